Background: an optimization exercise with open tools, aiming at small area, a short achievable clock period and few clock cycles. Do not read the settings as production practice.
Where RTL was checked, it was by simulation tests only, not by an equivalence proof against the original.
Runs are listed by start time; runs that overlapped did not see each other's results, and the first one shown may already differ from the original design.
Not every run is shown, and edits may drop behaviour that the tests do not exercise.
Only the layout flow was run in runs 3, 4, 9, 11 to 13 and 29; the RTL was not checked for function there.
Power figures rest on the tool's default switching activity, not on a simulated workload.

<file path="flow/design.v">
module syncchan (
    input             clk,
    input             rst,           
    input      [8:0]  prog_len,      
    input      [63:0] sprite,        
    output     [7:0]  prog_addr,
    input      [15:0] prog_data,
    input             rel_valid,     
    input      [7:0]  rel_data,
    output            held,          
    output reg        tx_valid,      
    output reg [7:0]  tx_data,
    output reg        io_rd,
    output reg        io_wr,
    output reg [15:0] io_addr,
    output reg [7:0]  io_wdata,
    input      [7:0]  io_rdata,
    output reg        draw_valid,
    output reg [1:0]  draw_op,       
    output reg [8:0]  draw_x,
    output reg [7:0]  draw_y,
    output            done,
    output            fault,
    output     [1:0]  fault_cause,   
    output     [15:0] fault_info     
);
    localparam [15:0] JOY_ADDR        = 16'h001F;
    localparam [15:0] MOUSE_SEL_ADDR  = 16'h00DD;
    localparam [15:0] MOUSE_DATA_ADDR = 16'h00DF;
    localparam [7:0]  MSEL_X = 8'h01, MSEL_Y = 8'h02, MSEL_B = 8'h03;
    localparam [7:0]  PX_RESET = 8'd128, PY_RESET = 8'd96, WPOS_RESET = 8'd0;
    localparam [7:0] OP_WAIT = 8'h01, OP_EMITC = 8'h02, OP_EMITHI = 8'h03, OP_EMITH = 8'h04,
                     OP_KSAMP = 8'h05, OP_JSAMP = 8'h06, OP_MSAMP = 8'h07, OP_PSTEP = 8'h08,
                     OP_RENDER = 8'h09, OP_PBTN = 8'h0A, OP_PSCR = 8'h0B, OP_JMP = 8'h0C;
    localparam [1:0] S_FETCH = 2'd0, S_EXEC = 2'd1, S_DONE = 2'd2, S_FAULT = 2'd3;
    localparam [1:0] F_ILLEGAL = 2'd1, F_UNWRITTEN = 2'd2, F_BADTARGET = 2'd3;
    reg [1:0]  state;
    reg [8:0]  pc;
    reg [15:0] ir;
    reg [6:0]  step;
    reg [7:0]  rel;
    reg [1:0]  fcause;
    reg [15:0] finfo;
    reg [7:0] kf [0:7];
    reg [7:0] joy;
    reg [7:0] mx, my, mb, pmx, pmy, pmb;
    reg [7:0] ppx, ppy, pwpos;
    reg       kf_v, joy_v, m_v, pm_v, pp_v;
    reg [7:0] px, py, wpos;
    assign prog_addr   = pc[7:0];
    assign done        = (state == S_DONE);
    assign fault       = (state == S_FAULT);
    assign fault_cause = fcause;
    assign fault_info  = finfo;
    wire [7:0] op  = ir[15:8];
    wire [7:0] arg = ir[7:0];
    reg illegal;
    always @(*) begin
        case (op)
            OP_WAIT, OP_KSAMP, OP_JSAMP, OP_MSAMP, OP_PSTEP, OP_RENDER, OP_PSCR:
                illegal = (arg != 8'h00);
            OP_EMITC, OP_EMITHI, OP_JMP:
                illegal = 1'b0;
            OP_EMITH:
                illegal = (arg > 8'h17);
            OP_PBTN:
                illegal = (arg > 8'h03);
            default:
                illegal = 1'b1;
        endcase
    end
    wire [7:0] dx = mx - pmx;
    wire [7:0] dy = my - pmy;
    wire [3:0] dwn = mb[7:4] - pmb[7:4];
    wire [7:0] dw = {{4{dwn[3]}}, dwn};
    reg [7:0] xr;           
    reg       xr_bad;       
    reg [7:0] xr_name;      
    always @(*) begin
        xr = 8'h00; xr_bad = 1'b0; xr_name = arg;
        case (arg[4:0])
            5'h00, 5'h01, 5'h02, 5'h03, 5'h04, 5'h05, 5'h06, 5'h07:
                begin xr = kf[arg[2:0]]; xr_bad = !kf_v; end
            5'h08: begin xr = joy; xr_bad = !joy_v; end
            5'h09: begin xr = mx;  xr_bad = !m_v; end
            5'h0A: begin xr = my;  xr_bad = !m_v; end
            5'h0B: begin xr = mb;  xr_bad = !m_v; end
            5'h0C: begin xr = pmx; xr_bad = !pm_v; end
            5'h0D: begin xr = pmy; xr_bad = !pm_v; end
            5'h0E: begin xr = pmb; xr_bad = !pm_v; end
            5'h0F: begin xr = dx; xr_bad = !m_v || !pm_v; xr_name = m_v ? 8'h0C : 8'h09; end
            5'h10: begin xr = dy; xr_bad = !m_v || !pm_v; xr_name = m_v ? 8'h0D : 8'h0A; end
            5'h11: begin xr = dw; xr_bad = !m_v || !pm_v; xr_name = m_v ? 8'h0E : 8'h0B; end
            5'h12: begin xr = px; end
            5'h13: begin xr = py; end
            5'h14: begin xr = ppx;   xr_bad = !pp_v; end
            5'h15: begin xr = ppy;   xr_bad = !pp_v; end
            5'h16: begin xr = wpos; end
            5'h17: begin xr = pwpos; xr_bad = !pp_v; end
            default: ;
        endcase
    end
    function [7:0] hexchar(input [3:0] n);
        hexchar = (n <= 4'd9) ? (8'h30 + {4'h0, n}) : (8'h37 + {4'h0, n});
    endfunction
    function [15:0] kb_sel(input [2:0] i);
        case (i)
            3'd0: kb_sel = 16'hFEFE;
            3'd1: kb_sel = 16'hFDFE;
            3'd2: kb_sel = 16'hFBFE;
            3'd3: kb_sel = 16'hF7FE;
            3'd4: kb_sel = 16'hEFFE;
            3'd5: kb_sel = 16'hDFFE;
            3'd6: kb_sel = 16'hBFFE;
            default: kb_sel = 16'h7FFE;
        endcase
    endfunction
    wire [7:0] px_next = px + dx;
    wire signed [9:0] y1 = $signed({2'b00, py}) + $signed({{2{dy[7]}}, dy});
    wire signed [9:0] w1 = $signed({2'b00, wpos}) + $signed({{6{dwn[3]}}, dwn});
    wire [7:0] py_next = (y1 > 10'sd191) ? 8'd1 :
                         (y1 < 10'sd0)   ? 8'd192 : y1[7:0];
    wire [7:0] wpos_next = (w1 < 10'sd0)   ? 8'd0 :
                           (w1 > 10'sd191) ? 8'd191 : w1[7:0];
    wire       pass = step[6];
    wire [2:0] ci   = step[2:0];
    wire [2:0] cj   = step[5:3];
    wire [7:0] ax   = pass ? px : ppx;        
    wire [7:0] ay   = pass ? py : ppy;
    wire [8:0] cx   = {1'b0, ax} + {6'd0, ci};
    wire [8:0] cy   = {1'b0, ay} + {6'd0, cj};
    wire signed [10:0] ni = $signed({2'b00, cx}) - $signed({3'b000, px});
    wire signed [10:0] nj = $signed({2'b00, cy}) - $signed({3'b000, py});
    wire in_n = (ni >= 11'sd0) && (ni <= 11'sd7) && (nj >= 11'sd0) && (nj <= 11'sd7);
    wire mem_n = in_n && sprite[{nj[2:0], ~ni[2:0]}];
    wire mem_a = sprite[{cj, ~ci}];    
    wire render_emit = pass ? mem_a : (mem_a && !mem_n);
    wire exec = (state == S_EXEC);
    assign held = exec && !illegal && (op == OP_WAIT) && (rel == 8'h00);
    reg        cmd_fault;
    reg [1:0]  cmd_fcause;
    reg [15:0] cmd_finfo;
    reg        cmd_last;        
    always @(*) begin
        tx_valid = 1'b0; tx_data = 8'h00;
        io_rd = 1'b0; io_wr = 1'b0; io_addr = 16'h0000; io_wdata = 8'h00;
        draw_valid = 1'b0; draw_op = 2'd0; draw_x = 9'd0; draw_y = 8'd0;
        cmd_fault = 1'b0; cmd_fcause = 2'd0; cmd_finfo = 16'h0000;
        cmd_last = 1'b0;
        if (exec) begin
            if (illegal) begin
                cmd_fault = 1'b1; cmd_fcause = F_ILLEGAL; cmd_finfo = ir;
            end else begin
                case (op)
                    OP_WAIT: cmd_last = (rel != 8'h00);
                    OP_EMITC: begin
                        tx_valid = 1'b1; tx_data = arg; cmd_last = 1'b1;
                    end
                    OP_EMITHI: begin
                        tx_valid = 1'b1;
                        tx_data = step[0] ? hexchar(arg[3:0]) : hexchar(arg[7:4]);
                        cmd_last = step[0];
                    end
                    OP_EMITH: begin
                        if (xr_bad) begin
                            cmd_fault = 1'b1; cmd_fcause = F_UNWRITTEN; cmd_finfo = {8'h00, xr_name};
                        end else begin
                            tx_valid = 1'b1;
                            tx_data = step[0] ? hexchar(xr[3:0]) : hexchar(xr[7:4]);
                            cmd_last = step[0];
                        end
                    end
                    OP_KSAMP: begin
                        io_rd = 1'b1; io_addr = kb_sel(step[2:0]);
                        cmd_last = (step[2:0] == 3'd7);
                    end
                    OP_JSAMP: begin
                        io_rd = 1'b1; io_addr = JOY_ADDR; cmd_last = 1'b1;
                    end
                    OP_MSAMP: begin
                        case (step[2:0])
                            3'd0: begin io_wr = 1'b1; io_addr = MOUSE_SEL_ADDR; io_wdata = MSEL_X; end
                            3'd2: begin io_wr = 1'b1; io_addr = MOUSE_SEL_ADDR; io_wdata = MSEL_Y; end
                            3'd4: begin io_wr = 1'b1; io_addr = MOUSE_SEL_ADDR; io_wdata = MSEL_B; end
                            default: begin io_rd = 1'b1; io_addr = MOUSE_DATA_ADDR; end
                        endcase
                        cmd_last = (step[2:0] == 3'd5);
                    end
                    OP_PSTEP: begin
                        if (!m_v) begin
                            cmd_fault = 1'b1; cmd_fcause = F_UNWRITTEN; cmd_finfo = 16'h0009;
                        end else if (!pm_v) begin
                            cmd_fault = 1'b1; cmd_fcause = F_UNWRITTEN; cmd_finfo = 16'h000C;
                        end else
                            cmd_last = 1'b1;
                    end
                    OP_RENDER: begin
                        if (!pp_v) begin
                            cmd_fault = 1'b1; cmd_fcause = F_UNWRITTEN; cmd_finfo = 16'h0014;
                        end else begin
                            draw_valid = render_emit;
                            draw_op = pass ? 2'd1 : 2'd0;
                            draw_x = cx; draw_y = cy[7:0];
                            cmd_last = (step == 7'd127);
                        end
                    end
                    OP_PBTN: begin
                        if (!m_v) begin
                            cmd_fault = 1'b1; cmd_fcause = F_UNWRITTEN; cmd_finfo = 16'h000B;
                        end else begin
                            draw_valid = 1'b1; draw_op = 2'd2;
                            draw_x = {7'd0, arg[1:0]}; draw_y = {7'd0, mb[{1'b0, arg[1:0]}]};
                            cmd_last = 1'b1;
                        end
                    end
                    OP_PSCR: begin
                        if (!pp_v) begin
                            cmd_fault = 1'b1; cmd_fcause = F_UNWRITTEN; cmd_finfo = 16'h0017;
                        end else begin
                            draw_valid = 1'b1; draw_op = 2'd3;
                            draw_x = {1'b0, pwpos}; draw_y = wpos;
                            cmd_last = 1'b1;
                        end
                    end
                    OP_JMP: begin
                        if ({1'b0, arg} >= prog_len) begin
                            cmd_fault = 1'b1; cmd_fcause = F_BADTARGET; cmd_finfo = {8'h00, arg};
                        end
                    end
                    default: ;
                endcase
            end
        end
    end
    always @(posedge clk) begin
        if (rst) begin
            state  <= S_FETCH;
            pc     <= 9'd0;
            ir     <= 16'h0000;
            step   <= 7'd0;
            rel    <= 8'h00;
            fcause <= 2'd0;
            finfo  <= 16'h0000;
            kf_v <= 1'b0; joy_v <= 1'b0; m_v <= 1'b0; pm_v <= 1'b0; pp_v <= 1'b0;
            px <= PX_RESET; py <= PY_RESET; wpos <= WPOS_RESET;
        end else begin
            if (rel_valid)
                rel <= rel_data;
            case (state)
                S_FETCH: begin
                    if (pc == prog_len)
                        state <= S_DONE;
                    else begin
                        ir    <= prog_data;
                        step  <= 7'd0;
                        state <= S_EXEC;
                    end
                end
                S_EXEC: begin
                    if (cmd_fault) begin
                        state  <= S_FAULT;
                        fcause <= cmd_fcause;
                        finfo  <= cmd_finfo;
                    end else begin
                        step <= step + 7'd1;
                        case (op)
                            OP_WAIT:
                                if (rel != 8'h00) rel <= 8'h00;    
                            OP_KSAMP:
                                kf[step[2:0]] <= io_rdata | 8'hE0;
                            OP_JSAMP: begin
                                joy <= io_rdata; joy_v <= 1'b1;
                            end
                            OP_MSAMP:
                                case (step[2:0])
                                    3'd0: begin pmx <= mx; pmy <= my; pmb <= mb; pm_v <= m_v; end
                                    3'd1: mx <= io_rdata;
                                    3'd3: my <= 8'd255 - io_rdata;
                                    3'd5: begin mb <= io_rdata; m_v <= 1'b1; end
                                    default: ;
                                endcase
                            OP_PSTEP: begin
                                ppx <= px; ppy <= py; pwpos <= wpos; pp_v <= 1'b1;
                                px <= px_next; py <= py_next; wpos <= wpos_next;
                            end
                            default: ;
                        endcase
                        if (op == OP_KSAMP && step[2:0] == 3'd7)
                            kf_v <= 1'b1;
                        if (op == OP_JMP) begin
                            pc    <= {1'b0, arg};
                            state <= S_FETCH;
                        end else if (cmd_last) begin
                            pc    <= pc + 9'd1;
                            state <= S_FETCH;
                        end
                    end
                end
                default: ;    
            endcase
        end
    end
endmodule
</file>
<file path="flow/run.sh">
#!/bin/bash
# synth_recipe.tcl (not shown) runs the flow's synth.tcl, then flattens the netlist and writes it again
# the make line also repeats each setting of config.mk as NAME=value (left out here)
make -C /OpenROAD-flow-scripts/flow DESIGN_CONFIG=/design/flow/config.mk WORK_HOME=/design/flow/orfs CLKGATE_MAP_FILE= SYNTH_SCRIPT=/design/flow/synth_recipe.tcl finish
</file>
<file path="flow/config.mk">
export PLATFORM = sky130hd
export DESIGN_NAME = syncchan
export DESIGN_NICKNAME = syncchan
export VERILOG_FILES = /design/flow/design.v
export SDC_FILE = /design/flow/constraint.sdc
export NUM_CORES = 4
export LEC_CHECK = 0
export CAP_MARGIN = 20
export CORE_MARGIN = 2
export CORE_UTILIZATION = 40
export SLEW_MARGIN = 20
</file>
<file path="flow/constraint.sdc">
create_clock -name core_clock -period 10.0 [get_ports {clk}]
set_input_delay 2.0000 -clock core_clock [delete_from_list [all_inputs] [get_ports {clk}]]
set_output_delay 2.0000 -clock core_clock [all_outputs]
set_load 0.01 [all_outputs]
</file>
==> impl_table.tex, run 1 <==
\begin{tabular}{lr}
\hline
Metric & Value \\
\hline
\multicolumn{2}{l}{\textbf{Logic synthesis}} \\
Netlist area before placement & about 15000 um\^{}2 \\
Mean Syn Cell Area & around 9.6 um\^{}2 \\
Synthesis warning total & 1 \\
Library cells used by synthesis & 98 \\
Sequential share of the synthesized area & between 30\% and 40\% \\
FFs w/ async S/R, synth & 0\% \\
Area share of the largest cell type after synthesis & between 20\% and 30\% \\
Mapped Cells & 1600 \\
Number of enable flip-flop cells after synthesis & 120 \\
Most frequently used flop master after synthesis & sky130\_fd\_sc\_hd\_\_edfxtp\_1 \\
Flops \& latches, synth & between 200 and 250 \\
Post-synthesis cell type with the largest combined area & sky130\_fd\_sc\_hd\_\_edfxtp\_1 \\
Leading cell types by total area after synthesis & sky130\_fd\_sc\_hd\_\_edfxtp\_1 (23\%), sky130\_fd\_sc\_hd\_\_dfxtp\_1 (12\%), sky130\_fd\_sc\_hd\_\_ha\_1 (7.5\%) \\
\multicolumn{2}{l}{\textbf{Layout}} \\
Commonest cells after routing, fill and taps aside & sky130\_fd\_sc\_hd\_\_clkdlybuf4s50\_1 (184), sky130\_fd\_sc\_hd\_\_nor2\_1 (138), sky130\_fd\_sc\_hd\_\_edfxtp\_1 (120) \\
Share of post-route cells with drive strength above 1 & under 10\% \\
Synth-to-layout area growth & 19.6\% \\
Utilization after layout & between 40\% and 50\% \\
Most common cell after layout, fill and taps aside & sky130\_fd\_sc\_hd\_\_clkdlybuf4s50\_1 \\
Total number of nets in the final design & 1943 \\
Diodes inserted & 0 \\
Fill cell count & approximately 3500 \\
\multicolumn{2}{l}{\textbf{Clocking}} \\
Resized Gates After CTS & 0 \\
Setup Buffers After CTS & 0 \\
Maximum root-to-sink buffer count & 3 \\
Maximum level of the CTS H-tree & 1 \\
Clock tree from TritonCTS & done \\
Source-to-sink clock delay at the later pin of the worst-skew pair & $\sim$0.55 ns \\
Clock sinks & roughly 210 \\
Clock-pin transition on the worst setup and hold timing paths & roughly 0.060 ns \\
Count of hold buffers inserted by post-cts repair & 0 \\
Clk root buf & sky130\_fd\_sc\_hd\_\_clkbuf\_16 \\
Number of buffers created by CTS & 26 \\
\multicolumn{2}{l}{\textbf{Floorplanning}} \\
Effective utilization at floorplan & between 40\% and 50\% \\
I/O pin count & approximately 190 \\
Horizontal die dimension & 200 um \\
Row cnt & $\sim$70 \\
Core region area & approximately 38000 um\^{}2 \\
Total Die Area & approximately 40000 um\^{}2 \\
Die span in y & roughly 200 um \\
\multicolumn{2}{l}{\textbf{STA}} \\
Share of the clock period used by the worst path & about four fifths \\
Max transition margin & a little over a quarter \\
Final number of max-transition violations & 0 \\
Minimum period implied by the final worst setup slack & roughly 8.1 ns \\
Unrepaired setup endpoints after global routing & no \\
Setup TNS after final layout & 0 ns \\
Highest clock rate & 0.123 GHz \\
Setup violations, final & 0 \\
Tightest Pin Transition & 1.09 ns \\
Final number of hold-violating endpoints & 0 \\
Final Skew & $\sim$0.034 ns \\
\multicolumn{2}{l}{\textbf{Global route}} \\
Highest-utilization routing layer at the global route stage & met2 \\
Met2 usage in global routing & $\sim$43\% \\
Met1 track demand over resource & about a third \\
Global-route wire length before repair & 78.9 mm \\
M3 GR Usage & under 10\% \\
Remaining global-route overflow & 0 \\
Number of global-route vias before repair & $\sim$13000 \\
Initial antenna violation count & 0 \\
Total global-route track usage & 25.9\% \\
Maximum number of pins on one net before global-route repair & 60 \\
\multicolumn{2}{l}{\textbf{Worst setup path}} \\
Signal arrival time at the worst endpoint & 6.13 ns \\
CP Data Required Time & around 8.0 ns \\
Kind of critical path & flop to output pin \\
CP endpoint kind & output pin \\
Worst-path maximum fanout & 22 \\
Launching element type of the critical path & flop \\
\multicolumn{2}{l}{\textbf{Job}} \\
\# Max-Cap Violations & 0 \\
\multicolumn{2}{l}{\textbf{Drt}} \\
Detailed router's first-iteration violation count & roughly 1200 \\
Via count of the routed design & about 14000 \\
Number of antenna-violating nets in the routed design & 0 \\
DRC viols & 0 \\
Total iterations of the first detailed-routing run & 6 \\
Total detailed-routing wirelength & between 50 and 60 mm \\
DR WL/cell & between 20 and 25 um \\
Routed via count divided by cell count & 5.97 \\
\multicolumn{2}{l}{\textbf{Min path}} \\
Worst hold path type & flop to flop \\
\multicolumn{2}{l}{\textbf{Placed design}} \\
Post-detail-place hpwl & about 40 mm \\
Port Buffers & 185 \\
Global placement routability congestion & between 0.9 and 1 \\
\multicolumn{2}{l}{\textbf{Power and ir drop}} \\
Part of the power in the clock network & approximately 37\% \\
Static Leakage & roughly 6.6 nW \\
Share of power burned in registers & between 40\% and 50\% \\
Internal power & $\sim$1.7 mW \\
Share of total power consumed by net switching & 30.5\% \\
Fraction of power consumed by combinational cells & around 22\% \\
Power density normalized to cell area & around 130 nW/um\^{}2 \\
Net Switching & 0.750 mW \\
Worst-case vdd ir drop & 122 uV \\
\multicolumn{2}{l}{\textbf{Status}} \\
Outcome & timing/DRC/antenna clean \\
\hline
\end{tabular}
power by group through the flow:
| stage | sequential (mW) | combinational (mW) | clock (mW) |
|---|---|---|---|
| 5_1_grt | 1.00 | 0.587 | 0.967 |
| 2_1_floorplan | 0.980 | 0.374 | 0 |
| 3_5_place_dp | 1.02 | 0.530 | 0 |
| 6_report | 0.999 | 0.544 | 0.919 |
| 3_3_place_gp | 1.02 | 0.524 | 0 |
| 4_1_cts | 0.998 | 0.534 | 0.934 |
layout make-up:
| cell class | instances | area [um^2] | area share, % |
|---|---|---|---|
| timing repair buffer | 206 | 2000 | 10.9 |
| clock buffer | 38 | 733 | 3.99 |
| multi-input combinational | 1188 | 9070 | 49.4 |
| clock inverter | 10 | 96.3 | 0.525 |
| sequential | 212 | 5450 | 29.7 |
| tap | 511 | 639 | 3.48 |
| inverter | 99 | 372 | 2.02 |
synth_stat cells (all sizes together), types with 21 or more instances:
master	number
inv	98
xnor2	40
nor2	141
a22oi	28
nor2b	30
mux4	51
nand2b	24
clkbuf	52
a22o	22
buf	54
mux2i	38
nor3	36
o21ai	62
dfxtp	92
nand3	33
nand2	116
a211oi	25
xor2	21
ha	92
nor4	23
edfxtp	120
a21oi	115
metal layers:
layer | routed length (um) | vias to the layer above
met5 | 0 | -
met4 | 1860 | 0
met3 | 3460 | 90
met2 | 24600 | 552
met1 | 22200 | 6601
li1 | - | 6266
path summary, 6_finish.rpt:
| path | cells past startpoint | startpoint | endpoint | slack [ns] |
|---|---|---|---|---|
| setup / recovery | 14 | ir[0] | tx_data[1] | 1.87 |
| hold / removal | 1 | joy_v | joy_v | 0.46 |
| setup reg to reg | 10 | ir[0] | mb[4] | 4.22 |
| hold reg to reg | 1 | joy_v | joy_v | 0.46 |
flip-flops by register name, summed over array words and instances, names as in the netlist, 9 cells and up, named ones only:
signal	count
finfo	16
kf	40
pc	9
ir	16
per-stage QoR:
stage | hold slack [ns] | area [um^2] | worst slack (ns) | power (mW) | std cells
floorplan | 0.428 | 15400 | 2.80 | 1.35 | 1605
global placement | 0.437 | 17500 | 2.78 | 1.54 | 2216
detailed placement | 0.448 | 17500 | 2.67 | 1.55 | 2216
CTS | 0.462 | 18400 | 2.05 | 2.47 | 2264
global route | 0.493 | 18400 | 1.53 | 2.56 | 2264
finish | 0.463 | 18400 | 1.87 | 2.46 | 2264
worst max-delay path, cell delays in order, from the launching register on:
cell	delay, ns
sky130_fd_sc_hd__dfxtp_1	0.65
sky130_fd_sc_hd__inv_1	0.28
sky130_fd_sc_hd__ha_1	0.61
sky130_fd_sc_hd__or4_1	0.75
sky130_fd_sc_hd__nand4b_1	0.15
sky130_fd_sc_hd__o211ai_1	0.09
sky130_fd_sc_hd__nor4_1	0.72
sky130_fd_sc_hd__inv_1	0.11
sky130_fd_sc_hd__ha_1	0.22
sky130_fd_sc_hd__or2_2	0.31
sky130_fd_sc_hd__a22oi_1	0.46
sky130_fd_sc_hd__mux2i_1	0.25
sky130_fd_sc_hd__a21oi_1	0.08
sky130_fd_sc_hd__o22ai_1	0.29
sky130_fd_sc_hd__clkdlybuf4s50_1	0.60
kinds of logic (layout without fill, tap and decap cells):
logic type,count (synthesis),in the layout,share of synthesized area (%)
buffers and inverters,205,353,5.85
AO/OA/AOI/OAI,411,411,18.5
adder cells (fa/ha/maj),102,102,8.80
multiplexers,99,99,10.7
flip-flops,212,212,35.5
XOR/XNOR,61,61,3.48
other,1,6,0.0244
AND/OR/NAND/NOR,509,509,17.2
Testbench counts, summed over its fixed seeds: cycles 26,408.
==> run 2: changes to the inputs <==
==> flow/design.v (replaced) <==
module syncchan (
    input             clk,
    input             rst,           
    input      [8:0]  prog_len,      
    input      [63:0] sprite,        
    output     [7:0]  prog_addr,
    input      [15:0] prog_data,
    input             rel_valid,     
    input      [7:0]  rel_data,
    output            held,          
    output reg        tx_valid,      
    output reg [7:0]  tx_data,
    output reg        io_rd,
    output reg        io_wr,
    output reg [15:0] io_addr,
    output reg [7:0]  io_wdata,
    input      [7:0]  io_rdata,
    output reg        draw_valid,
    output reg [1:0]  draw_op,       
    output reg [8:0]  draw_x,
    output reg [7:0]  draw_y,
    output            done,
    output            fault,
    output     [1:0]  fault_cause,   
    output     [15:0] fault_info     
);
    localparam [7:0]  PX_RESET = 8'd128, PY_RESET = 8'd96, WPOS_RESET = 8'd0;
    localparam [7:0] OP_WAIT = 8'h01, OP_EMITC = 8'h02, OP_EMITHI = 8'h03, OP_EMITH = 8'h04,
                     OP_KSAMP = 8'h05, OP_JSAMP = 8'h06, OP_MSAMP = 8'h07, OP_PSTEP = 8'h08,
                     OP_RENDER = 8'h09, OP_PBTN = 8'h0A, OP_PSCR = 8'h0B, OP_JMP = 8'h0C;
    localparam [1:0] S_FETCH = 2'd0, S_EXEC = 2'd1, S_DONE = 2'd2, S_FAULT = 2'd3;
    localparam [1:0] F_ILLEGAL = 2'd1, F_UNWRITTEN = 2'd2, F_BADTARGET = 2'd3;
    reg [1:0]  state;
    reg [8:0]  na;           
    reg [15:0] ir;           
    reg [2:0]  step;
    reg        rel;          
    reg        rrun;         
    reg        rpass;        
    reg [2:0]  rj;           
    reg [7:0]  rem;          
    reg [4:0] kf [0:7];      
    reg [7:0] joy;
    reg [7:0] mx, my, mb, pmx, pmy, pmb;
    reg [7:0] ppx, ppy, pwpos;
    reg       kf_v, joy_v, m_v, pm_v, pp_v;
    reg [7:0] px, py, wpos;
    wire [7:0] op  = ir[15:8];
    wire [7:0] arg = ir[7:0];
    wire exec = (state == S_EXEC);
    wire is_jmp = (op == OP_JMP);
    assign prog_addr = (exec && is_jmp) ? arg : na[7:0];
    assign done  = (state == S_DONE);
    assign fault = (state == S_FAULT);
    reg illegal;
    always @(*) begin
        case (op)
            OP_WAIT, OP_KSAMP, OP_JSAMP, OP_MSAMP, OP_PSTEP, OP_RENDER, OP_PSCR:
                illegal = (arg != 8'h00);
            OP_EMITC, OP_EMITHI, OP_JMP:
                illegal = 1'b0;
            OP_EMITH:
                illegal = (arg > 8'h17);
            OP_PBTN:
                illegal = (arg > 8'h03);
            default:
                illegal = 1'b1;
        endcase
    end
    wire [7:0] dx = mx - pmx;
    wire [7:0] dy = my - pmy;
    wire [3:0] dwn = mb[7:4] - pmb[7:4];
    wire [7:0] dw = {{4{dwn[3]}}, dwn};
    reg [7:0] xr;
    reg       xr_bad;
    reg [7:0] xr_name;
    always @(*) begin
        xr = 8'h00; xr_bad = 1'b0; xr_name = arg;
        case (arg[4:0])
            5'h00, 5'h01, 5'h02, 5'h03, 5'h04, 5'h05, 5'h06, 5'h07:
                begin xr = {3'b111, kf[arg[2:0]]}; xr_bad = !kf_v; end
            5'h08: begin xr = joy; xr_bad = !joy_v; end
            5'h09: begin xr = mx;  xr_bad = !m_v; end
            5'h0A: begin xr = my;  xr_bad = !m_v; end
            5'h0B: begin xr = mb;  xr_bad = !m_v; end
            5'h0C: begin xr = pmx; xr_bad = !pm_v; end
            5'h0D: begin xr = pmy; xr_bad = !pm_v; end
            5'h0E: begin xr = pmb; xr_bad = !pm_v; end
            5'h0F: begin xr = dx; xr_bad = !m_v || !pm_v; xr_name = m_v ? 8'h0C : 8'h09; end
            5'h10: begin xr = dy; xr_bad = !m_v || !pm_v; xr_name = m_v ? 8'h0D : 8'h0A; end
            5'h11: begin xr = dw; xr_bad = !m_v || !pm_v; xr_name = m_v ? 8'h0E : 8'h0B; end
            5'h12: begin xr = px; end
            5'h13: begin xr = py; end
            5'h14: begin xr = ppx;   xr_bad = !pp_v; end
            5'h15: begin xr = ppy;   xr_bad = !pp_v; end
            5'h16: begin xr = wpos; end
            5'h17: begin xr = pwpos; xr_bad = !pp_v; end
            default: ;
        endcase
    end
    function [7:0] hexchar(input [3:0] n);
        hexchar = (n <= 4'd9) ? (8'h30 + {4'h0, n}) : (8'h37 + {4'h0, n});
    endfunction
    reg        cmd_fault;
    reg [1:0]  cmd_fcause;
    reg [7:0]  cmd_fname;
    always @(*) begin
        cmd_fault = 1'b0; cmd_fcause = F_UNWRITTEN; cmd_fname = 8'h00;
        if (illegal) begin
            cmd_fault = 1'b1; cmd_fcause = F_ILLEGAL;
        end else
            case (op)
                OP_EMITH:  begin cmd_fault = xr_bad; cmd_fname = xr_name; end
                OP_PSTEP:  begin cmd_fault = !m_v || !pm_v; cmd_fname = m_v ? 8'h0C : 8'h09; end
                OP_RENDER: begin cmd_fault = !pp_v; cmd_fname = 8'h14; end
                OP_PBTN:   begin cmd_fault = !m_v;  cmd_fname = 8'h0B; end
                OP_PSCR:   begin cmd_fault = !pp_v; cmd_fname = 8'h17; end
                OP_JMP:    begin cmd_fault = ({1'b0, arg} >= prog_len); cmd_fcause = F_BADTARGET;
                                 cmd_fname = arg; end
                default: ;
            endcase
    end
    assign fault_cause = cmd_fcause;
    assign fault_info  = (cmd_fcause == F_ILLEGAL) ? ir : {8'h00, cmd_fname};
    wire [7:0] px_next = px + dx;
    wire signed [9:0] y1 = $signed({2'b00, py}) + $signed({{2{dy[7]}}, dy});
    wire signed [9:0] w1 = $signed({2'b00, wpos}) + $signed({{6{dwn[3]}}, dwn});
    wire [7:0] py_next = (y1 > 10'sd191) ? 8'd1 :
                         (y1 < 10'sd0)   ? 8'd192 : y1[7:0];
    wire [7:0] wpos_next = (w1 < 10'sd0)   ? 8'd0 :
                           (w1 > 10'sd191) ? 8'd191 : w1[7:0];
    wire [8:0] ddx = {1'b0, ppx} - {1'b0, px};
    wire [8:0] ddy = {1'b0, ppy} - {1'b0, py};
    wire ovx = (ddx[8:3] == 6'b000000) || (ddx[8:3] == 6'b111111 && ddx[2:0] != 3'd0);
    wire ovy = (ddy[8:3] == 6'b000000) || (ddy[8:3] == 6'b111111 && ddy[2:0] != 3'd0);
    wire       lp = rrun ? (rpass | (rj == 3'd7)) : 1'b0;
    wire [2:0] lj = rrun ? rj + 3'd1 : 3'd0;
    function [7:0] srow(input [2:0] j);    
        integer c;
        for (c = 0; c < 8; c = c + 1)
            srow[c] = sprite[{j, 3'd7 - c[2:0]}];
    endfunction
    wire [7:0] arow = srow(lj);
    wire [3:0] nj4 = {1'b0, lj} + ddy[3:0];         
    wire       nj_in = ovy && !nj4[3];
    wire [7:0] nrow = srow(nj4[2:0]);
    wire [15:0] nrow_ext = ddx[8] ? {nrow, 8'h00} : {8'h00, nrow};
    wire [2:0]  sh_amt = ddx[2:0];
    wire [15:0] nsh_w = nrow_ext >> sh_amt;
    wire [7:0]  nsh = (ovx && nj_in) ? nsh_w[7:0] : 8'h00;
    wire [7:0]  lmask = lp ? arow : (arow & ~nsh);
    reg [2:0] c0;
    integer k;
    always @(*) begin
        c0 = 3'd0;
        for (k = 7; k >= 0; k = k - 1)
            if (rem[k]) c0 = k[2:0];
    end
    wire [7:0] rem_rest = rem & ~(8'd1 << c0);
    wire       rlast_row = (rem_rest == 8'h00);
    wire       rend = rlast_row && rpass && (rj == 3'd7);
    wire [7:0] rax = rpass ? px : ppx;
    wire [7:0] ray = rpass ? py : ppy;
    wire go = rel | (rel_valid & (rel_data != 8'h00));
    assign held = exec && (ir == 16'h0100) && !rel;
    wire [3:0] hexnib = (op == OP_EMITHI) ? (step[0] ? arg[3:0] : arg[7:4])
                                          : (step[0] ? xr[3:0]  : xr[7:4]);
    always @(*) begin
        tx_data  = (op == OP_EMITC) ? arg : hexchar(hexnib);
        io_addr  = (op == OP_KSAMP) ? {~(8'd1 << step), 8'hFE} :
                   (op == OP_JSAMP) ? 16'h001F : {8'h00, 6'b110111, step[0], 1'b1};
        io_wdata = {6'd0, (op[1:0] == 2'b11 && !step[0]) ? step[2:1] + 2'd1 : 2'd0};
        case (op[1:0])
            2'b01:   begin draw_op = {1'b0, rpass}; draw_x = {1'b0, rax} + {6'd0, c0}; draw_y = ray + {5'd0, rj}; end
            2'b10:   begin draw_op = 2'd2; draw_x = {7'd0, arg[1:0]}; draw_y = {7'd0, mb[arg[1:0]]}; end
            default: begin draw_op = 2'd3; draw_x = {1'b0, pwpos}; draw_y = wpos; end
        endcase
    end
    reg cmd_last;
    always @(*) begin
        tx_valid = 1'b0; io_rd = 1'b0; io_wr = 1'b0; draw_valid = 1'b0;
        cmd_last = 1'b0;
        if (exec && !cmd_fault) begin
            case (op)
                OP_WAIT: cmd_last = go;
                OP_EMITC: begin tx_valid = 1'b1; cmd_last = 1'b1; end
                OP_EMITHI, OP_EMITH: begin tx_valid = 1'b1; cmd_last = step[0]; end
                OP_KSAMP: begin io_rd = 1'b1; cmd_last = (step == 3'd7); end
                OP_JSAMP: begin io_rd = 1'b1; cmd_last = 1'b1; end
                OP_MSAMP: begin
                    io_rd = step[0]; io_wr = !step[0];
                    cmd_last = (step == 3'd5);
                end
                OP_PSTEP: cmd_last = 1'b1;
                OP_RENDER: begin
                    draw_valid = rrun && (rem != 8'h00);
                    cmd_last = rrun && rend;
                end
                OP_PBTN, OP_PSCR: begin draw_valid = 1'b1; cmd_last = 1'b1; end
                OP_JMP: cmd_last = 1'b1;
                default: ;
            endcase
        end
    end
    wire fetch = (state == S_FETCH) || (exec && cmd_last);
    wire at_end = !(exec && is_jmp) && (na == prog_len);
    always @(posedge clk) begin
        if (rst) begin
            state <= S_FETCH;
            na    <= 9'd0;
            rel   <= 1'b0;
            kf_v <= 1'b0; joy_v <= 1'b0; m_v <= 1'b0; pm_v <= 1'b0; pp_v <= 1'b0;
            px <= PX_RESET; py <= PY_RESET; wpos <= WPOS_RESET;
        end else begin
            if (exec && op == OP_WAIT && !illegal && go)
                rel <= 1'b0;                         
            else if (rel_valid)
                rel <= (rel_data != 8'h00);
            if (exec && cmd_fault)
                state <= S_FAULT;
            else if (fetch) begin
                if (at_end)
                    state <= S_DONE;
                else begin
                    state <= S_EXEC;
                    na    <= {1'b0, prog_addr} + 9'd1;
                end
            end
            if (exec && !cmd_fault) begin
                step <= step + 3'd1;
                case (op)
                    OP_KSAMP: begin
                        kf[step] <= io_rdata[4:0];
                        if (step == 3'd7) kf_v <= 1'b1;
                    end
                    OP_JSAMP: begin
                        joy <= io_rdata; joy_v <= 1'b1;
                    end
                    OP_MSAMP:
                        case (step)
                            3'd0: begin pmx <= mx; pmy <= my; pmb <= mb; pm_v <= m_v; end
                            3'd1: mx <= io_rdata;
                            3'd3: my <= ~io_rdata;
                            3'd5: begin mb <= io_rdata; m_v <= 1'b1; end
                            default: ;
                        endcase
                    OP_PSTEP: begin
                        ppx <= px; ppy <= py; pwpos <= wpos; pp_v <= 1'b1;
                        px <= px_next; py <= py_next; wpos <= wpos_next;
                    end
                    default: ;
                endcase
            end
        end
        if (exec && op == OP_RENDER) begin
            if (!rrun || rlast_row) begin
                rrun  <= 1'b1;
                rpass <= lp;
                rj    <= lj;
                rem   <= lmask;
            end else
                rem <= rem_rest;
        end else
            rrun <= 1'b0;
        if (fetch) begin
            ir   <= prog_data;
            step <= 3'd0;
            rrun <= 1'b0;
        end
    end
endmodule
==> run 2 against run 1 <==
Against the previous run: total power down 13%; clock skew down 0.020 ns; routed wire length is 1.7% lower; critical endpoint unchanged; global-route usage up 0.64 points; core utilization shrank 0.35 points; via count shrank 3.0%; first-iteration DRC count rose by 6.0%; count of clock-buffer cells in the layout shrank 21; clock power shrank 26%; setup slack better by 0.74 ns; fmax up 10%; highest routed layer is now met5; critical path depth unchanged; critical path type unchanged.
==> impl_table.tex, run 2 <==
\begin{tabular}{lr}
\hline
Metric & Value \\
\hline
\multicolumn{2}{l}{\textbf{Logic synthesis}} \\
Library cells used by synthesis & 88 (was 98) \\
Synthesis warning total & 1 (unchanged) \\
Area share of the largest cell type after synthesis & 29.7\% (was 23.5\%) \\
Mapped Cells & 1554 (was 1600) \\
Number of enable flip-flop cells after synthesis & 148 (was 120) \\
Post-synthesis cell type with the largest combined area & sky130\_fd\_sc\_hd\_\_edfxtp\_1 (unchanged) \\
Mean Syn Cell Area & 9.61 um\^{}2 (was 9.60 um\^{}2) \\
Flops \& latches, synth & 196 (was 212) \\
Most frequently used flop master after synthesis & sky130\_fd\_sc\_hd\_\_edfxtp\_1 (unchanged) \\
Sequential share of the synthesized area & 36.2\% (was 35.5\%) \\
Netlist area before placement & 14900 um\^{}2 (was 15400 um\^{}2) \\
Post-synth top cells & sky130\_fd\_sc\_hd\_\_edfxtp\_1 (148), sky130\_fd\_sc\_hd\_\_inv\_1 (118), sky130\_fd\_sc\_hd\_\_nor2\_1 (117), sky130\_fd\_sc\_hd\_\_ha\_1 (94), sky130\_fd\_sc\_hd\_\_nand2\_1 (90) (was sky130\_fd\_sc\_hd\_\_nor2\_1 (140), sky130\_fd\_sc\_hd\_\_edfxtp\_1 (120), sky130\_fd\_sc\_hd\_\_nand2\_1 (116), sky130\_fd\_sc\_hd\_\_a21oi\_1 (115), sky130\_fd\_sc\_hd\_\_inv\_1 (98)) \\
Most instantiated library cell after synthesis & sky130\_fd\_sc\_hd\_\_edfxtp\_1 (was sky130\_fd\_sc\_hd\_\_nor2\_1) \\
Leading cell types by total area after synthesis & sky130\_fd\_sc\_hd\_\_edfxtp\_1 (30\%), sky130\_fd\_sc\_hd\_\_ha\_1 (7.9\%), sky130\_fd\_sc\_hd\_\_dfxtp\_1 (6.4\%) (was sky130\_fd\_sc\_hd\_\_edfxtp\_1 (23\%), sky130\_fd\_sc\_hd\_\_dfxtp\_1 (12\%), sky130\_fd\_sc\_hd\_\_ha\_1 (7.5\%)) \\
FFs w/ async S/R, synth & 0\% (unchanged) \\
\multicolumn{2}{l}{\textbf{Placed design}} \\
Global placement routability congestion & 0.953 (was 0.928) \\
Total placed instance area & 17200 um\^{}2 (was 17500 um\^{}2) \\
Post-detail-place hpwl & 40.5 mm (was 40.1 mm) \\
Setup slack at placement & 2.89 ns (was 2.67 ns) \\
Port Buffers & 182 (was 185) \\
\multicolumn{2}{l}{\textbf{Global route}} \\
Initial antenna violation count & 1 (was 0) \\
Total global-route track usage & 26.6\% (was 25.9\%) \\
Number of global-route vias before repair & 12700 (was 13100) \\
Global-route wire length before repair & 77.9 mm (was 78.9 mm) \\
Maximum number of pins on one net before global-route repair & 41 (was 60) \\
Remaining global-route overflow & 0 (unchanged) \\
\multicolumn{2}{l}{\textbf{Min path}} \\
Worst Hold Launch & joy\_v (unchanged) \\
Worst hold path type & flop to flop (unchanged) \\
\multicolumn{2}{l}{\textbf{Layout}} \\
Total number of nets in the final design & 1909 (was 1943) \\
Commonest cells after routing, fill and taps aside & sky130\_fd\_sc\_hd\_\_clkdlybuf4s50\_1 (182), sky130\_fd\_sc\_hd\_\_edfxtp\_1 (148), sky130\_fd\_sc\_hd\_\_inv\_1 (118) (was sky130\_fd\_sc\_hd\_\_clkdlybuf4s50\_1 (184), sky130\_fd\_sc\_hd\_\_nor2\_1 (138), sky130\_fd\_sc\_hd\_\_edfxtp\_1 (120)) \\
Synth-to-layout area growth & 18.6\% (was 19.6\%) \\
Diodes inserted & 0 (unchanged) \\
Utilization after layout & 48.3\% (was 48.6\%) \\
Most common cell after layout, fill and taps aside & sky130\_fd\_sc\_hd\_\_clkdlybuf4s50\_1 (unchanged) \\
Share of post-route cells with drive strength above 1 & 7.72\% (was 9.53\%) \\
Largest register FFs & 40 (unchanged) \\
Post-route design area & 17700 um\^{}2 (was 18400 um\^{}2) \\
Fill cell count & 3425 (was 3530) \\
\multicolumn{2}{l}{\textbf{Drt}} \\
Detailed router's first-iteration violation count & 1253 (was 1182) \\
Total iterations of the first detailed-routing run & 6 (unchanged) \\
Total detailed-routing wirelength & 51.3 mm (was 52.2 mm) \\
DRC viols & 0 (unchanged) \\
Number of antenna-violating nets in the routed design & 0 (unchanged) \\
Via count of the routed design & 13100 (was 13500) \\
Routed via count divided by cell count & 6.01 (was 5.97) \\
DR WL/cell & 23.5 um (was 23.0 um) \\
\multicolumn{2}{l}{\textbf{Status}} \\
Outcome & timing/DRC/antenna clean (unchanged) \\
\multicolumn{2}{l}{\textbf{Clocking}} \\
Maximum level of the CTS H-tree & 4 (was 1) \\
Count of hold buffers inserted by post-cts repair & 0 (unchanged) \\
Maximum root-to-sink buffer count & 2 (was 3) \\
Setup Buffers After CTS & 0 (unchanged) \\
Clock-pin transition on the worst setup and hold timing paths & 0.08 ns (was 0.06 ns) \\
Clock sinks & 196 (was 212) \\
Clock tree from TritonCTS & done (unchanged) \\
Resized Gates After CTS & 0 (unchanged) \\
Number of buffers created by CTS & 17 (was 26) \\
Source-to-sink clock delay at the later pin of the worst-skew pair & 0.46 ns (was 0.55 ns) \\
Clk root buf & sky130\_fd\_sc\_hd\_\_clkbuf\_16 (unchanged) \\
\multicolumn{2}{l}{\textbf{Worst setup path}} \\
Number of cells traversed by the worst register-to-register path & 10 (unchanged) \\
Launching element type of the critical path & flop (unchanged) \\
CP endpoint kind & output pin (unchanged) \\
Worst R2R Start & ir[0] (unchanged) \\
Origin of the worst setup path & ir[0] (unchanged) \\
R2R Setup Slk & 5.32 ns (was 4.22 ns) \\
Signal arrival time at the worst endpoint & 5.39 ns (was 6.13 ns) \\
Kind of critical path & flop to output pin (unchanged) \\
Critical path capture point & tx\_data[1] (unchanged) \\
CP Data Required Time & 8.00 ns (about the same) \\
Worst-path maximum fanout & 19 (was 22) \\
Reg2reg end & mx[6] (was mb[4]) \\
\multicolumn{2}{l}{\textbf{STA}} \\
Final number of max-transition violations & 0 (unchanged) \\
Final Skew & 0.0134 ns (was 0.0336 ns) \\
Tightest Pin Transition & 1.08 ns (was 1.09 ns) \\
Setup violations, final & 0 (unchanged) \\
Max transition margin & 28.0\% (was 27.5\%) \\
Final number of hold-violating endpoints & 0 (unchanged) \\
Setup slack after layout & 2.61 ns (was 1.87 ns) \\
Highest clock rate & 0.135 GHz (was 0.123 GHz) \\
Share of the clock period used by the worst path & 73.9\% (was 81.3\%) \\
Setup TNS after final layout & 0 ns (unchanged) \\
Minimum period implied by the final worst setup slack & 7.39 ns (was 8.13 ns) \\
Unrepaired setup endpoints after global routing & no (unchanged) \\
\multicolumn{2}{l}{\textbf{Floorplanning}} \\
Die span in y & 197 um (was 200 um) \\
Effective utilization at floorplan & 40.7\% (about the same) \\
Horizontal die dimension & 197 um (was 200 um) \\
I/O pin count & 192 (unchanged) \\
Row cnt & 70 (was 71) \\
Total Die Area & 38900 um\^{}2 (was 40000 um\^{}2) \\
Core region area & 36700 um\^{}2 (was 37800 um\^{}2) \\
\multicolumn{2}{l}{\textbf{Power and ir drop}} \\
Worst-case vdd ir drop & 143 uV (was 122 uV) \\
Power density normalized to cell area & 121 nW/um\^{}2 (was 134 nW/um\^{}2) \\
Static Leakage & 6.72 nW (was 6.60 nW) \\
\multicolumn{2}{l}{\textbf{Job}} \\
\# Max-Cap Violations & 0 (unchanged) \\
\hline
\end{tabular}
==> run 2: worst min-delay path by stage <==
stage	slack (ns)	endpoint	cells past startpoint
5_1_grt	0.52	joy_v	2
3_5_place_dp	0.47	joy_v	2
2_1_floorplan	0.44	pmb[2]	0
4_1_cts	0.49	joy_v	2
6_report	0.49	joy_v	2
3_3_place_gp	0.45	kf_v	2
==> run 2: critical path, cell delays in order, from the launching register on <==
cell	delay, ns
sky130_fd_sc_hd__edfxtp_1	0.90
sky130_fd_sc_hd__buf_4	0.38
sky130_fd_sc_hd__and3b_1	0.41
sky130_fd_sc_hd__nand2_1	0.11
sky130_fd_sc_hd__or3b_2	0.52
sky130_fd_sc_hd__o211a_1	0.18
sky130_fd_sc_hd__and4b_1	0.22
sky130_fd_sc_hd__o2bb2ai_1	0.20
sky130_fd_sc_hd__ha_1	0.27
sky130_fd_sc_hd__or2_2	0.31
sky130_fd_sc_hd__nand2_1	0.06
sky130_fd_sc_hd__o32ai_1	0.16
sky130_fd_sc_hd__or3_1	0.35
sky130_fd_sc_hd__a31oi_1	0.25
sky130_fd_sc_hd__clkdlybuf4s50_1	0.59
==> run 2: area by class of cell <==
cell class | count | area, um^2 | area share (%)
flip-flops and latches | 196 | 5410 | 30.5
multi-input cells | 1165 | 8780 | 49.5
well taps | 468 | 586 | 3.30
clock buffers | 17 | 425 | 2.40
inverters | 120 | 455 | 2.57
clock inverters | 15 | 136 | 0.770
repair buffers | 197 | 1930 | 10.9
==> run 2: layer usage <==
layer	global-route usage [%]	wire length, um	vias up	share of wire [%]
met5	0	9	-	0.018
met4	8.19	1300	2	2.5
met3	4.05	3210	69	6.3
met2	43.1	23800	478	46
met1	36.5	23000	6422	45
li1	-	-	6127	-
==> run 2: through the flow <==
step                std cells  power [mW]  hold slack (ns)
floorplan                1561        1.23            0.435
global placement         2146        1.47            0.455
detailed placement       2146        1.47            0.468
CTS                      2178        2.14            0.487
global route             2178        2.22            0.517
finish                   2178        2.14            0.489
==> run 2: kinds of logic after synthesis <==
kind of cell	share of synthesized area, %
simple gates	16.5
compound gates	18.4
buf+inv	5.44
flops	36.2
mux	10.4
fa+ha+maj	9.28
xor+xnor	3.81
other cells	0.0503
==> run 2: power by group <==
part,leakage [nW],switching [mW],internal (mW),total [mW]
registers,1.77,0.0448,0.893,0.938
clock network,0.278,0.351,0.331,0.682
logic,4.67,0.289,0.233,0.521
total,6.72,0.685,1.46,2.14
Testbench counts for the RTL of run 2, summed over its fixed seeds: cycles 11,866.
==> run 3: changes to the inputs <==
--- a/flow/design.v
+++ b/flow/design.v
@@ -36,4 +36,5 @@
     reg [2:0]  step;
     reg        rel;          
+    reg        badtgt;       
     reg        rrun;         
     reg        rpass;        
@@ -100,5 +101,13 @@
     end
     function [7:0] hexchar(input [3:0] n);
-        hexchar = (n <= 4'd9) ? (8'h30 + {4'h0, n}) : (8'h37 + {4'h0, n});
+        case (n)
+            4'hA: hexchar = 8'h41;
+            4'hB: hexchar = 8'h42;
+            4'hC: hexchar = 8'h43;
+            4'hD: hexchar = 8'h44;
+            4'hE: hexchar = 8'h45;
+            4'hF: hexchar = 8'h46;
+            default: hexchar = {4'h3, n};
+        endcase
     endfunction
     reg        cmd_fault;
@@ -116,5 +125,5 @@
                 OP_PBTN:   begin cmd_fault = !m_v;  cmd_fname = 8'h0B; end
                 OP_PSCR:   begin cmd_fault = !pp_v; cmd_fname = 8'h17; end
-                OP_JMP:    begin cmd_fault = ({1'b0, arg} >= prog_len); cmd_fcause = F_BADTARGET;
+                OP_JMP:    begin cmd_fault = badtgt; cmd_fcause = F_BADTARGET;
                                  cmd_fname = arg; end
                 default: ;
@@ -265,4 +274,5 @@
         if (fetch) begin
             ir   <= prog_data;
+            badtgt <= ({1'b0, prog_data[7:0]} >= prog_len);
             step <= 3'd0;
             rrun <= 1'b0;
--- a/flow/config.mk
+++ b/flow/config.mk
@@ -9,3 +9,4 @@
 export CORE_MARGIN = 2
 export CORE_UTILIZATION = 40
+export SETUP_SLACK_MARGIN = 5
 export SLEW_MARGIN = 20
==> run 3 against run 2 <==
Against the previous run: still clean; first-iteration DRC count down 12%; via count is essentially flat; setup slack gained 1.9 ns; critical path type unchanged; highest routed layer is now met4.
==> impl_table.tex, run 3 <==
\begin{tabular}{lr}
\hline
Metric & Value \\
\hline
\multicolumn{2}{l}{\textbf{Drt}} \\
DR WL/cell & 22.6 um (was 23.5 um) \\
Number of antenna-violating nets in the routed design & 0 (unchanged) \\
Routed via count divided by cell count & 5.87 (was 6.01) \\
DRC viols & 0 (unchanged) \\
Detailed router's first-iteration violation count & 1107 (was 1253) \\
Total detailed-routing wirelength & 50.4 mm (was 51.3 mm) \\
Via count of the routed design & 13100 (about the same) \\
Total iterations of the first detailed-routing run & 8 (was 6) \\
\multicolumn{2}{l}{\textbf{Logic synthesis}} \\
Flops \& latches, synth & 197 (was 196) \\
Number of enable flip-flop cells after synthesis & 149 (was 148) \\
Area share of the largest cell type after synthesis & 30.4\% (was 29.7\%) \\
Xor/xnor share of the synthesized area & 4.17\% (was 3.81\%) \\
Mean Syn Cell Area & 9.49 um\^{}2 (was 9.61 um\^{}2) \\
Post-synthesis cell type with the largest combined area & sky130\_fd\_sc\_hd\_\_edfxtp\_1 (unchanged) \\
Dominant combinational cell family by area after synthesis & simple AND/OR/NAND/NOR gates (was compound AO/OA/AOI/OAI gates) \\
Sequential share of the synthesized area & 37.0\% (was 36.2\%) \\
Post-synth top cells & sky130\_fd\_sc\_hd\_\_edfxtp\_1 (149), sky130\_fd\_sc\_hd\_\_nor2\_1 (121), sky130\_fd\_sc\_hd\_\_inv\_1 (115), sky130\_fd\_sc\_hd\_\_nand3\_1 (112), sky130\_fd\_sc\_hd\_\_ha\_1 (92) (was sky130\_fd\_sc\_hd\_\_edfxtp\_1 (148), sky130\_fd\_sc\_hd\_\_inv\_1 (118), sky130\_fd\_sc\_hd\_\_nor2\_1 (117), sky130\_fd\_sc\_hd\_\_ha\_1 (94), sky130\_fd\_sc\_hd\_\_nand2\_1 (90)) \\
FFs w/ async S/R, synth & 0\% (unchanged) \\
Compound-Gate Fraction of Synth Area & 15.9\% (was 18.4\%) \\
Library cells used by synthesis & 87 (was 88) \\
Most instantiated library cell after synthesis & sky130\_fd\_sc\_hd\_\_edfxtp\_1 (unchanged) \\
Most frequently used flop master after synthesis & sky130\_fd\_sc\_hd\_\_edfxtp\_1 (unchanged) \\
Fraction of synthesized area in multiplexers & 10.2\% (was 10.4\%) \\
Synthesis warning total & 1 (unchanged) \\
Leading cell types by total area after synthesis & sky130\_fd\_sc\_hd\_\_edfxtp\_1 (30\%), sky130\_fd\_sc\_hd\_\_ha\_1 (7.8\%), sky130\_fd\_sc\_hd\_\_dfxtp\_1 (6.5\%) (was sky130\_fd\_sc\_hd\_\_edfxtp\_1 (30\%), sky130\_fd\_sc\_hd\_\_ha\_1 (7.9\%), sky130\_fd\_sc\_hd\_\_dfxtp\_1 (6.4\%)) \\
Adder and majority gate portion of the synthesized area & 9.39\% (was 9.28\%) \\
Simple-gate share of the synthesized area & 17.4\% (was 16.5\%) \\
Netlist area before placement & 14700 um\^{}2 (was 14900 um\^{}2) \\
Mapped Cells & 1550 (was 1554) \\
\multicolumn{2}{l}{\textbf{Placed design}} \\
Number of cells after detailed placement & 2126 (was 2146) \\
Global placement routability congestion & 0.949 (was 0.953) \\
Total placed instance area & 16800 um\^{}2 (was 17200 um\^{}2) \\
Post-detail-place hpwl & 37.8 mm (was 40.5 mm) \\
Port Buffers & 182 (unchanged) \\
\multicolumn{2}{l}{\textbf{Clocking}} \\
Source-to-sink clock delay at the later pin of the worst-skew pair & 0.46 ns (about the same) \\
Clk root buf & sky130\_fd\_sc\_hd\_\_clkbuf\_16 (unchanged) \\
Clock tree from TritonCTS & done (unchanged) \\
Clock-pin transition on the worst setup and hold timing paths & 0.09 ns (was 0.08 ns) \\
Maximum root-to-sink buffer count & 2 (unchanged) \\
Number of buffers created by CTS & 17 (unchanged) \\
Count of hold buffers inserted by post-cts repair & 0 (unchanged) \\
Clock sinks & 197 (was 196) \\
Maximum level of the CTS H-tree & 4 (unchanged) \\
\multicolumn{2}{l}{\textbf{STA}} \\
Tightest Pin Transition & 0.964 ns (was 1.08 ns) \\
Setup violations, final & 0 (unchanged) \\
Minimum period implied by the final worst setup slack & 5.54 ns (was 7.39 ns) \\
Setup TNS after final layout & 0 ns (unchanged) \\
Unrepaired setup endpoints after global routing & yes (was no) \\
Final number of hold-violating endpoints & 0 (unchanged) \\
Max transition margin & 35.7\% (was 28.0\%) \\
Share of the clock period used by the worst path & 55.4\% (was 73.9\%) \\
Highest clock rate & 0.180 GHz (was 0.135 GHz) \\
Final Skew & 0.0140 ns (was 0.0134 ns) \\
Final number of max-transition violations & 0 (unchanged) \\
\multicolumn{2}{l}{\textbf{Worst setup path}} \\
CP delay by family, top & simple AND/OR/NAND/NOR gates (unchanged) \\
CP endpoint kind & output pin (unchanged) \\
Highest-delay cell along the critical path & sky130\_fd\_sc\_hd\_\_edfxtp\_1 (unchanged) \\
Signal arrival time at the worst endpoint & 3.54 ns (was 5.39 ns) \\
Buffering stage count on the worst path with inverters included & 3 (was 2) \\
Kind of critical path & flop to output pin (unchanged) \\
CP Data Required Time & 8.00 ns (about the same) \\
CP max stage delay & 0.49 ns (was 0.90 ns) \\
Cell-by-cell listing of the critical path & buf\_4 -> and3b\_1 -> buf\_12 -> and3\_1 -> a311o\_1 -> nor4\_1 -> a311oi\_2 -> a21oi\_1 -> nor2b\_2 -> nand2\_1 -> a22o\_1 -> buf\_2 (was buf\_4 -> and3b\_1 -> nand2\_1 -> or3b\_2 -> o211a\_1 -> and4b\_1 -> o2bb2ai\_1 -> ha\_1 -> or2\_2 -> nand2\_1 -> o32ai\_1 -> or3\_1 -> a31oi\_1 -> clkdlybuf4s50\_1) \\
Worst-path maximum fanout & 29 (was 19) \\
Launching element type of the critical path & flop (unchanged) \\
\multicolumn{2}{l}{\textbf{Global route}} \\
Initial antenna violation count & 0 (was 1) \\
Remaining global-route overflow & 0 (unchanged) \\
Global-route wire length before repair & 76.1 mm (was 77.9 mm) \\
Total global-route track usage & 26.0\% (was 26.6\%) \\
Number of global-route vias before repair & 12800 (was 12700) \\
Maximum number of pins on one net before global-route repair & 51 (was 41) \\
\multicolumn{2}{l}{\textbf{Layout}} \\
Post-route design area & 18500 um\^{}2 (was 17700 um\^{}2) \\
Diodes inserted & 0 (unchanged) \\
Post-route insts no fill & 2231 (was 2178) \\
Commonest cells after routing, fill and taps aside & sky130\_fd\_sc\_hd\_\_edfxtp\_1 (149), sky130\_fd\_sc\_hd\_\_clkdlybuf4s50\_1 (143), sky130\_fd\_sc\_hd\_\_nor2\_1 (112) (was sky130\_fd\_sc\_hd\_\_clkdlybuf4s50\_1 (182), sky130\_fd\_sc\_hd\_\_edfxtp\_1 (148), sky130\_fd\_sc\_hd\_\_inv\_1 (118)) \\
Synth-to-layout area growth & 25.7\% (was 18.6\%) \\
Largest register FFs & 40 (unchanged) \\
Share of post-route cells with drive strength above 1 & 16.7\% (was 7.72\%) \\
Most common cell after layout, fill and taps aside & sky130\_fd\_sc\_hd\_\_edfxtp\_1 (was sky130\_fd\_sc\_hd\_\_clkdlybuf4s50\_1) \\
Total number of nets in the final design & 1961 (was 1909) \\
\multicolumn{2}{l}{\textbf{Floorplanning}} \\
Core region area & 36400 um\^{}2 (was 36700 um\^{}2) \\
Effective utilization at floorplan & 40.4\% (was 40.7\%) \\
Die span in y & 196 um (was 197 um) \\
Row cnt & 70 (unchanged) \\
I/O pin count & 192 (unchanged) \\
Horizontal die dimension & 196 um (was 197 um) \\
Total Die Area & 38300 um\^{}2 (was 38900 um\^{}2) \\
\multicolumn{2}{l}{\textbf{Power and ir drop}} \\
Worst-case vdd ir drop & 110 uV (was 143 uV) \\
Power density normalized to cell area & 107 nW/um\^{}2 (was 121 nW/um\^{}2) \\
Static Leakage & 7.41 nW (was 6.72 nW) \\
\multicolumn{2}{l}{\textbf{Job}} \\
\# Max-Cap Violations & 0 (unchanged) \\
\multicolumn{2}{l}{\textbf{Min path}} \\
Worst hold path type & flop to flop (unchanged) \\
\multicolumn{2}{l}{\textbf{Status}} \\
Outcome & timing/DRC/antenna clean (unchanged) \\
\hline
\end{tabular}
==> run 3: cell count changes in the layout (fill, tap and decap cells not counted), moves of 13 or more <==
| cell | before | now |
|---|---|---|
| sky130_fd_sc_hd__o211ai_1 | 24 | 2 |
| sky130_fd_sc_hd__nand3_1 | 36 | 109 |
| sky130_fd_sc_hd__buf_4 | 15 | 82 |
| sky130_fd_sc_hd__xnor2_1 | 41 | 28 |
| sky130_fd_sc_hd__o21ai_1 | 1 | 16 |
| sky130_fd_sc_hd__clkdlybuf4s50_1 | 182 | 143 |
| sky130_fd_sc_hd__a22oi_1 | 17 | 4 |
==> run 3: final cells by class <==
| type | instances | area (um^2) |
|---|---|---|
| Inverter | 116 | 435 |
| Tap cell | 468 | 586 |
| Sequential cell | 197 | 5440 |
| Clock buffer | 17 | 425 |
| Clock inverter | 15 | 234 |
| Fill cell | 3385 | 17900 |
| Timing Repair Buffer | 267 | 2430 |
| Multi-Input combinational cell | 1151 | 8930 |
==> run 3: power by group <==
group | switching, mW | internal (mW)
clock | 0.405 | 0.359
sequential | 0.0187 | 0.885
combinational | 0.164 | 0.152
==> run 3: worst reg2reg max path, delay by kind of cell, from the launching register on <==
| family | cells | cell delay [ns] |
|---|---|---|
| buf+inv | 1 | 0.16 |
| simple gates | 1 | 0.47 |
| fa+ha+maj | 3 | 1.02 |
| mux | 2 | 0.63 |
| xor+xnor | 1 | 0.53 |
| compound gates | 4 | 0.89 |
| flops | 1 | 0.68 |
==> run 3: cells by family (layout without fill, tap and decap cells) <==
group | Yosys count | after routing
XOR/XNOR | 70 | 70
flip-flops | 197 | 197
AO/OA/AOI/OAI | 358 | 358
multiplexers | 104 | 104
other | 2 | 9
adder cells (fa/ha/maj) | 104 | 104
AND/OR/NAND/NOR | 506 | 506
buffers and inverters | 209 | 415
==> run 3: path summary, 6_finish.rpt <==
| check | start | end | cells after the start | slack (ns) |
|---|---|---|---|---|
| worst max register to register | rj[0] | rem[7] | 12 | 5.44 |
| worst min register to register | kf_v | kf_v | 2 | 0.49 |
| worst min-delay path | kf_v | kf_v | 2 | 0.49 |
| worst max-delay path | ir[4] | tx_data[2] | 12 | 4.46 |
==> run 3: what timing repair did <==
action / 4_1_cts / 5_1_grt
pin swaps: 24 / 18
setup buffers: 50 / 23
endpoints found under the setup margin: 55 / 54
resized for setup: 143 / 67
==> run 3: layer usage <==
| metal | vias to the layer above | wire, um | global-route usage [%] |
|---|---|---|---|
| met1 | 6380 | 21800 | 33.7 |
| met5 | - | 0 | 0 |
| li1 | 6095 | - | - |
| met3 | 89 | 3010 | 4.13 |
| met4 | 0 | 1900 | 10.9 |
| met2 | 528 | 23700 | 43.3 |
==> run 3: per-stage QoR <==
| step | total power [mW] | hold slack [ns] | setup WS, ns | util (%) |
|---|---|---|---|---|
| 2_1_floorplan | 1.06 | 0.438 | 5.24 | - |
| 3_3_place_gp | 1.20 | 0.456 | 3.99 | 46.1 |
| 3_5_place_dp | 1.20 | 0.468 | 3.92 | 46.1 |
| 4_1_cts | 1.98 | 0.486 | 4.51 | 49.8 |
| 5_1_grt | 2.05 | 0.510 | 4.35 | 50.7 |
| 6_report | 1.98 | 0.490 | 4.46 | 50.7 |
==> run 4: changes to the inputs <==
==> flow/design.v (replaced) <==
module syncchan (
    input             clk,
    input             rst,           
    input      [8:0]  prog_len,      
    input      [63:0] sprite,        
    output     [7:0]  prog_addr,
    input      [15:0] prog_data,
    input             rel_valid,     
    input      [7:0]  rel_data,
    output            held,          
    output reg        tx_valid,      
    output reg [7:0]  tx_data,
    output reg        io_rd,
    output reg        io_wr,
    output reg [15:0] io_addr,
    output reg [7:0]  io_wdata,
    input      [7:0]  io_rdata,
    output reg        draw_valid,
    output reg [1:0]  draw_op,       
    output reg [8:0]  draw_x,
    output reg [7:0]  draw_y,
    output            done,
    output            fault,
    output     [1:0]  fault_cause,   
    output     [15:0] fault_info     
);
    localparam [7:0]  PX_RESET = 8'd128, PY_RESET = 8'd96, WPOS_RESET = 8'd0;
    localparam [7:0] OP_WAIT = 8'h01, OP_EMITC = 8'h02, OP_EMITHI = 8'h03, OP_EMITH = 8'h04,
                     OP_KSAMP = 8'h05, OP_JSAMP = 8'h06, OP_MSAMP = 8'h07, OP_PSTEP = 8'h08,
                     OP_RENDER = 8'h09, OP_PBTN = 8'h0A, OP_PSCR = 8'h0B, OP_JMP = 8'h0C;
    localparam [1:0] S_FETCH = 2'd0, S_EXEC = 2'd1, S_DONE = 2'd2, S_FAULT = 2'd3;
    localparam [1:0] F_ILLEGAL = 2'd1, F_UNWRITTEN = 2'd2, F_BADTARGET = 2'd3;
    reg [1:0]  state;
    reg [8:0]  na;           
    reg [15:0] ir;           
    reg        ir_fault;     
    reg [1:0]  ir_fcause;
    reg        ir_wait;      
    reg        ir_jmp;       
    reg [2:0]  step;
    reg        rel;          
    reg        rpass;        
    reg [2:0]  rj;           
    reg [7:0]  rem;          
    reg [4:0] kf [0:7];      
    reg [7:0] joy;
    reg [7:0] mx, my, mb, pmx, pmy, pmb;
    reg [7:0] dxr, dyr;      
    reg [3:0] dwr;           
    reg [7:0] ppx, ppy, pwpos;
    reg       kf_v, joy_v, m_v, pm_v, pp_v;
    reg [7:0] px, py, wpos;
    reg [3:0] sdx, sdy;
    reg       sfar;
    wire [7:0] op  = ir[15:8];
    wire [7:0] arg = ir[7:0];
    wire exec = (state == S_EXEC);
    wire run  = exec && !ir_fault;
    assign prog_addr = (exec && ir_jmp) ? arg : na[7:0];
    assign done  = (state == S_DONE);
    assign fault = (state == S_FAULT);
    function [7:0] hexchar(input [3:0] n);
        case (n)
            4'hA: hexchar = 8'h41;
            4'hB: hexchar = 8'h42;
            4'hC: hexchar = 8'h43;
            4'hD: hexchar = 8'h44;
            4'hE: hexchar = 8'h45;
            4'hF: hexchar = 8'h46;
            default: hexchar = {4'h3, n};
        endcase
    endfunction
    wire [7:0] dw = {{4{dwr[3]}}, dwr};
    reg [7:0] xr;
    always @(*) begin
        case (arg[4:0])
            5'h00, 5'h01, 5'h02, 5'h03, 5'h04, 5'h05, 5'h06, 5'h07:
                   xr = {3'b111, kf[arg[2:0]]};
            5'h08: xr = joy;
            5'h09: xr = mx;
            5'h0A: xr = my;
            5'h0B: xr = mb;
            5'h0C: xr = pmx;
            5'h0D: xr = pmy;
            5'h0E: xr = pmb;
            5'h0F: xr = dxr;
            5'h10: xr = dyr;
            5'h11: xr = dw;
            5'h12: xr = px;
            5'h13: xr = py;
            5'h14: xr = ppx;
            5'h15: xr = ppy;
            5'h16: xr = wpos;
            5'h17: xr = pwpos;
            default: xr = 8'h00;
        endcase
    end
    wire [8:0] x1 = {1'b0, px} + {dxr[7], dxr};
    wire signed [9:0] y1 = $signed({2'b00, py}) + $signed({{2{dyr[7]}}, dyr});
    wire signed [9:0] w1 = $signed({2'b00, wpos}) + $signed({{6{dwr[3]}}, dwr});
    wire [7:0] px_next = x1[7:0];
    wire       y_hi = (y1 > 10'sd191);
    wire       y_lo = (y1 < 10'sd0);
    wire [7:0] py_next = y_hi ? 8'd1 : y_lo ? 8'd192 : y1[7:0];
    wire [7:0] wpos_next = (w1 < 10'sd0)   ? 8'd0 :
                           (w1 > 10'sd191) ? 8'd191 : w1[7:0];
    wire dx_small = (dxr[7:3] == 5'b00000) || (dxr[7:3] == 5'b11111 && dxr[2:0] != 3'd0);
    wire dy_small = (dyr[7:3] == 5'b00000) || (dyr[7:3] == 5'b11111 && dyr[2:0] != 3'd0);
    wire x_wrap = x1[8];
    wire [3:0] sdx_next = 4'd0 - dxr[3:0];
    wire [3:0] sdy_next = 4'd0 - dyr[3:0];
    wire       sfar_next = !dx_small || !dy_small || x_wrap || y_hi || y_lo;
    wire is_pstep = (op == OP_PSTEP);
    wire [2:0] c0;                    
    wire [7:0] rax = rpass ? px : ppx;
    wire [7:0] ray = rpass ? py : ppy;
    wire [3:0] hexnib = (op == OP_EMITHI) ? (step[0] ? arg[3:0] : arg[7:4])
                                          : (step[0] ? xr[3:0]  : xr[7:4]);
    always @(*) begin
        tx_data  = (op == OP_EMITC) ? arg : hexchar(hexnib);
        io_addr  = (op == OP_KSAMP) ? {~(8'd1 << step), 8'hFE} :
                   (op == OP_JSAMP) ? 16'h001F : {8'h00, 6'b110111, step[0], 1'b1};
        io_wdata = {6'd0, (op[1:0] == 2'b11 && !step[0]) ? step[2:1] + 2'd1 : 2'd0};
        case (op[1:0])
            2'b01:   begin draw_op = {1'b0, rpass}; draw_x = {1'b0, rax} + {6'd0, c0}; draw_y = ray + {5'd0, rj}; end
            2'b10:   begin draw_op = 2'd2; draw_x = {7'd0, arg[1:0]}; draw_y = {7'd0, mb[arg[1:0]]}; end
            default: begin draw_op = 2'd3; draw_x = {1'b0, pwpos}; draw_y = wpos; end
        endcase
    end
    wire go = rel | (rel_valid & (rel_data != 8'h00));
    assign held = exec && ir_wait && !rel;
    wire [7:0] rem_rest;
    wire       rlast_row = (rem_rest == 8'h00);
    wire       rend = rlast_row && rpass && (rj == 3'd7);
    reg cmd_last;
    always @(*) begin
        tx_valid = 1'b0; io_rd = 1'b0; io_wr = 1'b0; draw_valid = 1'b0;
        cmd_last = 1'b0;
        if (run) begin
            case (op)
                OP_WAIT: cmd_last = go;
                OP_EMITC: begin tx_valid = 1'b1; cmd_last = 1'b1; end
                OP_EMITHI, OP_EMITH: begin tx_valid = 1'b1; cmd_last = step[0]; end
                OP_KSAMP: begin io_rd = 1'b1; cmd_last = (step == 3'd7); end
                OP_JSAMP: begin io_rd = 1'b1; cmd_last = 1'b1; end
                OP_MSAMP: begin
                    io_rd = step[0]; io_wr = !step[0];
                    cmd_last = (step == 3'd5);
                end
                OP_RENDER: begin
                    draw_valid = (rem != 8'h00);
                    cmd_last = rend;
                end
                OP_PBTN, OP_PSCR: begin draw_valid = 1'b1; cmd_last = 1'b1; end
                OP_PSTEP, OP_JMP: cmd_last = 1'b1;
                default: ;
            endcase
        end
    end
    wire wr_kf   = run && op == OP_KSAMP;
    wire wr_joy  = run && op == OP_JSAMP;
    wire ms      = run && op == OP_MSAMP;
    wire wr_pm   = ms && step == 3'd0;
    wire wr_mx   = ms && step == 3'd1;
    wire wr_my   = ms && step == 3'd3;
    wire wr_mb   = ms && step == 3'd5;
    wire wr_ps   = run && is_pstep;
    wire kf_vn  = kf_v  || (wr_kf && step == 3'd7);
    wire joy_vn = joy_v || wr_joy;
    wire m_vn   = m_v   || wr_mb;
    wire pm_vn  = wr_pm ? m_v : pm_v;
    wire pp_vn  = pp_v  || wr_ps;
    wire [7:0] fop  = prog_data[15:8];
    wire [7:0] farg = prog_data[7:0];
    reg f_illegal, f_unw;
    always @(*) begin
        f_illegal = 1'b0; f_unw = 1'b0;
        case (fop)
            OP_WAIT, OP_KSAMP, OP_JSAMP, OP_MSAMP:
                f_illegal = (farg != 8'h00);
            OP_EMITC, OP_EMITHI, OP_JMP: ;
            OP_EMITH: begin
                f_illegal = (farg > 8'h17);
                case (farg[4:0])
                    5'h00, 5'h01, 5'h02, 5'h03, 5'h04, 5'h05, 5'h06, 5'h07: f_unw = !kf_vn;
                    5'h08: f_unw = !joy_vn;
                    5'h09, 5'h0A, 5'h0B: f_unw = !m_vn;
                    5'h0C, 5'h0D, 5'h0E: f_unw = !pm_vn;
                    5'h0F, 5'h10, 5'h11: f_unw = !m_vn || !pm_vn;
                    5'h14, 5'h15, 5'h17: f_unw = !pp_vn;
                    default: ;
                endcase
            end
            OP_PSTEP:  begin f_illegal = (farg != 8'h00); f_unw = !m_vn || !pm_vn; end
            OP_RENDER, OP_PSCR:
                       begin f_illegal = (farg != 8'h00); f_unw = !pp_vn; end
            OP_PBTN:   begin f_illegal = (farg > 8'h03); f_unw = !m_vn; end
            default: f_illegal = 1'b1;
        endcase
    end
    wire f_badtgt = (fop == OP_JMP) && ({1'b0, farg} >= prog_len);
    reg [7:0] fname2;
    always @(*) begin
        case (op)
            OP_EMITH: begin
                case (arg[4:0])
                    5'h0F: fname2 = m_v ? 8'h0C : 8'h09;
                    5'h10: fname2 = m_v ? 8'h0D : 8'h0A;
                    5'h11: fname2 = m_v ? 8'h0E : 8'h0B;
                    default: fname2 = arg;
                endcase
            end
            OP_PSTEP:  fname2 = m_v ? 8'h0C : 8'h09;
            OP_RENDER: fname2 = 8'h14;
            OP_PBTN:   fname2 = 8'h0B;
            OP_PSCR:   fname2 = 8'h17;
            default:   fname2 = arg;        
        endcase
    end
    assign fault_cause = ir_fcause;
    assign fault_info  = (ir_fcause == F_ILLEGAL) ? ir : {8'h00, fname2};
    wire rfetch;                         
    wire [3:0] esdx = wr_ps ? sdx_next : sdx;
    wire [3:0] esdy = wr_ps ? sdy_next : sdy;
    wire       efar = wr_ps ? sfar_next : sfar;
    wire       in_render = run && op == OP_RENDER;
    wire       lp = in_render && (rpass ^ (rj == 3'd7));
    wire [2:0] lj = in_render ? rj + 3'd1 : 3'd0;
    function [7:0] srow(input [2:0] j);    
        integer c;
        for (c = 0; c < 8; c = c + 1)
            srow[c] = sprite[{j, 3'd7 - c[2:0]}];
    endfunction
    wire [7:0] arow = srow(lj);
    wire [3:0] nj4 = {1'b0, lj} + esdy;          
    wire [7:0] nrow = srow(nj4[2:0]);
    wire [15:0] nrow_ext = esdx[3] ? {nrow, 8'h00} : {8'h00, nrow};
    wire [15:0] nsh_w = nrow_ext >> esdx[2:0];
    wire [7:0]  nsh = (efar || nj4[3]) ? 8'h00 : nsh_w[7:0];
    wire [7:0]  lmask = lp ? arow : (arow & ~nsh);
    reg [2:0] c0r;
    integer k;
    always @(*) begin
        c0r = 3'd0;
        for (k = 7; k >= 0; k = k - 1)
            if (rem[k]) c0r = k[2:0];
    end
    assign c0 = c0r;
    assign rem_rest = rem & ~(8'd1 << c0);
    wire fetch = (state == S_FETCH) || (run && cmd_last);
    wire at_end = !(exec && ir_jmp) && (na == prog_len);
    wire fetch_go = fetch && !at_end;
    assign rfetch = fetch_go && (prog_data == 16'h0900);
    always @(posedge clk) begin
        if (rst) begin
            state <= S_FETCH;
            na    <= 9'd0;
            rel   <= 1'b0;
            kf_v <= 1'b0; joy_v <= 1'b0; m_v <= 1'b0; pm_v <= 1'b0; pp_v <= 1'b0;
            px <= PX_RESET; py <= PY_RESET; wpos <= WPOS_RESET;
        end else begin
            if (run && ir_wait && go)
                rel <= 1'b0;                         
            else if (rel_valid)
                rel <= (rel_data != 8'h00);
            if (exec && ir_fault)
                state <= S_FAULT;
            else if (fetch) begin
                if (at_end)
                    state <= S_DONE;
                else begin
                    state <= S_EXEC;
                    na    <= {1'b0, prog_addr} + 9'd1;
                end
            end
            kf_v <= kf_vn; joy_v <= joy_vn; m_v <= m_vn; pm_v <= pm_vn; pp_v <= pp_vn;
            if (wr_ps) begin
                px <= px_next; py <= py_next; wpos <= wpos_next;
            end
        end
        if (run)
            step <= step + 3'd1;
        if (wr_kf) kf[step] <= io_rdata[4:0];
        if (wr_joy) joy <= io_rdata;
        if (wr_pm) begin
            pmx <= mx; pmy <= my; pmb <= mb;
            dxr <= 8'd0; dyr <= 8'd0; dwr <= 4'd0;
        end
        if (wr_mx) begin mx <= io_rdata;  dxr <= io_rdata - pmx; end
        if (wr_my) begin my <= ~io_rdata; dyr <= ~io_rdata - pmy; end
        if (wr_mb) begin mb <= io_rdata;  dwr <= io_rdata[7:4] - pmb[7:4]; end
        if (wr_ps) begin
            ppx <= px; ppy <= py; pwpos <= wpos;
            sdx <= sdx_next; sdy <= sdy_next; sfar <= sfar_next;
        end
        if (rfetch || (in_render && rlast_row)) begin
            rpass <= lp;
            rj    <= lj;
            rem   <= lmask;
        end else if (in_render)
            rem <= rem_rest;
        if (fetch) begin
            ir        <= prog_data;
            step      <= 3'd0;
            ir_fault  <= f_illegal || f_unw || f_badtgt;
            ir_fcause <= f_illegal ? F_ILLEGAL : f_badtgt ? F_BADTARGET : F_UNWRITTEN;
            ir_wait   <= (prog_data == 16'h0100);
            ir_jmp    <= (fop == OP_JMP);
        end
    end
endmodule
==> run 4 against run 3 <==
Against the previous run: first-iteration DRC count increased by 7.1%; cell count increased by 0.81%; synthesized cell count down 2.3%; hold slack worse by 0.031 ns; fmax rose by 4.2%; clock skew down 0.0026 ns; critical path depth unchanged; clock power increased by 25%; global-route usage up 0.97 points; sequential power is 16% higher; die area increased by 2.1%; sequential share of layout area increased by 2.9 points; critical endpoint is now tx_data[0].
==> impl_table.tex, run 4 <==
\begin{tabular}{lr}
\hline
Metric & Value \\
\hline
\multicolumn{2}{l}{\textbf{Worst setup path}} \\
Launching element type of the critical path & flop (unchanged) \\
Kind of critical path & flop to output pin (unchanged) \\
CP endpoint kind & output pin (unchanged) \\
CP Data Required Time & 8.00 ns (about the same) \\
Worst-path maximum fanout & 4 (was 29) \\
Signal arrival time at the worst endpoint & 3.32 ns (was 3.54 ns) \\
\multicolumn{2}{l}{\textbf{Power and ir drop}} \\
Total power after layout & 2.47 mW (was 1.98 mW) \\
Power density normalized to cell area & 126 nW/um\^{}2 (was 107 nW/um\^{}2) \\
Worst-case vdd ir drop & 119 uV (was 110 uV) \\
Static Leakage & 7.59 nW (was 7.41 nW) \\
\multicolumn{2}{l}{\textbf{STA}} \\
Setup violations, final & 0 (unchanged) \\
Final Skew & 0.0114 ns (was 0.0140 ns) \\
Minimum period implied by the final worst setup slack & 5.32 ns (was 5.54 ns) \\
Setup TNS after final layout & 0 ns (unchanged) \\
Max transition margin & 31.8\% (was 35.7\%) \\
Highest clock rate & 0.188 GHz (was 0.180 GHz) \\
Final number of hold-violating endpoints & 0 (unchanged) \\
Final number of max-transition violations & 0 (unchanged) \\
Post-route worst hold slack & 0.458 ns (was 0.490 ns) \\
Share of the clock period used by the worst path & 53.2\% (was 55.4\%) \\
Tightest Pin Transition & 1.02 ns (was 0.964 ns) \\
Unrepaired setup endpoints after global routing & yes (unchanged) \\
\multicolumn{2}{l}{\textbf{Logic synthesis}} \\
Post-synthesis cell type with the largest combined area & sky130\_fd\_sc\_hd\_\_edfxtp\_1 (unchanged) \\
Netlist area before placement & 15000 um\^{}2 (was 14700 um\^{}2) \\
Most frequently used flop master after synthesis & sky130\_fd\_sc\_hd\_\_edfxtp\_1 (unchanged) \\
Flops \& latches, synth & 229 (was 197) \\
Mean Syn Cell Area & 9.92 um\^{}2 (was 9.49 um\^{}2) \\
Leading cell types by total area after synthesis & sky130\_fd\_sc\_hd\_\_edfxtp\_1 (35\%), sky130\_fd\_sc\_hd\_\_dfxtp\_1 (7.5\%), sky130\_fd\_sc\_hd\_\_ha\_1 (6.7\%) (was sky130\_fd\_sc\_hd\_\_edfxtp\_1 (30\%), sky130\_fd\_sc\_hd\_\_ha\_1 (7.8\%), sky130\_fd\_sc\_hd\_\_dfxtp\_1 (6.5\%)) \\
Number of enable flip-flop cells after synthesis & 173 (was 149) \\
Post-synth top cells & sky130\_fd\_sc\_hd\_\_edfxtp\_1 (173), sky130\_fd\_sc\_hd\_\_nor2\_1 (129), sky130\_fd\_sc\_hd\_\_nand2\_1 (121), sky130\_fd\_sc\_hd\_\_inv\_1 (95), sky130\_fd\_sc\_hd\_\_a21oi\_1 (93) (was sky130\_fd\_sc\_hd\_\_edfxtp\_1 (149), sky130\_fd\_sc\_hd\_\_nor2\_1 (121), sky130\_fd\_sc\_hd\_\_inv\_1 (115), sky130\_fd\_sc\_hd\_\_nand3\_1 (112), sky130\_fd\_sc\_hd\_\_ha\_1 (92)) \\
Most instantiated library cell after synthesis & sky130\_fd\_sc\_hd\_\_edfxtp\_1 (unchanged) \\
Library cells used by synthesis & 81 (was 87) \\
Sequential share of the synthesized area & 42.0\% (was 37.0\%) \\
Mapped Cells & 1515 (was 1550) \\
FFs w/ async S/R, synth & 0\% (unchanged) \\
Synthesis warning total & 1 (unchanged) \\
Area share of the largest cell type after synthesis & 34.6\% (was 30.4\%) \\
\multicolumn{2}{l}{\textbf{Placed design}} \\
Global placement routability congestion & 0.942 (was 0.949) \\
Port Buffers & 182 (unchanged) \\
Post-detail-place hpwl & 38.8 mm (was 37.8 mm) \\
\multicolumn{2}{l}{\textbf{Drt}} \\
Via count of the routed design & 13300 (was 13100) \\
DRC viols & 0 (unchanged) \\
Total iterations of the first detailed-routing run & 6 (was 8) \\
Routed via count divided by cell count & 5.93 (was 5.87) \\
Total detailed-routing wirelength & 53.5 mm (was 50.4 mm) \\
Detailed router's first-iteration violation count & 1186 (was 1107) \\
DR WL/cell & 23.8 um (was 22.6 um) \\
Number of antenna-violating nets in the routed design & 0 (unchanged) \\
\multicolumn{2}{l}{\textbf{Floorplanning}} \\
Core region area & 36800 um\^{}2 (was 36400 um\^{}2) \\
Effective utilization at floorplan & 40.8\% (was 40.4\%) \\
Row cnt & 70 (unchanged) \\
Total Die Area & 39100 um\^{}2 (was 38300 um\^{}2) \\
Horizontal die dimension & 198 um (was 196 um) \\
I/O pin count & 192 (unchanged) \\
Die span in y & 198 um (was 196 um) \\
\multicolumn{2}{l}{\textbf{Min path}} \\
Worst hold path type & flop to flop (unchanged) \\
\multicolumn{2}{l}{\textbf{Layout}} \\
Synth-to-layout area growth & 30.1\% (was 25.7\%) \\
Commonest cells after routing, fill and taps aside & sky130\_fd\_sc\_hd\_\_edfxtp\_1 (173), sky130\_fd\_sc\_hd\_\_clkdlybuf4s50\_1 (155), sky130\_fd\_sc\_hd\_\_nor2\_1 (116) (was sky130\_fd\_sc\_hd\_\_edfxtp\_1 (149), sky130\_fd\_sc\_hd\_\_clkdlybuf4s50\_1 (143), sky130\_fd\_sc\_hd\_\_nor2\_1 (112)) \\
Diodes inserted & 0 (unchanged) \\
Largest register FFs & 40 (unchanged) \\
Total number of nets in the final design & 1960 (was 1961) \\
Most common cell after layout, fill and taps aside & sky130\_fd\_sc\_hd\_\_edfxtp\_1 (unchanged) \\
Share of post-route cells with drive strength above 1 & 20.0\% (was 16.7\%) \\
\multicolumn{2}{l}{\textbf{Global route}} \\
Total global-route track usage & 26.9\% (was 26.0\%) \\
Initial antenna violation count & 0 (unchanged) \\
Number of global-route vias before repair & 12700 (was 12800) \\
Maximum number of pins on one net before global-route repair & 45 (was 51) \\
Global-route wire length before repair & 79.3 mm (was 76.1 mm) \\
Remaining global-route overflow & 0 (unchanged) \\
\multicolumn{2}{l}{\textbf{Clocking}} \\
Clk root buf & sky130\_fd\_sc\_hd\_\_clkbuf\_16 (unchanged) \\
Source-to-sink clock delay at the later pin of the worst-skew pair & 0.54 ns (was 0.46 ns) \\
Number of buffers created by CTS & 26 (was 17) \\
Maximum root-to-sink buffer count & 3 (was 2) \\
Clock sinks & 229 (was 197) \\
Count of hold buffers inserted by post-cts repair & 0 (unchanged) \\
Maximum level of the CTS H-tree & 1 (was 4) \\
Clock-pin transition on the worst setup and hold timing paths & 0.06 ns (was 0.09 ns) \\
Clock tree from TritonCTS & done (unchanged) \\
\multicolumn{2}{l}{\textbf{Status}} \\
Outcome & timing/DRC/antenna clean (unchanged) \\
\multicolumn{2}{l}{\textbf{Job}} \\
\# Max-Cap Violations & 0 (unchanged) \\
\hline
\end{tabular}
-- run 4: repair_timing --
action,CTS,global route
pin swaps,40,38
endpoints found under the setup margin,48,38
gates resized for setup,187,79
cloned,3,0
setup buffers,69,29
-- run 4: power breakdown --
group | internal (mW) | switching, mW | total (mW)
clock | 0.564 | 0.391 | 0.955
combinational | 0.227 | 0.235 | 0.462
sequential | 1.03 | 0.0213 | 1.05
total | 1.82 | 0.647 | 2.47
-- run 4: final timing paths --
| check | from | end | slack [ns] | cells past startpoint |
|---|---|---|---|---|
| hold reg to reg | sdy[3] | sdy[3] | 0.46 | 2 |
| setup reg to reg | state[0] | rem[1] | 5.27 | 18 |
| hold / removal | sdy[3] | sdy[3] | 0.46 | 2 |
| setup / recovery | flop | tx_data[0] | 4.68 | 12 |
-- run 4: cells by family (layout without fill, tap and decap cells) --
family	after synthesis	count (layout)	share of synthesized area [%]
adders and majority gates	93	93	8.08
DFF	229	229	42.0
xor gates and xnor gates	68	68	3.96
and+or+nand+nor	483	483	15.8
muxes	93	93	8.75
buffers and inverters	185	444	4.96
AOI/OAI and AO/OA	362	362	16.3
other	2	9	0.0500
-- run 4: per-stage QoR --
stage | worst slack, ns | std cells | utilization, % | cell area (um^2)
floorplan | 5.02 | 1522 | - | 15000
global placement | 3.67 | 2102 | 46.8 | 17200
detailed placement | 3.60 | 2102 | 46.8 | 17200
CTS | 4.59 | 2220 | 51.9 | 19100
global route | 4.61 | 2249 | 53.1 | 19500
finish | 4.68 | 2249 | 53.1 | 19500
-- run 4: per-layer routing --
metal  global-route usage, %  wire length, um
met1                    38.3            23100
met4                    7.32             1630
met3                    4.21             4420
met2                    42.7            24300
met5                       0                0
-- run 4: layout make-up --
cell class | count | area (um^2)
multi-input cells | 1108 | 8620
flip-flops and latches | 229 | 6320
fillers | 3318 | 17200
inverters | 97 | 372
clock buffers | 28 | 679
clock inverters | 18 | 165
repair buffers | 300 | 2800
well taps | 468 | 586
repair inverters | 1 | 5.00
-- run 4: critical path, stage by stage, from the launching register on --
cell and delay [ns]:
sky130_fd_sc_hd__dfxtp_4 0.38, sky130_fd_sc_hd__buf_6 0.11, sky130_fd_sc_hd__mux4_2 0.48, sky130_fd_sc_hd__mux2_4 0.30, sky130_fd_sc_hd__a22o_1 0.23, sky130_fd_sc_hd__or3_1 0.31, sky130_fd_sc_hd__o211ai_1 0.10, sky130_fd_sc_hd__buf_4 0.19
sky130_fd_sc_hd__a21oi_4 0.05, sky130_fd_sc_hd__buf_4 0.13, sky130_fd_sc_hd__xor2_1 0.16, sky130_fd_sc_hd__a21oi_2 0.17, sky130_fd_sc_hd__buf_2 0.16
==> run 5: changes to the inputs <==
==> flow/design.v (replaced) <==
module syncchan (
    input             clk,
    input             rst,           
    input      [8:0]  prog_len,      
    input      [63:0] sprite,        
    output     [7:0]  prog_addr,
    input      [15:0] prog_data,
    input             rel_valid,     
    input      [7:0]  rel_data,
    output            held,          
    output            tx_valid,      
    output     [7:0]  tx_data,
    output            io_rd,
    output            io_wr,
    output     [15:0] io_addr,
    output     [7:0]  io_wdata,
    input      [7:0]  io_rdata,
    output            draw_valid,
    output     [1:0]  draw_op,       
    output     [8:0]  draw_x,
    output     [7:0]  draw_y,
    output            done,
    output            fault,
    output     [1:0]  fault_cause,   
    output     [15:0] fault_info     
);
    localparam [7:0]  PX_RESET = 8'd128, PY_RESET = 8'd96, WPOS_RESET = 8'd0;
    localparam [7:0] OP_WAIT = 8'h01, OP_EMITC = 8'h02, OP_EMITHI = 8'h03, OP_EMITH = 8'h04,
                     OP_KSAMP = 8'h05, OP_JSAMP = 8'h06, OP_MSAMP = 8'h07, OP_PSTEP = 8'h08,
                     OP_RENDER = 8'h09, OP_PBTN = 8'h0A, OP_PSCR = 8'h0B, OP_JMP = 8'h0C;
    localparam [1:0] S_FETCH = 2'd0, S_EXEC = 2'd1, S_DONE = 2'd2, S_FAULT = 2'd3;
    localparam [1:0] F_ILLEGAL = 2'd1, F_UNWRITTEN = 2'd2, F_BADTARGET = 2'd3;
    reg [1:0]  state;
    reg [8:0]  na;           
    reg [15:0] ir;           
    reg        ir_fault;     
    reg [1:0]  ir_fcause;
    reg        ir_wait;      
    reg        ir_jmp;       
    reg        ir_prep;      
    reg [2:0]  step;
    reg        rel;          
    reg [7:0]  txr;          
    reg        rpass;        
    reg [2:0]  rj;           
    reg [7:0]  rem;          
    reg        ax;           
    reg        bv;           
    reg        bop;
    reg [8:0]  bx;
    reg [7:0]  by;
    reg [4:0] kf [0:7];      
    reg [7:0] joy;
    reg [7:0] mx, my, mb, pmx, pmy, pmb;
    reg [7:0] ppx, ppy, pwpos;
    reg       kf_v, joy_v, m_v, pm_v, pp_v;
    reg [7:0] px, py, wpos;
    reg [3:0] sdx, sdy;
    reg       sfar;
    wire [3:0] op  = ir[11:8];
    wire [7:0] arg = ir[7:0];
    wire exec = (state == S_EXEC);
    wire run  = exec && !ir_fault;
    wire is_wait   = (op == 4'h1);
    wire is_emitc  = (op == 4'h2);
    wire is_emithi = (op == 4'h3);
    wire is_emith  = (op == 4'h4);
    wire is_ksamp  = (op == 4'h5);
    wire is_jsamp  = (op == 4'h6);
    wire is_msamp  = (op == 4'h7);
    wire is_pstep  = (op == 4'h8);
    wire is_render = (op == 4'h9);
    wire is_pbtn   = (op == 4'hA);
    wire is_pscr   = (op == 4'hB);
    function [7:0] hexchar(input [3:0] n);
        case (n)
            4'hA: hexchar = 8'h41;
            4'hB: hexchar = 8'h42;
            4'hC: hexchar = 8'h43;
            4'hD: hexchar = 8'h44;
            4'hE: hexchar = 8'h45;
            4'hF: hexchar = 8'h46;
            default: hexchar = {4'h3, n};
        endcase
    endfunction
    wire [7:0] dx = mx - pmx;
    wire [7:0] dy = my - pmy;
    wire [3:0] dwn = mb[7:4] - pmb[7:4];
    wire [7:0] dw = {{4{dwn[3]}}, dwn};
    reg [7:0] xr;
    always @(*) begin
        case (arg[4:0])
            5'h00, 5'h01, 5'h02, 5'h03, 5'h04, 5'h05, 5'h06, 5'h07:
                   xr = {3'b111, kf[arg[2:0]]};
            5'h08: xr = joy;
            5'h09: xr = mx;
            5'h0A: xr = my;
            5'h0B: xr = mb;
            5'h0C: xr = pmx;
            5'h0D: xr = pmy;
            5'h0E: xr = pmb;
            5'h0F: xr = dx;
            5'h10: xr = dy;
            5'h11: xr = dw;
            5'h12: xr = px;
            5'h13: xr = py;
            5'h14: xr = ppx;
            5'h15: xr = ppy;
            5'h16: xr = wpos;
            5'h17: xr = pwpos;
            default: xr = 8'h00;
        endcase
    end
    wire [8:0] x1 = {1'b0, px} + {dx[7], dx};
    wire signed [9:0] y1 = $signed({2'b00, py}) + $signed({{2{dy[7]}}, dy});
    wire signed [9:0] w1 = $signed({2'b00, wpos}) + $signed({{6{dwn[3]}}, dwn});
    wire [7:0] px_next = x1[7:0];
    wire       y_hi = (y1 > 10'sd191);
    wire       y_lo = (y1 < 10'sd0);
    wire [7:0] py_next = y_hi ? 8'd1 : y_lo ? 8'd192 : y1[7:0];
    wire [7:0] wpos_next = (w1 < 10'sd0)   ? 8'd0 :
                           (w1 > 10'sd191) ? 8'd191 : w1[7:0];
    wire dx_small = (dx[7:3] == 5'b00000) || (dx[7:3] == 5'b11111 && dx[2:0] != 3'd0);
    wire dy_small = (dy[7:3] == 5'b00000) || (dy[7:3] == 5'b11111 && dy[2:0] != 3'd0);
    wire x_wrap = x1[8];
    wire [3:0] sdx_next = 4'd0 - dx[3:0];
    wire [3:0] sdy_next = 4'd0 - dy[3:0];
    wire       sfar_next = !dx_small || !dy_small || x_wrap || y_hi || y_lo;
    wire go = rel | (rel_valid & (rel_data != 8'h00));
    assign prog_addr = (exec && ir_jmp) ? arg : na[7:0];
    assign done  = (state == S_DONE);
    assign fault = (state == S_FAULT);
    assign fault_cause = ir_fcause;
    reg [7:0] fname;
    always @(*) begin
        case (op)
            4'h4: begin
                case (arg[4:0])
                    5'h0F: fname = m_v ? 8'h0C : 8'h09;
                    5'h10: fname = m_v ? 8'h0D : 8'h0A;
                    5'h11: fname = m_v ? 8'h0E : 8'h0B;
                    default: fname = arg;
                endcase
            end
            4'h8:    fname = m_v ? 8'h0C : 8'h09;
            4'h9:    fname = 8'h14;
            4'hA:    fname = 8'h0B;
            4'hB:    fname = 8'h17;
            default: fname = arg;
        endcase
    end
    assign fault_info  = (ir_fcause == F_ILLEGAL) ? ir : {8'h00, fname};
    assign held = exec && ir_wait && !rel;
    assign tx_valid = run && (is_emitc || is_emithi || is_emith) && !ir_prep;
    assign tx_data  = txr;
    assign io_rd    = run && (is_ksamp || is_jsamp || (is_msamp && step[0]));
    assign io_wr    = run && is_msamp && !step[0];
    assign io_addr  = is_ksamp ? {~(8'd1 << step), 8'hFE} :
                      is_jsamp ? 16'h001F : {8'h00, 6'b110111, step[0], 1'b1};
    assign io_wdata = {6'd0, (is_msamp && !step[0]) ? step[2:1] + 2'd1 : 2'd0};
    assign draw_valid = run && ((is_render && bv) || is_pbtn || is_pscr);
    assign draw_op = is_render ? {1'b0, bop} : is_pbtn ? 2'd2 : 2'd3;
    assign draw_x  = is_render ? bx : is_pbtn ? {7'd0, arg[1:0]} : {1'b0, pwpos};
    assign draw_y  = is_render ? by : is_pbtn ? {7'd0, mb[arg[1:0]]} : wpos;
    wire [2:0] c0;                    
    wire [7:0] rem_rest;
    wire       rlast_row = (rem_rest == 8'h00);
    reg cmd_last;
    always @(*) begin
        case (op)
            4'h1:          cmd_last = go;
            4'h3, 4'h4:    cmd_last = step[0] && !ir_prep;
            4'h5:          cmd_last = (step == 3'd7);
            4'h7:          cmd_last = (step == 3'd5);
            4'h9:          cmd_last = ax;
            default:       cmd_last = 1'b1;
        endcase
    end
    wire wr_kf   = run && is_ksamp;
    wire wr_joy  = run && is_jsamp;
    wire ms      = run && is_msamp;
    wire wr_pm   = ms && step == 3'd0;
    wire wr_mx   = ms && step == 3'd1;
    wire wr_my   = ms && step == 3'd3;
    wire wr_mb   = ms && step == 3'd5;
    wire wr_ps   = run && is_pstep;
    wire kf_vn  = kf_v  || (wr_kf && step == 3'd7);
    wire joy_vn = joy_v || wr_joy;
    wire m_vn   = m_v   || wr_mb;
    wire pm_vn  = wr_pm ? m_v : pm_v;
    wire pp_vn  = pp_v  || wr_ps;
    wire [7:0] fop  = prog_data[15:8];
    wire [7:0] farg = prog_data[7:0];
    reg       f_illegal, f_unw;
    always @(*) begin
        f_illegal = 1'b0; f_unw = 1'b0;
        case (fop)
            OP_WAIT, OP_KSAMP, OP_JSAMP, OP_MSAMP:
                f_illegal = (farg != 8'h00);
            OP_EMITC, OP_EMITHI, OP_JMP: ;
            OP_EMITH: begin
                f_illegal = (farg > 8'h17);
                case (farg[4:0])
                    5'h00, 5'h01, 5'h02, 5'h03, 5'h04, 5'h05, 5'h06, 5'h07: f_unw = !kf_vn;
                    5'h08: f_unw = !joy_vn;
                    5'h09, 5'h0A, 5'h0B: f_unw = !m_vn;
                    5'h0C, 5'h0D, 5'h0E: f_unw = !pm_vn;
                    5'h0F, 5'h10, 5'h11: f_unw = !m_vn || !pm_vn;
                    5'h14, 5'h15, 5'h17: f_unw = !pp_vn;
                    default: ;
                endcase
            end
            OP_PSTEP: begin
                f_illegal = (farg != 8'h00); f_unw = !m_vn || !pm_vn;
            end
            OP_RENDER: begin f_illegal = (farg != 8'h00); f_unw = !pp_vn; end
            OP_PSCR:   begin f_illegal = (farg != 8'h00); f_unw = !pp_vn; end
            OP_PBTN:   begin f_illegal = (farg > 8'h03);  f_unw = !m_vn; end
            default: f_illegal = 1'b1;
        endcase
    end
    wire f_badtgt = (fop == OP_JMP) && ({1'b0, farg} >= prog_len);
    wire [7:0] joy_f   = wr_joy ? io_rdata : joy;
    wire [3:0] fast_hi = farg[3] ? joy_f[7:4] : {3'b111, kf[farg[2:0]][4]};
    wire       f_slow  = (farg[4:0] > 5'h08) || (wr_kf && farg[4:0] == 5'h07);
    wire [7:0] f_tx    = (fop == OP_EMITC)  ? farg :
                         (fop == OP_EMITHI) ? hexchar(farg[7:4]) : hexchar(fast_hi);
    wire [3:0] esdx = wr_ps ? sdx_next : sdx;
    wire [3:0] esdy = wr_ps ? sdy_next : sdy;
    wire       efar = wr_ps ? sfar_next : sfar;
    wire       in_render = run && is_render;
    wire       lp = in_render && (rpass ^ (rj == 3'd7));
    wire [2:0] lj = in_render ? rj + 3'd1 : 3'd0;
    function [7:0] srow(input [2:0] j);    
        integer c;
        for (c = 0; c < 8; c = c + 1)
            srow[c] = sprite[{j, 3'd7 - c[2:0]}];
    endfunction
    wire [7:0] arow = srow(lj);
    wire [3:0] nj4 = {1'b0, lj} + esdy;          
    wire [7:0] nrow = srow(nj4[2:0]);
    wire [15:0] nrow_ext = esdx[3] ? {nrow, 8'h00} : {8'h00, nrow};
    wire [15:0] nsh_w = nrow_ext >> esdx[2:0];
    wire [7:0]  nsh = (efar || nj4[3]) ? 8'h00 : nsh_w[7:0];
    wire [7:0]  lmask = lp ? arow : (arow & ~nsh);
    reg [2:0] c0r;
    integer k;
    always @(*) begin
        c0r = 3'd0;
        for (k = 7; k >= 0; k = k - 1)
            if (rem[k]) c0r = k[2:0];
    end
    assign c0 = c0r;
    assign rem_rest = rem & ~(8'd1 << c0);
    wire [7:0] rax = rpass ? px : ppx;
    wire [7:0] ray = rpass ? py : ppy;
    wire fetch = (state == S_FETCH) || (run && cmd_last);
    wire at_end = !(exec && ir_jmp) && (na == prog_len);
    wire rfetch = fetch && !at_end && (prog_data == 16'h0900);
    always @(posedge clk) begin
        if (rst) begin
            state <= S_FETCH;
            na    <= 9'd0;
            rel   <= 1'b0;
            kf_v <= 1'b0; joy_v <= 1'b0; m_v <= 1'b0; pm_v <= 1'b0; pp_v <= 1'b0;
            px <= PX_RESET; py <= PY_RESET; wpos <= WPOS_RESET;
        end else begin
            if (run && ir_wait && go)
                rel <= 1'b0;                         
            else if (rel_valid)
                rel <= (rel_data != 8'h00);
            if (exec && ir_fault)
                state <= S_FAULT;
            else if (fetch) begin
                if (at_end)
                    state <= S_DONE;
                else begin
                    state <= S_EXEC;
                    na    <= {1'b0, prog_addr} + 9'd1;
                end
            end
            kf_v <= kf_vn; joy_v <= joy_vn; m_v <= m_vn; pm_v <= pm_vn; pp_v <= pp_vn;
            if (wr_ps) begin
                px <= px_next; py <= py_next; wpos <= wpos_next;
            end
        end
        if (wr_kf) kf[step] <= io_rdata[4:0];
        if (wr_joy) joy <= io_rdata;
        if (wr_pm) begin pmx <= mx; pmy <= my; pmb <= mb; end
        if (wr_mx) mx <= io_rdata;
        if (wr_my) my <= ~io_rdata;
        if (wr_mb) mb <= io_rdata;
        if (wr_ps) begin
            ppx <= px; ppy <= py; pwpos <= wpos;
            sdx <= sdx_next; sdy <= sdy_next; sfar <= sfar_next;
        end
        if (run && ir_prep)
            ir_prep <= 1'b0;
        txr <= hexchar(ir_prep ? xr[7:4] : is_emithi ? arg[3:0] : xr[3:0]);
        if (run && !ir_prep)
            step <= step + 3'd1;
        bop <= rpass;
        bx  <= {1'b0, rax} + {6'd0, c0};
        by  <= ray + {5'd0, rj};
        if (rfetch) begin
            rpass <= 1'b0; rj <= 3'd0; rem <= lmask;
            ax <= 1'b0; bv <= 1'b0;
        end else if (in_render && !ax) begin
            bv  <= (rem != 8'h00);
            if (rlast_row) begin
                if (rpass && rj == 3'd7)
                    ax <= 1'b1;
                else begin
                    rpass <= lp; rj <= lj; rem <= lmask;
                end
            end else
                rem <= rem_rest;
        end
        if (fetch) begin
            ir        <= prog_data;
            step      <= 3'd0;
            ir_fault  <= f_illegal || f_unw || f_badtgt;
            ir_fcause <= f_illegal ? F_ILLEGAL : f_badtgt ? F_BADTARGET : F_UNWRITTEN;
            ir_wait   <= (prog_data == 16'h0100);
            ir_jmp    <= (fop == OP_JMP);
            ir_prep   <= (fop == OP_EMITH) && f_slow;
            txr       <= f_tx;
        end
    end
endmodule
==> run 5 against run 4 <==
Against the previous run: design area decreased by 1.3%; die area grew 6.1%; register-to-register slack got worse by 0.02 ns; highest routed layer unchanged; critical endpoint is now fault_info[0]; non-clock buffer count decreased by 91; cell count rose by 5.1%; largest power group unchanged; via count increased by 4.9%.
==> impl_table.tex, run 5 <==
\begin{tabular}{lr}
\hline
Metric & Value \\
\hline
\multicolumn{2}{l}{\textbf{Layout}} \\
Area taken by multi-input logic gates & 8990 um\^{}2 (was 8620 um\^{}2) \\
Diodes inserted & 0 (unchanged) \\
Fill cell count & 3700 (was 3318) \\
Total number of nets in the final design & 2012 (was 1960) \\
Post-route insts no fill & 2364 (was 2249) \\
Area of all sequential standard cells & 6230 um\^{}2 (was 6320 um\^{}2) \\
Commonest cells after routing, fill and taps aside & sky130\_fd\_sc\_hd\_\_clkdlybuf4s50\_1 (177), sky130\_fd\_sc\_hd\_\_edfxtp\_1 (146), sky130\_fd\_sc\_hd\_\_nand2\_1 (142) (was sky130\_fd\_sc\_hd\_\_edfxtp\_1 (173), sky130\_fd\_sc\_hd\_\_clkdlybuf4s50\_1 (155), sky130\_fd\_sc\_hd\_\_nor2\_1 (116)) \\
Share of post-route cells with drive strength above 1 & 9.62\% (was 20.0\%) \\
Synth-to-layout area growth & 20.9\% (was 30.1\%) \\
Post-route design area & 19300 um\^{}2 (was 19500 um\^{}2) \\
Largest register FFs & 40 (unchanged) \\
Utilization after layout & 48.8\% (was 53.1\%) \\
Most common cell after layout, fill and taps aside & sky130\_fd\_sc\_hd\_\_clkdlybuf4s50\_1 (was sky130\_fd\_sc\_hd\_\_edfxtp\_1) \\
\multicolumn{2}{l}{\textbf{Min path}} \\
Worst hold path type & flop to flop (unchanged) \\
Worst Hold Launch & joy\_v (was sdy[3]) \\
\multicolumn{2}{l}{\textbf{Clocking}} \\
Clock tree from TritonCTS & done (unchanged) \\
Maximum level of the CTS H-tree & 1 (unchanged) \\
Clk root buf & sky130\_fd\_sc\_hd\_\_clkbuf\_16 (unchanged) \\
Maximum root-to-sink buffer count & 3 (unchanged) \\
Clock sinks & 238 (was 229) \\
Count of hold buffers inserted by post-cts repair & 0 (unchanged) \\
Clock-pin transition on the worst setup and hold timing paths & 0.06 ns (about the same) \\
Number of buffers created by CTS & 28 (was 26) \\
Source-to-sink clock delay at the later pin of the worst-skew pair & 0.55 ns (was 0.54 ns) \\
\multicolumn{2}{l}{\textbf{STA}} \\
Final number of max-transition violations & 0 (unchanged) \\
Setup slack after layout & 5.00 ns (was 4.68 ns) \\
Unrepaired setup endpoints after global routing & yes (unchanged) \\
Highest clock rate & 0.200 GHz (was 0.188 GHz) \\
Post-route worst hold slack & 0.468 ns (was 0.458 ns) \\
Final number of hold-violating endpoints & 0 (unchanged) \\
Final Skew & 0.0176 ns (was 0.0114 ns) \\
Setup TNS after final layout & 0 ns (unchanged) \\
Setup violations, final & 0 (unchanged) \\
Max transition margin & 27.5\% (was 31.8\%) \\
Share of the clock period used by the worst path & 50.0\% (was 53.2\%) \\
Tightest Pin Transition & 1.09 ns (was 1.02 ns) \\
Minimum period implied by the final worst setup slack & 5.00 ns (was 5.32 ns) \\
\multicolumn{2}{l}{\textbf{Global route}} \\
Global-route wire length before repair & 82.1 mm (was 79.3 mm) \\
Initial antenna violation count & 1 (was 0) \\
Maximum number of pins on one net before global-route repair & 44 (was 45) \\
Number of global-route vias before repair & 13500 (was 12700) \\
Remaining global-route overflow & 0 (unchanged) \\
Total global-route track usage & 25.7\% (was 26.9\%) \\
\multicolumn{2}{l}{\textbf{Drt}} \\
DRC viols & 0 (unchanged) \\
Number of antenna-violating nets in the routed design & 0 (unchanged) \\
Total iterations of the first detailed-routing run & 5 (was 6) \\
Total detailed-routing wirelength & 54.3 mm (was 53.5 mm) \\
Detailed router's first-iteration violation count & 1239 (was 1186) \\
Via count of the routed design & 14000 (was 13300) \\
Routed via count divided by cell count & 5.92 (was 5.93) \\
DR WL/cell & 23.0 um (was 23.8 um) \\
\multicolumn{2}{l}{\textbf{Worst setup path}} \\
Highest-delay cell along the critical path & sky130\_fd\_sc\_hd\_\_clkdlybuf4s50\_1 (was sky130\_fd\_sc\_hd\_\_mux4\_2) \\
Buffering stage count on the worst path with inverters included & 2 (was 4) \\
CP max stage delay & 0.48 ns (about the same) \\
CP endpoint kind & output pin (unchanged) \\
Worst-path maximum fanout & 23 (was 4) \\
CP delay by family, top & simple AND/OR/NAND/NOR gates (was multiplexers) \\
Origin of the worst setup path & ir[0] \\
CP Data Required Time & 8.00 ns (about the same) \\
Signal arrival time at the worst endpoint & 3.00 ns (was 3.32 ns) \\
Cell-by-cell listing of the critical path & buf\_8 -> or3b\_4 -> nor3\_4 -> o21ai\_1 -> nand2\_1 -> nand2\_2 -> a21o\_1 -> clkdlybuf4s50\_1 (was buf\_6 -> mux4\_2 -> mux2\_4 -> a22o\_1 -> or3\_1 -> o211ai\_1 -> buf\_4 -> a21oi\_4 -> buf\_4 -> xor2\_1 -> a21oi\_2 -> buf\_2) \\
Kind of critical path & flop to output pin (unchanged) \\
Launching element type of the critical path & flop (unchanged) \\
Worst R2R Start & state[0] (unchanged) \\
\multicolumn{2}{l}{\textbf{Placed design}} \\
Global placement routability congestion & 0.953 (was 0.942) \\
Total placed instance area & 18100 um\^{}2 (was 17200 um\^{}2) \\
Number of cells after detailed placement & 2305 (was 2102) \\
Post-detail-place hpwl & 40.9 mm (was 38.8 mm) \\
Setup slack at placement & 3.87 ns (was 3.60 ns) \\
Port Buffers & 182 (unchanged) \\
\multicolumn{2}{l}{\textbf{Floorplanning}} \\
Total Die Area & 41500 um\^{}2 (was 39100 um\^{}2) \\
Row cnt & 73 (was 70) \\
Die span in y & 204 um (was 198 um) \\
I/O pin count & 192 (unchanged) \\
Effective utilization at floorplan & 40.3\% (was 40.8\%) \\
Core region area & 39500 um\^{}2 (was 36800 um\^{}2) \\
Horizontal die dimension & 204 um (was 198 um) \\
\multicolumn{2}{l}{\textbf{Status}} \\
Outcome & timing/DRC/antenna clean (unchanged) \\
\multicolumn{2}{l}{\textbf{Logic synthesis}} \\
Netlist area before placement & 16000 um\^{}2 (was 15000 um\^{}2) \\
Post-synthesis cell type with the largest combined area & sky130\_fd\_sc\_hd\_\_edfxtp\_1 (unchanged) \\
Most instantiated library cell after synthesis & sky130\_fd\_sc\_hd\_\_edfxtp\_1 (unchanged) \\
Number of enable flip-flop cells after synthesis & 146 (was 173) \\
Post-synth top cells & sky130\_fd\_sc\_hd\_\_edfxtp\_1 (146), sky130\_fd\_sc\_hd\_\_nand2\_1 (145), sky130\_fd\_sc\_hd\_\_nor2\_1 (108), sky130\_fd\_sc\_hd\_\_inv\_1 (102), sky130\_fd\_sc\_hd\_\_a21oi\_1 (96) (was sky130\_fd\_sc\_hd\_\_edfxtp\_1 (173), sky130\_fd\_sc\_hd\_\_nor2\_1 (129), sky130\_fd\_sc\_hd\_\_nand2\_1 (121), sky130\_fd\_sc\_hd\_\_inv\_1 (95), sky130\_fd\_sc\_hd\_\_a21oi\_1 (93)) \\
Mapped Cells & 1670 (was 1515) \\
FFs w/ async S/R, synth & 0\% (unchanged) \\
Area share of the largest cell type after synthesis & 27.5\% (was 34.6\%) \\
Sequential share of the synthesized area & 39.0\% (was 42.0\%) \\
Flops \& latches, synth & 238 (was 229) \\
Synthesis warning total & 1 (unchanged) \\
Library cells used by synthesis & 103 (was 81) \\
Leading cell types by total area after synthesis & sky130\_fd\_sc\_hd\_\_edfxtp\_1 (27\%), sky130\_fd\_sc\_hd\_\_dfxtp\_1 (12\%), sky130\_fd\_sc\_hd\_\_ha\_1 (6.1\%) (was sky130\_fd\_sc\_hd\_\_edfxtp\_1 (35\%), sky130\_fd\_sc\_hd\_\_dfxtp\_1 (7.5\%), sky130\_fd\_sc\_hd\_\_ha\_1 (6.7\%)) \\
Most frequently used flop master after synthesis & sky130\_fd\_sc\_hd\_\_edfxtp\_1 (unchanged) \\
Mean Syn Cell Area & 9.55 um\^{}2 (was 9.92 um\^{}2) \\
\multicolumn{2}{l}{\textbf{Power and ir drop}} \\
Worst-case vdd ir drop & 155 uV (was 119 uV) \\
Total power after layout & 2.50 mW (was 2.47 mW) \\
Power density normalized to cell area & 129 nW/um\^{}2 (was 126 nW/um\^{}2) \\
Static Leakage & 7.26 nW (was 7.59 nW) \\
\multicolumn{2}{l}{\textbf{Job}} \\
\# Max-Cap Violations & 0 (unchanged) \\
\hline
\end{tabular}
-- run 5: final cells by class --
class | instances | area share, %
Clock inverter | 13 | 0.973
Inverter | 108 | 2.14
Clock buffer | 39 | 4.01
Timing Repair Buffer | 209 | 10.6
Tap cell | 525 | 3.41
Multi-Input combinational cell | 1232 | 46.6
Sequential cell | 238 | 32.3
-- run 5: per-layer routing --
metal,part of all wire [%],up-vias,wire (um),track usage [%]
li1,-,6517,-,-
met1,43,6756,23600,35.1
met2,45,612,24700,41.6
met3,7.6,104,4130,4.38
met4,3.6,0,1950,8.26
met5,0,-,0,0
-- run 5: final timing paths --
| path | end | cells after the start | slack (ns) |
|---|---|---|---|
| setup / recovery | fault_info[0] | 8 | 5.00 |
| hold reg to reg | joy_v | 2 | 0.47 |
| hold / removal | joy_v | 2 | 0.47 |
| setup reg to reg | rem[3] | 13 | 5.25 |
-- run 5: kinds of logic (layout without fill, tap and decap cells) --
logic type | after synthesis | in the layout | share of synthesized area, %
AO/OA/AOI/OAI | 412 | 412 | 17.7
XOR/XNOR | 59 | 59 | 3.33
adder cells (fa/ha/maj) | 88 | 88 | 7.31
buffers and inverters | 207 | 369 | 5.51
flip-flops | 238 | 238 | 39.0
multiplexers | 92 | 92 | 8.39
other | 2 | 9 | 0.0471
AND/OR/NAND/NOR | 572 | 572 | 18.7
-- run 5: worst min-delay path: stages (launching register included) --
cell	delay, ns
sky130_fd_sc_hd__dfxtp_1	0.30
sky130_fd_sc_hd__nor2_1	0.06
sky130_fd_sc_hd__nor2_1	0.07
-- run 5: report_power, final --
| part | switching, mW | internal [mW] | leakage (nW) |
|---|---|---|---|
| Clock | 0.416 | 0.666 | 0.472 |
| Sequential | 0.0220 | 1.06 | 2.08 |
| Combinational | 0.182 | 0.155 | 4.70 |
-- run 5: what timing repair did --
item	4_1_cts	5_1_grt
setup buffers	4	3
setup endpoints to repair	31	32
resized for setup	26	13
pin swaps	2	0
Testbench counts for the RTL of run 5, summed over its fixed seeds: cycles 11,866.
==> run 6: changes to the inputs <==
==> flow/flow/run.sh (new file) <==
#!/bin/bash
set -euo pipefail
sed 's/SETUP_SLACK_MARGIN=5/SETUP_SLACK_MARGIN=7/' standard.sh > standard_m.sh
bash standard_m.sh > standard.log 2>&1
==> flow/standard.sh (new file) <==
#!/bin/bash
# synth_recipe.tcl (not shown) runs the flow's synth.tcl, then flattens the netlist and writes it again
# the make line also repeats each setting of config.mk as NAME=value (left out here)
make -C /OpenROAD-flow-scripts/flow DESIGN_CONFIG=/design/flow/config.mk WORK_HOME=/design/flow/orfs CLKGATE_MAP_FILE= SYNTH_SCRIPT=/design/flow/synth_recipe.tcl "${@:-finish}"
removed: flow/run.sh
==> run 6 against run 5 <==
Against the previous run: still clean; cell count up 12%; critical path depth unchanged; die area unchanged; via count is 14% higher; register-to-register slack improved by 0.52 ns; global-route usage grew 4.0 points; non-clock buffer count grew 287; setup slack improved by 0.45 ns; total power increased by 7.8%; core utilization increased by 13 points; combinational power up 62%; sequential cell count stayed put; critical endpoint is now fault_info[4].
==> impl_table.tex, run 6 <==
\begin{tabular}{lr}
\hline
Metric & Value \\
\hline
\multicolumn{2}{l}{\textbf{Status}} \\
Outcome & timing/DRC/antenna clean (unchanged) \\
\multicolumn{2}{l}{\textbf{Worst setup path}} \\
CP Data Required Time & 8.00 ns (about the same) \\
Cell-by-cell listing of the critical path & buf\_12 -> or3b\_4 -> nor3\_4 -> o21ai\_2 -> nand2\_2 -> nand2\_4 -> a32o\_2 -> buf\_6 (was buf\_8 -> or3b\_4 -> nor3\_4 -> o21ai\_1 -> nand2\_1 -> nand2\_2 -> a21o\_1 -> clkdlybuf4s50\_1) \\
CP delay by family, top & simple AND/OR/NAND/NOR gates (unchanged) \\
Launching element type of the critical path & flop (unchanged) \\
Buffering stage count on the worst path with inverters included & 2 (unchanged) \\
R2R Setup Slk & 5.77 ns (was 5.25 ns) \\
Worst-path maximum fanout & 7 (was 23) \\
Signal arrival time at the worst endpoint & 2.55 ns (was 3.00 ns) \\
CP endpoint kind & output pin (unchanged) \\
Kind of critical path & flop to output pin (unchanged) \\
CP max stage delay & 0.43 ns (was 0.48 ns) \\
Highest-delay cell along the critical path & sky130\_fd\_sc\_hd\_\_edfxtp\_1 (was sky130\_fd\_sc\_hd\_\_clkdlybuf4s50\_1) \\
\multicolumn{2}{l}{\textbf{Layout}} \\
Total number of nets in the final design & 2302 (was 2012) \\
Largest register FFs & 40 (unchanged) \\
Synth-to-layout area growth & 52.7\% (was 20.9\%) \\
Commonest cells after routing, fill and taps aside & sky130\_fd\_sc\_hd\_\_buf\_6 (170), sky130\_fd\_sc\_hd\_\_buf\_4 (169), sky130\_fd\_sc\_hd\_\_edfxtp\_1 (146) (was sky130\_fd\_sc\_hd\_\_clkdlybuf4s50\_1 (177), sky130\_fd\_sc\_hd\_\_edfxtp\_1 (146), sky130\_fd\_sc\_hd\_\_nand2\_1 (142)) \\
Share of post-route cells with drive strength above 1 & 40.0\% (was 9.62\%) \\
Area taken by multi-input logic gates & 11100 um\^{}2 (was 8990 um\^{}2) \\
Area of all sequential standard cells & 6250 um\^{}2 (was 6230 um\^{}2) \\
Fill cell count & 3178 (was 3700) \\
Utilization after layout & 61.6\% (was 48.8\%) \\
Diodes inserted & 0 (unchanged) \\
Post-route insts no fill & 2654 (was 2364) \\
Most common cell after layout, fill and taps aside & sky130\_fd\_sc\_hd\_\_buf\_6 (was sky130\_fd\_sc\_hd\_\_clkdlybuf4s50\_1) \\
\multicolumn{2}{l}{\textbf{Drt}} \\
DRC viols & 0 (unchanged) \\
Detailed router's first-iteration violation count & 1686 (was 1239) \\
Total iterations of the first detailed-routing run & 5 (unchanged) \\
Via count of the routed design & 16000 (was 14000) \\
Number of antenna-violating nets in the routed design & 0 (unchanged) \\
Total detailed-routing wirelength & 64.9 mm (was 54.3 mm) \\
DR WL/cell & 24.5 um (was 23.0 um) \\
Routed via count divided by cell count & 6.03 (was 5.92) \\
\multicolumn{2}{l}{\textbf{Logic synthesis}} \\
Mapped Cells & 1670 (unchanged) \\
Mean Syn Cell Area & 9.55 um\^{}2 (unchanged) \\
Number of enable flip-flop cells after synthesis & 146 (unchanged) \\
Most instantiated library cell after synthesis & sky130\_fd\_sc\_hd\_\_edfxtp\_1 (unchanged) \\
Flops \& latches, synth & 238 (unchanged) \\
Sequential share of the synthesized area & 39.0\% (unchanged) \\
Synthesis warning total & 1 (unchanged) \\
Post-synthesis cell type with the largest combined area & sky130\_fd\_sc\_hd\_\_edfxtp\_1 (unchanged) \\
Library cells used by synthesis & 103 (unchanged) \\
Leading cell types by total area after synthesis & sky130\_fd\_sc\_hd\_\_edfxtp\_1 (27\%), sky130\_fd\_sc\_hd\_\_dfxtp\_1 (12\%), sky130\_fd\_sc\_hd\_\_ha\_1 (6.1\%) (unchanged) \\
Most frequently used flop master after synthesis & sky130\_fd\_sc\_hd\_\_edfxtp\_1 (unchanged) \\
Post-synth top cells & sky130\_fd\_sc\_hd\_\_edfxtp\_1 (146), sky130\_fd\_sc\_hd\_\_nand2\_1 (145), sky130\_fd\_sc\_hd\_\_nor2\_1 (108), sky130\_fd\_sc\_hd\_\_inv\_1 (102), sky130\_fd\_sc\_hd\_\_a21oi\_1 (96) (unchanged) \\
Area share of the largest cell type after synthesis & 27.5\% (unchanged) \\
FFs w/ async S/R, synth & 0\% (unchanged) \\
Netlist area before placement & 16000 um\^{}2 (unchanged) \\
\multicolumn{2}{l}{\textbf{Power and ir drop}} \\
Static Leakage & 9.51 nW (was 7.26 nW) \\
Power density normalized to cell area & 110 nW/um\^{}2 (was 129 nW/um\^{}2) \\
Worst-case vdd ir drop & 120 uV (was 155 uV) \\
\multicolumn{2}{l}{\textbf{Global route}} \\
Initial antenna violation count & 1 (unchanged) \\
Global-route wire length before repair & 94.8 mm (was 82.1 mm) \\
Maximum number of pins on one net before global-route repair & 49 (was 44) \\
Remaining global-route overflow & 0 (unchanged) \\
Number of global-route vias before repair & 15600 (was 13500) \\
Total global-route track usage & 29.8\% (was 25.7\%) \\
\multicolumn{2}{l}{\textbf{Clocking}} \\
Maximum level of the CTS H-tree & 1 (unchanged) \\
Clock tree from TritonCTS & done (unchanged) \\
Clock sinks & 238 (unchanged) \\
Maximum root-to-sink buffer count & 3 (unchanged) \\
Clk root buf & sky130\_fd\_sc\_hd\_\_clkbuf\_16 (unchanged) \\
Count of hold buffers inserted by post-cts repair & 0 (unchanged) \\
Clock-pin transition on the worst setup and hold timing paths & 0.07 ns (was 0.06 ns) \\
Number of buffers created by CTS & 28 (unchanged) \\
Source-to-sink clock delay at the later pin of the worst-skew pair & 0.57 ns (was 0.55 ns) \\
\multicolumn{2}{l}{\textbf{Placed design}} \\
Number of cells after detailed placement & 2306 (was 2305) \\
Global placement routability congestion & 0.968 (was 0.953) \\
Post-detail-place hpwl & 41.8 mm (was 40.9 mm) \\
Port Buffers & 182 (unchanged) \\
\multicolumn{2}{l}{\textbf{Floorplanning}} \\
Horizontal die dimension & 204 um (unchanged) \\
Effective utilization at floorplan & 40.3\% (unchanged) \\
Total Die Area & 41500 um\^{}2 (unchanged) \\
I/O pin count & 192 (unchanged) \\
Core region area & 39500 um\^{}2 (unchanged) \\
Row cnt & 73 (unchanged) \\
Die span in y & 204 um (unchanged) \\
\multicolumn{2}{l}{\textbf{STA}} \\
Setup TNS after final layout & 0 ns (unchanged) \\
Post-route worst hold slack & 0.470 ns (was 0.468 ns) \\
Share of the clock period used by the worst path & 45.5\% (was 50.0\%) \\
Max transition margin & 40.7\% (was 27.5\%) \\
Tightest Pin Transition & 0.886 ns (was 1.09 ns) \\
Final number of hold-violating endpoints & 0 (unchanged) \\
Highest clock rate & 0.220 GHz (was 0.200 GHz) \\
Setup violations, final & 0 (unchanged) \\
Final number of max-transition violations & 0 (unchanged) \\
Minimum period implied by the final worst setup slack & 4.55 ns (was 5.00 ns) \\
Unrepaired setup endpoints after global routing & yes (unchanged) \\
Final Skew & 0.0141 ns (was 0.0176 ns) \\
\multicolumn{2}{l}{\textbf{Min path}} \\
Worst hold path type & flop to flop (unchanged) \\
\multicolumn{2}{l}{\textbf{Job}} \\
\# Max-Cap Violations & 0 (unchanged) \\
\hline
\end{tabular}
[run 6: cell count changes in the layout (fill, tap and decap cells not counted), sizes merged, moves of 2 or more]
| cell | delta |
|---|---|
| buf | +369 |
| clkdlybuf4s15 | +5 |
| clkbuf | -5 |
| bufbuf | +2 |
| dlygate4sd2 | +11 |
| clkinv | +3 |
| dlymetal6s2s | +2 |
| clkinvlp | +8 |
| bufinv | -2 |
| clkdlybuf4s50 | -104 |
[run 6: worst min-delay path, cell delays in order, from the launching register on]
cell                      delay (ns)
sky130_fd_sc_hd__dfxtp_1        0.31
sky130_fd_sc_hd__nand2_1        0.05
sky130_fd_sc_hd__nand2_1        0.08
[run 6: metrics by stage]
| stage | area (um^2) | setup slack [ns] | power [mW] |
|---|---|---|---|
| after global routing | 24400 | 5.42 | 2.76 |
| after global placement | 18700 | 4.64 | 1.44 |
| final | 24400 | 5.45 | 2.69 |
| after floorplan | 16700 | 5.77 | 1.30 |
| after CTS | 23100 | 5.51 | 2.63 |
| after detailed placement | 18700 | 4.45 | 1.45 |
[run 6: metal layers]
metal	track usage, %	share of wire, %
met5	0	0
met4	10.8	4.7
met1	39.1	40
met2	49.9	48
met3	4.46	7.4
[run 6: final timing paths]
| path | endpoint | from | cells past startpoint |
|---|---|---|---|
| worst max-delay path | fault_info[4] | ir[0] | 8 |
| worst min-delay path | sdy[2] | sdy[2] | 2 |
| worst max register to register | rem[7] | ir[10] | 20 |
| worst min register to register | sdy[2] | sdy[2] | 2 |
[run 6: timing repair]
item / CTS / global route
endpoints found under the setup margin: 181 / 177
setup buffers: 228 / 55
pin swaps: 111 / 87
gates resized for setup: 757 / 217
cloned: 10 / 3
[run 6: cell type report]
cell class	count	area share [%]
clock buffer	32	3.07
clock inverter	20	0.817
inverter	108	1.91
multi-input combinational	1234	45.4
sequential	238	25.7
tap	525	2.70
timing repair buffer	496	20.4
timing repair inverter	1	0.0360
[run 6: kinds of logic (layout without fill, tap and decap cells)]
kind of cell               count (synthesis)  after routing  share of synthesized area [%]
muxes                                     92             92                           8.39
adders and majority gates                 88             88                           7.31
DFF                                      238            238                           39.0
and+or+nand+nor                          572            574                           18.7
AOI/OAI and AO/OA                        412            412                           17.7
buffers and inverters                    207            657                           5.51
xor gates and xnor gates                  59             59                           3.33
other                                      2              9                         0.0471
[run 6: report_power, final]
group	internal [mW]	total (mW)	switching, mW	leakage [nW]
Combinational	0.279	0.545	0.266	6.97
Clock	0.617	1.07	0.451	0.457
Sequential	1.06	1.08	0.0216	2.09
Total	1.95	2.69	0.739	9.51
==> run 7: changes to the inputs <==
==> flow/run.sh (new file) <==
#!/bin/bash
# synth_recipe.tcl (not shown) runs the flow's synth.tcl, then flattens the netlist and writes it again
# the make line also repeats each setting of config.mk as NAME=value (left out here)
make -C /OpenROAD-flow-scripts/flow DESIGN_CONFIG=/design/flow/config.mk WORK_HOME=/design/flow/orfs CLKGATE_MAP_FILE= SYNTH_SCRIPT=/design/flow/synth_recipe.tcl finish
--- a/flow/config.mk
+++ b/flow/config.mk
@@ -8,5 +8,5 @@
 export CAP_MARGIN = 20
 export CORE_MARGIN = 2
-export CORE_UTILIZATION = 40
+export CORE_UTILIZATION = 65
 export SETUP_SLACK_MARGIN = 5
 export SLEW_MARGIN = 20
removed: flow/flow/run.sh
removed: flow/standard.sh
==> run 7 against run 6 <==
Against the previous run: synthesized cell count unchanged; clock power shrank 8%; first-iteration DRC count up 16%; clock skew is 0.0043 ns higher; sequential power barely moved; sequential share of layout area is 7.0 points higher; count of clock-buffer cells in the layout up 1; register-to-register slack lost 0.53 ns; largest cell class unchanged; critical path depth is 1 higher; routed wire length fell by 19%; hold slack got worse by 0.026 ns; sequential cell count stayed put.
==> impl_table.tex, run 7 <==
\begin{tabular}{lr}
\hline
Metric & Value \\
\hline
\multicolumn{2}{l}{\textbf{Drt}} \\
Metal2 WL & 24.0 mm (was 31.2 mm) \\
Total iterations of the first detailed-routing run & 7 (was 5) \\
Via count of the routed design & 14800 (was 16000) \\
Highest metal layer with signal wires & met5 (was met4) \\
DRC viols & 0 (unchanged) \\
Routed metal-1 wire length & 19.5 mm (was 25.8 mm) \\
Routed via count divided by cell count & 6.79 (was 6.03) \\
Number of antenna-violating nets in the routed design & 0 (unchanged) \\
Detailed router's first-iteration violation count & 1958 (was 1686) \\
DR WL/cell & 24.2 um (was 24.5 um) \\
Wire length on met3 & 5.93 mm (was 4.82 mm) \\
Total detailed-routing wirelength & 52.7 mm (was 64.9 mm) \\
\multicolumn{2}{l}{\textbf{Floorplanning}} \\
Row cnt & 57 (was 73) \\
Horizontal die dimension & 161 um (was 204 um) \\
I/O pin count & 192 (unchanged) \\
Effective utilization at floorplan & 66.0\% (was 40.3\%) \\
Core region area & 24200 um\^{}2 (was 39500 um\^{}2) \\
Die span in y & 161 um (was 204 um) \\
Total Die Area & 25800 um\^{}2 (was 41500 um\^{}2) \\
\multicolumn{2}{l}{\textbf{STA}} \\
Highest clock rate & 0.203 GHz (was 0.220 GHz) \\
Post-route worst hold slack & 0.445 ns (was 0.470 ns) \\
Share of the clock period used by the worst path & 49.3\% (was 45.5\%) \\
Max transition margin & 19.7\% (was 40.7\%) \\
Final number of hold-violating endpoints & 0 (unchanged) \\
Tightest Pin Transition & 1.20 ns (was 0.886 ns) \\
Minimum period implied by the final worst setup slack & 4.93 ns (was 4.55 ns) \\
Setup slack after layout & 5.07 ns (was 5.45 ns) \\
Unrepaired setup endpoints after global routing & yes (unchanged) \\
Final number of max-transition violations & 0 (unchanged) \\
Setup violations, final & 0 (unchanged) \\
Final Skew & 0.0184 ns (was 0.0141 ns) \\
Setup TNS after final layout & 0 ns (unchanged) \\
\multicolumn{2}{l}{\textbf{Global route}} \\
Global-route wire length before repair & 80.5 mm (was 94.8 mm) \\
Remaining global-route overflow & 0 (unchanged) \\
Initial antenna violation count & 1 (unchanged) \\
Maximum number of pins on one net before global-route repair & 50 (was 49) \\
Number of global-route vias before repair & 14100 (was 15600) \\
Total global-route track usage & 40.1\% (was 29.8\%) \\
\multicolumn{2}{l}{\textbf{Min path}} \\
Number of instances on the worst hold path & 0 (was 2) \\
Worst hold path type & flop to flop (unchanged) \\
\multicolumn{2}{l}{\textbf{Placed design}} \\
Number of cells after detailed placement & 2100 (was 2306) \\
Global placement routability congestion & 1.01 (was 0.968) \\
Setup slack at placement & 4.08 ns (was 4.45 ns) \\
Port Buffers & 182 (unchanged) \\
Total placed instance area & 17900 um\^{}2 (was 18700 um\^{}2) \\
Post-detail-place hpwl & 38.6 mm (was 41.8 mm) \\
\multicolumn{2}{l}{\textbf{Power and ir drop}} \\
Power density normalized to cell area & 126 nW/um\^{}2 (was 110 nW/um\^{}2) \\
Part of the power in the clock network & 41.0\% (was 39.7\%) \\
Fraction of power consumed by combinational cells & 14.2\% (was 20.3\%) \\
Internal power & 1.76 mW (was 1.95 mW) \\
Share of power burned in registers & 44.8\% (was 40.0\%) \\
Static Leakage & 7.28 nW (was 9.51 nW) \\
Net Switching & 0.643 mW (was 0.739 mW) \\
Total power after layout & 2.41 mW (was 2.69 mW) \\
Worst-case vdd ir drop & 187 uV (was 120 uV) \\
Share of total power consumed by net switching & 26.7\% (was 27.5\%) \\
\multicolumn{2}{l}{\textbf{Worst setup path}} \\
Kind of critical path & flop to output pin (unchanged) \\
CP Data Required Time & 8.00 ns (about the same) \\
Signal arrival time at the worst endpoint & 2.93 ns (was 2.55 ns) \\
Worst-path maximum fanout & 22 (was 7) \\
Number of cells traversed by the worst register-to-register path & 15 (was 20) \\
Launching element type of the critical path & flop (unchanged) \\
CP endpoint kind & output pin (unchanged) \\
\multicolumn{2}{l}{\textbf{Clocking}} \\
Number of buffers created by CTS & 26 (was 28) \\
Maximum root-to-sink buffer count & 3 (unchanged) \\
Clock sinks & 238 (unchanged) \\
Source-to-sink clock delay at the later pin of the worst-skew pair & 0.55 ns (was 0.57 ns) \\
Clock-pin transition on the worst setup and hold timing paths & 0.06 ns (was 0.07 ns) \\
Maximum level of the CTS H-tree & 1 (unchanged) \\
Count of hold buffers inserted by post-cts repair & 0 (unchanged) \\
Clk root buf & sky130\_fd\_sc\_hd\_\_clkbuf\_16 (unchanged) \\
Clock tree from TritonCTS & done (unchanged) \\
\multicolumn{2}{l}{\textbf{Logic synthesis}} \\
Number of enable flip-flop cells after synthesis & 146 (unchanged) \\
Leading cell types by total area after synthesis & sky130\_fd\_sc\_hd\_\_edfxtp\_1 (27\%), sky130\_fd\_sc\_hd\_\_dfxtp\_1 (12\%), sky130\_fd\_sc\_hd\_\_ha\_1 (6.1\%) (unchanged) \\
FFs w/ async S/R, synth & 0\% (unchanged) \\
Most instantiated library cell after synthesis & sky130\_fd\_sc\_hd\_\_edfxtp\_1 (unchanged) \\
Mapped Cells & 1670 (unchanged) \\
Synthesis warning total & 1 (unchanged) \\
Netlist area before placement & 16000 um\^{}2 (unchanged) \\
Sequential share of the synthesized area & 39.0\% (unchanged) \\
Post-synth top cells & sky130\_fd\_sc\_hd\_\_edfxtp\_1 (146), sky130\_fd\_sc\_hd\_\_nand2\_1 (145), sky130\_fd\_sc\_hd\_\_nor2\_1 (108), sky130\_fd\_sc\_hd\_\_inv\_1 (102), sky130\_fd\_sc\_hd\_\_a21oi\_1 (96) (unchanged) \\
Flops \& latches, synth & 238 (unchanged) \\
Mean Syn Cell Area & 9.55 um\^{}2 (unchanged) \\
Most frequently used flop master after synthesis & sky130\_fd\_sc\_hd\_\_edfxtp\_1 (unchanged) \\
Library cells used by synthesis & 103 (unchanged) \\
Area share of the largest cell type after synthesis & 27.5\% (unchanged) \\
Post-synthesis cell type with the largest combined area & sky130\_fd\_sc\_hd\_\_edfxtp\_1 (unchanged) \\
\multicolumn{2}{l}{\textbf{Layout}} \\
Total number of nets in the final design & 2023 (was 2302) \\
Most common cell after layout, fill and taps aside & sky130\_fd\_sc\_hd\_\_clkdlybuf4s50\_1 (was sky130\_fd\_sc\_hd\_\_buf\_6) \\
Utilization after layout & 78.8\% (was 61.6\%) \\
Post-route insts no fill & 2172 (was 2654) \\
Post-route design area & 19000 um\^{}2 (was 24400 um\^{}2) \\
Largest register FFs & 40 (unchanged) \\
Diodes inserted & 0 (unchanged) \\
Commonest cells after routing, fill and taps aside & sky130\_fd\_sc\_hd\_\_clkdlybuf4s50\_1 (179), sky130\_fd\_sc\_hd\_\_edfxtp\_1 (146), sky130\_fd\_sc\_hd\_\_nand2\_1 (141) (was sky130\_fd\_sc\_hd\_\_buf\_6 (170), sky130\_fd\_sc\_hd\_\_buf\_4 (169), sky130\_fd\_sc\_hd\_\_edfxtp\_1 (146)) \\
Synth-to-layout area growth & 19.4\% (was 52.7\%) \\
Share of post-route cells with drive strength above 1 & 10.4\% (was 40.0\%) \\
\multicolumn{2}{l}{\textbf{Status}} \\
Outcome & timing/DRC/antenna clean (unchanged) \\
\multicolumn{2}{l}{\textbf{Job}} \\
\# Max-Cap Violations & 0 (unchanged) \\
\hline
\end{tabular}
run 7: cell counts after synthesis:
No cell type changed its count.
run 7: cell families (layout without fill, tap and decap cells):
| logic type | after synthesis | after routing | synth area share, % |
|---|---|---|---|
| simple gates | 572 | 572 | 18.7 |
| fa+ha+maj | 88 | 88 | 7.31 |
| other cells | 2 | 9 | 0.0471 |
| flops | 238 | 238 | 39.0 |
| buf+inv | 207 | 378 | 5.51 |
| compound gates | 412 | 412 | 17.7 |
| mux | 92 | 92 | 8.39 |
| xor+xnor | 59 | 59 | 3.33 |
run 7: worst paths after layout:
| kind | start | end | slack (ns) |
|---|---|---|---|
| setup / recovery | ir[2] | fault_info[0] | 5.07 |
| hold / removal | rpass | bop | 0.44 |
| setup reg to reg | ir[10] | rem[3] | 5.24 |
| hold reg to reg | rpass | bop | 0.44 |
run 7: power groups by stage:
stage,Combinational (mW),Clock (mW),Sequential [mW]
2_1_floorplan,0.182,0,1.09
3_3_place_gp,0.305,0,1.10
3_5_place_dp,0.310,0,1.10
4_1_cts,0.325,0.980,1.08
5_1_grt,0.360,1.02,1.08
6_report,0.343,0.986,1.08
run 7: layout make-up:
class	count	area (um^2)
Multi-Input combinational cell	1232	9010
Sequential cell	238	6230
Fill cell	1561	5140
Timing Repair Buffer	222	2130
Clock buffer	33	718
Inverter	108	412
Tap cell	324	405
Clock inverter	15	143
run 7: timing repair:
item,4_1_cts,5_1_grt
gates resized for setup,19,20
pin swaps,3,3
setup endpoints to repair,31,20
setup buffers,13,11
run 7: worst max-delay path, cell delays in order, from the launching register on:
cell	delay, ns
sky130_fd_sc_hd__edfxtp_1	0.39
sky130_fd_sc_hd__buf_4	0.34
sky130_fd_sc_hd__and2_4	0.34
sky130_fd_sc_hd__nand2_2	0.13
sky130_fd_sc_hd__nand2_1	0.12
sky130_fd_sc_hd__o21ai_1	0.08
sky130_fd_sc_hd__nand2_1	0.15
sky130_fd_sc_hd__nand2_4	0.10
sky130_fd_sc_hd__a21o_1	0.21
sky130_fd_sc_hd__clkdlybuf4s50_1	0.51
run 7: per-layer routing:
metal / track usage, % / vias up
met1: 53.1 / 6936
met5: 0 / -
li1: - / 6547
met3: 7.28 / 217
met4: 19.6 / 2
met2: 63.9 / 1054
==> run 8: changes to the inputs <==
--- a/flow/design.v
+++ b/flow/design.v
@@ -41,4 +41,6 @@
     reg [2:0]  step;
     reg        rel;          
+    reg [7:0]  jw_tag;
+    reg        jw_v;
     reg [7:0]  txr;          
     reg        rpass;        
@@ -168,6 +170,7 @@
     reg cmd_last;
     always @(*) begin
-        case (op)
-            4'h1:          cmd_last = go;
+        if (ir_wait)
+            cmd_last = go;
+        else case (op)
             4'h3, 4'h4:    cmd_last = step[0] && !ir_prep;
             4'h5:          cmd_last = (step == 3'd7);
@@ -258,4 +261,5 @@
     wire at_end = !(exec && ir_jmp) && (na == prog_len);
     wire rfetch = fetch && !at_end && (prog_data == 16'h0900);
+    wire fuse = jw_v && (fop == OP_JMP) && (farg == jw_tag);
     always @(posedge clk) begin
         if (rst) begin
@@ -263,4 +267,5 @@
             na    <= 9'd0;
             rel   <= 1'b0;
+            jw_v  <= 1'b0;
             kf_v <= 1'b0; joy_v <= 1'b0; m_v <= 1'b0; pm_v <= 1'b0; pp_v <= 1'b0;
             px <= PX_RESET; py <= PY_RESET; wpos <= WPOS_RESET;
@@ -277,7 +282,9 @@
                 else begin
                     state <= S_EXEC;
-                    na    <= {1'b0, prog_addr} + 9'd1;
+                    na    <= {1'b0, fuse ? farg : prog_addr} + 9'd1;
                 end
             end
+            if (fetch && exec && ir_jmp)
+                jw_v <= (prog_data == 16'h0100);
             kf_v <= kf_vn; joy_v <= joy_vn; m_v <= m_vn; pm_v <= pm_vn; pp_v <= pp_vn;
             if (wr_ps) begin
@@ -317,4 +324,6 @@
                 rem <= rem_rest;
         end
+        if (fetch && exec && ir_jmp)
+            jw_tag <= arg;
         if (fetch) begin
             ir        <= prog_data;
@@ -322,6 +331,6 @@
             ir_fault  <= f_illegal || f_unw || f_badtgt;
             ir_fcause <= f_illegal ? F_ILLEGAL : f_badtgt ? F_BADTARGET : F_UNWRITTEN;
-            ir_wait   <= (prog_data == 16'h0100);
-            ir_jmp    <= (fop == OP_JMP);
+            ir_wait   <= fuse || (prog_data == 16'h0100);
+            ir_jmp    <= !fuse && (fop == OP_JMP);
             ir_prep   <= (fop == OP_EMITH) && f_slow;
             txr       <= f_tx;
--- a/flow/config.mk
+++ b/flow/config.mk
@@ -8,5 +8,5 @@
 export CAP_MARGIN = 20
 export CORE_MARGIN = 2
-export CORE_UTILIZATION = 65
+export CORE_UTILIZATION = 40
 export SETUP_SLACK_MARGIN = 5
 export SLEW_MARGIN = 20
==> run 8 against run 7 <==
Against the previous run: highest routed layer is now met4; synthesized area increased by 2.0%; core utilization decreased by 29 points; via count decreased by 4.0%; still clean; register-to-register slack improved by 0.06 ns; global-route usage decreased by 15 points; non-clock buffer count increased by 13; total power increased by 34%; die area increased by 64%.
==> impl_table.tex, run 8 <==
\begin{tabular}{lr}
\hline
Metric & Value \\
\hline
\multicolumn{2}{l}{\textbf{Floorplanning}} \\
Effective utilization at floorplan & 40.8\% (was 66.0\%) \\
Horizontal die dimension & 206 um (was 161 um) \\
Die span in y & 206 um (was 161 um) \\
Core region area & 39900 um\^{}2 (was 24200 um\^{}2) \\
Row cnt & 73 (was 57) \\
Total Die Area & 42300 um\^{}2 (was 25800 um\^{}2) \\
I/O pin count & 192 (unchanged) \\
\multicolumn{2}{l}{\textbf{Min path}} \\
Worst hold path type & flop to flop (unchanged) \\
Number of instances on the worst hold path & 0 (unchanged) \\
Worst Hold Launch & rpass (unchanged) \\
\multicolumn{2}{l}{\textbf{STA}} \\
Minimum period implied by the final worst setup slack & 4.98 ns (was 4.93 ns) \\
Setup TNS after final layout & 0 ns (unchanged) \\
Final number of hold-violating endpoints & 0 (unchanged) \\
Setup slack after layout & 5.02 ns (was 5.07 ns) \\
Final Skew & 0.0241 ns (was 0.0184 ns) \\
Final number of max-transition violations & 0 (unchanged) \\
Setup violations, final & 0 (unchanged) \\
Highest clock rate & 0.201 GHz (was 0.203 GHz) \\
Tightest Pin Transition & 1.05 ns (was 1.20 ns) \\
Unrepaired setup endpoints after global routing & yes (unchanged) \\
Max transition margin & 29.8\% (was 19.7\%) \\
Share of the clock period used by the worst path & 49.8\% (was 49.3\%) \\
\multicolumn{2}{l}{\textbf{Logic synthesis}} \\
Number of enable flip-flop cells after synthesis & 154 (was 146) \\
Mean Syn Cell Area & 9.60 um\^{}2 (was 9.55 um\^{}2) \\
Post-synth top cells & sky130\_fd\_sc\_hd\_\_edfxtp\_1 (154), sky130\_fd\_sc\_hd\_\_nand2\_1 (127), sky130\_fd\_sc\_hd\_\_nor2\_1 (127), sky130\_fd\_sc\_hd\_\_a21oi\_1 (101), sky130\_fd\_sc\_hd\_\_inv\_1 (96) (was sky130\_fd\_sc\_hd\_\_edfxtp\_1 (146), sky130\_fd\_sc\_hd\_\_nand2\_1 (145), sky130\_fd\_sc\_hd\_\_nor2\_1 (108), sky130\_fd\_sc\_hd\_\_inv\_1 (102), sky130\_fd\_sc\_hd\_\_a21oi\_1 (96)) \\
Most frequently used flop master after synthesis & sky130\_fd\_sc\_hd\_\_edfxtp\_1 (unchanged) \\
Flops \& latches, synth & 247 (was 238) \\
Area share of the largest cell type after synthesis & 28.4\% (was 27.5\%) \\
Synthesis warning total & 1 (unchanged) \\
Mapped Cells & 1695 (was 1670) \\
Leading cell types by total area after synthesis & sky130\_fd\_sc\_hd\_\_edfxtp\_1 (28\%), sky130\_fd\_sc\_hd\_\_dfxtp\_1 (11\%), sky130\_fd\_sc\_hd\_\_ha\_1 (6.0\%) (was sky130\_fd\_sc\_hd\_\_edfxtp\_1 (27\%), sky130\_fd\_sc\_hd\_\_dfxtp\_1 (12\%), sky130\_fd\_sc\_hd\_\_ha\_1 (6.1\%)) \\
Library cells used by synthesis & 92 (was 103) \\
Most instantiated library cell after synthesis & sky130\_fd\_sc\_hd\_\_edfxtp\_1 (unchanged) \\
Sequential share of the synthesized area & 39.8\% (was 39.0\%) \\
Netlist area before placement & 16300 um\^{}2 (was 16000 um\^{}2) \\
Post-synthesis cell type with the largest combined area & sky130\_fd\_sc\_hd\_\_edfxtp\_1 (unchanged) \\
FFs w/ async S/R, synth & 0\% (unchanged) \\
\multicolumn{2}{l}{\textbf{Drt}} \\
Total detailed-routing wirelength & 54.0 mm (was 52.7 mm) \\
DR WL/cell & 22.4 um (was 24.2 um) \\
Detailed router's first-iteration violation count & 1246 (was 1958) \\
DRC viols & 0 (unchanged) \\
Total iterations of the first detailed-routing run & 5 (was 7) \\
Number of antenna-violating nets in the routed design & 0 (unchanged) \\
Via count of the routed design & 14200 (was 14800) \\
Routed via count divided by cell count & 5.89 (was 6.79) \\
\multicolumn{2}{l}{\textbf{Worst setup path}} \\
Signal arrival time at the worst endpoint & 2.98 ns (was 2.93 ns) \\
Number of cells traversed by the worst register-to-register path & 16 (was 15) \\
Buffering stage count on the worst path with inverters included & 2 (unchanged) \\
CP max stage delay & 0.59 ns (was 0.51 ns) \\
R2R Setup Slk & 5.30 ns (was 5.24 ns) \\
CP delay by family, top & buffers and inverters (unchanged) \\
Kind of critical path & flop to output pin (unchanged) \\
CP endpoint kind & output pin (unchanged) \\
Origin of the worst setup path & ir[3] (was ir[2]) \\
CP Data Required Time & 8.00 ns (about the same) \\
Worst-path maximum fanout & 6 (was 22) \\
Launching element type of the critical path & flop (unchanged) \\
Highest-delay cell along the critical path & sky130\_fd\_sc\_hd\_\_clkdlybuf4s50\_1 (unchanged) \\
Levels on crit path & 8 (was 9) \\
Cell-by-cell listing of the critical path & buf\_4 -> nor2b\_4 -> nand2\_1 -> nor3\_4 -> o21bai\_1 -> a22oi\_1 -> o21ai\_1 -> clkdlybuf4s50\_1 (was buf\_4 -> and2\_4 -> nand2\_2 -> nand2\_1 -> o21ai\_1 -> nand2\_1 -> nand2\_4 -> a21o\_1 -> clkdlybuf4s50\_1) \\
Worst R2R Start & ir[8] (was ir[10]) \\
\multicolumn{2}{l}{\textbf{Power and ir drop}} \\
Power density normalized to cell area & 163 nW/um\^{}2 (was 126 nW/um\^{}2) \\
Fraction of power consumed by combinational cells & 29.7\% (was 14.2\%) \\
Share of total power consumed by net switching & 32.5\% (was 26.7\%) \\
Worst-case vdd ir drop & 126 uV (was 187 uV) \\
Static Leakage & 7.66 nW (was 7.28 nW) \\
Part of the power in the clock network & 32.7\% (was 41.0\%) \\
Internal power & 2.18 mW (was 1.76 mW) \\
Share of power burned in registers & 37.6\% (was 44.8\%) \\
Net Switching & 1.05 mW (was 0.643 mW) \\
\multicolumn{2}{l}{\textbf{Layout}} \\
Share of post-route cells with drive strength above 1 & 11.2\% (was 10.4\%) \\
Commonest cells after routing, fill and taps aside & sky130\_fd\_sc\_hd\_\_clkdlybuf4s50\_1 (180), sky130\_fd\_sc\_hd\_\_edfxtp\_1 (154), sky130\_fd\_sc\_hd\_\_nor2\_1 (127) (was sky130\_fd\_sc\_hd\_\_clkdlybuf4s50\_1 (179), sky130\_fd\_sc\_hd\_\_edfxtp\_1 (146), sky130\_fd\_sc\_hd\_\_nand2\_1 (141)) \\
Synth-to-layout area growth & 22.0\% (was 19.4\%) \\
Most common cell after layout, fill and taps aside & sky130\_fd\_sc\_hd\_\_clkdlybuf4s50\_1 (unchanged) \\
Fill cell count & 3647 (was 1561) \\
Diodes inserted & 0 (unchanged) \\
Post-route insts no fill & 2408 (was 2172) \\
Largest register FFs & 40 (unchanged) \\
Utilization after layout & 49.8\% (was 78.8\%) \\
Total number of nets in the final design & 2057 (was 2023) \\
\multicolumn{2}{l}{\textbf{Job}} \\
\# Max-Cap Violations & 0 (unchanged) \\
\multicolumn{2}{l}{\textbf{Global route}} \\
Total global-route track usage & 25.3\% (was 40.1\%) \\
Initial antenna violation count & 1 (unchanged) \\
Remaining global-route overflow & 0 (unchanged) \\
Global-route wire length before repair & 81.8 mm (was 80.5 mm) \\
Number of global-route vias before repair & 13600 (was 14100) \\
Maximum number of pins on one net before global-route repair & 44 (was 50) \\
\multicolumn{2}{l}{\textbf{Clocking}} \\
Maximum root-to-sink buffer count & 3 (unchanged) \\
Clock tree from TritonCTS & done (unchanged) \\
Maximum level of the CTS H-tree & 1 (unchanged) \\
Source-to-sink clock delay at the later pin of the worst-skew pair & 0.57 ns (was 0.55 ns) \\
Clk root buf & sky130\_fd\_sc\_hd\_\_clkbuf\_16 (unchanged) \\
Number of buffers created by CTS & 29 (was 26) \\
Clock sinks & 247 (was 238) \\
Clock-pin transition on the worst setup and hold timing paths & 0.06 ns (about the same) \\
Count of hold buffers inserted by post-cts repair & 0 (unchanged) \\
\multicolumn{2}{l}{\textbf{Placed design}} \\
Number of cells after detailed placement & 2327 (was 2100) \\
Post-detail-place hpwl & 40.5 mm (was 38.6 mm) \\
Port Buffers & 182 (unchanged) \\
Global placement routability congestion & 0.879 (was 1.01) \\
Setup slack at placement & 4.44 ns (was 4.08 ns) \\
\multicolumn{2}{l}{\textbf{Status}} \\
Outcome & timing/DRC/antenna clean (unchanged) \\
\hline
\end{tabular}
==> run 8: cell types whose count changed in the layout (fill, tap and decap cells not counted), moves of 8 or more <==
cell,previous run,this run
sky130_fd_sc_hd__nor3_1,39,30
sky130_fd_sc_hd__and3_1,16,29
sky130_fd_sc_hd__nor2_1,106,127
sky130_fd_sc_hd__a32o_1,5,14
sky130_fd_sc_hd__buf_4,37,48
sky130_fd_sc_hd__o221ai_1,14,6
sky130_fd_sc_hd__edfxtp_1,146,154
sky130_fd_sc_hd__nand2_1,141,123
sky130_fd_sc_hd__nand2b_1,26,16
sky130_fd_sc_hd__a31oi_1,27,11
sky130_fd_sc_hd__xnor2_1,33,46
sky130_fd_sc_hd__nand3_1,69,82
==> run 8: kinds of logic after synthesis <==
kind of cell | count (synthesis) | share of synthesized area (%)
simple gates | 574 | 18.1
compound gates | 402 | 16.9
flops | 247 | 39.8
buf+inv | 205 | 5.17
mux | 101 | 8.65
fa+ha+maj | 87 | 7.10
xor+xnor | 77 | 4.24
other cells | 2 | 0.0461
==> run 8: per-stage QoR <==
| step | hold WS [ns] | total power, mW | instance area (um^2) |
|---|---|---|---|
| finish | 0.423 | 3.23 | 19900 |
| global route | 0.435 | 3.36 | 19900 |
| CTS | 0.429 | 3.23 | 19700 |
| detailed placement | 0.426 | 2.12 | 18500 |
| global placement | 0.406 | 2.11 | 18500 |
| floorplan | 0.354 | 1.72 | 16300 |
==> run 8: power groups by stage <==
stage / clock network (mW) / registers [mW] / logic (mW)
after floorplan: 0 / 1.20 / 0.514
after global routing: 1.12 / 1.22 / 1.02
after CTS: 1.08 / 1.22 / 0.932
after detailed placement: 0 / 1.26 / 0.856
after global placement: 0 / 1.26 / 0.854
final: 1.06 / 1.21 / 0.961
==> run 8: final cells by class <==
cell class	count	area, um^2	area share [%]
multi-input cells	1250	9150	46.1
clock inverters	22	206	1.04
well taps	525	657	3.31
flip-flops and latches	247	6490	32.7
inverters	99	377	1.90
clock buffers	30	729	3.67
repair buffers	235	2250	11.3
==> run 8: routing by layer <==
layer  vias up  routed length, um  track usage (%)
met5         -                  0                0
met4         0               1570             7.55
met3        80               4040             3.88
met2       563              25600             41.1
met1      6906              22900             34.8
li1       6623                  -                -
==> run 8: final timing paths <==
check / endpoint
setup / recovery: fault_info[1]
hold / removal: bop
setup reg to reg: rem[2]
hold reg to reg: bop
==> run 8: worst reg2reg max path, delay by kind of cell, from the launching register on <==
family,cells,cell delay [ns]
and+or+nand+nor,5,0.91
buffers and inverters,2,0.48
muxes,4,1.05
adders and majority gates,2,1.07
DFF,1,0.49
AOI/OAI and AO/OA,3,0.57
==> run 8: what timing repair did <==
action | in CTS | in global routing
hold endpoints to repair | 0 | 0
endpoints found under the setup margin | 44 | 22
gates resized for setup | 25 | 16
pin swaps | 0 | 1
setup buffers | 22 | 7
Testbench counts for the RTL of run 8, summed over its fixed seeds: cycles 11,506.
==> run 9: changes to the inputs <==
--- a/flow/design.v
+++ b/flow/design.v
@@ -8,16 +8,16 @@
     input             rel_valid,     
     input      [7:0]  rel_data,
-    output            held,          
-    output            tx_valid,      
-    output     [7:0]  tx_data,
-    output            io_rd,
-    output            io_wr,
+    output reg        held,          
+    output reg        tx_valid,      
+    output reg [7:0]  tx_data,
+    output reg        io_rd,
+    output reg        io_wr,
     output     [15:0] io_addr,
     output     [7:0]  io_wdata,
     input      [7:0]  io_rdata,
-    output            draw_valid,
-    output     [1:0]  draw_op,       
-    output     [8:0]  draw_x,
-    output     [7:0]  draw_y,
+    output reg        draw_valid,
+    output reg [1:0]  draw_op,       
+    output reg [8:0]  draw_x,
+    output reg [7:0]  draw_y,
     output            done,
     output            fault,
@@ -43,13 +43,11 @@
     reg [7:0]  jw_tag;
     reg        jw_v;
-    reg [7:0]  txr;          
+    reg [7:0]  io_hi;        
+    reg        io_kb, io_joy;    
+    reg [1:0]  io_wd;        
     reg        rpass;        
     reg [2:0]  rj;           
     reg [7:0]  rem;          
     reg        ax;           
-    reg        bv;           
-    reg        bop;
-    reg [8:0]  bx;
-    reg [7:0]  by;
     reg [4:0] kf [0:7];      
     reg [7:0] joy;
@@ -130,8 +128,11 @@
     wire       sfar_next = !dx_small || !dy_small || x_wrap || y_hi || y_lo;
     wire go = rel | (rel_valid & (rel_data != 8'h00));
-    assign prog_addr = (exec && ir_jmp) ? arg : na[7:0];
+    assign prog_addr = na[7:0];
     assign done  = (state == S_DONE);
     assign fault = (state == S_FAULT);
     assign fault_cause = ir_fcause;
+    assign fault_info  = ir;
+    assign io_addr  = {io_hi, ~io_joy, ~io_joy, io_kb, 3'b111, ~io_wr, ~io_kb};
+    assign io_wdata = {6'd0, io_wd};
     reg [7:0] fname;
     always @(*) begin
@@ -152,17 +153,4 @@
         endcase
     end
-    assign fault_info  = (ir_fcause == F_ILLEGAL) ? ir : {8'h00, fname};
-    assign held = exec && ir_wait && !rel;
-    assign tx_valid = run && (is_emitc || is_emithi || is_emith) && !ir_prep;
-    assign tx_data  = txr;
-    assign io_rd    = run && (is_ksamp || is_jsamp || (is_msamp && step[0]));
-    assign io_wr    = run && is_msamp && !step[0];
-    assign io_addr  = is_ksamp ? {~(8'd1 << step), 8'hFE} :
-                      is_jsamp ? 16'h001F : {8'h00, 6'b110111, step[0], 1'b1};
-    assign io_wdata = {6'd0, (is_msamp && !step[0]) ? step[2:1] + 2'd1 : 2'd0};
-    assign draw_valid = run && ((is_render && bv) || is_pbtn || is_pscr);
-    assign draw_op = is_render ? {1'b0, bop} : is_pbtn ? 2'd2 : 2'd3;
-    assign draw_x  = is_render ? bx : is_pbtn ? {7'd0, arg[1:0]} : {1'b0, pwpos};
-    assign draw_y  = is_render ? by : is_pbtn ? {7'd0, mb[arg[1:0]]} : wpos;
     wire [2:0] c0;                    
     wire [7:0] rem_rest;
@@ -259,7 +247,14 @@
     wire [7:0] ray = rpass ? py : ppy;
     wire fetch = (state == S_FETCH) || (run && cmd_last);
-    wire at_end = !(exec && ir_jmp) && (na == prog_len);
-    wire rfetch = fetch && !at_end && (prog_data == 16'h0900);
+    wire at_end = (na == prog_len);
+    wire fetch_go = fetch && !at_end;
+    wire rfetch = fetch_go && (prog_data == 16'h0900);
     wire fuse = jw_v && (fop == OP_JMP) && (farg == jw_tag);
+    wire f_ok = !(f_illegal || f_unw || f_badtgt);
+    wire more = run && !cmd_last;             
+    wire rel_n = (run && ir_wait && go) ? 1'b0 : rel_valid ? (rel_data != 8'h00) : rel;
+    wire [7:0] mb_n    = wr_mb ? io_rdata : mb;
+    wire [7:0] pwpos_n = wr_ps ? wpos : pwpos;
+    wire [7:0] wpos_n  = wr_ps ? wpos_next : wpos;
     always @(posedge clk) begin
         if (rst) begin
@@ -268,4 +263,5 @@
             rel   <= 1'b0;
             jw_v  <= 1'b0;
+            tx_valid <= 1'b0; io_rd <= 1'b0; io_wr <= 1'b0; draw_valid <= 1'b0; held <= 1'b0;
             kf_v <= 1'b0; joy_v <= 1'b0; m_v <= 1'b0; pm_v <= 1'b0; pp_v <= 1'b0;
             px <= PX_RESET; py <= PY_RESET; wpos <= WPOS_RESET;
@@ -282,9 +278,12 @@
                 else begin
                     state <= S_EXEC;
-                    na    <= {1'b0, fuse ? farg : prog_addr} + 9'd1;
+                    na    <= (fop == OP_JMP && !fuse) ? {1'b0, farg} :
+                             {1'b0, fuse ? farg : prog_addr} + 9'd1;
                 end
             end
             if (fetch && exec && ir_jmp)
                 jw_v <= (prog_data == 16'h0100);
+            if (exec && ir_fault && ir_fcause != F_ILLEGAL)
+                ir <= {8'h00, fname};
             kf_v <= kf_vn; joy_v <= joy_vn; m_v <= m_vn; pm_v <= pm_vn; pp_v <= pp_vn;
             if (wr_ps) begin
@@ -304,15 +303,11 @@
         if (run && ir_prep)
             ir_prep <= 1'b0;
-        txr <= hexchar(ir_prep ? xr[7:4] : is_emithi ? arg[3:0] : xr[3:0]);
+        tx_data <= hexchar(ir_prep ? xr[7:4] : is_emithi ? arg[3:0] : xr[3:0]);
         if (run && !ir_prep)
             step <= step + 3'd1;
-        bop <= rpass;
-        bx  <= {1'b0, rax} + {6'd0, c0};
-        by  <= ray + {5'd0, rj};
         if (rfetch) begin
             rpass <= 1'b0; rj <= 3'd0; rem <= lmask;
-            ax <= 1'b0; bv <= 1'b0;
+            ax <= 1'b0;
         end else if (in_render && !ax) begin
-            bv  <= (rem != 8'h00);
             if (rlast_row) begin
                 if (rpass && rj == 3'd7)
@@ -334,5 +329,36 @@
             ir_jmp    <= !fuse && (fop == OP_JMP);
             ir_prep   <= (fop == OP_EMITH) && f_slow;
-            txr       <= f_tx;
+            tx_data   <= f_tx;
+        end
+        if (fetch_go) begin
+            draw_op <= {1'b1, fop[0]};
+            draw_x  <= (fop[0] == 1'b0) ? {7'd0, farg[1:0]} : {1'b0, pwpos_n};
+            draw_y  <= (fop[0] == 1'b0) ? {7'd0, mb_n[farg[1:0]]} : wpos_n;
+            io_hi   <= (fop == OP_KSAMP) ? 8'hFE : 8'h00;
+            io_kb   <= (fop == OP_KSAMP);
+            io_joy  <= (fop == OP_JSAMP);
+            io_wd   <= (fop == OP_MSAMP) ? 2'd1 : 2'd0;
+        end else begin
+            draw_op <= {1'b0, rpass};
+            draw_x  <= {1'b0, rax} + {6'd0, c0};
+            draw_y  <= ray + {5'd0, rj};
+            io_hi   <= {io_hi[6:0], io_hi[7]};
+            io_wd   <= (is_msamp && step[0]) ? {1'b1, step[1]} : 2'd0;
+        end
+        if (!rst) begin
+            if (fetch_go) begin
+                tx_valid   <= f_ok && (fop == OP_EMITC || fop == OP_EMITHI ||
+                                       (fop == OP_EMITH && !f_slow));
+                io_rd      <= f_ok && (fop == OP_KSAMP || fop == OP_JSAMP);
+                io_wr      <= f_ok && (fop == OP_MSAMP);
+                draw_valid <= f_ok && (fop == OP_PBTN || fop == OP_PSCR);
+                held       <= f_ok && (prog_data == 16'h0100 || fuse) && !rel_n;
+            end else begin
+                tx_valid   <= more && (is_emithi || is_emith);
+                io_rd      <= more && (is_ksamp || (is_msamp && !step[0]));
+                io_wr      <= more && is_msamp && step[0];
+                draw_valid <= more && is_render && (rem != 8'h00);
+                held       <= more && ir_wait;
+            end
         end
     end
==> run 9 against run 8 <==
Against the previous run: still clean; routed wire length grew 9.0%; die area is 4.0% higher; clock skew rose by 0.0033 ns; synthesized area is 4.1% higher; design area rose by 2.0%; via count rose by 4.0%; clock power is essentially flat.
==> impl_table.tex, run 9 <==
\begin{tabular}{lr}
\hline
Metric & Value \\
\hline
\multicolumn{2}{l}{\textbf{Status}} \\
Outcome & timing/DRC/antenna clean (unchanged) \\
\multicolumn{2}{l}{\textbf{Layout}} \\
Post-route insts no fill & 2478 (was 2408) \\
Utilization after layout & 48.4\% (was 49.8\%) \\
Commonest cells after routing, fill and taps aside & sky130\_fd\_sc\_hd\_\_clkdlybuf4s50\_1 (181), sky130\_fd\_sc\_hd\_\_nor2\_1 (146), sky130\_fd\_sc\_hd\_\_edfxtp\_1 (144) (was sky130\_fd\_sc\_hd\_\_clkdlybuf4s50\_1 (180), sky130\_fd\_sc\_hd\_\_edfxtp\_1 (154), sky130\_fd\_sc\_hd\_\_nor2\_1 (127)) \\
Synth-to-layout area growth & 19.5\% (was 22.0\%) \\
Largest register FFs & 40 (unchanged) \\
Post-route design area & 20300 um\^{}2 (was 19900 um\^{}2) \\
Share of post-route cells with drive strength above 1 & 9.75\% (was 11.2\%) \\
Most common cell after layout, fill and taps aside & sky130\_fd\_sc\_hd\_\_clkdlybuf4s50\_1 (unchanged) \\
Diodes inserted & 0 (unchanged) \\
Total number of nets in the final design & 2106 (was 2057) \\
\multicolumn{2}{l}{\textbf{Clocking}} \\
Maximum root-to-sink buffer count & 3 (unchanged) \\
Source-to-sink clock delay at the later pin of the worst-skew pair & 0.60 ns (was 0.57 ns) \\
Clock tree from TritonCTS & done (unchanged) \\
Maximum level of the CTS H-tree & 1 (unchanged) \\
Clk root buf & sky130\_fd\_sc\_hd\_\_clkbuf\_16 (unchanged) \\
Clock-pin transition on the worst setup and hold timing paths & 0.06 ns (about the same) \\
Clock sinks & 264 (was 247) \\
Number of buffers created by CTS & 29 (unchanged) \\
\multicolumn{2}{l}{\textbf{STA}} \\
Max transition margin & 24.2\% (was 29.8\%) \\
Share of the clock period used by the worst path & 48.2\% (was 49.8\%) \\
Tightest Pin Transition & 1.14 ns (was 1.05 ns) \\
Final number of hold-violating endpoints & 0 (unchanged) \\
Minimum period implied by the final worst setup slack & 4.82 ns (was 4.98 ns) \\
Unrepaired setup endpoints after global routing & no (was yes) \\
Setup TNS after final layout & 0 ns (unchanged) \\
Setup slack after layout & 5.18 ns (was 5.02 ns) \\
Highest clock rate & 0.207 GHz (was 0.201 GHz) \\
Setup violations, final & 0 (unchanged) \\
Final number of max-transition violations & 0 (unchanged) \\
Post-route worst hold slack & 0.447 ns (was 0.423 ns) \\
Final Skew & 0.0274 ns (was 0.0241 ns) \\
\multicolumn{2}{l}{\textbf{Logic synthesis}} \\
FFs w/ async S/R, synth & 0\% (unchanged) \\
Post-synth top cells & sky130\_fd\_sc\_hd\_\_nor2\_1 (147), sky130\_fd\_sc\_hd\_\_edfxtp\_1 (144), sky130\_fd\_sc\_hd\_\_nand2\_1 (142), sky130\_fd\_sc\_hd\_\_dfxtp\_1 (120), sky130\_fd\_sc\_hd\_\_inv\_1 (104) (was sky130\_fd\_sc\_hd\_\_edfxtp\_1 (154), sky130\_fd\_sc\_hd\_\_nand2\_1 (127), sky130\_fd\_sc\_hd\_\_nor2\_1 (127), sky130\_fd\_sc\_hd\_\_a21oi\_1 (101), sky130\_fd\_sc\_hd\_\_inv\_1 (96)) \\
Library cells used by synthesis & 107 (was 92) \\
Area share of the largest cell type after synthesis & 25.5\% (was 28.4\%) \\
Sequential share of the synthesized area & 39.7\% (was 39.8\%) \\
Post-synthesis cell type with the largest combined area & sky130\_fd\_sc\_hd\_\_edfxtp\_1 (unchanged) \\
Leading cell types by total area after synthesis & sky130\_fd\_sc\_hd\_\_edfxtp\_1 (26\%), sky130\_fd\_sc\_hd\_\_dfxtp\_1 (14\%), sky130\_fd\_sc\_hd\_\_ha\_1 (5.4\%) (was sky130\_fd\_sc\_hd\_\_edfxtp\_1 (28\%), sky130\_fd\_sc\_hd\_\_dfxtp\_1 (11\%), sky130\_fd\_sc\_hd\_\_ha\_1 (6.0\%)) \\
Mapped Cells & 1777 (was 1695) \\
Synthesis warning total & 1 (unchanged) \\
Netlist area before placement & 16900 um\^{}2 (was 16300 um\^{}2) \\
Most frequently used flop master after synthesis & sky130\_fd\_sc\_hd\_\_edfxtp\_1 (unchanged) \\
Mean Syn Cell Area & 9.53 um\^{}2 (was 9.60 um\^{}2) \\
Flops \& latches, synth & 264 (was 247) \\
Most instantiated library cell after synthesis & sky130\_fd\_sc\_hd\_\_nor2\_1 (was sky130\_fd\_sc\_hd\_\_edfxtp\_1) \\
Number of enable flip-flop cells after synthesis & 144 (was 154) \\
\multicolumn{2}{l}{\textbf{Drt}} \\
DRC viols & 0 (unchanged) \\
Detailed router's first-iteration violation count & 1386 (was 1246) \\
Total detailed-routing wirelength & 58.9 mm (was 54.0 mm) \\
DR WL/cell & 23.8 um (was 22.4 um) \\
Total iterations of the first detailed-routing run & 6 (was 5) \\
Via count of the routed design & 14700 (was 14200) \\
Routed via count divided by cell count & 5.95 (was 5.89) \\
Number of antenna-violating nets in the routed design & 0 (unchanged) \\
\multicolumn{2}{l}{\textbf{Floorplanning}} \\
Die span in y & 210 um (was 206 um) \\
Horizontal die dimension & 210 um (was 206 um) \\
Row cnt & 75 (was 73) \\
I/O pin count & 192 (unchanged) \\
Core region area & 41900 um\^{}2 (was 39900 um\^{}2) \\
Effective utilization at floorplan & 40.5\% (was 40.8\%) \\
Total Die Area & 44000 um\^{}2 (was 42300 um\^{}2) \\
\multicolumn{2}{l}{\textbf{Worst setup path}} \\
Signal arrival time at the worst endpoint & 5.16 ns (was 2.98 ns) \\
Origin of the worst setup path & ir[11] (was ir[3]) \\
Worst R2R Start & ir[11] (was ir[8]) \\
Launching element type of the critical path & flop (unchanged) \\
CP Data Required Time & 10.34 ns (was 8.00 ns) \\
Number of cells traversed by the worst register-to-register path & 13 (was 16) \\
Reg2reg end & rem[1] (was rem[2]) \\
Worst-path maximum fanout & 11 (was 6) \\
R2R Setup Slk & 5.18 ns (was 5.30 ns) \\
Kind of critical path & flop to flop (was flop to output pin) \\
CP endpoint kind & flop (was output pin) \\
Critical path capture point & rem[1] (was fault\_info[1]) \\
\multicolumn{2}{l}{\textbf{Global route}} \\
Remaining global-route overflow & 0 (unchanged) \\
Maximum number of pins on one net before global-route repair & 47 (was 44) \\
Initial antenna violation count & 0 (was 1) \\
Total global-route track usage & 26.4\% (was 25.3\%) \\
Global-route wire length before repair & 88.8 mm (was 81.8 mm) \\
Number of global-route vias before repair & 14400 (was 13600) \\
\multicolumn{2}{l}{\textbf{Placed design}} \\
Setup slack at placement & 3.95 ns (was 4.44 ns) \\
Number of cells after detailed placement & 2416 (was 2327) \\
Global placement routability congestion & 0.980 (was 0.879) \\
Port Buffers & 182 (unchanged) \\
Post-detail-place hpwl & 44.1 mm (was 40.5 mm) \\
Total placed instance area & 19100 um\^{}2 (was 18500 um\^{}2) \\
\multicolumn{2}{l}{\textbf{Power and ir drop}} \\
Total power after layout & 2.87 mW (was 3.23 mW) \\
Worst-case vdd ir drop & 139 uV (was 126 uV) \\
Power density normalized to cell area & 142 nW/um\^{}2 (was 163 nW/um\^{}2) \\
Static Leakage & 7.62 nW (was 7.66 nW) \\
\multicolumn{2}{l}{\textbf{Job}} \\
\# Max-Cap Violations & 0 (unchanged) \\
\multicolumn{2}{l}{\textbf{Min path}} \\
Worst hold path type & flop to flop (unchanged) \\
\hline
\end{tabular}
[run 9: cell types whose count changed in the layout (fill, tap and decap cells not counted), moves of 14 or more]
cell	change
sky130_fd_sc_hd__and3_1	-17
sky130_fd_sc_hd__a22o_1	-14
sky130_fd_sc_hd__a32o_1	-14
sky130_fd_sc_hd__nand2_1	+19
sky130_fd_sc_hd__nor2_1	+19
sky130_fd_sc_hd__dfxtp_1	+28
sky130_fd_sc_hd__mux2i_1	+20
sky130_fd_sc_hd__nand3_1	-29
sky130_fd_sc_hd__nor3_1	+17
sky130_fd_sc_hd__o22ai_1	+22
[run 9: power breakdown]
group,switching [mW],total (mW),internal [mW]
Clock,0.464,1.08,0.619
Combinational,0.307,0.544,0.237
Sequential,0.0600,1.25,1.19
[run 9: logic make-up (layout without fill, tap and decap cells)]
| kind of cell | Yosys count | in the layout | synth area share [%] |
|---|---|---|---|
| AO/OA/AOI/OAI | 421 | 421 | 16.8 |
| XOR/XNOR | 68 | 68 | 3.60 |
| adder cells (fa/ha/maj) | 83 | 83 | 6.51 |
| buffers and inverters | 230 | 385 | 5.78 |
| flip-flops | 264 | 264 | 39.7 |
| multiplexers | 121 | 121 | 9.42 |
| other | 2 | 9 | 0.0443 |
| AND/OR/NAND/NOR | 588 | 588 | 18.2 |
[run 9: worst min path at each step]
stage,start,end,slack [ns],cells past startpoint
floorplan,kf_v,kf_v,0.42,2
global placement,mb[1],pmb[1],0.44,0
detailed placement,io_hi[2],io_hi[3],0.44,2
CTS,io_hi[2],io_hi[3],0.45,2
global route,io_hi[2],io_hi[3],0.48,2
finish,io_hi[2],io_hi[3],0.45,2
[run 9: timing repair]
item,4_1_cts,5_1_grt
pin swaps,0,4
endpoints found under the setup margin,40,30
gates resized for setup,9,12
hold endpoints to repair,0,0
hold buffers,0,0
setup buffers,1,7
[run 9: layout make-up]
class	count	area, um^2
Multi-Input combinational cell	1290	9370
Sequential cell	264	6730
Clock inverter	15	146
Timing Repair Buffer	221	2110
Tap cell	539	674
Fill cell	3917	21600
Inverter	110	418
Clock buffer	39	805
[run 9: critical path, cell delays in order (launching register included)]
cell,delay [ns]
sky130_fd_sc_hd__edfxtp_1,0.60
sky130_fd_sc_hd__nor2b_1,0.31
sky130_fd_sc_hd__and3_1,0.30
sky130_fd_sc_hd__nand2_1,0.40
sky130_fd_sc_hd__clkinv_1,0.43
sky130_fd_sc_hd__ha_1,0.55
sky130_fd_sc_hd__xor2_4,0.44
sky130_fd_sc_hd__mux2i_1,0.26
sky130_fd_sc_hd__and3_1,0.25
sky130_fd_sc_hd__a211oi_1,0.22
sky130_fd_sc_hd__a31oi_1,0.10
sky130_fd_sc_hd__o221ai_1,0.28
sky130_fd_sc_hd__nor4b_1,0.29
sky130_fd_sc_hd__o22ai_1,0.11
[run 9: per-layer routing]
metal	GRT usage (%)	vias up	wire, um
li1	-	6814	-
met1	36.0	7230	25900
met2	43.3	583	27400
met3	3.62	106	3670
met4	8.73	0	2030
met5	0	-	0
==> run 10: changes to the inputs <==
==> flow/design.v: back to that of run 8 <==
==> flow/flow/run.sh (new file) <==
#!/bin/bash
set -euo pipefail
sed 's/SETUP_SLACK_MARGIN=5/SETUP_SLACK_MARGIN=6/' standard.sh > standard_m.sh
bash standard_m.sh > standard.log 2>&1
==> flow/standard.sh (new file) <==
#!/bin/bash
# synth_recipe.tcl (not shown) runs the flow's synth.tcl, then flattens the netlist and writes it again
# the make line also repeats each setting of config.mk as NAME=value (left out here)
make -C /OpenROAD-flow-scripts/flow DESIGN_CONFIG=/design/flow/config.mk WORK_HOME=/design/flow/orfs CLKGATE_MAP_FILE= SYNTH_SCRIPT=/design/flow/synth_recipe.tcl "${@:-finish}"
removed: flow/run.sh
==> run 10 against run 9 <==
Against the previous run: still clean; synthesized area shrank 3.9%; total power grew 24%; cell count grew 3.9%; routed wire length grew 3.4%; via count grew 5.0%; core utilization grew 7.8 points; design area grew 11%; sequential cell count shrank 17; clock skew shrank 0.013 ns; global-route usage grew 0.86 points; setup slack gained 0.43 ns; critical endpoint is now fault_info[0]; highest routed layer is now met5.
==> impl_table.tex, run 10 <==
\begin{tabular}{lr}
\hline
Metric & Value \\
\hline
\multicolumn{2}{l}{\textbf{Worst setup path}} \\
Signal arrival time at the worst endpoint & 2.39 ns (was 5.16 ns) \\
Worst-path maximum fanout & 7 (was 11) \\
CP Data Required Time & 8.00 ns (was 10.34 ns) \\
Cell-by-cell listing of the critical path & buf\_8 -> nor2b\_4 -> nand2\_2 -> nor2\_1 -> a31oi\_1 -> o32ai\_1 -> a22oi\_1 -> o21ai\_2 -> buf\_2 (was nor2b\_1 -> and3\_1 -> nand2\_1 -> clkinv\_1 -> ha\_1 -> xor2\_4 -> mux2i\_1 -> and3\_1 -> a211oi\_1 -> a31oi\_1 -> o221ai\_1 -> nor4b\_1 -> o22ai\_1) \\
Launching element type of the critical path & flop (unchanged) \\
CP endpoint kind & output pin (was flop) \\
CP max stage delay & 0.40 ns (was 0.60 ns) \\
Worst R2R Start & my[0] (was ir[11]) \\
Kind of critical path & flop to output pin (was flop to flop) \\
Origin of the worst setup path & ir[3] (was ir[11]) \\
Highest-delay cell along the critical path & sky130\_fd\_sc\_hd\_\_edfxtp\_1 (unchanged) \\
\multicolumn{2}{l}{\textbf{Global route}} \\
Remaining global-route overflow & 0 (unchanged) \\
Maximum number of pins on one net before global-route repair & 44 (was 47) \\
Global-route wire length before repair & 87.2 mm (was 88.8 mm) \\
Initial antenna violation count & 2 (was 0) \\
Total global-route track usage & 27.3\% (was 26.4\%) \\
Number of global-route vias before repair & 14500 (was 14400) \\
\multicolumn{2}{l}{\textbf{Layout}} \\
Synth-to-layout area growth & 37.8\% (was 19.5\%) \\
Area of all sequential standard cells & 6500 um\^{}2 (was 6730 um\^{}2) \\
Post-route insts no fill & 2575 (was 2478) \\
Diodes inserted & 0 (unchanged) \\
Share of post-route cells with drive strength above 1 & 28.0\% (was 9.75\%) \\
Area taken by multi-input logic gates & 10100 um\^{}2 (was 9370 um\^{}2) \\
Most common cell after layout, fill and taps aside & sky130\_fd\_sc\_hd\_\_edfxtp\_1 (was sky130\_fd\_sc\_hd\_\_clkdlybuf4s50\_1) \\
Commonest cells after routing, fill and taps aside & sky130\_fd\_sc\_hd\_\_edfxtp\_1 (154), sky130\_fd\_sc\_hd\_\_buf\_4 (143), sky130\_fd\_sc\_hd\_\_nor2\_1 (115) (was sky130\_fd\_sc\_hd\_\_clkdlybuf4s50\_1 (181), sky130\_fd\_sc\_hd\_\_nor2\_1 (146), sky130\_fd\_sc\_hd\_\_edfxtp\_1 (144)) \\
Fill cell count & 3394 (was 3917) \\
Total number of nets in the final design & 2224 (was 2106) \\
Largest register FFs & 40 (unchanged) \\
\multicolumn{2}{l}{\textbf{Clocking}} \\
Clock-pin transition on the worst setup and hold timing paths & 0.06 ns (about the same) \\
Maximum root-to-sink buffer count & 3 (unchanged) \\
Clk root buf & sky130\_fd\_sc\_hd\_\_clkbuf\_16 (unchanged) \\
Maximum level of the CTS H-tree & 1 (unchanged) \\
Clock tree from TritonCTS & done (unchanged) \\
Source-to-sink clock delay at the later pin of the worst-skew pair & 0.57 ns (was 0.60 ns) \\
Clock sinks & 247 (was 264) \\
Number of buffers created by CTS & 28 (was 29) \\
\multicolumn{2}{l}{\textbf{STA}} \\
Setup slack after layout & 5.61 ns (was 5.18 ns) \\
Tightest Pin Transition & 1.00 ns (was 1.14 ns) \\
Share of the clock period used by the worst path & 43.9\% (was 48.2\%) \\
Final Skew & 0.0146 ns (was 0.0274 ns) \\
Final number of max-transition violations & 0 (unchanged) \\
Unrepaired setup endpoints after global routing & yes (was no) \\
Max transition margin & 32.5\% (was 24.2\%) \\
Setup violations, final & 0 (unchanged) \\
Final number of hold-violating endpoints & 0 (unchanged) \\
Post-route worst hold slack & 0.426 ns (was 0.447 ns) \\
Setup TNS after final layout & 0 ns (unchanged) \\
Highest clock rate & 0.228 GHz (was 0.207 GHz) \\
Minimum period implied by the final worst setup slack & 4.39 ns (was 4.82 ns) \\
\multicolumn{2}{l}{\textbf{Logic synthesis}} \\
Area share of the largest cell type after synthesis & 28.4\% (was 25.5\%) \\
Netlist area before placement & 16300 um\^{}2 (was 16900 um\^{}2) \\
Library cells used by synthesis & 92 (was 107) \\
Post-synthesis cell type with the largest combined area & sky130\_fd\_sc\_hd\_\_edfxtp\_1 (unchanged) \\
Mean Syn Cell Area & 9.60 um\^{}2 (was 9.53 um\^{}2) \\
Sequential share of the synthesized area & 39.8\% (was 39.7\%) \\
Simple-gate share of the synthesized area & 18.1\% (was 18.2\%) \\
Most frequently used flop master after synthesis & sky130\_fd\_sc\_hd\_\_edfxtp\_1 (unchanged) \\
Fraction of synthesized area in multiplexers & 8.65\% (was 9.42\%) \\
Mapped Cells & 1695 (was 1777) \\
Leading cell types by total area after synthesis & sky130\_fd\_sc\_hd\_\_edfxtp\_1 (28\%), sky130\_fd\_sc\_hd\_\_dfxtp\_1 (11\%), sky130\_fd\_sc\_hd\_\_ha\_1 (6.0\%) (was sky130\_fd\_sc\_hd\_\_edfxtp\_1 (26\%), sky130\_fd\_sc\_hd\_\_dfxtp\_1 (14\%), sky130\_fd\_sc\_hd\_\_ha\_1 (5.4\%)) \\
Synthesis warning total & 1 (unchanged) \\
Dominant combinational cell family by area after synthesis & simple AND/OR/NAND/NOR gates (unchanged) \\
FFs w/ async S/R, synth & 0\% (unchanged) \\
Number of enable flip-flop cells after synthesis & 154 (was 144) \\
Flops \& latches, synth & 247 (was 264) \\
Most instantiated library cell after synthesis & sky130\_fd\_sc\_hd\_\_edfxtp\_1 (was sky130\_fd\_sc\_hd\_\_nor2\_1) \\
Post-synth top cells & sky130\_fd\_sc\_hd\_\_edfxtp\_1 (154), sky130\_fd\_sc\_hd\_\_nand2\_1 (127), sky130\_fd\_sc\_hd\_\_nor2\_1 (127), sky130\_fd\_sc\_hd\_\_a21oi\_1 (101), sky130\_fd\_sc\_hd\_\_inv\_1 (96) (was sky130\_fd\_sc\_hd\_\_nor2\_1 (147), sky130\_fd\_sc\_hd\_\_edfxtp\_1 (144), sky130\_fd\_sc\_hd\_\_nand2\_1 (142), sky130\_fd\_sc\_hd\_\_dfxtp\_1 (120), sky130\_fd\_sc\_hd\_\_inv\_1 (104)) \\
Xor/xnor share of the synthesized area & 4.24\% (was 3.60\%) \\
Adder and majority gate portion of the synthesized area & 7.10\% (was 6.51\%) \\
Compound-Gate Fraction of Synth Area & 16.8\% (about the same) \\
\multicolumn{2}{l}{\textbf{Placed design}} \\
Number of cells after detailed placement & 2327 (was 2416) \\
Port Buffers & 182 (unchanged) \\
Setup slack at placement & 4.50 ns (was 3.95 ns) \\
Post-detail-place hpwl & 40.2 mm (was 44.1 mm) \\
Global placement routability congestion & 0.943 (was 0.980) \\
\multicolumn{2}{l}{\textbf{Drt}} \\
Routed via count divided by cell count & 6.01 (was 5.95) \\
Number of antenna-violating nets in the routed design & 0 (unchanged) \\
Via count of the routed design & 15500 (was 14700) \\
Total iterations of the first detailed-routing run & 5 (was 6) \\
DRC viols & 0 (unchanged) \\
DR WL/cell & 23.7 um (was 23.8 um) \\
Detailed router's first-iteration violation count & 1824 (was 1386) \\
Total detailed-routing wirelength & 60.9 mm (was 58.9 mm) \\
\multicolumn{2}{l}{\textbf{Min path}} \\
Worst Hold Launch & rpass (was io\_hi[2]) \\
Worst hold path type & flop to flop (unchanged) \\
\multicolumn{2}{l}{\textbf{Floorplanning}} \\
I/O pin count & 192 (unchanged) \\
Die span in y & 206 um (was 210 um) \\
Effective utilization at floorplan & 40.8\% (was 40.5\%) \\
Core region area & 39900 um\^{}2 (was 41900 um\^{}2) \\
Total Die Area & 42300 um\^{}2 (was 44000 um\^{}2) \\
Row cnt & 73 (was 75) \\
Horizontal die dimension & 206 um (was 210 um) \\
\multicolumn{2}{l}{\textbf{Power and ir drop}} \\
Static Leakage & 9.03 nW (was 7.62 nW) \\
Total power after layout & 3.56 mW (was 2.87 mW) \\
Power density normalized to cell area & 159 nW/um\^{}2 (was 142 nW/um\^{}2) \\
Worst-case vdd ir drop & 117 uV (was 139 uV) \\
\multicolumn{2}{l}{\textbf{Job}} \\
\# Max-Cap Violations & 0 (unchanged) \\
\multicolumn{2}{l}{\textbf{Status}} \\
Outcome & timing/DRC/antenna clean (unchanged) \\
\hline
\end{tabular}
run 10: cell types whose count changed after synthesis, moves of 13 or more:
| cell | before | now |
|---|---|---|
| sky130_fd_sc_hd__nand3_1 | 53 | 82 |
| sky130_fd_sc_hd__dfxtp_1 | 120 | 93 |
| sky130_fd_sc_hd__o22ai_1 | 34 | 12 |
| sky130_fd_sc_hd__mux2i_1 | 65 | 45 |
| sky130_fd_sc_hd__nor2_1 | 147 | 127 |
| sky130_fd_sc_hd__and3_1 | 12 | 30 |
| sky130_fd_sc_hd__nor3_1 | 48 | 32 |
| sky130_fd_sc_hd__nand2_1 | 142 | 127 |
| sky130_fd_sc_hd__a22o_1 | 3 | 17 |
| sky130_fd_sc_hd__a32o_1 | 0 | 14 |
| sky130_fd_sc_hd__a21oi_1 | 88 | 101 |
run 10: final cells by class:
class,instances,area share (%)
repair buffers,401,17.0
clock buffers,41,3.84
flip-flops and latches,247,29.0
well taps,525,2.93
inverters,99,1.86
multi-input cells,1252,45.1
clock inverters,10,0.273
run 10: through the flow:
stage / util, % / cell area, um^2
5_1_grt: 56.2 / 22400
4_1_cts: 54.3 / 21700
6_report: 56.2 / 22400
3_3_place_gp: 46.6 / 18600
3_5_place_dp: 46.6 / 18600
2_1_floorplan: - / 16500
run 10: path summary, 6_finish.rpt:
check	cells after the start	slack, ns	end
worst max-delay path	9	5.61	fault_info[0]
worst min-delay path	0	0.43	bop
worst max register to register	17	5.72	rem[1]
worst min register to register	0	0.43	bop
run 10: worst max-delay path: cells and delay by family, from the launching register on:
family / cells / cell delay [ns]
AND/OR/NAND/NOR: 3 / 0.44
flip-flops: 1 / 0.40
AO/OA/AOI/OAI: 4 / 0.65
buffers and inverters: 2 / 0.33
run 10: logic make-up (layout without fill, tap and decap cells):
kind of cell,after synthesis,in the layout
buffers and inverters,205,551
adders and majority gates,87,87
xor gates and xnor gates,77,77
other,2,9
AOI/OAI and AO/OA,402,403
DFF,247,247
and+or+nand+nor,574,575
muxes,101,101
run 10: power by group:
part | leakage (nW) | switching (mW) | internal (mW)
clock network | 0.467 | 0.430 | 0.596
registers | 2.17 | 0.0674 | 1.15
logic | 6.39 | 0.690 | 0.625
total | 9.03 | 1.19 | 2.37
run 10: timing repair:
item | 4_1_cts | 5_1_grt
gates cloned | 11 | 1
endpoints found under the setup margin | 111 | 85
pin swaps | 85 | 59
resized for setup | 431 | 156
hold buffers | 0 | 0
setup buffers | 137 | 48
run 10: layer usage:
| layer | vias up | global-route usage (%) | part of all wire [%] |
|---|---|---|---|
| li1 | 6958 | - | - |
| met1 | 7469 | 36.5 | 40 |
| met2 | 853 | 43.7 | 46 |
| met3 | 187 | 5.53 | 8.9 |
| met4 | 4 | 9.76 | 4.6 |
| met5 | - | 0 | 0.048 |
Testbench counts for the RTL of run 10, summed over its fixed seeds: cycles 11,506.
==> run 11: changes to the inputs <==
==> flow/design.v: back to that of run 9 <==
==> run 11 against run 10 <==
Against the previous run: still clean; clock skew rose by 0.0078 ns; design area fell by 1.7%; sequential cell count rose by 17; combinational power fell by 53%; first-iteration DRC count fell by 14%; synthesized cell count rose by 4.8%; count of clock-buffer cells in the layout fell by 4; global-route usage rose by 0.61 points; register-to-register slack improved by 0.12 ns; critical path type is now flop to flop.
==> impl_table.tex, run 11 <==
\begin{tabular}{lr}
\hline
Metric & Value \\
\hline
\multicolumn{2}{l}{\textbf{Clocking}} \\
Number of buffers created by CTS & 29 (was 28) \\
Clk root buf & sky130\_fd\_sc\_hd\_\_clkbuf\_16 (unchanged) \\
Maximum level of the CTS H-tree & 1 (unchanged) \\
Clock sinks & 264 (was 247) \\
Source-to-sink clock delay at the later pin of the worst-skew pair & 0.59 ns (was 0.57 ns) \\
Maximum root-to-sink buffer count & 3 (unchanged) \\
Clock tree from TritonCTS & done (unchanged) \\
Clock-pin transition on the worst setup and hold timing paths & 0.06 ns (about the same) \\
Count of hold buffers inserted by post-cts repair & 0 (unchanged) \\
\multicolumn{2}{l}{\textbf{Global route}} \\
Global-route wire length before repair & 93.7 mm (was 87.2 mm) \\
Maximum number of pins on one net before global-route repair & 47 (was 44) \\
Number of global-route vias before repair & 15100 (was 14500) \\
Initial antenna violation count & 2 (unchanged) \\
Total global-route track usage & 27.9\% (was 27.3\%) \\
Remaining global-route overflow & 0 (unchanged) \\
\multicolumn{2}{l}{\textbf{Worst setup path}} \\
Origin of the worst setup path & pmy[0] (was ir[3]) \\
Levels on crit path & 16 (was 9) \\
Buffering stage count on the worst path with inverters included & 1 (was 2) \\
Kind of critical path & flop to flop (was flop to output pin) \\
Number of cells traversed by the worst register-to-register path & 16 (was 17) \\
CP endpoint kind & flop (was output pin) \\
Highest-delay cell along the critical path & sky130\_fd\_sc\_hd\_\_fa\_2 (was sky130\_fd\_sc\_hd\_\_edfxtp\_1) \\
Cell-by-cell listing of the critical path & ha\_4 -> fa\_2 -> ha\_4 -> nand2\_4 -> nand2\_4 -> fa\_2 -> buf\_12 -> mux4\_2 -> mux2\_4 -> a21oi\_2 -> a21oi\_2 -> mux2\_4 -> and3\_4 -> a21oi\_4 -> nor4\_4 -> o22ai\_1 (was buf\_8 -> nor2b\_4 -> nand2\_2 -> nor2\_1 -> a31oi\_1 -> o32ai\_1 -> a22oi\_1 -> o21ai\_2 -> buf\_2) \\
Worst-path maximum fanout & 8 (was 7) \\
CP delay by family, top & adder cells (was compound AO/OA/AOI/OAI gates) \\
Signal arrival time at the worst endpoint & 4.59 ns (was 2.39 ns) \\
Worst R2R Start & pmy[0] (was my[0]) \\
CP Data Required Time & 10.43 ns (was 8.00 ns) \\
Launching element type of the critical path & flop (unchanged) \\
CP max stage delay & 0.64 ns (was 0.40 ns) \\
\multicolumn{2}{l}{\textbf{Drt}} \\
Total iterations of the first detailed-routing run & 6 (was 5) \\
Detailed router's first-iteration violation count & 1575 (was 1824) \\
Number of antenna-violating nets in the routed design & 0 (unchanged) \\
Routed via count divided by cell count & 6.04 (was 6.01) \\
DRC viols & 0 (unchanged) \\
Via count of the routed design & 15400 (was 15500) \\
DR WL/cell & 24.6 um (was 23.7 um) \\
Total detailed-routing wirelength & 62.9 mm (was 60.9 mm) \\
\multicolumn{2}{l}{\textbf{STA}} \\
Max transition margin & 31.2\% (was 32.5\%) \\
Setup TNS after final layout & 0 ns (unchanged) \\
Minimum period implied by the final worst setup slack & 4.16 ns (was 4.39 ns) \\
Setup violations, final & 0 (unchanged) \\
Unrepaired setup endpoints after global routing & yes (unchanged) \\
Tightest Pin Transition & 1.02 ns (was 1.00 ns) \\
Final Skew & 0.0224 ns (was 0.0146 ns) \\
Highest clock rate & 0.241 GHz (was 0.228 GHz) \\
Final number of hold-violating endpoints & 0 (unchanged) \\
Final number of max-transition violations & 0 (unchanged) \\
Share of the clock period used by the worst path & 41.6\% (was 43.9\%) \\
Post-route worst hold slack & 0.446 ns (was 0.426 ns) \\
\multicolumn{2}{l}{\textbf{Floorplanning}} \\
Effective utilization at floorplan & 40.5\% (was 40.8\%) \\
I/O pin count & 192 (unchanged) \\
Core region area & 41900 um\^{}2 (was 39900 um\^{}2) \\
Horizontal die dimension & 210 um (was 206 um) \\
Total Die Area & 44000 um\^{}2 (was 42300 um\^{}2) \\
Row cnt & 75 (was 73) \\
Die span in y & 210 um (was 206 um) \\
\multicolumn{2}{l}{\textbf{Job}} \\
\# Max-Cap Violations & 0 (unchanged) \\
\multicolumn{2}{l}{\textbf{Logic synthesis}} \\
Most frequently used flop master after synthesis & sky130\_fd\_sc\_hd\_\_edfxtp\_1 (unchanged) \\
Post-synth top cells & sky130\_fd\_sc\_hd\_\_nor2\_1 (147), sky130\_fd\_sc\_hd\_\_edfxtp\_1 (144), sky130\_fd\_sc\_hd\_\_nand2\_1 (142), sky130\_fd\_sc\_hd\_\_dfxtp\_1 (120), sky130\_fd\_sc\_hd\_\_inv\_1 (104) (was sky130\_fd\_sc\_hd\_\_edfxtp\_1 (154), sky130\_fd\_sc\_hd\_\_nand2\_1 (127), sky130\_fd\_sc\_hd\_\_nor2\_1 (127), sky130\_fd\_sc\_hd\_\_a21oi\_1 (101), sky130\_fd\_sc\_hd\_\_inv\_1 (96)) \\
FFs w/ async S/R, synth & 0\% (unchanged) \\
Number of enable flip-flop cells after synthesis & 144 (was 154) \\
Area share of the largest cell type after synthesis & 25.5\% (was 28.4\%) \\
Post-synthesis cell type with the largest combined area & sky130\_fd\_sc\_hd\_\_edfxtp\_1 (unchanged) \\
Netlist area before placement & 16900 um\^{}2 (was 16300 um\^{}2) \\
Library cells used by synthesis & 107 (was 92) \\
Mean Syn Cell Area & 9.53 um\^{}2 (was 9.60 um\^{}2) \\
Sequential share of the synthesized area & 39.7\% (was 39.8\%) \\
Most instantiated library cell after synthesis & sky130\_fd\_sc\_hd\_\_nor2\_1 (was sky130\_fd\_sc\_hd\_\_edfxtp\_1) \\
Flops \& latches, synth & 264 (was 247) \\
Mapped Cells & 1777 (was 1695) \\
Synthesis warning total & 1 (unchanged) \\
Leading cell types by total area after synthesis & sky130\_fd\_sc\_hd\_\_edfxtp\_1 (26\%), sky130\_fd\_sc\_hd\_\_dfxtp\_1 (14\%), sky130\_fd\_sc\_hd\_\_ha\_1 (5.4\%) (was sky130\_fd\_sc\_hd\_\_edfxtp\_1 (28\%), sky130\_fd\_sc\_hd\_\_dfxtp\_1 (11\%), sky130\_fd\_sc\_hd\_\_ha\_1 (6.0\%)) \\
\multicolumn{2}{l}{\textbf{Layout}} \\
Largest register FFs & 40 (unchanged) \\
Share of post-route cells with drive strength above 1 & 19.6\% (was 28.0\%) \\
Commonest cells after routing, fill and taps aside & sky130\_fd\_sc\_hd\_\_clkdlybuf4s50\_1 (165), sky130\_fd\_sc\_hd\_\_edfxtp\_1 (144), sky130\_fd\_sc\_hd\_\_nor2\_1 (142) (was sky130\_fd\_sc\_hd\_\_edfxtp\_1 (154), sky130\_fd\_sc\_hd\_\_buf\_4 (143), sky130\_fd\_sc\_hd\_\_nor2\_1 (115)) \\
Most common cell after layout, fill and taps aside & sky130\_fd\_sc\_hd\_\_clkdlybuf4s50\_1 (was sky130\_fd\_sc\_hd\_\_edfxtp\_1) \\
Synth-to-layout area growth & 30.2\% (was 37.8\%) \\
Total number of nets in the final design & 2181 (was 2224) \\
\multicolumn{2}{l}{\textbf{Min path}} \\
Worst Hold Launch & io\_hi[2] (was rpass) \\
Number of instances on the worst hold path & 2 (was 0) \\
Worst hold path type & flop to flop (unchanged) \\
\multicolumn{2}{l}{\textbf{Placed design}} \\
Global placement routability congestion & 0.937 (was 0.943) \\
Port Buffers & 182 (unchanged) \\
Post-detail-place hpwl & 44.6 mm (was 40.2 mm) \\
\multicolumn{2}{l}{\textbf{Status}} \\
Outcome & timing/DRC/antenna clean (unchanged) \\
\multicolumn{2}{l}{\textbf{Power and ir drop}} \\
Static Leakage & 8.36 nW (was 9.03 nW) \\
Power density normalized to cell area & 137 nW/um\^{}2 (was 159 nW/um\^{}2) \\
Worst-case vdd ir drop & 126 uV (was 117 uV) \\
\hline
\end{tabular}
run 11: what timing repair did:
item | 4_1_cts | 5_1_grt
resized for setup | 201 | 77
setup endpoints to repair | 92 | 61
endpoints found under the hold margin | 0 | 0
gates cloned | 6 | 2
pin swaps | 42 | 37
setup buffers | 51 | 26
run 11: logic make-up (layout without fill, tap and decap cells):
| group | Yosys count | count (layout) | synth area share [%] |
|---|---|---|---|
| compound gates | 421 | 421 | 16.8 |
| simple gates | 588 | 589 | 18.2 |
| buf+inv | 230 | 459 | 5.78 |
| mux | 121 | 121 | 9.42 |
| xor+xnor | 68 | 68 | 3.60 |
| other cells | 2 | 12 | 0.0443 |
| flops | 264 | 264 | 39.7 |
| fa+ha+maj | 83 | 83 | 6.51 |
run 11: path summary, 6_finish.rpt:
check | slack [ns] | end
worst max-delay path | 5.84 | rem[7]
worst min-delay path | 0.45 | io_hi[3]
worst max register to register | 5.84 | rem[7]
worst min register to register | 0.45 | io_hi[3]
run 11: worst min-delay path, delay by kind of cell, from the launching register on:
| family | cells | cell delay [ns] |
|---|---|---|
| DFF | 1 | 0.31 |
| and+or+nand+nor | 2 | 0.09 |
run 11: per-stage QoR:
stage | utilization, % | setup slack, ns | total power, mW | instance area [um^2] | std cells
floorplan | - | 5.78 | 1.56 | 17100 | 1784
global route | 52.7 | 5.72 | 3.11 | 22000 | 2554
CTS | 51.4 | 5.81 | 3.00 | 21500 | 2525
global placement | 45.9 | 4.12 | 1.80 | 19200 | 2414
finish | 52.7 | 5.84 | 3.02 | 22100 | 2556
detailed placement | 45.9 | 3.96 | 1.80 | 19200 | 2414
run 11: cell type report:
| cell class | instances | area [um^2] |
|---|---|---|
| inverter | 110 | 439 |
| clock buffer | 37 | 766 |
| fill | 3758 | 19800 |
| clock inverter | 17 | 249 |
| tap | 539 | 674 |
| multi-input combinational | 1291 | 10300 |
| antenna | 3 | 7.51 |
| timing repair buffer | 295 | 2940 |
| sequential | 264 | 6730 |
run 11: metal layers:
layer  global-route usage [%]  vias up  part of all wire (%)
li1                         -     6992                     -
met4                     9.51        0                   3.9
met1                     37.8     7581                    42
met2                     46.0      720                    47
met5                        0        -                     0
met3                     3.73      135                   7.1
run 11: where the power goes:
| group | leakage (nW) | switching (mW) | total [mW] | internal, mW |
|---|---|---|---|---|
| Sequential | 2.28 | 0.0446 | 1.23 | 1.19 |
| Clock | 0.498 | 0.465 | 1.16 | 0.698 |
| Combinational | 5.58 | 0.348 | 0.623 | 0.275 |
| Total | 8.36 | 0.858 | 3.02 | 2.16 |
==> run 12: changes to the inputs <==
==> flow/flow/run.sh (replaced) <==
#!/bin/bash
set -euo pipefail
sed 's/SETUP_SLACK_MARGIN=5/SETUP_SLACK_MARGIN=7/' standard.sh > standard_m.sh
bash standard_m.sh > standard.log 2>&1
==> run 12 against run 11 <==
Against the previous run: via count rose by 6.5%; non-clock buffer count up 153; total power rose by 8.5%; clock skew decreased by 0.0047 ns; sequential share of layout area shrank 3.4 points; core utilization rose by 7.3 points; sequential cell count unchanged; combinational power increased by 42%; cell count up 6.3%; die area unchanged; synthesized area is the same; largest cell class unchanged.
==> impl_table.tex, run 12 <==
\begin{tabular}{lr}
\hline
Metric & Value \\
\hline
\multicolumn{2}{l}{\textbf{Status}} \\
Outcome & timing/DRC/antenna clean (unchanged) \\
\multicolumn{2}{l}{\textbf{Logic synthesis}} \\
Area share of the largest cell type after synthesis & 25.5\% (unchanged) \\
Synthesis warning total & 1 (unchanged) \\
Mapped Cells & 1777 (unchanged) \\
Library cells used by synthesis & 107 (unchanged) \\
Leading cell types by total area after synthesis & sky130\_fd\_sc\_hd\_\_edfxtp\_1 (26\%), sky130\_fd\_sc\_hd\_\_dfxtp\_1 (14\%), sky130\_fd\_sc\_hd\_\_ha\_1 (5.4\%) (unchanged) \\
Most instantiated library cell after synthesis & sky130\_fd\_sc\_hd\_\_nor2\_1 (unchanged) \\
Post-synthesis cell type with the largest combined area & sky130\_fd\_sc\_hd\_\_edfxtp\_1 (unchanged) \\
Post-synth top cells & sky130\_fd\_sc\_hd\_\_nor2\_1 (147), sky130\_fd\_sc\_hd\_\_edfxtp\_1 (144), sky130\_fd\_sc\_hd\_\_nand2\_1 (142), sky130\_fd\_sc\_hd\_\_dfxtp\_1 (120), sky130\_fd\_sc\_hd\_\_inv\_1 (104) (unchanged) \\
Flops \& latches, synth & 264 (unchanged) \\
FFs w/ async S/R, synth & 0\% (unchanged) \\
Most frequently used flop master after synthesis & sky130\_fd\_sc\_hd\_\_edfxtp\_1 (unchanged) \\
Mean Syn Cell Area & 9.53 um\^{}2 (unchanged) \\
Netlist area before placement & 16900 um\^{}2 (unchanged) \\
Sequential share of the synthesized area & 39.7\% (unchanged) \\
Number of enable flip-flop cells after synthesis & 144 (unchanged) \\
\multicolumn{2}{l}{\textbf{Layout}} \\
Most common cell after layout, fill and taps aside & sky130\_fd\_sc\_hd\_\_buf\_4 (was sky130\_fd\_sc\_hd\_\_clkdlybuf4s50\_1) \\
Synth-to-layout area growth & 48.2\% (was 30.2\%) \\
Share of post-route cells with drive strength above 1 & 39.2\% (was 19.6\%) \\
Diodes inserted & 0 (was 3) \\
Fill cell count & 3400 (was 3758) \\
Largest register FFs & 40 (unchanged) \\
Area taken by multi-input logic gates & 11400 um\^{}2 (was 10300 um\^{}2) \\
Commonest cells after routing, fill and taps aside & sky130\_fd\_sc\_hd\_\_buf\_4 (157), sky130\_fd\_sc\_hd\_\_edfxtp\_1 (144), sky130\_fd\_sc\_hd\_\_buf\_6 (129) (was sky130\_fd\_sc\_hd\_\_clkdlybuf4s50\_1 (165), sky130\_fd\_sc\_hd\_\_edfxtp\_1 (144), sky130\_fd\_sc\_hd\_\_nor2\_1 (142)) \\
Area of all sequential standard cells & 6810 um\^{}2 (was 6730 um\^{}2) \\
Total number of nets in the final design & 2345 (was 2181) \\
\multicolumn{2}{l}{\textbf{Drt}} \\
Detailed router's first-iteration violation count & 1545 (was 1575) \\
Routed via count divided by cell count & 6.04 (about the same) \\
DR WL/cell & 24.7 um (was 24.6 um) \\
Total detailed-routing wirelength & 67.2 mm (was 62.9 mm) \\
Total iterations of the first detailed-routing run & 7 (was 6) \\
Number of antenna-violating nets in the routed design & 0 (unchanged) \\
DRC viols & 0 (unchanged) \\
Via count of the routed design & 16400 (was 15400) \\
\multicolumn{2}{l}{\textbf{Worst setup path}} \\
Number of cells traversed by the worst register-to-register path & 14 (was 16) \\
Worst R2R Start & pmy[0] (unchanged) \\
Kind of critical path & flop to flop (unchanged) \\
CP endpoint kind & flop (unchanged) \\
Signal arrival time at the worst endpoint & 4.55 ns (was 4.59 ns) \\
Worst-path maximum fanout & 7 (was 8) \\
R2R Setup Slk & 5.78 ns (was 5.84 ns) \\
CP max stage delay & 0.66 ns (was 0.64 ns) \\
Launching element type of the critical path & flop (unchanged) \\
Cell-by-cell listing of the critical path & ha\_4 -> fa\_2 -> buf\_6 -> inv\_4 -> ha\_4 -> a211o\_1 -> a211oi\_4 -> a2bb2oi\_2 -> xor2\_2 -> o31ai\_2 -> a221oi\_4 -> a31oi\_4 -> nor4\_4 -> o22ai\_1 (was ha\_4 -> fa\_2 -> ha\_4 -> nand2\_4 -> nand2\_4 -> fa\_2 -> buf\_12 -> mux4\_2 -> mux2\_4 -> a21oi\_2 -> a21oi\_2 -> mux2\_4 -> and3\_4 -> a21oi\_4 -> nor4\_4 -> o22ai\_1) \\
Most used cell along the critical path & sky130\_fd\_sc\_hd\_\_ha\_4 \\
Reg2reg end & rem[7] (unchanged) \\
Highest-delay cell along the critical path & sky130\_fd\_sc\_hd\_\_fa\_2 (unchanged) \\
CP Data Required Time & 10.33 ns (was 10.43 ns) \\
\multicolumn{2}{l}{\textbf{Min path}} \\
Worst Hold Launch & mb[1] (was io\_hi[2]) \\
End point of the worst hold path & pmb[1] (was io\_hi[3]) \\
Worst hold path type & flop to flop (unchanged) \\
Number of instances on the worst hold path & 0 (was 2) \\
\multicolumn{2}{l}{\textbf{Clocking}} \\
Maximum root-to-sink buffer count & 3 (unchanged) \\
Clock tree from TritonCTS & done (unchanged) \\
Maximum level of the CTS H-tree & 1 (unchanged) \\
Number of buffers created by CTS & 31 (was 29) \\
Clk root buf & sky130\_fd\_sc\_hd\_\_clkbuf\_16 (unchanged) \\
Source-to-sink clock delay at the later pin of the worst-skew pair & 0.60 ns (was 0.59 ns) \\
Clock-pin transition on the worst setup and hold timing paths & 0.06 ns (about the same) \\
Clock sinks & 264 (unchanged) \\
\multicolumn{2}{l}{\textbf{Job}} \\
\# Max-Cap Violations & 0 (unchanged) \\
\multicolumn{2}{l}{\textbf{Power and ir drop}} \\
Worst-case vdd ir drop & 134 uV (was 126 uV) \\
Total power after layout & 3.27 mW (was 3.02 mW) \\
Static Leakage & 9.81 nW (was 8.36 nW) \\
Power density normalized to cell area & 130 nW/um\^{}2 (was 137 nW/um\^{}2) \\
\multicolumn{2}{l}{\textbf{STA}} \\
Minimum period implied by the final worst setup slack & 4.22 ns (was 4.16 ns) \\
Post-route worst hold slack & 0.464 ns (was 0.446 ns) \\
Final number of max-transition violations & 0 (unchanged) \\
Setup TNS after final layout & 0 ns (unchanged) \\
Tightest Pin Transition & 1.02 ns (about the same) \\
Final Skew & 0.0177 ns (was 0.0224 ns) \\
Unrepaired setup endpoints after global routing & yes (unchanged) \\
Setup violations, final & 0 (unchanged) \\
Final number of hold-violating endpoints & 0 (unchanged) \\
Share of the clock period used by the worst path & 42.2\% (was 41.6\%) \\
Highest clock rate & 0.237 GHz (was 0.241 GHz) \\
Max transition margin & 31.5\% (was 31.2\%) \\
Setup slack after layout & 5.78 ns (was 5.84 ns) \\
\multicolumn{2}{l}{\textbf{Global route}} \\
Number of global-route vias before repair & 16000 (was 15100) \\
Global-route wire length before repair & 98.9 mm (was 93.7 mm) \\
Remaining global-route overflow & 0 (unchanged) \\
Initial antenna violation count & 1 (was 2) \\
Maximum number of pins on one net before global-route repair & 47 (unchanged) \\
Total global-route track usage & 29.4\% (was 27.9\%) \\
\multicolumn{2}{l}{\textbf{Floorplanning}} \\
Row cnt & 75 (unchanged) \\
Core region area & 41900 um\^{}2 (unchanged) \\
I/O pin count & 192 (unchanged) \\
Horizontal die dimension & 210 um (unchanged) \\
Effective utilization at floorplan & 40.5\% (unchanged) \\
Total Die Area & 44000 um\^{}2 (unchanged) \\
Die span in y & 210 um (unchanged) \\
\multicolumn{2}{l}{\textbf{Placed design}} \\
Global placement routability congestion & 0.970 (was 0.937) \\
Post-detail-place hpwl & 43.3 mm (was 44.6 mm) \\
Port Buffers & 182 (unchanged) \\
Setup slack at placement & 4.03 ns (was 3.96 ns) \\
\hline
\end{tabular}
[run 12: cell counts after synthesis]
Identical to the previous run, type by type.
[run 12: logic make-up after synthesis]
| logic type | count (synthesis) | share of synthesized area [%] |
|---|---|---|
| simple gates | 588 | 18.2 |
| compound gates | 421 | 16.8 |
| flops | 264 | 39.7 |
| buf+inv | 230 | 5.78 |
| mux | 121 | 9.42 |
| fa+ha+maj | 83 | 6.51 |
| xor+xnor | 68 | 3.60 |
| other cells | 2 | 0.0443 |
[run 12: per-layer routing]
layer  wire length (um)  track usage [%]
met3               5220             4.85
met1              26800             38.3
met2              32100             49.0
met4               3040             11.9
met5                 18                0
[run 12: worst max-delay path by stage]
stage,from,end,slack (ns),cells past startpoint
final,pmy[0],rem[7],5.78,14
after CTS,my[0],rem[7],5.85,17
after global routing,pmy[0],rem[7],5.69,14
after floorplan,prog_data[6],draw_valid,5.78,10
after global placement,rel_data[5],rem[5],4.14,13
after detailed placement,rel_data[4],rem[4],4.03,13
[run 12: cell type report]
class                      count  area share (%)
sequential                   264            27.1
timing repair inverter         4           0.349
clock inverter                21           0.882
inverter                     110            1.90
multi-input combinational   1296            45.3
tap                          539            2.69
clock buffer                  36            3.24
timing repair buffer         448            18.5
[run 12: repair_timing]
| item | CTS | global route |
|---|---|---|
| setup endpoints to repair | 234 | 243 |
| setup buffers | 172 | 65 |
| pin swaps | 89 | 83 |
| gates cloned | 17 | 3 |
| resized for setup | 801 | 209 |
| hold buffers | 0 | 0 |
[run 12: worst max-delay path, delay by kind of cell (launching register included)]
kind	cells	cell delay [ns]
XOR/XNOR	1	0.22
AND/OR/NAND/NOR	1	0.34
adder cells (fa/ha/maj)	3	1.08
AO/OA/AOI/OAI	7	1.66
flip-flops	1	0.44
buffers and inverters	2	0.17
[run 12: power breakdown]
part	total, mW	internal [mW]	switching [mW]
Combinational	0.883	0.436	0.447
Clock	1.15	0.665	0.488
Sequential	1.24	1.19	0.0473
[run 12: through the flow]
step           instance area [um^2]  cells  utilization (%)
2_1_floorplan                 17800   1784                -
3_3_place_gp                  19600   2404             46.8
3_5_place_dp                  19600   2404             46.8
4_1_cts                       23700   2650             56.6
5_1_grt                       25100   2718             60.0
6_report                      25100   2718             60.0
==> run 13: changes to the inputs <==
--- a/flow/design.v
+++ b/flow/design.v
@@ -217,7 +217,7 @@
     wire [7:0] f_tx    = (fop == OP_EMITC)  ? farg :
                          (fop == OP_EMITHI) ? hexchar(farg[7:4]) : hexchar(fast_hi);
-    wire [3:0] esdx = wr_ps ? sdx_next : sdx;
-    wire [3:0] esdy = wr_ps ? sdy_next : sdy;
-    wire       efar = wr_ps ? sfar_next : sfar;
+    wire [3:0] esdx = sdx;
+    wire [3:0] esdy = sdy;
+    wire       efar = sfar;
     wire       in_render = run && is_render;
     wire       lp = in_render && (rpass ^ (rj == 3'd7));
@@ -278,6 +278,6 @@
                 else begin
                     state <= S_EXEC;
-                    na    <= (fop == OP_JMP && !fuse) ? {1'b0, farg} :
-                             {1'b0, fuse ? farg : prog_addr} + 9'd1;
+                    na    <= fuse ? {1'b0, farg} + 9'd1 :
+                             (fop == OP_JMP) ? {1'b0, farg} : na + 9'd1;
                 end
             end
@@ -299,5 +299,4 @@
         if (wr_ps) begin
             ppx <= px; ppy <= py; pwpos <= wpos;
-            sdx <= sdx_next; sdy <= sdy_next; sfar <= sfar_next;
         end
         if (run && ir_prep)
@@ -321,4 +320,7 @@
         if (fetch && exec && ir_jmp)
             jw_tag <= arg;
+        if (fetch_go && fop == OP_PSTEP) begin
+            sdx <= sdx_next; sdy <= sdy_next; sfar <= sfar_next;
+        end
         if (fetch) begin
             ir        <= prog_data;
==> flow/flow/run.sh (replaced) <==
#!/bin/bash
set -euo pipefail
sed 's/SETUP_SLACK_MARGIN=5/SETUP_SLACK_MARGIN=6/' standard.sh > standard_m.sh
bash standard_m.sh > standard.log 2>&1
==> run 13 against run 12 <==
Against the previous run: clock power barely moved; combinational power fell by 39%; synthesized area fell by 0.92%; design area fell by 16%; sequential power barely moved; first-iteration DRC count fell by 4.5%; non-clock buffer count fell by 175; highest routed layer is now met4.
==> impl_table.tex, run 13 <==
\begin{tabular}{lr}
\hline
Metric & Value \\
\hline
\multicolumn{2}{l}{\textbf{Status}} \\
Outcome & timing/DRC/antenna clean (unchanged) \\
\multicolumn{2}{l}{\textbf{Worst setup path}} \\
Levels on crit path & 10 (was 14) \\
Buffering stage count on the worst path with inverters included & 3 (was 2) \\
CP Data Required Time & 10.48 ns (was 10.33 ns) \\
Origin of the worst setup path & prog\_data[3] (was pmy[0]) \\
Signal arrival time at the worst endpoint & 4.51 ns (was 4.55 ns) \\
Worst-path maximum fanout & 16 (was 7) \\
Kind of critical path & primary input to flop (was flop to flop) \\
CP max stage delay & 0.50 ns (was 0.66 ns) \\
Worst R2R Start & ir\_fault (was pmy[0]) \\
Highest-delay cell along the critical path & sky130\_fd\_sc\_hd\_\_clkdlybuf4s15\_2 (was sky130\_fd\_sc\_hd\_\_fa\_2) \\
CP delay by family, top & buffers and inverters (was compound AO/OA/AOI/OAI gates) \\
Number of cells traversed by the worst register-to-register path & 15 (was 14) \\
Launching element type of the critical path & primary input (was flop) \\
Cell-by-cell listing of the critical path & clkdlybuf4s15\_2 -> clkinv\_1 -> nand3\_1 -> or4\_1 -> a31oi\_1 -> o21a\_1 -> a311oi\_2 -> nand4\_1 -> buf\_4 -> o32ai\_2 (was ha\_4 -> fa\_2 -> buf\_6 -> inv\_4 -> ha\_4 -> a211o\_1 -> a211oi\_4 -> a2bb2oi\_2 -> xor2\_2 -> o31ai\_2 -> a221oi\_4 -> a31oi\_4 -> nor4\_4 -> o22ai\_1) \\
CP endpoint kind & flop (unchanged) \\
\multicolumn{2}{l}{\textbf{Logic synthesis}} \\
Post-synthesis cell type with the largest combined area & sky130\_fd\_sc\_hd\_\_edfxtp\_1 (unchanged) \\
Synthesis warning total & 1 (unchanged) \\
Area share of the largest cell type after synthesis & 27.4\% (was 25.5\%) \\
Flops \& latches, synth & 264 (unchanged) \\
Post-synth top cells & sky130\_fd\_sc\_hd\_\_nand2\_1 (174), sky130\_fd\_sc\_hd\_\_edfxtp\_1 (153), sky130\_fd\_sc\_hd\_\_dfxtp\_1 (111), sky130\_fd\_sc\_hd\_\_inv\_1 (108), sky130\_fd\_sc\_hd\_\_nor2\_1 (97) (was sky130\_fd\_sc\_hd\_\_nor2\_1 (147), sky130\_fd\_sc\_hd\_\_edfxtp\_1 (144), sky130\_fd\_sc\_hd\_\_nand2\_1 (142), sky130\_fd\_sc\_hd\_\_dfxtp\_1 (120), sky130\_fd\_sc\_hd\_\_inv\_1 (104)) \\
Mapped Cells & 1747 (was 1777) \\
Most instantiated library cell after synthesis & sky130\_fd\_sc\_hd\_\_nand2\_1 (was sky130\_fd\_sc\_hd\_\_nor2\_1) \\
FFs w/ async S/R, synth & 0\% (unchanged) \\
Mean Syn Cell Area & 9.61 um\^{}2 (was 9.53 um\^{}2) \\
Sequential share of the synthesized area & 40.6\% (was 39.7\%) \\
Netlist area before placement & 16800 um\^{}2 (was 16900 um\^{}2) \\
Leading cell types by total area after synthesis & sky130\_fd\_sc\_hd\_\_edfxtp\_1 (27\%), sky130\_fd\_sc\_hd\_\_dfxtp\_1 (13\%), sky130\_fd\_sc\_hd\_\_ha\_1 (5.7\%) (was sky130\_fd\_sc\_hd\_\_edfxtp\_1 (26\%), sky130\_fd\_sc\_hd\_\_dfxtp\_1 (14\%), sky130\_fd\_sc\_hd\_\_ha\_1 (5.4\%)) \\
Library cells used by synthesis & 90 (was 107) \\
Most frequently used flop master after synthesis & sky130\_fd\_sc\_hd\_\_edfxtp\_1 (unchanged) \\
Number of enable flip-flop cells after synthesis & 153 (was 144) \\
\multicolumn{2}{l}{\textbf{Clocking}} \\
Maximum level of the CTS H-tree & 1 (unchanged) \\
Number of buffers created by CTS & 31 (unchanged) \\
Count of hold buffers inserted by post-cts repair & 0 (unchanged) \\
Maximum root-to-sink buffer count & 3 (unchanged) \\
Clock sinks & 264 (unchanged) \\
Clk root buf & sky130\_fd\_sc\_hd\_\_clkbuf\_16 (unchanged) \\
Clock-pin transition on the worst setup and hold timing paths & 0.06 ns (about the same) \\
Source-to-sink clock delay at the later pin of the worst-skew pair & 0.57 ns (was 0.60 ns) \\
Clock tree from TritonCTS & done (unchanged) \\
\multicolumn{2}{l}{\textbf{Min path}} \\
Worst hold path type & flop to flop (unchanged) \\
Number of instances on the worst hold path & 2 (was 0) \\
Worst Hold Launch & io\_hi[2] (was mb[1]) \\
\multicolumn{2}{l}{\textbf{Drt}} \\
DRC viols & 0 (unchanged) \\
DR WL/cell & 23.7 um (was 24.7 um) \\
Total iterations of the first detailed-routing run & 5 (was 7) \\
Routed via count divided by cell count & 6.01 (was 6.04) \\
Total detailed-routing wirelength & 59.6 mm (was 67.2 mm) \\
Detailed router's first-iteration violation count & 1475 (was 1545) \\
Number of antenna-violating nets in the routed design & 0 (unchanged) \\
Via count of the routed design & 15100 (was 16400) \\
\multicolumn{2}{l}{\textbf{Layout}} \\
Most common cell after layout, fill and taps aside & sky130\_fd\_sc\_hd\_\_nand2\_1 (was sky130\_fd\_sc\_hd\_\_buf\_4) \\
Share of post-route cells with drive strength above 1 & 15.9\% (was 39.2\%) \\
Largest register FFs & 40 (unchanged) \\
Synth-to-layout area growth & 26.2\% (was 48.2\%) \\
Total number of nets in the final design & 2144 (was 2345) \\
Fill cell count & 3833 (was 3400) \\
Commonest cells after routing, fill and taps aside & sky130\_fd\_sc\_hd\_\_nand2\_1 (172), sky130\_fd\_sc\_hd\_\_clkdlybuf4s50\_1 (166), sky130\_fd\_sc\_hd\_\_edfxtp\_1 (153) (was sky130\_fd\_sc\_hd\_\_buf\_4 (157), sky130\_fd\_sc\_hd\_\_edfxtp\_1 (144), sky130\_fd\_sc\_hd\_\_buf\_6 (129)) \\
Post-route insts no fill & 2515 (was 2718) \\
Utilization after layout & 50.9\% (was 60.0\%) \\
\multicolumn{2}{l}{\textbf{Global route}} \\
Initial antenna violation count & 2 (was 1) \\
Maximum number of pins on one net before global-route repair & 49 (was 47) \\
Global-route wire length before repair & 88.3 mm (was 98.9 mm) \\
Total global-route track usage & 26.3\% (was 29.4\%) \\
Remaining global-route overflow & 0 (unchanged) \\
Number of global-route vias before repair & 14400 (was 16000) \\
\multicolumn{2}{l}{\textbf{STA}} \\
Max transition margin & 27.4\% (was 31.5\%) \\
Share of the clock period used by the worst path & 40.3\% (was 42.2\%) \\
Final number of max-transition violations & 0 (unchanged) \\
Setup TNS after final layout & 0 ns (unchanged) \\
Tightest Pin Transition & 1.08 ns (was 1.02 ns) \\
Final number of hold-violating endpoints & 0 (unchanged) \\
Unrepaired setup endpoints after global routing & yes (unchanged) \\
Final Skew & 0.0163 ns (was 0.0177 ns) \\
Highest clock rate & 0.248 GHz (was 0.237 GHz) \\
Minimum period implied by the final worst setup slack & 4.03 ns (was 4.22 ns) \\
Setup violations, final & 0 (unchanged) \\
\multicolumn{2}{l}{\textbf{Power and ir drop}} \\
Total power after layout & 2.93 mW (was 3.27 mW) \\
Static Leakage & 8.12 nW (was 9.81 nW) \\
Worst-case vdd ir drop & 142 uV (was 134 uV) \\
Power density normalized to cell area & 138 nW/um\^{}2 (was 130 nW/um\^{}2) \\
\multicolumn{2}{l}{\textbf{Placed design}} \\
Port Buffers & 182 (unchanged) \\
Global placement routability congestion & 0.968 (was 0.970) \\
Post-detail-place hpwl & 43.1 mm (was 43.3 mm) \\
Number of cells after detailed placement & 2382 (was 2404) \\
\multicolumn{2}{l}{\textbf{Floorplanning}} \\
Horizontal die dimension & 209 um (was 210 um) \\
Row cnt & 75 (unchanged) \\
Core region area & 41700 um\^{}2 (was 41900 um\^{}2) \\
Effective utilization at floorplan & 40.3\% (was 40.5\%) \\
I/O pin count & 192 (unchanged) \\
Total Die Area & 43600 um\^{}2 (was 44000 um\^{}2) \\
Die span in y & 209 um (was 210 um) \\
\multicolumn{2}{l}{\textbf{Job}} \\
\# Max-Cap Violations & 0 (unchanged) \\
\hline
\end{tabular}
==> run 13: changes by cell type in the layout (fill, tap and decap cells not counted), moves of 21 or more <==
| cell | before | now |
|---|---|---|
| sky130_fd_sc_hd__buf_12 | 28 | 4 |
| sky130_fd_sc_hd__buf_2 | 28 | 3 |
| sky130_fd_sc_hd__buf_4 | 157 | 79 |
| sky130_fd_sc_hd__buf_6 | 129 | 6 |
| sky130_fd_sc_hd__clkdlybuf4s50_1 | 70 | 166 |
| sky130_fd_sc_hd__dfxtp_1 | 75 | 109 |
| sky130_fd_sc_hd__dfxtp_2 | 33 | 0 |
| sky130_fd_sc_hd__ha_1 | 47 | 70 |
| sky130_fd_sc_hd__mux2i_1 | 56 | 26 |
| sky130_fd_sc_hd__nand2_1 | 119 | 172 |
| sky130_fd_sc_hd__nor2_1 | 128 | 95 |
| sky130_fd_sc_hd__nor2b_1 | 9 | 34 |
| sky130_fd_sc_hd__o22ai_1 | 31 | 9 |
| sky130_fd_sc_hd__xnor2_1 | 28 | 49 |
==> run 13: cells by family after synthesis <==
group | Yosys count | synth area share, %
XOR/XNOR | 69 | 3.60
buffers and inverters | 225 | 5.60
flip-flops | 264 | 40.6
AND/OR/NAND/NOR | 588 | 18.0
other | 2 | 0.0447
AO/OA/AOI/OAI | 419 | 17.2
adder cells (fa/ha/maj) | 87 | 6.87
multiplexers | 93 | 8.01
==> run 13: where the power goes <==
group	switching, mW	internal (mW)
Clock	0.460	0.704
Sequential	0.0435	1.19
Combinational	0.297	0.238
Total	0.801	2.13
==> run 13: path summary, 6_finish.rpt <==
kind | slack (ns) | to
worst max-delay path | 5.97 | io_rd
worst min-delay path | 0.44 | io_hi[3]
worst max register to register | 6.01 | rem[7]
worst min register to register | 0.44 | io_hi[3]
==> run 13: tightest hold or removal path: stages, from the launching register on <==
cell and delay (ns):
sky130_fd_sc_hd__dfxtp_1 0.31, sky130_fd_sc_hd__nand2_1 0.05, sky130_fd_sc_hd__nand2_1 0.04
==> run 13: per-layer routing <==
metal	part of all wire, %	GRT usage (%)
met1	44	37.1
met2	44	40.4
met3	8.6	5.15
met4	3.6	9.24
met5	0	0
==> run 13: per-stage QoR <==
step	instance area (um^2)	setup slack, ns	hold WS, ns
6_report	21200	5.97	0.443
5_1_grt	21200	5.86	0.469
3_3_place_gp	19000	4.43	0.434
2_1_floorplan	16900	5.57	0.426
3_5_place_dp	19000	4.32	0.439
4_1_cts	20700	5.92	0.441
==> run 13: area by class of cell <==
class	instances	area, um^2	share of cell area, %
multi-input combinational	1267	9580	45.2
sequential	264	6820	32.2
timing repair buffer	273	2570	12.2
clock buffer	48	987	4.66
antenna	2	5.00	0.0236
clock inverter	9	78.8	0.372
tap	539	674	3.18
timing repair inverter	1	6.26	0.0295
inverter	112	459	2.17
==> run 13: what timing repair did <==
item | CTS | global route
setup endpoints to repair | 138 | 62
gates cloned | 4 | 1
resized for setup | 101 | 65
setup buffers | 36 | 33
pin swaps | 25 | 19
==> run 14: changes to the inputs <==
--- a/flow/design.v
+++ b/flow/design.v
@@ -43,11 +43,11 @@
     reg [7:0]  jw_tag;
     reg        jw_v;
-    reg [7:0]  io_hi;        
     reg        io_kb, io_joy;    
-    reg [1:0]  io_wd;        
     reg        rpass;        
     reg [2:0]  rj;           
     reg [7:0]  rem;          
     reg        ax;           
+    reg        rrun;         
+    reg [3:0]  nj1;          
     reg [4:0] kf [0:7];      
     reg [7:0] joy;
@@ -133,6 +133,7 @@
     assign fault_cause = ir_fcause;
     assign fault_info  = ir;
-    assign io_addr  = {io_hi, ~io_joy, ~io_joy, io_kb, 3'b111, ~io_wr, ~io_kb};
-    assign io_wdata = {6'd0, io_wd};
+    assign io_addr  = {io_kb ? ~(8'd1 << step) : 8'h00,
+                       ~io_joy, ~io_joy, io_kb, 3'b111, ~io_wr, ~io_kb};
+    assign io_wdata = {6'd0, io_wr && (step[2] || step[1]), io_wr && !step[1]};
     reg [7:0] fname;
     always @(*) begin
@@ -220,5 +221,5 @@
     wire [3:0] esdy = sdy;
     wire       efar = sfar;
-    wire       in_render = run && is_render;
+    wire       in_render = rrun;
     wire       lp = in_render && (rpass ^ (rj == 3'd7));
     wire [2:0] lj = in_render ? rj + 3'd1 : 3'd0;
@@ -229,5 +230,5 @@
     endfunction
     wire [7:0] arow = srow(lj);
-    wire [3:0] nj4 = {1'b0, lj} + esdy;          
+    wire [3:0] nj4 = in_render ? nj1 : esdy;     
     wire [7:0] nrow = srow(nj4[2:0]);
     wire [15:0] nrow_ext = esdx[3] ? {nrow, 8'h00} : {8'h00, nrow};
@@ -249,7 +250,6 @@
     wire at_end = (na == prog_len);
     wire fetch_go = fetch && !at_end;
-    wire rfetch = fetch_go && (prog_data == 16'h0900);
+    wire rfetch = fetch_go && (prog_data == 16'h0900);    
     wire fuse = jw_v && (fop == OP_JMP) && (farg == jw_tag);
-    wire f_ok = !(f_illegal || f_unw || f_badtgt);
     wire more = run && !cmd_last;             
     wire rel_n = (run && ir_wait && go) ? 1'b0 : rel_valid ? (rel_data != 8'h00) : rel;
@@ -263,4 +263,5 @@
             rel   <= 1'b0;
             jw_v  <= 1'b0;
+            rrun  <= 1'b0;
             tx_valid <= 1'b0; io_rd <= 1'b0; io_wr <= 1'b0; draw_valid <= 1'b0; held <= 1'b0;
             kf_v <= 1'b0; joy_v <= 1'b0; m_v <= 1'b0; pm_v <= 1'b0; pp_v <= 1'b0;
@@ -276,12 +277,13 @@
                 if (at_end)
                     state <= S_DONE;
-                else begin
+                else
                     state <= S_EXEC;
-                    na    <= fuse ? {1'b0, farg} + 9'd1 :
-                             (fop == OP_JMP) ? {1'b0, farg} : na + 9'd1;
-                end
+                na    <= fuse ? {1'b0, farg} + 9'd1 :
+                         (fop == OP_JMP) ? {1'b0, farg} : na + 9'd1;
             end
             if (fetch && exec && ir_jmp)
                 jw_v <= (prog_data == 16'h0100);
+            if (fetch)
+                rrun <= rfetch && !f_unw;
             if (exec && ir_fault && ir_fcause != F_ILLEGAL)
                 ir <= {8'h00, fname};
@@ -305,6 +307,6 @@
         if (run && !ir_prep)
             step <= step + 3'd1;
-        if (rfetch) begin
-            rpass <= 1'b0; rj <= 3'd0; rem <= lmask;
+        if (fetch) begin
+            rpass <= 1'b0; rj <= 3'd0; rem <= lmask; nj1 <= esdy + 4'd1;
             ax <= 1'b0;
         end else if (in_render && !ax) begin
@@ -313,5 +315,5 @@
                     ax <= 1'b1;
                 else begin
-                    rpass <= lp; rj <= lj; rem <= lmask;
+                    rpass <= lp; rj <= lj; rem <= lmask; nj1 <= nj4 + 4'd1;
                 end
             end else
@@ -320,5 +322,5 @@
         if (fetch && exec && ir_jmp)
             jw_tag <= arg;
-        if (fetch_go && fop == OP_PSTEP) begin
+        if (fetch && fop == OP_PSTEP) begin
             sdx <= sdx_next; sdy <= sdy_next; sfar <= sfar_next;
         end
@@ -333,27 +335,24 @@
             tx_data   <= f_tx;
         end
-        if (fetch_go) begin
+        if (fetch) begin
             draw_op <= {1'b1, fop[0]};
             draw_x  <= (fop[0] == 1'b0) ? {7'd0, farg[1:0]} : {1'b0, pwpos_n};
             draw_y  <= (fop[0] == 1'b0) ? {7'd0, mb_n[farg[1:0]]} : wpos_n;
-            io_hi   <= (fop == OP_KSAMP) ? 8'hFE : 8'h00;
             io_kb   <= (fop == OP_KSAMP);
             io_joy  <= (fop == OP_JSAMP);
-            io_wd   <= (fop == OP_MSAMP) ? 2'd1 : 2'd0;
         end else begin
             draw_op <= {1'b0, rpass};
             draw_x  <= {1'b0, rax} + {6'd0, c0};
             draw_y  <= ray + {5'd0, rj};
-            io_hi   <= {io_hi[6:0], io_hi[7]};
-            io_wd   <= (is_msamp && step[0]) ? {1'b1, step[1]} : 2'd0;
         end
         if (!rst) begin
-            if (fetch_go) begin
-                tx_valid   <= f_ok && (fop == OP_EMITC || fop == OP_EMITHI ||
-                                       (fop == OP_EMITH && !f_slow));
-                io_rd      <= f_ok && (fop == OP_KSAMP || fop == OP_JSAMP);
-                io_wr      <= f_ok && (fop == OP_MSAMP);
-                draw_valid <= f_ok && (fop == OP_PBTN || fop == OP_PSCR);
-                held       <= f_ok && (prog_data == 16'h0100 || fuse) && !rel_n;
+            if (fetch) begin
+                tx_valid   <= !at_end && (fop == OP_EMITC || fop == OP_EMITHI ||
+                              (fop == OP_EMITH && farg[7:5] == 3'd0 && !f_slow && !f_unw));
+                io_rd      <= !at_end && (fop == OP_KSAMP || fop == OP_JSAMP) && farg == 8'h00;
+                io_wr      <= !at_end && fop == OP_MSAMP && farg == 8'h00;
+                draw_valid <= !at_end && ((fop == OP_PBTN && farg[7:2] == 6'd0 && m_vn) ||
+                                          (fop == OP_PSCR && farg == 8'h00 && pp_vn));
+                held       <= !at_end && (prog_data == 16'h0100 || fuse) && !rel_n;
             end else begin
                 tx_valid   <= more && (is_emithi || is_emith);
==> run 14 against run 13 <==
Against the previous run: highest routed layer unchanged; count of clock-buffer cells in the layout shrank 2; still clean on timing, DRC and antenna; sequential cell count decreased by 5; synthesized area is 0.67% higher; clock skew increased by 0.0069 ns; synthesized cell count grew 0.63%; cell count about the same; critical path depth up 2; largest cell class unchanged; core utilization down 0.52 points; hold slack gained 0.030 ns.
==> impl_table.tex, run 14 <==
\begin{tabular}{lr}
\hline
Metric & Value \\
\hline
\multicolumn{2}{l}{\textbf{STA}} \\
Share of the clock period used by the worst path & 39.7\% (was 40.3\%) \\
Highest clock rate & 0.252 GHz (was 0.248 GHz) \\
Setup violations, final & 0 (unchanged) \\
Tightest Pin Transition & 1.05 ns (was 1.08 ns) \\
Final number of max-transition violations & 0 (unchanged) \\
Setup TNS after final layout & 0 ns (unchanged) \\
Setup slack after layout & 6.03 ns (was 5.97 ns) \\
Minimum period implied by the final worst setup slack & 3.97 ns (was 4.03 ns) \\
Post-route worst hold slack & 0.473 ns (was 0.443 ns) \\
Unrepaired setup endpoints after global routing & yes (unchanged) \\
Final Skew & 0.0232 ns (was 0.0163 ns) \\
Final number of hold-violating endpoints & 0 (unchanged) \\
Max transition margin & 28.4\% (was 27.4\%) \\
\multicolumn{2}{l}{\textbf{Floorplanning}} \\
I/O pin count & 192 (unchanged) \\
Horizontal die dimension & 210 um (was 209 um) \\
Effective utilization at floorplan & 40.4\% (was 40.3\%) \\
Row cnt & 75 (unchanged) \\
Core region area & 41900 um\^{}2 (was 41700 um\^{}2) \\
Die span in y & 210 um (was 209 um) \\
Total Die Area & 43900 um\^{}2 (was 43600 um\^{}2) \\
\multicolumn{2}{l}{\textbf{Worst setup path}} \\
CP Data Required Time & 10.46 ns (was 10.48 ns) \\
Reg2reg end & draw\_y[5] (was rem[7]) \\
Worst-path maximum fanout & 25 (was 16) \\
Kind of critical path & primary input to flop (unchanged) \\
Highest-delay cell along the critical path & sky130\_fd\_sc\_hd\_\_or4\_4 (was sky130\_fd\_sc\_hd\_\_clkdlybuf4s15\_2) \\
Cell-by-cell listing of the critical path & dlygate4sd2\_1 -> or4\_4 -> o21ai\_4 -> nand2\_1 -> mux2\_4 -> a21oi\_4 -> buf\_12 -> inv\_16 -> buf\_16 -> nor2\_4 -> inv\_4 -> mux2\_1 (was clkdlybuf4s15\_2 -> clkinv\_1 -> nand3\_1 -> or4\_1 -> a31oi\_1 -> o21a\_1 -> a311oi\_2 -> nand4\_1 -> buf\_4 -> o32ai\_2) \\
R2R Setup Slk & 6.10 ns (was 6.01 ns) \\
Signal arrival time at the worst endpoint & 4.44 ns (was 4.51 ns) \\
CP max stage delay & 0.54 ns (was 0.50 ns) \\
Launching element type of the critical path & primary input (unchanged) \\
CP endpoint kind & flop (unchanged) \\
Number of cells traversed by the worst register-to-register path & 15 (unchanged) \\
\multicolumn{2}{l}{\textbf{Drt}} \\
Total detailed-routing wirelength & 57.9 mm (was 59.6 mm) \\
DR WL/cell & 23.0 um (was 23.7 um) \\
Routed via count divided by cell count & 5.90 (was 6.01) \\
DRC viols & 0 (unchanged) \\
Via count of the routed design & 14800 (was 15100) \\
Detailed router's first-iteration violation count & 1316 (was 1475) \\
Number of antenna-violating nets in the routed design & 0 (unchanged) \\
Total iterations of the first detailed-routing run & 6 (was 5) \\
\multicolumn{2}{l}{\textbf{Logic synthesis}} \\
Netlist area before placement & 16900 um\^{}2 (was 16800 um\^{}2) \\
Sequential share of the synthesized area & 40.0\% (was 40.6\%) \\
Dominant combinational cell family by area after synthesis & simple AND/OR/NAND/NOR gates (unchanged) \\
Most instantiated library cell after synthesis & sky130\_fd\_sc\_hd\_\_edfxtp\_1 (was sky130\_fd\_sc\_hd\_\_nand2\_1) \\
Number of enable flip-flop cells after synthesis & 157 (was 153) \\
Xor/xnor share of the synthesized area & 3.68\% (was 3.60\%) \\
Most frequently used flop master after synthesis & sky130\_fd\_sc\_hd\_\_edfxtp\_1 (unchanged) \\
Area share of the largest cell type after synthesis & 27.9\% (was 27.4\%) \\
Leading cell types by total area after synthesis & sky130\_fd\_sc\_hd\_\_edfxtp\_1 (28\%), sky130\_fd\_sc\_hd\_\_dfxtp\_1 (12\%), sky130\_fd\_sc\_hd\_\_ha\_1 (5.6\%) (was sky130\_fd\_sc\_hd\_\_edfxtp\_1 (27\%), sky130\_fd\_sc\_hd\_\_dfxtp\_1 (13\%), sky130\_fd\_sc\_hd\_\_ha\_1 (5.7\%)) \\
Flops \& latches, synth & 259 (was 264) \\
Simple-gate share of the synthesized area & 17.2\% (was 18.0\%) \\
Post-synth top cells & sky130\_fd\_sc\_hd\_\_edfxtp\_1 (157), sky130\_fd\_sc\_hd\_\_nand2\_1 (144), sky130\_fd\_sc\_hd\_\_nor2\_1 (130), sky130\_fd\_sc\_hd\_\_a21oi\_1 (111), sky130\_fd\_sc\_hd\_\_inv\_1 (103) (was sky130\_fd\_sc\_hd\_\_nand2\_1 (174), sky130\_fd\_sc\_hd\_\_edfxtp\_1 (153), sky130\_fd\_sc\_hd\_\_dfxtp\_1 (111), sky130\_fd\_sc\_hd\_\_inv\_1 (108), sky130\_fd\_sc\_hd\_\_nor2\_1 (97)) \\
Post-synthesis cell type with the largest combined area & sky130\_fd\_sc\_hd\_\_edfxtp\_1 (unchanged) \\
Fraction of synthesized area in multiplexers & 10.1\% (was 8.01\%) \\
Mean Syn Cell Area & 9.61 um\^{}2 (about the same) \\
Synthesis warning total & 1 (unchanged) \\
Mapped Cells & 1758 (was 1747) \\
Compound-Gate Fraction of Synth Area & 16.8\% (was 17.2\%) \\
Adder and majority gate portion of the synthesized area & 6.63\% (was 6.87\%) \\
FFs w/ async S/R, synth & 0\% (unchanged) \\
Library cells used by synthesis & 99 (was 90) \\
\multicolumn{2}{l}{\textbf{Placed design}} \\
Total placed instance area & 19100 um\^{}2 (was 19000 um\^{}2) \\
Number of cells after detailed placement & 2400 (was 2382) \\
Setup slack at placement & 4.24 ns (was 4.32 ns) \\
Port Buffers & 182 (unchanged) \\
Global placement routability congestion & 0.933 (was 0.968) \\
Post-detail-place hpwl & 41.1 mm (was 43.1 mm) \\
\multicolumn{2}{l}{\textbf{Power and ir drop}} \\
Power density normalized to cell area & 140 nW/um\^{}2 (was 138 nW/um\^{}2) \\
Net Switching & 0.861 mW (was 0.801 mW) \\
Fraction of power consumed by combinational cells & 21.7\% (was 18.3\%) \\
Internal power & 2.09 mW (was 2.13 mW) \\
Share of power burned in registers & 42.4\% (was 42.0\%) \\
Part of the power in the clock network & 35.9\% (was 39.7\%) \\
Share of total power consumed by net switching & 29.2\% (was 27.3\%) \\
Worst-case vdd ir drop & 130 uV (was 142 uV) \\
Static Leakage & 7.99 nW (was 8.12 nW) \\
Total power after layout & 2.95 mW (was 2.93 mW) \\
\multicolumn{2}{l}{\textbf{Min path}} \\
Worst hold path type & flop to flop (unchanged) \\
Worst Hold Launch & mb[0] (was io\_hi[2]) \\
Number of instances on the worst hold path & 0 (was 2) \\
End point of the worst hold path & pmb[0] (was io\_hi[3]) \\
\multicolumn{2}{l}{\textbf{Clocking}} \\
Clock tree from TritonCTS & done (unchanged) \\
Clock sinks & 259 (was 264) \\
Maximum level of the CTS H-tree & 1 (unchanged) \\
Source-to-sink clock delay at the later pin of the worst-skew pair & 0.58 ns (was 0.57 ns) \\
Maximum root-to-sink buffer count & 3 (unchanged) \\
Clk root buf & sky130\_fd\_sc\_hd\_\_clkbuf\_16 (unchanged) \\
Clock-pin transition on the worst setup and hold timing paths & 0.06 ns (about the same) \\
Number of buffers created by CTS & 30 (was 31) \\
Count of hold buffers inserted by post-cts repair & 0 (unchanged) \\
\multicolumn{2}{l}{\textbf{Layout}} \\
Commonest cells after routing, fill and taps aside & sky130\_fd\_sc\_hd\_\_edfxtp\_1 (157), sky130\_fd\_sc\_hd\_\_clkdlybuf4s50\_1 (157), sky130\_fd\_sc\_hd\_\_nand2\_1 (136) (was sky130\_fd\_sc\_hd\_\_nand2\_1 (172), sky130\_fd\_sc\_hd\_\_clkdlybuf4s50\_1 (166), sky130\_fd\_sc\_hd\_\_edfxtp\_1 (153)) \\
Largest register FFs & 40 (unchanged) \\
Synth-to-layout area growth & 24.7\% (was 26.2\%) \\
Share of post-route cells with drive strength above 1 & 14.7\% (was 15.9\%) \\
Post-route insts no fill & 2514 (was 2515) \\
Diodes inserted & 0 (was 2) \\
Total number of nets in the final design & 2143 (was 2144) \\
Post-route design area & 21100 um\^{}2 (was 21200 um\^{}2) \\
Utilization after layout & 50.3\% (was 50.9\%) \\
\multicolumn{2}{l}{\textbf{Global route}} \\
Maximum number of pins on one net before global-route repair & 46 (was 49) \\
Remaining global-route overflow & 0 (unchanged) \\
Global-route wire length before repair & 86.5 mm (was 88.3 mm) \\
Initial antenna violation count & 0 (was 2) \\
Number of global-route vias before repair & 14100 (was 14400) \\
Total global-route track usage & 25.6\% (was 26.3\%) \\
\multicolumn{2}{l}{\textbf{Status}} \\
Outcome & timing/DRC/antenna clean (unchanged) \\
\multicolumn{2}{l}{\textbf{Job}} \\
\# Max-Cap Violations & 0 (unchanged) \\
\hline
\end{tabular}
run 14: cell count changes in the layout (fill, tap and decap cells not counted), sizes merged, moves of 10 or more:
cell,delta
o21ai,+41
mux2i,+35
nor2,+35
nand2,-31
a21oi,+22
buf,-15
a2111oi,-11
a211oi,-11
a31oi,-11
or4,-10
xor2,+10
run 14: worst max path at each step:
stage | start | to | slack (ns)
after floorplan | rel_data[1] | nj1[2] | 5.64
after global placement | rel_data[1] | flop | 4.31
after detailed placement | rel_data[0] | flop | 4.24
after CTS | ir[8] | fault_info[8] | 6.00
after global routing | flop | draw_y[5] | 5.95
final | rel_data[5] | flop | 6.03
run 14: layout make-up:
| class | instances | area (um^2) |
|---|---|---|
| Timing Repair Buffer | 261 | 2550 |
| Fill cell | 3843 | 20800 |
| Inverter | 108 | 424 |
| Multi-Input combinational cell | 1290 | 9680 |
| Timing Repair inverter | 1 | 8.76 |
| Clock buffer | 46 | 892 |
| Tap cell | 539 | 674 |
| Clock inverter | 10 | 65.1 |
| Sequential cell | 259 | 6770 |
run 14: critical path: cells and delay by family:
kind / cells / cell delay (ns)
AOI/OAI and AO/OA: 2 / 0.33
and+or+nand+nor: 3 / 0.76
muxes: 2 / 0.59
buffers and inverters: 5 / 0.73
run 14: per-layer routing:
metal | share of wire [%] | track usage, %
met4 | 3.4 | 8.29
met2 | 44 | 39.7
met1 | 45 | 36.6
met5 | 0 | 0
met3 | 7.4 | 3.89
run 14: power groups by stage:
| stage | logic, mW | registers [mW] | clock network (mW) |
|---|---|---|---|
| after floorplan | 0.332 | 1.25 | 0 |
| after global placement | 0.555 | 1.28 | 0 |
| after detailed placement | 0.562 | 1.28 | 0 |
| after CTS | 0.616 | 1.25 | 1.08 |
| after global routing | 0.675 | 1.26 | 1.12 |
| final | 0.639 | 1.25 | 1.06 |
run 14: cell families after synthesis:
| group | Yosys count |
|---|---|
| and+or+nand+nor | 576 |
| AOI/OAI and AO/OA | 424 |
| DFF | 259 |
| buffers and inverters | 216 |
| muxes | 125 |
| adders and majority gates | 85 |
| xor gates and xnor gates | 71 |
| other | 2 |
run 14: repair_timing:
| item | in CTS | in global routing |
|---|---|---|
| setup buffers | 38 | 16 |
| cloned | 4 | 0 |
| gates resized for setup | 79 | 74 |
| pin swaps | 17 | 23 |
| endpoints found under the setup margin | 144 | 37 |
Testbench counts for the RTL of run 14, summed over its fixed seeds: cycles 11,506.
==> run 15: changes to the inputs <==
--- a/flow/design.v
+++ b/flow/design.v
@@ -43,5 +43,7 @@
     reg [7:0]  jw_tag;
     reg        jw_v;
+    reg [7:0]  io_hi;        
     reg        io_kb, io_joy;    
+    reg [1:0]  io_wd;        
     reg        rpass;        
     reg [2:0]  rj;           
@@ -133,7 +135,6 @@
     assign fault_cause = ir_fcause;
     assign fault_info  = ir;
-    assign io_addr  = {io_kb ? ~(8'd1 << step) : 8'h00,
-                       ~io_joy, ~io_joy, io_kb, 3'b111, ~io_wr, ~io_kb};
-    assign io_wdata = {6'd0, io_wr && (step[2] || step[1]), io_wr && !step[1]};
+    assign io_addr  = {io_hi, ~io_joy, ~io_joy, io_kb, 3'b111, ~io_wr, ~io_kb};
+    assign io_wdata = {6'd0, io_wd};
     reg [7:0] fname;
     always @(*) begin
@@ -339,10 +340,14 @@
             draw_x  <= (fop[0] == 1'b0) ? {7'd0, farg[1:0]} : {1'b0, pwpos_n};
             draw_y  <= (fop[0] == 1'b0) ? {7'd0, mb_n[farg[1:0]]} : wpos_n;
+            io_hi   <= (fop == OP_KSAMP) ? 8'hFE : 8'h00;
             io_kb   <= (fop == OP_KSAMP);
             io_joy  <= (fop == OP_JSAMP);
+            io_wd   <= (fop == OP_MSAMP) ? 2'd1 : 2'd0;
         end else begin
             draw_op <= {1'b0, rpass};
             draw_x  <= {1'b0, rax} + {6'd0, c0};
             draw_y  <= ray + {5'd0, rj};
+            io_hi   <= {io_hi[6:0], io_hi[7]};
+            io_wd   <= (is_msamp && step[0]) ? {1'b1, step[1]} : 2'd0;
         end
         if (!rst) begin
==> run 15 against run 14 <==
Against the previous run: synthesized area grew 0.93%; global-route usage is 0.97 points higher; design area rose by 0.58%; cell count about the same; total power increased by 3.9%; core utilization rose by 0.064 points; still clean.
==> impl_table.tex, run 15 <==
\begin{tabular}{lr}
\hline
Metric & Value \\
\hline
\multicolumn{2}{l}{\textbf{Status}} \\
Outcome & timing/DRC/antenna clean (unchanged) \\
\multicolumn{2}{l}{\textbf{Logic synthesis}} \\
Netlist area before placement & 17100 um\^{}2 (was 16900 um\^{}2) \\
Sequential share of the synthesized area & 40.8\% (was 40.0\%) \\
Mapped Cells & 1776 (was 1758) \\
Post-synth top cells & sky130\_fd\_sc\_hd\_\_edfxtp\_1 (157), sky130\_fd\_sc\_hd\_\_nor2\_1 (147), sky130\_fd\_sc\_hd\_\_nand2\_1 (143), sky130\_fd\_sc\_hd\_\_dfxtp\_1 (112), sky130\_fd\_sc\_hd\_\_a21oi\_1 (105) (was sky130\_fd\_sc\_hd\_\_edfxtp\_1 (157), sky130\_fd\_sc\_hd\_\_nand2\_1 (144), sky130\_fd\_sc\_hd\_\_nor2\_1 (130), sky130\_fd\_sc\_hd\_\_a21oi\_1 (111), sky130\_fd\_sc\_hd\_\_inv\_1 (103)) \\
Adder and majority gate portion of the synthesized area & 6.56\% (was 6.63\%) \\
Post-synthesis cell type with the largest combined area & sky130\_fd\_sc\_hd\_\_edfxtp\_1 (unchanged) \\
Library cells used by synthesis & 99 (unchanged) \\
Xor/xnor share of the synthesized area & 3.70\% (was 3.68\%) \\
Simple-gate share of the synthesized area & 17.4\% (was 17.2\%) \\
Most frequently used flop master after synthesis & sky130\_fd\_sc\_hd\_\_edfxtp\_1 (unchanged) \\
Dominant combinational cell family by area after synthesis & simple AND/OR/NAND/NOR gates (unchanged) \\
Most instantiated library cell after synthesis & sky130\_fd\_sc\_hd\_\_edfxtp\_1 (unchanged) \\
Leading cell types by total area after synthesis & sky130\_fd\_sc\_hd\_\_edfxtp\_1 (28\%), sky130\_fd\_sc\_hd\_\_dfxtp\_1 (13\%), sky130\_fd\_sc\_hd\_\_mux2i\_1 (5.7\%) (was sky130\_fd\_sc\_hd\_\_edfxtp\_1 (28\%), sky130\_fd\_sc\_hd\_\_dfxtp\_1 (12\%), sky130\_fd\_sc\_hd\_\_ha\_1 (5.6\%)) \\
Area share of the largest cell type after synthesis & 27.6\% (was 27.9\%) \\
Fraction of synthesized area in multiplexers & 10.0\% (was 10.1\%) \\
Synthesis warning total & 1 (unchanged) \\
Number of enable flip-flop cells after synthesis & 157 (unchanged) \\
Mean Syn Cell Area & 9.60 um\^{}2 (was 9.61 um\^{}2) \\
FFs w/ async S/R, synth & 0\% (unchanged) \\
Compound-Gate Fraction of Synth Area & 16.3\% (was 16.8\%) \\
Flops \& latches, synth & 269 (was 259) \\
\multicolumn{2}{l}{\textbf{Clocking}} \\
Maximum root-to-sink buffer count & 3 (unchanged) \\
Number of buffers created by CTS & 31 (was 30) \\
Clock tree from TritonCTS & done (unchanged) \\
Clock-pin transition on the worst setup and hold timing paths & 0.07 ns (was 0.06 ns) \\
Maximum level of the CTS H-tree & 1 (unchanged) \\
Clk root buf & sky130\_fd\_sc\_hd\_\_clkbuf\_16 (unchanged) \\
Source-to-sink clock delay at the later pin of the worst-skew pair & 0.60 ns (was 0.58 ns) \\
Clock sinks & 269 (was 259) \\
\multicolumn{2}{l}{\textbf{Global route}} \\
Global-route wire length before repair & 89.5 mm (was 86.5 mm) \\
Number of global-route vias before repair & 14300 (was 14100) \\
Maximum number of pins on one net before global-route repair & 40 (was 46) \\
Total global-route track usage & 26.5\% (was 25.6\%) \\
Remaining global-route overflow & 0 (unchanged) \\
Initial antenna violation count & 0 (unchanged) \\
\multicolumn{2}{l}{\textbf{Worst setup path}} \\
Worst-path maximum fanout & 10 (was 25) \\
Launching element type of the critical path & flop (was primary input) \\
CP delay by family, top & flip-flops (was simple AND/OR/NAND/NOR gates) \\
Signal arrival time at the worst endpoint & 1.97 ns (was 4.44 ns) \\
Kind of critical path & flop to output pin (was primary input to flop) \\
CP max stage delay & 0.72 ns (was 0.54 ns) \\
CP endpoint kind & output pin (was flop) \\
CP Data Required Time & 8.00 ns (was 10.46 ns) \\
Highest-delay cell along the critical path & sky130\_fd\_sc\_hd\_\_edfxtp\_1 (was sky130\_fd\_sc\_hd\_\_or4\_4) \\
Buffering stage count on the worst path with inverters included & 1 (was 5) \\
Cell-by-cell listing of the critical path & clkdlybuf4s50\_1 (was dlygate4sd2\_1 -> or4\_4 -> o21ai\_4 -> nand2\_1 -> mux2\_4 -> a21oi\_4 -> buf\_12 -> inv\_16 -> buf\_16 -> nor2\_4 -> inv\_4 -> mux2\_1) \\
\multicolumn{2}{l}{\textbf{STA}} \\
Minimum period implied by the final worst setup slack & 3.97 ns (about the same) \\
Post-route worst hold slack & 0.453 ns (was 0.473 ns) \\
Tightest Pin Transition & 1.10 ns (was 1.05 ns) \\
Max transition margin & 25.7\% (was 28.4\%) \\
Setup TNS after final layout & 0 ns (unchanged) \\
Final number of max-transition violations & 0 (unchanged) \\
Setup violations, final & 0 (unchanged) \\
Final number of hold-violating endpoints & 0 (unchanged) \\
Unrepaired setup endpoints after global routing & yes (unchanged) \\
Highest clock rate & 0.252 GHz (about the same) \\
Share of the clock period used by the worst path & 39.7\% (about the same) \\
Final Skew & 0.0351 ns (was 0.0232 ns) \\
\multicolumn{2}{l}{\textbf{Layout}} \\
Fill cell count & 3829 (was 3843) \\
Share of post-route cells with drive strength above 1 & 12.2\% (was 14.7\%) \\
Commonest cells after routing, fill and taps aside & sky130\_fd\_sc\_hd\_\_clkdlybuf4s50\_1 (166), sky130\_fd\_sc\_hd\_\_edfxtp\_1 (157), sky130\_fd\_sc\_hd\_\_nor2\_1 (146) (was sky130\_fd\_sc\_hd\_\_edfxtp\_1 (157), sky130\_fd\_sc\_hd\_\_clkdlybuf4s50\_1 (157), sky130\_fd\_sc\_hd\_\_nand2\_1 (136)) \\
Diodes inserted & 0 (unchanged) \\
Synth-to-layout area growth & 24.2\% (was 24.7\%) \\
Largest register FFs & 40 (unchanged) \\
Total number of nets in the final design & 2142 (was 2143) \\
Most common cell after layout, fill and taps aside & sky130\_fd\_sc\_hd\_\_clkdlybuf4s50\_1 \\
\multicolumn{2}{l}{\textbf{Placed design}} \\
Global placement routability congestion & 0.981 (was 0.933) \\
Port Buffers & 182 (unchanged) \\
Post-detail-place hpwl & 43.5 mm (was 41.1 mm) \\
\multicolumn{2}{l}{\textbf{Floorplanning}} \\
Total Die Area & 44300 um\^{}2 (was 43900 um\^{}2) \\
I/O pin count & 192 (unchanged) \\
Horizontal die dimension & 210 um (about the same) \\
Die span in y & 210 um (about the same) \\
Core region area & 42000 um\^{}2 (was 41900 um\^{}2) \\
Row cnt & 75 (unchanged) \\
Effective utilization at floorplan & 40.6\% (was 40.4\%) \\
\multicolumn{2}{l}{\textbf{Drt}} \\
Total iterations of the first detailed-routing run & 5 (was 6) \\
Number of antenna-violating nets in the routed design & 0 (unchanged) \\
Total detailed-routing wirelength & 60.8 mm (was 57.9 mm) \\
Via count of the routed design & 15200 (was 14800) \\
DR WL/cell & 24.2 um (was 23.0 um) \\
Routed via count divided by cell count & 6.04 (was 5.90) \\
Detailed router's first-iteration violation count & 1788 (was 1316) \\
DRC viols & 0 (unchanged) \\
\multicolumn{2}{l}{\textbf{Power and ir drop}} \\
Static Leakage & 8.08 nW (was 7.99 nW) \\
Worst-case vdd ir drop & 138 uV (was 130 uV) \\
Power density normalized to cell area & 145 nW/um\^{}2 (was 140 nW/um\^{}2) \\
\multicolumn{2}{l}{\textbf{Job}} \\
\# Max-Cap Violations & 0 (unchanged) \\
\multicolumn{2}{l}{\textbf{Min path}} \\
Worst hold path type & flop to flop (unchanged) \\
\hline
\end{tabular}
-- run 15: metal layers --
layer	global-route usage, %	vias up	share of wire, %
met1	38.0	7342	44
met4	8.04	0	3.4
li1	-	6919	-
met5	0	-	0
met3	4.66	142	8.6
met2	40.9	776	44
-- run 15: worst paths after layout --
path	to	start	cells after the start	slack (ns)
max	fault_info[1]	ir[1]	1	6.03
min	io_hi[6]	io_hi[5]	1	0.45
max reg2reg	sfar	my[0]	15	6.06
min reg2reg	io_hi[6]	io_hi[5]	1	0.45
-- run 15: cell families (layout without fill, tap and decap cells) --
logic type | Yosys count | after routing
flops | 269 | 269
xor+xnor | 72 | 72
buf+inv | 202 | 395
compound gates | 420 | 420
other cells | 2 | 9
fa+ha+maj | 85 | 85
mux | 140 | 140
simple gates | 586 | 586
-- run 15: where the power goes --
| group | internal [mW] | total (mW) | leakage, nW | switching, mW |
|---|---|---|---|---|
| registers | 1.23 | 1.29 | 2.35 | 0.0674 |
| clock network | 0.648 | 1.14 | 0.487 | 0.488 |
| logic | 0.289 | 0.637 | 5.24 | 0.348 |
-- run 15: layout make-up --
| cell class | instances | area (um^2) | share of cell area (%) |
|---|---|---|---|
| clock buffer | 33 | 783 | 3.70 |
| clock inverter | 25 | 226 | 1.07 |
| inverter | 95 | 385 | 1.82 |
| multi-input combinational | 1312 | 9680 | 45.7 |
| sequential | 269 | 6960 | 32.8 |
| tap | 539 | 674 | 3.18 |
| timing repair buffer | 240 | 2470 | 11.6 |
| timing repair inverter | 2 | 17.5 | 0.0827 |
-- run 15: timing repair --
item	CTS	global route
resized for setup	54	65
cloned	7	1
endpoints found under the setup margin	100	56
pin swaps	13	14
setup buffers	18	15
hold buffers	0	0
-- run 15: stage by stage --
step	area, um^2	cells	total power [mW]	worst slack [ns]	utilization [%]
after floorplan	17100	1783	1.61	5.93	-
after CTS	20800	2499	3.06	5.95	49.5
after global placement	19300	2416	1.86	4.76	45.8
after global routing	21200	2515	3.17	5.95	50.4
after detailed placement	19300	2416	1.86	4.74	45.8
final	21200	2515	3.07	6.03	50.4
Testbench counts for the RTL of run 15, summed over its fixed seeds: cycles 11,506.
==> run 16: changes to the inputs <==
--- a/flow/design.v
+++ b/flow/design.v
@@ -43,7 +43,5 @@
     reg [7:0]  jw_tag;
     reg        jw_v;
-    reg [7:0]  io_hi;        
     reg        io_kb, io_joy;    
-    reg [1:0]  io_wd;        
     reg        rpass;        
     reg [2:0]  rj;           
@@ -135,6 +133,7 @@
     assign fault_cause = ir_fcause;
     assign fault_info  = ir;
-    assign io_addr  = {io_hi, ~io_joy, ~io_joy, io_kb, 3'b111, ~io_wr, ~io_kb};
-    assign io_wdata = {6'd0, io_wd};
+    assign io_addr  = {io_kb ? ~(8'd1 << step) : 8'h00,
+                       ~io_joy, ~io_joy, io_kb, 3'b111, ~io_wr, ~io_kb};
+    assign io_wdata = {6'd0, io_wr && (step[2] || step[1]), io_wr && !step[1]};
     reg [7:0] fname;
     always @(*) begin
@@ -340,14 +339,10 @@
             draw_x  <= (fop[0] == 1'b0) ? {7'd0, farg[1:0]} : {1'b0, pwpos_n};
             draw_y  <= (fop[0] == 1'b0) ? {7'd0, mb_n[farg[1:0]]} : wpos_n;
-            io_hi   <= (fop == OP_KSAMP) ? 8'hFE : 8'h00;
             io_kb   <= (fop == OP_KSAMP);
             io_joy  <= (fop == OP_JSAMP);
-            io_wd   <= (fop == OP_MSAMP) ? 2'd1 : 2'd0;
         end else begin
             draw_op <= {1'b0, rpass};
             draw_x  <= {1'b0, rax} + {6'd0, c0};
             draw_y  <= ray + {5'd0, rj};
-            io_hi   <= {io_hi[6:0], io_hi[7]};
-            io_wd   <= (is_msamp && step[0]) ? {1'b1, step[1]} : 2'd0;
         end
         if (!rst) begin
==> flow/flow/run.sh (replaced) <==
#!/bin/bash
set -euo pipefail
sed 's/SETUP_SLACK_MARGIN=5/SETUP_SLACK_MARGIN=6 "BUFFER_PORTS_ARGS=-buffer_cell sky130_fd_sc_hd__buf_1"/' standard.sh > standard_m.sh
bash standard_m.sh > standard.log 2>&1
==> run 16 against run 15 <==
Against the previous run: still clean; sequential share of layout area grew 1.4 points; clock skew shrank 0.024 ns; synthesized area shrank 0.92%; core utilization shrank 3.3 points; clock power is essentially flat; setup slack gained 0.039 ns; cell count shrank 1.1%; routed wire length shrank 6.2%; die area shrank 0.91%; design area shrank 6.9%; synthesized cell count shrank 1.0%; critical path type is now primary input to flop; critical endpoint is now ir[8]; highest routed layer unchanged.
==> impl_table.tex, run 16 <==
\begin{tabular}{lr}
\hline
Metric & Value \\
\hline
\multicolumn{2}{l}{\textbf{Clocking}} \\
Clock tree from TritonCTS & done (unchanged) \\
Number of buffers created by CTS & 29 (was 31) \\
Maximum level of the CTS H-tree & 1 (unchanged) \\
Clock-pin transition on the worst setup and hold timing paths & 0.06 ns (was 0.07 ns) \\
Maximum root-to-sink buffer count & 3 (unchanged) \\
Source-to-sink clock delay at the later pin of the worst-skew pair & 0.57 ns (was 0.60 ns) \\
Count of hold buffers inserted by post-cts repair & 0 (unchanged) \\
Clk root buf & sky130\_fd\_sc\_hd\_\_clkbuf\_16 (unchanged) \\
Clock sinks & 259 (was 269) \\
\multicolumn{2}{l}{\textbf{Layout}} \\
Post-route design area & 19700 um\^{}2 (was 21200 um\^{}2) \\
Post-route insts no fill & 2488 (was 2515) \\
Share of post-route cells with drive strength above 1 & 12.7\% (was 12.2\%) \\
Total number of nets in the final design & 2118 (was 2142) \\
Diodes inserted & 0 (unchanged) \\
Synth-to-layout area growth & 16.7\% (was 24.2\%) \\
Commonest cells after routing, fill and taps aside & sky130\_fd\_sc\_hd\_\_buf\_1 (175), sky130\_fd\_sc\_hd\_\_edfxtp\_1 (157), sky130\_fd\_sc\_hd\_\_nand2\_1 (142) (was sky130\_fd\_sc\_hd\_\_clkdlybuf4s50\_1 (166), sky130\_fd\_sc\_hd\_\_edfxtp\_1 (157), sky130\_fd\_sc\_hd\_\_nor2\_1 (146)) \\
Largest register FFs & 40 (unchanged) \\
Most common cell after layout, fill and taps aside & sky130\_fd\_sc\_hd\_\_buf\_1 (was sky130\_fd\_sc\_hd\_\_clkdlybuf4s50\_1) \\
\multicolumn{2}{l}{\textbf{Global route}} \\
Number of global-route vias before repair & 13900 (was 14300) \\
Initial antenna violation count & 0 (unchanged) \\
Global-route wire length before repair & 84.5 mm (was 89.5 mm) \\
Remaining global-route overflow & 0 (unchanged) \\
Maximum number of pins on one net before global-route repair & 49 (was 40) \\
Total global-route track usage & 24.9\% (was 26.5\%) \\
\multicolumn{2}{l}{\textbf{Worst setup path}} \\
Origin of the worst setup path & rel\_data[5] (was ir[1]) \\
Worst-path maximum fanout & 8 (was 10) \\
Launching element type of the critical path & primary input (was flop) \\
Signal arrival time at the worst endpoint & 4.08 ns (was 1.97 ns) \\
CP Data Required Time & 10.15 ns (was 8.00 ns) \\
Kind of critical path & primary input to flop (was flop to output pin) \\
Worst R2R Start & my[0] (unchanged) \\
CP endpoint kind & flop (was output pin) \\
\multicolumn{2}{l}{\textbf{Logic synthesis}} \\
Leading cell types by total area after synthesis & sky130\_fd\_sc\_hd\_\_edfxtp\_1 (28\%), sky130\_fd\_sc\_hd\_\_dfxtp\_1 (12\%), sky130\_fd\_sc\_hd\_\_ha\_1 (5.6\%) (was sky130\_fd\_sc\_hd\_\_edfxtp\_1 (28\%), sky130\_fd\_sc\_hd\_\_dfxtp\_1 (13\%), sky130\_fd\_sc\_hd\_\_mux2i\_1 (5.7\%)) \\
Sequential share of the synthesized area & 40.0\% (was 40.8\%) \\
Flops \& latches, synth & 259 (was 269) \\
Post-synthesis cell type with the largest combined area & sky130\_fd\_sc\_hd\_\_edfxtp\_1 (unchanged) \\
Library cells used by synthesis & 99 (unchanged) \\
Post-synth top cells & sky130\_fd\_sc\_hd\_\_edfxtp\_1 (157), sky130\_fd\_sc\_hd\_\_nand2\_1 (144), sky130\_fd\_sc\_hd\_\_nor2\_1 (130), sky130\_fd\_sc\_hd\_\_a21oi\_1 (111), sky130\_fd\_sc\_hd\_\_inv\_1 (103) (was sky130\_fd\_sc\_hd\_\_edfxtp\_1 (157), sky130\_fd\_sc\_hd\_\_nor2\_1 (147), sky130\_fd\_sc\_hd\_\_nand2\_1 (143), sky130\_fd\_sc\_hd\_\_dfxtp\_1 (112), sky130\_fd\_sc\_hd\_\_a21oi\_1 (105)) \\
Mapped Cells & 1758 (was 1776) \\
Netlist area before placement & 16900 um\^{}2 (was 17100 um\^{}2) \\
FFs w/ async S/R, synth & 0\% (unchanged) \\
Synthesis warning total & 1 (unchanged) \\
Mean Syn Cell Area & 9.61 um\^{}2 (was 9.60 um\^{}2) \\
Area share of the largest cell type after synthesis & 27.9\% (was 27.6\%) \\
Number of enable flip-flop cells after synthesis & 157 (unchanged) \\
Most frequently used flop master after synthesis & sky130\_fd\_sc\_hd\_\_edfxtp\_1 (unchanged) \\
Most instantiated library cell after synthesis & sky130\_fd\_sc\_hd\_\_edfxtp\_1 (unchanged) \\
\multicolumn{2}{l}{\textbf{STA}} \\
Unrepaired setup endpoints after global routing & no (was yes) \\
Post-route worst hold slack & 0.482 ns (was 0.453 ns) \\
Share of the clock period used by the worst path & 39.3\% (was 39.7\%) \\
Final Skew & 0.0115 ns (was 0.0351 ns) \\
Tightest Pin Transition & 1.08 ns (was 1.10 ns) \\
Setup violations, final & 0 (unchanged) \\
Max transition margin & 28.1\% (was 25.7\%) \\
Setup TNS after final layout & 0 ns (unchanged) \\
Final number of max-transition violations & 0 (unchanged) \\
Setup slack after layout & 6.07 ns (was 6.03 ns) \\
Highest clock rate & 0.255 GHz (was 0.252 GHz) \\
Minimum period implied by the final worst setup slack & 3.93 ns (was 3.97 ns) \\
Final number of hold-violating endpoints & 0 (unchanged) \\
\multicolumn{2}{l}{\textbf{Placed design}} \\
Number of cells after detailed placement & 2401 (was 2416) \\
Total placed instance area & 18000 um\^{}2 (was 19300 um\^{}2) \\
Setup slack at placement & 4.58 ns (was 4.74 ns) \\
Port Buffers & 182 (unchanged) \\
Global placement routability congestion & 0.959 (was 0.981) \\
Post-detail-place hpwl & 40.8 mm (was 43.5 mm) \\
\multicolumn{2}{l}{\textbf{Power and ir drop}} \\
Power density normalized to cell area & 149 nW/um\^{}2 (was 145 nW/um\^{}2) \\
Worst-case vdd ir drop & 146 uV (was 138 uV) \\
Static Leakage & 7.37 nW (was 8.08 nW) \\
\multicolumn{2}{l}{\textbf{Drt}} \\
Total detailed-routing wirelength & 57.0 mm (was 60.8 mm) \\
DR WL/cell & 22.9 um (was 24.2 um) \\
Detailed router's first-iteration violation count & 1468 (was 1788) \\
DRC viols & 0 (unchanged) \\
Routed via count divided by cell count & 5.95 (was 6.04) \\
Total iterations of the first detailed-routing run & 5 (unchanged) \\
Number of antenna-violating nets in the routed design & 0 (unchanged) \\
Via count of the routed design & 14800 (was 15200) \\
\multicolumn{2}{l}{\textbf{Min path}} \\
Worst Hold Launch & pwpos[0] (was io\_hi[5]) \\
Worst hold path type & flop to flop (unchanged) \\
\multicolumn{2}{l}{\textbf{Floorplanning}} \\
Die span in y & 210 um (about the same) \\
Effective utilization at floorplan & 40.4\% (was 40.6\%) \\
Total Die Area & 43900 um\^{}2 (was 44300 um\^{}2) \\
Row cnt & 75 (unchanged) \\
I/O pin count & 192 (unchanged) \\
Horizontal die dimension & 210 um (about the same) \\
Core region area & 41900 um\^{}2 (was 42000 um\^{}2) \\
\multicolumn{2}{l}{\textbf{Job}} \\
\# Max-Cap Violations & 0 (unchanged) \\
\multicolumn{2}{l}{\textbf{Status}} \\
Outcome & timing/DRC/antenna clean (unchanged) \\
\hline
\end{tabular}
run 16: cell count changes in the layout (fill, tap and decap cells not counted), moves of 12 or more:
cell,previous run,this run
sky130_fd_sc_hd__clkdlybuf4s50_1,166,0
sky130_fd_sc_hd__buf_1,0,175
sky130_fd_sc_hd__nor2_1,146,129
sky130_fd_sc_hd__dfxtp_1,112,100
sky130_fd_sc_hd__o21ai_0,76,92
sky130_fd_sc_hd__mux2i_1,94,65
sky130_fd_sc_hd__nand3_1,40,61
run 16: final timing paths:
path	to	slack, ns	cells past startpoint
hold / removal	pwpos[0]	0.48	2
setup / recovery	ir[8]	6.07	9
setup reg to reg	sfar	6.11	16
hold reg to reg	pwpos[0]	0.48	2
run 16: critical path, cell delays in order:
cell and delay [ns]:
sky130_fd_sc_hd__buf_1 0.07, sky130_fd_sc_hd__or4_1 0.53, sky130_fd_sc_hd__o21ai_2 0.18, sky130_fd_sc_hd__nand2_1 0.09
sky130_fd_sc_hd__mux2_4 0.30, sky130_fd_sc_hd__a21oi_4 0.19, sky130_fd_sc_hd__buf_12 0.17, sky130_fd_sc_hd__buf_4 0.15
sky130_fd_sc_hd__nand2_1 0.41
run 16: what timing repair did:
| item | in CTS | in global routing |
|---|---|---|
| pin swaps | 6 | 14 |
| gates cloned | 2 | 4 |
| gates resized for setup | 31 | 52 |
| setup buffers | 14 | 13 |
| endpoints found under the setup margin | 112 | 49 |
run 16: per-layer routing:
metal	vias up	track usage (%)	wire length, um
met5	-	0	0
met4	0	7.04	1490
met3	87	3.53	4420
met2	647	38.8	25300
met1	7225	36.2	25800
li1	6843	-	-
run 16: area by class of cell:
type | count | area [um^2]
Clock inverter | 14 | 136
Tap cell | 539 | 674
Timing Repair Buffer | 237 | 1260
Inverter | 108 | 420
Multi-Input combinational cell | 1291 | 9600
Clock buffer | 40 | 882
Sequential cell | 259 | 6760
Fill cell | 3996 | 22100
run 16: metrics by stage:
step,utilization [%],power [mW]
CTS,46.2,2.91
global placement,43.0,1.76
finish,47.1,2.93
detailed placement,43.0,1.77
global route,47.1,3.03
floorplan,-,1.58
run 16: kinds of logic (layout without fill, tap and decap cells):
family / count (synthesis) / count (layout) / synth area share [%]
AOI/OAI and AO/OA: 424 / 424 / 16.8
xor gates and xnor gates: 71 / 71 / 3.68
adders and majority gates: 85 / 85 / 6.63
buffers and inverters: 216 / 399 / 5.57
DFF: 259 / 259 / 40.0
muxes: 125 / 126 / 10.1
other: 2 / 9 / 0.0444
and+or+nand+nor: 576 / 576 / 17.2
run 16: power by group:
| group | internal, mW | switching [mW] | leakage (nW) | total, mW |
|---|---|---|---|---|
| logic | 0.210 | 0.342 | 4.58 | 0.552 |
| clock network | 0.671 | 0.455 | 0.504 | 1.13 |
| registers | 1.19 | 0.0657 | 2.29 | 1.25 |
Testbench counts for the RTL of run 16, summed over its fixed seeds: cycles 11,506.
==> run 17: changes to the inputs <==
--- a/flow/config.mk
+++ b/flow/config.mk
@@ -9,4 +9,5 @@
 export CORE_MARGIN = 2
 export CORE_UTILIZATION = 40
+export CTS_BUF_LIST = sky130_fd_sc_hd__clkbuf_8
 export SETUP_SLACK_MARGIN = 5
 export SLEW_MARGIN = 20
==> run 17 against run 16 <==
Against the previous run: register-to-register slack gained 0.02 ns; sequential share of layout area grew 0.23 points; first-iteration DRC count grew 10%; setup slack lost 0.090 ns; die area is the same; total power shrank 1.0%; clock skew grew 0.020 ns; largest power group unchanged.
==> impl_table.tex, run 17 <==
\begin{tabular}{lr}
\hline
Metric & Value \\
\hline
\multicolumn{2}{l}{\textbf{STA}} \\
Final Skew & 0.0319 ns (was 0.0115 ns) \\
Final number of hold-violating endpoints & 0 (unchanged) \\
Max transition margin & 29.3\% (was 28.1\%) \\
Share of the clock period used by the worst path & 40.2\% (was 39.3\%) \\
Unrepaired setup endpoints after global routing & yes (was no) \\
Highest clock rate & 0.249 GHz (was 0.255 GHz) \\
Setup TNS after final layout & 0 ns (unchanged) \\
Setup violations, final & 0 (unchanged) \\
Final number of max-transition violations & 0 (unchanged) \\
Tightest Pin Transition & 1.04 ns (was 1.08 ns) \\
Minimum period implied by the final worst setup slack & 4.02 ns (was 3.93 ns) \\
\multicolumn{2}{l}{\textbf{Layout}} \\
Synth-to-layout area growth & 16.0\% (was 16.7\%) \\
Post-route insts no fill & 2514 (was 2488) \\
Most common cell after layout, fill and taps aside & sky130\_fd\_sc\_hd\_\_buf\_1 (unchanged) \\
Utilization after layout & 46.8\% (was 47.1\%) \\
Commonest cells after routing, fill and taps aside & sky130\_fd\_sc\_hd\_\_buf\_1 (175), sky130\_fd\_sc\_hd\_\_edfxtp\_1 (157), sky130\_fd\_sc\_hd\_\_nand2\_1 (142) (unchanged) \\
Fill cell count & 4032 (was 3996) \\
Area taken by multi-input logic gates & 9550 um\^{}2 (was 9600 um\^{}2) \\
Post-route design area & 19600 um\^{}2 (was 19700 um\^{}2) \\
Total number of nets in the final design & 2129 (was 2118) \\
Area of all sequential standard cells & 6760 um\^{}2 (unchanged) \\
Largest register FFs & 40 (unchanged) \\
Share of post-route cells with drive strength above 1 & 13.2\% (was 12.7\%) \\
\multicolumn{2}{l}{\textbf{Power and ir drop}} \\
Share of total power consumed by net switching & 29.5\% (was 29.4\%) \\
Fraction of power consumed by combinational cells & 18.3\% (was 18.8\%) \\
Worst-case vdd ir drop & 111 uV (was 146 uV) \\
Total power after layout & 2.90 mW (was 2.93 mW) \\
Net Switching & 0.858 mW (was 0.863 mW) \\
Power density normalized to cell area & 148 nW/um\^{}2 (was 149 nW/um\^{}2) \\
Static Leakage & 7.39 nW (was 7.37 nW) \\
Internal power & 2.05 mW (was 2.07 mW) \\
Share of power burned in registers & 43.2\% (was 42.8\%) \\
Part of the power in the clock network & 38.5\% (was 38.4\%) \\
\multicolumn{2}{l}{\textbf{Logic synthesis}} \\
Post-synthesis cell type with the largest combined area & sky130\_fd\_sc\_hd\_\_edfxtp\_1 (unchanged) \\
Netlist area before placement & 16900 um\^{}2 (unchanged) \\
Simple-gate share of the synthesized area & 17.2\% (unchanged) \\
Fraction of synthesized area in multiplexers & 10.1\% (unchanged) \\
Mean Syn Cell Area & 9.61 um\^{}2 (unchanged) \\
Leading cell types by total area after synthesis & sky130\_fd\_sc\_hd\_\_edfxtp\_1 (28\%), sky130\_fd\_sc\_hd\_\_dfxtp\_1 (12\%), sky130\_fd\_sc\_hd\_\_ha\_1 (5.6\%) (unchanged) \\
Adder and majority gate portion of the synthesized area & 6.63\% (unchanged) \\
Most frequently used flop master after synthesis & sky130\_fd\_sc\_hd\_\_edfxtp\_1 (unchanged) \\
Library cells used by synthesis & 99 (unchanged) \\
Compound-Gate Fraction of Synth Area & 16.8\% (unchanged) \\
Dominant combinational cell family by area after synthesis & simple AND/OR/NAND/NOR gates (unchanged) \\
Xor/xnor share of the synthesized area & 3.68\% (unchanged) \\
Flops \& latches, synth & 259 (unchanged) \\
Post-synth top cells & sky130\_fd\_sc\_hd\_\_edfxtp\_1 (157), sky130\_fd\_sc\_hd\_\_nand2\_1 (144), sky130\_fd\_sc\_hd\_\_nor2\_1 (130), sky130\_fd\_sc\_hd\_\_a21oi\_1 (111), sky130\_fd\_sc\_hd\_\_inv\_1 (103) (unchanged) \\
Area share of the largest cell type after synthesis & 27.9\% (unchanged) \\
Most instantiated library cell after synthesis & sky130\_fd\_sc\_hd\_\_edfxtp\_1 (unchanged) \\
FFs w/ async S/R, synth & 0\% (unchanged) \\
Mapped Cells & 1758 (unchanged) \\
Number of enable flip-flop cells after synthesis & 157 (unchanged) \\
Sequential share of the synthesized area & 40.0\% (unchanged) \\
Synthesis warning total & 1 (unchanged) \\
\multicolumn{2}{l}{\textbf{Drt}} \\
DRC viols & 0 (unchanged) \\
Total detailed-routing wirelength & 56.9 mm (was 57.0 mm) \\
Total iterations of the first detailed-routing run & 5 (unchanged) \\
Detailed router's first-iteration violation count & 1615 (was 1468) \\
Routed via count divided by cell count & 5.93 (was 5.95) \\
Via count of the routed design & 14900 (was 14800) \\
DR WL/cell & 22.6 um (was 22.9 um) \\
Number of antenna-violating nets in the routed design & 0 (unchanged) \\
\multicolumn{2}{l}{\textbf{Floorplanning}} \\
Die span in y & 210 um (unchanged) \\
Core region area & 41900 um\^{}2 (unchanged) \\
I/O pin count & 192 (unchanged) \\
Horizontal die dimension & 210 um (unchanged) \\
Total Die Area & 43900 um\^{}2 (unchanged) \\
Effective utilization at floorplan & 40.4\% (unchanged) \\
Row cnt & 75 (unchanged) \\
\multicolumn{2}{l}{\textbf{Worst setup path}} \\
Cell-by-cell listing of the critical path & buf\_1 -> or4\_4 -> o21ai\_2 -> nand2\_1 -> mux2\_4 -> a21oi\_4 -> buf\_12 -> inv\_8 -> buf\_16 -> nor2\_4 -> inv\_4 -> mux2\_1 (was buf\_1 -> or4\_1 -> o21ai\_2 -> nand2\_1 -> mux2\_4 -> a21oi\_4 -> buf\_12 -> buf\_4 -> nand2\_1) \\
CP endpoint kind & flop (unchanged) \\
CP max stage delay & 0.53 ns (about the same) \\
Signal arrival time at the worst endpoint & 4.49 ns (was 4.08 ns) \\
Launching element type of the critical path & primary input (unchanged) \\
R2R Setup Slk & 6.13 ns (was 6.11 ns) \\
Worst-path maximum fanout & 38 (was 8) \\
Highest-delay cell along the critical path & sky130\_fd\_sc\_hd\_\_or4\_4 (was sky130\_fd\_sc\_hd\_\_or4\_1) \\
CP Data Required Time & 10.47 ns (was 10.15 ns) \\
CP delay by family, top & simple AND/OR/NAND/NOR gates (unchanged) \\
Buffering stage count on the worst path with inverters included & 5 (was 3) \\
Kind of critical path & primary input to flop (unchanged) \\
\multicolumn{2}{l}{\textbf{Clocking}} \\
Clock sinks & 259 (unchanged) \\
Clock-pin transition on the worst setup and hold timing paths & 0.06 ns (about the same) \\
Clk root buf & sky130\_fd\_sc\_hd\_\_clkbuf\_8 (was sky130\_fd\_sc\_hd\_\_clkbuf\_16) \\
Maximum level of the CTS H-tree & 2 (was 1) \\
Source-to-sink clock delay at the later pin of the worst-skew pair & 0.58 ns (was 0.57 ns) \\
Number of buffers created by CTS & 46 (was 29) \\
Clock tree from TritonCTS & done (unchanged) \\
Maximum root-to-sink buffer count & 3 (unchanged) \\
Count of hold buffers inserted by post-cts repair & 0 (unchanged) \\
\multicolumn{2}{l}{\textbf{Min path}} \\
Worst hold path type & flop to flop (unchanged) \\
\multicolumn{2}{l}{\textbf{Placed design}} \\
Total placed instance area & 18000 um\^{}2 (unchanged) \\
Post-detail-place hpwl & 40.8 mm (unchanged) \\
Port Buffers & 182 (unchanged) \\
Global placement routability congestion & 0.959 (unchanged) \\
Number of cells after detailed placement & 2401 (unchanged) \\
\multicolumn{2}{l}{\textbf{Global route}} \\
Maximum number of pins on one net before global-route repair & 49 (unchanged) \\
Total global-route track usage & 24.6\% (was 24.9\%) \\
Number of global-route vias before repair & 14000 (was 13900) \\
Initial antenna violation count & 1 (was 0) \\
Remaining global-route overflow & 0 (unchanged) \\
Global-route wire length before repair & 83.5 mm (was 84.5 mm) \\
\multicolumn{2}{l}{\textbf{Status}} \\
Outcome & timing/DRC/antenna clean (unchanged) \\
\multicolumn{2}{l}{\textbf{Job}} \\
\# Max-Cap Violations & 0 (unchanged) \\
\hline
\end{tabular}
[run 17: per-stage QoR]
step	hold slack [ns]	worst slack [ns]
floorplan	0.424	5.64
global placement	0.454	4.63
detailed placement	0.466	4.58
CTS	0.480	5.82
global route	0.506	5.92
finish	0.481	5.98
[run 17: layout make-up]
cell class	count	share of cell area (%)
clock buffer	56	3.93
antenna	1	0.0128
multi-input combinational	1291	48.7
sequential	259	34.5
tap	539	3.44
clock inverter	29	1.41
timing repair buffer	231	5.88
inverter	108	2.12
[run 17: cells by family (layout without fill, tap and decap cells)]
logic type / Yosys count / after routing
AOI/OAI and AO/OA: 424 / 424
xor gates and xnor gates: 71 / 71
adders and majority gates: 85 / 85
buffers and inverters: 216 / 424
DFF: 259 / 259
muxes: 125 / 126
other: 2 / 10
and+or+nand+nor: 576 / 576
[run 17: timing repair]
| item | CTS | global route |
|---|---|---|
| resized for setup | 28 | 51 |
| setup buffers | 12 | 11 |
| gates cloned | 0 | 4 |
| setup endpoints to repair | 112 | 66 |
| pin swaps | 5 | 12 |
[run 17: final timing paths]
kind | depth (start not counted) | to | startpoint
setup / recovery | 12 | flop | rel_data[1]
hold / removal | 2 | pwpos[0] | pwpos[0]
setup reg to reg | 14 | sfar | my[1]
hold reg to reg | 2 | pwpos[0] | pwpos[0]
[run 17: power by group through the flow]
| stage | Clock, mW | Combinational, mW | Sequential [mW] |
|---|---|---|---|
| 2_1_floorplan | 0 | 0.332 | 1.25 |
| 3_3_place_gp | 0 | 0.484 | 1.28 |
| 3_5_place_dp | 0 | 0.490 | 1.28 |
| 4_1_cts | 1.13 | 0.499 | 1.25 |
| 5_1_grt | 1.18 | 0.568 | 1.26 |
| 6_report | 1.12 | 0.532 | 1.25 |
[run 17: routing by layer]
| layer | wire, um | vias up | track usage (%) |
|---|---|---|---|
| met5 | 0 | - | 0 |
| met1 | 25700 | 7286 | 35.8 |
| met4 | 1400 | 0 | 7.34 |
| met3 | 4470 | 92 | 3.23 |
| li1 | - | 6866 | - |
| met2 | 25400 | 674 | 38.4 |
[run 17: tightest hold or removal path: cells and delay by family (launching register included)]
family,cells,cell delay [ns]
flops,1,0.32
simple gates,2,0.11
==> run 18: changes to the inputs <==
==> flow/flow/run.sh (replaced) <==
#!/bin/bash
set -euo pipefail
sed 's/SETUP_SLACK_MARGIN=5/SETUP_SLACK_MARGIN=6.3 "BUFFER_PORTS_ARGS=-buffer_cell sky130_fd_sc_hd__buf_1"/' standard.sh > standard_m.sh
bash standard_m.sh > standard.log 2>&1
--- a/flow/config.mk
+++ b/flow/config.mk
@@ -9,5 +9,4 @@
 export CORE_MARGIN = 2
 export CORE_UTILIZATION = 40
-export CTS_BUF_LIST = sky130_fd_sc_hd__clkbuf_8
 export SETUP_SLACK_MARGIN = 5
 export SLEW_MARGIN = 20
==> run 18 against run 17 <==
Against the previous run: still clean on timing, DRC and antenna; first-iteration DRC count grew 1.7%; design area grew 6.4%; combinational power grew 18%; clock skew decreased by 0.0035 ns; cell count increased by 1.4%; sequential share of layout area down 2.0 points; global-route usage up 0.76 points; core utilization increased by 3.0 points; clock power up 6%.
==> impl_table.tex, run 18 <==
\begin{tabular}{lr}
\hline
Metric & Value \\
\hline
\multicolumn{2}{l}{\textbf{Status}} \\
Outcome & timing/DRC/antenna clean (unchanged) \\
\multicolumn{2}{l}{\textbf{Logic synthesis}} \\
Most instantiated library cell after synthesis & sky130\_fd\_sc\_hd\_\_edfxtp\_1 (unchanged) \\
Post-synthesis cell type with the largest combined area & sky130\_fd\_sc\_hd\_\_edfxtp\_1 (unchanged) \\
Mean Syn Cell Area & 9.61 um\^{}2 (unchanged) \\
Flops \& latches, synth & 259 (unchanged) \\
FFs w/ async S/R, synth & 0\% (unchanged) \\
Mapped Cells & 1758 (unchanged) \\
Number of enable flip-flop cells after synthesis & 157 (unchanged) \\
Post-synth top cells & sky130\_fd\_sc\_hd\_\_edfxtp\_1 (157), sky130\_fd\_sc\_hd\_\_nand2\_1 (144), sky130\_fd\_sc\_hd\_\_nor2\_1 (130), sky130\_fd\_sc\_hd\_\_a21oi\_1 (111), sky130\_fd\_sc\_hd\_\_inv\_1 (103) (unchanged) \\
Synthesis warning total & 1 (unchanged) \\
Sequential share of the synthesized area & 40.0\% (unchanged) \\
Most frequently used flop master after synthesis & sky130\_fd\_sc\_hd\_\_edfxtp\_1 (unchanged) \\
Netlist area before placement & 16900 um\^{}2 (unchanged) \\
Library cells used by synthesis & 99 (unchanged) \\
Area share of the largest cell type after synthesis & 27.9\% (unchanged) \\
Leading cell types by total area after synthesis & sky130\_fd\_sc\_hd\_\_edfxtp\_1 (28\%), sky130\_fd\_sc\_hd\_\_dfxtp\_1 (12\%), sky130\_fd\_sc\_hd\_\_ha\_1 (5.6\%) (unchanged) \\
\multicolumn{2}{l}{\textbf{STA}} \\
Share of the clock period used by the worst path & 38.1\% (was 40.2\%) \\
Setup TNS after final layout & 0 ns (unchanged) \\
Tightest Pin Transition & 1.03 ns (was 1.04 ns) \\
Setup violations, final & 0 (unchanged) \\
Highest clock rate & 0.263 GHz (was 0.249 GHz) \\
Unrepaired setup endpoints after global routing & yes (unchanged) \\
Final number of hold-violating endpoints & 0 (unchanged) \\
Final number of max-transition violations & 0 (unchanged) \\
Max transition margin & 31.2\% (was 29.3\%) \\
Minimum period implied by the final worst setup slack & 3.81 ns (was 4.02 ns) \\
Final Skew & 0.0284 ns (was 0.0319 ns) \\
\multicolumn{2}{l}{\textbf{Placed design}} \\
Number of cells after detailed placement & 2402 (was 2401) \\
Global placement routability congestion & 0.930 (was 0.959) \\
Port Buffers & 182 (unchanged) \\
Total placed instance area & 18000 um\^{}2 (about the same) \\
Post-detail-place hpwl & 40.8 mm (about the same) \\
\multicolumn{2}{l}{\textbf{Power and ir drop}} \\
Worst-case vdd ir drop & 164 uV (was 111 uV) \\
Power density normalized to cell area & 147 nW/um\^{}2 (was 148 nW/um\^{}2) \\
Static Leakage & 7.83 nW (was 7.39 nW) \\
\multicolumn{2}{l}{\textbf{Worst setup path}} \\
Worst R2R Start & my[0] (was my[1]) \\
Launching element type of the critical path & primary input (unchanged) \\
Signal arrival time at the worst endpoint & 4.13 ns (was 4.49 ns) \\
R2R Setup Slk & 6.27 ns (was 6.13 ns) \\
Kind of critical path & primary input to flop (unchanged) \\
Number of cells traversed by the worst register-to-register path & 17 (was 14) \\
CP Data Required Time & 10.32 ns (was 10.47 ns) \\
CP endpoint kind & flop (unchanged) \\
Reg2reg end & py[2] (was sfar) \\
Worst-path maximum fanout & 7 (was 38) \\
\multicolumn{2}{l}{\textbf{Layout}} \\
Post-route design area & 20900 um\^{}2 (was 19600 um\^{}2) \\
Largest register FFs & 40 (unchanged) \\
Fill cell count & 3884 (was 4032) \\
Total number of nets in the final design & 2178 (was 2129) \\
Post-route insts no fill & 2548 (was 2514) \\
Commonest cells after routing, fill and taps aside & sky130\_fd\_sc\_hd\_\_buf\_1 (170), sky130\_fd\_sc\_hd\_\_edfxtp\_1 (157), sky130\_fd\_sc\_hd\_\_nand2\_1 (133) (was sky130\_fd\_sc\_hd\_\_buf\_1 (175), sky130\_fd\_sc\_hd\_\_edfxtp\_1 (157), sky130\_fd\_sc\_hd\_\_nand2\_1 (142)) \\
Share of post-route cells with drive strength above 1 & 19.2\% (was 13.2\%) \\
Synth-to-layout area growth & 23.4\% (was 16.0\%) \\
Most common cell after layout, fill and taps aside & sky130\_fd\_sc\_hd\_\_buf\_1 (unchanged) \\
Diodes inserted & 0 (was 1) \\
\multicolumn{2}{l}{\textbf{Global route}} \\
Highest-utilization routing layer at the global route stage & met2 (unchanged) \\
Met2 usage in global routing & 40.7\% (was 38.4\%) \\
Met1 track demand over resource & 36.8\% (was 35.8\%) \\
Initial antenna violation count & 1 (unchanged) \\
Remaining global-route overflow & 0 (unchanged) \\
Maximum number of pins on one net before global-route repair & 47 (was 49) \\
Total global-route track usage & 25.4\% (was 24.6\%) \\
Number of global-route vias before repair & 14100 (was 14000) \\
M3 GR Usage & 3.25\% (was 3.23\%) \\
Global-route wire length before repair & 86.1 mm (was 83.5 mm) \\
\multicolumn{2}{l}{\textbf{Drt}} \\
DRC viols & 0 (unchanged) \\
Total detailed-routing wirelength & 58.5 mm (was 56.9 mm) \\
Routed via count divided by cell count & 5.95 (was 5.93) \\
Total iterations of the first detailed-routing run & 6 (was 5) \\
Via count of the routed design & 15200 (was 14900) \\
DR WL/cell & 23.0 um (was 22.6 um) \\
Number of antenna-violating nets in the routed design & 0 (unchanged) \\
Detailed router's first-iteration violation count & 1643 (was 1615) \\
\multicolumn{2}{l}{\textbf{Min path}} \\
End point of the worst hold path & pmb[0] (was pwpos[0]) \\
Worst Hold Launch & mb[0] (was pwpos[0]) \\
Number of instances on the worst hold path & 0 (was 2) \\
Worst hold path type & flop to flop (unchanged) \\
\multicolumn{2}{l}{\textbf{Floorplanning}} \\
Die span in y & 210 um (unchanged) \\
Total Die Area & 43900 um\^{}2 (unchanged) \\
Effective utilization at floorplan & 40.4\% (unchanged) \\
I/O pin count & 192 (unchanged) \\
Core region area & 41900 um\^{}2 (unchanged) \\
Horizontal die dimension & 210 um (unchanged) \\
Row cnt & 75 (unchanged) \\
\multicolumn{2}{l}{\textbf{Clocking}} \\
Clock tree from TritonCTS & done (unchanged) \\
Maximum level of the CTS H-tree & 1 (was 2) \\
Source-to-sink clock delay at the later pin of the worst-skew pair & 0.59 ns (was 0.58 ns) \\
Clk root buf & sky130\_fd\_sc\_hd\_\_clkbuf\_16 (was sky130\_fd\_sc\_hd\_\_clkbuf\_8) \\
Clock sinks & 259 (unchanged) \\
Number of buffers created by CTS & 29 (was 46) \\
Count of hold buffers inserted by post-cts repair & 0 (unchanged) \\
Clock-pin transition on the worst setup and hold timing paths & 0.06 ns (about the same) \\
Maximum root-to-sink buffer count & 3 (unchanged) \\
\multicolumn{2}{l}{\textbf{Job}} \\
\# Max-Cap Violations & 0 (unchanged) \\
\hline
\end{tabular}
==> run 18: cell count changes in the layout (fill, tap and decap cells not counted), moves of 10 or more <==
cell,change
sky130_fd_sc_hd__clkbuf_16,+31
sky130_fd_sc_hd__a21oi_2,+11
sky130_fd_sc_hd__buf_6,+11
sky130_fd_sc_hd__buf_4,+40
sky130_fd_sc_hd__inv_1,-20
sky130_fd_sc_hd__o21ai_0,-10
sky130_fd_sc_hd__a21oi_1,-12
sky130_fd_sc_hd__clkbuf_8,-53
==> run 18: worst max-delay path, cell delays in order <==
cell                      delay, ns
sky130_fd_sc_hd__buf_1         0.07
sky130_fd_sc_hd__or4_4         0.54
sky130_fd_sc_hd__o21ai_4       0.18
sky130_fd_sc_hd__nand2_2       0.07
sky130_fd_sc_hd__mux2_4        0.28
sky130_fd_sc_hd__a21oi_4       0.16
sky130_fd_sc_hd__buf_12        0.18
sky130_fd_sc_hd__buf_12        0.13
sky130_fd_sc_hd__inv_12        0.04
sky130_fd_sc_hd__nor2_4        0.20
sky130_fd_sc_hd__nor2_1        0.07
sky130_fd_sc_hd__a32o_1        0.20
==> run 18: final cells by class <==
type                    instances  area [um^2]  area share (%)
clock inverters                19          269            1.29
repair inverters                2         25.0           0.120
multi-input cells            1291        10000            48.0
well taps                     539          674            3.23
inverters                     108          430            2.06
clock buffers                  35          800            3.83
flip-flops and latches        259         6770            32.5
repair buffers                295         1870            8.96
==> run 18: worst max-delay path by stage <==
stage / start / to / slack [ns]
6_report: rel_data[2] / rem[1] / 6.19
3_5_place_dp: rel_data[1] / flop / 4.65
4_1_cts: rel_data[6] / flop / 6.17
3_3_place_gp: rel_data[1] / flop / 4.72
5_1_grt: my[0] / py[2] / 6.13
2_1_floorplan: rel_data[1] / nj1[2] / 5.64
==> run 18: metal layers <==
| metal | vias up | share of wire [%] |
|---|---|---|
| met5 | - | 0.022 |
| met4 | 2 | 2.5 |
| met1 | 7406 | 44 |
| met2 | 691 | 45 |
| met3 | 95 | 7.9 |
| li1 | 6959 | - |
==> run 18: timing repair <==
action / CTS / global route
pin swaps: 30 / 39
resized for setup: 114 / 97
endpoints found under the setup margin: 147 / 112
setup buffers: 40 / 39
gates cloned: 7 / 6
==> run 18: kinds of logic (layout without fill, tap and decap cells) <==
group                    count (synthesis)  count (layout)  share of synthesized area, %
adder cells (fa/ha/maj)                 85              85                          6.63
other                                    2               9                        0.0444
AND/OR/NAND/NOR                        576             576                          17.2
AO/OA/AOI/OAI                          424             424                          16.8
flip-flops                             259             259                          40.0
XOR/XNOR                                71              71                          3.68
multiplexers                           125             126                          10.1
buffers and inverters                  216             459                          5.57
==> run 18: report_power, final <==
part | internal [mW] | leakage (nW) | switching (mW)
logic | 0.259 | 5.02 | 0.368
registers | 1.19 | 2.29 | 0.0699
clock network | 0.726 | 0.521 | 0.463
==> run 18: per-stage QoR <==
step / setup slack (ns) / total power [mW] / utilization, % / hold WS [ns]
2_1_floorplan: 5.64 / 1.59 / - / 0.424
3_3_place_gp: 4.72 / 1.76 / 43.1 / 0.459
3_5_place_dp: 4.65 / 1.77 / 43.1 / 0.462
4_1_cts: 6.17 / 3.01 / 47.9 / 0.477
5_1_grt: 6.13 / 3.17 / 49.8 / 0.508
6_report: 6.19 / 3.07 / 49.8 / 0.490
==> run 19: changes to the inputs <==
==> flow/flow/run.sh (replaced) <==
#!/bin/bash
set -euo pipefail
sed 's/SETUP_SLACK_MARGIN=5/SETUP_SLACK_MARGIN=6 "BUFFER_PORTS_ARGS=-buffer_cell sky130_fd_sc_hd__buf_1"/' standard.sh > standard_m.sh
bash standard_m.sh > standard.log 2>&1
--- a/flow/config.mk
+++ b/flow/config.mk
@@ -6,4 +6,5 @@
 export NUM_CORES = 4
 export LEC_CHECK = 0
+export ABC_AREA = 1
 export CAP_MARGIN = 20
 export CORE_MARGIN = 2
==> run 19 against run 18 <==
Against the previous run: still clean on timing, DRC and antenna; fmax down 2.1%; critical path depth down 8; global-route usage down 0.42 points; combinational power up 9.9%; register-to-register slack about the same; core utilization down 4.8 points; clock skew down 0.012 ns; synthesized area up 2.2%; critical path type is now flop to output pin; critical endpoint is now io_addr[11].
==> impl_table.tex, run 19 <==
\begin{tabular}{lr}
\hline
Metric & Value \\
\hline
\multicolumn{2}{l}{\textbf{Logic synthesis}} \\
Mapped Cells & 2329 (was 1758) \\
Library cells used by synthesis & 62 (was 99) \\
Sequential share of the synthesized area & 39.1\% (was 40.0\%) \\
Fraction of synthesized area in multiplexers & 0.232\% (was 10.1\%) \\
Most frequently used flop master after synthesis & sky130\_fd\_sc\_hd\_\_edfxtp\_1 (unchanged) \\
Number of enable flip-flop cells after synthesis & 157 (unchanged) \\
Dominant combinational cell family by area after synthesis & simple AND/OR/NAND/NOR gates (unchanged) \\
Compound-Gate Fraction of Synth Area & 11.9\% (was 16.8\%) \\
Xor/xnor share of the synthesized area & 3.20\% (was 3.68\%) \\
Mean Syn Cell Area & 7.41 um\^{}2 (was 9.61 um\^{}2) \\
Adder and majority gate portion of the synthesized area & 6.43\% (was 6.63\%) \\
FFs w/ async S/R, synth & 0\% (unchanged) \\
Most instantiated library cell after synthesis & sky130\_fd\_sc\_hd\_\_nand2\_1 (was sky130\_fd\_sc\_hd\_\_edfxtp\_1) \\
Flops \& latches, synth & 259 (unchanged) \\
Simple-gate share of the synthesized area & 29.9\% (was 17.2\%) \\
Synthesis warning total & 1 (unchanged) \\
Post-synthesis cell type with the largest combined area & sky130\_fd\_sc\_hd\_\_edfxtp\_1 (unchanged) \\
Post-synth top cells & sky130\_fd\_sc\_hd\_\_nand2\_1 (625), sky130\_fd\_sc\_hd\_\_inv\_1 (268), sky130\_fd\_sc\_hd\_\_nor2\_1 (207), sky130\_fd\_sc\_hd\_\_nand3\_1 (190), sky130\_fd\_sc\_hd\_\_edfxtp\_1 (157) (was sky130\_fd\_sc\_hd\_\_edfxtp\_1 (157), sky130\_fd\_sc\_hd\_\_nand2\_1 (144), sky130\_fd\_sc\_hd\_\_nor2\_1 (130), sky130\_fd\_sc\_hd\_\_a21oi\_1 (111), sky130\_fd\_sc\_hd\_\_inv\_1 (103)) \\
Netlist area before placement & 17300 um\^{}2 (was 16900 um\^{}2) \\
Area share of the largest cell type after synthesis & 27.3\% (was 27.9\%) \\
Leading cell types by total area after synthesis & sky130\_fd\_sc\_hd\_\_edfxtp\_1 (27\%), sky130\_fd\_sc\_hd\_\_nand2\_1 (14\%), sky130\_fd\_sc\_hd\_\_dfxtp\_1 (12\%) (was sky130\_fd\_sc\_hd\_\_edfxtp\_1 (28\%), sky130\_fd\_sc\_hd\_\_dfxtp\_1 (12\%), sky130\_fd\_sc\_hd\_\_ha\_1 (5.6\%)) \\
\multicolumn{2}{l}{\textbf{Job}} \\
\# Max-Cap Violations & 0 (unchanged) \\
\multicolumn{2}{l}{\textbf{Clocking}} \\
Clk root buf & sky130\_fd\_sc\_hd\_\_clkbuf\_16 (unchanged) \\
Number of buffers created by CTS & 29 (unchanged) \\
Clock-pin transition on the worst setup and hold timing paths & 0.07 ns (was 0.06 ns) \\
Source-to-sink clock delay at the later pin of the worst-skew pair & 0.57 ns (was 0.59 ns) \\
Clock sinks & 259 (unchanged) \\
Maximum root-to-sink buffer count & 3 (unchanged) \\
Maximum level of the CTS H-tree & 1 (unchanged) \\
Clock tree from TritonCTS & done (unchanged) \\
\multicolumn{2}{l}{\textbf{Global route}} \\
Total global-route track usage & 25.0\% (was 25.4\%) \\
Global-route wire length before repair & 87.0 mm (was 86.1 mm) \\
Met1 track demand over resource & 34.4\% (was 36.8\%) \\
M3 GR Usage & 3.31\% (was 3.25\%) \\
Highest-utilization routing layer at the global route stage & met2 (unchanged) \\
Remaining global-route overflow & 0 (unchanged) \\
Maximum number of pins on one net before global-route repair & 58 (was 47) \\
Met2 usage in global routing & 40.6\% (was 40.7\%) \\
Number of global-route vias before repair & 15500 (was 14100) \\
Initial antenna violation count & 0 (was 1) \\
\multicolumn{2}{l}{\textbf{Min path}} \\
Worst hold path type & flop to flop (unchanged) \\
\multicolumn{2}{l}{\textbf{Drt}} \\
Number of antenna-violating nets in the routed design & 0 (unchanged) \\
Via count of the routed design & 16400 (was 15200) \\
DR WL/cell & 18.5 um (was 23.0 um) \\
Total iterations of the first detailed-routing run & 6 (unchanged) \\
Detailed router's first-iteration violation count & 1258 (was 1643) \\
DRC viols & 0 (unchanged) \\
Routed via count divided by cell count & 5.31 (was 5.95) \\
Total detailed-routing wirelength & 56.9 mm (was 58.5 mm) \\
\multicolumn{2}{l}{\textbf{Layout}} \\
Total number of nets in the final design & 2664 (was 2178) \\
Largest register FFs & 40 (unchanged) \\
Diodes inserted & 0 (unchanged) \\
Synth-to-layout area growth & 11.8\% (was 23.4\%) \\
Most common cell after layout, fill and taps aside & sky130\_fd\_sc\_hd\_\_nand2\_1 (was sky130\_fd\_sc\_hd\_\_buf\_1) \\
Share of post-route cells with drive strength above 1 & 5.89\% (was 19.2\%) \\
Commonest cells after routing, fill and taps aside & sky130\_fd\_sc\_hd\_\_nand2\_1 (623), sky130\_fd\_sc\_hd\_\_inv\_1 (268), sky130\_fd\_sc\_hd\_\_nor2\_1 (204) (was sky130\_fd\_sc\_hd\_\_buf\_1 (170), sky130\_fd\_sc\_hd\_\_edfxtp\_1 (157), sky130\_fd\_sc\_hd\_\_nand2\_1 (133)) \\
\multicolumn{2}{l}{\textbf{Floorplanning}} \\
I/O pin count & 192 (unchanged) \\
Die span in y & 212 um (was 210 um) \\
Effective utilization at floorplan & 40.3\% (was 40.4\%) \\
Total Die Area & 44800 um\^{}2 (was 43900 um\^{}2) \\
Horizontal die dimension & 212 um (was 210 um) \\
Core region area & 42900 um\^{}2 (was 41900 um\^{}2) \\
Row cnt & 76 (was 75) \\
\multicolumn{2}{l}{\textbf{Power and ir drop}} \\
Worst-case vdd ir drop & 130 uV (was 164 uV) \\
Fraction of power consumed by combinational cells & 22.6\% (was 20.4\%) \\
Share of total power consumed by net switching & 33.3\% (was 29.3\%) \\
Static Leakage & 8.28 nW (was 7.83 nW) \\
Power density normalized to cell area & 158 nW/um\^{}2 (was 147 nW/um\^{}2) \\
Share of power burned in registers & 42.8\% (was 40.9\%) \\
Part of the power in the clock network & 34.6\% (was 38.7\%) \\
Net Switching & 1.02 mW (was 0.901 mW) \\
Internal power & 2.04 mW (was 2.17 mW) \\
\multicolumn{2}{l}{\textbf{Worst setup path}} \\
Launching element type of the critical path & flop (was primary input) \\
Signal arrival time at the worst endpoint & 1.89 ns (was 4.13 ns) \\
Kind of critical path & flop to output pin (was primary input to flop) \\
CP endpoint kind & output pin (was flop) \\
Worst-path maximum fanout & 10 (was 7) \\
CP Data Required Time & 8.00 ns (was 10.32 ns) \\
\multicolumn{2}{l}{\textbf{STA}} \\
Tightest Pin Transition & 1.07 ns (was 1.03 ns) \\
Share of the clock period used by the worst path & 38.9\% (was 38.1\%) \\
Setup TNS after final layout & 0 ns (unchanged) \\
Minimum period implied by the final worst setup slack & 3.89 ns (was 3.81 ns) \\
Max transition margin & 28.4\% (was 31.2\%) \\
Unrepaired setup endpoints after global routing & yes (unchanged) \\
Final number of max-transition violations & 0 (unchanged) \\
Setup violations, final & 0 (unchanged) \\
Highest clock rate & 0.257 GHz (was 0.263 GHz) \\
Post-route worst hold slack & 0.454 ns (was 0.490 ns) \\
Final number of hold-violating endpoints & 0 (unchanged) \\
Final Skew & 0.0162 ns (was 0.0284 ns) \\
\multicolumn{2}{l}{\textbf{Status}} \\
Outcome & timing/DRC/antenna clean (unchanged) \\
\multicolumn{2}{l}{\textbf{Placed design}} \\
Port Buffers & 182 (unchanged) \\
Global placement routability congestion & 0.918 (was 0.930) \\
Post-detail-place hpwl & 43.8 mm (was 40.8 mm) \\
\hline
\end{tabular}
-- run 19: changes by cell type after synthesis, sizes merged, moves of 57 or more --
cell,change
inv,+176
mux2i,-63
nand2,+492
nand3,+138
nor2,+91
o21ai,+57
-- run 19: power groups by stage --
stage	Combinational [mW]	Clock (mW)	Sequential, mW
after floorplan	0.466	0	1.30
after global placement	0.668	0	1.33
after detailed placement	0.679	0	1.33
after CTS	0.684	1.07	1.31
after global routing	0.767	1.11	1.31
final	0.690	1.06	1.31
-- run 19: repair_timing --
item | in CTS | in global routing
endpoints found under the setup margin | 42 | 26
hold buffers | 0 | 0
setup buffers | 1 | 1
gates resized for setup | 5 | 10
pin swaps | 1 | 2
-- run 19: kinds of logic after synthesis --
logic type	after synthesis
AO/OA/AOI/OAI	361
buffers and inverters	376
other	2
adder cells (fa/ha/maj)	84
XOR/XNOR	63
AND/OR/NAND/NOR	1180
multiplexers	4
flip-flops	259
-- run 19: layout make-up --
type | instances | area, um^2
clock buffers | 40 | 807
repair buffers | 193 | 767
multi-input cells | 1701 | 9020
well taps | 585 | 732
inverters | 288 | 1100
clock inverters | 13 | 120
flip-flops and latches | 259 | 6760
fillers | 4381 | 23600
-- run 19: path summary, 6_finish.rpt --
path,from,end,depth (start not counted),slack (ns)
worst max-delay path,step[2],io_addr[11],4,6.11
worst min-delay path,mx[0],pmx[0],0,0.45
worst max register to register,flop,draw_y[0],18,6.26
worst min register to register,mx[0],pmx[0],0,0.45
-- run 19: routing by layer --
layer  share of wire, %  vias to the layer above
li1                   -                     7998
met1                 45                     7677
met2                 45                      579
met3                7.0                      101
met4                3.4                        0
met5                  0                        -
-- run 19: worst max-delay path, stage by stage (launching register included) --
cell and delay (ns):
sky130_fd_sc_hd__dfxtp_1 0.58, sky130_fd_sc_hd__inv_2 0.20, sky130_fd_sc_hd__ha_1 0.29, sky130_fd_sc_hd__nor2_1 0.11
sky130_fd_sc_hd__buf_1 0.16
-- run 19: stage by stage --
step | worst slack [ns] | cells | power [mW] | util, % | instance area [um^2]
2_1_floorplan | 6.27 | 2336 | 1.77 | - | 17300
3_3_place_gp | 5.19 | 3024 | 2.00 | 42.7 | 18300
3_5_place_dp | 5.06 | 3024 | 2.01 | 42.7 | 18300
4_1_cts | 6.05 | 3078 | 3.07 | 44.9 | 19300
5_1_grt | 5.98 | 3079 | 3.19 | 45.0 | 19300
6_report | 6.11 | 3079 | 3.06 | 45.0 | 19300
==> run 20: changes to the inputs <==
--- a/flow/config.mk
+++ b/flow/config.mk
@@ -9,5 +9,5 @@
 export CAP_MARGIN = 20
 export CORE_MARGIN = 2
-export CORE_UTILIZATION = 40
+export CORE_UTILIZATION = 55
 export SETUP_SLACK_MARGIN = 5
 export SLEW_MARGIN = 20
==> run 20 against run 19 <==
Against the previous run: still clean; total power increased by 3.5%; fmax increased by 0.46%; synthesized cell count unchanged; die area decreased by 27%; register-to-register slack got worse by 0.13 ns; hold slack improved by 0.0053 ns; via count increased by 0.57%; routed wire length decreased by 5.5%; largest cell class unchanged.
==> impl_table.tex, run 20 <==
\begin{tabular}{lr}
\hline
Metric & Value \\
\hline
\multicolumn{2}{l}{\textbf{STA}} \\
Share of the clock period used by the worst path & 38.7\% (was 38.9\%) \\
Setup TNS after final layout & 0 ns (unchanged) \\
Setup slack after layout & 6.13 ns (was 6.11 ns) \\
Post-route worst hold slack & 0.459 ns (was 0.454 ns) \\
Final Skew & 0.0341 ns (was 0.0162 ns) \\
Highest clock rate & 0.258 GHz (was 0.257 GHz) \\
Final number of max-transition violations & 0 (unchanged) \\
Final number of hold-violating endpoints & 0 (unchanged) \\
Minimum period implied by the final worst setup slack & 3.87 ns (was 3.89 ns) \\
Unrepaired setup endpoints after global routing & no (was yes) \\
Tightest Pin Transition & 1.08 ns (was 1.07 ns) \\
Setup violations, final & 0 (unchanged) \\
Max transition margin & 27.8\% (was 28.4\%) \\
\multicolumn{2}{l}{\textbf{Power and ir drop}} \\
Static Leakage & 8.36 nW (was 8.28 nW) \\
Worst-case vdd ir drop & 175 uV (was 130 uV) \\
Total power after layout & 3.16 mW (was 3.06 mW) \\
Power density normalized to cell area & 165 nW/um\^{}2 (was 158 nW/um\^{}2) \\
\multicolumn{2}{l}{\textbf{Layout}} \\
Synth-to-layout area growth & 11.2\% (was 11.8\%) \\
Most common cell after layout, fill and taps aside & sky130\_fd\_sc\_hd\_\_nand2\_1 (unchanged) \\
Diodes inserted & 0 (unchanged) \\
Post-route design area & 19200 um\^{}2 (was 19300 um\^{}2) \\
Post-route insts no fill & 2893 (was 3079) \\
Utilization after layout & 62.5\% (was 45.0\%) \\
Commonest cells after routing, fill and taps aside & sky130\_fd\_sc\_hd\_\_nand2\_1 (625), sky130\_fd\_sc\_hd\_\_inv\_1 (268), sky130\_fd\_sc\_hd\_\_nor2\_1 (204) (was sky130\_fd\_sc\_hd\_\_nand2\_1 (623), sky130\_fd\_sc\_hd\_\_inv\_1 (268), sky130\_fd\_sc\_hd\_\_nor2\_1 (204)) \\
Share of post-route cells with drive strength above 1 & 6.29\% (was 5.89\%) \\
Largest register FFs & 40 (unchanged) \\
Total number of nets in the final design & 2665 (was 2664) \\
\multicolumn{2}{l}{\textbf{Global route}} \\
Total global-route track usage & 32.1\% (was 25.0\%) \\
Remaining global-route overflow & 0 (unchanged) \\
Maximum number of pins on one net before global-route repair & 58 (unchanged) \\
Initial antenna violation count & 0 (unchanged) \\
Global-route wire length before repair & 83.6 mm (was 87.0 mm) \\
Number of global-route vias before repair & 15300 (was 15500) \\
\multicolumn{2}{l}{\textbf{Clocking}} \\
Clock-pin transition on the worst setup and hold timing paths & 0.06 ns (was 0.07 ns) \\
Number of buffers created by CTS & 30 (was 29) \\
Source-to-sink clock delay at the later pin of the worst-skew pair & 0.60 ns (was 0.57 ns) \\
Clk root buf & sky130\_fd\_sc\_hd\_\_clkbuf\_16 (unchanged) \\
Maximum level of the CTS H-tree & 1 (unchanged) \\
Clock tree from TritonCTS & done (unchanged) \\
Clock sinks & 259 (unchanged) \\
Maximum root-to-sink buffer count & 3 (unchanged) \\
\multicolumn{2}{l}{\textbf{Placed design}} \\
Total placed instance area & 18000 um\^{}2 (was 18300 um\^{}2) \\
Setup slack at placement & 5.19 ns (was 5.06 ns) \\
Post-detail-place hpwl & 40.6 mm (was 43.8 mm) \\
Port Buffers & 182 (unchanged) \\
Global placement routability congestion & 1.00 (was 0.918) \\
Number of cells after detailed placement & 2833 (was 3024) \\
\multicolumn{2}{l}{\textbf{Floorplanning}} \\
Row cnt & 64 (was 76) \\
Effective utilization at floorplan & 56.2\% (was 40.3\%) \\
Die span in y & 181 um (was 212 um) \\
I/O pin count & 192 (unchanged) \\
Core region area & 30700 um\^{}2 (was 42900 um\^{}2) \\
Total Die Area & 32800 um\^{}2 (was 44800 um\^{}2) \\
Horizontal die dimension & 181 um (was 212 um) \\
\multicolumn{2}{l}{\textbf{Worst setup path}} \\
Number of cells traversed by the worst register-to-register path & 17 (was 18) \\
Worst-path maximum fanout & 4 (was 10) \\
CP max stage delay & 0.43 ns (was 0.58 ns) \\
R2R Setup Slk & 6.13 ns (was 6.26 ns) \\
Cell-by-cell listing of the critical path & inv\_1 -> ha\_1 -> inv\_1 -> fa\_2 -> nand4\_1 -> nand4\_1 -> and2\_1 -> ha\_1 -> nand2\_1 -> inv\_1 -> nand4\_1 -> o211ai\_1 -> a21oi\_2 -> xor2\_2 -> inv\_1 -> nor2\_4 -> nand4\_1 (was inv\_2 -> ha\_1 -> nor2\_1 -> buf\_1) \\
Signal arrival time at the worst endpoint & 4.11 ns (was 1.89 ns) \\
Highest-delay cell along the critical path & sky130\_fd\_sc\_hd\_\_edfxtp\_1 (was sky130\_fd\_sc\_hd\_\_dfxtp\_1) \\
Reg2reg end & sfar (was draw\_y[0]) \\
Launching element type of the critical path & flop (unchanged) \\
CP Data Required Time & 10.24 ns (was 8.00 ns) \\
CP endpoint kind & flop (was output pin) \\
Kind of critical path & flop to flop (was flop to output pin) \\
Worst R2R Start & my[0] \\
\multicolumn{2}{l}{\textbf{Min path}} \\
End point of the worst hold path & joy\_v (was pmx[0]) \\
Worst Hold Launch & joy\_v (was mx[0]) \\
Worst hold path type & flop to flop (unchanged) \\
Number of instances on the worst hold path & 2 (was 0) \\
\multicolumn{2}{l}{\textbf{Status}} \\
Outcome & timing/DRC/antenna clean (unchanged) \\
\multicolumn{2}{l}{\textbf{Logic synthesis}} \\
Most instantiated library cell after synthesis & sky130\_fd\_sc\_hd\_\_nand2\_1 (unchanged) \\
Netlist area before placement & 17300 um\^{}2 (unchanged) \\
Sequential share of the synthesized area & 39.1\% (unchanged) \\
Number of enable flip-flop cells after synthesis & 157 (unchanged) \\
Mean Syn Cell Area & 7.41 um\^{}2 (unchanged) \\
Area share of the largest cell type after synthesis & 27.3\% (unchanged) \\
Post-synthesis cell type with the largest combined area & sky130\_fd\_sc\_hd\_\_edfxtp\_1 (unchanged) \\
Synthesis warning total & 1 (unchanged) \\
Library cells used by synthesis & 62 (unchanged) \\
Post-synth top cells & sky130\_fd\_sc\_hd\_\_nand2\_1 (625), sky130\_fd\_sc\_hd\_\_inv\_1 (268), sky130\_fd\_sc\_hd\_\_nor2\_1 (207), sky130\_fd\_sc\_hd\_\_nand3\_1 (190), sky130\_fd\_sc\_hd\_\_edfxtp\_1 (157) (unchanged) \\
Mapped Cells & 2329 (unchanged) \\
Leading cell types by total area after synthesis & sky130\_fd\_sc\_hd\_\_edfxtp\_1 (27\%), sky130\_fd\_sc\_hd\_\_nand2\_1 (14\%), sky130\_fd\_sc\_hd\_\_dfxtp\_1 (12\%) (unchanged) \\
Flops \& latches, synth & 259 (unchanged) \\
FFs w/ async S/R, synth & 0\% (unchanged) \\
Most frequently used flop master after synthesis & sky130\_fd\_sc\_hd\_\_edfxtp\_1 (unchanged) \\
\multicolumn{2}{l}{\textbf{Drt}} \\
Detailed router's first-iteration violation count & 1676 (was 1258) \\
DRC viols & 0 (unchanged) \\
Total iterations of the first detailed-routing run & 5 (was 6) \\
Number of antenna-violating nets in the routed design & 0 (unchanged) \\
Via count of the routed design & 16400 (about the same) \\
DR WL/cell & 18.6 um (was 18.5 um) \\
Total detailed-routing wirelength & 53.8 mm (was 56.9 mm) \\
Routed via count divided by cell count & 5.69 (was 5.31) \\
\multicolumn{2}{l}{\textbf{Job}} \\
\# Max-Cap Violations & 0 (unchanged) \\
\hline
\end{tabular}
## run 20: changes by cell type in the layout (fill, tap and decap cells not counted), moves of 2 or more
| cell | previous run | this run |
|---|---|---|
| sky130_fd_sc_hd__o21ai_0 | 145 | 143 |
| sky130_fd_sc_hd__inv_6 | 1 | 3 |
| sky130_fd_sc_hd__clkinv_1 | 10 | 6 |
| sky130_fd_sc_hd__clkinv_2 | 4 | 6 |
| sky130_fd_sc_hd__clkbuf_1 | 7 | 5 |
| sky130_fd_sc_hd__nand2_2 | 10 | 8 |
| sky130_fd_sc_hd__nand2_1 | 623 | 625 |
| sky130_fd_sc_hd__xor2_1 | 43 | 41 |
| sky130_fd_sc_hd__bufinv_16 | 2 | 4 |
| sky130_fd_sc_hd__xor2_2 | 1 | 3 |
| sky130_fd_sc_hd__o21ai_1 | 11 | 13 |
## run 20: power by group
group | leakage (nW) | switching [mW] | internal [mW]
Sequential | 2.28 | 0.0854 | 1.22
Combinational | 5.55 | 0.473 | 0.206
Clock | 0.520 | 0.488 | 0.692
Total | 8.36 | 1.05 | 2.12
## run 20: cell type report
class	count	area, um^2
Timing Repair Buffer	193	776
Multi-Input combinational cell	1701	9020
Fill cell	2872	11500
Sequential cell	259	6760
Clock inverter	17	231
Clock buffer	39	825
Tap cell	396	495
Inverter	288	1100
## run 20: worst max path at each step
stage                      startpoint   endpoint  slack [ns]  cells after the start
after floorplan           rel_data[0]     sdx[0]        6.27                      9
after global placement    rel_data[1]       flop        5.32                     10
after detailed placement  rel_data[1]       flop        5.19                     10
after CTS                       my[0]       sfar        6.02                     17
after global routing             flop  draw_y[0]        6.01                     16
final                           my[0]       sfar        6.13                     17
## run 20: repair_timing
| item | CTS | global route |
|---|---|---|
| pin swaps | 0 | 4 |
| hold endpoints to repair | 0 | 0 |
| gates cloned | 0 | 0 |
| setup buffers | 0 | 3 |
| gates resized for setup | 6 | 14 |
| setup endpoints to repair | 42 | 64 |
| hold buffers | 0 | 0 |
## run 20: worst max-delay path: cells and delay by family, from the launching register on
family	cells	cell delay [ns]
compound gates	2	0.40
simple gates	7	1.14
xor+xnor	1	0.25
buf+inv	4	0.40
flops	1	0.43
fa+ha+maj	3	0.92
## run 20: kinds of logic after synthesis
family                     synth area share (%)
buffers and inverters                      9.08
muxes                                     0.232
adders and majority gates                  6.43
xor gates and xnor gates                   3.20
other                                    0.0435
and+or+nand+nor                            29.9
DFF                                        39.1
AOI/OAI and AO/OA                          11.9
## run 20: layer usage
metal | track usage, % | up-vias | routed length [um] | share of wire (%)
met4 | 9.04 | 0 | 1530 | 2.8
met2 | 52.5 | 674 | 24600 | 46
met1 | 45.5 | 7677 | 23900 | 44
li1 | - | 8006 | - | -
met5 | 0 | - | 0 | 0
met3 | 3.33 | 92 | 3760 | 7.0
==> run 21: changes to the inputs <==
--- a/flow/config.mk
+++ b/flow/config.mk
@@ -9,5 +9,7 @@
 export CAP_MARGIN = 20
 export CORE_MARGIN = 2
-export CORE_UTILIZATION = 55
+export CORE_UTILIZATION = 40
+export CTS_CLUSTER_DIAMETER = 100
+export CTS_CLUSTER_SIZE = 20
 export SETUP_SLACK_MARGIN = 5
 export SLEW_MARGIN = 20
==> run 21 against run 20 <==
Against the previous run: still clean on timing, DRC and antenna; combinational power increased by 1%; setup slack improved by 0.0068 ns; clock skew decreased by 0.012 ns; non-clock buffer count unchanged; sequential power about the same; critical path depth decreased by 13; sequential share of layout area increased by 0.61 points; routed wire length increased by 5.2%; total power decreased by 15%; sequential cell count unchanged; critical endpoint is now io_addr[13]; largest cell class unchanged; largest power group unchanged.
==> impl_table.tex, run 21 <==
\begin{tabular}{lr}
\hline
Metric & Value \\
\hline
\multicolumn{2}{l}{\textbf{STA}} \\
Setup slack after layout & 6.13 ns (about the same) \\
Unrepaired setup endpoints after global routing & yes (was no) \\
Final Skew & 0.0217 ns (was 0.0341 ns) \\
Share of the clock period used by the worst path & 38.7\% (about the same) \\
Setup violations, final & 0 (unchanged) \\
Minimum period implied by the final worst setup slack & 3.87 ns (about the same) \\
Final number of hold-violating endpoints & 0 (unchanged) \\
Highest clock rate & 0.259 GHz (was 0.258 GHz) \\
Post-route worst hold slack & 0.454 ns (was 0.459 ns) \\
Setup TNS after final layout & 0 ns (unchanged) \\
Max transition margin & 28.4\% (was 27.8\%) \\
Tightest Pin Transition & 1.07 ns (was 1.08 ns) \\
Final number of max-transition violations & 0 (unchanged) \\
\multicolumn{2}{l}{\textbf{Global route}} \\
Initial antenna violation count & 0 (unchanged) \\
Global-route wire length before repair & 86.7 mm (was 83.6 mm) \\
Remaining global-route overflow & 0 (unchanged) \\
Number of global-route vias before repair & 15400 (was 15300) \\
Maximum number of pins on one net before global-route repair & 58 (unchanged) \\
Total global-route track usage & 24.8\% (was 32.1\%) \\
\multicolumn{2}{l}{\textbf{Layout}} \\
Utilization after layout & 44.0\% (was 62.5\%) \\
Post-route design area & 18900 um\^{}2 (was 19200 um\^{}2) \\
Commonest cells after routing, fill and taps aside & sky130\_fd\_sc\_hd\_\_nand2\_1 (622), sky130\_fd\_sc\_hd\_\_inv\_1 (268), sky130\_fd\_sc\_hd\_\_nor2\_1 (203) (was sky130\_fd\_sc\_hd\_\_nand2\_1 (625), sky130\_fd\_sc\_hd\_\_inv\_1 (268), sky130\_fd\_sc\_hd\_\_nor2\_1 (204)) \\
Area of all sequential standard cells & 6760 um\^{}2 (about the same) \\
Largest register FFs & 40 (unchanged) \\
Post-route insts no fill & 3054 (was 2893) \\
Area taken by multi-input logic gates & 9030 um\^{}2 (was 9020 um\^{}2) \\
Share of post-route cells with drive strength above 1 & 5.14\% (was 6.29\%) \\
Diodes inserted & 0 (unchanged) \\
Total number of nets in the final design & 2652 (was 2665) \\
Most common cell after layout, fill and taps aside & sky130\_fd\_sc\_hd\_\_nand2\_1 (unchanged) \\
Fill cell count & 4411 (was 2872) \\
Synth-to-layout area growth & 9.30\% (was 11.2\%) \\
\multicolumn{2}{l}{\textbf{Placed design}} \\
Number of cells after detailed placement & 3024 (was 2833) \\
Global placement routability congestion & 0.918 (was 1.00) \\
Post-detail-place hpwl & 43.8 mm (was 40.6 mm) \\
Total placed instance area & 18300 um\^{}2 (was 18000 um\^{}2) \\
Setup slack at placement & 5.06 ns (was 5.19 ns) \\
Port Buffers & 182 (unchanged) \\
\multicolumn{2}{l}{\textbf{Power and ir drop}} \\
Static Leakage & 8.07 nW (was 8.36 nW) \\
Worst-case vdd ir drop & 156 uV (was 175 uV) \\
Power density normalized to cell area & 143 nW/um\^{}2 (was 165 nW/um\^{}2) \\
Total power after layout & 2.70 mW (was 3.16 mW) \\
\multicolumn{2}{l}{\textbf{Min path}} \\
End point of the worst hold path & pmx[0] (was joy\_v) \\
Worst Hold Launch & mx[0] (was joy\_v) \\
Worst hold path type & flop to flop (unchanged) \\
Number of instances on the worst hold path & 0 (was 2) \\
\multicolumn{2}{l}{\textbf{Drt}} \\
Routed metal-1 wire length & 25.6 mm (was 23.9 mm) \\
Detailed router's first-iteration violation count & 1326 (was 1676) \\
Total detailed-routing wirelength & 56.6 mm (was 53.8 mm) \\
DRC viols & 0 (unchanged) \\
Highest metal layer with signal wires & met4 (unchanged) \\
Wire length on met3 & 3.68 mm (was 3.76 mm) \\
Via count of the routed design & 16300 (was 16400) \\
Routed via count divided by cell count & 5.33 (was 5.69) \\
Total iterations of the first detailed-routing run & 5 (unchanged) \\
DR WL/cell & 18.5 um (was 18.6 um) \\
Number of antenna-violating nets in the routed design & 0 (unchanged) \\
Metal2 WL & 25.5 mm (was 24.6 mm) \\
\multicolumn{2}{l}{\textbf{Clocking}} \\
Clk root buf & sky130\_fd\_sc\_hd\_\_clkbuf\_16 (unchanged) \\
Number of buffers created by CTS & 17 (was 30) \\
Maximum level of the CTS H-tree & 1 (unchanged) \\
Clock sinks & 259 (unchanged) \\
Count of hold buffers inserted by post-cts repair & 0 (unchanged) \\
Clock-pin transition on the worst setup and hold timing paths & 0.09 ns (was 0.06 ns) \\
Clock tree from TritonCTS & done (unchanged) \\
Maximum root-to-sink buffer count & 3 (unchanged) \\
Source-to-sink clock delay at the later pin of the worst-skew pair & 0.52 ns (was 0.60 ns) \\
\multicolumn{2}{l}{\textbf{Floorplanning}} \\
Core region area & 42900 um\^{}2 (was 30700 um\^{}2) \\
Die span in y & 212 um (was 181 um) \\
Horizontal die dimension & 212 um (was 181 um) \\
I/O pin count & 192 (unchanged) \\
Total Die Area & 44800 um\^{}2 (was 32800 um\^{}2) \\
Effective utilization at floorplan & 40.3\% (was 56.2\%) \\
Row cnt & 76 (was 64) \\
\multicolumn{2}{l}{\textbf{Worst setup path}} \\
Reg2reg end & rem[0] (was sfar) \\
Worst R2R Start & rj[0] (was my[0]) \\
Origin of the worst setup path & step[1] (was my[0]) \\
Number of cells traversed by the worst register-to-register path & 9 (was 17) \\
Launching element type of the critical path & flop (unchanged) \\
Kind of critical path & flop to output pin (was flop to flop) \\
Signal arrival time at the worst endpoint & 1.87 ns (was 4.11 ns) \\
R2R Setup Slk & 6.26 ns (was 6.13 ns) \\
Worst-path maximum fanout & 8 (was 4) \\
CP Data Required Time & 8.00 ns (was 10.24 ns) \\
CP endpoint kind & output pin (was flop) \\
\multicolumn{2}{l}{\textbf{Logic synthesis}} \\
Most frequently used flop master after synthesis & sky130\_fd\_sc\_hd\_\_edfxtp\_1 (unchanged) \\
Area share of the largest cell type after synthesis & 27.3\% (unchanged) \\
Number of enable flip-flop cells after synthesis & 157 (unchanged) \\
Synthesis warning total & 1 (unchanged) \\
FFs w/ async S/R, synth & 0\% (unchanged) \\
Leading cell types by total area after synthesis & sky130\_fd\_sc\_hd\_\_edfxtp\_1 (27\%), sky130\_fd\_sc\_hd\_\_nand2\_1 (14\%), sky130\_fd\_sc\_hd\_\_dfxtp\_1 (12\%) (unchanged) \\
Mean Syn Cell Area & 7.41 um\^{}2 (unchanged) \\
Library cells used by synthesis & 62 (unchanged) \\
Netlist area before placement & 17300 um\^{}2 (unchanged) \\
Flops \& latches, synth & 259 (unchanged) \\
Sequential share of the synthesized area & 39.1\% (unchanged) \\
Post-synthesis cell type with the largest combined area & sky130\_fd\_sc\_hd\_\_edfxtp\_1 (unchanged) \\
Mapped Cells & 2329 (unchanged) \\
Most instantiated library cell after synthesis & sky130\_fd\_sc\_hd\_\_nand2\_1 (unchanged) \\
Post-synth top cells & sky130\_fd\_sc\_hd\_\_nand2\_1 (625), sky130\_fd\_sc\_hd\_\_inv\_1 (268), sky130\_fd\_sc\_hd\_\_nor2\_1 (207), sky130\_fd\_sc\_hd\_\_nand3\_1 (190), sky130\_fd\_sc\_hd\_\_edfxtp\_1 (157) (unchanged) \\
\multicolumn{2}{l}{\textbf{Job}} \\
\# Max-Cap Violations & 0 (unchanged) \\
\multicolumn{2}{l}{\textbf{Status}} \\
Outcome & timing/DRC/antenna clean (unchanged) \\
\hline
\end{tabular}
-- run 21: cell count changes in the layout (fill, tap and decap cells not counted), moves of 4 or more --
cell,before,now
sky130_fd_sc_hd__clkbuf_16,30,17
sky130_fd_sc_hd__clkbuf_8,4,0
sky130_fd_sc_hd__clkbuf_1,5,9
sky130_fd_sc_hd__bufinv_16,4,0
sky130_fd_sc_hd__clkinv_2,6,0
-- run 21: how the worst max path moves through the flow --
stage / cells past startpoint / to / slack (ns)
after floorplan: 9 / sdx[0] / 6.27
after global placement: 10 / flop / 5.19
after detailed placement: 10 / flop / 5.06
after CTS: 17 / sfar / 6.08
after global routing: 19 / draw_y[5] / 5.97
final: 4 / io_addr[13] / 6.13
-- run 21: critical path: stages, from the launching register on --
cell and delay, ns:
sky130_fd_sc_hd__dfxtp_1 0.52, sky130_fd_sc_hd__inv_1 0.20, sky130_fd_sc_hd__ha_1 0.29, sky130_fd_sc_hd__a21oi_1 0.17, sky130_fd_sc_hd__buf_1 0.17
-- run 21: what timing repair did --
action | 4_1_cts | 5_1_grt
setup endpoints to repair | 46 | 26
setup buffers | 1 | 1
pin swaps | 1 | 2
resized for setup | 5 | 14
-- run 21: final cells by class --
type	instances	area share, %
Inverter	288	5.83
Multi-Input combinational cell	1701	47.8
Clock inverter	2	0.146
Timing Repair Buffer	193	4.06
Sequential cell	259	35.8
Clock buffer	26	2.43
Tap cell	585	3.88
-- run 21: layer usage --
| layer | vias to the layer above | global-route usage (%) |
|---|---|---|
| met5 | - | 0 |
| met4 | 0 | 8.01 |
| met3 | 98 | 2.88 |
| met2 | 604 | 40.5 |
| met1 | 7633 | 34.4 |
| li1 | 7954 | - |
-- run 21: cell families (layout without fill, tap and decap cells) --
kind of cell    count (synthesis)  after routing  synth area share [%]
fa+ha+maj                      84             84                  6.43
mux                             4              4                 0.232
flops                         259            259                  39.1
buf+inv                       376            509                  9.08
compound gates                361            361                  11.9
xor+xnor                       63             63                  3.20
other cells                     2              9                0.0435
simple gates                 1180           1180                  29.9
-- run 21: report_power, final --
group / internal [mW] / switching [mW]
logic: 0.207 / 0.483
registers: 1.22 / 0.0888
clock network: 0.324 / 0.383
total: 1.75 / 0.955
==> run 22: changes to the inputs <==
--- a/flow/config.mk
+++ b/flow/config.mk
@@ -7,5 +7,5 @@
 export LEC_CHECK = 0
 export ABC_AREA = 1
-export CAP_MARGIN = 20
+export CAP_MARGIN = 5
 export CORE_MARGIN = 2
 export CORE_UTILIZATION = 40
@@ -13,3 +13,3 @@
 export CTS_CLUSTER_SIZE = 20
 export SETUP_SLACK_MARGIN = 5
-export SLEW_MARGIN = 20
+export SLEW_MARGIN = 5
==> run 22 against run 21 <==
Against the previous run: design area is essentially flat; critical path depth is the same; first-iteration DRC count is the same; via count shrank 0.11%; core utilization is essentially flat; combinational power is essentially flat; clock power is essentially flat; largest power group unchanged; highest routed layer unchanged.
==> impl_table.tex, run 22 <==
\begin{tabular}{lr}
\hline
Metric & Value \\
\hline
\multicolumn{2}{l}{\textbf{Status}} \\
Outcome & timing/DRC/antenna clean (unchanged) \\
\multicolumn{2}{l}{\textbf{STA}} \\
Final number of max-transition violations & 0 (unchanged) \\
Unrepaired setup endpoints after global routing & yes (unchanged) \\
Setup slack after layout & 6.13 ns (about the same) \\
Tightest Pin Transition & 1.21 ns (was 1.07 ns) \\
Final Skew & 0.0214 ns (was 0.0217 ns) \\
Max transition margin & 19.0\% (was 28.4\%) \\
Highest clock rate & 0.259 GHz (about the same) \\
Minimum period implied by the final worst setup slack & 3.87 ns (about the same) \\
Setup TNS after final layout & 0 ns (unchanged) \\
Setup violations, final & 0 (unchanged) \\
Share of the clock period used by the worst path & 38.7\% (about the same) \\
Final number of hold-violating endpoints & 0 (unchanged) \\
\multicolumn{2}{l}{\textbf{Logic synthesis}} \\
Flops \& latches, synth & 259 (unchanged) \\
Adder and majority gate portion of the synthesized area & 6.43\% (unchanged) \\
Library cells used by synthesis & 62 (unchanged) \\
Area share of the largest cell type after synthesis & 27.3\% (unchanged) \\
Number of enable flip-flop cells after synthesis & 157 (unchanged) \\
Sequential share of the synthesized area & 39.1\% (unchanged) \\
Xor/xnor share of the synthesized area & 3.20\% (unchanged) \\
Dominant combinational cell family by area after synthesis & simple AND/OR/NAND/NOR gates (unchanged) \\
Mean Syn Cell Area & 7.41 um\^{}2 (unchanged) \\
Netlist area before placement & 17300 um\^{}2 (unchanged) \\
FFs w/ async S/R, synth & 0\% (unchanged) \\
Most frequently used flop master after synthesis & sky130\_fd\_sc\_hd\_\_edfxtp\_1 (unchanged) \\
Leading cell types by total area after synthesis & sky130\_fd\_sc\_hd\_\_edfxtp\_1 (27\%), sky130\_fd\_sc\_hd\_\_nand2\_1 (14\%), sky130\_fd\_sc\_hd\_\_dfxtp\_1 (12\%) (unchanged) \\
Simple-gate share of the synthesized area & 29.9\% (unchanged) \\
Compound-Gate Fraction of Synth Area & 11.9\% (unchanged) \\
Post-synth top cells & sky130\_fd\_sc\_hd\_\_nand2\_1 (625), sky130\_fd\_sc\_hd\_\_inv\_1 (268), sky130\_fd\_sc\_hd\_\_nor2\_1 (207), sky130\_fd\_sc\_hd\_\_nand3\_1 (190), sky130\_fd\_sc\_hd\_\_edfxtp\_1 (157) (unchanged) \\
Most instantiated library cell after synthesis & sky130\_fd\_sc\_hd\_\_nand2\_1 (unchanged) \\
Post-synthesis cell type with the largest combined area & sky130\_fd\_sc\_hd\_\_edfxtp\_1 (unchanged) \\
Synthesis warning total & 1 (unchanged) \\
Fraction of synthesized area in multiplexers & 0.232\% (unchanged) \\
Mapped Cells & 2329 (unchanged) \\
\multicolumn{2}{l}{\textbf{Global route}} \\
Total global-route track usage & 24.8\% (unchanged) \\
Initial antenna violation count & 0 (unchanged) \\
Highest-utilization routing layer at the global route stage & met2 (unchanged) \\
Remaining global-route overflow & 0 (unchanged) \\
Met1 track demand over resource & 34.4\% (unchanged) \\
M3 GR Usage & 2.88\% (unchanged) \\
Number of global-route vias before repair & 15400 (unchanged) \\
Maximum number of pins on one net before global-route repair & 58 (unchanged) \\
Global-route wire length before repair & 86.7 mm (unchanged) \\
Met2 usage in global routing & 40.5\% (unchanged) \\
\multicolumn{2}{l}{\textbf{Worst setup path}} \\
Launching element type of the critical path & flop (unchanged) \\
Worst R2R Start & rj[0] (unchanged) \\
Signal arrival time at the worst endpoint & 1.87 ns (about the same) \\
Highest-delay cell along the critical path & sky130\_fd\_sc\_hd\_\_dfxtp\_1 (unchanged) \\
CP max stage delay & 0.52 ns (about the same) \\
Buffering stage count on the worst path with inverters included & 2 (unchanged) \\
CP delay by family, top & flip-flops (unchanged) \\
Cell-by-cell listing of the critical path & inv\_1 -> ha\_1 -> a21oi\_1 -> buf\_1 (unchanged) \\
Kind of critical path & flop to output pin (unchanged) \\
Worst-path maximum fanout & 8 (unchanged) \\
Origin of the worst setup path & step[1] (unchanged) \\
CP endpoint kind & output pin (unchanged) \\
CP Data Required Time & 8.00 ns (about the same) \\
\multicolumn{2}{l}{\textbf{Min path}} \\
Worst Hold Launch & mx[0] (unchanged) \\
Worst hold path type & flop to flop (unchanged) \\
\multicolumn{2}{l}{\textbf{Drt}} \\
Total iterations of the first detailed-routing run & 5 (unchanged) \\
DRC viols & 0 (unchanged) \\
Total detailed-routing wirelength & 56.6 mm (about the same) \\
Detailed router's first-iteration violation count & 1326 (unchanged) \\
DR WL/cell & 18.5 um (about the same) \\
Via count of the routed design & 16300 (about the same) \\
Number of antenna-violating nets in the routed design & 0 (unchanged) \\
Routed via count divided by cell count & 5.33 (about the same) \\
\multicolumn{2}{l}{\textbf{Layout}} \\
Post-route design area & 18900 um\^{}2 (about the same) \\
Commonest cells after routing, fill and taps aside & sky130\_fd\_sc\_hd\_\_nand2\_1 (623), sky130\_fd\_sc\_hd\_\_inv\_1 (268), sky130\_fd\_sc\_hd\_\_nor2\_1 (203) (was sky130\_fd\_sc\_hd\_\_nand2\_1 (622), sky130\_fd\_sc\_hd\_\_inv\_1 (268), sky130\_fd\_sc\_hd\_\_nor2\_1 (203)) \\
Fill cell count & 4412 (was 4411) \\
Share of post-route cells with drive strength above 1 & 5.10\% (was 5.14\%) \\
Area of all sequential standard cells & 6760 um\^{}2 (unchanged) \\
Total number of nets in the final design & 2652 (unchanged) \\
Synth-to-layout area growth & 9.29\% (was 9.30\%) \\
Largest register FFs & 40 (unchanged) \\
Utilization after layout & 44.0\% (about the same) \\
Diodes inserted & 0 (unchanged) \\
Most common cell after layout, fill and taps aside & sky130\_fd\_sc\_hd\_\_nand2\_1 (unchanged) \\
Area taken by multi-input logic gates & 9030 um\^{}2 (about the same) \\
\multicolumn{2}{l}{\textbf{Clocking}} \\
Clk root buf & sky130\_fd\_sc\_hd\_\_clkbuf\_16 (unchanged) \\
Maximum level of the CTS H-tree & 1 (unchanged) \\
Clock sinks & 259 (unchanged) \\
Source-to-sink clock delay at the later pin of the worst-skew pair & 0.52 ns (about the same) \\
Maximum root-to-sink buffer count & 3 (unchanged) \\
Clock tree from TritonCTS & done (unchanged) \\
Clock-pin transition on the worst setup and hold timing paths & 0.09 ns (about the same) \\
Number of buffers created by CTS & 17 (unchanged) \\
\multicolumn{2}{l}{\textbf{Power and ir drop}} \\
Fraction of power consumed by combinational cells & 25.5\% (about the same) \\
Part of the power in the clock network & 26.2\% (about the same) \\
Worst-case vdd ir drop & 156 uV (about the same) \\
Share of total power consumed by net switching & 35.3\% (about the same) \\
Internal power & 1.75 mW (about the same) \\
Share of power burned in registers & 48.3\% (about the same) \\
Power density normalized to cell area & 143 nW/um\^{}2 (about the same) \\
Static Leakage & 8.07 nW (about the same) \\
Total power after layout & 2.70 mW (about the same) \\
Net Switching & 0.955 mW (about the same) \\
\multicolumn{2}{l}{\textbf{Floorplanning}} \\
I/O pin count & 192 (unchanged) \\
Total Die Area & 44800 um\^{}2 (unchanged) \\
Row cnt & 76 (unchanged) \\
Effective utilization at floorplan & 40.3\% (unchanged) \\
Horizontal die dimension & 212 um (unchanged) \\
Core region area & 42900 um\^{}2 (unchanged) \\
Die span in y & 212 um (unchanged) \\
\multicolumn{2}{l}{\textbf{Placed design}} \\
Total placed instance area & 18300 um\^{}2 (unchanged) \\
Global placement routability congestion & 0.918 (unchanged) \\
Post-detail-place hpwl & 43.8 mm (unchanged) \\
Setup slack at placement & 5.06 ns (unchanged) \\
Port Buffers & 182 (unchanged) \\
\multicolumn{2}{l}{\textbf{Job}} \\
\# Max-Cap Violations & 0 (unchanged) \\
\hline
\end{tabular}
run 22: cell counts after synthesis:
Identical to the previous run, type by type.
run 22: timing repair:
item,in CTS,in global routing
hold buffers,0,0
pin swaps,1,2
setup buffers,1,1
resized for setup,5,14
endpoints found under the setup margin,46,26
run 22: cell type report:
cell class                 count  share of cell area [%]
clock inverter                 2                   0.146
timing repair buffer         193                    4.06
clock buffer                  26                    2.43
multi-input combinational   1701                    47.8
tap                          585                    3.88
sequential                   259                    35.8
inverter                     288                    5.83
run 22: final timing paths:
path / endpoint / slack, ns / depth (start not counted)
min: pmx[0] / 0.45 / 0
max: io_addr[13] / 6.13 / 4
max reg2reg: rem[0] / 6.27 / 9
min reg2reg: pmx[0] / 0.45 / 0
run 22: power groups by stage:
stage	sequential (mW)	clock (mW)	combinational (mW)
detailed placement	1.33	0	0.679
global placement	1.33	0	0.668
floorplan	1.30	0	0.466
CTS	1.31	0.724	0.683
global route	1.31	0.754	0.767
finish	1.31	0.708	0.689
run 22: layer usage:
metal,vias to the layer above,routed length (um)
li1,7955,-
met3,98,3690
met1,7614,25600
met4,0,1810
met2,604,25500
met5,-,0
run 22: cells by family (layout without fill, tap and decap cells):
kind of cell               count (synthesis)  in the layout
adders and majority gates                 84             84
other                                      2              9
buffers and inverters                    376            509
DFF                                      259            259
muxes                                      4              4
AOI/OAI and AO/OA                        361            361
and+or+nand+nor                         1180           1180
xor gates and xnor gates                  63             63
run 22: per-stage QoR:
step,std cells,hold slack [ns]
after global routing,3054,0.481
after global placement,3024,0.433
after detailed placement,3024,0.447
after CTS,3053,0.465
after floorplan,2336,0.426
final,3054,0.453
==> run 23: changes to the inputs <==
==> flow/flow/run.sh (replaced) <==
#!/bin/bash
set -euo pipefail
sed 's/SETUP_SLACK_MARGIN=5/SETUP_SLACK_MARGIN=5.7 "BUFFER_PORTS_ARGS=-buffer_cell sky130_fd_sc_hd__buf_1"/' standard.sh > standard_m.sh
bash standard_m.sh > standard.log 2>&1
--- a/flow/config.mk
+++ b/flow/config.mk
@@ -7,5 +7,5 @@
 export LEC_CHECK = 0
 export ABC_AREA = 1
-export CAP_MARGIN = 5
+export CAP_MARGIN = 20
 export CORE_MARGIN = 2
 export CORE_UTILIZATION = 40
@@ -13,3 +13,3 @@
 export CTS_CLUSTER_SIZE = 20
 export SETUP_SLACK_MARGIN = 5
-export SLEW_MARGIN = 5
+export SLEW_MARGIN = 20
==> run 23 against run 22 <==
Against the previous run: combinational power is essentially flat; largest power group unchanged; cell count is essentially flat; synthesized area is the same; hold slack lost 0.0018 ns; core utilization shrank 0.14 points; sequential share of layout area grew 0.11 points; critical path depth grew 6; routed wire length shrank 0.12%; first-iteration DRC count grew 0.90%; register-to-register slack lost 0.23 ns; sequential cell count is the same; die area is the same.
==> impl_table.tex, run 23 <==
\begin{tabular}{lr}
\hline
Metric & Value \\
\hline
\multicolumn{2}{l}{\textbf{Logic synthesis}} \\
Most instantiated library cell after synthesis & sky130\_fd\_sc\_hd\_\_nand2\_1 (unchanged) \\
Post-synth top cells & sky130\_fd\_sc\_hd\_\_nand2\_1 (625), sky130\_fd\_sc\_hd\_\_inv\_1 (268), sky130\_fd\_sc\_hd\_\_nor2\_1 (207), sky130\_fd\_sc\_hd\_\_nand3\_1 (190), sky130\_fd\_sc\_hd\_\_edfxtp\_1 (157) (unchanged) \\
Number of enable flip-flop cells after synthesis & 157 (unchanged) \\
Mean Syn Cell Area & 7.41 um\^{}2 (unchanged) \\
Synthesis warning total & 1 (unchanged) \\
Leading cell types by total area after synthesis & sky130\_fd\_sc\_hd\_\_edfxtp\_1 (27\%), sky130\_fd\_sc\_hd\_\_nand2\_1 (14\%), sky130\_fd\_sc\_hd\_\_dfxtp\_1 (12\%) (unchanged) \\
Area share of the largest cell type after synthesis & 27.3\% (unchanged) \\
Mapped Cells & 2329 (unchanged) \\
Netlist area before placement & 17300 um\^{}2 (unchanged) \\
FFs w/ async S/R, synth & 0\% (unchanged) \\
Sequential share of the synthesized area & 39.1\% (unchanged) \\
Post-synthesis cell type with the largest combined area & sky130\_fd\_sc\_hd\_\_edfxtp\_1 (unchanged) \\
Flops \& latches, synth & 259 (unchanged) \\
Library cells used by synthesis & 62 (unchanged) \\
Most frequently used flop master after synthesis & sky130\_fd\_sc\_hd\_\_edfxtp\_1 (unchanged) \\
\multicolumn{2}{l}{\textbf{Worst setup path}} \\
Signal arrival time at the worst endpoint & 4.53 ns (was 1.87 ns) \\
Kind of critical path & primary input to flop (was flop to output pin) \\
CP Data Required Time & 10.39 ns (was 8.00 ns) \\
CP endpoint kind & flop (was output pin) \\
Launching element type of the critical path & primary input (was flop) \\
Worst-path maximum fanout & 57 (was 8) \\
\multicolumn{2}{l}{\textbf{Status}} \\
Outcome & timing/DRC/antenna clean (unchanged) \\
\multicolumn{2}{l}{\textbf{Layout}} \\
Diodes inserted & 0 (unchanged) \\
Commonest cells after routing, fill and taps aside & sky130\_fd\_sc\_hd\_\_nand2\_1 (624), sky130\_fd\_sc\_hd\_\_inv\_1 (268), sky130\_fd\_sc\_hd\_\_nor2\_1 (205) (was sky130\_fd\_sc\_hd\_\_nand2\_1 (623), sky130\_fd\_sc\_hd\_\_inv\_1 (268), sky130\_fd\_sc\_hd\_\_nor2\_1 (203)) \\
Largest register FFs & 40 (unchanged) \\
Post-route insts no fill & 3052 (was 3054) \\
Most common cell after layout, fill and taps aside & sky130\_fd\_sc\_hd\_\_nand2\_1 (unchanged) \\
Share of post-route cells with drive strength above 1 & 4.66\% (was 5.10\%) \\
Total number of nets in the final design & 2650 (was 2652) \\
Synth-to-layout area growth & 8.93\% (was 9.29\%) \\
\multicolumn{2}{l}{\textbf{Global route}} \\
Maximum number of pins on one net before global-route repair & 58 (unchanged) \\
Remaining global-route overflow & 0 (unchanged) \\
Total global-route track usage & 24.8\% (about the same) \\
Global-route wire length before repair & 86.7 mm (about the same) \\
Number of global-route vias before repair & 15400 (about the same) \\
Initial antenna violation count & 0 (unchanged) \\
\multicolumn{2}{l}{\textbf{Clocking}} \\
Clock tree from TritonCTS & done (unchanged) \\
Clk root buf & sky130\_fd\_sc\_hd\_\_clkbuf\_16 (unchanged) \\
Maximum level of the CTS H-tree & 1 (unchanged) \\
Number of buffers created by CTS & 17 (unchanged) \\
Maximum root-to-sink buffer count & 3 (unchanged) \\
Count of hold buffers inserted by post-cts repair & 0 (unchanged) \\
Clock-pin transition on the worst setup and hold timing paths & 0.09 ns (about the same) \\
Clock sinks & 259 (unchanged) \\
Source-to-sink clock delay at the later pin of the worst-skew pair & 0.52 ns (about the same) \\
\multicolumn{2}{l}{\textbf{Floorplanning}} \\
Total Die Area & 44800 um\^{}2 (unchanged) \\
I/O pin count & 192 (unchanged) \\
Die span in y & 212 um (unchanged) \\
Row cnt & 76 (unchanged) \\
Core region area & 42900 um\^{}2 (unchanged) \\
Effective utilization at floorplan & 40.3\% (unchanged) \\
Horizontal die dimension & 212 um (unchanged) \\
\multicolumn{2}{l}{\textbf{Drt}} \\
Via count of the routed design & 16300 (unchanged) \\
DR WL/cell & 18.5 um (about the same) \\
Total iterations of the first detailed-routing run & 6 (was 5) \\
Number of antenna-violating nets in the routed design & 0 (unchanged) \\
Routed via count divided by cell count & 5.33 (about the same) \\
Total detailed-routing wirelength & 56.5 mm (was 56.6 mm) \\
DRC viols & 0 (unchanged) \\
Detailed router's first-iteration violation count & 1338 (was 1326) \\
\multicolumn{2}{l}{\textbf{STA}} \\
Highest clock rate & 0.242 GHz (was 0.259 GHz) \\
Setup TNS after final layout & 0 ns (unchanged) \\
Final number of max-transition violations & 0 (unchanged) \\
Unrepaired setup endpoints after global routing & yes (unchanged) \\
Max transition margin & 29.7\% (was 19.0\%) \\
Minimum period implied by the final worst setup slack & 4.14 ns (was 3.87 ns) \\
Final Skew & 0.0195 ns (was 0.0214 ns) \\
Final number of hold-violating endpoints & 0 (unchanged) \\
Setup violations, final & 0 (unchanged) \\
Tightest Pin Transition & 1.05 ns (was 1.21 ns) \\
Share of the clock period used by the worst path & 41.4\% (was 38.7\%) \\
\multicolumn{2}{l}{\textbf{Power and ir drop}} \\
Static Leakage & 8.05 nW (was 8.07 nW) \\
Worst-case vdd ir drop & 157 uV (was 156 uV) \\
Power density normalized to cell area & 144 nW/um\^{}2 (was 143 nW/um\^{}2) \\
\multicolumn{2}{l}{\textbf{Placed design}} \\
Global placement routability congestion & 0.918 (unchanged) \\
Post-detail-place hpwl & 43.8 mm (unchanged) \\
Port Buffers & 182 (unchanged) \\
Number of cells after detailed placement & 3024 (unchanged) \\
\multicolumn{2}{l}{\textbf{Job}} \\
\# Max-Cap Violations & 0 (unchanged) \\
\multicolumn{2}{l}{\textbf{Min path}} \\
Worst hold path type & flop to flop (unchanged) \\
\hline
\end{tabular}
run 23: layout make-up:
cell class,instances,area [um^2]
timing repair buffer,191,752
clock buffer,26,459
tap,585,732
inverter,288,1090
fill,4423,24100
clock inverter,2,27.5
sequential,259,6760
multi-input combinational,1701,8990
run 23: what timing repair did:
item                       in CTS  in global routing
pin swaps                       0                  0
setup buffers                   0                  0
resized for setup               1                  3
setup endpoints to repair      11                 21
run 23: logic make-up after synthesis:
group	count (synthesis)	synth area share (%)
muxes	4	0.232
and+or+nand+nor	1180	29.9
other	2	0.0435
DFF	259	39.1
buffers and inverters	376	9.08
xor gates and xnor gates	63	3.20
adders and majority gates	84	6.43
AOI/OAI and AO/OA	361	11.9
run 23: metrics by stage:
step / power (mW) / area [um^2] / hold slack (ns) / utilization, % / setup WS (ns)
2_1_floorplan: 1.77 / 17300 / 0.426 / - / 6.27
3_3_place_gp: 2.00 / 18300 / 0.433 / 42.7 / 5.19
3_5_place_dp: 2.01 / 18300 / 0.447 / 42.7 / 5.06
4_1_cts: 2.71 / 18800 / 0.465 / 43.8 / 5.78
5_1_grt: 2.83 / 18800 / 0.481 / 43.9 / 5.67
6_report: 2.70 / 18800 / 0.451 / 43.9 / 5.86
run 23: final timing paths:
kind	depth (start not counted)	slack, ns	endpoint	from
setup reg to reg	17	6.04	sfar	my[0]
setup / recovery	10	5.86	flop	rel_data[5]
hold reg to reg	0	0.45	pmx[0]	mx[0]
hold / removal	0	0.45	pmx[0]	mx[0]
run 23: report_power, final:
part           switching, mW  total (mW)  internal, mW
Clock                  0.384       0.709         0.324
Combinational          0.481       0.687         0.206
Sequential            0.0879        1.31          1.22
Total                  0.953        2.70          1.75
run 23: worst max-delay path: stages:
cell	delay, ns
sky130_fd_sc_hd__buf_1	0.08
sky130_fd_sc_hd__nor4_1	0.28
sky130_fd_sc_hd__a21bo_2	0.23
sky130_fd_sc_hd__nand3_1	0.16
sky130_fd_sc_hd__nand3_2	0.16
sky130_fd_sc_hd__nand2_4	0.43
sky130_fd_sc_hd__inv_8	0.48
sky130_fd_sc_hd__nand2_1	0.42
sky130_fd_sc_hd__nand2_1	0.18
sky130_fd_sc_hd__o21ai_0	0.09
run 23: routing by layer:
metal  GRT usage, %  wire length (um)  vias up
li1               -                 -     7945
met1           34.4             25500     7639
met2           40.5             25600      594
met3           2.88              3620       93
met4           8.01              1770        0
met5              0                 0        -
==> run 24: changes to the inputs <==
==> flow/flow/run.sh (replaced) <==
#!/bin/bash
set -euo pipefail
sed 's/SETUP_SLACK_MARGIN=5/SETUP_SLACK_MARGIN=6.15 "BUFFER_PORTS_ARGS=-buffer_cell sky130_fd_sc_hd__buf_1"/' standard.sh > standard_m.sh
bash standard_m.sh > standard.log 2>&1
==> run 24 against run 23 <==
Against the previous run: sequential cell count unchanged; clock skew up 0.0025 ns; design area is 1.3% higher; combinational power grew 1%; die area is the same; count of clock-buffer cells in the layout stayed put; largest cell class unchanged; via count is 0.65% higher; non-clock buffer count grew 16.
==> impl_table.tex, run 24 <==
\begin{tabular}{lr}
\hline
Metric & Value \\
\hline
\multicolumn{2}{l}{\textbf{Status}} \\
Outcome & timing/DRC/antenna clean (unchanged) \\
\multicolumn{2}{l}{\textbf{Worst setup path}} \\
CP max stage delay & 0.42 ns (was 0.48 ns) \\
Signal arrival time at the worst endpoint & 1.77 ns (was 4.53 ns) \\
Kind of critical path & flop to output pin (was primary input to flop) \\
CP delay by family, top & flip-flops (was simple AND/OR/NAND/NOR gates) \\
Cell-by-cell listing of the critical path & clkinvlp\_4 -> ha\_1 -> a21oi\_1 -> buf\_1 (was buf\_1 -> nor4\_1 -> a21bo\_2 -> nand3\_1 -> nand3\_2 -> nand2\_4 -> inv\_8 -> nand2\_1 -> nand2\_1 -> o21ai\_0) \\
Worst-path maximum fanout & 6 (was 57) \\
CP endpoint kind & output pin (was flop) \\
Buffering stage count on the worst path with inverters included & 2 (unchanged) \\
Highest-delay cell along the critical path & sky130\_fd\_sc\_hd\_\_dfxtp\_4 (was sky130\_fd\_sc\_hd\_\_inv\_8) \\
CP Data Required Time & 8.00 ns (was 10.39 ns) \\
Launching element type of the critical path & flop (was primary input) \\
\multicolumn{2}{l}{\textbf{Clocking}} \\
Maximum root-to-sink buffer count & 3 (unchanged) \\
Clock tree from TritonCTS & done (unchanged) \\
Clk root buf & sky130\_fd\_sc\_hd\_\_clkbuf\_16 (unchanged) \\
Maximum level of the CTS H-tree & 1 (unchanged) \\
Source-to-sink clock delay at the later pin of the worst-skew pair & 0.52 ns (about the same) \\
Clock-pin transition on the worst setup and hold timing paths & 0.09 ns (about the same) \\
Number of buffers created by CTS & 17 (unchanged) \\
Clock sinks & 259 (unchanged) \\
\multicolumn{2}{l}{\textbf{Logic synthesis}} \\
FFs w/ async S/R, synth & 0\% (unchanged) \\
Netlist area before placement & 17300 um\^{}2 (unchanged) \\
Number of enable flip-flop cells after synthesis & 157 (unchanged) \\
Sequential share of the synthesized area & 39.1\% (unchanged) \\
Area share of the largest cell type after synthesis & 27.3\% (unchanged) \\
Post-synth top cells & sky130\_fd\_sc\_hd\_\_nand2\_1 (625), sky130\_fd\_sc\_hd\_\_inv\_1 (268), sky130\_fd\_sc\_hd\_\_nor2\_1 (207), sky130\_fd\_sc\_hd\_\_nand3\_1 (190), sky130\_fd\_sc\_hd\_\_edfxtp\_1 (157) (unchanged) \\
Post-synthesis cell type with the largest combined area & sky130\_fd\_sc\_hd\_\_edfxtp\_1 (unchanged) \\
Most frequently used flop master after synthesis & sky130\_fd\_sc\_hd\_\_edfxtp\_1 (unchanged) \\
Library cells used by synthesis & 62 (unchanged) \\
Mapped Cells & 2329 (unchanged) \\
Most instantiated library cell after synthesis & sky130\_fd\_sc\_hd\_\_nand2\_1 (unchanged) \\
Leading cell types by total area after synthesis & sky130\_fd\_sc\_hd\_\_edfxtp\_1 (27\%), sky130\_fd\_sc\_hd\_\_nand2\_1 (14\%), sky130\_fd\_sc\_hd\_\_dfxtp\_1 (12\%) (unchanged) \\
Flops \& latches, synth & 259 (unchanged) \\
Synthesis warning total & 1 (unchanged) \\
Mean Syn Cell Area & 7.41 um\^{}2 (unchanged) \\
\multicolumn{2}{l}{\textbf{Layout}} \\
Total number of nets in the final design & 2666 (was 2650) \\
Area of all sequential standard cells & 6760 um\^{}2 (about the same) \\
Share of post-route cells with drive strength above 1 & 6.16\% (was 4.66\%) \\
Synth-to-layout area growth & 10.3\% (was 8.93\%) \\
Area taken by multi-input logic gates & 9070 um\^{}2 (was 8990 um\^{}2) \\
Fill cell count & 4394 (was 4423) \\
Commonest cells after routing, fill and taps aside & sky130\_fd\_sc\_hd\_\_nand2\_1 (622), sky130\_fd\_sc\_hd\_\_inv\_1 (264), sky130\_fd\_sc\_hd\_\_nor2\_1 (202) (was sky130\_fd\_sc\_hd\_\_nand2\_1 (624), sky130\_fd\_sc\_hd\_\_inv\_1 (268), sky130\_fd\_sc\_hd\_\_nor2\_1 (205)) \\
Most common cell after layout, fill and taps aside & sky130\_fd\_sc\_hd\_\_nand2\_1 (unchanged) \\
Diodes inserted & 0 (unchanged) \\
Largest register FFs & 40 (unchanged) \\
Post-route design area & 19000 um\^{}2 (was 18800 um\^{}2) \\
Utilization after layout & 44.4\% (was 43.9\%) \\
\multicolumn{2}{l}{\textbf{Min path}} \\
Worst hold path type & flop to flop (unchanged) \\
\multicolumn{2}{l}{\textbf{Drt}} \\
Total detailed-routing wirelength & 56.8 mm (was 56.5 mm) \\
DR WL/cell & 18.5 um (about the same) \\
Routed via count divided by cell count & 5.34 (was 5.33) \\
Via count of the routed design & 16400 (was 16300) \\
Total iterations of the first detailed-routing run & 6 (unchanged) \\
Detailed router's first-iteration violation count & 1353 (was 1338) \\
DRC viols & 0 (unchanged) \\
Number of antenna-violating nets in the routed design & 0 (unchanged) \\
\multicolumn{2}{l}{\textbf{Placed design}} \\
Global placement routability congestion & 0.918 (unchanged) \\
Post-detail-place hpwl & 43.8 mm (unchanged) \\
Port Buffers & 182 (unchanged) \\
Total placed instance area & 18300 um\^{}2 (unchanged) \\
\multicolumn{2}{l}{\textbf{STA}} \\
Max transition margin & 29.7\% (about the same) \\
Tightest Pin Transition & 1.05 ns (about the same) \\
Setup TNS after final layout & 0 ns (unchanged) \\
Setup violations, final & 0 (unchanged) \\
Share of the clock period used by the worst path & 37.7\% (was 41.4\%) \\
Highest clock rate & 0.265 GHz (was 0.242 GHz) \\
Final Skew & 0.0221 ns (was 0.0195 ns) \\
Unrepaired setup endpoints after global routing & no (was yes) \\
Minimum period implied by the final worst setup slack & 3.77 ns (was 4.14 ns) \\
Final number of hold-violating endpoints & 0 (unchanged) \\
Final number of max-transition violations & 0 (unchanged) \\
\multicolumn{2}{l}{\textbf{Floorplanning}} \\
Effective utilization at floorplan & 40.3\% (unchanged) \\
Horizontal die dimension & 212 um (unchanged) \\
Core region area & 42900 um\^{}2 (unchanged) \\
Row cnt & 76 (unchanged) \\
Total Die Area & 44800 um\^{}2 (unchanged) \\
Die span in y & 212 um (unchanged) \\
I/O pin count & 192 (unchanged) \\
\multicolumn{2}{l}{\textbf{Global route}} \\
Maximum number of pins on one net before global-route repair & 58 (unchanged) \\
Number of global-route vias before repair & 15400 (about the same) \\
Initial antenna violation count & 0 (unchanged) \\
Remaining global-route overflow & 0 (unchanged) \\
Total global-route track usage & 24.8\% (about the same) \\
Global-route wire length before repair & 86.8 mm (was 86.7 mm) \\
\multicolumn{2}{l}{\textbf{Power and ir drop}} \\
Power density normalized to cell area & 142 nW/um\^{}2 (was 144 nW/um\^{}2) \\
Static Leakage & 8.13 nW (was 8.05 nW) \\
Worst-case vdd ir drop & 157 uV (about the same) \\
Total power after layout & 2.71 mW (was 2.70 mW) \\
\multicolumn{2}{l}{\textbf{Job}} \\
\# Max-Cap Violations & 0 (unchanged) \\
\hline
\end{tabular}
-- run 24: layer usage --
layer	wire, um	part of all wire (%)	track usage, %	up-vias
met3	3670	6.5	2.88	98
met1	25600	45	34.4	7685
met4	1870	3.3	8.01	0
li1	-	-	-	7987
met2	25600	45	40.5	606
met5	0	0	0	-
-- run 24: area by class of cell --
type	instances	area share [%]
multi-input combinational	1701	47.6
sequential	259	35.5
inverter	288	5.85
timing repair buffer	207	4.61
tap	585	3.84
clock buffer	26	2.41
clock inverter	2	0.145
-- run 24: cells by family (layout without fill, tap and decap cells) --
family          count (synthesis)  in the layout  share of synthesized area (%)
flops                         259            259                           39.1
buf+inv                       376            523                           9.08
other cells                     2              9                         0.0435
fa+ha+maj                      84             84                           6.43
xor+xnor                       63             63                           3.20
compound gates                361            361                           11.9
mux                             4              4                          0.232
simple gates                 1180           1180                           29.9
-- run 24: power by group --
part,switching (mW),internal (mW)
Combinational,0.485,0.210
Sequential,0.0881,1.22
Clock,0.384,0.324
Total,0.957,1.75
-- run 24: worst paths after layout --
| kind | from | end | slack [ns] | depth (start not counted) |
|---|---|---|---|---|
| min | mx[0] | pmx[0] | 0.45 | 0 |
| max reg2reg | rj[0] | rem[0] | 6.33 | 9 |
| min reg2reg | mx[0] | pmx[0] | 0.45 | 0 |
| max | step[0] | io_addr[12] | 6.23 | 4 |
-- run 24: through the flow --
step                      cells  setup WS [ns]  hold WS (ns)
after floorplan            2336           6.27         0.426
after global placement     3024           5.19         0.433
after detailed placement   3024           5.06         0.447
after CTS                  3053           6.17         0.465
after global routing       3068           6.15         0.481
final                      3068           6.23         0.452
-- run 24: what timing repair did --
action | in CTS | in global routing
resized for setup | 10 | 26
setup buffers | 1 | 15
hold buffers | 0 | 0
pin swaps | 2 | 5
setup endpoints to repair | 59 | 57
==> run 25: changes to the inputs <==
==> flow/flow/run.sh (replaced) <==
#!/bin/bash
set -euo pipefail
sed 's/SETUP_SLACK_MARGIN=5/SETUP_SLACK_MARGIN=6.5 "BUFFER_PORTS_ARGS=-buffer_cell sky130_fd_sc_hd__buf_1"/' standard.sh > standard_m.sh
bash standard_m.sh > standard.log 2>&1
==> run 25 against run 24 <==
Against the previous run: setup slack gained 0.17 ns; hold slack gained 0.0047 ns; fmax grew 4.6%; non-clock buffer count grew 27; critical path depth is the same; via count grew 1.2%; highest routed layer unchanged; synthesized area is the same; clock skew shrank 0.0047 ns; largest power group unchanged; routed wire length grew 2.8%; critical path type unchanged.
==> impl_table.tex, run 25 <==
\begin{tabular}{lr}
\hline
Metric & Value \\
\hline
\multicolumn{2}{l}{\textbf{STA}} \\
Final Skew & 0.0174 ns (was 0.0221 ns) \\
Tightest Pin Transition & 1.06 ns (was 1.05 ns) \\
Highest clock rate & 0.277 GHz (was 0.265 GHz) \\
Final number of max-transition violations & 0 (unchanged) \\
Max transition margin & 29.6\% (was 29.7\%) \\
Final number of hold-violating endpoints & 0 (unchanged) \\
Minimum period implied by the final worst setup slack & 3.61 ns (was 3.77 ns) \\
Setup TNS after final layout & 0 ns (unchanged) \\
Post-route worst hold slack & 0.457 ns (was 0.452 ns) \\
Unrepaired setup endpoints after global routing & yes (was no) \\
Share of the clock period used by the worst path & 36.1\% (was 37.7\%) \\
Setup violations, final & 0 (unchanged) \\
\multicolumn{2}{l}{\textbf{Layout}} \\
Share of post-route cells with drive strength above 1 & 10.8\% (was 6.16\%) \\
Most common cell after layout, fill and taps aside & sky130\_fd\_sc\_hd\_\_nand2\_1 (unchanged) \\
Diodes inserted & 0 (unchanged) \\
Synth-to-layout area growth & 14.7\% (was 10.3\%) \\
Post-route insts no fill & 3099 (was 3068) \\
Largest register FFs & 40 (unchanged) \\
Total number of nets in the final design & 2696 (was 2666) \\
Fill cell count & 4314 (was 4394) \\
Commonest cells after routing, fill and taps aside & sky130\_fd\_sc\_hd\_\_nand2\_1 (614), sky130\_fd\_sc\_hd\_\_inv\_1 (253), sky130\_fd\_sc\_hd\_\_nor2\_1 (196) (was sky130\_fd\_sc\_hd\_\_nand2\_1 (622), sky130\_fd\_sc\_hd\_\_inv\_1 (264), sky130\_fd\_sc\_hd\_\_nor2\_1 (202)) \\
\multicolumn{2}{l}{\textbf{Drt}} \\
Wire length on met3 & 4.32 mm (was 3.67 mm) \\
Total iterations of the first detailed-routing run & 6 (unchanged) \\
DR WL/cell & 18.8 um (was 18.5 um) \\
Detailed router's first-iteration violation count & 1453 (was 1353) \\
Routed via count divided by cell count & 5.35 (was 5.34) \\
Via count of the routed design & 16600 (was 16400) \\
Number of antenna-violating nets in the routed design & 0 (unchanged) \\
Metal2 WL & 26.7 mm (was 25.6 mm) \\
Total detailed-routing wirelength & 58.4 mm (was 56.8 mm) \\
DRC viols & 0 (unchanged) \\
Routed metal-1 wire length & 25.9 mm (was 25.6 mm) \\
Highest metal layer with signal wires & met4 (unchanged) \\
\multicolumn{2}{l}{\textbf{Logic synthesis}} \\
Most instantiated library cell after synthesis & sky130\_fd\_sc\_hd\_\_nand2\_1 (unchanged) \\
Mapped Cells & 2329 (unchanged) \\
Flops \& latches, synth & 259 (unchanged) \\
Number of enable flip-flop cells after synthesis & 157 (unchanged) \\
Mean Syn Cell Area & 7.41 um\^{}2 (unchanged) \\
Area share of the largest cell type after synthesis & 27.3\% (unchanged) \\
Synthesis warning total & 1 (unchanged) \\
Library cells used by synthesis & 62 (unchanged) \\
Most frequently used flop master after synthesis & sky130\_fd\_sc\_hd\_\_edfxtp\_1 (unchanged) \\
Post-synthesis cell type with the largest combined area & sky130\_fd\_sc\_hd\_\_edfxtp\_1 (unchanged) \\
Sequential share of the synthesized area & 39.1\% (unchanged) \\
Leading cell types by total area after synthesis & sky130\_fd\_sc\_hd\_\_edfxtp\_1 (27\%), sky130\_fd\_sc\_hd\_\_nand2\_1 (14\%), sky130\_fd\_sc\_hd\_\_dfxtp\_1 (12\%) (unchanged) \\
Post-synth top cells & sky130\_fd\_sc\_hd\_\_nand2\_1 (625), sky130\_fd\_sc\_hd\_\_inv\_1 (268), sky130\_fd\_sc\_hd\_\_nor2\_1 (207), sky130\_fd\_sc\_hd\_\_nand3\_1 (190), sky130\_fd\_sc\_hd\_\_edfxtp\_1 (157) (unchanged) \\
Netlist area before placement & 17300 um\^{}2 (unchanged) \\
FFs w/ async S/R, synth & 0\% (unchanged) \\
\multicolumn{2}{l}{\textbf{Clocking}} \\
Maximum root-to-sink buffer count & 3 (unchanged) \\
Clock-pin transition on the worst setup and hold timing paths & 0.09 ns (about the same) \\
Source-to-sink clock delay at the later pin of the worst-skew pair & 0.52 ns (about the same) \\
Clock sinks & 259 (unchanged) \\
Count of hold buffers inserted by post-cts repair & 0 (unchanged) \\
Number of buffers created by CTS & 17 (unchanged) \\
Clock tree from TritonCTS & done (unchanged) \\
Maximum level of the CTS H-tree & 1 (unchanged) \\
Clk root buf & sky130\_fd\_sc\_hd\_\_clkbuf\_16 (unchanged) \\
\multicolumn{2}{l}{\textbf{Worst setup path}} \\
CP endpoint kind & output pin (unchanged) \\
Signal arrival time at the worst endpoint & 1.61 ns (was 1.77 ns) \\
CP Data Required Time & 8.00 ns (about the same) \\
Launching element type of the critical path & flop (unchanged) \\
Kind of critical path & flop to output pin (unchanged) \\
Worst-path maximum fanout & 4 (was 6) \\
Number of cells traversed by the worst register-to-register path & 15 (was 9) \\
\multicolumn{2}{l}{\textbf{Floorplanning}} \\
Total Die Area & 44800 um\^{}2 (unchanged) \\
Die span in y & 212 um (unchanged) \\
Effective utilization at floorplan & 40.3\% (unchanged) \\
Core region area & 42900 um\^{}2 (unchanged) \\
I/O pin count & 192 (unchanged) \\
Horizontal die dimension & 212 um (unchanged) \\
Row cnt & 76 (unchanged) \\
\multicolumn{2}{l}{\textbf{Placed design}} \\
Port Buffers & 182 (unchanged) \\
Global placement routability congestion & 0.923 (was 0.918) \\
Number of cells after detailed placement & 3022 (was 3024) \\
Post-detail-place hpwl & 43.6 mm (was 43.8 mm) \\
\multicolumn{2}{l}{\textbf{Power and ir drop}} \\
Net Switching & 0.967 mW (was 0.957 mW) \\
Share of power burned in registers & 47.6\% (was 48.2\%) \\
Worst-case vdd ir drop & 116 uV (was 157 uV) \\
Internal power & 1.78 mW (was 1.75 mW) \\
Part of the power in the clock network & 26.3\% (was 26.2\%) \\
Fraction of power consumed by combinational cells & 26.1\% (was 25.6\%) \\
Static Leakage & 8.39 nW (was 8.13 nW) \\
Power density normalized to cell area & 139 nW/um\^{}2 (was 142 nW/um\^{}2) \\
Share of total power consumed by net switching & 35.2\% (was 35.3\%) \\
\multicolumn{2}{l}{\textbf{Global route}} \\
Total global-route track usage & 25.3\% (was 24.8\%) \\
Number of global-route vias before repair & 15500 (was 15400) \\
Maximum number of pins on one net before global-route repair & 42 (was 58) \\
Global-route wire length before repair & 87.6 mm (was 86.8 mm) \\
Initial antenna violation count & 0 (unchanged) \\
Remaining global-route overflow & 0 (unchanged) \\
\multicolumn{2}{l}{\textbf{Min path}} \\
Worst hold path type & flop to flop (unchanged) \\
Number of instances on the worst hold path & 0 (unchanged) \\
\multicolumn{2}{l}{\textbf{Job}} \\
\# Max-Cap Violations & 0 (unchanged) \\
\multicolumn{2}{l}{\textbf{Status}} \\
Outcome & timing/DRC/antenna clean (unchanged) \\
\hline
\end{tabular}
[run 25: power by group through the flow]
stage | Combinational, mW | Clock, mW | Sequential (mW)
CTS | 0.697 | 0.738 | 1.31
finish | 0.716 | 0.723 | 1.31
detailed placement | 0.672 | 0 | 1.33
floorplan | 0.469 | 0 | 1.30
global route | 0.790 | 0.768 | 1.31
global placement | 0.666 | 0 | 1.33
[run 25: final timing paths]
kind,from,to,slack (ns)
worst max-delay path,step[0],io_addr[8],6.39
worst min-delay path,mx[0],pmx[0],0.46
worst max register to register,my[2],sfar,6.64
worst min register to register,mx[0],pmx[0],0.46
[run 25: what timing repair did]
| action | 4_1_cts | 5_1_grt |
|---|---|---|
| setup buffers | 25 | 20 |
| resized for setup | 77 | 70 |
| cloned | 2 | 1 |
| pin swaps | 20 | 20 |
| hold endpoints to repair | 0 | 0 |
| endpoints found under the setup margin | 140 | 103 |
[run 25: cells by family after synthesis]
logic type	Yosys count	synth area share, %
and+or+nand+nor	1180	29.9
other	2	0.0435
xor gates and xnor gates	63	3.20
adders and majority gates	84	6.43
AOI/OAI and AO/OA	361	11.9
DFF	259	39.1
buffers and inverters	376	9.08
muxes	4	0.232
[run 25: cell type report]
cell class	count	area, um^2	share of cell area, %
Sequential cell	259	6770	34.2
Timing Repair inverter	1	8.76	0.0442
Inverter	288	1150	5.81
Multi-Input combinational cell	1703	9510	48.0
Clock inverter	2	20.0	0.101
Tap cell	585	732	3.70
Timing Repair Buffer	234	1120	5.65
Clock buffer	27	494	2.50
[run 25: worst max-delay path: stages (launching register included)]
cell and delay [ns]:
sky130_fd_sc_hd__dfxtp_4 0.39, sky130_fd_sc_hd__clkinvlp_4 0.20, sky130_fd_sc_hd__ha_4 0.24, sky130_fd_sc_hd__a21oi_2 0.11, sky130_fd_sc_hd__buf_2 0.14
[run 25: per-layer routing]
metal / global-route usage [%] / vias to the layer above
met2: 41.7 / 622
met4: 7.07 / 0
met1: 35.0 / 7813
met3: 2.91 / 88
li1: - / 8056
met5: 0 / -
[run 25: stage by stage]
| stage | util [%] | total power [mW] | instance area, um^2 | setup WS [ns] |
|---|---|---|---|---|
| 2_1_floorplan | - | 1.77 | 17400 | 6.45 |
| 3_3_place_gp | 42.8 | 2.00 | 18400 | 5.21 |
| 3_5_place_dp | 42.8 | 2.01 | 18400 | 5.16 |
| 4_1_cts | 45.2 | 2.74 | 19400 | 6.35 |
| 5_1_grt | 46.2 | 2.87 | 19800 | 6.36 |
| 6_report | 46.2 | 2.75 | 19800 | 6.39 |
==> run 26: changes to the inputs <==
==> flow/flow/run.sh (replaced) <==
#!/bin/bash
set -euo pipefail
sed 's/SETUP_SLACK_MARGIN=5/SETUP_SLACK_MARGIN=6.7 "BUFFER_PORTS_ARGS=-buffer_cell sky130_fd_sc_hd__buf_1"/' standard.sh > standard_m.sh
bash standard_m.sh > standard.log 2>&1
==> run 26 against run 25 <==
Against the previous run: still clean on timing, DRC and antenna; sequential power hardly changed; sequential share of layout area is 1.5 points lower; synthesized area stayed put; cell count is 1.6% higher; fmax is 0.59% lower; register-to-register slack better by 0.03 ns; die area stayed put; first-iteration DRC count is 4.1% higher; critical endpoint unchanged; largest power group unchanged.
==> impl_table.tex, run 26 <==
\begin{tabular}{lr}
\hline
Metric & Value \\
\hline
\multicolumn{2}{l}{\textbf{Status}} \\
Outcome & timing/DRC/antenna clean (unchanged) \\
\multicolumn{2}{l}{\textbf{Logic synthesis}} \\
Area share of the largest cell type after synthesis & 27.3\% (unchanged) \\
Netlist area before placement & 17300 um\^{}2 (unchanged) \\
Number of enable flip-flop cells after synthesis & 157 (unchanged) \\
FFs w/ async S/R, synth & 0\% (unchanged) \\
Mapped Cells & 2329 (unchanged) \\
Most frequently used flop master after synthesis & sky130\_fd\_sc\_hd\_\_edfxtp\_1 (unchanged) \\
Synthesis warning total & 1 (unchanged) \\
Library cells used by synthesis & 62 (unchanged) \\
Flops \& latches, synth & 259 (unchanged) \\
Mean Syn Cell Area & 7.41 um\^{}2 (unchanged) \\
Leading cell types by total area after synthesis & sky130\_fd\_sc\_hd\_\_edfxtp\_1 (27\%), sky130\_fd\_sc\_hd\_\_nand2\_1 (14\%), sky130\_fd\_sc\_hd\_\_dfxtp\_1 (12\%) (unchanged) \\
Post-synthesis cell type with the largest combined area & sky130\_fd\_sc\_hd\_\_edfxtp\_1 (unchanged) \\
Sequential share of the synthesized area & 39.1\% (unchanged) \\
Most instantiated library cell after synthesis & sky130\_fd\_sc\_hd\_\_nand2\_1 (unchanged) \\
Post-synth top cells & sky130\_fd\_sc\_hd\_\_nand2\_1 (625), sky130\_fd\_sc\_hd\_\_inv\_1 (268), sky130\_fd\_sc\_hd\_\_nor2\_1 (207), sky130\_fd\_sc\_hd\_\_nand3\_1 (190), sky130\_fd\_sc\_hd\_\_edfxtp\_1 (157) (unchanged) \\
\multicolumn{2}{l}{\textbf{Clocking}} \\
Clock tree from TritonCTS & done (unchanged) \\
Clock sinks & 259 (unchanged) \\
Clock-pin transition on the worst setup and hold timing paths & 0.10 ns (was 0.09 ns) \\
Maximum level of the CTS H-tree & 1 (unchanged) \\
Maximum root-to-sink buffer count & 3 (unchanged) \\
Number of buffers created by CTS & 17 (unchanged) \\
Clk root buf & sky130\_fd\_sc\_hd\_\_clkbuf\_16 (unchanged) \\
Count of hold buffers inserted by post-cts repair & 0 (unchanged) \\
Source-to-sink clock delay at the later pin of the worst-skew pair & 0.52 ns (about the same) \\
\multicolumn{2}{l}{\textbf{Floorplanning}} \\
Total Die Area & 44800 um\^{}2 (unchanged) \\
Die span in y & 212 um (unchanged) \\
I/O pin count & 192 (unchanged) \\
Horizontal die dimension & 212 um (unchanged) \\
Row cnt & 76 (unchanged) \\
Core region area & 42900 um\^{}2 (unchanged) \\
Effective utilization at floorplan & 40.3\% (unchanged) \\
\multicolumn{2}{l}{\textbf{Min path}} \\
Worst hold path type & flop to flop (unchanged) \\
Number of instances on the worst hold path & 2 (was 0) \\
\multicolumn{2}{l}{\textbf{Worst setup path}} \\
CP Data Required Time & 8.00 ns (about the same) \\
Number of cells traversed by the worst register-to-register path & 17 (was 15) \\
Signal arrival time at the worst endpoint & 1.63 ns (was 1.61 ns) \\
Kind of critical path & flop to output pin (unchanged) \\
Worst-path maximum fanout & 4 (unchanged) \\
CP endpoint kind & output pin (unchanged) \\
Launching element type of the critical path & flop (unchanged) \\
\multicolumn{2}{l}{\textbf{STA}} \\
Setup violations, final & 0 (unchanged) \\
Tightest Pin Transition & 1.09 ns (was 1.06 ns) \\
Final number of hold-violating endpoints & 0 (unchanged) \\
Final number of max-transition violations & 0 (unchanged) \\
Setup slack after layout & 6.37 ns (was 6.39 ns) \\
Share of the clock period used by the worst path & 36.3\% (was 36.1\%) \\
Setup TNS after final layout & 0 ns (unchanged) \\
Unrepaired setup endpoints after global routing & yes (unchanged) \\
Highest clock rate & 0.275 GHz (was 0.277 GHz) \\
Final Skew & 0.0284 ns (was 0.0174 ns) \\
Max transition margin & 27.0\% (was 29.6\%) \\
Minimum period implied by the final worst setup slack & 3.63 ns (was 3.61 ns) \\
\multicolumn{2}{l}{\textbf{Drt}} \\
Number of antenna-violating nets in the routed design & 0 (unchanged) \\
Via count of the routed design & 16900 (was 16600) \\
Detailed router's first-iteration violation count & 1513 (was 1453) \\
Routed via count divided by cell count & 5.37 (was 5.35) \\
DRC viols & 0 (unchanged) \\
DR WL/cell & 18.9 um (was 18.8 um) \\
Total iterations of the first detailed-routing run & 6 (unchanged) \\
Total detailed-routing wirelength & 59.6 mm (was 58.4 mm) \\
\multicolumn{2}{l}{\textbf{Global route}} \\
Remaining global-route overflow & 0 (unchanged) \\
Maximum number of pins on one net before global-route repair & 42 (unchanged) \\
Total global-route track usage & 25.8\% (was 25.3\%) \\
Global-route wire length before repair & 89.4 mm (was 87.6 mm) \\
Number of global-route vias before repair & 15700 (was 15500) \\
Initial antenna violation count & 0 (unchanged) \\
\multicolumn{2}{l}{\textbf{Layout}} \\
Utilization after layout & 48.4\% (was 46.2\%) \\
Area taken by multi-input logic gates & 9990 um\^{}2 (was 9510 um\^{}2) \\
Fill cell count & 4251 (was 4314) \\
Largest register FFs & 40 (unchanged) \\
Area of all sequential standard cells & 6770 um\^{}2 (unchanged) \\
Most common cell after layout, fill and taps aside & sky130\_fd\_sc\_hd\_\_nand2\_1 (unchanged) \\
Synth-to-layout area growth & 20.1\% (was 14.7\%) \\
Share of post-route cells with drive strength above 1 & 16.2\% (was 10.8\%) \\
Total number of nets in the final design & 2745 (was 2696) \\
Commonest cells after routing, fill and taps aside & sky130\_fd\_sc\_hd\_\_nand2\_1 (597), sky130\_fd\_sc\_hd\_\_inv\_1 (236), sky130\_fd\_sc\_hd\_\_nor2\_1 (187) (was sky130\_fd\_sc\_hd\_\_nand2\_1 (614), sky130\_fd\_sc\_hd\_\_inv\_1 (253), sky130\_fd\_sc\_hd\_\_nor2\_1 (196)) \\
Diodes inserted & 0 (unchanged) \\
\multicolumn{2}{l}{\textbf{Power and ir drop}} \\
Internal power & 1.79 mW (was 1.78 mW) \\
Share of total power consumed by net switching & 35.5\% (was 35.2\%) \\
Power density normalized to cell area & 134 nW/um\^{}2 (was 139 nW/um\^{}2) \\
Part of the power in the clock network & 25.5\% (was 26.3\%) \\
Net Switching & 0.987 mW (was 0.967 mW) \\
Static Leakage & 8.78 nW (was 8.39 nW) \\
Share of power burned in registers & 46.6\% (was 47.6\%) \\
Fraction of power consumed by combinational cells & 27.9\% (was 26.1\%) \\
Worst-case vdd ir drop & 115 uV (was 116 uV) \\
\multicolumn{2}{l}{\textbf{Job}} \\
\# Max-Cap Violations & 0 (unchanged) \\
\multicolumn{2}{l}{\textbf{Placed design}} \\
Post-detail-place hpwl & 43.6 mm (about the same) \\
Global placement routability congestion & 0.947 (was 0.923) \\
Setup slack at placement & 5.22 ns (was 5.16 ns) \\
Port Buffers & 182 (unchanged) \\
\hline
\end{tabular}
## run 26: cell counts after synthesis
Identical to the previous run, type by type.
## run 26: path summary, 6_finish.rpt
check | startpoint | end | slack [ns]
worst max-delay path | step[0] | io_addr[8] | 6.37
worst min-delay path | joy_v | joy_v | 0.47
worst max register to register | my[0] | sfar | 6.67
worst min register to register | joy_v | joy_v | 0.47
## run 26: cell families after synthesis
family / share of synthesized area (%)
DFF: 39.1
and+or+nand+nor: 29.9
muxes: 0.232
other: 0.0435
buffers and inverters: 9.08
adders and majority gates: 6.43
AOI/OAI and AO/OA: 11.9
xor gates and xnor gates: 3.20
## run 26: area by class of cell
type | instances | share of cell area [%]
clock buffers | 27 | 2.28
repair inverters | 2 | 0.0844
flip-flops and latches | 259 | 32.6
repair buffers | 281 | 7.59
inverters | 288 | 5.62
well taps | 585 | 3.53
multi-input cells | 1704 | 48.2
clock inverters | 2 | 0.109
## run 26: what timing repair did
| action | CTS | global route |
|---|---|---|
| setup endpoints to repair | 151 | 80 |
| setup buffers | 52 | 37 |
| gates cloned | 5 | 1 |
| pin swaps | 39 | 70 |
| resized for setup | 118 | 161 |
## run 26: layer usage
| metal | vias to the layer above | track usage, % | wire length [um] |
|---|---|---|---|
| met5 | - | 0 | 0 |
| met4 | 0 | 9.15 | 2130 |
| met3 | 100 | 3.50 | 4020 |
| met2 | 677 | 42.0 | 27100 |
| met1 | 7984 | 35.0 | 26300 |
| li1 | 8153 | - | - |
## run 26: through the flow
| step | power [mW] | cells | hold WS [ns] | area [um^2] |
|---|---|---|---|---|
| 2_1_floorplan | 1.78 | 2336 | 0.426 | 17500 |
| 3_3_place_gp | 2.00 | 3024 | 0.438 | 18500 |
| 3_5_place_dp | 2.01 | 3024 | 0.445 | 18500 |
| 4_1_cts | 2.76 | 3110 | 0.469 | 19900 |
| 5_1_grt | 2.91 | 3148 | 0.497 | 20700 |
| 6_report | 2.78 | 3148 | 0.468 | 20700 |
## run 26: power groups by stage
stage | logic [mW] | clock network, mW | registers, mW
after floorplan | 0.482 | 0 | 1.30
after global placement | 0.669 | 0 | 1.34
after detailed placement | 0.678 | 0 | 1.33
after CTS | 0.743 | 0.723 | 1.30
after global routing | 0.848 | 0.758 | 1.30
final | 0.775 | 0.709 | 1.30
## run 26: worst max-delay path, stage by stage, from the launching register on
cell	delay, ns
sky130_fd_sc_hd__dfxtp_4	0.40
sky130_fd_sc_hd__clkinvlp_4	0.21
sky130_fd_sc_hd__ha_4	0.25
sky130_fd_sc_hd__a21oi_2	0.12
sky130_fd_sc_hd__buf_2	0.14
==> run 27: changes to the inputs <==
--- a/flow/design.v
+++ b/flow/design.v
@@ -43,4 +43,5 @@
     reg [7:0]  jw_tag;
     reg        jw_v;
+    reg [7:0]  io_hi;        
     reg        io_kb, io_joy;    
     reg        rpass;        
@@ -133,6 +134,5 @@
     assign fault_cause = ir_fcause;
     assign fault_info  = ir;
-    assign io_addr  = {io_kb ? ~(8'd1 << step) : 8'h00,
-                       ~io_joy, ~io_joy, io_kb, 3'b111, ~io_wr, ~io_kb};
+    assign io_addr  = {io_hi, ~io_joy, ~io_joy, io_kb, 3'b111, ~io_wr, ~io_kb};
     assign io_wdata = {6'd0, io_wr && (step[2] || step[1]), io_wr && !step[1]};
     reg [7:0] fname;
@@ -339,4 +339,5 @@
             draw_x  <= (fop[0] == 1'b0) ? {7'd0, farg[1:0]} : {1'b0, pwpos_n};
             draw_y  <= (fop[0] == 1'b0) ? {7'd0, mb_n[farg[1:0]]} : wpos_n;
+            io_hi   <= (fop == OP_KSAMP) ? 8'hFE : 8'h00;
             io_kb   <= (fop == OP_KSAMP);
             io_joy  <= (fop == OP_JSAMP);
@@ -345,4 +346,5 @@
             draw_x  <= {1'b0, rax} + {6'd0, c0};
             draw_y  <= ray + {5'd0, rj};
+            io_hi   <= {io_hi[6:0], io_hi[7]};     
         end
         if (!rst) begin
==> flow/flow/run.sh (replaced) <==
#!/bin/bash
set -euo pipefail
sed 's/SETUP_SLACK_MARGIN=5/SETUP_SLACK_MARGIN=6.3 "BUFFER_PORTS_ARGS=-buffer_cell sky130_fd_sc_hd__buf_1"/' standard.sh > standard_m.sh
bash standard_m.sh > standard.log 2>&1
==> run 27 against run 26 <==
Against the previous run: first-iteration DRC count increased by 7.3%; critical endpoint is now io_wdata[1]; register-to-register slack got worse by 0.16 ns; synthesized area increased by 0.51%; still clean on timing, DRC and antenna; largest cell class unchanged; fmax increased by 0.29%.
==> impl_table.tex, run 27 <==
\begin{tabular}{lr}
\hline
Metric & Value \\
\hline
\multicolumn{2}{l}{\textbf{Status}} \\
Outcome & timing/DRC/antenna clean (unchanged) \\
\multicolumn{2}{l}{\textbf{Logic synthesis}} \\
Area share of the largest cell type after synthesis & 27.2\% (was 27.3\%) \\
Most instantiated library cell after synthesis & sky130\_fd\_sc\_hd\_\_nand2\_1 (unchanged) \\
Mean Syn Cell Area & 7.40 um\^{}2 (was 7.41 um\^{}2) \\
Library cells used by synthesis & 66 (was 62) \\
Most frequently used flop master after synthesis & sky130\_fd\_sc\_hd\_\_edfxtp\_1 (unchanged) \\
Leading cell types by total area after synthesis & sky130\_fd\_sc\_hd\_\_edfxtp\_1 (27\%), sky130\_fd\_sc\_hd\_\_nand2\_1 (13\%), sky130\_fd\_sc\_hd\_\_dfxtp\_1 (13\%) (was sky130\_fd\_sc\_hd\_\_edfxtp\_1 (27\%), sky130\_fd\_sc\_hd\_\_nand2\_1 (14\%), sky130\_fd\_sc\_hd\_\_dfxtp\_1 (12\%)) \\
Post-synth top cells & sky130\_fd\_sc\_hd\_\_nand2\_1 (622), sky130\_fd\_sc\_hd\_\_inv\_1 (271), sky130\_fd\_sc\_hd\_\_nor2\_1 (216), sky130\_fd\_sc\_hd\_\_nand3\_1 (204), sky130\_fd\_sc\_hd\_\_edfxtp\_1 (157) (was sky130\_fd\_sc\_hd\_\_nand2\_1 (625), sky130\_fd\_sc\_hd\_\_inv\_1 (268), sky130\_fd\_sc\_hd\_\_nor2\_1 (207), sky130\_fd\_sc\_hd\_\_nand3\_1 (190), sky130\_fd\_sc\_hd\_\_edfxtp\_1 (157)) \\
Flops \& latches, synth & 267 (was 259) \\
FFs w/ async S/R, synth & 0\% (unchanged) \\
Number of enable flip-flop cells after synthesis & 157 (unchanged) \\
Synthesis warning total & 1 (unchanged) \\
Post-synthesis cell type with the largest combined area & sky130\_fd\_sc\_hd\_\_edfxtp\_1 (unchanged) \\
Netlist area before placement & 17400 um\^{}2 (was 17300 um\^{}2) \\
Sequential share of the synthesized area & 39.9\% (was 39.1\%) \\
Mapped Cells & 2345 (was 2329) \\
\multicolumn{2}{l}{\textbf{Clocking}} \\
Maximum level of the CTS H-tree & 1 (unchanged) \\
Clock-pin transition on the worst setup and hold timing paths & 0.09 ns (was 0.10 ns) \\
Clk root buf & sky130\_fd\_sc\_hd\_\_clkbuf\_16 (unchanged) \\
Clock sinks & 267 (was 259) \\
Maximum root-to-sink buffer count & 3 (unchanged) \\
Number of buffers created by CTS & 17 (unchanged) \\
Clock tree from TritonCTS & done (unchanged) \\
Source-to-sink clock delay at the later pin of the worst-skew pair & 0.54 ns (was 0.52 ns) \\
\multicolumn{2}{l}{\textbf{Worst setup path}} \\
Buffering stage count on the worst path with inverters included & 2 (unchanged) \\
CP Data Required Time & 8.00 ns (about the same) \\
CP max stage delay & 0.52 ns (was 0.40 ns) \\
CP delay by family, top & flip-flops (unchanged) \\
Signal arrival time at the worst endpoint & 1.62 ns (was 1.63 ns) \\
CP endpoint kind & output pin (unchanged) \\
Worst-path maximum fanout & 9 (was 4) \\
Highest-delay cell along the critical path & sky130\_fd\_sc\_hd\_\_dfxtp\_1 (was sky130\_fd\_sc\_hd\_\_dfxtp\_4) \\
Cell-by-cell listing of the critical path & inv\_1 -> a21oi\_1 -> buf\_1 (was clkinvlp\_4 -> ha\_4 -> a21oi\_2 -> buf\_2) \\
Launching element type of the critical path & flop (unchanged) \\
Kind of critical path & flop to output pin (unchanged) \\
\multicolumn{2}{l}{\textbf{Layout}} \\
Fill cell count & 4412 (was 4251) \\
Synth-to-layout area growth & 10.4\% (was 20.1\%) \\
Share of post-route cells with drive strength above 1 & 5.98\% (was 16.2\%) \\
Most common cell after layout, fill and taps aside & sky130\_fd\_sc\_hd\_\_nand2\_1 (unchanged) \\
Largest register FFs & 40 (unchanged) \\
Total number of nets in the final design & 2674 (was 2745) \\
Diodes inserted & 0 (unchanged) \\
Post-route design area & 19200 um\^{}2 (was 20700 um\^{}2) \\
Area of all sequential standard cells & 6920 um\^{}2 (was 6770 um\^{}2) \\
Commonest cells after routing, fill and taps aside & sky130\_fd\_sc\_hd\_\_nand2\_1 (614), sky130\_fd\_sc\_hd\_\_inv\_1 (265), sky130\_fd\_sc\_hd\_\_nor2\_1 (213) (was sky130\_fd\_sc\_hd\_\_nand2\_1 (597), sky130\_fd\_sc\_hd\_\_inv\_1 (236), sky130\_fd\_sc\_hd\_\_nor2\_1 (187)) \\
Area taken by multi-input logic gates & 9040 um\^{}2 (was 9990 um\^{}2) \\
\multicolumn{2}{l}{\textbf{Power and ir drop}} \\
Total power after layout & 2.71 mW (was 2.78 mW) \\
Static Leakage & 8.15 nW (was 8.78 nW) \\
Power density normalized to cell area & 142 nW/um\^{}2 (was 134 nW/um\^{}2) \\
Worst-case vdd ir drop & 131 uV (was 115 uV) \\
\multicolumn{2}{l}{\textbf{STA}} \\
Setup violations, final & 0 (unchanged) \\
Final number of max-transition violations & 0 (unchanged) \\
Share of the clock period used by the worst path & 36.2\% (was 36.3\%) \\
Highest clock rate & 0.276 GHz (was 0.275 GHz) \\
Max transition margin & 28.6\% (was 27.0\%) \\
Unrepaired setup endpoints after global routing & yes (unchanged) \\
Final number of hold-violating endpoints & 0 (unchanged) \\
Minimum period implied by the final worst setup slack & 3.62 ns (was 3.63 ns) \\
Setup TNS after final layout & 0 ns (unchanged) \\
Tightest Pin Transition & 1.07 ns (was 1.09 ns) \\
Final Skew & 0.0362 ns (was 0.0284 ns) \\
\multicolumn{2}{l}{\textbf{Drt}} \\
Total detailed-routing wirelength & 56.4 mm (was 59.6 mm) \\
Detailed router's first-iteration violation count & 1624 (was 1513) \\
Total iterations of the first detailed-routing run & 5 (was 6) \\
Number of antenna-violating nets in the routed design & 0 (unchanged) \\
Routed via count divided by cell count & 5.32 (was 5.37) \\
DR WL/cell & 18.3 um (was 18.9 um) \\
DRC viols & 0 (unchanged) \\
Via count of the routed design & 16400 (was 16900) \\
\multicolumn{2}{l}{\textbf{Global route}} \\
Initial antenna violation count & 0 (unchanged) \\
Maximum number of pins on one net before global-route repair & 50 (was 42) \\
Total global-route track usage & 24.4\% (was 25.8\%) \\
Number of global-route vias before repair & 15300 (was 15700) \\
Remaining global-route overflow & 0 (unchanged) \\
Global-route wire length before repair & 85.3 mm (was 89.4 mm) \\
\multicolumn{2}{l}{\textbf{Job}} \\
\# Max-Cap Violations & 0 (unchanged) \\
\multicolumn{2}{l}{\textbf{Floorplanning}} \\
Die span in y & 212 um (about the same) \\
Row cnt & 76 (unchanged) \\
Horizontal die dimension & 212 um (about the same) \\
Total Die Area & 45100 um\^{}2 (was 44800 um\^{}2) \\
Effective utilization at floorplan & 40.4\% (was 40.3\%) \\
Core region area & 43000 um\^{}2 (was 42900 um\^{}2) \\
I/O pin count & 192 (unchanged) \\
\multicolumn{2}{l}{\textbf{Min path}} \\
Worst hold path type & flop to flop (unchanged) \\
\multicolumn{2}{l}{\textbf{Placed design}} \\
Port Buffers & 182 (unchanged) \\
Global placement routability congestion & 0.931 (was 0.947) \\
Post-detail-place hpwl & 43.4 mm (was 43.6 mm) \\
Total placed instance area & 18400 um\^{}2 (was 18500 um\^{}2) \\
\hline
\end{tabular}
==> run 27: cell count changes in the layout (fill, tap and decap cells not counted), moves of 20 or more <==
cell | before | now
sky130_fd_sc_hd__buf_1 | 153 | 177
sky130_fd_sc_hd__buf_4 | 85 | 16
sky130_fd_sc_hd__ha_1 | 48 | 70
sky130_fd_sc_hd__ha_4 | 24 | 0
sky130_fd_sc_hd__inv_1 | 236 | 265
sky130_fd_sc_hd__inv_2 | 35 | 14
sky130_fd_sc_hd__nand3_1 | 182 | 203
sky130_fd_sc_hd__nor2_1 | 187 | 213
sky130_fd_sc_hd__o21ai_0 | 117 | 150
sky130_fd_sc_hd__o21ai_1 | 30 | 10
==> run 27: layout make-up <==
cell class / count / area share, %
multi-input cells: 1707 / 47.2
clock buffers: 26 / 2.40
well taps: 585 / 3.82
inverters: 289 / 5.77
clock inverters: 3 / 0.131
flip-flops and latches: 267 / 36.1
repair buffers: 201 / 4.60
==> run 27: final timing paths <==
check	from	end	slack (ns)	depth (start not counted)
max	step[1]	io_wdata[1]	6.38	3
min	io_hi[7]	io_hi[0]	0.44	2
max reg2reg	my[0]	py[0]	6.51	20
min reg2reg	io_hi[7]	io_hi[0]	0.44	2
==> run 27: cells by family (layout without fill, tap and decap cells) <==
kind of cell    count (synthesis)  after routing  share of synthesized area (%)
compound gates                364            364                           12.0
buf+inv                       379            519                           9.03
mux                             3              3                          0.173
fa+ha+maj                      83             83                           6.33
simple gates                 1188           1189                           29.5
xor+xnor                       59             59                           3.09
other cells                     2              9                         0.0433
flops                         267            267                           39.9
==> run 27: worst register-to-register path, cell delays in order (launching register included) <==
cell                       delay [ns]
sky130_fd_sc_hd__edfxtp_1        0.39
sky130_fd_sc_hd__inv_1           0.09
sky130_fd_sc_hd__ha_1            0.15
sky130_fd_sc_hd__inv_1           0.08
sky130_fd_sc_hd__fa_2            0.41
sky130_fd_sc_hd__nand4_1         0.16
sky130_fd_sc_hd__nand3_1         0.11
sky130_fd_sc_hd__nand2_1         0.09
sky130_fd_sc_hd__and2_1          0.20
sky130_fd_sc_hd__ha_1            0.30
sky130_fd_sc_hd__nand2_1         0.10
sky130_fd_sc_hd__inv_1           0.04
sky130_fd_sc_hd__nand4_1         0.07
sky130_fd_sc_hd__o211ai_1        0.14
sky130_fd_sc_hd__a21oi_2         0.30
sky130_fd_sc_hd__xnor2_4         0.19
sky130_fd_sc_hd__inv_2           0.10
sky130_fd_sc_hd__nand2_2         0.13
sky130_fd_sc_hd__nand2_1         0.11
sky130_fd_sc_hd__o21ai_0         0.18
sky130_fd_sc_hd__inv_1           0.05
==> run 27: per-layer routing <==
metal	share of wire, %	track usage (%)	vias up
met1	44	32.7	7672
met4	2.6	6.92	2
met5	0.097	1.00	-
li1	-	-	8034
met3	6.2	3.38	92
met2	47	41.0	572
==> run 27: what timing repair did <==
action                     CTS  global route
pin swaps                    1             6
gates cloned                 0             2
resized for setup           18            35
setup buffers                4             8
setup endpoints to repair   78            97
hold buffers                 0             0
==> run 27: where the power goes <==
part / switching (mW) / leakage [nW] / internal (mW)
clock: 0.384 / 0.235 / 0.324
sequential: 0.0865 / 2.34 / 1.25
combinational: 0.461 / 5.57 / 0.210
total: 0.932 / 8.15 / 1.78
==> run 27: stage by stage <==
stage	util [%]	instances	hold WS [ns]	setup WS, ns
after floorplan	-	2352	0.425	6.32
after global placement	42.7	3035	0.431	5.25
after detailed placement	42.7	3035	0.431	5.23
after CTS	44.1	3068	0.445	6.32
after global routing	44.6	3078	0.460	6.24
final	44.6	3078	0.439	6.38
Testbench counts for the RTL of run 27, summed over its fixed seeds: cycles 11,506.
==> run 28: changes to the inputs <==
--- a/flow/design.v
+++ b/flow/design.v
@@ -43,5 +43,4 @@
     reg [7:0]  jw_tag;
     reg        jw_v;
-    reg [7:0]  io_hi;        
     reg        io_kb, io_joy;    
     reg        rpass;        
@@ -134,5 +133,6 @@
     assign fault_cause = ir_fcause;
     assign fault_info  = ir;
-    assign io_addr  = {io_hi, ~io_joy, ~io_joy, io_kb, 3'b111, ~io_wr, ~io_kb};
+    assign io_addr  = {io_kb ? ~(8'd1 << step) : 8'h00,
+                       ~io_joy, ~io_joy, io_kb, 3'b111, ~io_wr, ~io_kb};
     assign io_wdata = {6'd0, io_wr && (step[2] || step[1]), io_wr && !step[1]};
     reg [7:0] fname;
@@ -339,5 +339,4 @@
             draw_x  <= (fop[0] == 1'b0) ? {7'd0, farg[1:0]} : {1'b0, pwpos_n};
             draw_y  <= (fop[0] == 1'b0) ? {7'd0, mb_n[farg[1:0]]} : wpos_n;
-            io_hi   <= (fop == OP_KSAMP) ? 8'hFE : 8'h00;
             io_kb   <= (fop == OP_KSAMP);
             io_joy  <= (fop == OP_JSAMP);
@@ -346,5 +345,4 @@
             draw_x  <= {1'b0, rax} + {6'd0, c0};
             draw_y  <= ray + {5'd0, rj};
-            io_hi   <= {io_hi[6:0], io_hi[7]};     
         end
         if (!rst) begin
==> run 28 against run 27 <==
Against the previous run: still clean; cell count barely moved; clock power fell by 0.6%; count of clock-buffer cells in the layout fell by 1; setup slack got worse by 0.034 ns; via count rose by 0.63%; global-route usage rose by 0.51 points; sequential share of layout area fell by 0.84 points; die area fell by 0.50%; register-to-register slack got worse by 0.06 ns; routed wire length rose by 1.4%; hold slack improved by 0.0092 ns; critical path type unchanged; largest cell class unchanged; highest routed layer is now met4.
==> impl_table.tex, run 28 <==
\begin{tabular}{lr}
\hline
Metric & Value \\
\hline
\multicolumn{2}{l}{\textbf{Worst setup path}} \\
CP Data Required Time & 8.00 ns (about the same) \\
R2R Setup Slk & 6.45 ns (was 6.51 ns) \\
Kind of critical path & flop to output pin (unchanged) \\
Launching element type of the critical path & flop (unchanged) \\
CP endpoint kind & output pin (unchanged) \\
Signal arrival time at the worst endpoint & 1.65 ns (was 1.62 ns) \\
Worst-path maximum fanout & 5 (was 9) \\
\multicolumn{2}{l}{\textbf{Layout}} \\
Utilization after layout & 44.8\% (was 44.6\%) \\
Largest register FFs & 40 (unchanged) \\
Total number of nets in the final design & 2674 (unchanged) \\
Synth-to-layout area growth & 11.2\% (was 10.4\%) \\
Share of post-route cells with drive strength above 1 & 7.34\% (was 5.98\%) \\
Most common cell after layout, fill and taps aside & sky130\_fd\_sc\_hd\_\_nand2\_1 (unchanged) \\
Diodes inserted & 0 (unchanged) \\
Post-route design area & 19200 um\^{}2 (about the same) \\
Commonest cells after routing, fill and taps aside & sky130\_fd\_sc\_hd\_\_nand2\_1 (622), sky130\_fd\_sc\_hd\_\_inv\_1 (264), sky130\_fd\_sc\_hd\_\_nor2\_1 (200) (was sky130\_fd\_sc\_hd\_\_nand2\_1 (614), sky130\_fd\_sc\_hd\_\_inv\_1 (265), sky130\_fd\_sc\_hd\_\_nor2\_1 (213)) \\
\multicolumn{2}{l}{\textbf{Drt}} \\
Total detailed-routing wirelength & 57.2 mm (was 56.4 mm) \\
Total iterations of the first detailed-routing run & 5 (unchanged) \\
DRC viols & 0 (unchanged) \\
Routed via count divided by cell count & 5.35 (was 5.32) \\
Detailed router's first-iteration violation count & 1579 (was 1624) \\
Number of antenna-violating nets in the routed design & 0 (unchanged) \\
DR WL/cell & 18.6 um (was 18.3 um) \\
Via count of the routed design & 16500 (was 16400) \\
\multicolumn{2}{l}{\textbf{STA}} \\
Final number of max-transition violations & 0 (unchanged) \\
Setup violations, final & 0 (unchanged) \\
Share of the clock period used by the worst path & 36.5\% (was 36.2\%) \\
Unrepaired setup endpoints after global routing & yes (unchanged) \\
Tightest Pin Transition & 1.07 ns (about the same) \\
Setup TNS after final layout & 0 ns (unchanged) \\
Highest clock rate & 0.274 GHz (was 0.276 GHz) \\
Post-route worst hold slack & 0.448 ns (was 0.439 ns) \\
Final Skew & 0.0181 ns (was 0.0362 ns) \\
Minimum period implied by the final worst setup slack & 3.65 ns (was 3.62 ns) \\
Final number of hold-violating endpoints & 0 (unchanged) \\
Max transition margin & 28.6\% (about the same) \\
\multicolumn{2}{l}{\textbf{Status}} \\
Outcome & timing/DRC/antenna clean (unchanged) \\
\multicolumn{2}{l}{\textbf{Power and ir drop}} \\
Static Leakage & 8.20 nW (was 8.15 nW) \\
Total power after layout & 2.71 mW (about the same) \\
Worst-case vdd ir drop & 113 uV (was 131 uV) \\
Power density normalized to cell area & 141 nW/um\^{}2 (was 142 nW/um\^{}2) \\
\multicolumn{2}{l}{\textbf{Clocking}} \\
Maximum root-to-sink buffer count & 3 (unchanged) \\
Clock-pin transition on the worst setup and hold timing paths & 0.09 ns (about the same) \\
Clock tree from TritonCTS & done (unchanged) \\
Clock sinks & 259 (was 267) \\
Source-to-sink clock delay at the later pin of the worst-skew pair & 0.51 ns (was 0.54 ns) \\
Clk root buf & sky130\_fd\_sc\_hd\_\_clkbuf\_16 (unchanged) \\
Maximum level of the CTS H-tree & 1 (unchanged) \\
Count of hold buffers inserted by post-cts repair & 0 (unchanged) \\
Number of buffers created by CTS & 17 (unchanged) \\
\multicolumn{2}{l}{\textbf{Logic synthesis}} \\
Sequential share of the synthesized area & 39.1\% (was 39.9\%) \\
FFs w/ async S/R, synth & 0\% (unchanged) \\
Netlist area before placement & 17300 um\^{}2 (was 17400 um\^{}2) \\
Post-synth top cells & sky130\_fd\_sc\_hd\_\_nand2\_1 (625), sky130\_fd\_sc\_hd\_\_inv\_1 (268), sky130\_fd\_sc\_hd\_\_nor2\_1 (207), sky130\_fd\_sc\_hd\_\_nand3\_1 (190), sky130\_fd\_sc\_hd\_\_edfxtp\_1 (157) (was sky130\_fd\_sc\_hd\_\_nand2\_1 (622), sky130\_fd\_sc\_hd\_\_inv\_1 (271), sky130\_fd\_sc\_hd\_\_nor2\_1 (216), sky130\_fd\_sc\_hd\_\_nand3\_1 (204), sky130\_fd\_sc\_hd\_\_edfxtp\_1 (157)) \\
Mean Syn Cell Area & 7.41 um\^{}2 (was 7.40 um\^{}2) \\
Leading cell types by total area after synthesis & sky130\_fd\_sc\_hd\_\_edfxtp\_1 (27\%), sky130\_fd\_sc\_hd\_\_nand2\_1 (14\%), sky130\_fd\_sc\_hd\_\_dfxtp\_1 (12\%) (was sky130\_fd\_sc\_hd\_\_edfxtp\_1 (27\%), sky130\_fd\_sc\_hd\_\_nand2\_1 (13\%), sky130\_fd\_sc\_hd\_\_dfxtp\_1 (13\%)) \\
Area share of the largest cell type after synthesis & 27.3\% (was 27.2\%) \\
Mapped Cells & 2329 (was 2345) \\
Library cells used by synthesis & 62 (was 66) \\
Flops \& latches, synth & 259 (was 267) \\
Number of enable flip-flop cells after synthesis & 157 (unchanged) \\
Most frequently used flop master after synthesis & sky130\_fd\_sc\_hd\_\_edfxtp\_1 (unchanged) \\
Most instantiated library cell after synthesis & sky130\_fd\_sc\_hd\_\_nand2\_1 (unchanged) \\
Synthesis warning total & 1 (unchanged) \\
Post-synthesis cell type with the largest combined area & sky130\_fd\_sc\_hd\_\_edfxtp\_1 (unchanged) \\
\multicolumn{2}{l}{\textbf{Global route}} \\
Number of global-route vias before repair & 15700 (was 15300) \\
Remaining global-route overflow & 0 (unchanged) \\
Total global-route track usage & 24.9\% (was 24.4\%) \\
Global-route wire length before repair & 86.9 mm (was 85.3 mm) \\
Initial antenna violation count & 0 (unchanged) \\
Maximum number of pins on one net before global-route repair & 58 (was 50) \\
\multicolumn{2}{l}{\textbf{Floorplanning}} \\
Total Die Area & 44800 um\^{}2 (was 45100 um\^{}2) \\
Die span in y & 212 um (about the same) \\
I/O pin count & 192 (unchanged) \\
Horizontal die dimension & 212 um (about the same) \\
Row cnt & 76 (unchanged) \\
Core region area & 42900 um\^{}2 (was 43000 um\^{}2) \\
Effective utilization at floorplan & 40.3\% (was 40.4\%) \\
\multicolumn{2}{l}{\textbf{Placed design}} \\
Total placed instance area & 18300 um\^{}2 (was 18400 um\^{}2) \\
Post-detail-place hpwl & 43.1 mm (was 43.4 mm) \\
Port Buffers & 182 (unchanged) \\
Global placement routability congestion & 0.923 (was 0.931) \\
\multicolumn{2}{l}{\textbf{Min path}} \\
Worst hold path type & flop to flop (unchanged) \\
\multicolumn{2}{l}{\textbf{Job}} \\
\# Max-Cap Violations & 0 (unchanged) \\
\hline
\end{tabular}
==> run 28: cell types whose count changed in the layout (fill, tap and decap cells not counted), moves of 6 or more <==
cell,change
sky130_fd_sc_hd__dfxtp_1,-11
sky130_fd_sc_hd__or2_2,-6
sky130_fd_sc_hd__buf_4,+14
sky130_fd_sc_hd__nand3_1,-14
sky130_fd_sc_hd__nand3_2,+8
sky130_fd_sc_hd__nor2_1,-13
sky130_fd_sc_hd__nand2_1,+8
sky130_fd_sc_hd__o21ai_0,-7
sky130_fd_sc_hd__clkbuf_2,+8
==> run 28: repair_timing <==
| item | in CTS | in global routing |
|---|---|---|
| endpoints found under the setup margin | 106 | 83 |
| cloned | 0 | 2 |
| pin swaps | 2 | 7 |
| endpoints found under the hold margin | 0 | 0 |
| resized for setup | 19 | 44 |
| setup buffers | 4 | 19 |
==> run 28: final timing paths <==
check | startpoint | endpoint | depth (start not counted)
min reg2reg | flop | pmb[4] | 0
min | flop | pmb[4] | 0
max reg2reg | rj[0] | rem[0] | 9
max | step[0] | io_addr[12] | 4
==> run 28: through the flow <==
stage,std cells,setup slack [ns]
final,3077,6.35
after global placement,3023,5.25
after floorplan,2336,6.33
after global routing,3077,6.23
after CTS,3056,6.30
after detailed placement,3023,5.10
==> run 28: cell families after synthesis <==
group,Yosys count,share of synthesized area [%]
compound gates,361,11.9
buf+inv,376,9.08
other cells,2,0.0435
flops,259,39.1
simple gates,1180,29.9
fa+ha+maj,84,6.43
mux,4,0.232
xor+xnor,63,3.20
==> run 28: power by group <==
part | internal, mW | switching (mW)
combinational | 0.210 | 0.481
clock | 0.322 | 0.382
sequential | 1.22 | 0.0935
==> run 28: cell type report <==
cell class	count	area, um^2
Inverter	288	1130
Tap cell	585	732
Multi-Input combinational cell	1703	9150
Clock buffer	25	455
Sequential cell	259	6770
Fill cell	4415	23700
Timing Repair Buffer	213	935
Clock inverter	4	26.3
==> run 28: worst max-delay path, cell delays in order (launching register included) <==
cell	delay [ns]
sky130_fd_sc_hd__dfxtp_4	0.41
sky130_fd_sc_hd__clkinvlp_4	0.17
sky130_fd_sc_hd__ha_2	0.25
sky130_fd_sc_hd__a21oi_1	0.17
sky130_fd_sc_hd__clkbuf_2	0.16
==> run 28: per-layer routing <==
layer / wire [um] / GRT usage [%]
met4: 1910 / 9.08
met3: 4010 / 2.43
met1: 25500 / 34.2
met2: 25800 / 40.8
met5: 0 / 0
Testbench counts for the RTL of run 28, summed over its fixed seeds: cycles 11,506.
==> run 29: changes to the inputs <==
--- a/flow/design.v
+++ b/flow/design.v
@@ -43,5 +43,7 @@
     reg [7:0]  jw_tag;
     reg        jw_v;
+    reg [7:0]  io_hi;        
     reg        io_kb, io_joy;    
+    reg [1:0]  io_wd;        
     reg        rpass;        
     reg [2:0]  rj;           
@@ -133,7 +135,6 @@
     assign fault_cause = ir_fcause;
     assign fault_info  = ir;
-    assign io_addr  = {io_kb ? ~(8'd1 << step) : 8'h00,
-                       ~io_joy, ~io_joy, io_kb, 3'b111, ~io_wr, ~io_kb};
-    assign io_wdata = {6'd0, io_wr && (step[2] || step[1]), io_wr && !step[1]};
+    assign io_addr  = {io_hi, ~io_joy, ~io_joy, io_kb, 3'b111, ~io_wr, ~io_kb};
+    assign io_wdata = {6'd0, io_wd};
     reg [7:0] fname;
     always @(*) begin
@@ -339,4 +340,6 @@
             draw_x  <= (fop[0] == 1'b0) ? {7'd0, farg[1:0]} : {1'b0, pwpos_n};
             draw_y  <= (fop[0] == 1'b0) ? {7'd0, mb_n[farg[1:0]]} : wpos_n;
+            io_hi   <= (fop == OP_KSAMP) ? 8'hFE : 8'h00;
+            io_wd   <= (fop == OP_MSAMP) ? 2'd1 : 2'd0;
             io_kb   <= (fop == OP_KSAMP);
             io_joy  <= (fop == OP_JSAMP);
@@ -345,4 +348,6 @@
             draw_x  <= {1'b0, rax} + {6'd0, c0};
             draw_y  <= ray + {5'd0, rj};
+            io_hi   <= {io_hi[6:0], io_hi[7]};     
+            io_wd   <= (is_msamp && step[0]) ? {1'b1, step[1]} : 2'd0;
         end
         if (!rst) begin
==> flow/flow/run.sh (replaced) <==
#!/bin/bash
set -euo pipefail
sed 's/SETUP_SLACK_MARGIN=5/SETUP_SLACK_MARGIN=6.45 "BUFFER_PORTS_ARGS=-buffer_cell sky130_fd_sc_hd__buf_1"/' standard.sh > standard_m.sh
bash standard_m.sh > standard.log 2>&1
==> run 29 against run 28 <==
Against the previous run: clock skew rose by 0.0023 ns; synthesized cell count rose by 1.2%; global-route usage rose by 0.61 points; core utilization rose by 0.76 points; total power rose by 4.6%; critical path depth rose by 5; largest cell class unchanged.
==> impl_table.tex, run 29 <==
\begin{tabular}{lr}
\hline
Metric & Value \\
\hline
\multicolumn{2}{l}{\textbf{Status}} \\
Outcome & timing/DRC/antenna clean (unchanged) \\
\multicolumn{2}{l}{\textbf{Global route}} \\
Number of global-route vias before repair & 15700 (about the same) \\
Maximum number of pins on one net before global-route repair & 64 (was 58) \\
Initial antenna violation count & 0 (unchanged) \\
Remaining global-route overflow & 0 (unchanged) \\
Total global-route track usage & 25.5\% (was 24.9\%) \\
Global-route wire length before repair & 89.9 mm (was 86.9 mm) \\
\multicolumn{2}{l}{\textbf{STA}} \\
Final Skew & 0.0204 ns (was 0.0181 ns) \\
Setup TNS after final layout & 0 ns (unchanged) \\
Post-route worst hold slack & 0.445 ns (was 0.448 ns) \\
Share of the clock period used by the worst path & 35.1\% (was 36.5\%) \\
Setup violations, final & 0 (unchanged) \\
Unrepaired setup endpoints after global routing & yes (unchanged) \\
Max transition margin & 28.3\% (was 28.6\%) \\
Tightest Pin Transition & 1.07 ns (about the same) \\
Final number of hold-violating endpoints & 0 (unchanged) \\
Minimum period implied by the final worst setup slack & 3.51 ns (was 3.65 ns) \\
Highest clock rate & 0.285 GHz (was 0.274 GHz) \\
Final number of max-transition violations & 0 (unchanged) \\
\multicolumn{2}{l}{\textbf{Logic synthesis}} \\
Post-synthesis cell type with the largest combined area & sky130\_fd\_sc\_hd\_\_edfxtp\_1 (unchanged) \\
Most instantiated library cell after synthesis & sky130\_fd\_sc\_hd\_\_nand2\_1 (unchanged) \\
Synthesis warning total & 1 (unchanged) \\
Flops \& latches, synth & 269 (was 259) \\
Most frequently used flop master after synthesis & sky130\_fd\_sc\_hd\_\_edfxtp\_1 (unchanged) \\
Sequential share of the synthesized area & 39.6\% (was 39.1\%) \\
Netlist area before placement & 17600 um\^{}2 (was 17300 um\^{}2) \\
Number of enable flip-flop cells after synthesis & 157 (unchanged) \\
Library cells used by synthesis & 69 (was 62) \\
Leading cell types by total area after synthesis & sky130\_fd\_sc\_hd\_\_edfxtp\_1 (27\%), sky130\_fd\_sc\_hd\_\_nand2\_1 (13\%), sky130\_fd\_sc\_hd\_\_dfxtp\_1 (13\%) (was sky130\_fd\_sc\_hd\_\_edfxtp\_1 (27\%), sky130\_fd\_sc\_hd\_\_nand2\_1 (14\%), sky130\_fd\_sc\_hd\_\_dfxtp\_1 (12\%)) \\
Mapped Cells & 2358 (was 2329) \\
FFs w/ async S/R, synth & 0\% (unchanged) \\
Area share of the largest cell type after synthesis & 26.8\% (was 27.3\%) \\
Mean Syn Cell Area & 7.45 um\^{}2 (was 7.41 um\^{}2) \\
Post-synth top cells & sky130\_fd\_sc\_hd\_\_nand2\_1 (628), sky130\_fd\_sc\_hd\_\_inv\_1 (263), sky130\_fd\_sc\_hd\_\_nor2\_1 (213), sky130\_fd\_sc\_hd\_\_nand3\_1 (188), sky130\_fd\_sc\_hd\_\_edfxtp\_1 (157) (was sky130\_fd\_sc\_hd\_\_nand2\_1 (625), sky130\_fd\_sc\_hd\_\_inv\_1 (268), sky130\_fd\_sc\_hd\_\_nor2\_1 (207), sky130\_fd\_sc\_hd\_\_nand3\_1 (190), sky130\_fd\_sc\_hd\_\_edfxtp\_1 (157)) \\
\multicolumn{2}{l}{\textbf{Clocking}} \\
Clock sinks & 269 (was 259) \\
Maximum level of the CTS H-tree & 1 (unchanged) \\
Clk root buf & sky130\_fd\_sc\_hd\_\_clkbuf\_16 (unchanged) \\
Clock-pin transition on the worst setup and hold timing paths & 0.08 ns (was 0.09 ns) \\
Source-to-sink clock delay at the later pin of the worst-skew pair & 0.54 ns (was 0.51 ns) \\
Number of buffers created by CTS & 18 (was 17) \\
Count of hold buffers inserted by post-cts repair & 0 (unchanged) \\
Maximum root-to-sink buffer count & 3 (unchanged) \\
Clock tree from TritonCTS & done (unchanged) \\
\multicolumn{2}{l}{\textbf{Worst setup path}} \\
Launching element type of the critical path & primary input (was flop) \\
Kind of critical path & primary input to flop (was flop to output pin) \\
Worst-path maximum fanout & 10 (was 5) \\
Signal arrival time at the worst endpoint & 3.97 ns (was 1.65 ns) \\
CP endpoint kind & flop (was output pin) \\
CP Data Required Time & 10.46 ns (was 8.00 ns) \\
\multicolumn{2}{l}{\textbf{Placed design}} \\
Post-detail-place hpwl & 44.8 mm (was 43.1 mm) \\
Number of cells after detailed placement & 3049 (was 3023) \\
Total placed instance area & 18600 um\^{}2 (was 18300 um\^{}2) \\
Global placement routability congestion & 0.955 (was 0.923) \\
Port Buffers & 182 (unchanged) \\
\multicolumn{2}{l}{\textbf{Floorplanning}} \\
Row cnt & 76 (unchanged) \\
Total Die Area & 45600 um\^{}2 (was 44800 um\^{}2) \\
Horizontal die dimension & 214 um (was 212 um) \\
Core region area & 43200 um\^{}2 (was 42900 um\^{}2) \\
Die span in y & 214 um (was 212 um) \\
I/O pin count & 192 (unchanged) \\
Effective utilization at floorplan & 40.7\% (was 40.3\%) \\
\multicolumn{2}{l}{\textbf{Layout}} \\
Post-route insts no fill & 3104 (was 3077) \\
Diodes inserted & 0 (unchanged) \\
Most common cell after layout, fill and taps aside & sky130\_fd\_sc\_hd\_\_nand2\_1 (unchanged) \\
Share of post-route cells with drive strength above 1 & 8.38\% (was 7.34\%) \\
Area of all sequential standard cells & 6960 um\^{}2 (was 6770 um\^{}2) \\
Largest register FFs & 40 (unchanged) \\
Post-route design area & 19700 um\^{}2 (was 19200 um\^{}2) \\
Synth-to-layout area growth & 11.9\% (was 11.2\%) \\
Area taken by multi-input logic gates & 9310 um\^{}2 (was 9150 um\^{}2) \\
Total number of nets in the final design & 2699 (was 2674) \\
Commonest cells after routing, fill and taps aside & sky130\_fd\_sc\_hd\_\_nand2\_1 (621), sky130\_fd\_sc\_hd\_\_inv\_1 (254), sky130\_fd\_sc\_hd\_\_nor2\_1 (206) (was sky130\_fd\_sc\_hd\_\_nand2\_1 (622), sky130\_fd\_sc\_hd\_\_inv\_1 (264), sky130\_fd\_sc\_hd\_\_nor2\_1 (200)) \\
Fill cell count & 4513 (was 4415) \\
\multicolumn{2}{l}{\textbf{Drt}} \\
Total iterations of the first detailed-routing run & 6 (was 5) \\
DRC viols & 0 (unchanged) \\
Via count of the routed design & 16700 (was 16500) \\
DR WL/cell & 19.0 um (was 18.6 um) \\
Routed via count divided by cell count & 5.37 (was 5.35) \\
Total detailed-routing wirelength & 59.1 mm (was 57.2 mm) \\
Detailed router's first-iteration violation count & 1464 (was 1579) \\
Number of antenna-violating nets in the routed design & 0 (unchanged) \\
\multicolumn{2}{l}{\textbf{Job}} \\
\# Max-Cap Violations & 0 (unchanged) \\
\multicolumn{2}{l}{\textbf{Power and ir drop}} \\
Static Leakage & 8.48 nW (was 8.20 nW) \\
Worst-case vdd ir drop & 148 uV (was 113 uV) \\
Power density normalized to cell area & 144 nW/um\^{}2 (was 141 nW/um\^{}2) \\
\multicolumn{2}{l}{\textbf{Min path}} \\
Worst hold path type & flop to flop (unchanged) \\
\hline
\end{tabular}
==> run 29: changes by cell type after synthesis, moves of 5 or more <==
cell / delta
sky130_fd_sc_hd__dfxtp_1: +10
sky130_fd_sc_hd__inv_1: -5
sky130_fd_sc_hd__nor2_1: +6
sky130_fd_sc_hd__nor2_4: -5
sky130_fd_sc_hd__o211ai_1: +6
sky130_fd_sc_hd__xor2_1: -8
==> run 29: cell type report <==
class                   instances  area share [%]
inverters                     286            5.64
flip-flops and latches        269            35.4
clock buffers                  27            2.57
clock inverters                 4           0.204
repair buffers                215            5.07
well taps                     585            3.72
multi-input cells            1718            47.4
==> run 29: kinds of logic (layout without fill, tap and decap cells) <==
group	Yosys count	count (layout)	share of synthesized area (%)
adders and majority gates	83	83	6.25
xor gates and xnor gates	58	58	2.89
other	2	9	0.0427
buffers and inverters	378	532	9.04
DFF	269	269	39.6
and+or+nand+nor	1193	1193	29.7
muxes	3	3	0.171
AOI/OAI and AO/OA	372	372	12.4
==> run 29: worst paths after layout <==
path                start        to  cells after the start  slack [ns]
min reg2reg      io_hi[7]  io_hi[0]                      2        0.44
max reg2reg          flop   wpos[2]                     16        6.60
min              io_hi[7]  io_hi[0]                      2        0.44
max          prog_data[7]      held                      9        6.49
==> run 29: metal layers <==
| layer | wire length [um] | up-vias | GRT usage, % | part of all wire [%] |
|---|---|---|---|---|
| met2 | 27500 | 530 | 42.3 | 47 |
| met1 | 26600 | 7933 | 35.0 | 45 |
| met4 | 1620 | 0 | 7.33 | 2.7 |
| met3 | 3400 | 90 | 3.22 | 5.7 |
| li1 | - | 8104 | - | - |
| met5 | 0 | - | 0 | 0 |
==> run 29: worst max-delay path, stage by stage <==
cell and delay, ns:
sky130_fd_sc_hd__buf_1 0.37, sky130_fd_sc_hd__clkinv_2 0.29, sky130_fd_sc_hd__nand2_1 0.15, sky130_fd_sc_hd__o21ai_0 0.10
sky130_fd_sc_hd__nor4_1 0.33, sky130_fd_sc_hd__nand2_1 0.28, sky130_fd_sc_hd__o21ai_0 0.20, sky130_fd_sc_hd__nand3_1 0.11
sky130_fd_sc_hd__a21oi_1 0.13
==> run 29: what timing repair did <==
action,CTS,global route
gates resized for setup,30,53
setup buffers,6,16
endpoints found under the hold margin,0,0
pin swaps,0,3
endpoints found under the setup margin,118,87
cloned,0,2
==> run 29: power by group <==
| group | leakage, nW | internal, mW | total, mW | switching (mW) |
|---|---|---|---|---|
| combinational | 5.85 | 0.225 | 0.719 | 0.494 |
| clock | 0.264 | 0.359 | 0.761 | 0.401 |
| sequential | 2.36 | 1.26 | 1.35 | 0.0917 |
| total | 8.48 | 1.84 | 2.83 | 0.987 |
==> run 29: stage by stage <==
step / worst slack [ns] / total power, mW / util, %
final: 6.49 / 2.83 / 45.5
after global routing: 6.44 / 2.97 / 45.5
after CTS: 6.45 / 2.82 / 44.7
after floorplan: 6.44 / 1.82 / -
after detailed placement: 5.14 / 2.06 / 43.1
after global placement: 5.25 / 2.05 / 43.1
==> run 30: changes to the inputs <==
--- a/flow/design.v
+++ b/flow/design.v
@@ -45,5 +45,4 @@
     reg [7:0]  io_hi;        
     reg        io_kb, io_joy;    
-    reg [1:0]  io_wd;        
     reg        rpass;        
     reg [2:0]  rj;           
@@ -136,5 +135,5 @@
     assign fault_info  = ir;
     assign io_addr  = {io_hi, ~io_joy, ~io_joy, io_kb, 3'b111, ~io_wr, ~io_kb};
-    assign io_wdata = {6'd0, io_wd};
+    assign io_wdata = {6'd0, io_wr && (step[2] || step[1]), io_wr && !step[1]};
     reg [7:0] fname;
     always @(*) begin
@@ -341,5 +340,4 @@
             draw_y  <= (fop[0] == 1'b0) ? {7'd0, mb_n[farg[1:0]]} : wpos_n;
             io_hi   <= (fop == OP_KSAMP) ? 8'hFE : 8'h00;
-            io_wd   <= (fop == OP_MSAMP) ? 2'd1 : 2'd0;
             io_kb   <= (fop == OP_KSAMP);
             io_joy  <= (fop == OP_JSAMP);
@@ -349,5 +347,4 @@
             draw_y  <= ray + {5'd0, rj};
             io_hi   <= {io_hi[6:0], io_hi[7]};     
-            io_wd   <= (is_msamp && step[0]) ? {1'b1, step[1]} : 2'd0;
         end
         if (!rst) begin
==> run 30 against run 29 <==
Against the previous run: still clean; count of clock-buffer cells in the layout rose by 2; fmax rose by 1.8%; total power down 0.91%; sequential power about the same; via count decreased by 1.1%; cell count fell by 0.19%; die area is 1.2% lower; synthesized area decreased by 1.2%; global-route usage decreased by 0.82 points; combinational power fell by 3.5%; critical path depth is the same; non-clock buffer count increased by 2.
==> impl_table.tex, run 30 <==
\begin{tabular}{lr}
\hline
Metric & Value \\
\hline
\multicolumn{2}{l}{\textbf{Logic synthesis}} \\
Most instantiated library cell after synthesis & sky130\_fd\_sc\_hd\_\_nand2\_1 (unchanged) \\
Flops \& latches, synth & 267 (was 269) \\
Post-synthesis cell type with the largest combined area & sky130\_fd\_sc\_hd\_\_edfxtp\_1 (unchanged) \\
Mapped Cells & 2345 (was 2358) \\
Most frequently used flop master after synthesis & sky130\_fd\_sc\_hd\_\_edfxtp\_1 (unchanged) \\
Area share of the largest cell type after synthesis & 27.2\% (was 26.8\%) \\
Number of enable flip-flop cells after synthesis & 157 (unchanged) \\
Sequential share of the synthesized area & 39.9\% (was 39.6\%) \\
Netlist area before placement & 17400 um\^{}2 (was 17600 um\^{}2) \\
Mean Syn Cell Area & 7.40 um\^{}2 (was 7.45 um\^{}2) \\
Synthesis warning total & 1 (unchanged) \\
Post-synth top cells & sky130\_fd\_sc\_hd\_\_nand2\_1 (622), sky130\_fd\_sc\_hd\_\_inv\_1 (271), sky130\_fd\_sc\_hd\_\_nor2\_1 (216), sky130\_fd\_sc\_hd\_\_nand3\_1 (204), sky130\_fd\_sc\_hd\_\_edfxtp\_1 (157) (was sky130\_fd\_sc\_hd\_\_nand2\_1 (628), sky130\_fd\_sc\_hd\_\_inv\_1 (263), sky130\_fd\_sc\_hd\_\_nor2\_1 (213), sky130\_fd\_sc\_hd\_\_nand3\_1 (188), sky130\_fd\_sc\_hd\_\_edfxtp\_1 (157)) \\
Library cells used by synthesis & 66 (was 69) \\
Leading cell types by total area after synthesis & sky130\_fd\_sc\_hd\_\_edfxtp\_1 (27\%), sky130\_fd\_sc\_hd\_\_nand2\_1 (13\%), sky130\_fd\_sc\_hd\_\_dfxtp\_1 (13\%) (unchanged) \\
FFs w/ async S/R, synth & 0\% (unchanged) \\
\multicolumn{2}{l}{\textbf{STA}} \\
Highest clock rate & 0.290 GHz (was 0.285 GHz) \\
Setup TNS after final layout & 0 ns (unchanged) \\
Final number of max-transition violations & 0 (unchanged) \\
Share of the clock period used by the worst path & 34.4\% (was 35.1\%) \\
Setup slack after layout & 6.56 ns (was 6.49 ns) \\
Tightest Pin Transition & 1.08 ns (was 1.07 ns) \\
Setup violations, final & 0 (unchanged) \\
Final Skew & 0.0182 ns (was 0.0204 ns) \\
Final number of hold-violating endpoints & 0 (unchanged) \\
Post-route worst hold slack & 0.441 ns (was 0.445 ns) \\
Unrepaired setup endpoints after global routing & yes (unchanged) \\
Max transition margin & 28.1\% (was 28.3\%) \\
Minimum period implied by the final worst setup slack & 3.44 ns (was 3.51 ns) \\
\multicolumn{2}{l}{\textbf{Power and ir drop}} \\
Static Leakage & 8.34 nW (was 8.48 nW) \\
Internal power & 1.85 mW (was 1.84 mW) \\
Power density normalized to cell area & 143 nW/um\^{}2 (was 144 nW/um\^{}2) \\
Part of the power in the clock network & 27.7\% (was 26.9\%) \\
Total power after layout & 2.80 mW (was 2.83 mW) \\
Net Switching & 0.957 mW (was 0.987 mW) \\
Share of total power consumed by net switching & 34.1\% (was 34.9\%) \\
Worst-case vdd ir drop & 173 uV (was 148 uV) \\
Share of power burned in registers & 47.6\% (was 47.7\%) \\
Fraction of power consumed by combinational cells & 24.8\% (was 25.4\%) \\
\multicolumn{2}{l}{\textbf{Min path}} \\
Worst hold path type & flop to flop (unchanged) \\
\multicolumn{2}{l}{\textbf{Worst setup path}} \\
CP Data Required Time & 10.44 ns (was 10.46 ns) \\
Launching element type of the critical path & primary input (unchanged) \\
Signal arrival time at the worst endpoint & 3.88 ns (was 3.97 ns) \\
Cell-by-cell listing of the critical path & buf\_1 -> nor2\_1 -> nor3\_1 -> nand4\_1 -> nor3\_4 -> nand2\_2 -> a21oi\_1 -> nand3\_1 -> a21oi\_1 (was buf\_1 -> clkinv\_2 -> nand2\_1 -> o21ai\_0 -> nor4\_1 -> nand2\_1 -> o21ai\_0 -> nand3\_1 -> a21oi\_1) \\
CP max stage delay & 0.40 ns (was 0.37 ns) \\
Worst-path maximum fanout & 13 (was 10) \\
Highest-delay cell along the critical path & sky130\_fd\_sc\_hd\_\_buf\_1 (unchanged) \\
Most used cell along the critical path & sky130\_fd\_sc\_hd\_\_a21oi\_1 \\
Kind of critical path & primary input to flop (unchanged) \\
CP endpoint kind & flop (unchanged) \\
\multicolumn{2}{l}{\textbf{Floorplanning}} \\
Row cnt & 76 (unchanged) \\
Core region area & 43000 um\^{}2 (was 43200 um\^{}2) \\
Total Die Area & 45100 um\^{}2 (was 45600 um\^{}2) \\
Die span in y & 212 um (was 214 um) \\
Effective utilization at floorplan & 40.4\% (was 40.7\%) \\
Horizontal die dimension & 212 um (was 214 um) \\
I/O pin count & 192 (unchanged) \\
\multicolumn{2}{l}{\textbf{Layout}} \\
Share of post-route cells with drive strength above 1 & 8.16\% (was 8.38\%) \\
Most common cell after layout, fill and taps aside & sky130\_fd\_sc\_hd\_\_nand2\_1 (unchanged) \\
Utilization after layout & 45.7\% (was 45.5\%) \\
Fill cell count & 4452 (was 4513) \\
Diodes inserted & 0 (unchanged) \\
Total number of nets in the final design & 2692 (was 2699) \\
Largest register FFs & 40 (unchanged) \\
Commonest cells after routing, fill and taps aside & sky130\_fd\_sc\_hd\_\_nand2\_1 (612), sky130\_fd\_sc\_hd\_\_inv\_1 (261), sky130\_fd\_sc\_hd\_\_nor2\_1 (210) (was sky130\_fd\_sc\_hd\_\_nand2\_1 (621), sky130\_fd\_sc\_hd\_\_inv\_1 (254), sky130\_fd\_sc\_hd\_\_nor2\_1 (206)) \\
Synth-to-layout area growth & 13.1\% (was 11.9\%) \\
\multicolumn{2}{l}{\textbf{Placed design}} \\
Global placement routability congestion & 0.931 (was 0.955) \\
Setup slack at placement & 5.31 ns (was 5.14 ns) \\
Post-detail-place hpwl & 43.4 mm (was 44.8 mm) \\
Port Buffers & 182 (unchanged) \\
\multicolumn{2}{l}{\textbf{Global route}} \\
Total global-route track usage & 24.7\% (was 25.5\%) \\
Maximum number of pins on one net before global-route repair & 42 (was 64) \\
Number of global-route vias before repair & 15500 (was 15700) \\
Global-route wire length before repair & 86.2 mm (was 89.9 mm) \\
Remaining global-route overflow & 0 (unchanged) \\
Initial antenna violation count & 0 (unchanged) \\
\multicolumn{2}{l}{\textbf{Clocking}} \\
Maximum root-to-sink buffer count & 3 (unchanged) \\
Clock sinks & 267 (was 269) \\
Clock-pin transition on the worst setup and hold timing paths & 0.09 ns (was 0.08 ns) \\
Clk root buf & sky130\_fd\_sc\_hd\_\_clkbuf\_16 (unchanged) \\
Count of hold buffers inserted by post-cts repair & 0 (unchanged) \\
Clock tree from TritonCTS & done (unchanged) \\
Number of buffers created by CTS & 18 (unchanged) \\
Source-to-sink clock delay at the later pin of the worst-skew pair & 0.52 ns (was 0.54 ns) \\
Maximum level of the CTS H-tree & 1 (unchanged) \\
\multicolumn{2}{l}{\textbf{Drt}} \\
DR WL/cell & 18.4 um (was 19.0 um) \\
Number of antenna-violating nets in the routed design & 0 (unchanged) \\
Total detailed-routing wirelength & 57.0 mm (was 59.1 mm) \\
Detailed router's first-iteration violation count & 1408 (was 1464) \\
Via count of the routed design & 16500 (was 16700) \\
Routed via count divided by cell count & 5.32 (was 5.37) \\
Total iterations of the first detailed-routing run & 7 (was 6) \\
DRC viols & 0 (unchanged) \\
\multicolumn{2}{l}{\textbf{Status}} \\
Outcome & timing/DRC/antenna clean (unchanged) \\
\multicolumn{2}{l}{\textbf{Job}} \\
\# Max-Cap Violations & 0 (unchanged) \\
\hline
\end{tabular}
run 30: changes by cell type in the layout (fill, tap and decap cells not counted), sizes merged, moves of 3 or more:
cell | previous run | this run
inv | 278 | 282
nor4 | 5 | 9
o21a | 2 | 5
o211ai | 28 | 21
clkinvlp | 4 | 7
nand3b | 11 | 6
nand2 | 642 | 628
clkinv | 8 | 3
nand4 | 43 | 40
buf | 207 | 213
clkbuf | 35 | 32
nand3 | 196 | 208
o21ai | 161 | 167
run 30: final timing paths:
path                start  endpoint  slack (ns)  depth (start not counted)
max          prog_data[5]      held        6.56                          9
min              io_hi[7]  io_hi[0]        0.44                          2
max reg2reg         my[3]     py[0]        6.59                         18
min reg2reg      io_hi[7]  io_hi[0]        0.44                          2
run 30: power groups by stage:
stage               sequential [mW]  combinational (mW)  clock (mW)
floorplan                      1.34               0.442           0
global placement               1.36               0.628           0
finish                         1.33               0.694       0.776
global route                   1.34               0.768       0.826
detailed placement             1.36               0.636           0
CTS                            1.33               0.671       0.790
run 30: critical path: cells and delay by family:
family,cells,cell delay [ns]
AO/OA/AOI/OAI,2,0.39
buffers and inverters,1,0.40
AND/OR/NAND/NOR,6,1.09
run 30: per-layer routing:
layer / vias to the layer above / share of wire [%] / wire length, um / global-route usage, %
met5: - / 0 / 0 / 0
met4: 0 / 4.0 / 2290 / 9.26
met2: 558 / 46 / 26400 / 41.4
li1: 8076 / - / - / -
met3: 121 / 6.2 / 3540 / 3.22
met1: 7717 / 43 / 24800 / 32.6
run 30: final cells by class:
type                       instances  area, um^2  share of cell area [%]
sequential                       267        6920                    35.3
clock buffer                      29         534                    2.72
clock inverter                     3        33.8                   0.172
tap                              585         732                    3.73
inverter                         289        1120                    5.71
multi-input combinational       1708        9230                    47.0
timing repair buffer             217        1060                    5.42
run 30: logic make-up (layout without fill, tap and decap cells):
group | after synthesis | after routing | share of synthesized area [%]
mux | 3 | 3 | 0.173
compound gates | 364 | 364 | 12.0
buf+inv | 379 | 538 | 9.03
other cells | 2 | 9 | 0.0433
flops | 267 | 267 | 39.9
xor+xnor | 59 | 59 | 3.09
simple gates | 1188 | 1190 | 29.5
fa+ha+maj | 83 | 83 | 6.33
run 30: what timing repair did:
action                                  in CTS  in global routing
setup buffers                                8                 19
endpoints found under the setup margin     120                 97
gates resized for setup                     34                 64
pin swaps                                    4                 12
gates cloned                                 2                  2
run 30: stage by stage:
step / cells / instance area [um^2]
final: 3098 / 19600
after global routing: 3098 / 19600
after global placement: 3034 / 18400
after floorplan: 2352 / 17400
after CTS: 3076 / 19200
after detailed placement: 3034 / 18400
Testbench counts for the RTL of run 30, summed over its fixed seeds: cycles 11,506.
==> run 31: changes to the inputs <==
--- a/flow/config.mk
+++ b/flow/config.mk
@@ -10,6 +10,6 @@
 export CORE_MARGIN = 2
 export CORE_UTILIZATION = 40
-export CTS_CLUSTER_DIAMETER = 100
-export CTS_CLUSTER_SIZE = 20
+export CTS_CLUSTER_DIAMETER = 120
+export CTS_CLUSTER_SIZE = 24
 export SETUP_SLACK_MARGIN = 5
 export SLEW_MARGIN = 20
==> run 31 against run 30 <==
Against the previous run: sequential cell count unchanged; fmax down 0.57%; die area unchanged; hold slack worse by 0.0064 ns; global-route usage down 0.090 points; clock skew up 0.024 ns; total power down 4.1%; register-to-register slack worse by 0.02 ns; critical path depth unchanged; non-clock buffer count down 3; largest power group unchanged; setup slack worse by 0.020 ns; core utilization down 0.36 points; largest cell class unchanged; critical path type unchanged.
==> impl_table.tex, run 31 <==
\begin{tabular}{lr}
\hline
Metric & Value \\
\hline
\multicolumn{2}{l}{\textbf{Layout}} \\
Largest register FFs & 40 (unchanged) \\
Most common cell after layout, fill and taps aside & sky130\_fd\_sc\_hd\_\_nand2\_1 (unchanged) \\
Area of all sequential standard cells & 6930 um\^{}2 (was 6920 um\^{}2) \\
Synth-to-layout area growth & 12.3\% (was 13.1\%) \\
Fill cell count & 4470 (was 4452) \\
Share of post-route cells with drive strength above 1 & 7.87\% (was 8.16\%) \\
Total number of nets in the final design & 2686 (was 2692) \\
Post-route insts no fill & 3089 (was 3098) \\
Commonest cells after routing, fill and taps aside & sky130\_fd\_sc\_hd\_\_nand2\_1 (612), sky130\_fd\_sc\_hd\_\_inv\_1 (261), sky130\_fd\_sc\_hd\_\_nor2\_1 (210) (unchanged) \\
Area taken by multi-input logic gates & 9230 um\^{}2 (unchanged) \\
Diodes inserted & 0 (unchanged) \\
\multicolumn{2}{l}{\textbf{STA}} \\
Setup TNS after final layout & 0 ns (unchanged) \\
Max transition margin & 28.3\% (was 28.1\%) \\
Tightest Pin Transition & 1.07 ns (was 1.08 ns) \\
Minimum period implied by the final worst setup slack & 3.46 ns (was 3.44 ns) \\
Final number of max-transition violations & 0 (unchanged) \\
Final number of hold-violating endpoints & 0 (unchanged) \\
Final Skew & 0.0424 ns (was 0.0182 ns) \\
Highest clock rate & 0.289 GHz (was 0.290 GHz) \\
Setup violations, final & 0 (unchanged) \\
Share of the clock period used by the worst path & 34.6\% (was 34.4\%) \\
Post-route worst hold slack & 0.434 ns (was 0.441 ns) \\
Setup slack after layout & 6.54 ns (was 6.56 ns) \\
Unrepaired setup endpoints after global routing & yes (unchanged) \\
\multicolumn{2}{l}{\textbf{Worst setup path}} \\
CP max stage delay & 0.40 ns (about the same) \\
Worst-path maximum fanout & 13 (unchanged) \\
Highest-delay cell along the critical path & sky130\_fd\_sc\_hd\_\_buf\_1 (unchanged) \\
Signal arrival time at the worst endpoint & 3.90 ns (was 3.88 ns) \\
Cell-by-cell listing of the critical path & buf\_1 -> nor2\_1 -> nor3\_1 -> nand4\_1 -> nor3\_4 -> nand2\_2 -> a21oi\_1 -> nand3\_1 -> a21oi\_1 (unchanged) \\
CP Data Required Time & 10.44 ns (about the same) \\
Kind of critical path & primary input to flop (unchanged) \\
CP endpoint kind & flop (unchanged) \\
Number of cells traversed by the worst register-to-register path & 19 (was 18) \\
Launching element type of the critical path & primary input (unchanged) \\
Most used cell along the critical path & sky130\_fd\_sc\_hd\_\_a21oi\_1 (unchanged) \\
\multicolumn{2}{l}{\textbf{Logic synthesis}} \\
Mean Syn Cell Area & 7.40 um\^{}2 (unchanged) \\
Area share of the largest cell type after synthesis & 27.2\% (unchanged) \\
Number of enable flip-flop cells after synthesis & 157 (unchanged) \\
Most frequently used flop master after synthesis & sky130\_fd\_sc\_hd\_\_edfxtp\_1 (unchanged) \\
Sequential share of the synthesized area & 39.9\% (unchanged) \\
Most instantiated library cell after synthesis & sky130\_fd\_sc\_hd\_\_nand2\_1 (unchanged) \\
Synthesis warning total & 1 (unchanged) \\
FFs w/ async S/R, synth & 0\% (unchanged) \\
Library cells used by synthesis & 66 (unchanged) \\
Netlist area before placement & 17400 um\^{}2 (unchanged) \\
Flops \& latches, synth & 267 (unchanged) \\
Post-synthesis cell type with the largest combined area & sky130\_fd\_sc\_hd\_\_edfxtp\_1 (unchanged) \\
Mapped Cells & 2345 (unchanged) \\
Post-synth top cells & sky130\_fd\_sc\_hd\_\_nand2\_1 (622), sky130\_fd\_sc\_hd\_\_inv\_1 (271), sky130\_fd\_sc\_hd\_\_nor2\_1 (216), sky130\_fd\_sc\_hd\_\_nand3\_1 (204), sky130\_fd\_sc\_hd\_\_edfxtp\_1 (157) (unchanged) \\
Leading cell types by total area after synthesis & sky130\_fd\_sc\_hd\_\_edfxtp\_1 (27\%), sky130\_fd\_sc\_hd\_\_nand2\_1 (13\%), sky130\_fd\_sc\_hd\_\_dfxtp\_1 (13\%) (unchanged) \\
\multicolumn{2}{l}{\textbf{Floorplanning}} \\
Row cnt & 76 (unchanged) \\
Effective utilization at floorplan & 40.4\% (unchanged) \\
Die span in y & 212 um (unchanged) \\
Core region area & 43000 um\^{}2 (unchanged) \\
I/O pin count & 192 (unchanged) \\
Horizontal die dimension & 212 um (unchanged) \\
Total Die Area & 45100 um\^{}2 (unchanged) \\
\multicolumn{2}{l}{\textbf{Power and ir drop}} \\
Power density normalized to cell area & 138 nW/um\^{}2 (was 143 nW/um\^{}2) \\
Share of total power consumed by net switching & 34.6\% (was 34.1\%) \\
Part of the power in the clock network & 24.7\% (was 27.7\%) \\
Worst-case vdd ir drop & 162 uV (was 173 uV) \\
Static Leakage & 8.26 nW (was 8.34 nW) \\
Internal power & 1.76 mW (was 1.85 mW) \\
Share of power burned in registers & 49.6\% (was 47.6\%) \\
Fraction of power consumed by combinational cells & 25.8\% (was 24.8\%) \\
Net Switching & 0.931 mW (was 0.957 mW) \\
\multicolumn{2}{l}{\textbf{Placed design}} \\
Global placement routability congestion & 0.931 (unchanged) \\
Port Buffers & 182 (unchanged) \\
Setup slack at placement & 5.31 ns (unchanged) \\
Number of cells after detailed placement & 3034 (unchanged) \\
Post-detail-place hpwl & 43.4 mm (unchanged) \\
\multicolumn{2}{l}{\textbf{Drt}} \\
Routed via count divided by cell count & 5.34 (was 5.32) \\
Total iterations of the first detailed-routing run & 8 (was 7) \\
Total detailed-routing wirelength & 56.8 mm (was 57.0 mm) \\
DR WL/cell & 18.4 um (about the same) \\
Detailed router's first-iteration violation count & 1448 (was 1408) \\
Via count of the routed design & 16500 (about the same) \\
Number of antenna-violating nets in the routed design & 0 (unchanged) \\
DRC viols & 0 (unchanged) \\
\multicolumn{2}{l}{\textbf{Clocking}} \\
Clk root buf & sky130\_fd\_sc\_hd\_\_clkbuf\_16 (unchanged) \\
Maximum level of the CTS H-tree & 1 (unchanged) \\
Clock-pin transition on the worst setup and hold timing paths & 0.10 ns (was 0.09 ns) \\
Count of hold buffers inserted by post-cts repair & 0 (unchanged) \\
Source-to-sink clock delay at the later pin of the worst-skew pair & 0.53 ns (was 0.52 ns) \\
Clock sinks & 267 (unchanged) \\
Number of buffers created by CTS & 15 (was 18) \\
Clock tree from TritonCTS & done (unchanged) \\
Maximum root-to-sink buffer count & 3 (unchanged) \\
\multicolumn{2}{l}{\textbf{Global route}} \\
Global-route wire length before repair & 85.8 mm (was 86.2 mm) \\
Initial antenna violation count & 0 (unchanged) \\
Maximum number of pins on one net before global-route repair & 42 (unchanged) \\
Met1 track demand over resource & 32.2\% (was 32.6\%) \\
Highest-utilization routing layer at the global route stage & met2 (unchanged) \\
Met2 usage in global routing & 41.3\% (was 41.4\%) \\
Number of global-route vias before repair & 15500 (about the same) \\
M3 GR Usage & 3.56\% (was 3.22\%) \\
Total global-route track usage & 24.6\% (was 24.7\%) \\
Remaining global-route overflow & 0 (unchanged) \\
\multicolumn{2}{l}{\textbf{Job}} \\
\# Max-Cap Violations & 0 (unchanged) \\
\multicolumn{2}{l}{\textbf{Min path}} \\
Number of instances on the worst hold path & 2 (unchanged) \\
Worst hold path type & flop to flop (unchanged) \\
\multicolumn{2}{l}{\textbf{Status}} \\
Outcome & timing/DRC/antenna clean (unchanged) \\
\hline
\end{tabular}
## run 31: per-stage QoR
step | utilization, % | area, um^2 | power [mW]
3_3_place_gp | 42.8 | 18400 | 1.99
2_1_floorplan | - | 17400 | 1.78
6_report | 45.3 | 19500 | 2.69
3_5_place_dp | 42.8 | 18400 | 2.00
5_1_grt | 45.3 | 19500 | 2.83
4_1_cts | 44.3 | 19000 | 2.68
## run 31: power groups by stage
stage	clock network [mW]	logic [mW]	registers, mW
floorplan	0	0.442	1.34
finish	0.663	0.693	1.33
global placement	0	0.628	1.36
global route	0.721	0.768	1.34
detailed placement	0	0.636	1.36
CTS	0.680	0.671	1.33
## run 31: final cells by class
class | count | area share (%)
well taps | 585 | 3.76
repair buffers | 214 | 5.34
clock buffers | 21 | 2.04
flip-flops and latches | 267 | 35.5
multi-input cells | 1708 | 47.4
inverters | 289 | 5.73
clock inverters | 5 | 0.199
## run 31: worst paths after layout
kind	startpoint	end	slack, ns
max	prog_data[5]	held	6.54
max reg2reg	my[0]	py[0]	6.57
min	io_hi[7]	io_hi[0]	0.43
min reg2reg	io_hi[7]	io_hi[0]	0.43
## run 31: logic make-up (layout without fill, tap and decap cells)
kind of cell             Yosys count  count (layout)  synth area share [%]
AO/OA/AOI/OAI                    364             364                  12.0
multiplexers                       3               3                 0.173
AND/OR/NAND/NOR                 1188            1190                  29.5
other                              2               9                0.0433
buffers and inverters            379             529                  9.03
adder cells (fa/ha/maj)           83              83                  6.33
XOR/XNOR                          59              59                  3.09
flip-flops                       267             267                  39.9
## run 31: repair_timing
item / 4_1_cts / 5_1_grt
gates resized for setup: 34 / 64
cloned: 2 / 2
pin swaps: 4 / 12
endpoints found under the hold margin: 0 / 0
setup endpoints to repair: 120 / 95
setup buffers: 7 / 17
## run 31: per-layer routing
| metal | vias up | wire [um] | part of all wire [%] |
|---|---|---|---|
| met3 | 115 | 3660 | 6.4 |
| met5 | - | 0 | 0 |
| li1 | 8066 | - | - |
| met1 | 7717 | 24700 | 43 |
| met4 | 0 | 2150 | 3.8 |
| met2 | 590 | 26300 | 46 |
## run 31: worst max-delay path, delay by kind of cell
kind,cells,cell delay [ns]
buf+inv,1,0.40
simple gates,6,1.10
compound gates,2,0.41
==> run 32: changes to the inputs <==
==> flow/flow/run.sh (replaced) <==
#!/bin/bash
set -euo pipefail
sed 's/SETUP_SLACK_MARGIN=5/SETUP_SLACK_MARGIN=6.4 "BUFFER_PORTS_ARGS=-buffer_cell sky130_fd_sc_hd__buf_1"/' standard.sh > standard_m.sh
bash standard_m.sh > standard.log 2>&1
--- a/flow/config.mk
+++ b/flow/config.mk
@@ -10,6 +10,6 @@
 export CORE_MARGIN = 2
 export CORE_UTILIZATION = 40
-export CTS_CLUSTER_DIAMETER = 120
-export CTS_CLUSTER_SIZE = 24
+export CTS_CLUSTER_DIAMETER = 100
+export CTS_CLUSTER_SIZE = 20
 export SETUP_SLACK_MARGIN = 5
 export SLEW_MARGIN = 20
==> run 32 against run 31 <==
Against the previous run: via count barely moved; critical path depth rose by 3; global-route usage fell by 0.096 points; core utilization fell by 0.15 points; setup slack got worse by 0.079 ns; register-to-register slack got worse by 0.03 ns; count of clock-buffer cells in the layout rose by 6; synthesized area did not move; clock power rose by 13%; critical endpoint is now ir_fault; largest power group unchanged.
==> impl_table.tex, run 32 <==
\begin{tabular}{lr}
\hline
Metric & Value \\
\hline
\multicolumn{2}{l}{\textbf{Layout}} \\
Most common cell after layout, fill and taps aside & sky130\_fd\_sc\_hd\_\_nand2\_1 (unchanged) \\
Commonest cells after routing, fill and taps aside & sky130\_fd\_sc\_hd\_\_nand2\_1 (613), sky130\_fd\_sc\_hd\_\_inv\_1 (264), sky130\_fd\_sc\_hd\_\_nor2\_1 (211) (was sky130\_fd\_sc\_hd\_\_nand2\_1 (612), sky130\_fd\_sc\_hd\_\_inv\_1 (261), sky130\_fd\_sc\_hd\_\_nor2\_1 (210)) \\
Diodes inserted & 0 (unchanged) \\
Utilization after layout & 45.2\% (was 45.3\%) \\
Synth-to-layout area growth & 11.9\% (was 12.3\%) \\
Largest register FFs & 40 (unchanged) \\
Total number of nets in the final design & 2678 (was 2686) \\
Share of post-route cells with drive strength above 1 & 7.08\% (was 7.87\%) \\
\multicolumn{2}{l}{\textbf{Placed design}} \\
Port Buffers & 182 (unchanged) \\
Global placement routability congestion & 0.934 (was 0.931) \\
Post-detail-place hpwl & 43.6 mm (was 43.4 mm) \\
Setup slack at placement & 5.32 ns (was 5.31 ns) \\
\multicolumn{2}{l}{\textbf{STA}} \\
Max transition margin & 29.7\% (was 28.3\%) \\
Setup TNS after final layout & 0 ns (unchanged) \\
Minimum period implied by the final worst setup slack & 3.54 ns (was 3.46 ns) \\
Final Skew & 0.0276 ns (was 0.0424 ns) \\
Final number of max-transition violations & 0 (unchanged) \\
Unrepaired setup endpoints after global routing & yes (unchanged) \\
Post-route worst hold slack & 0.435 ns (was 0.434 ns) \\
Highest clock rate & 0.282 GHz (was 0.289 GHz) \\
Share of the clock period used by the worst path & 35.4\% (was 34.6\%) \\
Tightest Pin Transition & 1.05 ns (was 1.07 ns) \\
Setup slack after layout & 6.46 ns (was 6.54 ns) \\
Setup violations, final & 0 (unchanged) \\
Final number of hold-violating endpoints & 0 (unchanged) \\
\multicolumn{2}{l}{\textbf{Clocking}} \\
Clock-pin transition on the worst setup and hold timing paths & 0.09 ns (was 0.10 ns) \\
Clock sinks & 267 (unchanged) \\
Count of hold buffers inserted by post-cts repair & 0 (unchanged) \\
Maximum level of the CTS H-tree & 1 (unchanged) \\
Clk root buf & sky130\_fd\_sc\_hd\_\_clkbuf\_16 (unchanged) \\
Clock tree from TritonCTS & done (unchanged) \\
Maximum root-to-sink buffer count & 3 (unchanged) \\
Number of buffers created by CTS & 18 (was 15) \\
Source-to-sink clock delay at the later pin of the worst-skew pair & 0.55 ns (was 0.53 ns) \\
\multicolumn{2}{l}{\textbf{Logic synthesis}} \\
Library cells used by synthesis & 66 (unchanged) \\
Netlist area before placement & 17400 um\^{}2 (unchanged) \\
Sequential share of the synthesized area & 39.9\% (unchanged) \\
Mapped Cells & 2345 (unchanged) \\
Number of enable flip-flop cells after synthesis & 157 (unchanged) \\
Area share of the largest cell type after synthesis & 27.2\% (unchanged) \\
Post-synth top cells & sky130\_fd\_sc\_hd\_\_nand2\_1 (622), sky130\_fd\_sc\_hd\_\_inv\_1 (271), sky130\_fd\_sc\_hd\_\_nor2\_1 (216), sky130\_fd\_sc\_hd\_\_nand3\_1 (204), sky130\_fd\_sc\_hd\_\_edfxtp\_1 (157) (unchanged) \\
Most instantiated library cell after synthesis & sky130\_fd\_sc\_hd\_\_nand2\_1 (unchanged) \\
Mean Syn Cell Area & 7.40 um\^{}2 (unchanged) \\
Most frequently used flop master after synthesis & sky130\_fd\_sc\_hd\_\_edfxtp\_1 (unchanged) \\
Flops \& latches, synth & 267 (unchanged) \\
FFs w/ async S/R, synth & 0\% (unchanged) \\
Synthesis warning total & 1 (unchanged) \\
Leading cell types by total area after synthesis & sky130\_fd\_sc\_hd\_\_edfxtp\_1 (27\%), sky130\_fd\_sc\_hd\_\_nand2\_1 (13\%), sky130\_fd\_sc\_hd\_\_dfxtp\_1 (13\%) (unchanged) \\
Post-synthesis cell type with the largest combined area & sky130\_fd\_sc\_hd\_\_edfxtp\_1 (unchanged) \\
\multicolumn{2}{l}{\textbf{Global route}} \\
Global-route wire length before repair & 85.5 mm (was 85.8 mm) \\
Initial antenna violation count & 0 (unchanged) \\
Number of global-route vias before repair & 15300 (was 15500) \\
Remaining global-route overflow & 0 (unchanged) \\
Maximum number of pins on one net before global-route repair & 50 (was 42) \\
Total global-route track usage & 24.5\% (was 24.6\%) \\
\multicolumn{2}{l}{\textbf{Worst setup path}} \\
Number of cells traversed by the worst register-to-register path & 9 (was 19) \\
Launching element type of the critical path & primary input (unchanged) \\
Origin of the worst setup path & prog\_data[1] (was prog\_data[5]) \\
Worst-path maximum fanout & 10 (was 13) \\
Signal arrival time at the worst endpoint & 3.84 ns (was 3.90 ns) \\
Kind of critical path & primary input to flop (unchanged) \\
Worst R2R Start & rj[0] (was my[0]) \\
CP endpoint kind & flop (unchanged) \\
R2R Setup Slk & 6.54 ns (was 6.57 ns) \\
Reg2reg end & rem[2] (was py[0]) \\
CP Data Required Time & 10.29 ns (was 10.44 ns) \\
\multicolumn{2}{l}{\textbf{Floorplanning}} \\
Total Die Area & 45100 um\^{}2 (unchanged) \\
I/O pin count & 192 (unchanged) \\
Core region area & 43000 um\^{}2 (unchanged) \\
Horizontal die dimension & 212 um (unchanged) \\
Die span in y & 212 um (unchanged) \\
Row cnt & 76 (unchanged) \\
Effective utilization at floorplan & 40.4\% (unchanged) \\
\multicolumn{2}{l}{\textbf{Drt}} \\
DR WL/cell & 18.6 um (was 18.4 um) \\
Via count of the routed design & 16500 (about the same) \\
Detailed router's first-iteration violation count & 1504 (was 1448) \\
Total detailed-routing wirelength & 57.5 mm (was 56.8 mm) \\
Routed via count divided by cell count & 5.34 (about the same) \\
Total iterations of the first detailed-routing run & 5 (was 8) \\
Number of antenna-violating nets in the routed design & 0 (unchanged) \\
DRC viols & 0 (unchanged) \\
\multicolumn{2}{l}{\textbf{Min path}} \\
End point of the worst hold path & io\_hi[0] (unchanged) \\
Worst Hold Launch & io\_hi[7] (unchanged) \\
Worst hold path type & flop to flop (unchanged) \\
Number of instances on the worst hold path & 2 (unchanged) \\
\multicolumn{2}{l}{\textbf{Job}} \\
\# Max-Cap Violations & 0 (unchanged) \\
\multicolumn{2}{l}{\textbf{Status}} \\
Outcome & timing/DRC/antenna clean (unchanged) \\
\multicolumn{2}{l}{\textbf{Power and ir drop}} \\
Worst-case vdd ir drop & 142 uV (was 162 uV) \\
Total power after layout & 2.78 mW (was 2.69 mW) \\
Power density normalized to cell area & 143 nW/um\^{}2 (was 138 nW/um\^{}2) \\
Static Leakage & 8.24 nW (was 8.26 nW) \\
\hline
\end{tabular}
## run 32: cell counts after synthesis
No cell type changed its count.
## run 32: how the worst max path moves through the flow
stage | slack [ns] | end
finish | 6.46 | ir_fault
global route | 6.38 | draw_y[2]
CTS | 6.40 | draw_y[2]
detailed placement | 5.32 | flop
global placement | 5.35 | flop
floorplan | 6.38 | ir_fault
## run 32: final cells by class
class | instances | area [um^2]
clock buffers | 27 | 484
clock inverters | 5 | 58.8
fillers | 4390 | 23600
inverters | 289 | 1110
multi-input cells | 1707 | 9160
flip-flops and latches | 267 | 6920
well taps | 585 | 732
repair buffers | 204 | 956
## run 32: worst max-delay path, cell delays in order
cell	delay, ns
sky130_fd_sc_hd__clkbuf_4	0.22
sky130_fd_sc_hd__clkinvlp_4	0.17
sky130_fd_sc_hd__ha_1	0.24
sky130_fd_sc_hd__nor2_2	0.11
sky130_fd_sc_hd__inv_1	0.06
sky130_fd_sc_hd__nand3_1	0.07
sky130_fd_sc_hd__o21ai_0	0.08
sky130_fd_sc_hd__nand2_1	0.09
sky130_fd_sc_hd__nand3_1	0.10
sky130_fd_sc_hd__a21boi_1	0.16
sky130_fd_sc_hd__nand3_1	0.18
sky130_fd_sc_hd__or2_2	0.35
## run 32: timing repair
item                                   CTS  global route
pin swaps                                2             8
setup endpoints to repair               77           102
setup buffers                            4             9
gates cloned                             0             4
endpoints found under the hold margin    0             0
resized for setup                       21            61
## run 32: power breakdown
group	switching [mW]	internal, mW	leakage (nW)
logic	0.475	0.217	5.64
registers	0.0854	1.25	2.34
clock network	0.402	0.348	0.260
## run 32: logic make-up after synthesis
group                    count (synthesis)  synth area share [%]
multiplexers                             3                 0.173
flip-flops                             267                  39.9
adder cells (fa/ha/maj)                 83                  6.33
XOR/XNOR                                59                  3.09
other                                    2                0.0433
AO/OA/AOI/OAI                          364                  12.0
buffers and inverters                  379                  9.03
AND/OR/NAND/NOR                       1188                  29.5
## run 32: routing by layer
layer	vias up	part of all wire, %	GRT usage, %
li1	8029	-	-
met1	7776	43	32.5
met2	569	47	41.2
met3	101	6.8	3.68
met4	0	3.3	7.55
met5	-	0	0
## run 32: per-stage QoR
step	std cells	cell area [um^2]
2_1_floorplan	2352	17400
6_report	3084	19400
3_3_place_gp	3034	18400
5_1_grt	3084	19400
4_1_cts	3070	19000
3_5_place_dp	3034	18400
==> run 33: changes to the inputs <==
==> flow/flow/run.sh (replaced) <==
#!/bin/bash
set -euo pipefail
sed 's/SETUP_SLACK_MARGIN=5/SETUP_SLACK_MARGIN=6.45 "BUFFER_PORTS_ARGS=-buffer_cell sky130_fd_sc_hd__buf_1"/' standard.sh > standard_m.sh
bash standard_m.sh > standard.log 2>&1
--- a/flow/config.mk
+++ b/flow/config.mk
@@ -9,5 +9,5 @@
 export CAP_MARGIN = 20
 export CORE_MARGIN = 2
-export CORE_UTILIZATION = 40
+export CORE_UTILIZATION = 50
 export CTS_CLUSTER_DIAMETER = 100
 export CTS_CLUSTER_SIZE = 20
==> run 33 against run 32 <==
Against the previous run: clock skew is 0.0012 ns lower; still clean on timing, DRC and antenna; cell count is 4.1% lower; sequential cell count unchanged; critical path type unchanged; sequential share of layout area is 0.43 points higher; core utilization is 11 points higher; hold slack lost 0.0017 ns; highest routed layer unchanged; count of clock-buffer cells in the layout up 1; largest power group unchanged.
==> impl_table.tex, run 33 <==
\begin{tabular}{lr}
\hline
Metric & Value \\
\hline
\multicolumn{2}{l}{\textbf{Worst setup path}} \\
Buffering stage count on the worst path with inverters included & 3 (unchanged) \\
Signal arrival time at the worst endpoint & 3.75 ns (was 3.84 ns) \\
CP Data Required Time & 10.28 ns (was 10.29 ns) \\
CP max stage delay & 0.27 ns (was 0.35 ns) \\
CP endpoint kind & flop (unchanged) \\
Highest-delay cell along the critical path & sky130\_fd\_sc\_hd\_\_or2\_2 (unchanged) \\
Worst-path maximum fanout & 8 (was 10) \\
Most used cell along the critical path & sky130\_fd\_sc\_hd\_\_nand2\_1 (was sky130\_fd\_sc\_hd\_\_nand3\_1) \\
CP delay by family, top & simple AND/OR/NAND/NOR gates (unchanged) \\
Cell-by-cell listing of the critical path & buf\_1 -> clkinvlp\_4 -> nand2\_1 -> nor3\_2 -> nand2\_1 -> a21oi\_1 -> o21ai\_0 -> inv\_1 -> nand2\_1 -> or2\_2 (was clkbuf\_4 -> clkinvlp\_4 -> ha\_1 -> nor2\_2 -> inv\_1 -> nand3\_1 -> o21ai\_0 -> nand2\_1 -> nand3\_1 -> a21boi\_1 -> nand3\_1 -> or2\_2) \\
Levels on crit path & 10 (was 12) \\
Kind of critical path & primary input to flop (unchanged) \\
Number of cells traversed by the worst register-to-register path & 17 (was 9) \\
Launching element type of the critical path & primary input (unchanged) \\
\multicolumn{2}{l}{\textbf{Layout}} \\
Share of post-route cells with drive strength above 1 & 7.15\% (was 7.08\%) \\
Diodes inserted & 0 (unchanged) \\
Area of all sequential standard cells & 6920 um\^{}2 (about the same) \\
Total number of nets in the final design & 2682 (was 2678) \\
Largest register FFs & 40 (unchanged) \\
Synth-to-layout area growth & 10.6\% (was 11.9\%) \\
Utilization after layout & 55.9\% (was 45.2\%) \\
Commonest cells after routing, fill and taps aside & sky130\_fd\_sc\_hd\_\_nand2\_1 (613), sky130\_fd\_sc\_hd\_\_inv\_1 (263), sky130\_fd\_sc\_hd\_\_nor2\_1 (210) (was sky130\_fd\_sc\_hd\_\_nand2\_1 (613), sky130\_fd\_sc\_hd\_\_inv\_1 (264), sky130\_fd\_sc\_hd\_\_nor2\_1 (211)) \\
Most common cell after layout, fill and taps aside & sky130\_fd\_sc\_hd\_\_nand2\_1 (unchanged) \\
Fill cell count & 3425 (was 4390) \\
Area taken by multi-input logic gates & 9160 um\^{}2 (unchanged) \\
\multicolumn{2}{l}{\textbf{Drt}} \\
Detailed router's first-iteration violation count & 1412 (was 1504) \\
Number of antenna-violating nets in the routed design & 0 (unchanged) \\
DR WL/cell & 18.7 um (was 18.6 um) \\
Total detailed-routing wirelength & 55.3 mm (was 57.5 mm) \\
Via count of the routed design & 16400 (was 16500) \\
Total iterations of the first detailed-routing run & 8 (was 5) \\
DRC viols & 0 (unchanged) \\
Routed via count divided by cell count & 5.55 (was 5.34) \\
\multicolumn{2}{l}{\textbf{STA}} \\
Final number of hold-violating endpoints & 0 (unchanged) \\
Final number of max-transition violations & 0 (unchanged) \\
Final Skew & 0.0264 ns (was 0.0276 ns) \\
Highest clock rate & 0.289 GHz (was 0.282 GHz) \\
Tightest Pin Transition & 1.01 ns (was 1.05 ns) \\
Setup TNS after final layout & 0 ns (unchanged) \\
Setup violations, final & 0 (unchanged) \\
Max transition margin & 32.8\% (was 29.7\%) \\
Minimum period implied by the final worst setup slack & 3.46 ns (was 3.54 ns) \\
Share of the clock period used by the worst path & 34.6\% (was 35.4\%) \\
Unrepaired setup endpoints after global routing & yes (unchanged) \\
\multicolumn{2}{l}{\textbf{Job}} \\
\# Max-Cap Violations & 0 (unchanged) \\
\multicolumn{2}{l}{\textbf{Clocking}} \\
Source-to-sink clock delay at the later pin of the worst-skew pair & 0.53 ns (was 0.55 ns) \\
Clock sinks & 267 (unchanged) \\
Count of hold buffers inserted by post-cts repair & 0 (unchanged) \\
Number of buffers created by CTS & 17 (was 18) \\
Clock tree from TritonCTS & done (unchanged) \\
Clock-pin transition on the worst setup and hold timing paths & 0.09 ns (about the same) \\
Maximum root-to-sink buffer count & 3 (unchanged) \\
Clk root buf & sky130\_fd\_sc\_hd\_\_clkbuf\_16 (unchanged) \\
Maximum level of the CTS H-tree & 1 (unchanged) \\
\multicolumn{2}{l}{\textbf{Floorplanning}} \\
Effective utilization at floorplan & 50.5\% (was 40.4\%) \\
Row cnt & 68 (was 76) \\
Core region area & 34400 um\^{}2 (was 43000 um\^{}2) \\
Horizontal die dimension & 190 um (was 212 um) \\
Die span in y & 190 um (was 212 um) \\
Total Die Area & 36200 um\^{}2 (was 45100 um\^{}2) \\
I/O pin count & 192 (unchanged) \\
\multicolumn{2}{l}{\textbf{Global route}} \\
Global-route wire length before repair & 84.5 mm (was 85.5 mm) \\
Initial antenna violation count & 1 (was 0) \\
Remaining global-route overflow & 0 (unchanged) \\
Number of global-route vias before repair & 15400 (was 15300) \\
Maximum number of pins on one net before global-route repair & 42 (was 50) \\
Total global-route track usage & 29.8\% (was 24.5\%) \\
\multicolumn{2}{l}{\textbf{Power and ir drop}} \\
Static Leakage & 8.22 nW (was 8.24 nW) \\
Power density normalized to cell area & 142 nW/um\^{}2 (was 143 nW/um\^{}2) \\
Worst-case vdd ir drop & 146 uV (was 142 uV) \\
\multicolumn{2}{l}{\textbf{Logic synthesis}} \\
Post-synth top cells & sky130\_fd\_sc\_hd\_\_nand2\_1 (622), sky130\_fd\_sc\_hd\_\_inv\_1 (271), sky130\_fd\_sc\_hd\_\_nor2\_1 (216), sky130\_fd\_sc\_hd\_\_nand3\_1 (204), sky130\_fd\_sc\_hd\_\_edfxtp\_1 (157) (unchanged) \\
Area share of the largest cell type after synthesis & 27.2\% (unchanged) \\
Mean Syn Cell Area & 7.40 um\^{}2 (unchanged) \\
Number of enable flip-flop cells after synthesis & 157 (unchanged) \\
Library cells used by synthesis & 66 (unchanged) \\
Most instantiated library cell after synthesis & sky130\_fd\_sc\_hd\_\_nand2\_1 (unchanged) \\
Most frequently used flop master after synthesis & sky130\_fd\_sc\_hd\_\_edfxtp\_1 (unchanged) \\
Synthesis warning total & 1 (unchanged) \\
Sequential share of the synthesized area & 39.9\% (unchanged) \\
Mapped Cells & 2345 (unchanged) \\
Post-synthesis cell type with the largest combined area & sky130\_fd\_sc\_hd\_\_edfxtp\_1 (unchanged) \\
Flops \& latches, synth & 267 (unchanged) \\
Leading cell types by total area after synthesis & sky130\_fd\_sc\_hd\_\_edfxtp\_1 (27\%), sky130\_fd\_sc\_hd\_\_nand2\_1 (13\%), sky130\_fd\_sc\_hd\_\_dfxtp\_1 (13\%) (unchanged) \\
Netlist area before placement & 17400 um\^{}2 (unchanged) \\
FFs w/ async S/R, synth & 0\% (unchanged) \\
\multicolumn{2}{l}{\textbf{Min path}} \\
Worst hold path type & flop to flop (unchanged) \\
Number of instances on the worst hold path & 2 (unchanged) \\
\multicolumn{2}{l}{\textbf{Placed design}} \\
Port Buffers & 182 (unchanged) \\
Global placement routability congestion & 0.918 (was 0.934) \\
Post-detail-place hpwl & 41.8 mm (was 43.6 mm) \\
\multicolumn{2}{l}{\textbf{Status}} \\
Outcome & timing/DRC/antenna clean (unchanged) \\
\hline
\end{tabular}
## run 33: cell count changes in the layout (fill, tap and decap cells not counted), sizes merged
cell,before,now
buf,197,205
bufbuf,0,1
clkbuf,34,30
clkinv,5,4
clkinvlp,4,5
inv,285,282
nand2,627,628
## run 33: path summary, 6_finish.rpt
check        slack (ns)          from       end
max                6.54  prog_data[5]  ir_fault
min                0.43      io_hi[7]  io_hi[0]
max reg2reg        6.61         my[0]      sfar
min reg2reg        0.43      io_hi[7]  io_hi[0]
## run 33: power by group
part | total (mW) | internal [mW] | switching, mW
clock network | 0.712 | 0.329 | 0.383
registers | 1.33 | 1.25 | 0.0824
logic | 0.676 | 0.212 | 0.464
total | 2.72 | 1.79 | 0.929
## run 33: logic make-up after synthesis
group	count (synthesis)	share of synthesized area [%]
simple gates	1188	29.5
buf+inv	379	9.03
compound gates	364	12.0
flops	267	39.9
fa+ha+maj	83	6.33
xor+xnor	59	3.09
mux	3	0.173
other cells	2	0.0433
## run 33: per-layer routing
layer  up-vias  track usage, %  share of wire [%]
met5         -               0                  0
met4         0            7.63                2.5
met3        79            2.43                5.2
met2       546            51.7                 48
met1      7741            40.3                 45
li1       8037               -                  -
## run 33: through the flow
stage / power [mW] / hold slack [ns] / instances / setup WS, ns / area [um^2]
after global placement: 1.98 / 0.421 / 2904 / 5.17 / 18200
after global routing: 2.85 / 0.465 / 2957 / 6.40 / 19200
after CTS: 2.72 / 0.437 / 2943 / 6.46 / 18900
after floorplan: 1.78 / 0.425 / 2352 / 6.38 / 17400
after detailed placement: 1.99 / 0.424 / 2904 / 5.07 / 18200
final: 2.72 / 0.433 / 2957 / 6.54 / 19200
## run 33: worst reg2reg max path: stages, from the launching register on
cell	delay, ns
sky130_fd_sc_hd__edfxtp_1	0.41
sky130_fd_sc_hd__inv_1	0.11
sky130_fd_sc_hd__ha_1	0.15
sky130_fd_sc_hd__inv_1	0.06
sky130_fd_sc_hd__fa_2	0.38
sky130_fd_sc_hd__xnor2_2	0.16
sky130_fd_sc_hd__inv_1	0.06
sky130_fd_sc_hd__ha_1	0.34
sky130_fd_sc_hd__a21oi_1	0.17
sky130_fd_sc_hd__nand2_1	0.14
sky130_fd_sc_hd__nand4_1	0.11
sky130_fd_sc_hd__o211ai_1	0.14
sky130_fd_sc_hd__buf_4	0.17
sky130_fd_sc_hd__xor2_1	0.14
sky130_fd_sc_hd__nand2_1	0.06
sky130_fd_sc_hd__nand3_1	0.14
sky130_fd_sc_hd__inv_1	0.14
sky130_fd_sc_hd__nand4_1	0.20
## run 33: final cells by class
class                      instances  area share, %
timing repair buffer             208           4.87
clock inverter                     2          0.130
tap                              455           2.96
multi-input combinational       1708           47.7
sequential                       267           36.1
inverter                         289           5.82
clock buffer                      28           2.45
## run 33: repair_timing
action                     in CTS  in global routing
gates resized for setup        32                 45
pin swaps                       4                  6
setup endpoints to repair     131                105
cloned                          2                  1
setup buffers                   7                 13
==> run 34: changes to the inputs <==
--- a/flow/config.mk
+++ b/flow/config.mk
@@ -9,7 +9,8 @@
 export CAP_MARGIN = 20
 export CORE_MARGIN = 2
-export CORE_UTILIZATION = 50
+export CORE_UTILIZATION = 40
 export CTS_CLUSTER_DIAMETER = 100
 export CTS_CLUSTER_SIZE = 20
+export PLACE_DENSITY = 0.75
 export SETUP_SLACK_MARGIN = 5
 export SLEW_MARGIN = 20
==> run 34 against run 33 <==
Against the previous run: count of clock-buffer cells in the layout stayed put; global-route usage is 5.8 points lower; highest routed layer unchanged; non-clock buffer count shrank 7; design area grew 0.46%; die area up 24%; sequential power about the same.
==> impl_table.tex, run 34 <==
\begin{tabular}{lr}
\hline
Metric & Value \\
\hline
\multicolumn{2}{l}{\textbf{STA}} \\
Setup violations, final & 0 (unchanged) \\
Share of the clock period used by the worst path & 34.6\% (about the same) \\
Setup slack after layout & 6.54 ns (about the same) \\
Post-route worst hold slack & 0.446 ns (was 0.433 ns) \\
Highest clock rate & 0.289 GHz (about the same) \\
Unrepaired setup endpoints after global routing & yes (unchanged) \\
Final Skew & 0.0203 ns (was 0.0264 ns) \\
Minimum period implied by the final worst setup slack & 3.46 ns (about the same) \\
Final number of hold-violating endpoints & 0 (unchanged) \\
Tightest Pin Transition & 1.04 ns (was 1.01 ns) \\
Final number of max-transition violations & 0 (unchanged) \\
Setup TNS after final layout & 0 ns (unchanged) \\
Max transition margin & 30.7\% (was 32.8\%) \\
\multicolumn{2}{l}{\textbf{Layout}} \\
Utilization after layout & 44.9\% (was 55.9\%) \\
Post-route design area & 19300 um\^{}2 (was 19200 um\^{}2) \\
Commonest cells after routing, fill and taps aside & sky130\_fd\_sc\_hd\_\_nand2\_1 (613), sky130\_fd\_sc\_hd\_\_inv\_1 (264), sky130\_fd\_sc\_hd\_\_nor2\_1 (211) (was sky130\_fd\_sc\_hd\_\_nand2\_1 (613), sky130\_fd\_sc\_hd\_\_inv\_1 (263), sky130\_fd\_sc\_hd\_\_nor2\_1 (210)) \\
Share of post-route cells with drive strength above 1 & 6.70\% (was 7.15\%) \\
Post-route insts no fill & 3080 (was 2957) \\
Largest register FFs & 40 (unchanged) \\
Fill cell count & 4336 (was 3425) \\
Most common cell after layout, fill and taps aside & sky130\_fd\_sc\_hd\_\_nand2\_1 (unchanged) \\
Synth-to-layout area growth & 11.1\% (was 10.6\%) \\
Total number of nets in the final design & 2675 (was 2682) \\
\multicolumn{2}{l}{\textbf{Logic synthesis}} \\
Post-synth top cells & sky130\_fd\_sc\_hd\_\_nand2\_1 (622), sky130\_fd\_sc\_hd\_\_inv\_1 (271), sky130\_fd\_sc\_hd\_\_nor2\_1 (216), sky130\_fd\_sc\_hd\_\_nand3\_1 (204), sky130\_fd\_sc\_hd\_\_edfxtp\_1 (157) (unchanged) \\
Flops \& latches, synth & 267 (unchanged) \\
Netlist area before placement & 17400 um\^{}2 (unchanged) \\
Synthesis warning total & 1 (unchanged) \\
Area share of the largest cell type after synthesis & 27.2\% (unchanged) \\
Sequential share of the synthesized area & 39.9\% (unchanged) \\
Post-synthesis cell type with the largest combined area & sky130\_fd\_sc\_hd\_\_edfxtp\_1 (unchanged) \\
Mapped Cells & 2345 (unchanged) \\
Mean Syn Cell Area & 7.40 um\^{}2 (unchanged) \\
Most instantiated library cell after synthesis & sky130\_fd\_sc\_hd\_\_nand2\_1 (unchanged) \\
Most frequently used flop master after synthesis & sky130\_fd\_sc\_hd\_\_edfxtp\_1 (unchanged) \\
Library cells used by synthesis & 66 (unchanged) \\
Number of enable flip-flop cells after synthesis & 157 (unchanged) \\
Leading cell types by total area after synthesis & sky130\_fd\_sc\_hd\_\_edfxtp\_1 (27\%), sky130\_fd\_sc\_hd\_\_nand2\_1 (13\%), sky130\_fd\_sc\_hd\_\_dfxtp\_1 (13\%) (unchanged) \\
FFs w/ async S/R, synth & 0\% (unchanged) \\
\multicolumn{2}{l}{\textbf{Clocking}} \\
Clock tree from TritonCTS & done (unchanged) \\
Number of buffers created by CTS & 17 (unchanged) \\
Clock sinks & 267 (unchanged) \\
Source-to-sink clock delay at the later pin of the worst-skew pair & 0.51 ns (was 0.53 ns) \\
Clock-pin transition on the worst setup and hold timing paths & 0.09 ns (about the same) \\
Maximum root-to-sink buffer count & 3 (unchanged) \\
Clk root buf & sky130\_fd\_sc\_hd\_\_clkbuf\_16 (unchanged) \\
Maximum level of the CTS H-tree & 1 (unchanged) \\
\multicolumn{2}{l}{\textbf{Placed design}} \\
Global placement routability congestion & 0.996 (was 0.918) \\
Setup slack at placement & 5.41 ns (was 5.07 ns) \\
Port Buffers & 182 (unchanged) \\
Number of cells after detailed placement & 3035 (was 2904) \\
Post-detail-place hpwl & 42.8 mm (was 41.8 mm) \\
Total placed instance area & 18400 um\^{}2 (was 18200 um\^{}2) \\
\multicolumn{2}{l}{\textbf{Drt}} \\
Routed metal-1 wire length & 23.2 mm (was 24.7 mm) \\
DR WL/cell & 18.3 um (was 18.7 um) \\
Wire length on met3 & 4.68 mm (was 2.85 mm) \\
Via count of the routed design & 16800 (was 16400) \\
DRC viols & 0 (unchanged) \\
Detailed router's first-iteration violation count & 1844 (was 1412) \\
Number of antenna-violating nets in the routed design & 0 (unchanged) \\
Highest metal layer with signal wires & met4 (unchanged) \\
Metal2 WL & 26.3 mm (was 26.4 mm) \\
Total detailed-routing wirelength & 56.4 mm (was 55.3 mm) \\
Routed via count divided by cell count & 5.44 (was 5.55) \\
Total iterations of the first detailed-routing run & 8 (unchanged) \\
\multicolumn{2}{l}{\textbf{Worst setup path}} \\
Launching element type of the critical path & flop (was primary input) \\
Kind of critical path & flop to output pin (was primary input to flop) \\
CP endpoint kind & output pin (was flop) \\
CP Data Required Time & 8.00 ns (was 10.28 ns) \\
Worst-path maximum fanout & 10 (was 8) \\
Signal arrival time at the worst endpoint & 1.46 ns (was 3.75 ns) \\
\multicolumn{2}{l}{\textbf{Power and ir drop}} \\
Total power after layout & 2.72 mW (about the same) \\
Worst-case vdd ir drop & 207 uV (was 146 uV) \\
Static Leakage & 8.18 nW (was 8.22 nW) \\
Power density normalized to cell area & 141 nW/um\^{}2 (was 142 nW/um\^{}2) \\
\multicolumn{2}{l}{\textbf{Floorplanning}} \\
Row cnt & 76 (was 68) \\
Core region area & 43000 um\^{}2 (was 34400 um\^{}2) \\
Effective utilization at floorplan & 40.4\% (was 50.5\%) \\
I/O pin count & 192 (unchanged) \\
Die span in y & 212 um (was 190 um) \\
Horizontal die dimension & 212 um (was 190 um) \\
Total Die Area & 45100 um\^{}2 (was 36200 um\^{}2) \\
\multicolumn{2}{l}{\textbf{Global route}} \\
Maximum number of pins on one net before global-route repair & 53 (was 42) \\
Initial antenna violation count & 1 (unchanged) \\
Total global-route track usage & 24.0\% (was 29.8\%) \\
Number of global-route vias before repair & 15600 (was 15400) \\
Remaining global-route overflow & 0 (unchanged) \\
Global-route wire length before repair & 85.0 mm (was 84.5 mm) \\
\multicolumn{2}{l}{\textbf{Min path}} \\
Worst hold path type & flop to flop (unchanged) \\
\multicolumn{2}{l}{\textbf{Status}} \\
Outcome & timing/DRC/antenna clean (unchanged) \\
\multicolumn{2}{l}{\textbf{Job}} \\
\# Max-Cap Violations & 0 (unchanged) \\
\hline
\end{tabular}
[run 34: cell counts after synthesis]
Identical to the previous run, type by type.
[run 34: what timing repair did]
action	in CTS	in global routing
gates resized for setup	27	53
setup buffers	3	8
endpoints found under the setup margin	87	83
pin swaps	2	8
cloned	0	3
hold buffers	0	0
[run 34: final timing paths]
check | from | end | slack (ns) | cells after the start
min | io_hi[7] | io_hi[0] | 0.45 | 2
max | step[2] | io_wdata[1] | 6.54 | 3
min reg2reg | io_hi[7] | io_hi[0] | 0.45 | 2
max reg2reg | my[0] | py[7] | 6.59 | 17
[run 34: critical path, stage by stage (launching register included)]
cell	delay, ns
sky130_fd_sc_hd__dfxtp_2	0.44
sky130_fd_sc_hd__inv_1	0.16
sky130_fd_sc_hd__a21oi_1	0.17
sky130_fd_sc_hd__buf_1	0.17
[run 34: metal layers]
metal,vias to the layer above,track usage (%)
met3,143,3.07
li1,8034,-
met4,0,8.73
met2,854,40.7
met5,-,0
met1,7728,31.4
[run 34: cell type report]
cell class              count  area, um^2  area share (%)
clock buffers              28         467            2.42
repair buffers            201         876            4.54
flip-flops and latches    267        6920            35.9
clock inverters             1        16.3          0.0843
repair inverters            1        5.00          0.0259
multi-input cells        1707        9160            47.5
inverters                 289        1110            5.75
well taps                 585         732            3.79
diodes                      1        2.50          0.0130
[run 34: power breakdown]
group / switching [mW] / internal (mW)
clock: 0.379 / 0.325
combinational: 0.476 / 0.207
sequential: 0.0885 / 1.25
total: 0.944 / 1.78
[run 34: cells by family (layout without fill, tap and decap cells)]
family | Yosys count | count (layout) | synth area share, %
xor+xnor | 59 | 59 | 3.09
mux | 3 | 3 | 0.173
simple gates | 1188 | 1189 | 29.5
buf+inv | 379 | 520 | 9.03
other cells | 2 | 10 | 0.0433
compound gates | 364 | 364 | 12.0
fa+ha+maj | 83 | 83 | 6.33
flops | 267 | 267 | 39.9
==> run 35: changes to the inputs <==
--- a/flow/config.mk
+++ b/flow/config.mk
@@ -9,5 +9,5 @@
 export CAP_MARGIN = 20
 export CORE_MARGIN = 2
-export CORE_UTILIZATION = 40
+export CORE_UTILIZATION = 50
 export CTS_CLUSTER_DIAMETER = 100
 export CTS_CLUSTER_SIZE = 20
==> run 35 against run 34 <==
Against the previous run: sequential share of layout area is 0.15 points higher; total power is 0.67% lower; first-iteration DRC count is 12% lower; global-route usage is 4.3 points higher; die area is 20% lower; design area is 0.42% lower.
==> impl_table.tex, run 35 <==
\begin{tabular}{lr}
\hline
Metric & Value \\
\hline
\multicolumn{2}{l}{\textbf{Floorplanning}} \\
Core region area & 34400 um\^{}2 (was 43000 um\^{}2) \\
Row cnt & 68 (was 76) \\
Total Die Area & 36200 um\^{}2 (was 45100 um\^{}2) \\
Effective utilization at floorplan & 50.5\% (was 40.4\%) \\
I/O pin count & 192 (unchanged) \\
Horizontal die dimension & 190 um (was 212 um) \\
Die span in y & 190 um (was 212 um) \\
\multicolumn{2}{l}{\textbf{Drt}} \\
DRC viols & 0 (unchanged) \\
DR WL/cell & 18.2 um (was 18.3 um) \\
Number of antenna-violating nets in the routed design & 0 (unchanged) \\
Metal2 WL & 25.7 mm (was 26.3 mm) \\
Routed metal-1 wire length & 22.0 mm (was 23.2 mm) \\
Detailed router's first-iteration violation count & 1617 (was 1844) \\
Total detailed-routing wirelength & 53.7 mm (was 56.4 mm) \\
Wire length on met3 & 4.59 mm (was 4.68 mm) \\
Total iterations of the first detailed-routing run & 6 (was 8) \\
Routed via count divided by cell count & 5.68 (was 5.44) \\
Via count of the routed design & 16800 (about the same) \\
Highest metal layer with signal wires & met4 (unchanged) \\
\multicolumn{2}{l}{\textbf{Placed design}} \\
Global placement routability congestion & 0.980 (was 0.996) \\
Port Buffers & 182 (unchanged) \\
Number of cells after detailed placement & 2904 (was 3035) \\
Post-detail-place hpwl & 40.5 mm (was 42.8 mm) \\
Total placed instance area & 18200 um\^{}2 (was 18400 um\^{}2) \\
\multicolumn{2}{l}{\textbf{Logic synthesis}} \\
Simple-gate share of the synthesized area & 29.5\% (unchanged) \\
Flops \& latches, synth & 267 (unchanged) \\
Post-synthesis cell type with the largest combined area & sky130\_fd\_sc\_hd\_\_edfxtp\_1 (unchanged) \\
Synthesis warning total & 1 (unchanged) \\
Compound-Gate Fraction of Synth Area & 12.0\% (unchanged) \\
Area share of the largest cell type after synthesis & 27.2\% (unchanged) \\
FFs w/ async S/R, synth & 0\% (unchanged) \\
Leading cell types by total area after synthesis & sky130\_fd\_sc\_hd\_\_edfxtp\_1 (27\%), sky130\_fd\_sc\_hd\_\_nand2\_1 (13\%), sky130\_fd\_sc\_hd\_\_dfxtp\_1 (13\%) (unchanged) \\
Fraction of synthesized area in multiplexers & 0.173\% (unchanged) \\
Library cells used by synthesis & 66 (unchanged) \\
Sequential share of the synthesized area & 39.9\% (unchanged) \\
Most frequently used flop master after synthesis & sky130\_fd\_sc\_hd\_\_edfxtp\_1 (unchanged) \\
Xor/xnor share of the synthesized area & 3.09\% (unchanged) \\
Dominant combinational cell family by area after synthesis & simple AND/OR/NAND/NOR gates (unchanged) \\
Post-synth top cells & sky130\_fd\_sc\_hd\_\_nand2\_1 (622), sky130\_fd\_sc\_hd\_\_inv\_1 (271), sky130\_fd\_sc\_hd\_\_nor2\_1 (216), sky130\_fd\_sc\_hd\_\_nand3\_1 (204), sky130\_fd\_sc\_hd\_\_edfxtp\_1 (157) (unchanged) \\
Mapped Cells & 2345 (unchanged) \\
Netlist area before placement & 17400 um\^{}2 (unchanged) \\
Most instantiated library cell after synthesis & sky130\_fd\_sc\_hd\_\_nand2\_1 (unchanged) \\
Adder and majority gate portion of the synthesized area & 6.33\% (unchanged) \\
Mean Syn Cell Area & 7.40 um\^{}2 (unchanged) \\
Number of enable flip-flop cells after synthesis & 157 (unchanged) \\
\multicolumn{2}{l}{\textbf{Job}} \\
\# Max-Cap Violations & 0 (unchanged) \\
\multicolumn{2}{l}{\textbf{Worst setup path}} \\
Most used cell along the critical path & sky130\_fd\_sc\_hd\_\_nand2\_1 \\
Reg2reg end & sfar (was py[7]) \\
Number of cells traversed by the worst register-to-register path & 15 (was 17) \\
Worst R2R Start & mx[0] (was my[0]) \\
Launching element type of the critical path & flop (unchanged) \\
CP max stage delay & 0.60 ns (was 0.44 ns) \\
Kind of critical path & flop to flop (was flop to output pin) \\
CP Data Required Time & 10.20 ns (was 8.00 ns) \\
Origin of the worst setup path & mx[0] (was step[2]) \\
Highest-delay cell along the critical path & sky130\_fd\_sc\_hd\_\_fa\_1 (was sky130\_fd\_sc\_hd\_\_dfxtp\_2) \\
CP endpoint kind & flop (was output pin) \\
Critical path capture point & sfar (was io\_wdata[1]) \\
Signal arrival time at the worst endpoint & 3.68 ns (was 1.46 ns) \\
R2R Setup Slk & 6.52 ns (was 6.59 ns) \\
Worst-path maximum fanout & 3 (was 10) \\
Cell-by-cell listing of the critical path & inv\_1 -> ha\_1 -> fa\_1 -> inv\_1 -> fa\_1 -> nand3\_1 -> nand2\_1 -> nand2\_1 -> nand2\_1 -> a21oi\_1 -> o21ai\_0 -> a21o\_1 -> nand3b\_1 -> o21ai\_0 -> nand4\_1 (was inv\_1 -> a21oi\_1 -> buf\_1) \\
\multicolumn{2}{l}{\textbf{Layout}} \\
Total number of nets in the final design & 2681 (was 2675) \\
Most common cell after layout, fill and taps aside & sky130\_fd\_sc\_hd\_\_nand2\_1 (unchanged) \\
Synth-to-layout area growth & 10.7\% (was 11.1\%) \\
Diodes inserted & 0 (was 1) \\
Commonest cells after routing, fill and taps aside & sky130\_fd\_sc\_hd\_\_nand2\_1 (614), sky130\_fd\_sc\_hd\_\_inv\_1 (264), sky130\_fd\_sc\_hd\_\_nor2\_1 (211) (was sky130\_fd\_sc\_hd\_\_nand2\_1 (613), sky130\_fd\_sc\_hd\_\_inv\_1 (264), sky130\_fd\_sc\_hd\_\_nor2\_1 (211)) \\
Post-route insts no fill & 2956 (was 3080) \\
Post-route design area & 19200 um\^{}2 (was 19300 um\^{}2) \\
Share of post-route cells with drive strength above 1 & 7.04\% (was 6.70\%) \\
Largest register FFs & 40 (unchanged) \\
Utilization after layout & 55.9\% (was 44.9\%) \\
\multicolumn{2}{l}{\textbf{Global route}} \\
Remaining global-route overflow & 0 (unchanged) \\
Number of global-route vias before repair & 15200 (was 15600) \\
Total global-route track usage & 28.3\% (was 24.0\%) \\
Global-route wire length before repair & 81.1 mm (was 85.0 mm) \\
Maximum number of pins on one net before global-route repair & 53 (unchanged) \\
Initial antenna violation count & 0 (was 1) \\
\multicolumn{2}{l}{\textbf{Status}} \\
Outcome & timing/DRC/antenna clean (unchanged) \\
\multicolumn{2}{l}{\textbf{Power and ir drop}} \\
Power density normalized to cell area & 141 nW/um\^{}2 (about the same) \\
Worst-case vdd ir drop & 169 uV (was 207 uV) \\
Static Leakage & 8.24 nW (was 8.18 nW) \\
\multicolumn{2}{l}{\textbf{STA}} \\
Final number of hold-violating endpoints & 0 (unchanged) \\
Final number of max-transition violations & 0 (unchanged) \\
Share of the clock period used by the worst path & 34.8\% (was 34.6\%) \\
Unrepaired setup endpoints after global routing & no (was yes) \\
Minimum period implied by the final worst setup slack & 3.48 ns (was 3.46 ns) \\
Max transition margin & 29.3\% (was 30.7\%) \\
Setup violations, final & 0 (unchanged) \\
Highest clock rate & 0.287 GHz (was 0.289 GHz) \\
Setup TNS after final layout & 0 ns (unchanged) \\
Final Skew & 0.0220 ns (was 0.0203 ns) \\
Tightest Pin Transition & 1.06 ns (was 1.04 ns) \\
\multicolumn{2}{l}{\textbf{Clocking}} \\
Number of buffers created by CTS & 17 (unchanged) \\
Maximum level of the CTS H-tree & 1 (unchanged) \\
Maximum root-to-sink buffer count & 3 (unchanged) \\
Clock-pin transition on the worst setup and hold timing paths & 0.09 ns (about the same) \\
Clk root buf & sky130\_fd\_sc\_hd\_\_clkbuf\_16 (unchanged) \\
Source-to-sink clock delay at the later pin of the worst-skew pair & 0.51 ns (about the same) \\
Clock tree from TritonCTS & done (unchanged) \\
Clock sinks & 267 (unchanged) \\
\multicolumn{2}{l}{\textbf{Min path}} \\
Number of instances on the worst hold path & 2 (unchanged) \\
Worst hold path type & flop to flop (unchanged) \\
\hline
\end{tabular}
## run 35: changes by cell type in the layout (fill, tap and decap cells not counted), sizes merged
cell	previous run	this run
buf	196	202
clkbuf	33	32
clkinvlp	5	4
diode	1	0
inv	282	284
nand2	627	628
## run 35: per-stage QoR
step | worst slack (ns) | total power [mW] | hold slack (ns)
after floorplan | 6.38 | 1.78 | 0.425
final | 6.52 | 2.71 | 0.441
after detailed placement | 5.37 | 1.98 | 0.433
after global routing | 6.43 | 2.83 | 0.470
after CTS | 6.45 | 2.68 | 0.445
after global placement | 5.46 | 1.97 | 0.426
## run 35: metal layers
| metal | vias to the layer above | GRT usage, % |
|---|---|---|
| met1 | 7865 | 38.3 |
| met2 | 801 | 48.7 |
| met5 | - | 0 |
| met4 | 0 | 7.45 |
| li1 | 8033 | - |
| met3 | 104 | 2.61 |
## run 35: worst max-delay path: cells and delay by family (launching register included)
kind | cells | cell delay (ns)
fa+ha+maj | 3 | 1.28
compound gates | 4 | 0.58
simple gates | 6 | 0.73
flops | 1 | 0.36
buf+inv | 2 | 0.22
## run 35: layout make-up
cell class	count	area [um^2]
Tap cell	455	569
Fill cell	3298	15200
Clock buffer	27	463
Inverter	289	1100
Clock inverter	3	23.8
Multi-Input combinational cell	1708	9170
Timing Repair Buffer	207	955
Sequential cell	267	6920
## run 35: worst min path at each step
stage	start	end	slack, ns
2_1_floorplan	mb[3]	pmb[3]	0.43
3_3_place_gp	io_hi[7]	io_hi[0]	0.43
3_5_place_dp	io_hi[7]	io_hi[0]	0.43
4_1_cts	flop	pmb[4]	0.45
5_1_grt	io_hi[7]	io_hi[0]	0.47
6_report	io_hi[7]	io_hi[0]	0.44
## run 35: power breakdown
part           internal, mW  switching, mW  total, mW  leakage (nW)
clock                 0.325          0.370      0.695         0.235
combinational         0.214          0.463      0.678          5.66
sequential             1.25         0.0840       1.33          2.34
## run 35: what timing repair did
action	in CTS	in global routing
setup endpoints to repair	92	80
setup buffers	4	14
pin swaps	1	10
gates resized for setup	27	47
hold buffers	0	0
cloned	0	4
## run 35: cell families after synthesis
group / after synthesis
compound gates: 364
xor+xnor: 59
fa+ha+maj: 83
buf+inv: 379
flops: 267
mux: 3
other cells: 2
simple gates: 1188
==> run 36: changes to the inputs <==
--- a/flow/config.mk
+++ b/flow/config.mk
@@ -9,8 +9,8 @@
 export CAP_MARGIN = 20
 export CORE_MARGIN = 2
-export CORE_UTILIZATION = 50
+export CORE_UTILIZATION = 40
 export CTS_CLUSTER_DIAMETER = 100
 export CTS_CLUSTER_SIZE = 20
-export PLACE_DENSITY = 0.75
+export PLACE_DENSITY = 0.85
 export SETUP_SLACK_MARGIN = 5
 export SLEW_MARGIN = 20
==> run 36 against run 35 <==
Against the previous run: global-route usage decreased by 5.5 points; via count grew 0.92%; fmax is 0.88% lower; setup slack lost 0.031 ns; critical path depth down 3; die area up 24%; design area grew 1.2%; core utilization decreased by 11 points; routed wire length up 0.48%; critical endpoint is now ir_fault; largest cell class unchanged.
==> impl_table.tex, run 36 <==
\begin{tabular}{lr}
\hline
Metric & Value \\
\hline
\multicolumn{2}{l}{\textbf{Placed design}} \\
Number of cells after detailed placement & 3033 (was 2904) \\
Post-detail-place hpwl & 39.8 mm (was 40.5 mm) \\
Global placement routability congestion & 0.990 (was 0.980) \\
Total placed instance area & 18400 um\^{}2 (was 18200 um\^{}2) \\
Port Buffers & 182 (unchanged) \\
\multicolumn{2}{l}{\textbf{Logic synthesis}} \\
Synthesis warning total & 1 (unchanged) \\
Area share of the largest cell type after synthesis & 27.2\% (unchanged) \\
Mean Syn Cell Area & 7.40 um\^{}2 (unchanged) \\
Leading cell types by total area after synthesis & sky130\_fd\_sc\_hd\_\_edfxtp\_1 (27\%), sky130\_fd\_sc\_hd\_\_nand2\_1 (13\%), sky130\_fd\_sc\_hd\_\_dfxtp\_1 (13\%) (unchanged) \\
Number of enable flip-flop cells after synthesis & 157 (unchanged) \\
Mapped Cells & 2345 (unchanged) \\
Sequential share of the synthesized area & 39.9\% (unchanged) \\
Post-synth top cells & sky130\_fd\_sc\_hd\_\_nand2\_1 (622), sky130\_fd\_sc\_hd\_\_inv\_1 (271), sky130\_fd\_sc\_hd\_\_nor2\_1 (216), sky130\_fd\_sc\_hd\_\_nand3\_1 (204), sky130\_fd\_sc\_hd\_\_edfxtp\_1 (157) (unchanged) \\
FFs w/ async S/R, synth & 0\% (unchanged) \\
Most frequently used flop master after synthesis & sky130\_fd\_sc\_hd\_\_edfxtp\_1 (unchanged) \\
Post-synthesis cell type with the largest combined area & sky130\_fd\_sc\_hd\_\_edfxtp\_1 (unchanged) \\
Netlist area before placement & 17400 um\^{}2 (unchanged) \\
Flops \& latches, synth & 267 (unchanged) \\
Most instantiated library cell after synthesis & sky130\_fd\_sc\_hd\_\_nand2\_1 (unchanged) \\
Library cells used by synthesis & 66 (unchanged) \\
\multicolumn{2}{l}{\textbf{Worst setup path}} \\
CP delay by family, top & simple AND/OR/NAND/NOR gates (was adder cells) \\
CP Data Required Time & 10.27 ns (was 10.20 ns) \\
CP endpoint kind & flop (unchanged) \\
Signal arrival time at the worst endpoint & 3.78 ns (was 3.68 ns) \\
Cell-by-cell listing of the critical path & buf\_4 -> clkinvlp\_4 -> ha\_1 -> nor2\_2 -> inv\_1 -> nand3\_1 -> o21ai\_0 -> nand2\_1 -> nand3\_1 -> a21boi\_1 -> nand3\_1 -> or2\_2 (was inv\_1 -> ha\_1 -> fa\_1 -> inv\_1 -> fa\_1 -> nand3\_1 -> nand2\_1 -> nand2\_1 -> nand2\_1 -> a21oi\_1 -> o21ai\_0 -> a21o\_1 -> nand3b\_1 -> o21ai\_0 -> nand4\_1) \\
Levels on crit path & 12 (was 15) \\
R2R Setup Slk & 6.58 ns (was 6.52 ns) \\
Worst-path maximum fanout & 10 (was 3) \\
Reg2reg end & py[0] (was sfar) \\
Most used cell along the critical path & sky130\_fd\_sc\_hd\_\_nand3\_1 (was sky130\_fd\_sc\_hd\_\_nand2\_1) \\
Buffering stage count on the worst path with inverters included & 3 (was 2) \\
Highest-delay cell along the critical path & sky130\_fd\_sc\_hd\_\_or2\_2 (was sky130\_fd\_sc\_hd\_\_fa\_1) \\
Launching element type of the critical path & primary input (was flop) \\
Worst R2R Start & my[0] (was mx[0]) \\
Kind of critical path & primary input to flop (was flop to flop) \\
Critical path capture point & ir\_fault (was sfar) \\
Origin of the worst setup path & prog\_data[1] (was mx[0]) \\
Number of cells traversed by the worst register-to-register path & 18 (was 15) \\
CP max stage delay & 0.32 ns (was 0.60 ns) \\
\multicolumn{2}{l}{\textbf{Clocking}} \\
Number of buffers created by CTS & 17 (unchanged) \\
Count of hold buffers inserted by post-cts repair & 0 (unchanged) \\
Maximum root-to-sink buffer count & 3 (unchanged) \\
Maximum level of the CTS H-tree & 1 (unchanged) \\
Clock sinks & 267 (unchanged) \\
Clk root buf & sky130\_fd\_sc\_hd\_\_clkbuf\_16 (unchanged) \\
Source-to-sink clock delay at the later pin of the worst-skew pair & 0.51 ns (about the same) \\
Clock-pin transition on the worst setup and hold timing paths & 0.09 ns (about the same) \\
Clock tree from TritonCTS & done (unchanged) \\
\multicolumn{2}{l}{\textbf{Layout}} \\
Post-route insts no fill & 3090 (was 2956) \\
Largest register FFs & 40 (unchanged) \\
Commonest cells after routing, fill and taps aside & sky130\_fd\_sc\_hd\_\_nand2\_1 (617), sky130\_fd\_sc\_hd\_\_inv\_1 (264), sky130\_fd\_sc\_hd\_\_nor2\_1 (211) (was sky130\_fd\_sc\_hd\_\_nand2\_1 (614), sky130\_fd\_sc\_hd\_\_inv\_1 (264), sky130\_fd\_sc\_hd\_\_nor2\_1 (211)) \\
Diodes inserted & 0 (unchanged) \\
Total number of nets in the final design & 2686 (was 2681) \\
Area taken by multi-input logic gates & 9210 um\^{}2 (was 9170 um\^{}2) \\
Post-route design area & 19400 um\^{}2 (was 19200 um\^{}2) \\
Area of all sequential standard cells & 6920 um\^{}2 (about the same) \\
Most common cell after layout, fill and taps aside & sky130\_fd\_sc\_hd\_\_nand2\_1 (unchanged) \\
Fill cell count & 4247 (was 3298) \\
Share of post-route cells with drive strength above 1 & 7.27\% (was 7.04\%) \\
Utilization after layout & 45.2\% (was 55.9\%) \\
Synth-to-layout area growth & 12.0\% (was 10.7\%) \\
\multicolumn{2}{l}{\textbf{STA}} \\
Final number of max-transition violations & 0 (unchanged) \\
Setup TNS after final layout & 0 ns (unchanged) \\
Final number of hold-violating endpoints & 0 (unchanged) \\
Minimum period implied by the final worst setup slack & 3.51 ns (was 3.48 ns) \\
Final Skew & 0.0149 ns (was 0.0220 ns) \\
Max transition margin & 24.7\% (was 29.3\%) \\
Unrepaired setup endpoints after global routing & yes (was no) \\
Highest clock rate & 0.285 GHz (was 0.287 GHz) \\
Tightest Pin Transition & 1.13 ns (was 1.06 ns) \\
Share of the clock period used by the worst path & 35.1\% (was 34.8\%) \\
Setup violations, final & 0 (unchanged) \\
\multicolumn{2}{l}{\textbf{Floorplanning}} \\
Row cnt & 76 (was 68) \\
Effective utilization at floorplan & 40.4\% (was 50.5\%) \\
Core region area & 43000 um\^{}2 (was 34400 um\^{}2) \\
Total Die Area & 45100 um\^{}2 (was 36200 um\^{}2) \\
Die span in y & 212 um (was 190 um) \\
Horizontal die dimension & 212 um (was 190 um) \\
I/O pin count & 192 (unchanged) \\
\multicolumn{2}{l}{\textbf{Global route}} \\
Global-route wire length before repair & 81.5 mm (was 81.1 mm) \\
Number of global-route vias before repair & 15400 (was 15200) \\
Total global-route track usage & 22.9\% (was 28.3\%) \\
Maximum number of pins on one net before global-route repair & 41 (was 53) \\
Remaining global-route overflow & 0 (unchanged) \\
Initial antenna violation count & 1 (was 0) \\
\multicolumn{2}{l}{\textbf{Drt}} \\
DRC viols & 0 (unchanged) \\
Total iterations of the first detailed-routing run & 6 (unchanged) \\
Routed via count divided by cell count & 5.49 (was 5.68) \\
Via count of the routed design & 17000 (was 16800) \\
DR WL/cell & 17.5 um (was 18.2 um) \\
Total detailed-routing wirelength & 54.0 mm (was 53.7 mm) \\
Number of antenna-violating nets in the routed design & 0 (unchanged) \\
Detailed router's first-iteration violation count & 2139 (was 1617) \\
\multicolumn{2}{l}{\textbf{Power and ir drop}} \\
Net Switching & 0.927 mW (was 0.917 mW) \\
Worst-case vdd ir drop & 142 uV (was 169 uV) \\
Power density normalized to cell area & 140 nW/um\^{}2 (was 141 nW/um\^{}2) \\
Internal power & 1.80 mW (was 1.79 mW) \\
Fraction of power consumed by combinational cells & 24.6\% (was 25.0\%) \\
Total power after layout & 2.72 mW (was 2.71 mW) \\
Share of power burned in registers & 49.2\% (was 49.3\%) \\
Share of total power consumed by net switching & 34.0\% (was 33.9\%) \\
Part of the power in the clock network & 26.3\% (was 25.7\%) \\
Static Leakage & 8.27 nW (was 8.24 nW) \\
\multicolumn{2}{l}{\textbf{Job}} \\
\# Max-Cap Violations & 0 (unchanged) \\
\multicolumn{2}{l}{\textbf{Status}} \\
Outcome & timing/DRC/antenna clean (unchanged) \\
\multicolumn{2}{l}{\textbf{Min path}} \\
Worst Hold Launch & io\_hi[7] (unchanged) \\
Worst hold path type & flop to flop (unchanged) \\
\hline
\end{tabular}
[run 36: cell counts after synthesis]
Identical to the previous run, type by type.
[run 36: cells by family (layout without fill, tap and decap cells)]
kind of cell,Yosys count,after routing,share of synthesized area [%]
DFF,267,267,39.9
other,2,9,0.0433
and+or+nand+nor,1188,1191,29.5
adders and majority gates,83,83,6.33
buffers and inverters,379,529,9.03
xor gates and xnor gates,59,59,3.09
AOI/OAI and AO/OA,364,364,12.0
muxes,3,3,0.173
[run 36: what timing repair did]
action,CTS,global route
setup buffers,5,20
gates resized for setup,27,53
cloned,2,1
pin swaps,2,11
setup endpoints to repair,116,69
hold endpoints to repair,0,0
[run 36: metal layers]
| layer | share of wire [%] | global-route usage, % | vias to the layer above |
|---|---|---|---|
| li1 | - | - | 8057 |
| met1 | 41 | 30.2 | 7815 |
| met2 | 45 | 37.7 | 942 |
| met3 | 9.9 | 3.84 | 144 |
| met4 | 3.9 | 8.39 | 0 |
| met5 | 0 | 0 | - |
[run 36: how the worst min path moves through the flow]
stage | endpoint | slack (ns) | cells after the start
final | io_hi[0] | 0.44 | 2
after global routing | io_hi[0] | 0.45 | 2
after CTS | io_hi[0] | 0.44 | 2
after detailed placement | io_hi[0] | 0.43 | 2
after global placement | io_hi[0] | 0.43 | 2
after floorplan | pmb[3] | 0.43 | 0
[run 36: layout make-up]
class,instances,area share (%)
Multi-Input combinational cell,1709,47.4
Sequential cell,267,35.6
Inverter,289,5.82
Timing Repair Buffer,211,4.86
Tap cell,585,3.77
Clock buffer,28,2.51
Clock inverter,1,0.0451
[run 36: tightest hold or removal path, stage by stage, from the launching register on]
cell	delay, ns
sky130_fd_sc_hd__dfxtp_1	0.32
sky130_fd_sc_hd__inv_1	0.05
sky130_fd_sc_hd__nor2_1	0.03
[run 36: metrics by stage]
step	setup WS, ns	hold WS (ns)
5_1_grt	6.36	0.447
3_3_place_gp	5.09	0.428
4_1_cts	6.45	0.440
2_1_floorplan	6.38	0.425
3_5_place_dp	4.99	0.428
6_report	6.49	0.435
[run 36: power by group through the flow]
stage / registers [mW] / clock network (mW) / logic, mW
6_report: 1.34 / 0.715 / 0.669
5_1_grt: 1.35 / 0.755 / 0.735
4_1_cts: 1.34 / 0.720 / 0.641
3_5_place_dp: 1.37 / 0 / 0.612
3_3_place_gp: 1.37 / 0 / 0.601
2_1_floorplan: 1.34 / 0 / 0.442
==> run 37: changes to the inputs <==
==> flow/flow/run.sh (replaced) <==
#!/bin/bash
set -euo pipefail
sed 's/SETUP_SLACK_MARGIN=5/SETUP_SLACK_MARGIN=6.55 "BUFFER_PORTS_ARGS=-buffer_cell sky130_fd_sc_hd__buf_1"/' standard.sh > standard_m.sh
bash standard_m.sh > standard.log 2>&1
--- a/flow/config.mk
+++ b/flow/config.mk
@@ -12,5 +12,5 @@
 export CTS_CLUSTER_DIAMETER = 100
 export CTS_CLUSTER_SIZE = 20
-export PLACE_DENSITY = 0.85
+export PLACE_DENSITY = 0.75
 export SETUP_SLACK_MARGIN = 5
 export SLEW_MARGIN = 20
==> run 37 against run 36 <==
Against the previous run: still clean; setup slack better by 0.059 ns; count of clock-buffer cells in the layout shrank 1; register-to-register slack better by 0.05 ns; critical path type is now flop to output pin.
==> impl_table.tex, run 37 <==
\begin{tabular}{lr}
\hline
Metric & Value \\
\hline
\multicolumn{2}{l}{\textbf{Status}} \\
Outcome & timing/DRC/antenna clean (unchanged) \\
\multicolumn{2}{l}{\textbf{Placed design}} \\
Port Buffers & 182 (unchanged) \\
Total placed instance area & 18500 um\^{}2 (was 18400 um\^{}2) \\
Number of cells after detailed placement & 3037 (was 3033) \\
Post-detail-place hpwl & 42.6 mm (was 39.8 mm) \\
Global placement routability congestion & 0.985 (was 0.990) \\
\multicolumn{2}{l}{\textbf{Logic synthesis}} \\
Most frequently used flop master after synthesis & sky130\_fd\_sc\_hd\_\_edfxtp\_1 (unchanged) \\
Mapped Cells & 2345 (unchanged) \\
Leading cell types by total area after synthesis & sky130\_fd\_sc\_hd\_\_edfxtp\_1 (27\%), sky130\_fd\_sc\_hd\_\_nand2\_1 (13\%), sky130\_fd\_sc\_hd\_\_dfxtp\_1 (13\%) (unchanged) \\
Number of enable flip-flop cells after synthesis & 157 (unchanged) \\
Post-synth top cells & sky130\_fd\_sc\_hd\_\_nand2\_1 (622), sky130\_fd\_sc\_hd\_\_inv\_1 (271), sky130\_fd\_sc\_hd\_\_nor2\_1 (216), sky130\_fd\_sc\_hd\_\_nand3\_1 (204), sky130\_fd\_sc\_hd\_\_edfxtp\_1 (157) (unchanged) \\
Most instantiated library cell after synthesis & sky130\_fd\_sc\_hd\_\_nand2\_1 (unchanged) \\
Area share of the largest cell type after synthesis & 27.2\% (unchanged) \\
Mean Syn Cell Area & 7.40 um\^{}2 (unchanged) \\
Synthesis warning total & 1 (unchanged) \\
Sequential share of the synthesized area & 39.9\% (unchanged) \\
Library cells used by synthesis & 66 (unchanged) \\
Post-synthesis cell type with the largest combined area & sky130\_fd\_sc\_hd\_\_edfxtp\_1 (unchanged) \\
Flops \& latches, synth & 267 (unchanged) \\
Netlist area before placement & 17400 um\^{}2 (unchanged) \\
FFs w/ async S/R, synth & 0\% (unchanged) \\
\multicolumn{2}{l}{\textbf{Clocking}} \\
Count of hold buffers inserted by post-cts repair & 0 (unchanged) \\
Clock sinks & 267 (unchanged) \\
Clock-pin transition on the worst setup and hold timing paths & 0.09 ns (about the same) \\
Maximum level of the CTS H-tree & 1 (unchanged) \\
Source-to-sink clock delay at the later pin of the worst-skew pair & 0.52 ns (was 0.51 ns) \\
Number of buffers created by CTS & 17 (unchanged) \\
Clock tree from TritonCTS & done (unchanged) \\
Maximum root-to-sink buffer count & 3 (unchanged) \\
Clk root buf & sky130\_fd\_sc\_hd\_\_clkbuf\_16 (unchanged) \\
\multicolumn{2}{l}{\textbf{Global route}} \\
Total global-route track usage & 23.9\% (was 22.9\%) \\
Remaining global-route overflow & 0 (unchanged) \\
Initial antenna violation count & 0 (was 1) \\
Number of global-route vias before repair & 15800 (was 15400) \\
Maximum number of pins on one net before global-route repair & 66 (was 41) \\
Global-route wire length before repair & 85.2 mm (was 81.5 mm) \\
\multicolumn{2}{l}{\textbf{Worst setup path}} \\
CP endpoint kind & output pin (was flop) \\
Kind of critical path & flop to output pin (was primary input to flop) \\
CP Data Required Time & 8.00 ns (was 10.27 ns) \\
Launching element type of the critical path & flop (was primary input) \\
Buffering stage count on the worst path with inverters included & 1 (was 3) \\
CP delay by family, top & flip-flops (was simple AND/OR/NAND/NOR gates) \\
Signal arrival time at the worst endpoint & 1.45 ns (was 3.78 ns) \\
Highest-delay cell along the critical path & sky130\_fd\_sc\_hd\_\_edfxtp\_1 (was sky130\_fd\_sc\_hd\_\_or2\_2) \\
CP max stage delay & 0.72 ns (was 0.32 ns) \\
Cell-by-cell listing of the critical path & buf\_1 (was buf\_4 -> clkinvlp\_4 -> ha\_1 -> nor2\_2 -> inv\_1 -> nand3\_1 -> o21ai\_0 -> nand2\_1 -> nand3\_1 -> a21boi\_1 -> nand3\_1 -> or2\_2) \\
Worst-path maximum fanout & 9 (was 10) \\
Levels on crit path & 1 (was 12) \\
Number of cells traversed by the worst register-to-register path & 15 (was 18) \\
\multicolumn{2}{l}{\textbf{Floorplanning}} \\
I/O pin count & 192 (unchanged) \\
Total Die Area & 45100 um\^{}2 (unchanged) \\
Core region area & 43000 um\^{}2 (unchanged) \\
Horizontal die dimension & 212 um (unchanged) \\
Die span in y & 212 um (unchanged) \\
Effective utilization at floorplan & 40.4\% (unchanged) \\
Row cnt & 76 (unchanged) \\
\multicolumn{2}{l}{\textbf{Layout}} \\
Total number of nets in the final design & 2698 (was 2686) \\
Most common cell after layout, fill and taps aside & sky130\_fd\_sc\_hd\_\_nand2\_1 (unchanged) \\
Share of post-route cells with drive strength above 1 & 9.06\% (was 7.27\%) \\
Synth-to-layout area growth & 13.5\% (was 12.0\%) \\
Post-route insts no fill & 3102 (was 3090) \\
Diodes inserted & 0 (unchanged) \\
Largest register FFs & 40 (unchanged) \\
Post-route design area & 19700 um\^{}2 (was 19400 um\^{}2) \\
Commonest cells after routing, fill and taps aside & sky130\_fd\_sc\_hd\_\_nand2\_1 (606), sky130\_fd\_sc\_hd\_\_inv\_1 (261), sky130\_fd\_sc\_hd\_\_nor2\_1 (206) (was sky130\_fd\_sc\_hd\_\_nand2\_1 (617), sky130\_fd\_sc\_hd\_\_inv\_1 (264), sky130\_fd\_sc\_hd\_\_nor2\_1 (211)) \\
\multicolumn{2}{l}{\textbf{Power and ir drop}} \\
Static Leakage & 8.34 nW (was 8.27 nW) \\
Power density normalized to cell area & 139 nW/um\^{}2 (was 140 nW/um\^{}2) \\
Worst-case vdd ir drop & 153 uV (was 142 uV) \\
Part of the power in the clock network & 25.9\% (was 26.3\%) \\
Net Switching & 0.955 mW (was 0.927 mW) \\
Total power after layout & 2.75 mW (was 2.72 mW) \\
Fraction of power consumed by combinational cells & 25.2\% (was 24.6\%) \\
Share of total power consumed by net switching & 34.8\% (was 34.0\%) \\
Share of power burned in registers & 48.9\% (was 49.2\%) \\
Internal power & 1.79 mW (was 1.80 mW) \\
\multicolumn{2}{l}{\textbf{STA}} \\
Unrepaired setup endpoints after global routing & yes (unchanged) \\
Max transition margin & 33.2\% (was 24.7\%) \\
Share of the clock period used by the worst path & 34.5\% (was 35.1\%) \\
Tightest Pin Transition & 0.999 ns (was 1.13 ns) \\
Setup TNS after final layout & 0 ns (unchanged) \\
Highest clock rate & 0.289 GHz (was 0.285 GHz) \\
Final Skew & 0.0261 ns (was 0.0149 ns) \\
Minimum period implied by the final worst setup slack & 3.45 ns (was 3.51 ns) \\
Final number of max-transition violations & 0 (unchanged) \\
Setup violations, final & 0 (unchanged) \\
Post-route worst hold slack & 0.429 ns (was 0.435 ns) \\
Final number of hold-violating endpoints & 0 (unchanged) \\
\multicolumn{2}{l}{\textbf{Drt}} \\
DRC viols & 0 (unchanged) \\
Routed via count divided by cell count & 5.46 (was 5.49) \\
DR WL/cell & 18.2 um (was 17.5 um) \\
Via count of the routed design & 16900 (was 17000) \\
Total iterations of the first detailed-routing run & 6 (unchanged) \\
Number of antenna-violating nets in the routed design & 0 (unchanged) \\
Detailed router's first-iteration violation count & 1882 (was 2139) \\
Total detailed-routing wirelength & 56.5 mm (was 54.0 mm) \\
\multicolumn{2}{l}{\textbf{Min path}} \\
Worst hold path type & flop to flop (unchanged) \\
Number of instances on the worst hold path & 2 (unchanged) \\
\multicolumn{2}{l}{\textbf{Job}} \\
\# Max-Cap Violations & 0 (unchanged) \\
\hline
\end{tabular}
run 37: cell counts after synthesis:
Identical to the previous run, type by type.
run 37: worst paths after layout:
kind / startpoint / endpoint / slack, ns
worst max-delay path: ir[2] / fault_info[2] / 6.55
worst max register to register: my[2] / sfar / 6.63
worst min-delay path: io_hi[7] / io_hi[0] / 0.43
worst min register to register: io_hi[7] / io_hi[0] / 0.43
run 37: layer usage:
metal | global-route usage (%) | up-vias | routed length [um]
met5 | 0 | - | 0
met4 | 8.78 | 0 | 2230
met3 | 2.17 | 150 | 4360
met2 | 41.0 | 873 | 26600
met1 | 31.6 | 7841 | 23300
li1 | - | 8077 | -
run 37: cells by family (layout without fill, tap and decap cells):
logic type | Yosys count | count (layout) | share of synthesized area [%]
buf+inv | 379 | 544 | 9.03
simple gates | 1188 | 1188 | 29.5
compound gates | 364 | 364 | 12.0
mux | 3 | 3 | 0.173
fa+ha+maj | 83 | 83 | 6.33
other cells | 2 | 9 | 0.0433
flops | 267 | 267 | 39.9
xor+xnor | 59 | 59 | 3.09
run 37: layout make-up:
cell class | instances | area [um^2]
fill | 4247 | 23300
multi-input combinational | 1706 | 9350
sequential | 267 | 6930
inverter | 289 | 1120
timing repair buffer | 225 | 1080
tap | 585 | 732
clock buffer | 27 | 463
clock inverter | 2 | 17.5
timing repair inverter | 1 | 5.00
run 37: through the flow:
| stage | utilization (%) | setup slack (ns) |
|---|---|---|
| after detailed placement | 43.0 | 5.60 |
| final | 45.9 | 6.55 |
| after global routing | 45.9 | 6.52 |
| after floorplan | - | 6.44 |
| after global placement | 43.0 | 5.66 |
| after CTS | 44.5 | 6.45 |
run 37: timing repair:
| item | 4_1_cts | 5_1_grt |
|---|---|---|
| cloned | 0 | 2 |
| endpoints found under the setup margin | 78 | 86 |
| pin swaps | 3 | 20 |
| gates resized for setup | 31 | 92 |
| setup buffers | 4 | 30 |
run 37: power groups by stage:
stage / clock [mW] / sequential (mW) / combinational [mW]
floorplan: 0 / 1.34 / 0.446
global placement: 0 / 1.37 / 0.623
detailed placement: 0 / 1.37 / 0.639
CTS: 0.719 / 1.34 / 0.655
global route: 0.754 / 1.35 / 0.761
finish: 0.712 / 1.34 / 0.692
run 37: worst register-to-register path: stages, from the launching register on:
cell	delay, ns
sky130_fd_sc_hd__edfxtp_1	0.49
sky130_fd_sc_hd__ha_4	0.38
sky130_fd_sc_hd__nand3_1	0.14
sky130_fd_sc_hd__nand2_2	0.14
sky130_fd_sc_hd__nand2_1	0.06
sky130_fd_sc_hd__nand2_1	0.15
sky130_fd_sc_hd__xor2_4	0.26
sky130_fd_sc_hd__ha_2	0.37
sky130_fd_sc_hd__a21oi_2	0.17
sky130_fd_sc_hd__o21a_1	0.16
sky130_fd_sc_hd__o31ai_2	0.07
sky130_fd_sc_hd__xor2_1	0.19
sky130_fd_sc_hd__nand2_1	0.08
sky130_fd_sc_hd__nand3_1	0.14
sky130_fd_sc_hd__inv_1	0.13
sky130_fd_sc_hd__nand4_1	0.16

## static timing again, ports no longer ideal
How much do the figures lean on ideal ports? The routed layouts below were timed once more, with nothing changed but the port constraints.
Step 1 sets driving cells, clkbuf_16 on the clock port and buf_2 on the other inputs (assumed; they add their load-dependent delay and slew).
Step 2 times the ports against the registers' clock, not the clock port: input delays grow and output delays shrink by t, the midpoint of the rising clock arrivals with the driver on.
Slacks: no drivers / after step 1 / after step 2; pairs: no drivers / after step 1.
| run | shift t [ns] | setup WS [ns] | worst register clock-pin slew, ns | cell pins on the clock port's net |
|---|---|---|---|---|
| run 1 | 0.590 | 1.870 / 1.818 / 2.408 | 0.06 / 0.06 | 1 |
| run 2 | 0.510 | 2.607 / 2.552 / 2.733 | 0.08 / 0.08 | 1 |
| run 3 | 0.507 | 4.457 / 4.406 / 4.913 | 0.09 / 0.09 | 1 |
| run 4 | 0.589 | 4.678 / 4.625 / 4.831 | 0.06 / 0.06 | 1 |
| run 5 | 0.596 | 5.000 / 4.946 / 4.567 | 0.07 / 0.07 | 1 |
| run 6 | 0.616 | 5.451 / 5.394 / 5.357 | 0.07 / 0.07 | 1 |
| run 7 | 0.589 | 5.067 / 5.017 / 4.634 | 0.07 / 0.07 | 1 |
| run 8 | 0.613 | 5.025 / 4.968 / 4.603 | 0.07 / 0.07 | 1 |
| run 9 | 0.639 | 5.180 / 5.180 / 4.581 | 0.07 / 0.07 | 1 |
| run 10 | 0.613 | 5.611 / 5.559 / 5.338 | 0.06 / 0.06 | 1 |
| run 11 | 0.631 | 5.845 / 5.845 / 5.336 | 0.07 / 0.07 | 1 |
| run 12 | 0.643 | 5.784 / 5.784 / 5.494 | 0.07 / 0.07 | 1 |
| run 13 | 0.621 | 5.972 / 5.999 / 5.379 | 0.07 / 0.07 | 1 |
| run 14 | 0.625 | 6.026 / 6.038 / 5.434 | 0.07 / 0.07 | 1 |
| run 15 | 0.633 | 6.033 / 5.979 / 5.470 | 0.07 / 0.07 | 1 |
| run 16 | 0.615 | 6.072 / 6.085 / 5.488 | 0.07 / 0.07 | 1 |
| run 17 | 0.621 | 5.982 / 6.012 / 5.391 | 0.07 / 0.07 | 1 |
| run 18 | 0.635 | 6.191 / 6.222 / 5.587 | 0.07 / 0.07 | 1 |
| run 19 | 0.615 | 6.110 / 6.058 / 5.581 | 0.07 / 0.07 | 1 |
| run 20 | 0.633 | 6.128 / 6.078 / 5.546 | 0.07 / 0.07 | 1 |
| run 21 | 0.565 | 6.135 / 6.083 / 5.675 | 0.10 / 0.10 | 1 |
| run 22 | 0.565 | 6.134 / 6.082 / 5.675 | 0.10 / 0.10 | 1 |
| run 23 | 0.565 | 5.863 / 5.891 / 5.327 | 0.10 / 0.10 | 1 |
| run 24 | 0.564 | 6.226 / 6.174 / 5.765 | 0.10 / 0.10 | 1 |
| run 25 | 0.562 | 6.391 / 6.339 / 5.993 | 0.09 / 0.09 | 1 |
| run 26 | 0.555 | 6.370 / 6.318 / 6.068 | 0.10 / 0.10 | 1 |
| run 27 | 0.568 | 6.380 / 6.330 / 5.908 | 0.09 / 0.09 | 1 |
| run 28 | 0.560 | 6.346 / 6.290 / 5.917 | 0.10 / 0.10 | 1 |
| run 29 | 0.585 | 6.492 / 6.441 / 5.940 | 0.09 / 0.09 | 1 |
| run 30 | 0.566 | 6.555 / 6.501 / 6.023 | 0.10 / 0.10 | 1 |
| run 31 | 0.562 | 6.535 / 6.537 / 6.003 | 0.10 / 0.10 | 1 |
| run 32 | 0.583 | 6.457 / 6.470 / 5.887 | 0.09 / 0.09 | 1 |
| run 33 | 0.565 | 6.538 / 6.512 / 6.006 | 0.09 / 0.09 | 1 |
| run 34 | 0.553 | 6.542 / 6.489 / 6.047 | 0.10 / 0.10 | 1 |
| run 35 | 0.554 | 6.517 / 6.498 / 5.996 | 0.09 / 0.09 | 1 |
| run 36 | 0.554 | 6.486 / 6.483 / 5.963 | 0.09 / 0.09 | 1 |
| run 37 | 0.558 | 6.545 / 6.492 / 6.071 | 0.10 / 0.10 | 1 |
After both steps setup and hold are still met in every run listed. For run 18, which loses most, drivers alone change the setup slack by +0.031 ns; drivers and shift together by -0.604 ns.
